Source: an optimization exercise on an open RTL-to-GDS flow (aim: small area, a short achievable clock period and few clock cycles). Production flows keep margins and buffers that such runs may drop.
Where RTL was checked, it was by simulation tests only, not by an equivalence proof against the original.
Order is by start time. A run may have started before the one above it ended, and the first run may already hold edits.
Not every run is shown, and edits may drop behaviour that the tests do not exercise.
Function not checked in run 3: the RTL went through the layout flow alone.

`flow/constraint.sdc`:
```
create_clock -name core_clock -period 10.0 [get_ports {clk}]
set_input_delay 2.0000 -clock core_clock [delete_from_list [all_inputs] [get_ports {clk}]]
set_output_delay 2.0000 -clock core_clock [all_outputs]
set_load 0.01 [all_outputs]
```
`flow/run.sh`:
```
#!/bin/bash
# synth_recipe.tcl (not shown) runs the flow's synth.tcl, then flattens the netlist and writes it again
# the make line also repeats each setting of config.mk as NAME=value (left out here)
make -C /OpenROAD-flow-scripts/flow DESIGN_CONFIG=/design/flow/config.mk WORK_HOME=/design/flow/orfs CLKGATE_MAP_FILE= SYNTH_SCRIPT=/design/flow/synth_recipe.tcl finish
```
`flow/config.mk`:
```
export PLATFORM = sky130hd
export DESIGN_NAME = l2d_stack_alu
export DESIGN_NICKNAME = l2d_stack_alu
export VERILOG_FILES = /design/flow/design.v
export SDC_FILE = /design/flow/constraint.sdc
export NUM_CORES = 4
export LEC_CHECK = 0
export CAP_MARGIN = 20
export CORE_MARGIN = 2
export CORE_UTILIZATION = 40
export SLEW_MARGIN = 20
```
`flow/design.v`:
```
module l2d_stack_alu (
    input  wire        clk,
    input  wire        rst,           
    input  wire        in_valid,
    output wire        in_ready,
    input  wire [3:0]  in_arg,        
    input  wire [12:0] in_sp,         
    input  wire [31:0] in_a,          
    input  wire [31:0] in_b,          
    output reg         out_valid,
    input  wire        out_ready,
    output reg  [2:0]  out_fault,     
    output reg  [12:0] out_sp,        
    output reg  [1:0]  out_wr,        
    output reg  [31:0] out_top,       
    output reg  [31:0] out_next       
);
    localparam [3:0] OP_SUB  = 4'd0,  OP_ADD = 4'd1, OP_MUL  = 4'd2, OP_DIV = 4'd3,
                     OP_MOD  = 4'd4,  OP_AND = 4'd5, OP_OR   = 4'd6, OP_NOT = 4'd7,
                     OP_POP  = 4'd8,  OP_SWAP = 4'd9, OP_DUP = 4'd10;
    localparam [2:0] F_NONE = 3'd0, F_BADINPUT = 3'd2, F_UNDERFLOW = 3'd5,
                     F_DIVZERO = 3'd6, F_OOB = 3'd7;
    localparam [12:0] STACK_CAP = 13'd4096;
    reg        div_busy;
    reg [4:0]  div_count;
    reg [31:0] div_rem;       
    reg [31:0] div_quo;       
    reg [31:0] div_den;       
    reg        div_q_neg;     
    reg        div_r_neg;     
    reg        div_is_mod;
    reg [12:0] div_sp;
    wire accept = in_valid && in_ready;
    assign in_ready = !div_busy && (!out_valid || out_ready);
    wire sp_ge1 = (in_sp != 13'd0);
    wire sp_ge2 = (in_sp >= 13'd2);
    wire a_zero = (in_a == 32'd0);
    reg  [2:0]  d_fault;
    reg  [12:0] d_sp;
    reg  [1:0]  d_wr;
    reg  [31:0] d_top;
    reg  [31:0] d_next;
    reg         d_start_div;
    wire [31:0] mul_res = in_b * in_a;
    always @(*) begin
        d_fault     = F_NONE;
        d_sp        = in_sp;
        d_wr        = 2'b00;
        d_top       = 32'd0;
        d_next      = 32'd0;
        d_start_div = 1'b0;
        case (in_arg)
            OP_SUB, OP_ADD, OP_MUL, OP_AND, OP_OR: begin
                if (!sp_ge2) begin
                    d_fault = F_UNDERFLOW;
                end else begin
                    d_sp = in_sp - 13'd1;
                    d_wr = 2'b01;
                    case (in_arg)
                        OP_SUB:  d_top = in_b - in_a;
                        OP_ADD:  d_top = in_b + in_a;
                        OP_MUL:  d_top = mul_res;
                        OP_AND:  d_top = in_b & in_a;
                        default: d_top = in_b | in_a;
                    endcase
                end
            end
            OP_DIV, OP_MOD: begin
                if (!sp_ge1)
                    d_fault = F_UNDERFLOW;
                else if (a_zero)
                    d_fault = F_DIVZERO;
                else if (!sp_ge2)
                    d_fault = F_UNDERFLOW;
                else
                    d_start_div = 1'b1;
            end
            OP_NOT: begin
                if (!sp_ge1) begin
                    d_fault = F_UNDERFLOW;
                end else begin
                    d_wr  = 2'b01;
                    d_top = ~in_a;
                end
            end
            OP_POP: begin
                if (!sp_ge1)
                    d_fault = F_UNDERFLOW;
                else
                    d_sp = in_sp - 13'd1;
            end
            OP_SWAP: begin
                if (!sp_ge2) begin
                    d_fault = F_UNDERFLOW;
                end else begin
                    d_wr   = 2'b11;
                    d_top  = in_b;
                    d_next = in_a;
                end
            end
            OP_DUP: begin
                if (!sp_ge1) begin
                    d_fault = F_UNDERFLOW;
                end else if (in_sp == STACK_CAP) begin
                    d_fault = F_OOB;
                end else begin
                    d_sp  = in_sp + 13'd1;
                    d_wr  = 2'b01;
                    d_top = in_a;
                end
            end
            default: d_fault = F_BADINPUT;    
        endcase
    end
    wire [32:0] div_trial = {div_rem, div_quo[31]} - {1'b0, div_den};
    wire        div_fits  = !div_trial[32];
    wire [31:0] div_rem_n = div_fits ? div_trial[31:0] : {div_rem[30:0], div_quo[31]};
    wire [31:0] div_quo_n = {div_quo[30:0], div_fits};
    wire        div_last  = (div_count == 5'd31);
    wire        div_step  = div_busy && (!div_last || !out_valid || out_ready);
    wire [31:0] div_q_final = div_q_neg ? (32'd0 - div_quo_n) : div_quo_n;
    wire [31:0] div_r_final = div_r_neg ? (32'd0 - div_rem_n) : div_rem_n;
    always @(posedge clk) begin
        if (rst) begin
            div_busy  <= 1'b0;
            div_count <= 5'd0;
        end else if (accept && d_start_div) begin
            div_busy   <= 1'b1;
            div_count  <= 5'd0;
            div_rem    <= 32'd0;
            div_quo    <= in_b[31] ? (32'd0 - in_b) : in_b;
            div_den    <= in_a[31] ? (32'd0 - in_a) : in_a;
            div_q_neg  <= in_b[31] ^ in_a[31];
            div_r_neg  <= in_b[31];
            div_is_mod <= (in_arg == OP_MOD);
            div_sp     <= in_sp - 13'd1;
        end else if (div_step) begin
            div_rem   <= div_rem_n;
            div_quo   <= div_quo_n;
            div_count <= div_count + 5'd1;
            if (div_last)
                div_busy <= 1'b0;
        end
    end
    always @(posedge clk) begin
        if (rst) begin
            out_valid <= 1'b0;
        end else if (div_step && div_last) begin
            out_valid <= 1'b1;
            out_fault <= F_NONE;
            out_sp    <= div_sp;
            out_wr    <= 2'b01;
            out_top   <= div_is_mod ? div_r_final : div_q_final;
            out_next  <= 32'd0;
        end else if (accept && !d_start_div) begin
            out_valid <= 1'b1;
            out_fault <= d_fault;
            out_sp    <= d_sp;
            out_wr    <= d_wr;
            out_top   <= d_top;
            out_next  <= d_next;
        end else if (out_ready) begin
            out_valid <= 1'b0;
        end
    end
endmodule
```
==> results of run 1 <==
[kinds of logic (layout without fill, tap and decap cells)]
logic type,Yosys count,in the layout,share of synthesized area
flip-flops,201,201,0.181
XOR/XNOR,299,299,0.0793
adder cells (fa/ha/maj),608,608,0.323
multiplexers,40,40,0.0125
other,0,5,0
AND/OR/NAND/NOR,1258,1258,0.191
AO/OA/AOI/OAI,669,669,0.132
buffers and inverters,693,845,0.0806
[final cells by class]
cell class,instances,area [µm²]
Fill cell,8044,44500
Antenna cell,5,12.5
Sequential cell,201,5970
Multi-Input combinational cell,2874,24500
Clock buffer,26,566
Inverter,443,1660
Tap cell,1070,1340
Timing Repair Buffer,362,3320
Clock inverter,14,158
[through the flow]
stage               instance area (µm²)  setup WS, ns  hold WS, ns
finish                            37500         0.224        0.481
global placement                  36700        -0.266        0.470
CTS                               37500         0.276        0.486
floorplan                         33000         0.309        0.448
global route                      37500        0.0299        0.534
detailed placement                36700        -0.268        0.475
[metal layers]
metal	global-route usage	share of wire	vias up	wire, µm
met1	0.369	0.43	13700	48700
met4	0.0876	0.036	2	4030
met3	0.0301	0.070	186	7870
li1	-	-	12700	-
met5	0	0.00012	-	14
met2	0.430	0.46	1092	51600
[cell usage after synthesis (all sizes together), types with 27 or more instances]
cell type / number / area, µm²
a21o: 43 / 323
a21oi: 156 / 785
a31oi: 33 / 213
and2: 344 / 2150
and3: 27 / 169
buf: 30 / 173
clkbuf: 220 / 828
edfxtp: 194 / 5830
fa: 410 / 8210
ha: 198 / 2480
inv: 443 / 1660
mux2i: 34 / 344
nand2: 441 / 1660
nand2b: 31 / 201
nand3: 30 / 150
nor2: 189 / 709
nor3: 63 / 325
o21ai: 172 / 868
o31ai: 40 / 300
or3: 37 / 246
xnor2: 196 / 1720
xor2: 103 / 902
[sequential cells by signal, summed over array words and instances (netlist names), 2 cells and up]
signal and flops:
out_sp 13, div_den 32, div_quo 32, div_sp 13, out_top 32, out_next 32, out_wr 2, out_fault 3
div_rem 32, div_count 5
[worst paths after layout]
path	to	startpoint	depth (start not counted)	slack [ns]
worst max-delay path	out_top[31]$_DFFE_PP_	in_b[14]	25	0.22
worst min-delay path	div_busy$_SDFFE_PP0P_	div_busy$_SDFFE_PP0P_	2	0.48
worst max register to register	out_top[24]$_DFFE_PP_	div_quo[31]$_DFFE_PP_	21	3.39
worst min register to register	div_busy$_SDFFE_PP0P_	div_busy$_SDFFE_PP0P_	2	0.48
[tightest hold or removal path, stage by stage (launching register included)]
cell and delay, ns:
dfxtp_1 0.33, nand2_1 0.06, a21oi_1 0.05
==> results.cfg, run 1 <==
[run_status]
status = complete, no violations

[timing]
clock_skew_ns = 0.0250
report.final.slew_viol_count = 0
timing.slew.headroom = 0.259
max_freq_mhz = 102
report.final.hold_viol_count = 0
grt_setup_unrepaired = no
setup_tns_ns = 0
post-route-min-period_ns = 9.78
timing_worst_slew_pin_value_ns = 1.11
finalSetupViolCount = 0
min_period_over_period = 0.978

[finish]
final_cells = 4995
layout-drive-gt1-share = 0.0737
area.growth.synth_to_final_pct = 13.5
final_cell_mix = inv_1, nand2_1, fa_1
finalCoreUtilization = 0.457
design.final.nets = 4597
layout_commonest_cell = inv_1

[critical_path]
critical_path.startpoint_type = input port
largest_delay_contributor_family_on_the_critical_path = adder cells
path_buf_inv = 4
worstSetupEndpointType = flop
cp_max_fo = 9
critical_path_class = in2reg
cp_slowest_cell = clkdlybuf4s50_1
critical_path_required_ns = 10.26
timing.critical_path.arrival_ns = 10.04
critical_path.most_common_cell = fa_1
max_stage_delay_ns = 0.66

[clocking]
cts-resized-gates = 0
post_cts_hold_buffer_count = 0
clock_insertion_delay_worst_skew_ns = 0.54
clock-root-buffer = clkbuf_16
cts_tree = built
cts-root-to-sink-buffers = 3
clock_tree.htree_level_count = 1
tritoncts.num_buffers = 22
worst_setup_hold_path_clk_slew_ns = 0.07
cts_num_sinks = 201
cts_setup_buffers = 0

[drt]
num_vias = 27700
route.detailed.drc = 0
finalWirelength_mm = 112
post_drt_wl_per_cell_um = 22.5
drtPass1Iterations = 6
vias_per_cell = 5.54
antenna_violating_nets_post_route = 0
drt_iter0_markers = 2236

[logic_synthesis]
yosys_register_bits = 201
ys.flop_type = edfxtp_1
synth.lib_cells_used.distinct = 89
synth_enable_flop_cells = 194
synth_cells = 3768
synth_async_sr_flop_share = 0
syn-num-nets = 4461
ys_seq_area_frac = 0.181
post_synth_instance_area_mm2 = 0.0330
syn_area_per_cell_um2 = 8.77
ys_warn_count = 1

[global_route]
grt_start_max_net_pins = 66
first_global_vias = 28200
grt_first_pass_wirelength_mm = 173
number_of_antenna_violations_at_the_first_check_in_global_routing = 6
grt_util_all_layers = 0.265
grt_overflow_total = 0

[floorplanning]
dieArea_mm2 = 0.0849
std_cell_rows = 105
core_region_area_mm2 = 0.0820
ioPinCount = 169
floorplan.initialDensity = 0.403
die-height_um = 291
chipWidth_um = 291

[flow_run]
number_of_maximum_capacitance_constraint_violations = 0

[place]
io_buffers = 168
finalWeightedCongestion = 0.946
placed_cells = 4950
dp_hpwl_mm = 90.4

[hold_path]
hold_path.class = reg2reg
Testbench counts, summed over its fixed seeds: cycles 131,176.
Power of run 1 is not shown: the default activity estimate is doubtful for this run.
## Run 2: large edit since run 1, in outline
flow/design.v: 166 -> 1670 lines; modules unchanged: 0
  l2d_stack_alu: edited, 166 -> 1670 lines, shown in part
==> module l2d_stack_alu, changes in run 2, first 56 of 1714 lines <==
@@ -22,17 +22,24 @@
                      F_DIVZERO = 3'd6, F_OOB = 3'd7;
-    localparam [12:0] STACK_CAP = 13'd4096;
-    reg        div_busy;
-    reg [4:0]  div_count;
-    reg [31:0] div_rem;       
-    reg [31:0] div_quo;       
-    reg [31:0] div_den;       
-    reg        div_q_neg;     
-    reg        div_r_neg;     
-    reg        div_is_mod;
-    reg [12:0] div_sp;
-    wire accept = in_valid && in_ready;
-    assign in_ready = !div_busy && (!out_valid || out_ready);
-    wire sp_ge1 = (in_sp != 13'd0);
-    wire sp_ge2 = (in_sp >= 13'd2);
-    wire a_zero = (in_a == 32'd0);
+    reg        v0;           
+    reg        it0;          
+    reg [3:0]  op0;
+    reg [12:0] sp0;
+    reg [32:0] ra;           
+    reg [31:0] rb;           
+    reg [3:0]  cnt;          
+    reg        qneg, rneg;
+    reg        v1;
+    reg [31:0] x1;           
+    reg [31:0] y1;
+    reg        c1, inv1, usey1;
+    reg [2:0]  f1;
+    reg [12:0] sp1;
+    reg [1:0]  wr1;
+    wire s1_free  = !v1 || out_ready;
+    wire sp_ge1 = (sp0 != 13'd0);
+    wire sp_ge2 = (sp0[12:1] != 12'd0);
+    wire a_zero = (ra[31:0] == 32'd0);
+    wire is_div = (op0 == OP_DIV) || (op0 == OP_MOD);
+    wire is_mod = (op0 == OP_MOD);
+    wire [12:0] sp_dec = sp0 - 13'd1;
     reg  [2:0]  d_fault;
@@ -40,14 +47,1445 @@
     reg  [1:0]  d_wr;
-    reg  [31:0] d_top;
-    reg  [31:0] d_next;
-    reg         d_start_div;
-    wire [31:0] mul_res = in_b * in_a;
+    reg  [31:0] d_x, d_y;
+    reg         d_c, d_usey;
+    reg         d_div;       
+    wire m_w0 = ra[0] & rb[0];
+    wire m_w1 = ra[0] & rb[1];
+    wire m_w2 = ra[0] & rb[2];
+    wire m_w3 = ra[0] & rb[3];
+    wire m_w4 = ra[0] & rb[4];
+    wire m_w5 = ra[0] & rb[5];
+    wire m_w6 = ra[0] & rb[6];
==> results.cfg, run 2 <==
[clocking]
worst_setup_hold_path_clk_slew_ns = 0.08
cts_num_sinks = 176
cts_tree = built
cts-resized-gates = 0
clock_tree.htree_level_count = 4
cts-root-to-sink-buffers = 2
clock_insertion_delay_worst_skew_ns = 0.52
tritoncts.num_buffers = 17
cts_setup_buffers = 0
clock-root-buffer = clkbuf_16
post_cts_hold_buffer_count = 0

[floorplanning]
dieArea_mm2 = 0.0871
floorplan.initialDensity = 0.405
ioPinCount = 169
die-height_um = 295
core_region_area_mm2 = 0.0838
chipWidth_um = 295
std_cell_rows = 106

[timing]
min_period_over_period = 0.902
finalSetupViolCount = 0
report.final.slew_viol_count = 0
timing_worst_slew_pin_value_ns = 1.14
post-route-min-period_ns = 9.02
setup_tns_ns = 0
max_freq_mhz = 111
timing.slew.headroom = 0.240
grt_setup_unrepaired = no
clock_skew_ns = 0.0179
report.final.hold_viol_count = 0

[global_route]
grt_first_pass_wirelength_mm = 217
number_of_antenna_violations_at_the_first_check_in_global_routing = 12
first_global_vias = 31800
grt_util_all_layers = 0.343
grt_overflow_total = 0
grt_start_max_net_pins = 66

[finish]
layout_commonest_cell = nor2_1
layout-drive-gt1-share = 0.0592
area.growth.synth_to_final_pct = 10.6
largest_register_ff_count = 33
largest-register = ra
final_cell_mix = nor2_1, inv_1, nand2_1, fa_1, o21ai_0
design.final.nets = 4900
fillCellCount = 8449

[logic_synthesis]
yosysTopAreaCell = fa_1
syn-num-nets = 4880
synth_enable_flop_cells = 172
syn_area_per_cell_um2 = 8.10
synthMostInstantiatedCell = nor2_1
synth_top_cells_by_count = nor2_1, inv_1, fa_1, nand2_1, clkbuf_1
synth_async_sr_flop_share = 0
post_synth_instance_area_mm2 = 0.0339
synth.top_cell.area_share = 0.243
ys_seq_area_frac = 0.155
synth.lib_cells_used.distinct = 91
ys_warn_count = 1
synth_cells = 4190
yosys_register_bits = 176
ys_top_cells_by_area = fa_1, edfxtp_1, ha_1, nor2_1, inv_1
ys.flop_type = edfxtp_1

[critical_path]
critical_path.most_common_cell = o21ai_0
largest_delay_contributor_family_on_the_critical_path = compound AO/OA/AOI/OAI gates
cp_slowest_cell = a2111oi_0
path_buf_inv = 4
timing.critical_path.arrival_ns = 9.30
cp_max_fo = 31
critical_path_required_ns = 10.28
critical_path_class = reg2reg
max_stage_delay_ns = 0.75
critical_path.startpoint_type = flop
worstSetupEndpointType = flop

[drt]
finalWirelength_mm = 149
drt_iter0_markers = 4765
post_drt_wl_per_cell_um = 27.9
drtPass1Iterations = 7
vias_per_cell = 6.13
antenna_violating_nets_post_route = 0
num_vias = 32900
route.detailed.drc = 0

[hold_path]
hold_path.class = reg2reg

[place]
finalWeightedCongestion = 1.05
dp_hpwl_mm = 114
io_buffers = 168

[flow_run]
number_of_maximum_capacitance_constraint_violations = 0

[run_status]
status = complete, no violations
[run 2: cell count changes after synthesis, sizes merged, moves of 46 or more]
cell,delta
nor2,+430
and2,-300
a21oi,+57
o21ai,+55
a211oi,+50
inv,+46
[run 2: layout make-up]
class / count / area (µm²) / share of cell area
clock buffers: 19 / 433 / 0.0115
repair buffers: 298 / 2700 / 0.0720
flip-flops and latches: 176 / 5250 / 0.140
well taps: 1134 / 1420 / 0.0378
inverters: 513 / 1930 / 0.0513
diodes: 4 / 10.0 / 0.000267
multi-input cells: 3204 / 25700 / 0.684
clock inverters: 13 / 130 / 0.00347
[run 2: kinds of logic after synthesis]
| logic type | Yosys count | share of synthesized area |
|---|---|---|
| buffers and inverters | 810 | 0.0915 |
| muxes | 71 | 0.0222 |
| AOI/OAI and AO/OA | 873 | 0.171 |
| and+or+nand+nor | 1404 | 0.181 |
| xor gates and xnor gates | 251 | 0.0654 |
| adders and majority gates | 605 | 0.314 |
| DFF | 176 | 0.155 |
[run 2: metal layers]
metal	GRT usage	vias up	wire length [µm]
met1	0.458	16000	58000
met3	0.110	463	20700
li1	-	14000	-
met4	0.165	14	8430
met2	0.502	2284	62100
met5	0	-	111
[run 2: per-stage QoR]
| stage | utilization | setup slack (ns) | cell area (µm²) | hold slack (ns) | instances |
|---|---|---|---|---|---|
| final | 0.448 | 0.978 | 37500 | 0.616 | 5361 |
| after global routing | 0.448 | 0.604 | 37500 | 0.640 | 5357 |
| after CTS | 0.448 | 1.26 | 37500 | 0.614 | 5357 |
| after detailed placement | 0.441 | 1.30 | 37000 | 0.604 | 5325 |
| after global placement | 0.441 | 1.44 | 36900 | 0.599 | 5324 |
| after floorplan | - | 0.842 | 33900 | 0.501 | 4190 |
[run 2: worst paths after layout]
check,from,endpoint,slack [ns],cells after the start
max,rb[10]$_DFFE_PP_,x1[16]$_DFFE_PP_,0.98,27
min,cnt[0]$_DFFE_PP_,cnt[0]$_DFFE_PP_,0.62,1
max reg2reg,rb[10]$_DFFE_PP_,x1[16]$_DFFE_PP_,0.98,27
min reg2reg,cnt[0]$_DFFE_PP_,cnt[0]$_DFFE_PP_,0.62,1
Testbench counts for the RTL of run 2, summed over its fixed seeds: cycles 34,838.
Power of run 2 is not shown: default switching activity piles up to over one toggle a cycle in this logic, so the estimate is an artifact.
==> inputs of run 3 (changes only) <==
==> flow/design.v (replaced) <==
module l2d_stack_alu (
    input  wire        clk,
    input  wire        rst,           
    input  wire        in_valid,
    output wire        in_ready,
    input  wire [3:0]  in_arg,        
    input  wire [12:0] in_sp,         
    input  wire [31:0] in_a,          
    input  wire [31:0] in_b,          
    output reg         out_valid,
    input  wire        out_ready,
    output reg  [2:0]  out_fault,     
    output reg  [12:0] out_sp,        
    output reg  [1:0]  out_wr,        
    output reg  [31:0] out_top,       
    output reg  [31:0] out_next       
);
    localparam [3:0] OP_SUB  = 4'd0,  OP_ADD = 4'd1, OP_MUL  = 4'd2, OP_DIV = 4'd3,
                     OP_MOD  = 4'd4,  OP_AND = 4'd5, OP_OR   = 4'd6, OP_NOT = 4'd7,
                     OP_POP  = 4'd8,  OP_SWAP = 4'd9, OP_DUP = 4'd10;
    localparam [2:0] F_NONE = 3'd0, F_BADINPUT = 3'd2, F_UNDERFLOW = 3'd5,
                     F_DIVZERO = 3'd6, F_OOB = 3'd7;
    reg        v0;           
    reg        it0;          
    reg [3:0]  op0;
    reg [12:0] sp0;
    reg [32:0] ra;           
    reg [31:0] rb;           
    reg [3:0]  cnt;          
    reg        qneg, rneg;
    reg        v1;
    reg [31:0] x1;           
    reg [31:0] y1;
    reg        c1, inv1, usey1;
    reg [2:0]  f1;
    reg [12:0] sp1;
    reg [1:0]  wr1;
    wire s1_free  = !v1 || out_ready;
    wire sp_ge1 = (sp0 != 13'd0);
    wire sp_ge2 = (sp0[12:1] != 12'd0);
    wire a_zero = (ra[31:0] == 32'd0);
    wire is_div = (op0 == OP_DIV) || (op0 == OP_MOD);
    wire is_mod = (op0 == OP_MOD);
    wire [12:0] sp_dec = sp0 - 13'd1;
    reg  [2:0]  d_fault;
    reg  [12:0] d_sp;
    reg  [1:0]  d_wr;
    reg  [31:0] d_x, d_y;
    reg         d_c, d_usey;
    reg         d_div;       
    wire m_w0 = ~ra[1] & (ra[0] ^ 1'b0);
    wire m_w1 = ra[1] & (ra[0] ^ 1'b0);
    wire m_w2 = ~ra[1] & ra[0] & 1'b0;
    wire m_w3 = ra[1] & ~ra[0] & ~1'b0;
    wire m_w4 = ra[1] & ~(ra[0] & 1'b0);
    wire m_w5 = (m_w0 & rb[0]) | (m_w1 & ~rb[0]) | m_w3;
    wire m_w6 = (m_w0 & rb[1]) | (m_w1 & ~rb[1]) | (m_w2 & rb[0]) | (m_w3 & ~rb[0]);
    wire m_w7 = (m_w0 & rb[2]) | (m_w1 & ~rb[2]) | (m_w2 & rb[1]) | (m_w3 & ~rb[1]);
    wire m_w8 = (m_w0 & rb[3]) | (m_w1 & ~rb[3]) | (m_w2 & rb[2]) | (m_w3 & ~rb[2]);
    wire m_w9 = (m_w0 & rb[4]) | (m_w1 & ~rb[4]) | (m_w2 & rb[3]) | (m_w3 & ~rb[3]);
    wire m_w10 = (m_w0 & rb[5]) | (m_w1 & ~rb[5]) | (m_w2 & rb[4]) | (m_w3 & ~rb[4]);
    wire m_w11 = (m_w0 & rb[6]) | (m_w1 & ~rb[6]) | (m_w2 & rb[5]) | (m_w3 & ~rb[5]);
    wire m_w12 = (m_w0 & rb[7]) | (m_w1 & ~rb[7]) | (m_w2 & rb[6]) | (m_w3 & ~rb[6]);
    wire m_w13 = (m_w0 & rb[8]) | (m_w1 & ~rb[8]) | (m_w2 & rb[7]) | (m_w3 & ~rb[7]);
    wire m_w14 = (m_w0 & rb[9]) | (m_w1 & ~rb[9]) | (m_w2 & rb[8]) | (m_w3 & ~rb[8]);
    wire m_w15 = (m_w0 & rb[10]) | (m_w1 & ~rb[10]) | (m_w2 & rb[9]) | (m_w3 & ~rb[9]);
    wire m_w16 = (m_w0 & rb[11]) | (m_w1 & ~rb[11]) | (m_w2 & rb[10]) | (m_w3 & ~rb[10]);
    wire m_w17 = (m_w0 & rb[12]) | (m_w1 & ~rb[12]) | (m_w2 & rb[11]) | (m_w3 & ~rb[11]);
    wire m_w18 = (m_w0 & rb[13]) | (m_w1 & ~rb[13]) | (m_w2 & rb[12]) | (m_w3 & ~rb[12]);
    wire m_w19 = (m_w0 & rb[14]) | (m_w1 & ~rb[14]) | (m_w2 & rb[13]) | (m_w3 & ~rb[13]);
    wire m_w20 = (m_w0 & rb[15]) | (m_w1 & ~rb[15]) | (m_w2 & rb[14]) | (m_w3 & ~rb[14]);
    wire m_w21 = (m_w0 & rb[16]) | (m_w1 & ~rb[16]) | (m_w2 & rb[15]) | (m_w3 & ~rb[15]);
    wire m_w22 = (m_w0 & rb[17]) | (m_w1 & ~rb[17]) | (m_w2 & rb[16]) | (m_w3 & ~rb[16]);
    wire m_w23 = (m_w0 & rb[18]) | (m_w1 & ~rb[18]) | (m_w2 & rb[17]) | (m_w3 & ~rb[17]);
    wire m_w24 = (m_w0 & rb[19]) | (m_w1 & ~rb[19]) | (m_w2 & rb[18]) | (m_w3 & ~rb[18]);
    wire m_w25 = (m_w0 & rb[20]) | (m_w1 & ~rb[20]) | (m_w2 & rb[19]) | (m_w3 & ~rb[19]);
    wire m_w26 = (m_w0 & rb[21]) | (m_w1 & ~rb[21]) | (m_w2 & rb[20]) | (m_w3 & ~rb[20]);
    wire m_w27 = (m_w0 & rb[22]) | (m_w1 & ~rb[22]) | (m_w2 & rb[21]) | (m_w3 & ~rb[21]);
    wire m_w28 = (m_w0 & rb[23]) | (m_w1 & ~rb[23]) | (m_w2 & rb[22]) | (m_w3 & ~rb[22]);
    wire m_w29 = (m_w0 & rb[24]) | (m_w1 & ~rb[24]) | (m_w2 & rb[23]) | (m_w3 & ~rb[23]);
    wire m_w30 = (m_w0 & rb[25]) | (m_w1 & ~rb[25]) | (m_w2 & rb[24]) | (m_w3 & ~rb[24]);
    wire m_w31 = (m_w0 & rb[26]) | (m_w1 & ~rb[26]) | (m_w2 & rb[25]) | (m_w3 & ~rb[25]);
    wire m_w32 = (m_w0 & rb[27]) | (m_w1 & ~rb[27]) | (m_w2 & rb[26]) | (m_w3 & ~rb[26]);
    wire m_w33 = (m_w0 & rb[28]) | (m_w1 & ~rb[28]) | (m_w2 & rb[27]) | (m_w3 & ~rb[27]);
    wire m_w34 = (m_w0 & rb[29]) | (m_w1 & ~rb[29]) | (m_w2 & rb[28]) | (m_w3 & ~rb[28]);
    wire m_w35 = (m_w0 & rb[30]) | (m_w1 & ~rb[30]) | (m_w2 & rb[29]) | (m_w3 & ~rb[29]);
    wire m_w36 = (m_w0 & rb[31]) | (m_w1 & ~rb[31]) | (m_w2 & rb[30]) | (m_w3 & ~rb[30]);
    wire m_w37 = ~ra[3] & (ra[2] ^ ra[1]);
    wire m_w38 = ra[3] & (ra[2] ^ ra[1]);
    wire m_w39 = ~ra[3] & ra[2] & ra[1];
    wire m_w40 = ra[3] & ~ra[2] & ~ra[1];
    wire m_w41 = ra[3] & ~(ra[2] & ra[1]);
    wire m_w42 = (m_w37 & rb[0]) | (m_w38 & ~rb[0]) | m_w40;
    wire m_w43 = (m_w37 & rb[1]) | (m_w38 & ~rb[1]) | (m_w39 & rb[0]) | (m_w40 & ~rb[0]);
    wire m_w44 = (m_w37 & rb[2]) | (m_w38 & ~rb[2]) | (m_w39 & rb[1]) | (m_w40 & ~rb[1]);
    wire m_w45 = (m_w37 & rb[3]) | (m_w38 & ~rb[3]) | (m_w39 & rb[2]) | (m_w40 & ~rb[2]);
    wire m_w46 = (m_w37 & rb[4]) | (m_w38 & ~rb[4]) | (m_w39 & rb[3]) | (m_w40 & ~rb[3]);
    wire m_w47 = (m_w37 & rb[5]) | (m_w38 & ~rb[5]) | (m_w39 & rb[4]) | (m_w40 & ~rb[4]);
    wire m_w48 = (m_w37 & rb[6]) | (m_w38 & ~rb[6]) | (m_w39 & rb[5]) | (m_w40 & ~rb[5]);
    wire m_w49 = (m_w37 & rb[7]) | (m_w38 & ~rb[7]) | (m_w39 & rb[6]) | (m_w40 & ~rb[6]);
    wire m_w50 = (m_w37 & rb[8]) | (m_w38 & ~rb[8]) | (m_w39 & rb[7]) | (m_w40 & ~rb[7]);
    wire m_w51 = (m_w37 & rb[9]) | (m_w38 & ~rb[9]) | (m_w39 & rb[8]) | (m_w40 & ~rb[8]);
    wire m_w52 = (m_w37 & rb[10]) | (m_w38 & ~rb[10]) | (m_w39 & rb[9]) | (m_w40 & ~rb[9]);
    wire m_w53 = (m_w37 & rb[11]) | (m_w38 & ~rb[11]) | (m_w39 & rb[10]) | (m_w40 & ~rb[10]);
    wire m_w54 = (m_w37 & rb[12]) | (m_w38 & ~rb[12]) | (m_w39 & rb[11]) | (m_w40 & ~rb[11]);
    wire m_w55 = (m_w37 & rb[13]) | (m_w38 & ~rb[13]) | (m_w39 & rb[12]) | (m_w40 & ~rb[12]);
    wire m_w56 = (m_w37 & rb[14]) | (m_w38 & ~rb[14]) | (m_w39 & rb[13]) | (m_w40 & ~rb[13]);
    wire m_w57 = (m_w37 & rb[15]) | (m_w38 & ~rb[15]) | (m_w39 & rb[14]) | (m_w40 & ~rb[14]);
    wire m_w58 = (m_w37 & rb[16]) | (m_w38 & ~rb[16]) | (m_w39 & rb[15]) | (m_w40 & ~rb[15]);
    wire m_w59 = (m_w37 & rb[17]) | (m_w38 & ~rb[17]) | (m_w39 & rb[16]) | (m_w40 & ~rb[16]);
    wire m_w60 = (m_w37 & rb[18]) | (m_w38 & ~rb[18]) | (m_w39 & rb[17]) | (m_w40 & ~rb[17]);
    wire m_w61 = (m_w37 & rb[19]) | (m_w38 & ~rb[19]) | (m_w39 & rb[18]) | (m_w40 & ~rb[18]);
    wire m_w62 = (m_w37 & rb[20]) | (m_w38 & ~rb[20]) | (m_w39 & rb[19]) | (m_w40 & ~rb[19]);
    wire m_w63 = (m_w37 & rb[21]) | (m_w38 & ~rb[21]) | (m_w39 & rb[20]) | (m_w40 & ~rb[20]);
    wire m_w64 = (m_w37 & rb[22]) | (m_w38 & ~rb[22]) | (m_w39 & rb[21]) | (m_w40 & ~rb[21]);
    wire m_w65 = (m_w37 & rb[23]) | (m_w38 & ~rb[23]) | (m_w39 & rb[22]) | (m_w40 & ~rb[22]);
    wire m_w66 = (m_w37 & rb[24]) | (m_w38 & ~rb[24]) | (m_w39 & rb[23]) | (m_w40 & ~rb[23]);
    wire m_w67 = (m_w37 & rb[25]) | (m_w38 & ~rb[25]) | (m_w39 & rb[24]) | (m_w40 & ~rb[24]);
    wire m_w68 = (m_w37 & rb[26]) | (m_w38 & ~rb[26]) | (m_w39 & rb[25]) | (m_w40 & ~rb[25]);
    wire m_w69 = (m_w37 & rb[27]) | (m_w38 & ~rb[27]) | (m_w39 & rb[26]) | (m_w40 & ~rb[26]);
    wire m_w70 = (m_w37 & rb[28]) | (m_w38 & ~rb[28]) | (m_w39 & rb[27]) | (m_w40 & ~rb[27]);
    wire m_w71 = (m_w37 & rb[29]) | (m_w38 & ~rb[29]) | (m_w39 & rb[28]) | (m_w40 & ~rb[28]);
    wire m_w72 = ~ra[5] & (ra[4] ^ ra[3]);
    wire m_w73 = ra[5] & (ra[4] ^ ra[3]);
    wire m_w74 = ~ra[5] & ra[4] & ra[3];
    wire m_w75 = ra[5] & ~ra[4] & ~ra[3];
    wire m_w76 = ra[5] & ~(ra[4] & ra[3]);
    wire m_w77 = (m_w72 & rb[0]) | (m_w73 & ~rb[0]) | m_w75;
    wire m_w78 = (m_w72 & rb[1]) | (m_w73 & ~rb[1]) | (m_w74 & rb[0]) | (m_w75 & ~rb[0]);
    wire m_w79 = (m_w72 & rb[2]) | (m_w73 & ~rb[2]) | (m_w74 & rb[1]) | (m_w75 & ~rb[1]);
    wire m_w80 = (m_w72 & rb[3]) | (m_w73 & ~rb[3]) | (m_w74 & rb[2]) | (m_w75 & ~rb[2]);
    wire m_w81 = (m_w72 & rb[4]) | (m_w73 & ~rb[4]) | (m_w74 & rb[3]) | (m_w75 & ~rb[3]);
    wire m_w82 = (m_w72 & rb[5]) | (m_w73 & ~rb[5]) | (m_w74 & rb[4]) | (m_w75 & ~rb[4]);
    wire m_w83 = (m_w72 & rb[6]) | (m_w73 & ~rb[6]) | (m_w74 & rb[5]) | (m_w75 & ~rb[5]);
    wire m_w84 = (m_w72 & rb[7]) | (m_w73 & ~rb[7]) | (m_w74 & rb[6]) | (m_w75 & ~rb[6]);
    wire m_w85 = (m_w72 & rb[8]) | (m_w73 & ~rb[8]) | (m_w74 & rb[7]) | (m_w75 & ~rb[7]);
    wire m_w86 = (m_w72 & rb[9]) | (m_w73 & ~rb[9]) | (m_w74 & rb[8]) | (m_w75 & ~rb[8]);
    wire m_w87 = (m_w72 & rb[10]) | (m_w73 & ~rb[10]) | (m_w74 & rb[9]) | (m_w75 & ~rb[9]);
    wire m_w88 = (m_w72 & rb[11]) | (m_w73 & ~rb[11]) | (m_w74 & rb[10]) | (m_w75 & ~rb[10]);
    wire m_w89 = (m_w72 & rb[12]) | (m_w73 & ~rb[12]) | (m_w74 & rb[11]) | (m_w75 & ~rb[11]);
    wire m_w90 = (m_w72 & rb[13]) | (m_w73 & ~rb[13]) | (m_w74 & rb[12]) | (m_w75 & ~rb[12]);
    wire m_w91 = (m_w72 & rb[14]) | (m_w73 & ~rb[14]) | (m_w74 & rb[13]) | (m_w75 & ~rb[13]);
    wire m_w92 = (m_w72 & rb[15]) | (m_w73 & ~rb[15]) | (m_w74 & rb[14]) | (m_w75 & ~rb[14]);
    wire m_w93 = (m_w72 & rb[16]) | (m_w73 & ~rb[16]) | (m_w74 & rb[15]) | (m_w75 & ~rb[15]);
    wire m_w94 = (m_w72 & rb[17]) | (m_w73 & ~rb[17]) | (m_w74 & rb[16]) | (m_w75 & ~rb[16]);
    wire m_w95 = (m_w72 & rb[18]) | (m_w73 & ~rb[18]) | (m_w74 & rb[17]) | (m_w75 & ~rb[17]);
    wire m_w96 = (m_w72 & rb[19]) | (m_w73 & ~rb[19]) | (m_w74 & rb[18]) | (m_w75 & ~rb[18]);
    wire m_w97 = (m_w72 & rb[20]) | (m_w73 & ~rb[20]) | (m_w74 & rb[19]) | (m_w75 & ~rb[19]);
    wire m_w98 = (m_w72 & rb[21]) | (m_w73 & ~rb[21]) | (m_w74 & rb[20]) | (m_w75 & ~rb[20]);
    wire m_w99 = (m_w72 & rb[22]) | (m_w73 & ~rb[22]) | (m_w74 & rb[21]) | (m_w75 & ~rb[21]);
    wire m_w100 = (m_w72 & rb[23]) | (m_w73 & ~rb[23]) | (m_w74 & rb[22]) | (m_w75 & ~rb[22]);
    wire m_w101 = (m_w72 & rb[24]) | (m_w73 & ~rb[24]) | (m_w74 & rb[23]) | (m_w75 & ~rb[23]);
    wire m_w102 = (m_w72 & rb[25]) | (m_w73 & ~rb[25]) | (m_w74 & rb[24]) | (m_w75 & ~rb[24]);
    wire m_w103 = (m_w72 & rb[26]) | (m_w73 & ~rb[26]) | (m_w74 & rb[25]) | (m_w75 & ~rb[25]);
    wire m_w104 = (m_w72 & rb[27]) | (m_w73 & ~rb[27]) | (m_w74 & rb[26]) | (m_w75 & ~rb[26]);
    wire m_w105 = ~ra[7] & (ra[6] ^ ra[5]);
    wire m_w106 = ra[7] & (ra[6] ^ ra[5]);
    wire m_w107 = ~ra[7] & ra[6] & ra[5];
    wire m_w108 = ra[7] & ~ra[6] & ~ra[5];
    wire m_w109 = ra[7] & ~(ra[6] & ra[5]);
    wire m_w110 = (m_w105 & rb[0]) | (m_w106 & ~rb[0]) | m_w108;
    wire m_w111 = (m_w105 & rb[1]) | (m_w106 & ~rb[1]) | (m_w107 & rb[0]) | (m_w108 & ~rb[0]);
    wire m_w112 = (m_w105 & rb[2]) | (m_w106 & ~rb[2]) | (m_w107 & rb[1]) | (m_w108 & ~rb[1]);
    wire m_w113 = (m_w105 & rb[3]) | (m_w106 & ~rb[3]) | (m_w107 & rb[2]) | (m_w108 & ~rb[2]);
    wire m_w114 = (m_w105 & rb[4]) | (m_w106 & ~rb[4]) | (m_w107 & rb[3]) | (m_w108 & ~rb[3]);
    wire m_w115 = (m_w105 & rb[5]) | (m_w106 & ~rb[5]) | (m_w107 & rb[4]) | (m_w108 & ~rb[4]);
    wire m_w116 = (m_w105 & rb[6]) | (m_w106 & ~rb[6]) | (m_w107 & rb[5]) | (m_w108 & ~rb[5]);
    wire m_w117 = (m_w105 & rb[7]) | (m_w106 & ~rb[7]) | (m_w107 & rb[6]) | (m_w108 & ~rb[6]);
    wire m_w118 = (m_w105 & rb[8]) | (m_w106 & ~rb[8]) | (m_w107 & rb[7]) | (m_w108 & ~rb[7]);
    wire m_w119 = (m_w105 & rb[9]) | (m_w106 & ~rb[9]) | (m_w107 & rb[8]) | (m_w108 & ~rb[8]);
    wire m_w120 = (m_w105 & rb[10]) | (m_w106 & ~rb[10]) | (m_w107 & rb[9]) | (m_w108 & ~rb[9]);
    wire m_w121 = (m_w105 & rb[11]) | (m_w106 & ~rb[11]) | (m_w107 & rb[10]) | (m_w108 & ~rb[10]);
    wire m_w122 = (m_w105 & rb[12]) | (m_w106 & ~rb[12]) | (m_w107 & rb[11]) | (m_w108 & ~rb[11]);
    wire m_w123 = (m_w105 & rb[13]) | (m_w106 & ~rb[13]) | (m_w107 & rb[12]) | (m_w108 & ~rb[12]);
    wire m_w124 = (m_w105 & rb[14]) | (m_w106 & ~rb[14]) | (m_w107 & rb[13]) | (m_w108 & ~rb[13]);
    wire m_w125 = (m_w105 & rb[15]) | (m_w106 & ~rb[15]) | (m_w107 & rb[14]) | (m_w108 & ~rb[14]);
    wire m_w126 = (m_w105 & rb[16]) | (m_w106 & ~rb[16]) | (m_w107 & rb[15]) | (m_w108 & ~rb[15]);
    wire m_w127 = (m_w105 & rb[17]) | (m_w106 & ~rb[17]) | (m_w107 & rb[16]) | (m_w108 & ~rb[16]);
    wire m_w128 = (m_w105 & rb[18]) | (m_w106 & ~rb[18]) | (m_w107 & rb[17]) | (m_w108 & ~rb[17]);
    wire m_w129 = (m_w105 & rb[19]) | (m_w106 & ~rb[19]) | (m_w107 & rb[18]) | (m_w108 & ~rb[18]);
    wire m_w130 = (m_w105 & rb[20]) | (m_w106 & ~rb[20]) | (m_w107 & rb[19]) | (m_w108 & ~rb[19]);
    wire m_w131 = (m_w105 & rb[21]) | (m_w106 & ~rb[21]) | (m_w107 & rb[20]) | (m_w108 & ~rb[20]);
    wire m_w132 = (m_w105 & rb[22]) | (m_w106 & ~rb[22]) | (m_w107 & rb[21]) | (m_w108 & ~rb[21]);
    wire m_w133 = (m_w105 & rb[23]) | (m_w106 & ~rb[23]) | (m_w107 & rb[22]) | (m_w108 & ~rb[22]);
    wire m_w134 = (m_w105 & rb[24]) | (m_w106 & ~rb[24]) | (m_w107 & rb[23]) | (m_w108 & ~rb[23]);
    wire m_w135 = (m_w105 & rb[25]) | (m_w106 & ~rb[25]) | (m_w107 & rb[24]) | (m_w108 & ~rb[24]);
    wire m_w136 = ~ra[9] & (ra[8] ^ ra[7]);
    wire m_w137 = ra[9] & (ra[8] ^ ra[7]);
    wire m_w138 = ~ra[9] & ra[8] & ra[7];
    wire m_w139 = ra[9] & ~ra[8] & ~ra[7];
    wire m_w140 = ra[9] & ~(ra[8] & ra[7]);
    wire m_w141 = (m_w136 & rb[0]) | (m_w137 & ~rb[0]) | m_w139;
    wire m_w142 = (m_w136 & rb[1]) | (m_w137 & ~rb[1]) | (m_w138 & rb[0]) | (m_w139 & ~rb[0]);
    wire m_w143 = (m_w136 & rb[2]) | (m_w137 & ~rb[2]) | (m_w138 & rb[1]) | (m_w139 & ~rb[1]);
    wire m_w144 = (m_w136 & rb[3]) | (m_w137 & ~rb[3]) | (m_w138 & rb[2]) | (m_w139 & ~rb[2]);
    wire m_w145 = (m_w136 & rb[4]) | (m_w137 & ~rb[4]) | (m_w138 & rb[3]) | (m_w139 & ~rb[3]);
    wire m_w146 = (m_w136 & rb[5]) | (m_w137 & ~rb[5]) | (m_w138 & rb[4]) | (m_w139 & ~rb[4]);
    wire m_w147 = (m_w136 & rb[6]) | (m_w137 & ~rb[6]) | (m_w138 & rb[5]) | (m_w139 & ~rb[5]);
    wire m_w148 = (m_w136 & rb[7]) | (m_w137 & ~rb[7]) | (m_w138 & rb[6]) | (m_w139 & ~rb[6]);
    wire m_w149 = (m_w136 & rb[8]) | (m_w137 & ~rb[8]) | (m_w138 & rb[7]) | (m_w139 & ~rb[7]);
    wire m_w150 = (m_w136 & rb[9]) | (m_w137 & ~rb[9]) | (m_w138 & rb[8]) | (m_w139 & ~rb[8]);
    wire m_w151 = (m_w136 & rb[10]) | (m_w137 & ~rb[10]) | (m_w138 & rb[9]) | (m_w139 & ~rb[9]);
    wire m_w152 = (m_w136 & rb[11]) | (m_w137 & ~rb[11]) | (m_w138 & rb[10]) | (m_w139 & ~rb[10]);
    wire m_w153 = (m_w136 & rb[12]) | (m_w137 & ~rb[12]) | (m_w138 & rb[11]) | (m_w139 & ~rb[11]);
    wire m_w154 = (m_w136 & rb[13]) | (m_w137 & ~rb[13]) | (m_w138 & rb[12]) | (m_w139 & ~rb[12]);
    wire m_w155 = (m_w136 & rb[14]) | (m_w137 & ~rb[14]) | (m_w138 & rb[13]) | (m_w139 & ~rb[13]);
    wire m_w156 = (m_w136 & rb[15]) | (m_w137 & ~rb[15]) | (m_w138 & rb[14]) | (m_w139 & ~rb[14]);
    wire m_w157 = (m_w136 & rb[16]) | (m_w137 & ~rb[16]) | (m_w138 & rb[15]) | (m_w139 & ~rb[15]);
    wire m_w158 = (m_w136 & rb[17]) | (m_w137 & ~rb[17]) | (m_w138 & rb[16]) | (m_w139 & ~rb[16]);
    wire m_w159 = (m_w136 & rb[18]) | (m_w137 & ~rb[18]) | (m_w138 & rb[17]) | (m_w139 & ~rb[17]);
    wire m_w160 = (m_w136 & rb[19]) | (m_w137 & ~rb[19]) | (m_w138 & rb[18]) | (m_w139 & ~rb[18]);
    wire m_w161 = (m_w136 & rb[20]) | (m_w137 & ~rb[20]) | (m_w138 & rb[19]) | (m_w139 & ~rb[19]);
    wire m_w162 = (m_w136 & rb[21]) | (m_w137 & ~rb[21]) | (m_w138 & rb[20]) | (m_w139 & ~rb[20]);
    wire m_w163 = (m_w136 & rb[22]) | (m_w137 & ~rb[22]) | (m_w138 & rb[21]) | (m_w139 & ~rb[21]);
    wire m_w164 = (m_w136 & rb[23]) | (m_w137 & ~rb[23]) | (m_w138 & rb[22]) | (m_w139 & ~rb[22]);
    wire m_w165 = ~ra[11] & (ra[10] ^ ra[9]);
    wire m_w166 = ra[11] & (ra[10] ^ ra[9]);
    wire m_w167 = ~ra[11] & ra[10] & ra[9];
    wire m_w168 = ra[11] & ~ra[10] & ~ra[9];
    wire m_w169 = ra[11] & ~(ra[10] & ra[9]);
    wire m_w170 = (m_w165 & rb[0]) | (m_w166 & ~rb[0]) | m_w168;
    wire m_w171 = (m_w165 & rb[1]) | (m_w166 & ~rb[1]) | (m_w167 & rb[0]) | (m_w168 & ~rb[0]);
    wire m_w172 = (m_w165 & rb[2]) | (m_w166 & ~rb[2]) | (m_w167 & rb[1]) | (m_w168 & ~rb[1]);
    wire m_w173 = (m_w165 & rb[3]) | (m_w166 & ~rb[3]) | (m_w167 & rb[2]) | (m_w168 & ~rb[2]);
    wire m_w174 = (m_w165 & rb[4]) | (m_w166 & ~rb[4]) | (m_w167 & rb[3]) | (m_w168 & ~rb[3]);
    wire m_w175 = (m_w165 & rb[5]) | (m_w166 & ~rb[5]) | (m_w167 & rb[4]) | (m_w168 & ~rb[4]);
    wire m_w176 = (m_w165 & rb[6]) | (m_w166 & ~rb[6]) | (m_w167 & rb[5]) | (m_w168 & ~rb[5]);
    wire m_w177 = (m_w165 & rb[7]) | (m_w166 & ~rb[7]) | (m_w167 & rb[6]) | (m_w168 & ~rb[6]);
    wire m_w178 = (m_w165 & rb[8]) | (m_w166 & ~rb[8]) | (m_w167 & rb[7]) | (m_w168 & ~rb[7]);
    wire m_w179 = (m_w165 & rb[9]) | (m_w166 & ~rb[9]) | (m_w167 & rb[8]) | (m_w168 & ~rb[8]);
    wire m_w180 = (m_w165 & rb[10]) | (m_w166 & ~rb[10]) | (m_w167 & rb[9]) | (m_w168 & ~rb[9]);
    wire m_w181 = (m_w165 & rb[11]) | (m_w166 & ~rb[11]) | (m_w167 & rb[10]) | (m_w168 & ~rb[10]);
    wire m_w182 = (m_w165 & rb[12]) | (m_w166 & ~rb[12]) | (m_w167 & rb[11]) | (m_w168 & ~rb[11]);
    wire m_w183 = (m_w165 & rb[13]) | (m_w166 & ~rb[13]) | (m_w167 & rb[12]) | (m_w168 & ~rb[12]);
    wire m_w184 = (m_w165 & rb[14]) | (m_w166 & ~rb[14]) | (m_w167 & rb[13]) | (m_w168 & ~rb[13]);
    wire m_w185 = (m_w165 & rb[15]) | (m_w166 & ~rb[15]) | (m_w167 & rb[14]) | (m_w168 & ~rb[14]);
    wire m_w186 = (m_w165 & rb[16]) | (m_w166 & ~rb[16]) | (m_w167 & rb[15]) | (m_w168 & ~rb[15]);
    wire m_w187 = (m_w165 & rb[17]) | (m_w166 & ~rb[17]) | (m_w167 & rb[16]) | (m_w168 & ~rb[16]);
    wire m_w188 = (m_w165 & rb[18]) | (m_w166 & ~rb[18]) | (m_w167 & rb[17]) | (m_w168 & ~rb[17]);
    wire m_w189 = (m_w165 & rb[19]) | (m_w166 & ~rb[19]) | (m_w167 & rb[18]) | (m_w168 & ~rb[18]);
    wire m_w190 = (m_w165 & rb[20]) | (m_w166 & ~rb[20]) | (m_w167 & rb[19]) | (m_w168 & ~rb[19]);
    wire m_w191 = (m_w165 & rb[21]) | (m_w166 & ~rb[21]) | (m_w167 & rb[20]) | (m_w168 & ~rb[20]);
    wire m_w192 = ~ra[13] & (ra[12] ^ ra[11]);
    wire m_w193 = ra[13] & (ra[12] ^ ra[11]);
    wire m_w194 = ~ra[13] & ra[12] & ra[11];
    wire m_w195 = ra[13] & ~ra[12] & ~ra[11];
    wire m_w196 = ra[13] & ~(ra[12] & ra[11]);
    wire m_w197 = (m_w192 & rb[0]) | (m_w193 & ~rb[0]) | m_w195;
    wire m_w198 = (m_w192 & rb[1]) | (m_w193 & ~rb[1]) | (m_w194 & rb[0]) | (m_w195 & ~rb[0]);
    wire m_w199 = (m_w192 & rb[2]) | (m_w193 & ~rb[2]) | (m_w194 & rb[1]) | (m_w195 & ~rb[1]);
    wire m_w200 = (m_w192 & rb[3]) | (m_w193 & ~rb[3]) | (m_w194 & rb[2]) | (m_w195 & ~rb[2]);
    wire m_w201 = (m_w192 & rb[4]) | (m_w193 & ~rb[4]) | (m_w194 & rb[3]) | (m_w195 & ~rb[3]);
    wire m_w202 = (m_w192 & rb[5]) | (m_w193 & ~rb[5]) | (m_w194 & rb[4]) | (m_w195 & ~rb[4]);
    wire m_w203 = (m_w192 & rb[6]) | (m_w193 & ~rb[6]) | (m_w194 & rb[5]) | (m_w195 & ~rb[5]);
    wire m_w204 = (m_w192 & rb[7]) | (m_w193 & ~rb[7]) | (m_w194 & rb[6]) | (m_w195 & ~rb[6]);
    wire m_w205 = (m_w192 & rb[8]) | (m_w193 & ~rb[8]) | (m_w194 & rb[7]) | (m_w195 & ~rb[7]);
    wire m_w206 = (m_w192 & rb[9]) | (m_w193 & ~rb[9]) | (m_w194 & rb[8]) | (m_w195 & ~rb[8]);
    wire m_w207 = (m_w192 & rb[10]) | (m_w193 & ~rb[10]) | (m_w194 & rb[9]) | (m_w195 & ~rb[9]);
    wire m_w208 = (m_w192 & rb[11]) | (m_w193 & ~rb[11]) | (m_w194 & rb[10]) | (m_w195 & ~rb[10]);
    wire m_w209 = (m_w192 & rb[12]) | (m_w193 & ~rb[12]) | (m_w194 & rb[11]) | (m_w195 & ~rb[11]);
    wire m_w210 = (m_w192 & rb[13]) | (m_w193 & ~rb[13]) | (m_w194 & rb[12]) | (m_w195 & ~rb[12]);
    wire m_w211 = (m_w192 & rb[14]) | (m_w193 & ~rb[14]) | (m_w194 & rb[13]) | (m_w195 & ~rb[13]);
    wire m_w212 = (m_w192 & rb[15]) | (m_w193 & ~rb[15]) | (m_w194 & rb[14]) | (m_w195 & ~rb[14]);
    wire m_w213 = (m_w192 & rb[16]) | (m_w193 & ~rb[16]) | (m_w194 & rb[15]) | (m_w195 & ~rb[15]);
    wire m_w214 = (m_w192 & rb[17]) | (m_w193 & ~rb[17]) | (m_w194 & rb[16]) | (m_w195 & ~rb[16]);
    wire m_w215 = (m_w192 & rb[18]) | (m_w193 & ~rb[18]) | (m_w194 & rb[17]) | (m_w195 & ~rb[17]);
    wire m_w216 = (m_w192 & rb[19]) | (m_w193 & ~rb[19]) | (m_w194 & rb[18]) | (m_w195 & ~rb[18]);
    wire m_w217 = ~ra[15] & (ra[14] ^ ra[13]);
    wire m_w218 = ra[15] & (ra[14] ^ ra[13]);
    wire m_w219 = ~ra[15] & ra[14] & ra[13];
    wire m_w220 = ra[15] & ~ra[14] & ~ra[13];
    wire m_w221 = ra[15] & ~(ra[14] & ra[13]);
    wire m_w222 = (m_w217 & rb[0]) | (m_w218 & ~rb[0]) | m_w220;
    wire m_w223 = (m_w217 & rb[1]) | (m_w218 & ~rb[1]) | (m_w219 & rb[0]) | (m_w220 & ~rb[0]);
    wire m_w224 = (m_w217 & rb[2]) | (m_w218 & ~rb[2]) | (m_w219 & rb[1]) | (m_w220 & ~rb[1]);
    wire m_w225 = (m_w217 & rb[3]) | (m_w218 & ~rb[3]) | (m_w219 & rb[2]) | (m_w220 & ~rb[2]);
    wire m_w226 = (m_w217 & rb[4]) | (m_w218 & ~rb[4]) | (m_w219 & rb[3]) | (m_w220 & ~rb[3]);
    wire m_w227 = (m_w217 & rb[5]) | (m_w218 & ~rb[5]) | (m_w219 & rb[4]) | (m_w220 & ~rb[4]);
    wire m_w228 = (m_w217 & rb[6]) | (m_w218 & ~rb[6]) | (m_w219 & rb[5]) | (m_w220 & ~rb[5]);
    wire m_w229 = (m_w217 & rb[7]) | (m_w218 & ~rb[7]) | (m_w219 & rb[6]) | (m_w220 & ~rb[6]);
    wire m_w230 = (m_w217 & rb[8]) | (m_w218 & ~rb[8]) | (m_w219 & rb[7]) | (m_w220 & ~rb[7]);
    wire m_w231 = (m_w217 & rb[9]) | (m_w218 & ~rb[9]) | (m_w219 & rb[8]) | (m_w220 & ~rb[8]);
    wire m_w232 = (m_w217 & rb[10]) | (m_w218 & ~rb[10]) | (m_w219 & rb[9]) | (m_w220 & ~rb[9]);
    wire m_w233 = (m_w217 & rb[11]) | (m_w218 & ~rb[11]) | (m_w219 & rb[10]) | (m_w220 & ~rb[10]);
    wire m_w234 = (m_w217 & rb[12]) | (m_w218 & ~rb[12]) | (m_w219 & rb[11]) | (m_w220 & ~rb[11]);
    wire m_w235 = (m_w217 & rb[13]) | (m_w218 & ~rb[13]) | (m_w219 & rb[12]) | (m_w220 & ~rb[12]);
    wire m_w236 = (m_w217 & rb[14]) | (m_w218 & ~rb[14]) | (m_w219 & rb[13]) | (m_w220 & ~rb[13]);
    wire m_w237 = (m_w217 & rb[15]) | (m_w218 & ~rb[15]) | (m_w219 & rb[14]) | (m_w220 & ~rb[14]);
    wire m_w238 = (m_w217 & rb[16]) | (m_w218 & ~rb[16]) | (m_w219 & rb[15]) | (m_w220 & ~rb[15]);
    wire m_w239 = (m_w217 & rb[17]) | (m_w218 & ~rb[17]) | (m_w219 & rb[16]) | (m_w220 & ~rb[16]);
    wire m_w240 = ~ra[17] & (ra[16] ^ ra[15]);
    wire m_w241 = ra[17] & (ra[16] ^ ra[15]);
    wire m_w242 = ~ra[17] & ra[16] & ra[15];
    wire m_w243 = ra[17] & ~ra[16] & ~ra[15];
    wire m_w244 = ra[17] & ~(ra[16] & ra[15]);
    wire m_w245 = (m_w240 & rb[0]) | (m_w241 & ~rb[0]) | m_w243;
    wire m_w246 = (m_w240 & rb[1]) | (m_w241 & ~rb[1]) | (m_w242 & rb[0]) | (m_w243 & ~rb[0]);
    wire m_w247 = (m_w240 & rb[2]) | (m_w241 & ~rb[2]) | (m_w242 & rb[1]) | (m_w243 & ~rb[1]);
    wire m_w248 = (m_w240 & rb[3]) | (m_w241 & ~rb[3]) | (m_w242 & rb[2]) | (m_w243 & ~rb[2]);
    wire m_w249 = (m_w240 & rb[4]) | (m_w241 & ~rb[4]) | (m_w242 & rb[3]) | (m_w243 & ~rb[3]);
    wire m_w250 = (m_w240 & rb[5]) | (m_w241 & ~rb[5]) | (m_w242 & rb[4]) | (m_w243 & ~rb[4]);
    wire m_w251 = (m_w240 & rb[6]) | (m_w241 & ~rb[6]) | (m_w242 & rb[5]) | (m_w243 & ~rb[5]);
    wire m_w252 = (m_w240 & rb[7]) | (m_w241 & ~rb[7]) | (m_w242 & rb[6]) | (m_w243 & ~rb[6]);
    wire m_w253 = (m_w240 & rb[8]) | (m_w241 & ~rb[8]) | (m_w242 & rb[7]) | (m_w243 & ~rb[7]);
    wire m_w254 = (m_w240 & rb[9]) | (m_w241 & ~rb[9]) | (m_w242 & rb[8]) | (m_w243 & ~rb[8]);
    wire m_w255 = (m_w240 & rb[10]) | (m_w241 & ~rb[10]) | (m_w242 & rb[9]) | (m_w243 & ~rb[9]);
    wire m_w256 = (m_w240 & rb[11]) | (m_w241 & ~rb[11]) | (m_w242 & rb[10]) | (m_w243 & ~rb[10]);
    wire m_w257 = (m_w240 & rb[12]) | (m_w241 & ~rb[12]) | (m_w242 & rb[11]) | (m_w243 & ~rb[11]);
    wire m_w258 = (m_w240 & rb[13]) | (m_w241 & ~rb[13]) | (m_w242 & rb[12]) | (m_w243 & ~rb[12]);
    wire m_w259 = (m_w240 & rb[14]) | (m_w241 & ~rb[14]) | (m_w242 & rb[13]) | (m_w243 & ~rb[13]);
    wire m_w260 = (m_w240 & rb[15]) | (m_w241 & ~rb[15]) | (m_w242 & rb[14]) | (m_w243 & ~rb[14]);
    wire m_w261 = ~ra[19] & (ra[18] ^ ra[17]);
    wire m_w262 = ra[19] & (ra[18] ^ ra[17]);
    wire m_w263 = ~ra[19] & ra[18] & ra[17];
    wire m_w264 = ra[19] & ~ra[18] & ~ra[17];
    wire m_w265 = ra[19] & ~(ra[18] & ra[17]);
    wire m_w266 = (m_w261 & rb[0]) | (m_w262 & ~rb[0]) | m_w264;
    wire m_w267 = (m_w261 & rb[1]) | (m_w262 & ~rb[1]) | (m_w263 & rb[0]) | (m_w264 & ~rb[0]);
    wire m_w268 = (m_w261 & rb[2]) | (m_w262 & ~rb[2]) | (m_w263 & rb[1]) | (m_w264 & ~rb[1]);
    wire m_w269 = (m_w261 & rb[3]) | (m_w262 & ~rb[3]) | (m_w263 & rb[2]) | (m_w264 & ~rb[2]);
    wire m_w270 = (m_w261 & rb[4]) | (m_w262 & ~rb[4]) | (m_w263 & rb[3]) | (m_w264 & ~rb[3]);
    wire m_w271 = (m_w261 & rb[5]) | (m_w262 & ~rb[5]) | (m_w263 & rb[4]) | (m_w264 & ~rb[4]);
    wire m_w272 = (m_w261 & rb[6]) | (m_w262 & ~rb[6]) | (m_w263 & rb[5]) | (m_w264 & ~rb[5]);
    wire m_w273 = (m_w261 & rb[7]) | (m_w262 & ~rb[7]) | (m_w263 & rb[6]) | (m_w264 & ~rb[6]);
    wire m_w274 = (m_w261 & rb[8]) | (m_w262 & ~rb[8]) | (m_w263 & rb[7]) | (m_w264 & ~rb[7]);
    wire m_w275 = (m_w261 & rb[9]) | (m_w262 & ~rb[9]) | (m_w263 & rb[8]) | (m_w264 & ~rb[8]);
    wire m_w276 = (m_w261 & rb[10]) | (m_w262 & ~rb[10]) | (m_w263 & rb[9]) | (m_w264 & ~rb[9]);
    wire m_w277 = (m_w261 & rb[11]) | (m_w262 & ~rb[11]) | (m_w263 & rb[10]) | (m_w264 & ~rb[10]);
    wire m_w278 = (m_w261 & rb[12]) | (m_w262 & ~rb[12]) | (m_w263 & rb[11]) | (m_w264 & ~rb[11]);
    wire m_w279 = (m_w261 & rb[13]) | (m_w262 & ~rb[13]) | (m_w263 & rb[12]) | (m_w264 & ~rb[12]);
    wire m_w280 = ~ra[21] & (ra[20] ^ ra[19]);
    wire m_w281 = ra[21] & (ra[20] ^ ra[19]);
    wire m_w282 = ~ra[21] & ra[20] & ra[19];
    wire m_w283 = ra[21] & ~ra[20] & ~ra[19];
    wire m_w284 = ra[21] & ~(ra[20] & ra[19]);
    wire m_w285 = (m_w280 & rb[0]) | (m_w281 & ~rb[0]) | m_w283;
    wire m_w286 = (m_w280 & rb[1]) | (m_w281 & ~rb[1]) | (m_w282 & rb[0]) | (m_w283 & ~rb[0]);
    wire m_w287 = (m_w280 & rb[2]) | (m_w281 & ~rb[2]) | (m_w282 & rb[1]) | (m_w283 & ~rb[1]);
    wire m_w288 = (m_w280 & rb[3]) | (m_w281 & ~rb[3]) | (m_w282 & rb[2]) | (m_w283 & ~rb[2]);
    wire m_w289 = (m_w280 & rb[4]) | (m_w281 & ~rb[4]) | (m_w282 & rb[3]) | (m_w283 & ~rb[3]);
    wire m_w290 = (m_w280 & rb[5]) | (m_w281 & ~rb[5]) | (m_w282 & rb[4]) | (m_w283 & ~rb[4]);
    wire m_w291 = (m_w280 & rb[6]) | (m_w281 & ~rb[6]) | (m_w282 & rb[5]) | (m_w283 & ~rb[5]);
    wire m_w292 = (m_w280 & rb[7]) | (m_w281 & ~rb[7]) | (m_w282 & rb[6]) | (m_w283 & ~rb[6]);
    wire m_w293 = (m_w280 & rb[8]) | (m_w281 & ~rb[8]) | (m_w282 & rb[7]) | (m_w283 & ~rb[7]);
    wire m_w294 = (m_w280 & rb[9]) | (m_w281 & ~rb[9]) | (m_w282 & rb[8]) | (m_w283 & ~rb[8]);
    wire m_w295 = (m_w280 & rb[10]) | (m_w281 & ~rb[10]) | (m_w282 & rb[9]) | (m_w283 & ~rb[9]);
    wire m_w296 = (m_w280 & rb[11]) | (m_w281 & ~rb[11]) | (m_w282 & rb[10]) | (m_w283 & ~rb[10]);
    wire m_w297 = ~ra[23] & (ra[22] ^ ra[21]);
    wire m_w298 = ra[23] & (ra[22] ^ ra[21]);
    wire m_w299 = ~ra[23] & ra[22] & ra[21];
    wire m_w300 = ra[23] & ~ra[22] & ~ra[21];
    wire m_w301 = ra[23] & ~(ra[22] & ra[21]);
    wire m_w302 = (m_w297 & rb[0]) | (m_w298 & ~rb[0]) | m_w300;
    wire m_w303 = (m_w297 & rb[1]) | (m_w298 & ~rb[1]) | (m_w299 & rb[0]) | (m_w300 & ~rb[0]);
    wire m_w304 = (m_w297 & rb[2]) | (m_w298 & ~rb[2]) | (m_w299 & rb[1]) | (m_w300 & ~rb[1]);
    wire m_w305 = (m_w297 & rb[3]) | (m_w298 & ~rb[3]) | (m_w299 & rb[2]) | (m_w300 & ~rb[2]);
    wire m_w306 = (m_w297 & rb[4]) | (m_w298 & ~rb[4]) | (m_w299 & rb[3]) | (m_w300 & ~rb[3]);
    wire m_w307 = (m_w297 & rb[5]) | (m_w298 & ~rb[5]) | (m_w299 & rb[4]) | (m_w300 & ~rb[4]);
    wire m_w308 = (m_w297 & rb[6]) | (m_w298 & ~rb[6]) | (m_w299 & rb[5]) | (m_w300 & ~rb[5]);
    wire m_w309 = (m_w297 & rb[7]) | (m_w298 & ~rb[7]) | (m_w299 & rb[6]) | (m_w300 & ~rb[6]);
    wire m_w310 = (m_w297 & rb[8]) | (m_w298 & ~rb[8]) | (m_w299 & rb[7]) | (m_w300 & ~rb[7]);
    wire m_w311 = (m_w297 & rb[9]) | (m_w298 & ~rb[9]) | (m_w299 & rb[8]) | (m_w300 & ~rb[8]);
    wire m_w312 = ~ra[25] & (ra[24] ^ ra[23]);
    wire m_w313 = ra[25] & (ra[24] ^ ra[23]);
    wire m_w314 = ~ra[25] & ra[24] & ra[23];
    wire m_w315 = ra[25] & ~ra[24] & ~ra[23];
    wire m_w316 = ra[25] & ~(ra[24] & ra[23]);
    wire m_w317 = (m_w312 & rb[0]) | (m_w313 & ~rb[0]) | m_w315;
    wire m_w318 = (m_w312 & rb[1]) | (m_w313 & ~rb[1]) | (m_w314 & rb[0]) | (m_w315 & ~rb[0]);
    wire m_w319 = (m_w312 & rb[2]) | (m_w313 & ~rb[2]) | (m_w314 & rb[1]) | (m_w315 & ~rb[1]);
    wire m_w320 = (m_w312 & rb[3]) | (m_w313 & ~rb[3]) | (m_w314 & rb[2]) | (m_w315 & ~rb[2]);
    wire m_w321 = (m_w312 & rb[4]) | (m_w313 & ~rb[4]) | (m_w314 & rb[3]) | (m_w315 & ~rb[3]);
    wire m_w322 = (m_w312 & rb[5]) | (m_w313 & ~rb[5]) | (m_w314 & rb[4]) | (m_w315 & ~rb[4]);
    wire m_w323 = (m_w312 & rb[6]) | (m_w313 & ~rb[6]) | (m_w314 & rb[5]) | (m_w315 & ~rb[5]);
    wire m_w324 = (m_w312 & rb[7]) | (m_w313 & ~rb[7]) | (m_w314 & rb[6]) | (m_w315 & ~rb[6]);
    wire m_w325 = ~ra[27] & (ra[26] ^ ra[25]);
    wire m_w326 = ra[27] & (ra[26] ^ ra[25]);
    wire m_w327 = ~ra[27] & ra[26] & ra[25];
    wire m_w328 = ra[27] & ~ra[26] & ~ra[25];
    wire m_w329 = ra[27] & ~(ra[26] & ra[25]);
    wire m_w330 = (m_w325 & rb[0]) | (m_w326 & ~rb[0]) | m_w328;
    wire m_w331 = (m_w325 & rb[1]) | (m_w326 & ~rb[1]) | (m_w327 & rb[0]) | (m_w328 & ~rb[0]);
    wire m_w332 = (m_w325 & rb[2]) | (m_w326 & ~rb[2]) | (m_w327 & rb[1]) | (m_w328 & ~rb[1]);
    wire m_w333 = (m_w325 & rb[3]) | (m_w326 & ~rb[3]) | (m_w327 & rb[2]) | (m_w328 & ~rb[2]);
    wire m_w334 = (m_w325 & rb[4]) | (m_w326 & ~rb[4]) | (m_w327 & rb[3]) | (m_w328 & ~rb[3]);
    wire m_w335 = (m_w325 & rb[5]) | (m_w326 & ~rb[5]) | (m_w327 & rb[4]) | (m_w328 & ~rb[4]);
    wire m_w336 = ~ra[29] & (ra[28] ^ ra[27]);
    wire m_w337 = ra[29] & (ra[28] ^ ra[27]);
    wire m_w338 = ~ra[29] & ra[28] & ra[27];
    wire m_w339 = ra[29] & ~ra[28] & ~ra[27];
    wire m_w340 = ra[29] & ~(ra[28] & ra[27]);
    wire m_w341 = (m_w336 & rb[0]) | (m_w337 & ~rb[0]) | m_w339;
    wire m_w342 = (m_w336 & rb[1]) | (m_w337 & ~rb[1]) | (m_w338 & rb[0]) | (m_w339 & ~rb[0]);
    wire m_w343 = (m_w336 & rb[2]) | (m_w337 & ~rb[2]) | (m_w338 & rb[1]) | (m_w339 & ~rb[1]);
    wire m_w344 = (m_w336 & rb[3]) | (m_w337 & ~rb[3]) | (m_w338 & rb[2]) | (m_w339 & ~rb[2]);
    wire m_w345 = ~ra[31] & (ra[30] ^ ra[29]);
    wire m_w346 = ra[31] & (ra[30] ^ ra[29]);
    wire m_w347 = ~ra[31] & ra[30] & ra[29];
    wire m_w348 = ra[31] & ~ra[30] & ~ra[29];
    wire m_w349 = ra[31] & ~(ra[30] & ra[29]);
    wire m_w350 = (m_w345 & rb[0]) | (m_w346 & ~rb[0]) | m_w348;
    wire m_w351 = (m_w345 & rb[1]) | (m_w346 & ~rb[1]) | (m_w347 & rb[0]) | (m_w348 & ~rb[0]);
    wire m_w352 = m_w29 ^ m_w64;
    wire m_w353 = m_w29 & m_w64;
    wire m_w354 = m_w30 ^ m_w65;
    wire m_w355 = m_w30 & m_w65;
    wire m_w356 = m_w31 ^ m_w66 ^ m_w99;
    wire m_w357 = (m_w31 & m_w66) | (m_w31 & m_w99) | (m_w66 & m_w99);
    wire m_w358 = m_w130 ^ m_w159;
    wire m_w359 = m_w130 & m_w159;
    wire m_w360 = m_w32 ^ m_w67 ^ m_w100;
    wire m_w361 = (m_w32 & m_w67) | (m_w32 & m_w100) | (m_w67 & m_w100);
    wire m_w362 = m_w131 ^ m_w160;
    wire m_w363 = m_w131 & m_w160;
    wire m_w364 = m_w33 ^ m_w68 ^ m_w101;
    wire m_w365 = (m_w33 & m_w68) | (m_w33 & m_w101) | (m_w68 & m_w101);
    wire m_w366 = m_w132 ^ m_w161 ^ m_w188;
    wire m_w367 = (m_w132 & m_w161) | (m_w132 & m_w188) | (m_w161 & m_w188);
    wire m_w368 = m_w213 ^ m_w236;
    wire m_w369 = m_w213 & m_w236;
    wire m_w370 = m_w34 ^ m_w69 ^ m_w102;
    wire m_w371 = (m_w34 & m_w69) | (m_w34 & m_w102) | (m_w69 & m_w102);
    wire m_w372 = m_w133 ^ m_w162 ^ m_w189;
    wire m_w373 = (m_w133 & m_w162) | (m_w133 & m_w189) | (m_w162 & m_w189);
    wire m_w374 = m_w214 ^ m_w237;
    wire m_w375 = m_w214 & m_w237;
    wire m_w376 = m_w35 ^ m_w70 ^ m_w103;
    wire m_w377 = (m_w35 & m_w70) | (m_w35 & m_w103) | (m_w70 & m_w103);
    wire m_w378 = m_w134 ^ m_w163 ^ m_w190;
    wire m_w379 = (m_w134 & m_w163) | (m_w134 & m_w190) | (m_w163 & m_w190);
    wire m_w380 = m_w215 ^ m_w238 ^ m_w259;
    wire m_w381 = (m_w215 & m_w238) | (m_w215 & m_w259) | (m_w238 & m_w259);
    wire m_w382 = m_w278 ^ m_w295;
    wire m_w383 = m_w278 & m_w295;
    wire m_w384 = m_w36 ^ m_w71 ^ m_w104;
    wire m_w385 = m_w135 ^ m_w164 ^ m_w191;
    wire m_w386 = m_w216 ^ m_w239 ^ m_w260;
    wire m_w387 = m_w279 ^ m_w296;
    wire m_w388 = m_w21 ^ m_w56;
    wire m_w389 = m_w21 & m_w56;
    wire m_w390 = m_w22 ^ m_w57;
    wire m_w391 = m_w22 & m_w57;
    wire m_w392 = m_w23 ^ m_w58 ^ m_w91;
    wire m_w393 = (m_w23 & m_w58) | (m_w23 & m_w91) | (m_w58 & m_w91);
    wire m_w394 = m_w122 ^ m_w151;
    wire m_w395 = m_w122 & m_w151;
    wire m_w396 = m_w24 ^ m_w59 ^ m_w92;
    wire m_w397 = (m_w24 & m_w59) | (m_w24 & m_w92) | (m_w59 & m_w92);
    wire m_w398 = m_w123 ^ m_w152;
    wire m_w399 = m_w123 & m_w152;
    wire m_w400 = m_w25 ^ m_w60 ^ m_w93;
    wire m_w401 = (m_w25 & m_w60) | (m_w25 & m_w93) | (m_w60 & m_w93);
    wire m_w402 = m_w124 ^ m_w153 ^ m_w180;
    wire m_w403 = (m_w124 & m_w153) | (m_w124 & m_w180) | (m_w153 & m_w180);
    wire m_w404 = m_w205 ^ m_w228;
    wire m_w405 = m_w205 & m_w228;
    wire m_w406 = m_w26 ^ m_w61 ^ m_w94;
    wire m_w407 = (m_w26 & m_w61) | (m_w26 & m_w94) | (m_w61 & m_w94);
    wire m_w408 = m_w125 ^ m_w154 ^ m_w181;
    wire m_w409 = (m_w125 & m_w154) | (m_w125 & m_w181) | (m_w154 & m_w181);
    wire m_w410 = m_w206 ^ m_w229;
    wire m_w411 = m_w206 & m_w229;
    wire m_w412 = m_w27 ^ m_w62 ^ m_w95;
    wire m_w413 = (m_w27 & m_w62) | (m_w27 & m_w95) | (m_w62 & m_w95);
    wire m_w414 = m_w126 ^ m_w155 ^ m_w182;
    wire m_w415 = (m_w126 & m_w155) | (m_w126 & m_w182) | (m_w155 & m_w182);
    wire m_w416 = m_w207 ^ m_w230 ^ m_w251;
    wire m_w417 = (m_w207 & m_w230) | (m_w207 & m_w251) | (m_w230 & m_w251);
    wire m_w418 = m_w270 ^ m_w287;
    wire m_w419 = m_w270 & m_w287;
    wire m_w420 = m_w28 ^ m_w63 ^ m_w96;
    wire m_w421 = (m_w28 & m_w63) | (m_w28 & m_w96) | (m_w63 & m_w96);
    wire m_w422 = m_w127 ^ m_w156 ^ m_w183;
    wire m_w423 = (m_w127 & m_w156) | (m_w127 & m_w183) | (m_w156 & m_w183);
    wire m_w424 = m_w208 ^ m_w231 ^ m_w252;
    wire m_w425 = (m_w208 & m_w231) | (m_w208 & m_w252) | (m_w231 & m_w252);
    wire m_w426 = m_w271 ^ m_w288;
    wire m_w427 = m_w271 & m_w288;
    wire m_w428 = m_w352 ^ m_w97 ^ m_w128;
    wire m_w429 = (m_w352 & m_w97) | (m_w352 & m_w128) | (m_w97 & m_w128);
    wire m_w430 = m_w157 ^ m_w184 ^ m_w209;
    wire m_w431 = (m_w157 & m_w184) | (m_w157 & m_w209) | (m_w184 & m_w209);
    wire m_w432 = m_w232 ^ m_w253 ^ m_w272;
    wire m_w433 = (m_w232 & m_w253) | (m_w232 & m_w272) | (m_w253 & m_w272);
    wire m_w434 = m_w289 ^ m_w304 ^ m_w317;
    wire m_w435 = (m_w289 & m_w304) | (m_w289 & m_w317) | (m_w304 & m_w317);
    wire m_w436 = m_w354 ^ m_w98 ^ m_w129;
    wire m_w437 = (m_w354 & m_w98) | (m_w354 & m_w129) | (m_w98 & m_w129);
    wire m_w438 = m_w158 ^ m_w185 ^ m_w210;
    wire m_w439 = (m_w158 & m_w185) | (m_w158 & m_w210) | (m_w185 & m_w210);
    wire m_w440 = m_w233 ^ m_w254 ^ m_w273;
    wire m_w441 = (m_w233 & m_w254) | (m_w233 & m_w273) | (m_w254 & m_w273);
    wire m_w442 = m_w290 ^ m_w305 ^ m_w318;
    wire m_w443 = (m_w290 & m_w305) | (m_w290 & m_w318) | (m_w305 & m_w318);
    wire m_w444 = m_w356 ^ m_w358 ^ m_w186;
    wire m_w445 = (m_w356 & m_w358) | (m_w356 & m_w186) | (m_w358 & m_w186);
    wire m_w446 = m_w211 ^ m_w234 ^ m_w255;
    wire m_w447 = (m_w211 & m_w234) | (m_w211 & m_w255) | (m_w234 & m_w255);
    wire m_w448 = m_w274 ^ m_w291 ^ m_w306;
    wire m_w449 = (m_w274 & m_w291) | (m_w274 & m_w306) | (m_w291 & m_w306);
    wire m_w450 = m_w319 ^ m_w330 ^ m_w329;
    wire m_w451 = (m_w319 & m_w330) | (m_w319 & m_w329) | (m_w330 & m_w329);
    wire m_w452 = m_w360 ^ m_w362 ^ m_w187;
    wire m_w453 = (m_w360 & m_w362) | (m_w360 & m_w187) | (m_w362 & m_w187);
    wire m_w454 = m_w212 ^ m_w235 ^ m_w256;
    wire m_w455 = (m_w212 & m_w235) | (m_w212 & m_w256) | (m_w235 & m_w256);
    wire m_w456 = m_w275 ^ m_w292 ^ m_w307;
    wire m_w457 = (m_w275 & m_w292) | (m_w275 & m_w307) | (m_w292 & m_w307);
    wire m_w458 = m_w320 ^ m_w331 ^ m_w357;
    wire m_w459 = (m_w320 & m_w331) | (m_w320 & m_w357) | (m_w331 & m_w357);
    wire m_w460 = m_w364 ^ m_w366 ^ m_w368;
    wire m_w461 = (m_w364 & m_w366) | (m_w364 & m_w368) | (m_w366 & m_w368);
    wire m_w462 = m_w257 ^ m_w276 ^ m_w293;
    wire m_w463 = (m_w257 & m_w276) | (m_w257 & m_w293) | (m_w276 & m_w293);
    wire m_w464 = m_w308 ^ m_w321 ^ m_w332;
    wire m_w465 = (m_w308 & m_w321) | (m_w308 & m_w332) | (m_w321 & m_w332);
    wire m_w466 = m_w341 ^ m_w340 ^ m_w361;
    wire m_w467 = (m_w341 & m_w340) | (m_w341 & m_w361) | (m_w340 & m_w361);
    wire m_w468 = m_w370 ^ m_w372 ^ m_w374;
    wire m_w469 = (m_w370 & m_w372) | (m_w370 & m_w374) | (m_w372 & m_w374);
    wire m_w470 = m_w258 ^ m_w277 ^ m_w294;
    wire m_w471 = (m_w258 & m_w277) | (m_w258 & m_w294) | (m_w277 & m_w294);
    wire m_w472 = m_w309 ^ m_w322 ^ m_w333;
    wire m_w473 = (m_w309 & m_w322) | (m_w309 & m_w333) | (m_w322 & m_w333);
    wire m_w474 = m_w342 ^ m_w365 ^ m_w367;
    wire m_w475 = (m_w342 & m_w365) | (m_w342 & m_w367) | (m_w365 & m_w367);
    wire m_w476 = m_w376 ^ m_w378 ^ m_w380;
    wire m_w477 = (m_w376 & m_w378) | (m_w376 & m_w380) | (m_w378 & m_w380);
    wire m_w478 = m_w382 ^ m_w310 ^ m_w323;
    wire m_w479 = (m_w382 & m_w310) | (m_w382 & m_w323) | (m_w310 & m_w323);
    wire m_w480 = m_w334 ^ m_w343 ^ m_w350;
    wire m_w481 = (m_w334 & m_w343) | (m_w334 & m_w350) | (m_w343 & m_w350);
    wire m_w482 = m_w349 ^ m_w371 ^ m_w373;
    wire m_w483 = (m_w349 & m_w371) | (m_w349 & m_w373) | (m_w371 & m_w373);
    wire m_w484 = m_w384 ^ m_w385 ^ m_w386;
    wire m_w485 = m_w387 ^ m_w311 ^ m_w324;
    wire m_w486 = m_w335 ^ m_w344 ^ m_w351;
    wire m_w487 = m_w377 ^ m_w379 ^ m_w381;
    wire m_w488 = m_w15 ^ m_w50;
    wire m_w489 = m_w15 & m_w50;
    wire m_w490 = m_w16 ^ m_w51;
    wire m_w491 = m_w16 & m_w51;
    wire m_w492 = m_w17 ^ m_w52 ^ m_w85;
    wire m_w493 = (m_w17 & m_w52) | (m_w17 & m_w85) | (m_w52 & m_w85);
    wire m_w494 = m_w116 ^ m_w145;
    wire m_w495 = m_w116 & m_w145;
    wire m_w496 = m_w18 ^ m_w53 ^ m_w86;
    wire m_w497 = (m_w18 & m_w53) | (m_w18 & m_w86) | (m_w53 & m_w86);
    wire m_w498 = m_w117 ^ m_w146;
    wire m_w499 = m_w117 & m_w146;
    wire m_w500 = m_w19 ^ m_w54 ^ m_w87;
    wire m_w501 = (m_w19 & m_w54) | (m_w19 & m_w87) | (m_w54 & m_w87);
    wire m_w502 = m_w118 ^ m_w147 ^ m_w174;
    wire m_w503 = (m_w118 & m_w147) | (m_w118 & m_w174) | (m_w147 & m_w174);
    wire m_w504 = m_w199 ^ m_w222;
    wire m_w505 = m_w199 & m_w222;
    wire m_w506 = m_w20 ^ m_w55 ^ m_w88;
    wire m_w507 = (m_w20 & m_w55) | (m_w20 & m_w88) | (m_w55 & m_w88);
    wire m_w508 = m_w119 ^ m_w148 ^ m_w175;
    wire m_w509 = (m_w119 & m_w148) | (m_w119 & m_w175) | (m_w148 & m_w175);
    wire m_w510 = m_w200 ^ m_w223;
    wire m_w511 = m_w200 & m_w223;
    wire m_w512 = m_w388 ^ m_w89 ^ m_w120;
    wire m_w513 = (m_w388 & m_w89) | (m_w388 & m_w120) | (m_w89 & m_w120);
    wire m_w514 = m_w149 ^ m_w176 ^ m_w201;
    wire m_w515 = (m_w149 & m_w176) | (m_w149 & m_w201) | (m_w176 & m_w201);
    wire m_w516 = m_w224 ^ m_w245 ^ m_w244;
    wire m_w517 = (m_w224 & m_w245) | (m_w224 & m_w244) | (m_w245 & m_w244);
    wire m_w518 = m_w390 ^ m_w90 ^ m_w121;
    wire m_w519 = (m_w390 & m_w90) | (m_w390 & m_w121) | (m_w90 & m_w121);
    wire m_w520 = m_w150 ^ m_w177 ^ m_w202;
    wire m_w521 = (m_w150 & m_w177) | (m_w150 & m_w202) | (m_w177 & m_w202);
    wire m_w522 = m_w225 ^ m_w246 ^ m_w389;
    wire m_w523 = (m_w225 & m_w246) | (m_w225 & m_w389) | (m_w246 & m_w389);
    wire m_w524 = m_w392 ^ m_w394 ^ m_w178;
    wire m_w525 = (m_w392 & m_w394) | (m_w392 & m_w178) | (m_w394 & m_w178);
    wire m_w526 = m_w203 ^ m_w226 ^ m_w247;
    wire m_w527 = (m_w203 & m_w226) | (m_w203 & m_w247) | (m_w226 & m_w247);
    wire m_w528 = m_w266 ^ m_w265 ^ m_w391;
    wire m_w529 = (m_w266 & m_w265) | (m_w266 & m_w391) | (m_w265 & m_w391);
    wire m_w530 = m_w396 ^ m_w398 ^ m_w179;
    wire m_w531 = (m_w396 & m_w398) | (m_w396 & m_w179) | (m_w398 & m_w179);
    wire m_w532 = m_w204 ^ m_w227 ^ m_w248;
    wire m_w533 = (m_w204 & m_w227) | (m_w204 & m_w248) | (m_w227 & m_w248);
    wire m_w534 = m_w267 ^ m_w393 ^ m_w395;
    wire m_w535 = (m_w267 & m_w393) | (m_w267 & m_w395) | (m_w393 & m_w395);
    wire m_w536 = m_w400 ^ m_w402 ^ m_w404;
    wire m_w537 = (m_w400 & m_w402) | (m_w400 & m_w404) | (m_w402 & m_w404);
    wire m_w538 = m_w249 ^ m_w268 ^ m_w285;
    wire m_w539 = (m_w249 & m_w268) | (m_w249 & m_w285) | (m_w268 & m_w285);
    wire m_w540 = m_w284 ^ m_w397 ^ m_w399;
    wire m_w541 = (m_w284 & m_w397) | (m_w284 & m_w399) | (m_w397 & m_w399);
    wire m_w542 = m_w406 ^ m_w408 ^ m_w410;
    wire m_w543 = (m_w406 & m_w408) | (m_w406 & m_w410) | (m_w408 & m_w410);
    wire m_w544 = m_w250 ^ m_w269 ^ m_w286;
    wire m_w545 = (m_w250 & m_w269) | (m_w250 & m_w286) | (m_w269 & m_w286);
    wire m_w546 = m_w401 ^ m_w403 ^ m_w405;
    wire m_w547 = (m_w401 & m_w403) | (m_w401 & m_w405) | (m_w403 & m_w405);
    wire m_w548 = m_w412 ^ m_w414 ^ m_w416;
    wire m_w549 = (m_w412 & m_w414) | (m_w412 & m_w416) | (m_w414 & m_w416);
    wire m_w550 = m_w418 ^ m_w302 ^ m_w301;
    wire m_w551 = (m_w418 & m_w302) | (m_w418 & m_w301) | (m_w302 & m_w301);
    wire m_w552 = m_w407 ^ m_w409 ^ m_w411;
    wire m_w553 = (m_w407 & m_w409) | (m_w407 & m_w411) | (m_w409 & m_w411);
    wire m_w554 = m_w420 ^ m_w422 ^ m_w424;
    wire m_w555 = (m_w420 & m_w422) | (m_w420 & m_w424) | (m_w422 & m_w424);
    wire m_w556 = m_w426 ^ m_w303 ^ m_w413;
    wire m_w557 = (m_w426 & m_w303) | (m_w426 & m_w413) | (m_w303 & m_w413);
    wire m_w558 = m_w415 ^ m_w417 ^ m_w419;
    wire m_w559 = (m_w415 & m_w417) | (m_w415 & m_w419) | (m_w417 & m_w419);
    wire m_w560 = m_w428 ^ m_w430 ^ m_w432;
    wire m_w561 = (m_w428 & m_w430) | (m_w428 & m_w432) | (m_w430 & m_w432);
    wire m_w562 = m_w434 ^ m_w316 ^ m_w421;
    wire m_w563 = (m_w434 & m_w316) | (m_w434 & m_w421) | (m_w316 & m_w421);
    wire m_w564 = m_w423 ^ m_w425 ^ m_w427;
    wire m_w565 = (m_w423 & m_w425) | (m_w423 & m_w427) | (m_w425 & m_w427);
    wire m_w566 = m_w436 ^ m_w438 ^ m_w440;
    wire m_w567 = (m_w436 & m_w438) | (m_w436 & m_w440) | (m_w438 & m_w440);
    wire m_w568 = m_w442 ^ m_w353 ^ m_w429;
    wire m_w569 = (m_w442 & m_w353) | (m_w442 & m_w429) | (m_w353 & m_w429);
    wire m_w570 = m_w431 ^ m_w433 ^ m_w435;
    wire m_w571 = (m_w431 & m_w433) | (m_w431 & m_w435) | (m_w433 & m_w435);
    wire m_w572 = m_w444 ^ m_w446 ^ m_w448;
    wire m_w573 = (m_w444 & m_w446) | (m_w444 & m_w448) | (m_w446 & m_w448);
    wire m_w574 = m_w450 ^ m_w355 ^ m_w437;
    wire m_w575 = (m_w450 & m_w355) | (m_w450 & m_w437) | (m_w355 & m_w437);
    wire m_w576 = m_w439 ^ m_w441 ^ m_w443;
    wire m_w577 = (m_w439 & m_w441) | (m_w439 & m_w443) | (m_w441 & m_w443);
    wire m_w578 = m_w452 ^ m_w454 ^ m_w456;
    wire m_w579 = (m_w452 & m_w454) | (m_w452 & m_w456) | (m_w454 & m_w456);
    wire m_w580 = m_w458 ^ m_w359 ^ m_w445;
    wire m_w581 = (m_w458 & m_w359) | (m_w458 & m_w445) | (m_w359 & m_w445);
    wire m_w582 = m_w447 ^ m_w449 ^ m_w451;
    wire m_w583 = (m_w447 & m_w449) | (m_w447 & m_w451) | (m_w449 & m_w451);
    wire m_w584 = m_w460 ^ m_w462 ^ m_w464;
    wire m_w585 = (m_w460 & m_w462) | (m_w460 & m_w464) | (m_w462 & m_w464);
    wire m_w586 = m_w466 ^ m_w363 ^ m_w453;
    wire m_w587 = (m_w466 & m_w363) | (m_w466 & m_w453) | (m_w363 & m_w453);
    wire m_w588 = m_w455 ^ m_w457 ^ m_w459;
    wire m_w589 = (m_w455 & m_w457) | (m_w455 & m_w459) | (m_w457 & m_w459);
    wire m_w590 = m_w468 ^ m_w470 ^ m_w472;
    wire m_w591 = (m_w468 & m_w470) | (m_w468 & m_w472) | (m_w470 & m_w472);
    wire m_w592 = m_w474 ^ m_w369 ^ m_w461;
    wire m_w593 = (m_w474 & m_w369) | (m_w474 & m_w461) | (m_w369 & m_w461);
    wire m_w594 = m_w463 ^ m_w465 ^ m_w467;
    wire m_w595 = (m_w463 & m_w465) | (m_w463 & m_w467) | (m_w465 & m_w467);
    wire m_w596 = m_w476 ^ m_w478 ^ m_w480;
    wire m_w597 = (m_w476 & m_w478) | (m_w476 & m_w480) | (m_w478 & m_w480);
    wire m_w598 = m_w482 ^ m_w375 ^ m_w469;
    wire m_w599 = (m_w482 & m_w375) | (m_w482 & m_w469) | (m_w375 & m_w469);
    wire m_w600 = m_w471 ^ m_w473 ^ m_w475;
    wire m_w601 = (m_w471 & m_w473) | (m_w471 & m_w475) | (m_w473 & m_w475);
    wire m_w602 = m_w484 ^ m_w485 ^ m_w486;
    wire m_w603 = m_w487 ^ m_w383 ^ m_w477;
    wire m_w604 = m_w479 ^ m_w481 ^ m_w483;
    wire m_w605 = m_w11 ^ m_w46;
    wire m_w606 = m_w11 & m_w46;
    wire m_w607 = m_w12 ^ m_w47;
    wire m_w608 = m_w12 & m_w47;
    wire m_w609 = m_w13 ^ m_w48 ^ m_w81;
    wire m_w610 = (m_w13 & m_w48) | (m_w13 & m_w81) | (m_w48 & m_w81);
    wire m_w611 = m_w112 ^ m_w141;
    wire m_w612 = m_w112 & m_w141;
    wire m_w613 = m_w14 ^ m_w49 ^ m_w82;
    wire m_w614 = (m_w14 & m_w49) | (m_w14 & m_w82) | (m_w49 & m_w82);
    wire m_w615 = m_w113 ^ m_w142;
    wire m_w616 = m_w113 & m_w142;
    wire m_w617 = m_w488 ^ m_w83 ^ m_w114;
    wire m_w618 = (m_w488 & m_w83) | (m_w488 & m_w114) | (m_w83 & m_w114);
    wire m_w619 = m_w143 ^ m_w170 ^ m_w169;
    wire m_w620 = (m_w143 & m_w170) | (m_w143 & m_w169) | (m_w170 & m_w169);
    wire m_w621 = m_w490 ^ m_w84 ^ m_w115;
    wire m_w622 = (m_w490 & m_w84) | (m_w490 & m_w115) | (m_w84 & m_w115);
    wire m_w623 = m_w144 ^ m_w171 ^ m_w489;
    wire m_w624 = (m_w144 & m_w171) | (m_w144 & m_w489) | (m_w171 & m_w489);
    wire m_w625 = m_w492 ^ m_w494 ^ m_w172;
    wire m_w626 = (m_w492 & m_w494) | (m_w492 & m_w172) | (m_w494 & m_w172);
    wire m_w627 = m_w197 ^ m_w196 ^ m_w491;
    wire m_w628 = (m_w197 & m_w196) | (m_w197 & m_w491) | (m_w196 & m_w491);
    wire m_w629 = m_w496 ^ m_w498 ^ m_w173;
    wire m_w630 = (m_w496 & m_w498) | (m_w496 & m_w173) | (m_w498 & m_w173);
    wire m_w631 = m_w198 ^ m_w493 ^ m_w495;
    wire m_w632 = (m_w198 & m_w493) | (m_w198 & m_w495) | (m_w493 & m_w495);
    wire m_w633 = m_w500 ^ m_w502 ^ m_w504;
    wire m_w634 = (m_w500 & m_w502) | (m_w500 & m_w504) | (m_w502 & m_w504);
    wire m_w635 = m_w221 ^ m_w497 ^ m_w499;
    wire m_w636 = (m_w221 & m_w497) | (m_w221 & m_w499) | (m_w497 & m_w499);
    wire m_w637 = m_w506 ^ m_w508 ^ m_w510;
    wire m_w638 = (m_w506 & m_w508) | (m_w506 & m_w510) | (m_w508 & m_w510);
    wire m_w639 = m_w501 ^ m_w503 ^ m_w505;
    wire m_w640 = (m_w501 & m_w503) | (m_w501 & m_w505) | (m_w503 & m_w505);
    wire m_w641 = m_w512 ^ m_w514 ^ m_w516;
    wire m_w642 = (m_w512 & m_w514) | (m_w512 & m_w516) | (m_w514 & m_w516);
    wire m_w643 = m_w507 ^ m_w509 ^ m_w511;
    wire m_w644 = (m_w507 & m_w509) | (m_w507 & m_w511) | (m_w509 & m_w511);
    wire m_w645 = m_w518 ^ m_w520 ^ m_w522;
    wire m_w646 = (m_w518 & m_w520) | (m_w518 & m_w522) | (m_w520 & m_w522);
    wire m_w647 = m_w513 ^ m_w515 ^ m_w517;
    wire m_w648 = (m_w513 & m_w515) | (m_w513 & m_w517) | (m_w515 & m_w517);
    wire m_w649 = m_w524 ^ m_w526 ^ m_w528;
    wire m_w650 = (m_w524 & m_w526) | (m_w524 & m_w528) | (m_w526 & m_w528);
    wire m_w651 = m_w519 ^ m_w521 ^ m_w523;
    wire m_w652 = (m_w519 & m_w521) | (m_w519 & m_w523) | (m_w521 & m_w523);
    wire m_w653 = m_w530 ^ m_w532 ^ m_w534;
    wire m_w654 = (m_w530 & m_w532) | (m_w530 & m_w534) | (m_w532 & m_w534);
    wire m_w655 = m_w525 ^ m_w527 ^ m_w529;
    wire m_w656 = (m_w525 & m_w527) | (m_w525 & m_w529) | (m_w527 & m_w529);
    wire m_w657 = m_w536 ^ m_w538 ^ m_w540;
    wire m_w658 = (m_w536 & m_w538) | (m_w536 & m_w540) | (m_w538 & m_w540);
    wire m_w659 = m_w531 ^ m_w533 ^ m_w535;
    wire m_w660 = (m_w531 & m_w533) | (m_w531 & m_w535) | (m_w533 & m_w535);
    wire m_w661 = m_w542 ^ m_w544 ^ m_w546;
    wire m_w662 = (m_w542 & m_w544) | (m_w542 & m_w546) | (m_w544 & m_w546);
    wire m_w663 = m_w537 ^ m_w539 ^ m_w541;
    wire m_w664 = (m_w537 & m_w539) | (m_w537 & m_w541) | (m_w539 & m_w541);
    wire m_w665 = m_w548 ^ m_w550 ^ m_w552;
    wire m_w666 = (m_w548 & m_w550) | (m_w548 & m_w552) | (m_w550 & m_w552);
    wire m_w667 = m_w543 ^ m_w545 ^ m_w547;
    wire m_w668 = (m_w543 & m_w545) | (m_w543 & m_w547) | (m_w545 & m_w547);
    wire m_w669 = m_w554 ^ m_w556 ^ m_w558;
    wire m_w670 = (m_w554 & m_w556) | (m_w554 & m_w558) | (m_w556 & m_w558);
    wire m_w671 = m_w549 ^ m_w551 ^ m_w553;
    wire m_w672 = (m_w549 & m_w551) | (m_w549 & m_w553) | (m_w551 & m_w553);
    wire m_w673 = m_w560 ^ m_w562 ^ m_w564;
    wire m_w674 = (m_w560 & m_w562) | (m_w560 & m_w564) | (m_w562 & m_w564);
    wire m_w675 = m_w555 ^ m_w557 ^ m_w559;
    wire m_w676 = (m_w555 & m_w557) | (m_w555 & m_w559) | (m_w557 & m_w559);
    wire m_w677 = m_w566 ^ m_w568 ^ m_w570;
    wire m_w678 = (m_w566 & m_w568) | (m_w566 & m_w570) | (m_w568 & m_w570);
    wire m_w679 = m_w561 ^ m_w563 ^ m_w565;
    wire m_w680 = (m_w561 & m_w563) | (m_w561 & m_w565) | (m_w563 & m_w565);
    wire m_w681 = m_w572 ^ m_w574 ^ m_w576;
    wire m_w682 = (m_w572 & m_w574) | (m_w572 & m_w576) | (m_w574 & m_w576);
    wire m_w683 = m_w567 ^ m_w569 ^ m_w571;
    wire m_w684 = (m_w567 & m_w569) | (m_w567 & m_w571) | (m_w569 & m_w571);
    wire m_w685 = m_w578 ^ m_w580 ^ m_w582;
    wire m_w686 = (m_w578 & m_w580) | (m_w578 & m_w582) | (m_w580 & m_w582);
    wire m_w687 = m_w573 ^ m_w575 ^ m_w577;
    wire m_w688 = (m_w573 & m_w575) | (m_w573 & m_w577) | (m_w575 & m_w577);
    wire m_w689 = m_w584 ^ m_w586 ^ m_w588;
    wire m_w690 = (m_w584 & m_w586) | (m_w584 & m_w588) | (m_w586 & m_w588);
    wire m_w691 = m_w579 ^ m_w581 ^ m_w583;
    wire m_w692 = (m_w579 & m_w581) | (m_w579 & m_w583) | (m_w581 & m_w583);
    wire m_w693 = m_w590 ^ m_w592 ^ m_w594;
    wire m_w694 = (m_w590 & m_w592) | (m_w590 & m_w594) | (m_w592 & m_w594);
    wire m_w695 = m_w585 ^ m_w587 ^ m_w589;
    wire m_w696 = (m_w585 & m_w587) | (m_w585 & m_w589) | (m_w587 & m_w589);
    wire m_w697 = m_w596 ^ m_w598 ^ m_w600;
    wire m_w698 = (m_w596 & m_w598) | (m_w596 & m_w600) | (m_w598 & m_w600);
    wire m_w699 = m_w591 ^ m_w593 ^ m_w595;
    wire m_w700 = (m_w591 & m_w593) | (m_w591 & m_w595) | (m_w593 & m_w595);
    wire m_w701 = m_w602 ^ m_w603 ^ m_w604;
    wire m_w702 = m_w597 ^ m_w599 ^ m_w601;
    wire m_w703 = m_w9 ^ m_w44;
    wire m_w704 = m_w9 & m_w44;
    wire m_w705 = m_w10 ^ m_w45;
    wire m_w706 = m_w10 & m_w45;
    wire m_w707 = m_w605 ^ m_w79 ^ m_w110;
    wire m_w708 = (m_w605 & m_w79) | (m_w605 & m_w110) | (m_w79 & m_w110);
    wire m_w709 = m_w607 ^ m_w80 ^ m_w111;
    wire m_w710 = (m_w607 & m_w80) | (m_w607 & m_w111) | (m_w80 & m_w111);
    wire m_w711 = m_w609 ^ m_w611 ^ m_w140;
    wire m_w712 = (m_w609 & m_w611) | (m_w609 & m_w140) | (m_w611 & m_w140);
    wire m_w713 = m_w613 ^ m_w615 ^ m_w610;
    wire m_w714 = (m_w613 & m_w615) | (m_w613 & m_w610) | (m_w615 & m_w610);
    wire m_w715 = m_w617 ^ m_w619 ^ m_w614;
    wire m_w716 = (m_w617 & m_w619) | (m_w617 & m_w614) | (m_w619 & m_w614);
    wire m_w717 = m_w621 ^ m_w623 ^ m_w618;
    wire m_w718 = (m_w621 & m_w623) | (m_w621 & m_w618) | (m_w623 & m_w618);
    wire m_w719 = m_w625 ^ m_w627 ^ m_w622;
    wire m_w720 = (m_w625 & m_w627) | (m_w625 & m_w622) | (m_w627 & m_w622);
    wire m_w721 = m_w629 ^ m_w631 ^ m_w626;
    wire m_w722 = (m_w629 & m_w631) | (m_w629 & m_w626) | (m_w631 & m_w626);
    wire m_w723 = m_w633 ^ m_w635 ^ m_w630;
    wire m_w724 = (m_w633 & m_w635) | (m_w633 & m_w630) | (m_w635 & m_w630);
    wire m_w725 = m_w637 ^ m_w639 ^ m_w634;
    wire m_w726 = (m_w637 & m_w639) | (m_w637 & m_w634) | (m_w639 & m_w634);
    wire m_w727 = m_w641 ^ m_w643 ^ m_w638;
    wire m_w728 = (m_w641 & m_w643) | (m_w641 & m_w638) | (m_w643 & m_w638);
    wire m_w729 = m_w645 ^ m_w647 ^ m_w642;
    wire m_w730 = (m_w645 & m_w647) | (m_w645 & m_w642) | (m_w647 & m_w642);
    wire m_w731 = m_w649 ^ m_w651 ^ m_w646;
    wire m_w732 = (m_w649 & m_w651) | (m_w649 & m_w646) | (m_w651 & m_w646);
    wire m_w733 = m_w653 ^ m_w655 ^ m_w650;
    wire m_w734 = (m_w653 & m_w655) | (m_w653 & m_w650) | (m_w655 & m_w650);
    wire m_w735 = m_w657 ^ m_w659 ^ m_w654;
    wire m_w736 = (m_w657 & m_w659) | (m_w657 & m_w654) | (m_w659 & m_w654);
    wire m_w737 = m_w661 ^ m_w663 ^ m_w658;
    wire m_w738 = (m_w661 & m_w663) | (m_w661 & m_w658) | (m_w663 & m_w658);
    wire m_w739 = m_w665 ^ m_w667 ^ m_w662;
    wire m_w740 = (m_w665 & m_w667) | (m_w665 & m_w662) | (m_w667 & m_w662);
    wire m_w741 = m_w669 ^ m_w671 ^ m_w666;
    wire m_w742 = (m_w669 & m_w671) | (m_w669 & m_w666) | (m_w671 & m_w666);
    wire m_w743 = m_w673 ^ m_w675 ^ m_w670;
    wire m_w744 = (m_w673 & m_w675) | (m_w673 & m_w670) | (m_w675 & m_w670);
    wire m_w745 = m_w677 ^ m_w679 ^ m_w674;
    wire m_w746 = (m_w677 & m_w679) | (m_w677 & m_w674) | (m_w679 & m_w674);
    wire m_w747 = m_w681 ^ m_w683 ^ m_w678;
    wire m_w748 = (m_w681 & m_w683) | (m_w681 & m_w678) | (m_w683 & m_w678);
    wire m_w749 = m_w685 ^ m_w687 ^ m_w682;
    wire m_w750 = (m_w685 & m_w687) | (m_w685 & m_w682) | (m_w687 & m_w682);
    wire m_w751 = m_w689 ^ m_w691 ^ m_w686;
    wire m_w752 = (m_w689 & m_w691) | (m_w689 & m_w686) | (m_w691 & m_w686);
    wire m_w753 = m_w693 ^ m_w695 ^ m_w690;
    wire m_w754 = (m_w693 & m_w695) | (m_w693 & m_w690) | (m_w695 & m_w690);
    wire m_w755 = m_w697 ^ m_w699 ^ m_w694;
    wire m_w756 = (m_w697 & m_w699) | (m_w697 & m_w694) | (m_w699 & m_w694);
    wire m_w757 = m_w701 ^ m_w702 ^ m_w698;
    wire m_w758 = m_w7 ^ m_w42;
    wire m_w759 = m_w7 & m_w42;
    wire m_w760 = m_w8 ^ m_w43;
    wire m_w761 = m_w8 & m_w43;
    wire m_w762 = m_w703 ^ m_w77 ^ m_w76;
    wire m_w763 = (m_w703 & m_w77) | (m_w703 & m_w76) | (m_w77 & m_w76);
    wire m_w764 = m_w705 ^ m_w78 ^ m_w704;
    wire m_w765 = (m_w705 & m_w78) | (m_w705 & m_w704) | (m_w78 & m_w704);
    wire m_w766 = m_w707 ^ m_w109 ^ m_w706;
    wire m_w767 = (m_w707 & m_w109) | (m_w707 & m_w706) | (m_w109 & m_w706);
    wire m_w768 = m_w709 ^ m_w606 ^ m_w708;
    wire m_w769 = (m_w709 & m_w606) | (m_w709 & m_w708) | (m_w606 & m_w708);
    wire m_w770 = m_w711 ^ m_w608 ^ m_w710;
    wire m_w771 = (m_w711 & m_w608) | (m_w711 & m_w710) | (m_w608 & m_w710);
    wire m_w772 = m_w713 ^ m_w612 ^ m_w712;
    wire m_w773 = (m_w713 & m_w612) | (m_w713 & m_w712) | (m_w612 & m_w712);
    wire m_w774 = m_w715 ^ m_w616 ^ m_w714;
    wire m_w775 = (m_w715 & m_w616) | (m_w715 & m_w714) | (m_w616 & m_w714);
    wire m_w776 = m_w717 ^ m_w620 ^ m_w716;
    wire m_w777 = (m_w717 & m_w620) | (m_w717 & m_w716) | (m_w620 & m_w716);
    wire m_w778 = m_w719 ^ m_w624 ^ m_w718;
    wire m_w779 = (m_w719 & m_w624) | (m_w719 & m_w718) | (m_w624 & m_w718);
    wire m_w780 = m_w721 ^ m_w628 ^ m_w720;
    wire m_w781 = (m_w721 & m_w628) | (m_w721 & m_w720) | (m_w628 & m_w720);
    wire m_w782 = m_w723 ^ m_w632 ^ m_w722;
    wire m_w783 = (m_w723 & m_w632) | (m_w723 & m_w722) | (m_w632 & m_w722);
    wire m_w784 = m_w725 ^ m_w636 ^ m_w724;
    wire m_w785 = (m_w725 & m_w636) | (m_w725 & m_w724) | (m_w636 & m_w724);
    wire m_w786 = m_w727 ^ m_w640 ^ m_w726;
    wire m_w787 = (m_w727 & m_w640) | (m_w727 & m_w726) | (m_w640 & m_w726);
    wire m_w788 = m_w729 ^ m_w644 ^ m_w728;
    wire m_w789 = (m_w729 & m_w644) | (m_w729 & m_w728) | (m_w644 & m_w728);
    wire m_w790 = m_w731 ^ m_w648 ^ m_w730;
    wire m_w791 = (m_w731 & m_w648) | (m_w731 & m_w730) | (m_w648 & m_w730);
    wire m_w792 = m_w733 ^ m_w652 ^ m_w732;
    wire m_w793 = (m_w733 & m_w652) | (m_w733 & m_w732) | (m_w652 & m_w732);
    wire m_w794 = m_w735 ^ m_w656 ^ m_w734;
    wire m_w795 = (m_w735 & m_w656) | (m_w735 & m_w734) | (m_w656 & m_w734);
    wire m_w796 = m_w737 ^ m_w660 ^ m_w736;
    wire m_w797 = (m_w737 & m_w660) | (m_w737 & m_w736) | (m_w660 & m_w736);
    wire m_w798 = m_w739 ^ m_w664 ^ m_w738;
    wire m_w799 = (m_w739 & m_w664) | (m_w739 & m_w738) | (m_w664 & m_w738);
    wire m_w800 = m_w741 ^ m_w668 ^ m_w740;
    wire m_w801 = (m_w741 & m_w668) | (m_w741 & m_w740) | (m_w668 & m_w740);
    wire m_w802 = m_w743 ^ m_w672 ^ m_w742;
    wire m_w803 = (m_w743 & m_w672) | (m_w743 & m_w742) | (m_w672 & m_w742);
    wire m_w804 = m_w745 ^ m_w676 ^ m_w744;
    wire m_w805 = (m_w745 & m_w676) | (m_w745 & m_w744) | (m_w676 & m_w744);
    wire m_w806 = m_w747 ^ m_w680 ^ m_w746;
    wire m_w807 = (m_w747 & m_w680) | (m_w747 & m_w746) | (m_w680 & m_w746);
    wire m_w808 = m_w749 ^ m_w684 ^ m_w748;
    wire m_w809 = (m_w749 & m_w684) | (m_w749 & m_w748) | (m_w684 & m_w748);
    wire m_w810 = m_w751 ^ m_w688 ^ m_w750;
    wire m_w811 = (m_w751 & m_w688) | (m_w751 & m_w750) | (m_w688 & m_w750);
    wire m_w812 = m_w753 ^ m_w692 ^ m_w752;
    wire m_w813 = (m_w753 & m_w692) | (m_w753 & m_w752) | (m_w692 & m_w752);
    wire m_w814 = m_w755 ^ m_w696 ^ m_w754;
    wire m_w815 = (m_w755 & m_w696) | (m_w755 & m_w754) | (m_w696 & m_w754);
    wire m_w816 = m_w757 ^ m_w700 ^ m_w756;
    wire [31:0] m_x = {m_w816, m_w814, m_w812, m_w810, m_w808, m_w806, m_w804, m_w802, m_w800, m_w798, m_w796, m_w794, m_w792, m_w790, m_w788, m_w786, m_w784, m_w782, m_w780, m_w778, m_w776, m_w774, m_w772, m_w770, m_w768, m_w766, m_w764, m_w762, m_w760, m_w758, m_w6, m_w5};
    wire [31:0] m_y = {m_w815, m_w813, m_w811, m_w809, m_w807, m_w805, m_w803, m_w801, m_w799, m_w797, m_w795, m_w793, m_w791, m_w789, m_w787, m_w785, m_w783, m_w781, m_w779, m_w777, m_w775, m_w773, m_w771, m_w769, m_w767, m_w765, m_w763, m_w761, m_w759, m_w41, 1'b0, m_w4};
    always @(*) begin
        d_fault = F_NONE;
        d_sp    = sp0;
        d_wr    = 2'b00;
        d_x     = 32'd0;
        d_y     = ra[31:0];
        d_c     = 1'b0;
        d_usey  = 1'b0;
        d_div   = 1'b0;
        case (op0)
            OP_SUB, OP_ADD, OP_MUL, OP_AND, OP_OR: begin
                if (!sp_ge2) begin
                    d_fault = F_UNDERFLOW;
                end else begin
                    d_sp = sp_dec;
                    d_wr = 2'b01;
                    case (op0)
                        OP_SUB:  begin d_x = rb; d_y = ~ra[31:0]; d_c = 1'b1; d_usey = 1'b1; end
                        OP_ADD:  begin d_x = rb; d_usey = 1'b1; end
                        OP_MUL:  begin d_x = m_x; d_y = m_y; d_usey = 1'b1; end
                        OP_AND:  d_x = rb & ra[31:0];
                        default: d_x = rb | ra[31:0];
                    endcase
                end
            end
            OP_DIV, OP_MOD: begin
                if (!sp_ge1)
                    d_fault = F_UNDERFLOW;
                else if (a_zero)
                    d_fault = F_DIVZERO;
                else if (!sp_ge2)
                    d_fault = F_UNDERFLOW;
                else
                    d_div = 1'b1;
            end
            OP_NOT: begin
                if (!sp_ge1) begin
                    d_fault = F_UNDERFLOW;
                end else begin
                    d_wr = 2'b01;
                    d_x  = ~ra[31:0];
                end
            end
            OP_POP: begin
                if (!sp_ge1)
                    d_fault = F_UNDERFLOW;
                else
                    d_sp = sp_dec;
            end
            OP_SWAP: begin
                if (!sp_ge2) begin
                    d_fault = F_UNDERFLOW;
                end else begin
                    d_wr = 2'b11;
                    d_x  = rb;
                end
            end
            OP_DUP: begin
                if (!sp_ge1) begin
                    d_fault = F_UNDERFLOW;
                end else if (sp0 == 13'd4096) begin
                    d_fault = F_OOB;
                end else begin
                    d_sp   = sp0 + 13'd1;
                    d_wr   = 2'b01;
                    d_usey = 1'b1;
                end
            end
            default: d_fault = F_BADINPUT;    
        endcase
    end
    reg [31:0] ua, ub;
    reg        oa, ob;
    integer    i;
    always @(*) begin
        oa = 1'b0; ob = 1'b0;
        for (i = 0; i < 32; i = i + 1) begin
            ua[i] = ra[i] ^ (ra[31] & oa);
            ub[i] = rb[i] ^ (rb[31] & ob);
            oa = oa | ra[i];
            ob = ob | rb[i];
        end
    end
    reg [5:0] la, lb;
    always @(*) begin
        la = 6'd0; lb = 6'd0;
        for (i = 0; i < 32; i = i + 1) begin
            if (ua[i]) la = i + 1;
            if (ub[i]) lb = i + 1;
        end
    end
    wire [5:0]  ldiff  = lb - la;
    wire        quick  = ldiff[5];              
    wire [3:0]  half   = ldiff[4:1];            
    wire [32:0] dshift = {ua, 1'b0} << {half, 1'b0};
    wire [33:0] t1  = {2'b00, rb} - {1'b0, ra};
    wire        q1  = !t1[33];
    wire [31:0] r1  = q1 ? t1[31:0] : rb;
    wire [33:0] t2  = {2'b00, r1} - {2'b00, ra[32:1]};
    wire        q2  = !t2[33];
    wire [31:0] r2  = q2 ? t2[31:0] : r1;
    wire [31:0] qn  = {x1[29:0], q1, q2};
    wire        last = (cnt == 4'd0);
    wire s0_go   = v0 && s1_free;                           
    wire s0_prep = s0_go && !it0 && d_div;
    wire s0_adv  = s0_go && (it0 ? last : (!d_div || quick));
    assign in_ready = !v0 || s0_adv;
    wire accept  = in_valid && in_ready;
    always @(posedge clk) begin
        if (rst) begin
            v0  <= 1'b0;
            it0 <= 1'b0;
        end else begin
            if (accept) begin
                v0  <= 1'b1;
                it0 <= 1'b0;
            end else if (s0_adv) begin
                v0  <= 1'b0;
                it0 <= 1'b0;
            end else if (s0_prep) begin
                it0 <= 1'b1;
            end
        end
        if (accept) begin
            op0 <= in_arg;
            sp0 <= in_sp;
            ra  <= {1'b0, in_a};
            rb  <= in_b;
        end else if (s0_prep) begin
            ra   <= dshift;
            rb   <= ub;
            cnt  <= half;
            qneg <= ra[31] ^ rb[31];
            rneg <= rb[31];
        end else if (v0 && it0) begin
            ra  <= {2'b00, ra[32:2]};
            rb  <= r2;
            cnt <= cnt - 4'd1;
        end
    end
    always @(posedge clk) begin
        if (rst) begin
            v1 <= 1'b0;
        end else if (s0_adv) begin
            v1 <= 1'b1;
        end else if (out_ready) begin
            v1 <= 1'b0;
        end
        if (v0 && it0) begin
            x1 <= qn;
            if (last) begin
                if (is_mod) x1 <= r2;
                inv1  <= is_mod ? rneg : qneg;
                c1    <= is_mod ? rneg : qneg;
                usey1 <= 1'b0;
                f1    <= F_NONE;
                sp1   <= sp_dec;
                wr1   <= 2'b01;
            end
        end else if (s0_prep) begin
            x1 <= 32'd0;
            if (quick) begin
                if (is_mod) x1 <= rb;
                inv1  <= 1'b0;
                c1    <= 1'b0;
                usey1 <= 1'b0;
                f1    <= F_NONE;
                sp1   <= sp_dec;
                wr1   <= 2'b01;
            end
        end else if (s0_adv) begin
            x1    <= d_x;
            y1    <= d_y;
            c1    <= d_c;
            inv1  <= 1'b0;
            usey1 <= d_usey;
            f1    <= d_fault;
            sp1   <= d_sp;
            wr1   <= d_wr;
        end
    end
    always @(*) begin
        out_valid = v1;
        out_fault = f1;
        out_sp    = sp1;
        out_wr    = wr1;
        out_top   = (x1 ^ {32{inv1}}) + (y1 & {32{usey1}}) + {31'd0, c1};
        out_next  = y1;
    end
endmodule
--- a/flow/config.mk
+++ b/flow/config.mk
@@ -7,2 +7,3 @@
 export LEC_CHECK = 0
+export ABC_AREA = 1
 export CAP_MARGIN = 20
@@ -10,2 +11,3 @@
 export CORE_UTILIZATION = 40
+export SETUP_SLACK_MARGIN = 3.0
 export SLEW_MARGIN = 20
==> results.cfg, run 3 <==
[logic_synthesis]
ys_seq_area_frac = 0.164
ys.flop_type = edfxtp_1
yosys_register_bits = 176
synth_enable_flop_cells = 172
ys_top_cells_by_area = edfxtp_1, nand2_1, fa_1, ha_1, o21ai_0
ys_warn_count = 1
synth_async_sr_flop_share = 0
yosysTopAreaCell = edfxtp_1
syn_area_per_cell_um2 = 6.80
synth_cells = 4699
synth.lib_cells_used.distinct = 59
synth_top_cells_by_count = nand2_1, inv_1, o21ai_0
post_synth_instance_area_mm2 = 0.0320
syn-num-nets = 5194
synth.top_cell.area_share = 0.162
synthMostInstantiatedCell = nand2_1

[flow_run]
number_of_maximum_capacitance_constraint_violations = 0

[timing]
report.final.hold_viol_count = 0
timing_worst_slew_pin_value_ns = 1.21
clock_skew_ns = 0.0198
worst_slack_ns = 2.71
report.final.slew_viol_count = 0
setup_tns_ns = 0
finalSetupViolCount = 0
grt_setup_unrepaired = yes
timing.slew.headroom = 0.192
max_freq_mhz = 137
post-route-min-period_ns = 7.29
min_period_over_period = 0.729

[finish]
largest-register = ra
largest_register_ff_count = 33
layout-drive-gt1-share = 0.122
regArea_mm2 = 0.00525
fillCellCount = 8006
area.growth.synth_to_final_pct = 17.6
design.final.nets = 5335
multi_input_area_mm2 = 0.0241
layout_commonest_cell = nand2_1
final_cell_mix = nand2_1, inv_1, o21ai_0

[clocking]
clock-root-buffer = clkbuf_16
clock_tree.htree_level_count = 4
clock_insertion_delay_worst_skew_ns = 0.50
worst_setup_hold_path_clk_slew_ns = 0.09
cts_tree = built
cts_num_sinks = 176
cts-root-to-sink-buffers = 2
tritoncts.num_buffers = 17
post_cts_hold_buffer_count = 0

[critical_path]
critical_path_required_ns = 8.00
critical_path.startpoint_type = flop
critical_path_class = reg2out
cp_slowest_cell = edfxtp_1
worstSetupEndpointType = output pin
max_stage_delay_ns = 0.52
timing.critical_path.arrival_ns = 5.29
cp_max_fo = 4
critical_path.most_common_cell = nor2_4

[drt]
num_vias = 36400
drtPass1Iterations = 9
antenna_violating_nets_post_route = 0
post_drt_wl_per_cell_um = 27.5
drt_iter0_markers = 5533
route.top_layer_used = met5
route.detailed.drc = 0
vias_per_cell = 6.16
finalWirelength_mm = 163
dr_wl_met3_mm = 21.4
route.layer.met1.wl_mm = 60.9
wl_met2_mm = 67.3

[floorplanning]
ioPinCount = 169
die-height_um = 287
chipWidth_um = 287
floorplan.initialDensity = 0.405
dieArea_mm2 = 0.0822
std_cell_rows = 103
core_region_area_mm2 = 0.0790

[place]
io_buffers = 168
dp_hpwl_mm = 116
setup_slack_placement_ns = 1.85
finalWeightedCongestion = 1.06

[global_route]
grt_overflow_total = 0
grt_first_pass_wirelength_mm = 231
first_global_vias = 33300
grt_util_all_layers = 0.383
number_of_antenna_violations_at_the_first_check_in_global_routing = 6
grt_start_max_net_pins = 82

[run_status]
status = complete, no violations

[hold_path]
hold_path.class = reg2reg
-- run 3: cell families after synthesis --
kind of cell	synth area share
and+or+nand+nor	0.256
AOI/OAI and AO/OA	0.218
buffers and inverters	0.108
adders and majority gates	0.208
DFF	0.164
xor gates and xnor gates	0.0446
muxes	0.00219
-- run 3: per-layer routing --
layer	GRT usage	vias to the layer above
li1	-	16100
met1	0.491	17100
met2	0.561	2549
met3	0.108	575
met4	0.252	10
met5	0	-
-- run 3: per-stage QoR --
stage	util	cells	hold WS, ns	instance area, µm²
final	0.476	5904	0.539	37600
after global routing	0.476	5903	0.561	37600
after CTS	0.459	5810	0.552	36200
after detailed placement	0.439	5715	0.534	34700
after global placement	0.439	5715	0.544	34700
after floorplan	-	4699	0.474	32000
-- run 3: path summary, 6_finish.rpt --
path | slack, ns | end | cells after the start | startpoint
worst max-delay path | 2.71 | in_ready | 31 | ra[0]$_DFFE_PP_
worst min register to register | 0.54 | v1$_SDFFE_PP0P_ | 2 | v1$_SDFFE_PP0P_
worst max register to register | 3.08 | x1[1]$_DFFE_PP_ | 44 | ra[15]$_DFFE_PP_
worst min-delay path | 0.54 | v1$_SDFFE_PP0P_ | 2 | v1$_SDFFE_PP0P_
-- run 3: repair_timing --
| action | 4_1_cts | 5_1_grt |
|---|---|---|
| endpoints found under the setup margin | 147 | 123 |
| gates cloned | 4 | 7 |
| resized for setup | 105 | 141 |
| setup buffers | 59 | 85 |
| pin swaps | 28 | 54 |
-- run 3: final cells by class --
class                   count  share of cell area
diodes                      1           0.0000666
clock buffers              18              0.0114
clock inverters            14             0.00459
inverters                 542              0.0562
multi-input cells        3642               0.641
flip-flops and latches    176               0.140
well taps                1050              0.0350
repair buffers            457               0.112
repair inverters            4            0.000599
-- run 3: worst max-delay path: cells and delay by family (launching register included) --
family	cells	cell delay, ns
AOI/OAI and AO/OA	1	0.16
DFF	1	0.52
and+or+nand+nor	24	3.22
adders and majority gates	1	0.26
buffers and inverters	4	0.41
xor gates and xnor gates	1	0.18
Power of run 3 is left out for the same reason.
==> inputs of run 4 (changes only) <==
--- a/flow/design.v
+++ b/flow/design.v
@@ -29,3 +29,5 @@
     reg [3:0]  cnt;          
-    reg        qneg, rneg;
+    reg        qk;           
+    reg        az;           
+    reg        qneg, rneg;   
     reg        v1;
@@ -38,6 +40,65 @@
     wire s1_free  = !v1 || out_ready;
+    reg [31:0] ua, ub;
+    reg        oa, ob;
+    integer    i;
+    always @(*) begin
+        oa = 1'b0; ob = 1'b0;
+        for (i = 0; i < 32; i = i + 1) begin
+            ua[i] = in_a[i] ^ (in_a[31] & oa);
+            ub[i] = in_b[i] ^ (in_b[31] & ob);
+            oa = oa | in_a[i];
+            ob = ob | in_b[i];
+        end
+    end
+    wire [31:0] xa = in_a ^ {32{in_a[31]}};
+    wire [31:0] xb = in_b ^ {32{in_b[31]}};
+    reg         ta, tb;      
+    always @(*) begin
+        ta = 1'b1; tb = 1'b1;
+        for (i = 0; i < 31; i = i + 1) begin
+            ta = ta & (xa[i] | !xa[i + 1]);
+            tb = tb & (xb[i] | !xb[i + 1]);
+        end
+    end
+    wire        pa = in_a[31] & ta;
+    wire        pb = in_b[31] & tb;
+    function [5:0] lead32;       
+        input [31:0] x;
+        reg [15:0] v1; reg [7:0] v2; reg [3:0] v3; reg [1:0] v4;
+        reg [15:0] p1; reg [15:0] p2; reg [11:0] p3; reg [7:0] p4;
+        integer k;
+        begin
+            for (k = 0; k < 16; k = k + 1) begin
+                v1[k] = x[2*k+1] | x[2*k];
+                p1[k] = x[2*k+1];
+            end
+            for (k = 0; k < 8; k = k + 1) begin
+                v2[k] = v1[2*k+1] | v1[2*k];
+                p2[2*k+1] = v1[2*k+1];
+                p2[2*k]   = v1[2*k+1] ? p1[2*k+1] : p1[2*k];
+            end
+            for (k = 0; k < 4; k = k + 1) begin
+                v3[k] = v2[2*k+1] | v2[2*k];
+                p3[3*k+2]        = v2[2*k+1];
+                p3[3*k +: 2]     = v2[2*k+1] ? p2[2*(2*k+1) +: 2] : p2[2*(2*k) +: 2];
+            end
+            for (k = 0; k < 2; k = k + 1) begin
+                v4[k] = v3[2*k+1] | v3[2*k];
+                p4[4*k+3]        = v3[2*k+1];
+                p4[4*k +: 3]     = v3[2*k+1] ? p3[3*(2*k+1) +: 3] : p3[3*(2*k) +: 3];
+            end
+            lead32 = {v4[1] | v4[0], v4[1], v4[1] ? p4[7:4] : p4[3:0]};
+        end
+    endfunction
+    wire [5:0]  lda = lead32(xa);
+    wire [5:0]  ldb = lead32(xb);
+    wire [5:0]  ea = lda[5] ? {1'b0, lda[4:0]} + 6'd1 + {5'd0, pa} : {5'd0, pa};
+    wire [5:0]  eb = ldb[5] ? {1'b0, ldb[4:0]} + 6'd1 + {5'd0, pb} : {5'd0, pb};
+    wire [5:0]  ldiff  = eb - ea;
+    wire        quick  = ldiff[5];              
+    wire [3:0]  half   = ldiff[4:1];            
+    wire [32:0] dshift = {ua, 1'b0} << {half, 1'b0};
+    wire        in_div = (in_arg == OP_DIV) || (in_arg == OP_MOD);
     wire sp_ge1 = (sp0 != 13'd0);
     wire sp_ge2 = (sp0[12:1] != 12'd0);
-    wire a_zero = (ra[31:0] == 32'd0);
-    wire is_div = (op0 == OP_DIV) || (op0 == OP_MOD);
     wire is_mod = (op0 == OP_MOD);
@@ -897,3 +958,3 @@
                     d_fault = F_UNDERFLOW;
-                else if (a_zero)
+                else if (az)
                     d_fault = F_DIVZERO;
@@ -940,37 +1001,16 @@
     end
-    reg [31:0] ua, ub;
-    reg        oa, ob;
-    integer    i;
-    always @(*) begin
-        oa = 1'b0; ob = 1'b0;
-        for (i = 0; i < 32; i = i + 1) begin
-            ua[i] = ra[i] ^ (ra[31] & oa);
-            ub[i] = rb[i] ^ (rb[31] & ob);
-            oa = oa | ra[i];
-            ob = ob | rb[i];
-        end
-    end
-    reg [5:0] la, lb;
-    always @(*) begin
-        la = 6'd0; lb = 6'd0;
-        for (i = 0; i < 32; i = i + 1) begin
-            if (ua[i]) la = i + 1;
-            if (ub[i]) lb = i + 1;
-        end
-    end
-    wire [5:0]  ldiff  = lb - la;
-    wire        quick  = ldiff[5];              
-    wire [3:0]  half   = ldiff[4:1];            
-    wire [32:0] dshift = {ua, 1'b0} << {half, 1'b0};
     wire [33:0] t1  = {2'b00, rb} - {1'b0, ra};
     wire        q1  = !t1[33];
-    wire [31:0] r1  = q1 ? t1[31:0] : rb;
-    wire [33:0] t2  = {2'b00, r1} - {2'b00, ra[32:1]};
-    wire        q2  = !t2[33];
-    wire [31:0] r2  = q2 ? t2[31:0] : r1;
-    wire [31:0] qn  = {x1[29:0], q1, q2};
+    wire [33:0] t2a = {2'b00, t1[31:0]} - {2'b00, ra[32:1]};    
+    wire [33:0] t2b = {2'b00, rb} - {2'b00, ra[32:1]};          
+    wire        q2a = !t2a[33];
+    wire        q2b = !t2b[33];
+    wire        q2  = q1 ? q2a : q2b;
+    wire [31:0] r2  = q1 ? (q2a ? t2a[31:0] : t1[31:0]) : (q2b ? t2b[31:0] : rb);
+    wire [31:0] qn  = {it0 ? x1[29:0] : 30'd0, q1, q2};
     wire        last = (cnt == 4'd0);
-    wire s0_go   = v0 && s1_free;                           
-    wire s0_prep = s0_go && !it0 && d_div;
-    wire s0_adv  = s0_go && (it0 ? last : (!d_div || quick));
+    wire s0_go   = v0 && s1_free;                  
+    wire div_it  = s0_go && d_div && !qk;          
+    wire div_qk  = s0_go && d_div && qk;           
+    wire s0_adv  = s0_go && (!d_div || qk || last);
     assign in_ready = !v0 || s0_adv;
@@ -979,30 +1019,24 @@
         if (rst) begin
-            v0  <= 1'b0;
-            it0 <= 1'b0;
-        end else begin
-            if (accept) begin
-                v0  <= 1'b1;
-                it0 <= 1'b0;
-            end else if (s0_adv) begin
-                v0  <= 1'b0;
-                it0 <= 1'b0;
-            end else if (s0_prep) begin
-                it0 <= 1'b1;
-            end
+            v0 <= 1'b0;
+        end else if (accept) begin
+            v0 <= 1'b1;
+        end else if (s0_adv) begin
+            v0 <= 1'b0;
         end
         if (accept) begin
-            op0 <= in_arg;
-            sp0 <= in_sp;
-            ra  <= {1'b0, in_a};
-            rb  <= in_b;
-        end else if (s0_prep) begin
-            ra   <= dshift;
-            rb   <= ub;
+            it0  <= 1'b0;
+            op0  <= in_arg;
+            sp0  <= in_sp;
+            ra   <= in_div ? dshift : {1'b0, in_a};
+            rb   <= in_div ? ub : in_b;
             cnt  <= half;
-            qneg <= ra[31] ^ rb[31];
-            rneg <= rb[31];
-        end else if (v0 && it0) begin
-            ra  <= {2'b00, ra[32:2]};
-            rb  <= r2;
-            cnt <= cnt - 4'd1;
+            qk   <= quick;
+            az   <= (in_a == 32'd0);
+            qneg <= in_a[31] ^ in_b[31];
+            rneg <= in_b[31];
+        end else if (div_it) begin
+            it0  <= 1'b1;
+            ra   <= {2'b00, ra[32:2]};
+            rb   <= r2;
+            cnt  <= cnt - 4'd1;
         end
@@ -1017,24 +1051,18 @@
         end
-        if (v0 && it0) begin
-            x1 <= qn;
-            if (last) begin
-                if (is_mod) x1 <= r2;
-                inv1  <= is_mod ? rneg : qneg;
-                c1    <= is_mod ? rneg : qneg;
-                usey1 <= 1'b0;
-                f1    <= F_NONE;
-                sp1   <= sp_dec;
-                wr1   <= 2'b01;
-            end
-        end else if (s0_prep) begin
-            x1 <= 32'd0;
-            if (quick) begin
-                if (is_mod) x1 <= rb;
-                inv1  <= 1'b0;
-                c1    <= 1'b0;
-                usey1 <= 1'b0;
-                f1    <= F_NONE;
-                sp1   <= sp_dec;
-                wr1   <= 2'b01;
-            end
+        if (div_it) begin
+            x1 <= (last && is_mod) ? r2 : qn;
+            inv1  <= is_mod ? rneg : qneg;
+            c1    <= is_mod ? rneg : qneg;
+            usey1 <= 1'b0;
+            f1    <= F_NONE;
+            sp1   <= sp_dec;
+            wr1   <= 2'b01;
+        end else if (div_qk) begin
+            x1    <= is_mod ? rb : 32'd0;
+            inv1  <= is_mod & rneg;
+            c1    <= is_mod & rneg;
+            usey1 <= 1'b0;
+            f1    <= F_NONE;
+            sp1   <= sp_dec;
+            wr1   <= 2'b01;
         end else if (s0_adv) begin
--- a/flow/config.mk
+++ b/flow/config.mk
@@ -11,3 +11,3 @@
 export CORE_UTILIZATION = 40
-export SETUP_SLACK_MARGIN = 3.0
+export SETUP_SLACK_MARGIN = 4.0
 export SLEW_MARGIN = 20
==> results.cfg, run 4 <==
[logic_synthesis]
synth_enable_flop_cells = 169
ys_warn_count = 1
ys.flop_type = edfxtp_1
syn-num-nets = 5564
post_synth_instance_area_mm2 = 0.0348
synth.top_cell.area_share = 0.146
synthMostInstantiatedCell = nand2_1
ys_top_cells_by_area = edfxtp_1, fa_1, nand2_1, ha_1, o21ai_0
synth_top_cells_by_count = nand2_1, inv_1, o21ai_0
syn_area_per_cell_um2 = 6.92
yosys_register_bits = 178
synth_async_sr_flop_share = 0
synth_cells = 5028
yosysTopAreaCell = edfxtp_1
synth.lib_cells_used.distinct = 76
ys_seq_area_frac = 0.151

[drt]
post_drt_wl_per_cell_um = 26.2
drtPass1Iterations = 12
drt_iter0_markers = 5046
antenna_violating_nets_post_route = 0
route.detailed.drc = 0
num_vias = 39300
vias_per_cell = 6.10
finalWirelength_mm = 168

[clocking]
cts-root-to-sink-buffers = 2
tritoncts.num_buffers = 17
clock_tree.htree_level_count = 4
cts_num_sinks = 178
worst_setup_hold_path_clk_slew_ns = 0.08
cts_tree = built
clock_insertion_delay_worst_skew_ns = 0.51
clock-root-buffer = clkbuf_16
post_cts_hold_buffer_count = 0

[critical_path]
cp_max_fo = 7
r2r-end = x1[30]$_DFFE_PP_
critical_path_required_ns = 10.11
cp_slowest_cell = fa_2
cp-startpoint = ra[3]$_DFFE_PP_
critical_path.startpoint_type = flop
timing.reg2reg.setup_slack_ns = 3.97
critical_path_class = reg2reg
timing.critical_path.arrival_ns = 6.15
rr_startpoint = ra[3]$_DFFE_PP_
largest_delay_contributor_family_on_the_critical_path = adder cells
path_buf_inv = 5
worstSetupEndpointType = flop
cell_breakdown_of_the_critical_path = buf_4, buf_4, buf_4, nor3_1, buf_4, buf_4, a211oi_2, fa_1, fa_2, fa_1, fa_1, fa_1, fa_1, o2111ai_2, nand3_1, nand2_1, a21oi_2, o211ai_1
worst-r2r-cell-count = 18
max_stage_delay_ns = 0.61

[global_route]
grt_start_max_net_pins = 70
first_global_vias = 35700
number_of_antenna_violations_at_the_first_check_in_global_routing = 5
grt_overflow_total = 0
grt_first_pass_wirelength_mm = 240
grt_util_all_layers = 0.360

[timing]
post-route-min-period_ns = 6.03
timing_worst_slew_pin_value_ns = 1.15
max_freq_mhz = 166
timing.slew.headroom = 0.231
grt_setup_unrepaired = yes
report.final.hold_viol_count = 0
min_period_over_period = 0.603
finalSetupViolCount = 0
setup_tns_ns = 0
clock_skew_ns = 0.0192
report.final.slew_viol_count = 0

[finish]
layout_commonest_cell = nand2_1
largest-register = ra
largest_register_ff_count = 33
final_cell_mix = nand2_1, inv_1, o21ai_0
layout-drive-gt1-share = 0.140
area.growth.synth_to_final_pct = 20.1
design.final.nets = 5806

[place]
io_buffers = 168
dp_hpwl_mm = 123
finalWeightedCongestion = 1.02

[flow_run]
number_of_maximum_capacitance_constraint_violations = 0

[hold_path]
hold_end = f1[2]$_SDFFE_PP0P_
holdPathStages = 2
worst_hold_startpoint = f1[2]$_SDFFE_PP0P_
hold_path.class = reg2reg

[floorplanning]
die-height_um = 299
floorplan.initialDensity = 0.402
ioPinCount = 169
std_cell_rows = 108
core_region_area_mm2 = 0.0865
chipWidth_um = 299
dieArea_mm2 = 0.0893

[run_status]
status = complete, no violations
## run 4: cell types whose count changed in the layout (fill, tap and decap cells not counted), moves of 18 or more
cell / change
nor2_1: +36
xor2_1: +39
inv_1: +126
nand2_2: -33
clkdlybuf4s50_1: -37
ha_1: +31
a21oi_1: +102
o21ai_1: +25
nand3_1: -64
nand2_1: -177
dlygate4sd2_1: +18
xnor2_2: +28
o21ai_0: +24
xnor2_1: +32
## run 4: timing repair
action | in CTS | in global routing
pin swaps | 31 | 89
gates resized for setup | 184 | 287
setup endpoints to repair | 126 | 115
gates cloned | 9 | 7
setup buffers | 102 | 123
## run 4: worst min-delay path, cell delays in order (launching register included)
cell and delay, ns:
dfxtp_1 0.31, nand2_1 0.06, a21oi_1 0.05
## run 4: logic make-up after synthesis
group,Yosys count,share of synthesized area
AOI/OAI and AO/OA,1377,0.249
xor gates and xnor gates,263,0.0696
adders and majority gates,451,0.206
buffers and inverters,983,0.110
DFF,178,0.151
muxes,4,0.00115
and+or+nand+nor,1772,0.213
## run 4: per-layer routing
metal  GRT usage  vias to the layer above  wire length, µm
met3      0.0887                      561            20700
met2       0.519                     2555            68400
li1            -                    17600                -
met4       0.211                        2            12700
met5           0                        -                8
met1       0.487                    18600            66700
## run 4: worst max path at each step
stage | cells after the start | to | slack (ns)
floorplan | 27 | ra[19]$_DFFE_PP_ | 4.03
global placement | 29 | ra[31]$_SDFFCE_PN0P_ | 2.32
detailed placement | 23 | ra[31]$_SDFFCE_PN0P_ | 2.24
CTS | 18 | out_top[30] | 3.88
global route | 32 | x1[31]$_DFFE_PP_ | 3.79
finish | 18 | x1[30]$_DFFE_PP_ | 3.97
## run 4: per-stage QoR
stage,std cells,utilization,worst slack [ns],area (µm²),hold slack (ns)
2_1_floorplan,5028,-,4.03,34800,0.485
3_3_place_gp,6165,0.434,2.32,37600,0.451
3_5_place_dp,6165,0.434,2.24,37600,0.465
4_1_cts,6308,0.457,3.88,39500,0.473
5_1_grt,6438,0.483,3.79,41800,0.483
6_report,6441,0.483,3.97,41800,0.469
## run 4: cell type report
cell class	instances	area, µm²
diodes	3	7.51
inverters	688	2730
clock buffers	19	433
repair buffers	511	4900
repair inverters	7	40.0
well taps	1155	1450
clock inverters	13	114
fillers	8748	44700
multi-input cells	3867	26800
flip-flops and latches	178	5260
Testbench counts for the RTL of run 4, summed over its fixed seeds: cycles 33,034.
Power of run 4 is not shown: the default activity estimate is doubtful for this run.
==> inputs of run 5 (changes only) <==
--- a/flow/design.v
+++ b/flow/design.v
@@ -52,47 +52,11 @@
     end
-    wire [31:0] xa = in_a ^ {32{in_a[31]}};
-    wire [31:0] xb = in_b ^ {32{in_b[31]}};
-    reg         ta, tb;      
+    reg [5:0] la, lb;
     always @(*) begin
-        ta = 1'b1; tb = 1'b1;
-        for (i = 0; i < 31; i = i + 1) begin
-            ta = ta & (xa[i] | !xa[i + 1]);
-            tb = tb & (xb[i] | !xb[i + 1]);
+        la = 6'd0; lb = 6'd0;
+        for (i = 0; i < 32; i = i + 1) begin
+            if (ua[i]) la = i + 1;
+            if (ub[i]) lb = i + 1;
         end
     end
-    wire        pa = in_a[31] & ta;
-    wire        pb = in_b[31] & tb;
-    function [5:0] lead32;       
-        input [31:0] x;
-        reg [15:0] v1; reg [7:0] v2; reg [3:0] v3; reg [1:0] v4;
-        reg [15:0] p1; reg [15:0] p2; reg [11:0] p3; reg [7:0] p4;
-        integer k;
-        begin
-            for (k = 0; k < 16; k = k + 1) begin
-                v1[k] = x[2*k+1] | x[2*k];
-                p1[k] = x[2*k+1];
-            end
-            for (k = 0; k < 8; k = k + 1) begin
-                v2[k] = v1[2*k+1] | v1[2*k];
-                p2[2*k+1] = v1[2*k+1];
-                p2[2*k]   = v1[2*k+1] ? p1[2*k+1] : p1[2*k];
-            end
-            for (k = 0; k < 4; k = k + 1) begin
-                v3[k] = v2[2*k+1] | v2[2*k];
-                p3[3*k+2]        = v2[2*k+1];
-                p3[3*k +: 2]     = v2[2*k+1] ? p2[2*(2*k+1) +: 2] : p2[2*(2*k) +: 2];
-            end
-            for (k = 0; k < 2; k = k + 1) begin
-                v4[k] = v3[2*k+1] | v3[2*k];
-                p4[4*k+3]        = v3[2*k+1];
-                p4[4*k +: 3]     = v3[2*k+1] ? p3[3*(2*k+1) +: 3] : p3[3*(2*k) +: 3];
-            end
-            lead32 = {v4[1] | v4[0], v4[1], v4[1] ? p4[7:4] : p4[3:0]};
-        end
-    endfunction
-    wire [5:0]  lda = lead32(xa);
-    wire [5:0]  ldb = lead32(xb);
-    wire [5:0]  ea = lda[5] ? {1'b0, lda[4:0]} + 6'd1 + {5'd0, pa} : {5'd0, pa};
-    wire [5:0]  eb = ldb[5] ? {1'b0, ldb[4:0]} + 6'd1 + {5'd0, pb} : {5'd0, pb};
-    wire [5:0]  ldiff  = eb - ea;
+    wire [5:0]  ldiff  = lb - la;
     wire        quick  = ldiff[5];              
@@ -1003,8 +967,6 @@
     wire        q1  = !t1[33];
-    wire [33:0] t2a = {2'b00, t1[31:0]} - {2'b00, ra[32:1]};    
-    wire [33:0] t2b = {2'b00, rb} - {2'b00, ra[32:1]};          
-    wire        q2a = !t2a[33];
-    wire        q2b = !t2b[33];
-    wire        q2  = q1 ? q2a : q2b;
-    wire [31:0] r2  = q1 ? (q2a ? t2a[31:0] : t1[31:0]) : (q2b ? t2b[31:0] : rb);
+    wire [31:0] r1  = q1 ? t1[31:0] : rb;
+    wire [33:0] t2  = {2'b00, r1} - {2'b00, ra[32:1]};
+    wire        q2  = !t2[33];
+    wire [31:0] r2  = q2 ? t2[31:0] : r1;
     wire [31:0] qn  = {it0 ? x1[29:0] : 30'd0, q1, q2};
==> results.cfg, run 5 <==
[critical_path]
critical_path_class = reg2out
worstSetupEndpointType = output pin
critical_path_required_ns = 8.00
critical_path.most_common_cell = nand2_2
critical_path.startpoint_type = flop
max_stage_delay_ns = 0.44
cp_max_fo = 3
cp_slowest_cell = edfxtp_1
timing.critical_path.arrival_ns = 4.41

[timing]
min_period_over_period = 0.641
clock_skew_ns = 0.0244
grt_setup_unrepaired = yes
timing_worst_slew_pin_value_ns = 1.16
finalSetupViolCount = 0
timing.slew.headroom = 0.218
max_freq_mhz = 156
setup_tns_ns = 0
post-route-min-period_ns = 6.41
report.final.hold_viol_count = 0
report.final.slew_viol_count = 0

[global_route]
grt_overflow_total = 0
grt_start_max_net_pins = 70
grt_first_pass_wirelength_mm = 224
number_of_antenna_violations_at_the_first_check_in_global_routing = 2
grt_util_all_layers = 0.365
first_global_vias = 34200

[drt]
drtPass1Iterations = 9
drt_iter0_markers = 4582
vias_per_cell = 6.14
antenna_violating_nets_post_route = 0
post_drt_wl_per_cell_um = 25.7
num_vias = 37800
route.detailed.drc = 0
finalWirelength_mm = 158

[finish]
num_antenna_cells = 0
design.final.nets = 5593
final_cell_mix = nand2_1, inv_1, buf_4
area.growth.synth_to_final_pct = 35.5
largest-register = ra
layout-drive-gt1-share = 0.257
layout_commonest_cell = nand2_1
largest_register_ff_count = 33

[logic_synthesis]
syn-num-nets = 5124
ys.flop_type = edfxtp_1
synth_cells = 4628
synth.top_cell.area_share = 0.159
synthMostInstantiatedCell = nand2_1
synth_top_cells_by_count = nand2_1, inv_1, o21ai_0
synth_async_sr_flop_share = 0
yosysTopAreaCell = edfxtp_1
ys_seq_area_frac = 0.165
post_synth_instance_area_mm2 = 0.0319
yosys_register_bits = 178
syn_area_per_cell_um2 = 6.90
ys_warn_count = 1
synth_enable_flop_cells = 169
synth.lib_cells_used.distinct = 62
ys_top_cells_by_area = edfxtp_1, fa_1, nand2_1, o21ai_0, ha_1

[clocking]
worst_setup_hold_path_clk_slew_ns = 0.09
clock_insertion_delay_worst_skew_ns = 0.53
tritoncts.num_buffers = 17
cts_num_sinks = 178
cts_tree = built
cts-root-to-sink-buffers = 2
clock_tree.htree_level_count = 4
clock-root-buffer = clkbuf_16
post_cts_hold_buffer_count = 0

[floorplanning]
ioPinCount = 169
chipWidth_um = 286
core_region_area_mm2 = 0.0790
std_cell_rows = 103
die-height_um = 286
dieArea_mm2 = 0.0821
floorplan.initialDensity = 0.404

[place]
finalWeightedCongestion = 1.01
io_buffers = 168
dp_hpwl_mm = 108

[run_status]
status = complete, no violations

[flow_run]
number_of_maximum_capacitance_constraint_violations = 0

[hold_path]
hold_path.class = reg2reg
## run 5: cell count changes in the layout (fill, tap and decap cells not counted), moves of 49 or more
cell,delta
buf_4,+136
buf_6,+64
ha_1,-49
inv_1,-125
nand2_1,-132
nand2_2,+66
nand2_4,+49
nor2_1,-50
o21ai_0,-90
o21ai_2,+53
o21ai_4,+52
xor2_1,-55
## run 5: cell families (layout without fill, tap and decap cells)
logic type / Yosys count / after routing / synth area share
AO/OA/AOI/OAI: 1302 / 1302 / 0.253
XOR/XNOR: 162 / 163 / 0.0452
adder cells (fa/ha/maj): 411 / 411 / 0.208
buffers and inverters: 897 / 1376 / 0.108
flip-flops: 178 / 178 / 0.165
multiplexers: 2 / 2 / 0.000627
AND/OR/NAND/NOR: 1676 / 1678 / 0.220
## run 5: timing repair
item                                   CTS  global route
endpoints found under the hold margin    0             0
gates cloned                            23            12
setup endpoints to repair              167           155
resized for setup                      598           564
pin swaps                              159           239
setup buffers                          270           151
## run 5: worst paths after layout
kind	slack [ns]	cells after the start	from	endpoint
setup / recovery	3.59	30	inv1$_DFFE_PP_	out_top[30]
hold / removal	0.49	1	it0$_SDFFE_PP0P_	it0$_SDFFE_PP0P_
setup reg to reg	3.85	45	ra[21]$_DFFE_PP_	x1[16]$_DFFE_PP_
hold reg to reg	0.49	1	it0$_SDFFE_PP0P_	it0$_SDFFE_PP0P_
## run 5: critical path: cells and delay by family, from the launching register on
| family | cells | cell delay, ns |
|---|---|---|
| and+or+nand+nor | 13 | 1.07 |
| AOI/OAI and AO/OA | 8 | 0.95 |
| DFF | 1 | 0.44 |
| buffers and inverters | 5 | 0.46 |
| xor gates and xnor gates | 2 | 0.35 |
| adders and majority gates | 2 | 0.61 |
## run 5: stage by stage
step | hold WS [ns] | std cells | util | cell area [µm²] | worst slack [ns]
floorplan | 0.486 | 4628 | - | 32200 | 3.82
global placement | 0.448 | 5672 | 0.442 | 34900 | 2.06
detailed placement | 0.457 | 5672 | 0.442 | 34900 | 1.99
CTS | 0.478 | 5997 | 0.504 | 39800 | 3.60
global route | 0.510 | 6160 | 0.547 | 43200 | 3.26
finish | 0.485 | 6160 | 0.547 | 43200 | 3.59
## run 5: final cells by class
class                      count  area, µm²
multi-input combinational   3556      26300
clock inverter                14        158
timing repair buffer         732       7090
clock buffer                  18        450
fill                        7371      35800
timing repair inverter        13        151
sequential                   178       5260
tap                         1050       1310
inverter                     599       2510
## run 5: per-layer routing
layer | share of wire | wire length (µm) | global-route usage
met1 | 0.38 | 59400 | 0.463
met2 | 0.43 | 68000 | 0.564
met3 | 0.12 | 19100 | 0.0995
met4 | 0.074 | 11600 | 0.196
met5 | 0 | 0 | 0
Testbench counts for the RTL of run 5, summed over its fixed seeds: cycles 33,034.
Power of run 5 is not shown: the default activity estimate is doubtful for this run.
==> inputs of run 6 (changes only) <==
==> flow/design.v (replaced) <==
module l2d_stack_alu (
    input  wire        clk,
    input  wire        rst,           
    input  wire        in_valid,
    output wire        in_ready,
    input  wire [3:0]  in_arg,        
    input  wire [12:0] in_sp,         
    input  wire [31:0] in_a,          
    input  wire [31:0] in_b,          
    output reg         out_valid,
    input  wire        out_ready,
    output reg  [2:0]  out_fault,     
    output reg  [12:0] out_sp,        
    output reg  [1:0]  out_wr,        
    output reg  [31:0] out_top,       
    output reg  [31:0] out_next       
);
    localparam [3:0] OP_SUB  = 4'd0,  OP_ADD = 4'd1, OP_MUL  = 4'd2, OP_DIV = 4'd3,
                     OP_MOD  = 4'd4,  OP_AND = 4'd5, OP_OR   = 4'd6, OP_NOT = 4'd7,
                     OP_POP  = 4'd8,  OP_SWAP = 4'd9, OP_DUP = 4'd10;
    localparam [2:0] F_NONE = 3'd0, F_BADINPUT = 3'd2, F_UNDERFLOW = 3'd5,
                     F_DIVZERO = 3'd6, F_OOB = 3'd7;
    reg        v0;           
    reg        it0;          
    reg [3:0]  op0;
    reg [12:0] sp0;
    reg [32:0] ra;           
    reg [31:0] rb;           
    reg [3:0]  cnt;          
    reg        qk;           
    reg        az;           
    reg        qneg, rneg;   
    reg        v1;
    reg [31:0] x1;           
    reg [31:0] y1;
    reg        c1, inv1, usey1;
    reg [2:0]  f1;
    reg [12:0] sp1;
    reg [1:0]  wr1;
    wire s1_free  = !v1 || out_ready;
    reg [31:0] ua, ub;
    reg        oa, ob;
    integer    i;
    always @(*) begin
        oa = 1'b0; ob = 1'b0;
        for (i = 0; i < 32; i = i + 1) begin
            ua[i] = in_a[i] ^ (in_a[31] & oa);
            ub[i] = in_b[i] ^ (in_b[31] & ob);
            oa = oa | in_a[i];
            ob = ob | in_b[i];
        end
    end
    wire [31:0] xa = in_a ^ {32{in_a[31]}};
    wire [31:0] xb = in_b ^ {32{in_b[31]}};
    reg         ta, tb;      
    always @(*) begin
        ta = 1'b1; tb = 1'b1;
        for (i = 0; i < 31; i = i + 1) begin
            ta = ta & (xa[i] | !xa[i + 1]);
            tb = tb & (xb[i] | !xb[i + 1]);
        end
    end
    wire        pa = in_a[31] & ta;
    wire        pb = in_b[31] & tb;
    function [5:0] lead32;       
        input [31:0] x;
        reg [15:0] v1; reg [7:0] v2; reg [3:0] v3; reg [1:0] v4;
        reg [15:0] p1; reg [15:0] p2; reg [11:0] p3; reg [7:0] p4;
        integer k;
        begin
            for (k = 0; k < 16; k = k + 1) begin
                v1[k] = x[2*k+1] | x[2*k];
                p1[k] = x[2*k+1];
            end
            for (k = 0; k < 8; k = k + 1) begin
                v2[k] = v1[2*k+1] | v1[2*k];
                p2[2*k+1] = v1[2*k+1];
                p2[2*k]   = v1[2*k+1] ? p1[2*k+1] : p1[2*k];
            end
            for (k = 0; k < 4; k = k + 1) begin
                v3[k] = v2[2*k+1] | v2[2*k];
                p3[3*k+2]        = v2[2*k+1];
                p3[3*k +: 2]     = v2[2*k+1] ? p2[2*(2*k+1) +: 2] : p2[2*(2*k) +: 2];
            end
            for (k = 0; k < 2; k = k + 1) begin
                v4[k] = v3[2*k+1] | v3[2*k];
                p4[4*k+3]        = v3[2*k+1];
                p4[4*k +: 3]     = v3[2*k+1] ? p3[3*(2*k+1) +: 3] : p3[3*(2*k) +: 3];
            end
            lead32 = {v4[1] | v4[0], v4[1], v4[1] ? p4[7:4] : p4[3:0]};
        end
    endfunction
    wire [5:0]  lda = lead32(xa);
    wire [5:0]  ldb = lead32(xb);
    wire [5:0]  ea = lda[5] ? {1'b0, lda[4:0]} + 6'd1 + {5'd0, pa} : {5'd0, pa};
    wire [5:0]  eb = ldb[5] ? {1'b0, ldb[4:0]} + 6'd1 + {5'd0, pb} : {5'd0, pb};
    wire [5:0]  ldiff  = eb - ea;
    wire        quick  = ldiff[5];              
    wire [3:0]  half   = ldiff[4:1];            
    wire [32:0] dshift = {ua, 1'b0} << {half, 1'b0};
    wire        in_div = (in_arg == OP_DIV) || (in_arg == OP_MOD);
    wire sp_ge1 = (sp0 != 13'd0);
    wire sp_ge2 = (sp0[12:1] != 12'd0);
    wire is_mod = (op0 == OP_MOD);
    wire [12:0] sp_dec = sp0 - 13'd1;
    reg  [2:0]  d_fault;
    reg  [12:0] d_sp;
    reg  [1:0]  d_wr;
    reg  [31:0] d_x, d_y;
    reg         d_c, d_usey;
    reg         d_div;       
    wire m_w0 = ra[0] ^ 1'b0;
    wire m_w1 = (ra[1] & ~ra[0] & ~1'b0) | (~ra[1] & ra[0] & 1'b0);
    wire m_w2 = ra[1] & ~(ra[0] & 1'b0);
    wire m_w3 = rb[0] ^ m_w2;
    wire m_w4 = rb[1] ^ m_w2;
    wire m_w5 = rb[2] ^ m_w2;
    wire m_w6 = rb[3] ^ m_w2;
    wire m_w7 = rb[4] ^ m_w2;
    wire m_w8 = rb[5] ^ m_w2;
    wire m_w9 = rb[6] ^ m_w2;
    wire m_w10 = rb[7] ^ m_w2;
    wire m_w11 = rb[8] ^ m_w2;
    wire m_w12 = rb[9] ^ m_w2;
    wire m_w13 = rb[10] ^ m_w2;
    wire m_w14 = rb[11] ^ m_w2;
    wire m_w15 = rb[12] ^ m_w2;
    wire m_w16 = rb[13] ^ m_w2;
    wire m_w17 = rb[14] ^ m_w2;
    wire m_w18 = rb[15] ^ m_w2;
    wire m_w19 = rb[16] ^ m_w2;
    wire m_w20 = rb[17] ^ m_w2;
    wire m_w21 = rb[18] ^ m_w2;
    wire m_w22 = rb[19] ^ m_w2;
    wire m_w23 = rb[20] ^ m_w2;
    wire m_w24 = rb[21] ^ m_w2;
    wire m_w25 = rb[22] ^ m_w2;
    wire m_w26 = rb[23] ^ m_w2;
    wire m_w27 = rb[24] ^ m_w2;
    wire m_w28 = rb[25] ^ m_w2;
    wire m_w29 = rb[26] ^ m_w2;
    wire m_w30 = rb[27] ^ m_w2;
    wire m_w31 = rb[28] ^ m_w2;
    wire m_w32 = rb[29] ^ m_w2;
    wire m_w33 = rb[30] ^ m_w2;
    wire m_w34 = rb[31] ^ m_w2;
    wire m_w35 = (m_w0 & m_w3) | (m_w1 & m_w2);
    wire m_w36 = (m_w0 & m_w4) | (m_w1 & m_w3);
    wire m_w37 = (m_w0 & m_w5) | (m_w1 & m_w4);
    wire m_w38 = (m_w0 & m_w6) | (m_w1 & m_w5);
    wire m_w39 = (m_w0 & m_w7) | (m_w1 & m_w6);
    wire m_w40 = (m_w0 & m_w8) | (m_w1 & m_w7);
    wire m_w41 = (m_w0 & m_w9) | (m_w1 & m_w8);
    wire m_w42 = (m_w0 & m_w10) | (m_w1 & m_w9);
    wire m_w43 = (m_w0 & m_w11) | (m_w1 & m_w10);
    wire m_w44 = (m_w0 & m_w12) | (m_w1 & m_w11);
    wire m_w45 = (m_w0 & m_w13) | (m_w1 & m_w12);
    wire m_w46 = (m_w0 & m_w14) | (m_w1 & m_w13);
    wire m_w47 = (m_w0 & m_w15) | (m_w1 & m_w14);
    wire m_w48 = (m_w0 & m_w16) | (m_w1 & m_w15);
    wire m_w49 = (m_w0 & m_w17) | (m_w1 & m_w16);
    wire m_w50 = (m_w0 & m_w18) | (m_w1 & m_w17);
    wire m_w51 = (m_w0 & m_w19) | (m_w1 & m_w18);
    wire m_w52 = (m_w0 & m_w20) | (m_w1 & m_w19);
    wire m_w53 = (m_w0 & m_w21) | (m_w1 & m_w20);
    wire m_w54 = (m_w0 & m_w22) | (m_w1 & m_w21);
    wire m_w55 = (m_w0 & m_w23) | (m_w1 & m_w22);
    wire m_w56 = (m_w0 & m_w24) | (m_w1 & m_w23);
    wire m_w57 = (m_w0 & m_w25) | (m_w1 & m_w24);
    wire m_w58 = (m_w0 & m_w26) | (m_w1 & m_w25);
    wire m_w59 = (m_w0 & m_w27) | (m_w1 & m_w26);
    wire m_w60 = (m_w0 & m_w28) | (m_w1 & m_w27);
    wire m_w61 = (m_w0 & m_w29) | (m_w1 & m_w28);
    wire m_w62 = (m_w0 & m_w30) | (m_w1 & m_w29);
    wire m_w63 = (m_w0 & m_w31) | (m_w1 & m_w30);
    wire m_w64 = (m_w0 & m_w32) | (m_w1 & m_w31);
    wire m_w65 = (m_w0 & m_w33) | (m_w1 & m_w32);
    wire m_w66 = (m_w0 & m_w34) | (m_w1 & m_w33);
    wire m_w67 = ra[2] ^ ra[1];
    wire m_w68 = (ra[3] & ~ra[2] & ~ra[1]) | (~ra[3] & ra[2] & ra[1]);
    wire m_w69 = ra[3] & ~(ra[2] & ra[1]);
    wire m_w70 = rb[0] ^ m_w69;
    wire m_w71 = rb[1] ^ m_w69;
    wire m_w72 = rb[2] ^ m_w69;
    wire m_w73 = rb[3] ^ m_w69;
    wire m_w74 = rb[4] ^ m_w69;
    wire m_w75 = rb[5] ^ m_w69;
    wire m_w76 = rb[6] ^ m_w69;
    wire m_w77 = rb[7] ^ m_w69;
    wire m_w78 = rb[8] ^ m_w69;
    wire m_w79 = rb[9] ^ m_w69;
    wire m_w80 = rb[10] ^ m_w69;
    wire m_w81 = rb[11] ^ m_w69;
    wire m_w82 = rb[12] ^ m_w69;
    wire m_w83 = rb[13] ^ m_w69;
    wire m_w84 = rb[14] ^ m_w69;
    wire m_w85 = rb[15] ^ m_w69;
    wire m_w86 = rb[16] ^ m_w69;
    wire m_w87 = rb[17] ^ m_w69;
    wire m_w88 = rb[18] ^ m_w69;
    wire m_w89 = rb[19] ^ m_w69;
    wire m_w90 = rb[20] ^ m_w69;
    wire m_w91 = rb[21] ^ m_w69;
    wire m_w92 = rb[22] ^ m_w69;
    wire m_w93 = rb[23] ^ m_w69;
    wire m_w94 = rb[24] ^ m_w69;
    wire m_w95 = rb[25] ^ m_w69;
    wire m_w96 = rb[26] ^ m_w69;
    wire m_w97 = rb[27] ^ m_w69;
    wire m_w98 = rb[28] ^ m_w69;
    wire m_w99 = rb[29] ^ m_w69;
    wire m_w100 = (m_w67 & m_w70) | (m_w68 & m_w69);
    wire m_w101 = (m_w67 & m_w71) | (m_w68 & m_w70);
    wire m_w102 = (m_w67 & m_w72) | (m_w68 & m_w71);
    wire m_w103 = (m_w67 & m_w73) | (m_w68 & m_w72);
    wire m_w104 = (m_w67 & m_w74) | (m_w68 & m_w73);
    wire m_w105 = (m_w67 & m_w75) | (m_w68 & m_w74);
    wire m_w106 = (m_w67 & m_w76) | (m_w68 & m_w75);
    wire m_w107 = (m_w67 & m_w77) | (m_w68 & m_w76);
    wire m_w108 = (m_w67 & m_w78) | (m_w68 & m_w77);
    wire m_w109 = (m_w67 & m_w79) | (m_w68 & m_w78);
    wire m_w110 = (m_w67 & m_w80) | (m_w68 & m_w79);
    wire m_w111 = (m_w67 & m_w81) | (m_w68 & m_w80);
    wire m_w112 = (m_w67 & m_w82) | (m_w68 & m_w81);
    wire m_w113 = (m_w67 & m_w83) | (m_w68 & m_w82);
    wire m_w114 = (m_w67 & m_w84) | (m_w68 & m_w83);
    wire m_w115 = (m_w67 & m_w85) | (m_w68 & m_w84);
    wire m_w116 = (m_w67 & m_w86) | (m_w68 & m_w85);
    wire m_w117 = (m_w67 & m_w87) | (m_w68 & m_w86);
    wire m_w118 = (m_w67 & m_w88) | (m_w68 & m_w87);
    wire m_w119 = (m_w67 & m_w89) | (m_w68 & m_w88);
    wire m_w120 = (m_w67 & m_w90) | (m_w68 & m_w89);
    wire m_w121 = (m_w67 & m_w91) | (m_w68 & m_w90);
    wire m_w122 = (m_w67 & m_w92) | (m_w68 & m_w91);
    wire m_w123 = (m_w67 & m_w93) | (m_w68 & m_w92);
    wire m_w124 = (m_w67 & m_w94) | (m_w68 & m_w93);
    wire m_w125 = (m_w67 & m_w95) | (m_w68 & m_w94);
    wire m_w126 = (m_w67 & m_w96) | (m_w68 & m_w95);
    wire m_w127 = (m_w67 & m_w97) | (m_w68 & m_w96);
    wire m_w128 = (m_w67 & m_w98) | (m_w68 & m_w97);
    wire m_w129 = (m_w67 & m_w99) | (m_w68 & m_w98);
    wire m_w130 = ra[4] ^ ra[3];
    wire m_w131 = (ra[5] & ~ra[4] & ~ra[3]) | (~ra[5] & ra[4] & ra[3]);
    wire m_w132 = ra[5] & ~(ra[4] & ra[3]);
    wire m_w133 = rb[0] ^ m_w132;
    wire m_w134 = rb[1] ^ m_w132;
    wire m_w135 = rb[2] ^ m_w132;
    wire m_w136 = rb[3] ^ m_w132;
    wire m_w137 = rb[4] ^ m_w132;
    wire m_w138 = rb[5] ^ m_w132;
    wire m_w139 = rb[6] ^ m_w132;
    wire m_w140 = rb[7] ^ m_w132;
    wire m_w141 = rb[8] ^ m_w132;
    wire m_w142 = rb[9] ^ m_w132;
    wire m_w143 = rb[10] ^ m_w132;
    wire m_w144 = rb[11] ^ m_w132;
    wire m_w145 = rb[12] ^ m_w132;
    wire m_w146 = rb[13] ^ m_w132;
    wire m_w147 = rb[14] ^ m_w132;
    wire m_w148 = rb[15] ^ m_w132;
    wire m_w149 = rb[16] ^ m_w132;
    wire m_w150 = rb[17] ^ m_w132;
    wire m_w151 = rb[18] ^ m_w132;
    wire m_w152 = rb[19] ^ m_w132;
    wire m_w153 = rb[20] ^ m_w132;
    wire m_w154 = rb[21] ^ m_w132;
    wire m_w155 = rb[22] ^ m_w132;
    wire m_w156 = rb[23] ^ m_w132;
    wire m_w157 = rb[24] ^ m_w132;
    wire m_w158 = rb[25] ^ m_w132;
    wire m_w159 = rb[26] ^ m_w132;
    wire m_w160 = rb[27] ^ m_w132;
    wire m_w161 = (m_w130 & m_w133) | (m_w131 & m_w132);
    wire m_w162 = (m_w130 & m_w134) | (m_w131 & m_w133);
    wire m_w163 = (m_w130 & m_w135) | (m_w131 & m_w134);
    wire m_w164 = (m_w130 & m_w136) | (m_w131 & m_w135);
    wire m_w165 = (m_w130 & m_w137) | (m_w131 & m_w136);
    wire m_w166 = (m_w130 & m_w138) | (m_w131 & m_w137);
    wire m_w167 = (m_w130 & m_w139) | (m_w131 & m_w138);
    wire m_w168 = (m_w130 & m_w140) | (m_w131 & m_w139);
    wire m_w169 = (m_w130 & m_w141) | (m_w131 & m_w140);
    wire m_w170 = (m_w130 & m_w142) | (m_w131 & m_w141);
    wire m_w171 = (m_w130 & m_w143) | (m_w131 & m_w142);
    wire m_w172 = (m_w130 & m_w144) | (m_w131 & m_w143);
    wire m_w173 = (m_w130 & m_w145) | (m_w131 & m_w144);
    wire m_w174 = (m_w130 & m_w146) | (m_w131 & m_w145);
    wire m_w175 = (m_w130 & m_w147) | (m_w131 & m_w146);
    wire m_w176 = (m_w130 & m_w148) | (m_w131 & m_w147);
    wire m_w177 = (m_w130 & m_w149) | (m_w131 & m_w148);
    wire m_w178 = (m_w130 & m_w150) | (m_w131 & m_w149);
    wire m_w179 = (m_w130 & m_w151) | (m_w131 & m_w150);
    wire m_w180 = (m_w130 & m_w152) | (m_w131 & m_w151);
    wire m_w181 = (m_w130 & m_w153) | (m_w131 & m_w152);
    wire m_w182 = (m_w130 & m_w154) | (m_w131 & m_w153);
    wire m_w183 = (m_w130 & m_w155) | (m_w131 & m_w154);
    wire m_w184 = (m_w130 & m_w156) | (m_w131 & m_w155);
    wire m_w185 = (m_w130 & m_w157) | (m_w131 & m_w156);
    wire m_w186 = (m_w130 & m_w158) | (m_w131 & m_w157);
    wire m_w187 = (m_w130 & m_w159) | (m_w131 & m_w158);
    wire m_w188 = (m_w130 & m_w160) | (m_w131 & m_w159);
    wire m_w189 = ra[6] ^ ra[5];
    wire m_w190 = (ra[7] & ~ra[6] & ~ra[5]) | (~ra[7] & ra[6] & ra[5]);
    wire m_w191 = ra[7] & ~(ra[6] & ra[5]);
    wire m_w192 = rb[0] ^ m_w191;
    wire m_w193 = rb[1] ^ m_w191;
    wire m_w194 = rb[2] ^ m_w191;
    wire m_w195 = rb[3] ^ m_w191;
    wire m_w196 = rb[4] ^ m_w191;
    wire m_w197 = rb[5] ^ m_w191;
    wire m_w198 = rb[6] ^ m_w191;
    wire m_w199 = rb[7] ^ m_w191;
    wire m_w200 = rb[8] ^ m_w191;
    wire m_w201 = rb[9] ^ m_w191;
    wire m_w202 = rb[10] ^ m_w191;
    wire m_w203 = rb[11] ^ m_w191;
    wire m_w204 = rb[12] ^ m_w191;
    wire m_w205 = rb[13] ^ m_w191;
    wire m_w206 = rb[14] ^ m_w191;
    wire m_w207 = rb[15] ^ m_w191;
    wire m_w208 = rb[16] ^ m_w191;
    wire m_w209 = rb[17] ^ m_w191;
    wire m_w210 = rb[18] ^ m_w191;
    wire m_w211 = rb[19] ^ m_w191;
    wire m_w212 = rb[20] ^ m_w191;
    wire m_w213 = rb[21] ^ m_w191;
    wire m_w214 = rb[22] ^ m_w191;
    wire m_w215 = rb[23] ^ m_w191;
    wire m_w216 = rb[24] ^ m_w191;
    wire m_w217 = rb[25] ^ m_w191;
    wire m_w218 = (m_w189 & m_w192) | (m_w190 & m_w191);
    wire m_w219 = (m_w189 & m_w193) | (m_w190 & m_w192);
    wire m_w220 = (m_w189 & m_w194) | (m_w190 & m_w193);
    wire m_w221 = (m_w189 & m_w195) | (m_w190 & m_w194);
    wire m_w222 = (m_w189 & m_w196) | (m_w190 & m_w195);
    wire m_w223 = (m_w189 & m_w197) | (m_w190 & m_w196);
    wire m_w224 = (m_w189 & m_w198) | (m_w190 & m_w197);
    wire m_w225 = (m_w189 & m_w199) | (m_w190 & m_w198);
    wire m_w226 = (m_w189 & m_w200) | (m_w190 & m_w199);
    wire m_w227 = (m_w189 & m_w201) | (m_w190 & m_w200);
    wire m_w228 = (m_w189 & m_w202) | (m_w190 & m_w201);
    wire m_w229 = (m_w189 & m_w203) | (m_w190 & m_w202);
    wire m_w230 = (m_w189 & m_w204) | (m_w190 & m_w203);
    wire m_w231 = (m_w189 & m_w205) | (m_w190 & m_w204);
    wire m_w232 = (m_w189 & m_w206) | (m_w190 & m_w205);
    wire m_w233 = (m_w189 & m_w207) | (m_w190 & m_w206);
    wire m_w234 = (m_w189 & m_w208) | (m_w190 & m_w207);
    wire m_w235 = (m_w189 & m_w209) | (m_w190 & m_w208);
    wire m_w236 = (m_w189 & m_w210) | (m_w190 & m_w209);
    wire m_w237 = (m_w189 & m_w211) | (m_w190 & m_w210);
    wire m_w238 = (m_w189 & m_w212) | (m_w190 & m_w211);
    wire m_w239 = (m_w189 & m_w213) | (m_w190 & m_w212);
    wire m_w240 = (m_w189 & m_w214) | (m_w190 & m_w213);
    wire m_w241 = (m_w189 & m_w215) | (m_w190 & m_w214);
    wire m_w242 = (m_w189 & m_w216) | (m_w190 & m_w215);
    wire m_w243 = (m_w189 & m_w217) | (m_w190 & m_w216);
    wire m_w244 = ra[8] ^ ra[7];
    wire m_w245 = (ra[9] & ~ra[8] & ~ra[7]) | (~ra[9] & ra[8] & ra[7]);
    wire m_w246 = ra[9] & ~(ra[8] & ra[7]);
    wire m_w247 = rb[0] ^ m_w246;
    wire m_w248 = rb[1] ^ m_w246;
    wire m_w249 = rb[2] ^ m_w246;
    wire m_w250 = rb[3] ^ m_w246;
    wire m_w251 = rb[4] ^ m_w246;
    wire m_w252 = rb[5] ^ m_w246;
    wire m_w253 = rb[6] ^ m_w246;
    wire m_w254 = rb[7] ^ m_w246;
    wire m_w255 = rb[8] ^ m_w246;
    wire m_w256 = rb[9] ^ m_w246;
    wire m_w257 = rb[10] ^ m_w246;
    wire m_w258 = rb[11] ^ m_w246;
    wire m_w259 = rb[12] ^ m_w246;
    wire m_w260 = rb[13] ^ m_w246;
    wire m_w261 = rb[14] ^ m_w246;
    wire m_w262 = rb[15] ^ m_w246;
    wire m_w263 = rb[16] ^ m_w246;
    wire m_w264 = rb[17] ^ m_w246;
    wire m_w265 = rb[18] ^ m_w246;
    wire m_w266 = rb[19] ^ m_w246;
    wire m_w267 = rb[20] ^ m_w246;
    wire m_w268 = rb[21] ^ m_w246;
    wire m_w269 = rb[22] ^ m_w246;
    wire m_w270 = rb[23] ^ m_w246;
    wire m_w271 = (m_w244 & m_w247) | (m_w245 & m_w246);
    wire m_w272 = (m_w244 & m_w248) | (m_w245 & m_w247);
    wire m_w273 = (m_w244 & m_w249) | (m_w245 & m_w248);
    wire m_w274 = (m_w244 & m_w250) | (m_w245 & m_w249);
    wire m_w275 = (m_w244 & m_w251) | (m_w245 & m_w250);
    wire m_w276 = (m_w244 & m_w252) | (m_w245 & m_w251);
    wire m_w277 = (m_w244 & m_w253) | (m_w245 & m_w252);
    wire m_w278 = (m_w244 & m_w254) | (m_w245 & m_w253);
    wire m_w279 = (m_w244 & m_w255) | (m_w245 & m_w254);
    wire m_w280 = (m_w244 & m_w256) | (m_w245 & m_w255);
    wire m_w281 = (m_w244 & m_w257) | (m_w245 & m_w256);
    wire m_w282 = (m_w244 & m_w258) | (m_w245 & m_w257);
    wire m_w283 = (m_w244 & m_w259) | (m_w245 & m_w258);
    wire m_w284 = (m_w244 & m_w260) | (m_w245 & m_w259);
    wire m_w285 = (m_w244 & m_w261) | (m_w245 & m_w260);
    wire m_w286 = (m_w244 & m_w262) | (m_w245 & m_w261);
    wire m_w287 = (m_w244 & m_w263) | (m_w245 & m_w262);
    wire m_w288 = (m_w244 & m_w264) | (m_w245 & m_w263);
    wire m_w289 = (m_w244 & m_w265) | (m_w245 & m_w264);
    wire m_w290 = (m_w244 & m_w266) | (m_w245 & m_w265);
    wire m_w291 = (m_w244 & m_w267) | (m_w245 & m_w266);
    wire m_w292 = (m_w244 & m_w268) | (m_w245 & m_w267);
    wire m_w293 = (m_w244 & m_w269) | (m_w245 & m_w268);
    wire m_w294 = (m_w244 & m_w270) | (m_w245 & m_w269);
    wire m_w295 = ra[10] ^ ra[9];
    wire m_w296 = (ra[11] & ~ra[10] & ~ra[9]) | (~ra[11] & ra[10] & ra[9]);
    wire m_w297 = ra[11] & ~(ra[10] & ra[9]);
    wire m_w298 = rb[0] ^ m_w297;
    wire m_w299 = rb[1] ^ m_w297;
    wire m_w300 = rb[2] ^ m_w297;
    wire m_w301 = rb[3] ^ m_w297;
    wire m_w302 = rb[4] ^ m_w297;
    wire m_w303 = rb[5] ^ m_w297;
    wire m_w304 = rb[6] ^ m_w297;
    wire m_w305 = rb[7] ^ m_w297;
    wire m_w306 = rb[8] ^ m_w297;
    wire m_w307 = rb[9] ^ m_w297;
    wire m_w308 = rb[10] ^ m_w297;
    wire m_w309 = rb[11] ^ m_w297;
    wire m_w310 = rb[12] ^ m_w297;
    wire m_w311 = rb[13] ^ m_w297;
    wire m_w312 = rb[14] ^ m_w297;
    wire m_w313 = rb[15] ^ m_w297;
    wire m_w314 = rb[16] ^ m_w297;
    wire m_w315 = rb[17] ^ m_w297;
    wire m_w316 = rb[18] ^ m_w297;
    wire m_w317 = rb[19] ^ m_w297;
    wire m_w318 = rb[20] ^ m_w297;
    wire m_w319 = rb[21] ^ m_w297;
    wire m_w320 = (m_w295 & m_w298) | (m_w296 & m_w297);
    wire m_w321 = (m_w295 & m_w299) | (m_w296 & m_w298);
    wire m_w322 = (m_w295 & m_w300) | (m_w296 & m_w299);
    wire m_w323 = (m_w295 & m_w301) | (m_w296 & m_w300);
    wire m_w324 = (m_w295 & m_w302) | (m_w296 & m_w301);
    wire m_w325 = (m_w295 & m_w303) | (m_w296 & m_w302);
    wire m_w326 = (m_w295 & m_w304) | (m_w296 & m_w303);
    wire m_w327 = (m_w295 & m_w305) | (m_w296 & m_w304);
    wire m_w328 = (m_w295 & m_w306) | (m_w296 & m_w305);
    wire m_w329 = (m_w295 & m_w307) | (m_w296 & m_w306);
    wire m_w330 = (m_w295 & m_w308) | (m_w296 & m_w307);
    wire m_w331 = (m_w295 & m_w309) | (m_w296 & m_w308);
    wire m_w332 = (m_w295 & m_w310) | (m_w296 & m_w309);
    wire m_w333 = (m_w295 & m_w311) | (m_w296 & m_w310);
    wire m_w334 = (m_w295 & m_w312) | (m_w296 & m_w311);
    wire m_w335 = (m_w295 & m_w313) | (m_w296 & m_w312);
    wire m_w336 = (m_w295 & m_w314) | (m_w296 & m_w313);
    wire m_w337 = (m_w295 & m_w315) | (m_w296 & m_w314);
    wire m_w338 = (m_w295 & m_w316) | (m_w296 & m_w315);
    wire m_w339 = (m_w295 & m_w317) | (m_w296 & m_w316);
    wire m_w340 = (m_w295 & m_w318) | (m_w296 & m_w317);
    wire m_w341 = (m_w295 & m_w319) | (m_w296 & m_w318);
    wire m_w342 = ra[12] ^ ra[11];
    wire m_w343 = (ra[13] & ~ra[12] & ~ra[11]) | (~ra[13] & ra[12] & ra[11]);
    wire m_w344 = ra[13] & ~(ra[12] & ra[11]);
    wire m_w345 = rb[0] ^ m_w344;
    wire m_w346 = rb[1] ^ m_w344;
    wire m_w347 = rb[2] ^ m_w344;
    wire m_w348 = rb[3] ^ m_w344;
    wire m_w349 = rb[4] ^ m_w344;
    wire m_w350 = rb[5] ^ m_w344;
    wire m_w351 = rb[6] ^ m_w344;
    wire m_w352 = rb[7] ^ m_w344;
    wire m_w353 = rb[8] ^ m_w344;
    wire m_w354 = rb[9] ^ m_w344;
    wire m_w355 = rb[10] ^ m_w344;
    wire m_w356 = rb[11] ^ m_w344;
    wire m_w357 = rb[12] ^ m_w344;
    wire m_w358 = rb[13] ^ m_w344;
    wire m_w359 = rb[14] ^ m_w344;
    wire m_w360 = rb[15] ^ m_w344;
    wire m_w361 = rb[16] ^ m_w344;
    wire m_w362 = rb[17] ^ m_w344;
    wire m_w363 = rb[18] ^ m_w344;
    wire m_w364 = rb[19] ^ m_w344;
    wire m_w365 = (m_w342 & m_w345) | (m_w343 & m_w344);
    wire m_w366 = (m_w342 & m_w346) | (m_w343 & m_w345);
    wire m_w367 = (m_w342 & m_w347) | (m_w343 & m_w346);
    wire m_w368 = (m_w342 & m_w348) | (m_w343 & m_w347);
    wire m_w369 = (m_w342 & m_w349) | (m_w343 & m_w348);
    wire m_w370 = (m_w342 & m_w350) | (m_w343 & m_w349);
    wire m_w371 = (m_w342 & m_w351) | (m_w343 & m_w350);
    wire m_w372 = (m_w342 & m_w352) | (m_w343 & m_w351);
    wire m_w373 = (m_w342 & m_w353) | (m_w343 & m_w352);
    wire m_w374 = (m_w342 & m_w354) | (m_w343 & m_w353);
    wire m_w375 = (m_w342 & m_w355) | (m_w343 & m_w354);
    wire m_w376 = (m_w342 & m_w356) | (m_w343 & m_w355);
    wire m_w377 = (m_w342 & m_w357) | (m_w343 & m_w356);
    wire m_w378 = (m_w342 & m_w358) | (m_w343 & m_w357);
    wire m_w379 = (m_w342 & m_w359) | (m_w343 & m_w358);
    wire m_w380 = (m_w342 & m_w360) | (m_w343 & m_w359);
    wire m_w381 = (m_w342 & m_w361) | (m_w343 & m_w360);
    wire m_w382 = (m_w342 & m_w362) | (m_w343 & m_w361);
    wire m_w383 = (m_w342 & m_w363) | (m_w343 & m_w362);
    wire m_w384 = (m_w342 & m_w364) | (m_w343 & m_w363);
    wire m_w385 = ra[14] ^ ra[13];
    wire m_w386 = (ra[15] & ~ra[14] & ~ra[13]) | (~ra[15] & ra[14] & ra[13]);
    wire m_w387 = ra[15] & ~(ra[14] & ra[13]);
    wire m_w388 = rb[0] ^ m_w387;
    wire m_w389 = rb[1] ^ m_w387;
    wire m_w390 = rb[2] ^ m_w387;
    wire m_w391 = rb[3] ^ m_w387;
    wire m_w392 = rb[4] ^ m_w387;
    wire m_w393 = rb[5] ^ m_w387;
    wire m_w394 = rb[6] ^ m_w387;
    wire m_w395 = rb[7] ^ m_w387;
    wire m_w396 = rb[8] ^ m_w387;
    wire m_w397 = rb[9] ^ m_w387;
    wire m_w398 = rb[10] ^ m_w387;
    wire m_w399 = rb[11] ^ m_w387;
    wire m_w400 = rb[12] ^ m_w387;
    wire m_w401 = rb[13] ^ m_w387;
    wire m_w402 = rb[14] ^ m_w387;
    wire m_w403 = rb[15] ^ m_w387;
    wire m_w404 = rb[16] ^ m_w387;
    wire m_w405 = rb[17] ^ m_w387;
    wire m_w406 = (m_w385 & m_w388) | (m_w386 & m_w387);
    wire m_w407 = (m_w385 & m_w389) | (m_w386 & m_w388);
    wire m_w408 = (m_w385 & m_w390) | (m_w386 & m_w389);
    wire m_w409 = (m_w385 & m_w391) | (m_w386 & m_w390);
    wire m_w410 = (m_w385 & m_w392) | (m_w386 & m_w391);
    wire m_w411 = (m_w385 & m_w393) | (m_w386 & m_w392);
    wire m_w412 = (m_w385 & m_w394) | (m_w386 & m_w393);
    wire m_w413 = (m_w385 & m_w395) | (m_w386 & m_w394);
    wire m_w414 = (m_w385 & m_w396) | (m_w386 & m_w395);
    wire m_w415 = (m_w385 & m_w397) | (m_w386 & m_w396);
    wire m_w416 = (m_w385 & m_w398) | (m_w386 & m_w397);
    wire m_w417 = (m_w385 & m_w399) | (m_w386 & m_w398);
    wire m_w418 = (m_w385 & m_w400) | (m_w386 & m_w399);
    wire m_w419 = (m_w385 & m_w401) | (m_w386 & m_w400);
    wire m_w420 = (m_w385 & m_w402) | (m_w386 & m_w401);
    wire m_w421 = (m_w385 & m_w403) | (m_w386 & m_w402);
    wire m_w422 = (m_w385 & m_w404) | (m_w386 & m_w403);
    wire m_w423 = (m_w385 & m_w405) | (m_w386 & m_w404);
    wire m_w424 = ra[16] ^ ra[15];
    wire m_w425 = (ra[17] & ~ra[16] & ~ra[15]) | (~ra[17] & ra[16] & ra[15]);
    wire m_w426 = ra[17] & ~(ra[16] & ra[15]);
    wire m_w427 = rb[0] ^ m_w426;
    wire m_w428 = rb[1] ^ m_w426;
    wire m_w429 = rb[2] ^ m_w426;
    wire m_w430 = rb[3] ^ m_w426;
    wire m_w431 = rb[4] ^ m_w426;
    wire m_w432 = rb[5] ^ m_w426;
    wire m_w433 = rb[6] ^ m_w426;
    wire m_w434 = rb[7] ^ m_w426;
    wire m_w435 = rb[8] ^ m_w426;
    wire m_w436 = rb[9] ^ m_w426;
    wire m_w437 = rb[10] ^ m_w426;
    wire m_w438 = rb[11] ^ m_w426;
    wire m_w439 = rb[12] ^ m_w426;
    wire m_w440 = rb[13] ^ m_w426;
    wire m_w441 = rb[14] ^ m_w426;
    wire m_w442 = rb[15] ^ m_w426;
    wire m_w443 = (m_w424 & m_w427) | (m_w425 & m_w426);
    wire m_w444 = (m_w424 & m_w428) | (m_w425 & m_w427);
    wire m_w445 = (m_w424 & m_w429) | (m_w425 & m_w428);
    wire m_w446 = (m_w424 & m_w430) | (m_w425 & m_w429);
    wire m_w447 = (m_w424 & m_w431) | (m_w425 & m_w430);
    wire m_w448 = (m_w424 & m_w432) | (m_w425 & m_w431);
    wire m_w449 = (m_w424 & m_w433) | (m_w425 & m_w432);
    wire m_w450 = (m_w424 & m_w434) | (m_w425 & m_w433);
    wire m_w451 = (m_w424 & m_w435) | (m_w425 & m_w434);
    wire m_w452 = (m_w424 & m_w436) | (m_w425 & m_w435);
    wire m_w453 = (m_w424 & m_w437) | (m_w425 & m_w436);
    wire m_w454 = (m_w424 & m_w438) | (m_w425 & m_w437);
    wire m_w455 = (m_w424 & m_w439) | (m_w425 & m_w438);
    wire m_w456 = (m_w424 & m_w440) | (m_w425 & m_w439);
    wire m_w457 = (m_w424 & m_w441) | (m_w425 & m_w440);
    wire m_w458 = (m_w424 & m_w442) | (m_w425 & m_w441);
    wire m_w459 = ra[18] ^ ra[17];
    wire m_w460 = (ra[19] & ~ra[18] & ~ra[17]) | (~ra[19] & ra[18] & ra[17]);
    wire m_w461 = ra[19] & ~(ra[18] & ra[17]);
    wire m_w462 = rb[0] ^ m_w461;
    wire m_w463 = rb[1] ^ m_w461;
    wire m_w464 = rb[2] ^ m_w461;
    wire m_w465 = rb[3] ^ m_w461;
    wire m_w466 = rb[4] ^ m_w461;
    wire m_w467 = rb[5] ^ m_w461;
    wire m_w468 = rb[6] ^ m_w461;
    wire m_w469 = rb[7] ^ m_w461;
    wire m_w470 = rb[8] ^ m_w461;
    wire m_w471 = rb[9] ^ m_w461;
    wire m_w472 = rb[10] ^ m_w461;
    wire m_w473 = rb[11] ^ m_w461;
    wire m_w474 = rb[12] ^ m_w461;
    wire m_w475 = rb[13] ^ m_w461;
    wire m_w476 = (m_w459 & m_w462) | (m_w460 & m_w461);
    wire m_w477 = (m_w459 & m_w463) | (m_w460 & m_w462);
    wire m_w478 = (m_w459 & m_w464) | (m_w460 & m_w463);
    wire m_w479 = (m_w459 & m_w465) | (m_w460 & m_w464);
    wire m_w480 = (m_w459 & m_w466) | (m_w460 & m_w465);
    wire m_w481 = (m_w459 & m_w467) | (m_w460 & m_w466);
    wire m_w482 = (m_w459 & m_w468) | (m_w460 & m_w467);
    wire m_w483 = (m_w459 & m_w469) | (m_w460 & m_w468);
    wire m_w484 = (m_w459 & m_w470) | (m_w460 & m_w469);
    wire m_w485 = (m_w459 & m_w471) | (m_w460 & m_w470);
    wire m_w486 = (m_w459 & m_w472) | (m_w460 & m_w471);
    wire m_w487 = (m_w459 & m_w473) | (m_w460 & m_w472);
    wire m_w488 = (m_w459 & m_w474) | (m_w460 & m_w473);
    wire m_w489 = (m_w459 & m_w475) | (m_w460 & m_w474);
    wire m_w490 = ra[20] ^ ra[19];
    wire m_w491 = (ra[21] & ~ra[20] & ~ra[19]) | (~ra[21] & ra[20] & ra[19]);
    wire m_w492 = ra[21] & ~(ra[20] & ra[19]);
    wire m_w493 = rb[0] ^ m_w492;
    wire m_w494 = rb[1] ^ m_w492;
    wire m_w495 = rb[2] ^ m_w492;
    wire m_w496 = rb[3] ^ m_w492;
    wire m_w497 = rb[4] ^ m_w492;
    wire m_w498 = rb[5] ^ m_w492;
    wire m_w499 = rb[6] ^ m_w492;
    wire m_w500 = rb[7] ^ m_w492;
    wire m_w501 = rb[8] ^ m_w492;
    wire m_w502 = rb[9] ^ m_w492;
    wire m_w503 = rb[10] ^ m_w492;
    wire m_w504 = rb[11] ^ m_w492;
    wire m_w505 = (m_w490 & m_w493) | (m_w491 & m_w492);
    wire m_w506 = (m_w490 & m_w494) | (m_w491 & m_w493);
    wire m_w507 = (m_w490 & m_w495) | (m_w491 & m_w494);
    wire m_w508 = (m_w490 & m_w496) | (m_w491 & m_w495);
    wire m_w509 = (m_w490 & m_w497) | (m_w491 & m_w496);
    wire m_w510 = (m_w490 & m_w498) | (m_w491 & m_w497);
    wire m_w511 = (m_w490 & m_w499) | (m_w491 & m_w498);
    wire m_w512 = (m_w490 & m_w500) | (m_w491 & m_w499);
    wire m_w513 = (m_w490 & m_w501) | (m_w491 & m_w500);
    wire m_w514 = (m_w490 & m_w502) | (m_w491 & m_w501);
    wire m_w515 = (m_w490 & m_w503) | (m_w491 & m_w502);
    wire m_w516 = (m_w490 & m_w504) | (m_w491 & m_w503);
    wire m_w517 = ra[22] ^ ra[21];
    wire m_w518 = (ra[23] & ~ra[22] & ~ra[21]) | (~ra[23] & ra[22] & ra[21]);
    wire m_w519 = ra[23] & ~(ra[22] & ra[21]);
    wire m_w520 = rb[0] ^ m_w519;
    wire m_w521 = rb[1] ^ m_w519;
    wire m_w522 = rb[2] ^ m_w519;
    wire m_w523 = rb[3] ^ m_w519;
    wire m_w524 = rb[4] ^ m_w519;
    wire m_w525 = rb[5] ^ m_w519;
    wire m_w526 = rb[6] ^ m_w519;
    wire m_w527 = rb[7] ^ m_w519;
    wire m_w528 = rb[8] ^ m_w519;
    wire m_w529 = rb[9] ^ m_w519;
    wire m_w530 = (m_w517 & m_w520) | (m_w518 & m_w519);
    wire m_w531 = (m_w517 & m_w521) | (m_w518 & m_w520);
    wire m_w532 = (m_w517 & m_w522) | (m_w518 & m_w521);
    wire m_w533 = (m_w517 & m_w523) | (m_w518 & m_w522);
    wire m_w534 = (m_w517 & m_w524) | (m_w518 & m_w523);
    wire m_w535 = (m_w517 & m_w525) | (m_w518 & m_w524);
    wire m_w536 = (m_w517 & m_w526) | (m_w518 & m_w525);
    wire m_w537 = (m_w517 & m_w527) | (m_w518 & m_w526);
    wire m_w538 = (m_w517 & m_w528) | (m_w518 & m_w527);
    wire m_w539 = (m_w517 & m_w529) | (m_w518 & m_w528);
    wire m_w540 = ra[24] ^ ra[23];
    wire m_w541 = (ra[25] & ~ra[24] & ~ra[23]) | (~ra[25] & ra[24] & ra[23]);
    wire m_w542 = ra[25] & ~(ra[24] & ra[23]);
    wire m_w543 = rb[0] ^ m_w542;
    wire m_w544 = rb[1] ^ m_w542;
    wire m_w545 = rb[2] ^ m_w542;
    wire m_w546 = rb[3] ^ m_w542;
    wire m_w547 = rb[4] ^ m_w542;
    wire m_w548 = rb[5] ^ m_w542;
    wire m_w549 = rb[6] ^ m_w542;
    wire m_w550 = rb[7] ^ m_w542;
    wire m_w551 = (m_w540 & m_w543) | (m_w541 & m_w542);
    wire m_w552 = (m_w540 & m_w544) | (m_w541 & m_w543);
    wire m_w553 = (m_w540 & m_w545) | (m_w541 & m_w544);
    wire m_w554 = (m_w540 & m_w546) | (m_w541 & m_w545);
    wire m_w555 = (m_w540 & m_w547) | (m_w541 & m_w546);
    wire m_w556 = (m_w540 & m_w548) | (m_w541 & m_w547);
    wire m_w557 = (m_w540 & m_w549) | (m_w541 & m_w548);
    wire m_w558 = (m_w540 & m_w550) | (m_w541 & m_w549);
    wire m_w559 = ra[26] ^ ra[25];
    wire m_w560 = (ra[27] & ~ra[26] & ~ra[25]) | (~ra[27] & ra[26] & ra[25]);
    wire m_w561 = ra[27] & ~(ra[26] & ra[25]);
    wire m_w562 = rb[0] ^ m_w561;
    wire m_w563 = rb[1] ^ m_w561;
    wire m_w564 = rb[2] ^ m_w561;
    wire m_w565 = rb[3] ^ m_w561;
    wire m_w566 = rb[4] ^ m_w561;
    wire m_w567 = rb[5] ^ m_w561;
    wire m_w568 = (m_w559 & m_w562) | (m_w560 & m_w561);
    wire m_w569 = (m_w559 & m_w563) | (m_w560 & m_w562);
    wire m_w570 = (m_w559 & m_w564) | (m_w560 & m_w563);
    wire m_w571 = (m_w559 & m_w565) | (m_w560 & m_w564);
    wire m_w572 = (m_w559 & m_w566) | (m_w560 & m_w565);
    wire m_w573 = (m_w559 & m_w567) | (m_w560 & m_w566);
    wire m_w574 = ra[28] ^ ra[27];
    wire m_w575 = (ra[29] & ~ra[28] & ~ra[27]) | (~ra[29] & ra[28] & ra[27]);
    wire m_w576 = ra[29] & ~(ra[28] & ra[27]);
    wire m_w577 = rb[0] ^ m_w576;
    wire m_w578 = rb[1] ^ m_w576;
    wire m_w579 = rb[2] ^ m_w576;
    wire m_w580 = rb[3] ^ m_w576;
    wire m_w581 = (m_w574 & m_w577) | (m_w575 & m_w576);
    wire m_w582 = (m_w574 & m_w578) | (m_w575 & m_w577);
    wire m_w583 = (m_w574 & m_w579) | (m_w575 & m_w578);
    wire m_w584 = (m_w574 & m_w580) | (m_w575 & m_w579);
    wire m_w585 = ra[30] ^ ra[29];
    wire m_w586 = (ra[31] & ~ra[30] & ~ra[29]) | (~ra[31] & ra[30] & ra[29]);
    wire m_w587 = ra[31] & ~(ra[30] & ra[29]);
    wire m_w588 = rb[0] ^ m_w587;
    wire m_w589 = rb[1] ^ m_w587;
    wire m_w590 = (m_w585 & m_w588) | (m_w586 & m_w587);
    wire m_w591 = (m_w585 & m_w589) | (m_w586 & m_w588);
    wire m_w592 = m_w59 ^ m_w122;
    wire m_w593 = m_w59 & m_w122;
    wire m_w594 = m_w60 ^ m_w123;
    wire m_w595 = m_w60 & m_w123;
    wire m_w596 = m_w61 ^ m_w124 ^ m_w183;
    wire m_w597 = (m_w61 & m_w124) | (m_w61 & m_w183) | (m_w124 & m_w183);
    wire m_w598 = m_w238 ^ m_w289;
    wire m_w599 = m_w238 & m_w289;
    wire m_w600 = m_w62 ^ m_w125 ^ m_w184;
    wire m_w601 = (m_w62 & m_w125) | (m_w62 & m_w184) | (m_w125 & m_w184);
    wire m_w602 = m_w239 ^ m_w290;
    wire m_w603 = m_w239 & m_w290;
    wire m_w604 = m_w63 ^ m_w126 ^ m_w185;
    wire m_w605 = (m_w63 & m_w126) | (m_w63 & m_w185) | (m_w126 & m_w185);
    wire m_w606 = m_w240 ^ m_w291 ^ m_w338;
    wire m_w607 = (m_w240 & m_w291) | (m_w240 & m_w338) | (m_w291 & m_w338);
    wire m_w608 = m_w381 ^ m_w420;
    wire m_w609 = m_w381 & m_w420;
    wire m_w610 = m_w64 ^ m_w127 ^ m_w186;
    wire m_w611 = (m_w64 & m_w127) | (m_w64 & m_w186) | (m_w127 & m_w186);
    wire m_w612 = m_w241 ^ m_w292 ^ m_w339;
    wire m_w613 = (m_w241 & m_w292) | (m_w241 & m_w339) | (m_w292 & m_w339);
    wire m_w614 = m_w382 ^ m_w421;
    wire m_w615 = m_w382 & m_w421;
    wire m_w616 = m_w65 ^ m_w128 ^ m_w187;
    wire m_w617 = (m_w65 & m_w128) | (m_w65 & m_w187) | (m_w128 & m_w187);
    wire m_w618 = m_w242 ^ m_w293 ^ m_w340;
    wire m_w619 = (m_w242 & m_w293) | (m_w242 & m_w340) | (m_w293 & m_w340);
    wire m_w620 = m_w383 ^ m_w422 ^ m_w457;
    wire m_w621 = (m_w383 & m_w422) | (m_w383 & m_w457) | (m_w422 & m_w457);
    wire m_w622 = m_w488 ^ m_w515;
    wire m_w623 = m_w488 & m_w515;
    wire m_w624 = m_w66 ^ m_w129 ^ m_w188;
    wire m_w625 = m_w243 ^ m_w294 ^ m_w341;
    wire m_w626 = m_w384 ^ m_w423 ^ m_w458;
    wire m_w627 = m_w489 ^ m_w516;
    wire m_w628 = m_w51 ^ m_w114;
    wire m_w629 = m_w51 & m_w114;
    wire m_w630 = m_w52 ^ m_w115;
    wire m_w631 = m_w52 & m_w115;
    wire m_w632 = m_w53 ^ m_w116 ^ m_w175;
    wire m_w633 = (m_w53 & m_w116) | (m_w53 & m_w175) | (m_w116 & m_w175);
    wire m_w634 = m_w230 ^ m_w281;
    wire m_w635 = m_w230 & m_w281;
    wire m_w636 = m_w54 ^ m_w117 ^ m_w176;
    wire m_w637 = (m_w54 & m_w117) | (m_w54 & m_w176) | (m_w117 & m_w176);
    wire m_w638 = m_w231 ^ m_w282;
    wire m_w639 = m_w231 & m_w282;
    wire m_w640 = m_w55 ^ m_w118 ^ m_w177;
    wire m_w641 = (m_w55 & m_w118) | (m_w55 & m_w177) | (m_w118 & m_w177);
    wire m_w642 = m_w232 ^ m_w283 ^ m_w330;
    wire m_w643 = (m_w232 & m_w283) | (m_w232 & m_w330) | (m_w283 & m_w330);
    wire m_w644 = m_w373 ^ m_w412;
    wire m_w645 = m_w373 & m_w412;
    wire m_w646 = m_w56 ^ m_w119 ^ m_w178;
    wire m_w647 = (m_w56 & m_w119) | (m_w56 & m_w178) | (m_w119 & m_w178);
    wire m_w648 = m_w233 ^ m_w284 ^ m_w331;
    wire m_w649 = (m_w233 & m_w284) | (m_w233 & m_w331) | (m_w284 & m_w331);
    wire m_w650 = m_w374 ^ m_w413;
    wire m_w651 = m_w374 & m_w413;
    wire m_w652 = m_w57 ^ m_w120 ^ m_w179;
    wire m_w653 = (m_w57 & m_w120) | (m_w57 & m_w179) | (m_w120 & m_w179);
    wire m_w654 = m_w234 ^ m_w285 ^ m_w332;
    wire m_w655 = (m_w234 & m_w285) | (m_w234 & m_w332) | (m_w285 & m_w332);
    wire m_w656 = m_w375 ^ m_w414 ^ m_w449;
    wire m_w657 = (m_w375 & m_w414) | (m_w375 & m_w449) | (m_w414 & m_w449);
    wire m_w658 = m_w480 ^ m_w507;
    wire m_w659 = m_w480 & m_w507;
    wire m_w660 = m_w58 ^ m_w121 ^ m_w180;
    wire m_w661 = (m_w58 & m_w121) | (m_w58 & m_w180) | (m_w121 & m_w180);
    wire m_w662 = m_w235 ^ m_w286 ^ m_w333;
    wire m_w663 = (m_w235 & m_w286) | (m_w235 & m_w333) | (m_w286 & m_w333);
    wire m_w664 = m_w376 ^ m_w415 ^ m_w450;
    wire m_w665 = (m_w376 & m_w415) | (m_w376 & m_w450) | (m_w415 & m_w450);
    wire m_w666 = m_w481 ^ m_w508;
    wire m_w667 = m_w481 & m_w508;
    wire m_w668 = m_w592 ^ m_w181 ^ m_w236;
    wire m_w669 = (m_w592 & m_w181) | (m_w592 & m_w236) | (m_w181 & m_w236);
    wire m_w670 = m_w287 ^ m_w334 ^ m_w377;
    wire m_w671 = (m_w287 & m_w334) | (m_w287 & m_w377) | (m_w334 & m_w377);
    wire m_w672 = m_w416 ^ m_w451 ^ m_w482;
    wire m_w673 = (m_w416 & m_w451) | (m_w416 & m_w482) | (m_w451 & m_w482);
    wire m_w674 = m_w509 ^ m_w532 ^ m_w551;
    wire m_w675 = (m_w509 & m_w532) | (m_w509 & m_w551) | (m_w532 & m_w551);
    wire m_w676 = m_w594 ^ m_w182 ^ m_w237;
    wire m_w677 = (m_w594 & m_w182) | (m_w594 & m_w237) | (m_w182 & m_w237);
    wire m_w678 = m_w288 ^ m_w335 ^ m_w378;
    wire m_w679 = (m_w288 & m_w335) | (m_w288 & m_w378) | (m_w335 & m_w378);
    wire m_w680 = m_w417 ^ m_w452 ^ m_w483;
    wire m_w681 = (m_w417 & m_w452) | (m_w417 & m_w483) | (m_w452 & m_w483);
    wire m_w682 = m_w510 ^ m_w533 ^ m_w552;
    wire m_w683 = (m_w510 & m_w533) | (m_w510 & m_w552) | (m_w533 & m_w552);
    wire m_w684 = m_w596 ^ m_w598 ^ m_w336;
    wire m_w685 = (m_w596 & m_w598) | (m_w596 & m_w336) | (m_w598 & m_w336);
    wire m_w686 = m_w379 ^ m_w418 ^ m_w453;
    wire m_w687 = (m_w379 & m_w418) | (m_w379 & m_w453) | (m_w418 & m_w453);
    wire m_w688 = m_w484 ^ m_w511 ^ m_w534;
    wire m_w689 = (m_w484 & m_w511) | (m_w484 & m_w534) | (m_w511 & m_w534);
    wire m_w690 = m_w553 ^ m_w568 ^ m_w561;
    wire m_w691 = (m_w553 & m_w568) | (m_w553 & m_w561) | (m_w568 & m_w561);
    wire m_w692 = m_w600 ^ m_w602 ^ m_w337;
    wire m_w693 = (m_w600 & m_w602) | (m_w600 & m_w337) | (m_w602 & m_w337);
    wire m_w694 = m_w380 ^ m_w419 ^ m_w454;
    wire m_w695 = (m_w380 & m_w419) | (m_w380 & m_w454) | (m_w419 & m_w454);
    wire m_w696 = m_w485 ^ m_w512 ^ m_w535;
    wire m_w697 = (m_w485 & m_w512) | (m_w485 & m_w535) | (m_w512 & m_w535);
    wire m_w698 = m_w554 ^ m_w569 ^ m_w597;
    wire m_w699 = (m_w554 & m_w569) | (m_w554 & m_w597) | (m_w569 & m_w597);
    wire m_w700 = m_w604 ^ m_w606 ^ m_w608;
    wire m_w701 = (m_w604 & m_w606) | (m_w604 & m_w608) | (m_w606 & m_w608);
    wire m_w702 = m_w455 ^ m_w486 ^ m_w513;
    wire m_w703 = (m_w455 & m_w486) | (m_w455 & m_w513) | (m_w486 & m_w513);
    wire m_w704 = m_w536 ^ m_w555 ^ m_w570;
    wire m_w705 = (m_w536 & m_w555) | (m_w536 & m_w570) | (m_w555 & m_w570);
    wire m_w706 = m_w581 ^ m_w576 ^ m_w601;
    wire m_w707 = (m_w581 & m_w576) | (m_w581 & m_w601) | (m_w576 & m_w601);
    wire m_w708 = m_w610 ^ m_w612 ^ m_w614;
    wire m_w709 = (m_w610 & m_w612) | (m_w610 & m_w614) | (m_w612 & m_w614);
    wire m_w710 = m_w456 ^ m_w487 ^ m_w514;
    wire m_w711 = (m_w456 & m_w487) | (m_w456 & m_w514) | (m_w487 & m_w514);
    wire m_w712 = m_w537 ^ m_w556 ^ m_w571;
    wire m_w713 = (m_w537 & m_w556) | (m_w537 & m_w571) | (m_w556 & m_w571);
    wire m_w714 = m_w582 ^ m_w605 ^ m_w607;
    wire m_w715 = (m_w582 & m_w605) | (m_w582 & m_w607) | (m_w605 & m_w607);
    wire m_w716 = m_w616 ^ m_w618 ^ m_w620;
    wire m_w717 = (m_w616 & m_w618) | (m_w616 & m_w620) | (m_w618 & m_w620);
    wire m_w718 = m_w622 ^ m_w538 ^ m_w557;
    wire m_w719 = (m_w622 & m_w538) | (m_w622 & m_w557) | (m_w538 & m_w557);
    wire m_w720 = m_w572 ^ m_w583 ^ m_w590;
    wire m_w721 = (m_w572 & m_w583) | (m_w572 & m_w590) | (m_w583 & m_w590);
    wire m_w722 = m_w587 ^ m_w611 ^ m_w613;
    wire m_w723 = (m_w587 & m_w611) | (m_w587 & m_w613) | (m_w611 & m_w613);
    wire m_w724 = m_w624 ^ m_w625 ^ m_w626;
    wire m_w725 = m_w627 ^ m_w539 ^ m_w558;
    wire m_w726 = m_w573 ^ m_w584 ^ m_w591;
    wire m_w727 = m_w617 ^ m_w619 ^ m_w621;
    wire m_w728 = m_w45 ^ m_w108;
    wire m_w729 = m_w45 & m_w108;
    wire m_w730 = m_w46 ^ m_w109;
    wire m_w731 = m_w46 & m_w109;
    wire m_w732 = m_w47 ^ m_w110 ^ m_w169;
    wire m_w733 = (m_w47 & m_w110) | (m_w47 & m_w169) | (m_w110 & m_w169);
    wire m_w734 = m_w224 ^ m_w275;
    wire m_w735 = m_w224 & m_w275;
    wire m_w736 = m_w48 ^ m_w111 ^ m_w170;
    wire m_w737 = (m_w48 & m_w111) | (m_w48 & m_w170) | (m_w111 & m_w170);
    wire m_w738 = m_w225 ^ m_w276;
    wire m_w739 = m_w225 & m_w276;
    wire m_w740 = m_w49 ^ m_w112 ^ m_w171;
    wire m_w741 = (m_w49 & m_w112) | (m_w49 & m_w171) | (m_w112 & m_w171);
    wire m_w742 = m_w226 ^ m_w277 ^ m_w324;
    wire m_w743 = (m_w226 & m_w277) | (m_w226 & m_w324) | (m_w277 & m_w324);
    wire m_w744 = m_w367 ^ m_w406;
    wire m_w745 = m_w367 & m_w406;
    wire m_w746 = m_w50 ^ m_w113 ^ m_w172;
    wire m_w747 = (m_w50 & m_w113) | (m_w50 & m_w172) | (m_w113 & m_w172);
    wire m_w748 = m_w227 ^ m_w278 ^ m_w325;
    wire m_w749 = (m_w227 & m_w278) | (m_w227 & m_w325) | (m_w278 & m_w325);
    wire m_w750 = m_w368 ^ m_w407;
    wire m_w751 = m_w368 & m_w407;
    wire m_w752 = m_w628 ^ m_w173 ^ m_w228;
    wire m_w753 = (m_w628 & m_w173) | (m_w628 & m_w228) | (m_w173 & m_w228);
    wire m_w754 = m_w279 ^ m_w326 ^ m_w369;
    wire m_w755 = (m_w279 & m_w326) | (m_w279 & m_w369) | (m_w326 & m_w369);
    wire m_w756 = m_w408 ^ m_w443 ^ m_w426;
    wire m_w757 = (m_w408 & m_w443) | (m_w408 & m_w426) | (m_w443 & m_w426);
    wire m_w758 = m_w630 ^ m_w174 ^ m_w229;
    wire m_w759 = (m_w630 & m_w174) | (m_w630 & m_w229) | (m_w174 & m_w229);
    wire m_w760 = m_w280 ^ m_w327 ^ m_w370;
    wire m_w761 = (m_w280 & m_w327) | (m_w280 & m_w370) | (m_w327 & m_w370);
    wire m_w762 = m_w409 ^ m_w444 ^ m_w629;
    wire m_w763 = (m_w409 & m_w444) | (m_w409 & m_w629) | (m_w444 & m_w629);
    wire m_w764 = m_w632 ^ m_w634 ^ m_w328;
    wire m_w765 = (m_w632 & m_w634) | (m_w632 & m_w328) | (m_w634 & m_w328);
    wire m_w766 = m_w371 ^ m_w410 ^ m_w445;
    wire m_w767 = (m_w371 & m_w410) | (m_w371 & m_w445) | (m_w410 & m_w445);
    wire m_w768 = m_w476 ^ m_w461 ^ m_w631;
    wire m_w769 = (m_w476 & m_w461) | (m_w476 & m_w631) | (m_w461 & m_w631);
    wire m_w770 = m_w636 ^ m_w638 ^ m_w329;
    wire m_w771 = (m_w636 & m_w638) | (m_w636 & m_w329) | (m_w638 & m_w329);
    wire m_w772 = m_w372 ^ m_w411 ^ m_w446;
    wire m_w773 = (m_w372 & m_w411) | (m_w372 & m_w446) | (m_w411 & m_w446);
    wire m_w774 = m_w477 ^ m_w633 ^ m_w635;
    wire m_w775 = (m_w477 & m_w633) | (m_w477 & m_w635) | (m_w633 & m_w635);
    wire m_w776 = m_w640 ^ m_w642 ^ m_w644;
    wire m_w777 = (m_w640 & m_w642) | (m_w640 & m_w644) | (m_w642 & m_w644);
    wire m_w778 = m_w447 ^ m_w478 ^ m_w505;
    wire m_w779 = (m_w447 & m_w478) | (m_w447 & m_w505) | (m_w478 & m_w505);
    wire m_w780 = m_w492 ^ m_w637 ^ m_w639;
    wire m_w781 = (m_w492 & m_w637) | (m_w492 & m_w639) | (m_w637 & m_w639);
    wire m_w782 = m_w646 ^ m_w648 ^ m_w650;
    wire m_w783 = (m_w646 & m_w648) | (m_w646 & m_w650) | (m_w648 & m_w650);
    wire m_w784 = m_w448 ^ m_w479 ^ m_w506;
    wire m_w785 = (m_w448 & m_w479) | (m_w448 & m_w506) | (m_w479 & m_w506);
    wire m_w786 = m_w641 ^ m_w643 ^ m_w645;
    wire m_w787 = (m_w641 & m_w643) | (m_w641 & m_w645) | (m_w643 & m_w645);
    wire m_w788 = m_w652 ^ m_w654 ^ m_w656;
    wire m_w789 = (m_w652 & m_w654) | (m_w652 & m_w656) | (m_w654 & m_w656);
    wire m_w790 = m_w658 ^ m_w530 ^ m_w519;
    wire m_w791 = (m_w658 & m_w530) | (m_w658 & m_w519) | (m_w530 & m_w519);
    wire m_w792 = m_w647 ^ m_w649 ^ m_w651;
    wire m_w793 = (m_w647 & m_w649) | (m_w647 & m_w651) | (m_w649 & m_w651);
    wire m_w794 = m_w660 ^ m_w662 ^ m_w664;
    wire m_w795 = (m_w660 & m_w662) | (m_w660 & m_w664) | (m_w662 & m_w664);
    wire m_w796 = m_w666 ^ m_w531 ^ m_w653;
    wire m_w797 = (m_w666 & m_w531) | (m_w666 & m_w653) | (m_w531 & m_w653);
    wire m_w798 = m_w655 ^ m_w657 ^ m_w659;
    wire m_w799 = (m_w655 & m_w657) | (m_w655 & m_w659) | (m_w657 & m_w659);
    wire m_w800 = m_w668 ^ m_w670 ^ m_w672;
    wire m_w801 = (m_w668 & m_w670) | (m_w668 & m_w672) | (m_w670 & m_w672);
    wire m_w802 = m_w674 ^ m_w542 ^ m_w661;
    wire m_w803 = (m_w674 & m_w542) | (m_w674 & m_w661) | (m_w542 & m_w661);
    wire m_w804 = m_w663 ^ m_w665 ^ m_w667;
    wire m_w805 = (m_w663 & m_w665) | (m_w663 & m_w667) | (m_w665 & m_w667);
    wire m_w806 = m_w676 ^ m_w678 ^ m_w680;
    wire m_w807 = (m_w676 & m_w678) | (m_w676 & m_w680) | (m_w678 & m_w680);
    wire m_w808 = m_w682 ^ m_w593 ^ m_w669;
    wire m_w809 = (m_w682 & m_w593) | (m_w682 & m_w669) | (m_w593 & m_w669);
    wire m_w810 = m_w671 ^ m_w673 ^ m_w675;
    wire m_w811 = (m_w671 & m_w673) | (m_w671 & m_w675) | (m_w673 & m_w675);
    wire m_w812 = m_w684 ^ m_w686 ^ m_w688;
    wire m_w813 = (m_w684 & m_w686) | (m_w684 & m_w688) | (m_w686 & m_w688);
    wire m_w814 = m_w690 ^ m_w595 ^ m_w677;
    wire m_w815 = (m_w690 & m_w595) | (m_w690 & m_w677) | (m_w595 & m_w677);
    wire m_w816 = m_w679 ^ m_w681 ^ m_w683;
    wire m_w817 = (m_w679 & m_w681) | (m_w679 & m_w683) | (m_w681 & m_w683);
    wire m_w818 = m_w692 ^ m_w694 ^ m_w696;
    wire m_w819 = (m_w692 & m_w694) | (m_w692 & m_w696) | (m_w694 & m_w696);
    wire m_w820 = m_w698 ^ m_w599 ^ m_w685;
    wire m_w821 = (m_w698 & m_w599) | (m_w698 & m_w685) | (m_w599 & m_w685);
    wire m_w822 = m_w687 ^ m_w689 ^ m_w691;
    wire m_w823 = (m_w687 & m_w689) | (m_w687 & m_w691) | (m_w689 & m_w691);
    wire m_w824 = m_w700 ^ m_w702 ^ m_w704;
    wire m_w825 = (m_w700 & m_w702) | (m_w700 & m_w704) | (m_w702 & m_w704);
    wire m_w826 = m_w706 ^ m_w603 ^ m_w693;
    wire m_w827 = (m_w706 & m_w603) | (m_w706 & m_w693) | (m_w603 & m_w693);
    wire m_w828 = m_w695 ^ m_w697 ^ m_w699;
    wire m_w829 = (m_w695 & m_w697) | (m_w695 & m_w699) | (m_w697 & m_w699);
    wire m_w830 = m_w708 ^ m_w710 ^ m_w712;
    wire m_w831 = (m_w708 & m_w710) | (m_w708 & m_w712) | (m_w710 & m_w712);
    wire m_w832 = m_w714 ^ m_w609 ^ m_w701;
    wire m_w833 = (m_w714 & m_w609) | (m_w714 & m_w701) | (m_w609 & m_w701);
    wire m_w834 = m_w703 ^ m_w705 ^ m_w707;
    wire m_w835 = (m_w703 & m_w705) | (m_w703 & m_w707) | (m_w705 & m_w707);
    wire m_w836 = m_w716 ^ m_w718 ^ m_w720;
    wire m_w837 = (m_w716 & m_w718) | (m_w716 & m_w720) | (m_w718 & m_w720);
    wire m_w838 = m_w722 ^ m_w615 ^ m_w709;
    wire m_w839 = (m_w722 & m_w615) | (m_w722 & m_w709) | (m_w615 & m_w709);
    wire m_w840 = m_w711 ^ m_w713 ^ m_w715;
    wire m_w841 = (m_w711 & m_w713) | (m_w711 & m_w715) | (m_w713 & m_w715);
    wire m_w842 = m_w724 ^ m_w725 ^ m_w726;
    wire m_w843 = m_w727 ^ m_w623 ^ m_w717;
    wire m_w844 = m_w719 ^ m_w721 ^ m_w723;
    wire m_w845 = m_w41 ^ m_w104;
    wire m_w846 = m_w41 & m_w104;
    wire m_w847 = m_w42 ^ m_w105;
    wire m_w848 = m_w42 & m_w105;
    wire m_w849 = m_w43 ^ m_w106 ^ m_w165;
    wire m_w850 = (m_w43 & m_w106) | (m_w43 & m_w165) | (m_w106 & m_w165);
    wire m_w851 = m_w220 ^ m_w271;
    wire m_w852 = m_w220 & m_w271;
    wire m_w853 = m_w44 ^ m_w107 ^ m_w166;
    wire m_w854 = (m_w44 & m_w107) | (m_w44 & m_w166) | (m_w107 & m_w166);
    wire m_w855 = m_w221 ^ m_w272;
    wire m_w856 = m_w221 & m_w272;
    wire m_w857 = m_w728 ^ m_w167 ^ m_w222;
    wire m_w858 = (m_w728 & m_w167) | (m_w728 & m_w222) | (m_w167 & m_w222);
    wire m_w859 = m_w273 ^ m_w320 ^ m_w297;
    wire m_w860 = (m_w273 & m_w320) | (m_w273 & m_w297) | (m_w320 & m_w297);
    wire m_w861 = m_w730 ^ m_w168 ^ m_w223;
    wire m_w862 = (m_w730 & m_w168) | (m_w730 & m_w223) | (m_w168 & m_w223);
    wire m_w863 = m_w274 ^ m_w321 ^ m_w729;
    wire m_w864 = (m_w274 & m_w321) | (m_w274 & m_w729) | (m_w321 & m_w729);
    wire m_w865 = m_w732 ^ m_w734 ^ m_w322;
    wire m_w866 = (m_w732 & m_w734) | (m_w732 & m_w322) | (m_w734 & m_w322);
    wire m_w867 = m_w365 ^ m_w344 ^ m_w731;
    wire m_w868 = (m_w365 & m_w344) | (m_w365 & m_w731) | (m_w344 & m_w731);
    wire m_w869 = m_w736 ^ m_w738 ^ m_w323;
    wire m_w870 = (m_w736 & m_w738) | (m_w736 & m_w323) | (m_w738 & m_w323);
    wire m_w871 = m_w366 ^ m_w733 ^ m_w735;
    wire m_w872 = (m_w366 & m_w733) | (m_w366 & m_w735) | (m_w733 & m_w735);
    wire m_w873 = m_w740 ^ m_w742 ^ m_w744;
    wire m_w874 = (m_w740 & m_w742) | (m_w740 & m_w744) | (m_w742 & m_w744);
    wire m_w875 = m_w387 ^ m_w737 ^ m_w739;
    wire m_w876 = (m_w387 & m_w737) | (m_w387 & m_w739) | (m_w737 & m_w739);
    wire m_w877 = m_w746 ^ m_w748 ^ m_w750;
    wire m_w878 = (m_w746 & m_w748) | (m_w746 & m_w750) | (m_w748 & m_w750);
    wire m_w879 = m_w741 ^ m_w743 ^ m_w745;
    wire m_w880 = (m_w741 & m_w743) | (m_w741 & m_w745) | (m_w743 & m_w745);
    wire m_w881 = m_w752 ^ m_w754 ^ m_w756;
    wire m_w882 = (m_w752 & m_w754) | (m_w752 & m_w756) | (m_w754 & m_w756);
    wire m_w883 = m_w747 ^ m_w749 ^ m_w751;
    wire m_w884 = (m_w747 & m_w749) | (m_w747 & m_w751) | (m_w749 & m_w751);
    wire m_w885 = m_w758 ^ m_w760 ^ m_w762;
    wire m_w886 = (m_w758 & m_w760) | (m_w758 & m_w762) | (m_w760 & m_w762);
    wire m_w887 = m_w753 ^ m_w755 ^ m_w757;
    wire m_w888 = (m_w753 & m_w755) | (m_w753 & m_w757) | (m_w755 & m_w757);
    wire m_w889 = m_w764 ^ m_w766 ^ m_w768;
    wire m_w890 = (m_w764 & m_w766) | (m_w764 & m_w768) | (m_w766 & m_w768);
    wire m_w891 = m_w759 ^ m_w761 ^ m_w763;
    wire m_w892 = (m_w759 & m_w761) | (m_w759 & m_w763) | (m_w761 & m_w763);
    wire m_w893 = m_w770 ^ m_w772 ^ m_w774;
    wire m_w894 = (m_w770 & m_w772) | (m_w770 & m_w774) | (m_w772 & m_w774);
    wire m_w895 = m_w765 ^ m_w767 ^ m_w769;
    wire m_w896 = (m_w765 & m_w767) | (m_w765 & m_w769) | (m_w767 & m_w769);
    wire m_w897 = m_w776 ^ m_w778 ^ m_w780;
    wire m_w898 = (m_w776 & m_w778) | (m_w776 & m_w780) | (m_w778 & m_w780);
    wire m_w899 = m_w771 ^ m_w773 ^ m_w775;
    wire m_w900 = (m_w771 & m_w773) | (m_w771 & m_w775) | (m_w773 & m_w775);
    wire m_w901 = m_w782 ^ m_w784 ^ m_w786;
    wire m_w902 = (m_w782 & m_w784) | (m_w782 & m_w786) | (m_w784 & m_w786);
    wire m_w903 = m_w777 ^ m_w779 ^ m_w781;
    wire m_w904 = (m_w777 & m_w779) | (m_w777 & m_w781) | (m_w779 & m_w781);
    wire m_w905 = m_w788 ^ m_w790 ^ m_w792;
    wire m_w906 = (m_w788 & m_w790) | (m_w788 & m_w792) | (m_w790 & m_w792);
    wire m_w907 = m_w783 ^ m_w785 ^ m_w787;
    wire m_w908 = (m_w783 & m_w785) | (m_w783 & m_w787) | (m_w785 & m_w787);
    wire m_w909 = m_w794 ^ m_w796 ^ m_w798;
    wire m_w910 = (m_w794 & m_w796) | (m_w794 & m_w798) | (m_w796 & m_w798);
    wire m_w911 = m_w789 ^ m_w791 ^ m_w793;
    wire m_w912 = (m_w789 & m_w791) | (m_w789 & m_w793) | (m_w791 & m_w793);
    wire m_w913 = m_w800 ^ m_w802 ^ m_w804;
    wire m_w914 = (m_w800 & m_w802) | (m_w800 & m_w804) | (m_w802 & m_w804);
    wire m_w915 = m_w795 ^ m_w797 ^ m_w799;
    wire m_w916 = (m_w795 & m_w797) | (m_w795 & m_w799) | (m_w797 & m_w799);
    wire m_w917 = m_w806 ^ m_w808 ^ m_w810;
    wire m_w918 = (m_w806 & m_w808) | (m_w806 & m_w810) | (m_w808 & m_w810);
    wire m_w919 = m_w801 ^ m_w803 ^ m_w805;
    wire m_w920 = (m_w801 & m_w803) | (m_w801 & m_w805) | (m_w803 & m_w805);
    wire m_w921 = m_w812 ^ m_w814 ^ m_w816;
    wire m_w922 = (m_w812 & m_w814) | (m_w812 & m_w816) | (m_w814 & m_w816);
    wire m_w923 = m_w807 ^ m_w809 ^ m_w811;
    wire m_w924 = (m_w807 & m_w809) | (m_w807 & m_w811) | (m_w809 & m_w811);
    wire m_w925 = m_w818 ^ m_w820 ^ m_w822;
    wire m_w926 = (m_w818 & m_w820) | (m_w818 & m_w822) | (m_w820 & m_w822);
    wire m_w927 = m_w813 ^ m_w815 ^ m_w817;
    wire m_w928 = (m_w813 & m_w815) | (m_w813 & m_w817) | (m_w815 & m_w817);
    wire m_w929 = m_w824 ^ m_w826 ^ m_w828;
    wire m_w930 = (m_w824 & m_w826) | (m_w824 & m_w828) | (m_w826 & m_w828);
    wire m_w931 = m_w819 ^ m_w821 ^ m_w823;
    wire m_w932 = (m_w819 & m_w821) | (m_w819 & m_w823) | (m_w821 & m_w823);
    wire m_w933 = m_w830 ^ m_w832 ^ m_w834;
    wire m_w934 = (m_w830 & m_w832) | (m_w830 & m_w834) | (m_w832 & m_w834);
    wire m_w935 = m_w825 ^ m_w827 ^ m_w829;
    wire m_w936 = (m_w825 & m_w827) | (m_w825 & m_w829) | (m_w827 & m_w829);
    wire m_w937 = m_w836 ^ m_w838 ^ m_w840;
    wire m_w938 = (m_w836 & m_w838) | (m_w836 & m_w840) | (m_w838 & m_w840);
    wire m_w939 = m_w831 ^ m_w833 ^ m_w835;
    wire m_w940 = (m_w831 & m_w833) | (m_w831 & m_w835) | (m_w833 & m_w835);
    wire m_w941 = m_w842 ^ m_w843 ^ m_w844;
    wire m_w942 = m_w837 ^ m_w839 ^ m_w841;
    wire m_w943 = m_w39 ^ m_w102;
    wire m_w944 = m_w39 & m_w102;
    wire m_w945 = m_w40 ^ m_w103;
    wire m_w946 = m_w40 & m_w103;
    wire m_w947 = m_w845 ^ m_w163 ^ m_w218;
    wire m_w948 = (m_w845 & m_w163) | (m_w845 & m_w218) | (m_w163 & m_w218);
    wire m_w949 = m_w847 ^ m_w164 ^ m_w219;
    wire m_w950 = (m_w847 & m_w164) | (m_w847 & m_w219) | (m_w164 & m_w219);
    wire m_w951 = m_w849 ^ m_w851 ^ m_w246;
    wire m_w952 = (m_w849 & m_w851) | (m_w849 & m_w246) | (m_w851 & m_w246);
    wire m_w953 = m_w853 ^ m_w855 ^ m_w850;
    wire m_w954 = (m_w853 & m_w855) | (m_w853 & m_w850) | (m_w855 & m_w850);
    wire m_w955 = m_w857 ^ m_w859 ^ m_w854;
    wire m_w956 = (m_w857 & m_w859) | (m_w857 & m_w854) | (m_w859 & m_w854);
    wire m_w957 = m_w861 ^ m_w863 ^ m_w858;
    wire m_w958 = (m_w861 & m_w863) | (m_w861 & m_w858) | (m_w863 & m_w858);
    wire m_w959 = m_w865 ^ m_w867 ^ m_w862;
    wire m_w960 = (m_w865 & m_w867) | (m_w865 & m_w862) | (m_w867 & m_w862);
    wire m_w961 = m_w869 ^ m_w871 ^ m_w866;
    wire m_w962 = (m_w869 & m_w871) | (m_w869 & m_w866) | (m_w871 & m_w866);
    wire m_w963 = m_w873 ^ m_w875 ^ m_w870;
    wire m_w964 = (m_w873 & m_w875) | (m_w873 & m_w870) | (m_w875 & m_w870);
    wire m_w965 = m_w877 ^ m_w879 ^ m_w874;
    wire m_w966 = (m_w877 & m_w879) | (m_w877 & m_w874) | (m_w879 & m_w874);
    wire m_w967 = m_w881 ^ m_w883 ^ m_w878;
    wire m_w968 = (m_w881 & m_w883) | (m_w881 & m_w878) | (m_w883 & m_w878);
    wire m_w969 = m_w885 ^ m_w887 ^ m_w882;
    wire m_w970 = (m_w885 & m_w887) | (m_w885 & m_w882) | (m_w887 & m_w882);
    wire m_w971 = m_w889 ^ m_w891 ^ m_w886;
    wire m_w972 = (m_w889 & m_w891) | (m_w889 & m_w886) | (m_w891 & m_w886);
    wire m_w973 = m_w893 ^ m_w895 ^ m_w890;
    wire m_w974 = (m_w893 & m_w895) | (m_w893 & m_w890) | (m_w895 & m_w890);
    wire m_w975 = m_w897 ^ m_w899 ^ m_w894;
    wire m_w976 = (m_w897 & m_w899) | (m_w897 & m_w894) | (m_w899 & m_w894);
    wire m_w977 = m_w901 ^ m_w903 ^ m_w898;
    wire m_w978 = (m_w901 & m_w903) | (m_w901 & m_w898) | (m_w903 & m_w898);
    wire m_w979 = m_w905 ^ m_w907 ^ m_w902;
    wire m_w980 = (m_w905 & m_w907) | (m_w905 & m_w902) | (m_w907 & m_w902);
    wire m_w981 = m_w909 ^ m_w911 ^ m_w906;
    wire m_w982 = (m_w909 & m_w911) | (m_w909 & m_w906) | (m_w911 & m_w906);
    wire m_w983 = m_w913 ^ m_w915 ^ m_w910;
    wire m_w984 = (m_w913 & m_w915) | (m_w913 & m_w910) | (m_w915 & m_w910);
    wire m_w985 = m_w917 ^ m_w919 ^ m_w914;
    wire m_w986 = (m_w917 & m_w919) | (m_w917 & m_w914) | (m_w919 & m_w914);
    wire m_w987 = m_w921 ^ m_w923 ^ m_w918;
    wire m_w988 = (m_w921 & m_w923) | (m_w921 & m_w918) | (m_w923 & m_w918);
    wire m_w989 = m_w925 ^ m_w927 ^ m_w922;
    wire m_w990 = (m_w925 & m_w927) | (m_w925 & m_w922) | (m_w927 & m_w922);
    wire m_w991 = m_w929 ^ m_w931 ^ m_w926;
    wire m_w992 = (m_w929 & m_w931) | (m_w929 & m_w926) | (m_w931 & m_w926);
    wire m_w993 = m_w933 ^ m_w935 ^ m_w930;
    wire m_w994 = (m_w933 & m_w935) | (m_w933 & m_w930) | (m_w935 & m_w930);
    wire m_w995 = m_w937 ^ m_w939 ^ m_w934;
    wire m_w996 = (m_w937 & m_w939) | (m_w937 & m_w934) | (m_w939 & m_w934);
    wire m_w997 = m_w941 ^ m_w942 ^ m_w938;
    wire m_w998 = m_w37 ^ m_w100;
    wire m_w999 = m_w37 & m_w100;
    wire m_w1000 = m_w38 ^ m_w101;
    wire m_w1001 = m_w38 & m_w101;
    wire m_w1002 = m_w943 ^ m_w161 ^ m_w132;
    wire m_w1003 = (m_w943 & m_w161) | (m_w943 & m_w132) | (m_w161 & m_w132);
    wire m_w1004 = m_w945 ^ m_w162 ^ m_w944;
    wire m_w1005 = (m_w945 & m_w162) | (m_w945 & m_w944) | (m_w162 & m_w944);
    wire m_w1006 = m_w947 ^ m_w191 ^ m_w946;
    wire m_w1007 = (m_w947 & m_w191) | (m_w947 & m_w946) | (m_w191 & m_w946);
    wire m_w1008 = m_w949 ^ m_w846 ^ m_w948;
    wire m_w1009 = (m_w949 & m_w846) | (m_w949 & m_w948) | (m_w846 & m_w948);
    wire m_w1010 = m_w951 ^ m_w848 ^ m_w950;
    wire m_w1011 = (m_w951 & m_w848) | (m_w951 & m_w950) | (m_w848 & m_w950);
    wire m_w1012 = m_w953 ^ m_w852 ^ m_w952;
    wire m_w1013 = (m_w953 & m_w852) | (m_w953 & m_w952) | (m_w852 & m_w952);
    wire m_w1014 = m_w955 ^ m_w856 ^ m_w954;
    wire m_w1015 = (m_w955 & m_w856) | (m_w955 & m_w954) | (m_w856 & m_w954);
    wire m_w1016 = m_w957 ^ m_w860 ^ m_w956;
    wire m_w1017 = (m_w957 & m_w860) | (m_w957 & m_w956) | (m_w860 & m_w956);
    wire m_w1018 = m_w959 ^ m_w864 ^ m_w958;
    wire m_w1019 = (m_w959 & m_w864) | (m_w959 & m_w958) | (m_w864 & m_w958);
    wire m_w1020 = m_w961 ^ m_w868 ^ m_w960;
    wire m_w1021 = (m_w961 & m_w868) | (m_w961 & m_w960) | (m_w868 & m_w960);
    wire m_w1022 = m_w963 ^ m_w872 ^ m_w962;
    wire m_w1023 = (m_w963 & m_w872) | (m_w963 & m_w962) | (m_w872 & m_w962);
    wire m_w1024 = m_w965 ^ m_w876 ^ m_w964;
    wire m_w1025 = (m_w965 & m_w876) | (m_w965 & m_w964) | (m_w876 & m_w964);
    wire m_w1026 = m_w967 ^ m_w880 ^ m_w966;
    wire m_w1027 = (m_w967 & m_w880) | (m_w967 & m_w966) | (m_w880 & m_w966);
    wire m_w1028 = m_w969 ^ m_w884 ^ m_w968;
    wire m_w1029 = (m_w969 & m_w884) | (m_w969 & m_w968) | (m_w884 & m_w968);
    wire m_w1030 = m_w971 ^ m_w888 ^ m_w970;
    wire m_w1031 = (m_w971 & m_w888) | (m_w971 & m_w970) | (m_w888 & m_w970);
    wire m_w1032 = m_w973 ^ m_w892 ^ m_w972;
    wire m_w1033 = (m_w973 & m_w892) | (m_w973 & m_w972) | (m_w892 & m_w972);
    wire m_w1034 = m_w975 ^ m_w896 ^ m_w974;
    wire m_w1035 = (m_w975 & m_w896) | (m_w975 & m_w974) | (m_w896 & m_w974);
    wire m_w1036 = m_w977 ^ m_w900 ^ m_w976;
    wire m_w1037 = (m_w977 & m_w900) | (m_w977 & m_w976) | (m_w900 & m_w976);
    wire m_w1038 = m_w979 ^ m_w904 ^ m_w978;
    wire m_w1039 = (m_w979 & m_w904) | (m_w979 & m_w978) | (m_w904 & m_w978);
    wire m_w1040 = m_w981 ^ m_w908 ^ m_w980;
    wire m_w1041 = (m_w981 & m_w908) | (m_w981 & m_w980) | (m_w908 & m_w980);
    wire m_w1042 = m_w983 ^ m_w912 ^ m_w982;
    wire m_w1043 = (m_w983 & m_w912) | (m_w983 & m_w982) | (m_w912 & m_w982);
    wire m_w1044 = m_w985 ^ m_w916 ^ m_w984;
    wire m_w1045 = (m_w985 & m_w916) | (m_w985 & m_w984) | (m_w916 & m_w984);
    wire m_w1046 = m_w987 ^ m_w920 ^ m_w986;
    wire m_w1047 = (m_w987 & m_w920) | (m_w987 & m_w986) | (m_w920 & m_w986);
    wire m_w1048 = m_w989 ^ m_w924 ^ m_w988;
    wire m_w1049 = (m_w989 & m_w924) | (m_w989 & m_w988) | (m_w924 & m_w988);
    wire m_w1050 = m_w991 ^ m_w928 ^ m_w990;
    wire m_w1051 = (m_w991 & m_w928) | (m_w991 & m_w990) | (m_w928 & m_w990);
    wire m_w1052 = m_w993 ^ m_w932 ^ m_w992;
    wire m_w1053 = (m_w993 & m_w932) | (m_w993 & m_w992) | (m_w932 & m_w992);
    wire m_w1054 = m_w995 ^ m_w936 ^ m_w994;
    wire m_w1055 = (m_w995 & m_w936) | (m_w995 & m_w994) | (m_w936 & m_w994);
    wire m_w1056 = m_w997 ^ m_w940 ^ m_w996;
    wire [31:0] m_x = {m_w1056, m_w1054, m_w1052, m_w1050, m_w1048, m_w1046, m_w1044, m_w1042, m_w1040, m_w1038, m_w1036, m_w1034, m_w1032, m_w1030, m_w1028, m_w1026, m_w1024, m_w1022, m_w1020, m_w1018, m_w1016, m_w1014, m_w1012, m_w1010, m_w1008, m_w1006, m_w1004, m_w1002, m_w1000, m_w998, m_w36, m_w35};
    wire [31:0] m_y = {m_w1055, m_w1053, m_w1051, m_w1049, m_w1047, m_w1045, m_w1043, m_w1041, m_w1039, m_w1037, m_w1035, m_w1033, m_w1031, m_w1029, m_w1027, m_w1025, m_w1023, m_w1021, m_w1019, m_w1017, m_w1015, m_w1013, m_w1011, m_w1009, m_w1007, m_w1005, m_w1003, m_w1001, m_w999, m_w69, 1'b0, m_w2};
    always @(*) begin
        d_fault = F_NONE;
        d_sp    = sp0;
        d_wr    = 2'b00;
        d_x     = 32'd0;
        d_y     = ra[31:0];
        d_c     = 1'b0;
        d_usey  = 1'b0;
        d_div   = 1'b0;
        case (op0)
            OP_SUB, OP_ADD, OP_MUL, OP_AND, OP_OR: begin
                if (!sp_ge2) begin
                    d_fault = F_UNDERFLOW;
                end else begin
                    d_sp = sp_dec;
                    d_wr = 2'b01;
                    case (op0)
                        OP_SUB:  begin d_x = rb; d_y = ~ra[31:0]; d_c = 1'b1; d_usey = 1'b1; end
                        OP_ADD:  begin d_x = rb; d_usey = 1'b1; end
                        OP_MUL:  begin d_x = m_x; d_y = m_y; d_usey = 1'b1; end
                        OP_AND:  d_x = rb & ra[31:0];
                        default: d_x = rb | ra[31:0];
                    endcase
                end
            end
            OP_DIV, OP_MOD: begin
                if (!sp_ge1)
                    d_fault = F_UNDERFLOW;
                else if (az)
                    d_fault = F_DIVZERO;
                else if (!sp_ge2)
                    d_fault = F_UNDERFLOW;
                else
                    d_div = 1'b1;
            end
            OP_NOT: begin
                if (!sp_ge1) begin
                    d_fault = F_UNDERFLOW;
                end else begin
                    d_wr = 2'b01;
                    d_x  = ~ra[31:0];
                end
            end
            OP_POP: begin
                if (!sp_ge1)
                    d_fault = F_UNDERFLOW;
                else
                    d_sp = sp_dec;
            end
            OP_SWAP: begin
                if (!sp_ge2) begin
                    d_fault = F_UNDERFLOW;
                end else begin
                    d_wr = 2'b11;
                    d_x  = rb;
                end
            end
            OP_DUP: begin
                if (!sp_ge1) begin
                    d_fault = F_UNDERFLOW;
                end else if (sp0 == 13'd4096) begin
                    d_fault = F_OOB;
                end else begin
                    d_sp   = sp0 + 13'd1;
                    d_wr   = 2'b01;
                    d_usey = 1'b1;
                end
            end
            default: d_fault = F_BADINPUT;    
        endcase
    end
    wire [33:0] t1  = {2'b00, rb} - {1'b0, ra};
    wire        q1  = !t1[33];
    wire [33:0] t2a = {2'b00, t1[31:0]} - {2'b00, ra[32:1]};    
    wire [33:0] t2b = {2'b00, rb} - {2'b00, ra[32:1]};          
    wire        q2a = !t2a[33];
    wire        q2b = !t2b[33];
    wire        q2  = q1 ? q2a : q2b;
    wire [31:0] r2  = q1 ? (q2a ? t2a[31:0] : t1[31:0]) : (q2b ? t2b[31:0] : rb);
    wire [31:0] qn  = {it0 ? x1[29:0] : 30'd0, q1, q2};
    wire        last = (cnt == 4'd0);
    wire s0_go   = v0 && s1_free;                  
    wire div_it  = s0_go && d_div && !qk;          
    wire div_qk  = s0_go && d_div && qk;           
    wire s0_adv  = s0_go && (!d_div || qk || last);
    assign in_ready = !v0 || s0_adv;
    wire accept  = in_valid && in_ready;
    always @(posedge clk) begin
        if (rst) begin
            v0 <= 1'b0;
        end else if (accept) begin
            v0 <= 1'b1;
        end else if (s0_adv) begin
            v0 <= 1'b0;
        end
        if (accept) begin
            it0  <= 1'b0;
            op0  <= in_arg;
            sp0  <= in_sp;
            ra   <= in_div ? dshift : {1'b0, in_a};
            rb   <= in_div ? ub : in_b;
            cnt  <= half;
            qk   <= quick;
            az   <= (in_a == 32'd0);
            qneg <= in_a[31] ^ in_b[31];
            rneg <= in_b[31];
        end else if (div_it) begin
            it0  <= 1'b1;
            ra   <= {2'b00, ra[32:2]};
            rb   <= r2;
            cnt  <= cnt - 4'd1;
        end
    end
    always @(posedge clk) begin
        if (rst) begin
            v1 <= 1'b0;
        end else if (s0_adv) begin
            v1 <= 1'b1;
        end else if (out_ready) begin
            v1 <= 1'b0;
        end
        if (div_it) begin
            x1 <= (last && is_mod) ? r2 : qn;
            inv1  <= is_mod ? rneg : qneg;
            c1    <= is_mod ? rneg : qneg;
            usey1 <= 1'b0;
            f1    <= F_NONE;
            sp1   <= sp_dec;
            wr1   <= 2'b01;
        end else if (div_qk) begin
            x1    <= is_mod ? rb : 32'd0;
            inv1  <= is_mod & rneg;
            c1    <= is_mod & rneg;
            usey1 <= 1'b0;
            f1    <= F_NONE;
            sp1   <= sp_dec;
            wr1   <= 2'b01;
        end else if (s0_adv) begin
            x1    <= d_x;
            y1    <= d_y;
            c1    <= d_c;
            inv1  <= 1'b0;
            usey1 <= d_usey;
            f1    <= d_fault;
            sp1   <= d_sp;
            wr1   <= d_wr;
        end
    end
    always @(*) begin
        out_valid = v1;
        out_fault = f1;
        out_sp    = sp1;
        out_wr    = wr1;
        out_top   = (x1 ^ {32{inv1}}) + (y1 & {32{usey1}}) + {31'd0, c1};
        out_next  = y1;
    end
endmodule
==> results.cfg, run 6 <==
[drt]
drt_iter0_markers = 4233
drtPass1Iterations = 6
finalWirelength_mm = 158
post_drt_wl_per_cell_um = 25.6
vias_per_cell = 5.91
wl_met2_mm = 67.8
route.detailed.drc = 0
dr_wl_met3_mm = 17.4
antenna_violating_nets_post_route = 0
route.top_layer_used = met5
route.layer.met1.wl_mm = 63.3
num_vias = 36500

[floorplanning]
dieArea_mm2 = 0.0878
chipWidth_um = 296
floorplan.initialDensity = 0.403
core_region_area_mm2 = 0.0849
ioPinCount = 169
std_cell_rows = 107
die-height_um = 296

[logic_synthesis]
synth_comb_area_leader = compound AO/OA/AOI/OAI gates
post_synth_instance_area_mm2 = 0.0342
yosys_register_bits = 178
ys_warn_count = 1
synth.lib_cells_used.distinct = 68
synthMuxAreaShare = 0.00205
yosysTopAreaCell = edfxtp_1
ys.flop_type = edfxtp_1
syn_area_per_cell_um2 = 7.15
xor_xnor_share_of_the_synthesized_area = 0.134
synth_fa_ha_area_frac = 0.209
synth.top_cell.area_share = 0.148
synth-compound-area-share = 0.216
ys_seq_area_frac = 0.154
synthMostInstantiatedCell = nand2_1
synth_top_cells_by_count = nand2_1, inv_1, xor2_1
synth-simple-area-share = 0.172
ys_top_cells_by_area = edfxtp_1, fa_1, xor2_1, ha_1, nand2_1
synth_cells = 4779
syn-num-nets = 5315
synth_async_sr_flop_share = 0
synth_enable_flop_cells = 169

[clocking]
clock_tree.htree_level_count = 4
tritoncts.num_buffers = 17
cts_tree = built
clock-root-buffer = clkbuf_16
clock_insertion_delay_worst_skew_ns = 0.51
post_cts_hold_buffer_count = 0
cts-root-to-sink-buffers = 2
cts_num_sinks = 178
worst_setup_hold_path_clk_slew_ns = 0.08

[finish]
largest_register_ff_count = 33
largest-register = ra
regArea_mm2 = 0.00526
layout_commonest_cell = nand2_1
num_antenna_cells = 0
final_cell_mix = nand2_1, inv_1, xor2_1
layout-drive-gt1-share = 0.136
fillCellCount = 8623
multi_input_area_mm2 = 0.0263
design.final.nets = 5561
area.growth.synth_to_final_pct = 19.8

[timing]
setup_tns_ns = 0
report.final.slew_viol_count = 0
report.final.hold_viol_count = 0
max_freq_mhz = 168
post-route-min-period_ns = 5.94
clock_skew_ns = 0.0281
timing.slew.headroom = 0.252
min_period_over_period = 0.594
timing_worst_slew_pin_value_ns = 1.11
worst_slack_ns = 4.06
grt_setup_unrepaired = yes
finalSetupViolCount = 0

[global_route]
grt_util_all_layers = 0.349
grt_start_max_net_pins = 60
first_global_vias = 33900
grt_overflow_total = 0
grt_first_pass_wirelength_mm = 226
number_of_antenna_violations_at_the_first_check_in_global_routing = 7

[critical_path]
critical_path_required_ns = 10.26
worstSetupEndpointType = flop
critical_path.startpoint_type = flop
timing.critical_path.arrival_ns = 6.20
critical_path_class = reg2reg
cp_max_fo = 5

[run_status]
status = complete, no violations

[place]
finalWeightedCongestion = 1.01
setup_slack_placement_ns = 2.60
dp_hpwl_mm = 121
io_buffers = 168

[hold_path]
hold_path.class = reg2reg

[flow_run]
number_of_maximum_capacitance_constraint_violations = 0
run 6: kinds of logic after synthesis:
logic type | Yosys count
and+or+nand+nor | 1392
DFF | 178
AOI/OAI and AO/OA | 1254
buffers and inverters | 985
adders and majority gates | 451
muxes | 7
xor gates and xnor gates | 512
run 6: timing repair:
item                       CTS  global route
gates cloned                 8            12
setup buffers               45           120
setup endpoints to repair  123           166
gates resized for setup    186           314
pin swaps                   20            87
run 6: cell type report:
type                    count  share of cell area
multi-input cells        3616               0.641
clock buffers              18              0.0110
clock inverters            14             0.00421
well taps                1144              0.0349
repair inverters            6            0.000977
inverters                 761              0.0740
repair buffers            445               0.106
flip-flops and latches    178               0.128
run 6: critical path, stage by stage, from the launching register on:
cell,delay [ns]
edfxtp_1,0.51
ha_1,0.28
nor2_4,0.21
buf_12,0.17
buf_12,0.12
xor2_1,0.23
o22ai_1,0.16
fa_2,0.54
fa_1,0.41
fa_1,0.55
inv_1,0.05
fa_1,0.50
inv_1,0.05
fa_1,0.50
fa_2,0.53
a211oi_1,0.29
a211oi_1,0.08
a21oi_1,0.15
o221ai_1,0.19
inv_1,0.11
nand2_1,0.06
run 6: metal layers:
metal  GRT usage  up-vias
li1            -    16500
met1       0.464    17400
met2       0.535     2166
met3      0.0781      438
met4       0.173        6
met5           0        -
run 6: path summary, 6_finish.rpt:
kind	from	to	slack, ns	cells after the start
worst min register to register	f1[2]$_SDFFE_PP0P_	f1[2]$_SDFFE_PP0P_	0.49	2
worst max-delay path	ra[3]$_DFFE_PP_	x1[27]$_DFFE_PP_	4.06	20
worst max register to register	ra[3]$_DFFE_PP_	x1[27]$_DFFE_PP_	4.06	20
worst min-delay path	f1[2]$_SDFFE_PP0P_	f1[2]$_SDFFE_PP0P_	0.49	2
run 6: per-stage QoR:
step | util | hold slack [ns] | instance area, µm² | std cells
floorplan | - | 0.484 | 34200 | 4779
global placement | 0.437 | 0.475 | 37100 | 5965
detailed placement | 0.437 | 0.476 | 37100 | 5965
CTS | 0.456 | 0.488 | 38700 | 6050
global route | 0.483 | 0.490 | 41000 | 6182
finish | 0.483 | 0.485 | 41000 | 6182
Testbench counts for the RTL of run 6, summed over its fixed seeds: cycles 33,034.
Power of run 6 is not shown: the default activity estimate is doubtful for this run.
==> inputs of run 7 (changes only) <==
==> flow/flow/run.sh (new file) <==
#!/bin/bash
# The standard layout (standard.sh: the standard flow's synthesis and ORFS flow, unchanged), with one
# difference: buffer_ports buffers every input and output port with buf_2 cells instead of
# the cell it picks by default (clkdlybuf4s50_1, a slow delay buffer).
set -euo pipefail
export BUFFER_PORTS_ARGS="-buffer_cell sky130_fd_sc_hd__buf_2"
bash standard.sh > standard.log 2>&1
==> flow/standard.sh (new file) <==
#!/bin/bash
# synth_recipe.tcl (not shown) runs the flow's synth.tcl, then flattens the netlist and writes it again
# the make line also repeats each setting of config.mk as NAME=value (left out here)
make -C /OpenROAD-flow-scripts/flow DESIGN_CONFIG=/design/flow/config.mk WORK_HOME=/design/flow/orfs CLKGATE_MAP_FILE= SYNTH_SCRIPT=/design/flow/synth_recipe.tcl "${@:-finish}"
removed: flow/run.sh
==> results.cfg, run 7 <==
[run_status]
status = complete, no violations

[floorplanning]
floorplan.initialDensity = 0.403
chipWidth_um = 296
std_cell_rows = 107
core_region_area_mm2 = 0.0849
dieArea_mm2 = 0.0878
ioPinCount = 169
die-height_um = 296

[critical_path]
timing.critical_path.arrival_ns = 3.90
max_stage_delay_ns = 0.48
cp_slowest_cell = edfxtp_1
path_buf_inv = 3
cp_max_fo = 5
worstSetupEndpointType = output pin
critical_path_required_ns = 8.00
critical_path_class = reg2out
largest_delay_contributor_family_on_the_critical_path = compound AO/OA/AOI/OAI gates
critical_path.startpoint_type = flop
cell_breakdown_of_the_critical_path = buf_12, buf_4, xor2_1, ha_1, a21oi_2, a21boi_4, o21ai_2, nand3_1, nand2_1, nand3_1, nand2_2, a21oi_4, o21ai_4, a21oi_2, o21ai_2, a21boi_2, o21ai_1, xor2_1, buf_4

[global_route]
number_of_antenna_violations_at_the_first_check_in_global_routing = 6
grt_start_max_net_pins = 87
grt_overflow_total = 0
grt_util_all_layers = 0.342
grt_first_pass_wirelength_mm = 222
first_global_vias = 33600

[flow_run]
number_of_maximum_capacitance_constraint_violations = 0

[timing]
clock_skew_ns = 0.0178
grt_setup_unrepaired = yes
report.final.hold_viol_count = 0
max_freq_mhz = 169
report.final.slew_viol_count = 0
setup_tns_ns = 0
timing.slew.headroom = 0.256
finalSetupViolCount = 0
min_period_over_period = 0.590
post-route-min-period_ns = 5.90
timing_worst_slew_pin_value_ns = 1.11

[drt]
route.detailed.drc = 0
finalWirelength_mm = 155
num_vias = 36200
post_drt_wl_per_cell_um = 25.1
drt_iter0_markers = 4368
vias_per_cell = 5.87
drtPass1Iterations = 7
antenna_violating_nets_post_route = 0

[clocking]
cts-root-to-sink-buffers = 2
worst_setup_hold_path_clk_slew_ns = 0.08
cts_tree = built
clock_tree.htree_level_count = 4
cts_num_sinks = 178
clock_insertion_delay_worst_skew_ns = 0.50
tritoncts.num_buffers = 17
clock-root-buffer = clkbuf_16

[logic_synthesis]
synthMostInstantiatedCell = nand2_1
syn_area_per_cell_um2 = 7.15
synthMuxAreaShare = 0.00205
synth.top_cell.area_share = 0.148
synth_async_sr_flop_share = 0
synth-compound-area-share = 0.216
ys_top_cells_by_area = edfxtp_1, fa_1, xor2_1, ha_1, nand2_1
ys_warn_count = 1
synth_top_cells_by_count = nand2_1, inv_1, xor2_1
yosysTopAreaCell = edfxtp_1
yosys_register_bits = 178
ys.flop_type = edfxtp_1
synth-simple-area-share = 0.172
post_synth_instance_area_mm2 = 0.0342
xor_xnor_share_of_the_synthesized_area = 0.134
ys_seq_area_frac = 0.154
synth_comb_area_leader = compound AO/OA/AOI/OAI gates
synth_enable_flop_cells = 169
synth_fa_ha_area_frac = 0.209
synth.lib_cells_used.distinct = 68
synth_cells = 4779
syn-num-nets = 5315

[finish]
area.growth.synth_to_final_pct = 16.8
finalCoreUtilization = 0.471
multi_input_area_mm2 = 0.0260
final_cell_mix = nand2_1, inv_1, xor2_1
layout_commonest_cell = nand2_1
post-route-cell-area_mm2 = 0.0399
layout-drive-gt1-share = 0.154
regArea_mm2 = 0.00526
design.final.nets = 5553
final_cells = 6179
fillCellCount = 8724
largest-register = ra
largest_register_ff_count = 33

[place]
io_buffers = 168
dpl-instance-area_mm2 = 0.0362
finalWeightedCongestion = 1.00
dp_hpwl_mm = 118
placed_cells = 5951

[hold_path]
hold_path.class = reg2reg
[run 7: cells by family after synthesis]
group / Yosys count
buf+inv: 985
xor+xnor: 512
mux: 7
flops: 178
compound gates: 1254
fa+ha+maj: 451
simple gates: 1392
[run 7: path summary, 6_finish.rpt]
check                                   startpoint                 end  slack (ns)  depth (start not counted)
worst min-delay path            f1[2]$_SDFFE_PP0P_  f1[2]$_SDFFE_PP0P_        0.47                          2
worst max register to register     ra[8]$_DFFE_PP_    x1[29]$_DFFE_PP_        4.13                         18
worst min register to register  f1[2]$_SDFFE_PP0P_  f1[2]$_SDFFE_PP0P_        0.47                          2
worst max-delay path                inv1$_DFFE_PP_         out_top[23]        4.10                         19
[run 7: metal layers]
layer | up-vias | track usage | part of all wire
met3 | 517 | 0.0910 | 0.12
met2 | 2209 | 0.525 | 0.43
li1 | 16500 | - | -
met4 | 4 | 0.160 | 0.062
met5 | - | 0.00277 | 0.00025
met1 | 17000 | 0.446 | 0.40
[run 7: repair_timing]
action                                  4_1_cts  5_1_grt
endpoints found under the hold margin         0        0
hold buffers                                  0        0
gates resized for setup                     139      205
pin swaps                                    11       64
gates cloned                                 10       13
endpoints found under the setup margin      117      172
setup buffers                                74       94
[run 7: stage by stage]
stage | setup slack, ns | hold slack, ns
2_1_floorplan | 4.00 | 0.484
3_3_place_gp | 2.43 | 0.450
3_5_place_dp | 2.34 | 0.453
4_1_cts | 4.00 | 0.466
5_1_grt | 3.86 | 0.498
6_report | 4.10 | 0.469
[run 7: worst register-to-register path: cells and delay by family (launching register included)]
family          cells  cell delay (ns)
fa+ha+maj           7             3.51
compound gates      5             0.91
buf+inv             6             0.69
flops               1             0.49
[run 7: cell type report]
cell class,count,area share
multi-input combinational,3616,0.650
sequential,178,0.132
clock buffer,17,0.0107
tap,1144,0.0358
clock inverter,15,0.00451
antenna,5,0.000313
inverter,761,0.0766
timing repair inverter,6,0.000940
timing repair buffer,437,0.0893
Power of run 7 is not shown: the default activity estimate is doubtful for this run.
==> inputs of run 8 (changes only) <==
--- a/flow/config.mk
+++ b/flow/config.mk
@@ -10,3 +10,4 @@
 export CORE_MARGIN = 2
-export CORE_UTILIZATION = 40
+export CORE_UTILIZATION = 50
+export PLACE_DENSITY = 0.7
 export SETUP_SLACK_MARGIN = 4.0
==> results.cfg, run 8 <==
[timing]
min_period_over_period = 0.596
report.final.slew_viol_count = 0
report.final.hold_viol_count = 0
finalSetupViolCount = 0
setup_tns_ns = 0
grt_setup_unrepaired = no
max_freq_mhz = 168
timing.slew.headroom = 0.190
post-route-min-period_ns = 5.96
timing_worst_slew_pin_value_ns = 1.20
clock_skew_ns = 0.0201

[logic_synthesis]
synth.top_cell.area_share = 0.148
synth_cells = 4779
syn_area_per_cell_um2 = 7.15
synth_enable_flop_cells = 169
syn-num-nets = 5315
ys_top_cells_by_area = edfxtp_1, fa_1, xor2_1, ha_1, nand2_1
synth_top_cells_by_count = nand2_1, inv_1, xor2_1
synth_async_sr_flop_share = 0
synthMostInstantiatedCell = nand2_1
ys_seq_area_frac = 0.154
yosysTopAreaCell = edfxtp_1
yosys_register_bits = 178
synth.lib_cells_used.distinct = 68
ys.flop_type = edfxtp_1
post_synth_instance_area_mm2 = 0.0342
ys_warn_count = 1

[finish]
layout_commonest_cell = nand2_1
layout-drive-gt1-share = 0.150
final_cell_mix = nand2_1, inv_1, xor2_1
largest_register_ff_count = 33
design.final.nets = 5537
area.growth.synth_to_final_pct = 14.8
largest-register = ra

[critical_path]
critical_path_class = reg2reg
timing.reg2reg.setup_slack_ns = 4.04
cp_max_fo = 17
worst_setup_path_endpoint = x1[21]$_DFFE_PP_
critical_path_required_ns = 10.24
r2r-end = x1[21]$_DFFE_PP_
cp-startpoint = ra[5]$_DFFE_PP_
worstSetupEndpointType = flop
timing.critical_path.arrival_ns = 6.20
critical_path.startpoint_type = flop
worst-r2r-cell-count = 17
rr_startpoint = ra[5]$_DFFE_PP_

[global_route]
grt_start_max_net_pins = 70
grt_first_pass_wirelength_mm = 216
grt_util_all_layers = 0.410
first_global_vias = 33800
number_of_antenna_violations_at_the_first_check_in_global_routing = 3
grt_overflow_total = 0

[floorplanning]
chipWidth_um = 266
floorplan.initialDensity = 0.507
ioPinCount = 169
die-height_um = 266
dieArea_mm2 = 0.0705
std_cell_rows = 95
core_region_area_mm2 = 0.0674

[place]
io_buffers = 168
dp_hpwl_mm = 113
finalWeightedCongestion = 1.08

[clocking]
tritoncts.num_buffers = 17
post_cts_hold_buffer_count = 0
worst_setup_hold_path_clk_slew_ns = 0.08
clock_insertion_delay_worst_skew_ns = 0.51
cts_num_sinks = 178
clock-root-buffer = clkbuf_16
cts-root-to-sink-buffers = 2
cts_tree = built
clock_tree.htree_level_count = 4

[drt]
drt_iter0_markers = 5633
vias_per_cell = 6.29
post_drt_wl_per_cell_um = 25.6
route.detailed.drc = 0
drtPass1Iterations = 10
antenna_violating_nets_post_route = 0
finalWirelength_mm = 151
num_vias = 37100

[run_status]
status = complete, no violations

[flow_run]
number_of_maximum_capacitance_constraint_violations = 0

[hold_path]
holdPathStages = 2
hold_path.class = reg2reg
==> run 8: cell types whose count changed in the layout (fill, tap and decap cells not counted), moves of 6 or more <==
cell,before,now
o21ai_2,28,18
ha_1,247,240
xor2_1,377,384
buf_4,217,211
clkinvlp_4,31,37
ha_2,1,7
o21ai_1,56,62
xor2_2,16,10
==> run 8: area by class of cell <==
cell class	instances	area, µm²
Antenna cell	2	5.00
Clock buffer	17	425
Clock inverter	15	240
Fill cell	6327	28100
Inverter	761	3060
Multi-Input combinational cell	3616	25800
Sequential cell	178	5260
Tap cell	873	1090
Timing Repair Buffer	422	3310
Timing Repair inverter	5	33.8
==> run 8: cells by family after synthesis <==
kind of cell | count (synthesis) | synth area share
flops | 178 | 0.154
compound gates | 1254 | 0.216
mux | 7 | 0.00205
fa+ha+maj | 451 | 0.209
xor+xnor | 512 | 0.134
simple gates | 1392 | 0.172
buf+inv | 985 | 0.113
==> run 8: stage by stage <==
step	area, µm²	hold slack [ns]	instances	setup slack, ns	util
4_1_cts	37300	0.476	5772	3.84	0.553
3_5_place_dp	35900	0.456	5685	2.50	0.532
2_1_floorplan	34200	0.484	4779	4.00	-
5_1_grt	39200	0.502	5887	3.83	0.582
6_report	39300	0.476	5889	4.04	0.582
3_3_place_gp	35900	0.448	5685	2.52	0.532
==> run 8: metal layers <==
layer  share of wire  GRT usage  routed length, µm  up-vias
li1                -          -                  -    16500
met1            0.38      0.538              56800    17200
met2            0.41      0.603              61400     2764
met3            0.14      0.124              21800      620
met4           0.072      0.226              10800        4
met5         0.00016          0                 24        -
==> run 8: repair_timing <==
item                                    CTS  global route
cloned                                    3            13
endpoints found under the setup margin  119           105
resized for setup                        96           233
hold endpoints to repair                  0             0
setup buffers                            52           102
pin swaps                                 5            60
==> run 8: critical path, cell delays in order, from the launching register on <==
cell and delay [ns]:
edfxtp_1 0.54, ha_1 0.30, nor2_4 0.21, buf_4 0.20, buf_4 0.32, xor2_1 0.24, o22ai_1 0.13, fa_1 0.44
fa_1 0.51, inv_1 0.06, fa_1 0.53, inv_1 0.06, fa_1 0.51, fa_1 0.46, a211oi_1 0.69, a211oi_1 0.09
a221oi_1 0.25, o211ai_1 0.14
==> run 8: worst min-delay path by stage <==
stage                              startpoint                   to
final                      f1[0]$_SDFFE_PP0P_   f1[0]$_SDFFE_PP0P_
after global routing       f1[0]$_SDFFE_PP0P_   f1[0]$_SDFFE_PP0P_
after CTS                 wr1[0]$_SDFFE_PP1P_  wr1[0]$_SDFFE_PP1P_
after detailed placement  wr1[0]$_SDFFE_PP1P_  wr1[0]$_SDFFE_PP1P_
after global placement    wr1[0]$_SDFFE_PP1P_  wr1[0]$_SDFFE_PP1P_
after floorplan            f1[0]$_SDFFE_PP0P_   f1[0]$_SDFFE_PP0P_
Power of run 8 is not shown: the default activity estimate is doubtful for this run.
==> inputs of run 9 (changes only) <==
--- a/flow/config.mk
+++ b/flow/config.mk
@@ -10,4 +10,4 @@
 export CORE_MARGIN = 2
-export CORE_UTILIZATION = 50
-export PLACE_DENSITY = 0.7
+export CORE_UTILIZATION = 40
+export CTS_BUF_LIST = sky130_fd_sc_hd__clkbuf_4 sky130_fd_sc_hd__clkbuf_8
 export SETUP_SLACK_MARGIN = 4.0
==> results.cfg, run 9 <==
[run_status]
status = complete, no violations

[clocking]
clock_insertion_delay_worst_skew_ns = 0.58
worst_setup_hold_path_clk_slew_ns = 0.12
clock_tree.htree_level_count = 4
tritoncts.num_buffers = 17
clock-root-buffer = clkbuf_8
cts_tree = built
cts-root-to-sink-buffers = 2
cts_num_sinks = 178

[timing]
timing.slew.headroom = 0.203
timing_worst_slew_pin_value_ns = 1.18
report.final.slew_viol_count = 0
clock_skew_ns = 0.0283
post-route-min-period_ns = 5.89
min_period_over_period = 0.589
max_freq_mhz = 170
grt_setup_unrepaired = yes
report.final.hold_viol_count = 0
finalSetupViolCount = 0
setup_tns_ns = 0

[drt]
num_vias = 36300
route.detailed.drc = 0
antenna_violating_nets_post_route = 0
drt_iter0_markers = 4311
finalWirelength_mm = 155
drtPass1Iterations = 6
vias_per_cell = 5.89
post_drt_wl_per_cell_um = 25.2

[logic_synthesis]
syn_area_per_cell_um2 = 7.15
synthMuxAreaShare = 0.00205
synth_enable_flop_cells = 169
ys_top_cells_by_area = edfxtp_1, fa_1, xor2_1, ha_1, nand2_1
synth_cells = 4779
ys_warn_count = 1
synthMostInstantiatedCell = nand2_1
synth.top_cell.area_share = 0.148
synth-simple-area-share = 0.172
synth_async_sr_flop_share = 0
ys_seq_area_frac = 0.154
synth-compound-area-share = 0.216
synth_fa_ha_area_frac = 0.209
synth.lib_cells_used.distinct = 68
synth_top_cells_by_count = nand2_1, inv_1, xor2_1
yosys_register_bits = 178
ys.flop_type = edfxtp_1
xor_xnor_share_of_the_synthesized_area = 0.134
syn-num-nets = 5315
synth_comb_area_leader = compound AO/OA/AOI/OAI gates
post_synth_instance_area_mm2 = 0.0342
yosysTopAreaCell = edfxtp_1

[place]
finalWeightedCongestion = 1.00
dp_hpwl_mm = 118
io_buffers = 168
placed_cells = 5951

[critical_path]
critical_path.startpoint_type = flop
critical_path_class = reg2out
r2r-end = x1[30]$_DFFE_PP_
rr_startpoint = rb[20]$_DFFE_PP_
cp_max_fo = 5
timing.critical_path.arrival_ns = 3.89
worstSetupEndpointType = output pin
cp-startpoint = inv1$_DFFE_PP_
worst_setup_path_endpoint = out_top[23]
timing.reg2reg.setup_slack_ns = 4.12
critical_path_required_ns = 8.00
worst-r2r-cell-count = 19

[floorplanning]
floorplan.initialDensity = 0.403
ioPinCount = 169
core_region_area_mm2 = 0.0849
dieArea_mm2 = 0.0878
chipWidth_um = 296
die-height_um = 296
std_cell_rows = 107

[finish]
largest_register_ff_count = 33
fillCellCount = 8823
largest-register = ra
design.final.nets = 5542
area.growth.synth_to_final_pct = 14.8
layout-drive-gt1-share = 0.147
final_cells = 6164
layout_commonest_cell = nand2_1
final_cell_mix = nand2_1, inv_1, xor2_1

[global_route]
number_of_antenna_violations_at_the_first_check_in_global_routing = 6
grt_overflow_total = 0
grt_start_max_net_pins = 87
first_global_vias = 33500
grt_first_pass_wirelength_mm = 221
grt_util_all_layers = 0.341

[flow_run]
number_of_maximum_capacitance_constraint_violations = 0

[hold_path]
hold_path.class = reg2reg
run 9: cell types whose count changed in the layout (fill, tap and decap cells not counted), sizes merged:
cell / change
buf: +3
bufbuf: +3
bufinv: -2
clkbuf: -3
clkinvlp: -6
diode: -1
inv: +10
run 9: stage by stage:
stage	hold slack, ns	setup slack, ns	utilization	cell area, µm²
global route	0.504	3.90	0.463	39300
CTS	0.472	3.93	0.444	37700
detailed placement	0.453	2.34	0.426	36200
floorplan	0.484	4.00	-	34200
finish	0.473	4.11	0.463	39300
global placement	0.450	2.43	0.426	36200
run 9: repair_timing:
item | 4_1_cts | 5_1_grt
endpoints found under the setup margin | 117 | 174
pin swaps | 11 | 51
resized for setup | 126 | 156
hold buffers | 0 | 0
gates cloned | 8 | 11
setup buffers | 73 | 88
run 9: layout make-up:
type	instances	area [µm²]	share of cell area
timing repair inverter	7	43.8	0.00112
clock inverter	15	180	0.00459
antenna	1	2.50	0.0000637
tap	1144	1430	0.0365
inverter	761	3030	0.0771
multi-input combinational	3616	25800	0.657
sequential	178	5260	0.134
clock buffer	17	234	0.00596
timing repair buffer	425	3300	0.0840
run 9: critical path, stage by stage, from the launching register on:
cell and delay [ns]:
edfxtp_1 0.48, buf_12 0.18, xor2_1 0.17, ha_1 0.36, a21oi_1 0.16, nand2_1 0.11, a21boi_2 0.21, o21ai_2 0.09
nand3_1 0.09, nand2_2 0.07, nand3_2 0.07, nand2_2 0.09, a21oi_4 0.21, o21ai_4 0.09, a21oi_4 0.18, o21ai_2 0.09
a21boi_2 0.21, o21ai_1 0.09, xor2_1 0.21, buf_4 0.17
run 9: per-layer routing:
metal / wire length (µm) / GRT usage / vias to the layer above
met3: 17700 / 0.0849 / 470
met2: 66500 / 0.519 / 2199
met1: 61900 / 0.447 / 17200
li1: - / - / 16500
met5: 172 / 0.00942 / -
met4: 8910 / 0.173 / 8
run 9: worst min-delay path by stage:
stage,start,endpoint,slack [ns],cells after the start
2_1_floorplan,f1[0]$_SDFFE_PP0P_,f1[0]$_SDFFE_PP0P_,0.48,2
3_3_place_gp,f1[2]$_SDFFE_PP0P_,f1[2]$_SDFFE_PP0P_,0.45,2
3_5_place_dp,f1[2]$_SDFFE_PP0P_,f1[2]$_SDFFE_PP0P_,0.45,2
4_1_cts,f1[2]$_SDFFE_PP0P_,f1[2]$_SDFFE_PP0P_,0.47,2
5_1_grt,f1[2]$_SDFFE_PP0P_,f1[2]$_SDFFE_PP0P_,0.50,2
6_report,f1[2]$_SDFFE_PP0P_,f1[2]$_SDFFE_PP0P_,0.47,2
run 9: logic make-up after synthesis:
family                     count (synthesis)
DFF                                      178
xor gates and xnor gates                 512
AOI/OAI and AO/OA                       1254
adders and majority gates                451
buffers and inverters                    985
and+or+nand+nor                         1392
muxes                                      7
Power of run 9 is not shown: the default activity estimate is doubtful for this run.
==> inputs of run 10 (changes only) <==
--- a/flow/design.v
+++ b/flow/design.v
@@ -104,5 +104,4 @@
     wire is_mod = (op0 == OP_MOD);
-    wire [12:0] sp_dec = sp0 - 13'd1;
     reg  [2:0]  d_fault;
-    reg  [12:0] d_sp;
+    reg         d_dec, d_inc;    
     reg  [1:0]  d_wr;
@@ -1172,3 +1171,4 @@
         d_fault = F_NONE;
-        d_sp    = sp0;
+        d_dec   = 1'b0;
+        d_inc   = 1'b0;
         d_wr    = 2'b00;
@@ -1184,3 +1184,3 @@
                 end else begin
-                    d_sp = sp_dec;
+                    d_dec = 1'b1;
                     d_wr = 2'b01;
@@ -1202,4 +1202,6 @@
                     d_fault = F_UNDERFLOW;
-                else
+                else begin
                     d_div = 1'b1;
+                    d_dec = 1'b1;
+                end
             end
@@ -1209,4 +1211,5 @@
                 end else begin
-                    d_wr = 2'b01;
-                    d_x  = ~ra[31:0];
+                    d_wr   = 2'b01;
+                    d_y    = ~ra[31:0];
+                    d_usey = 1'b1;
                 end
@@ -1217,3 +1220,3 @@
                 else
-                    d_sp = sp_dec;
+                    d_dec = 1'b1;
             end
@@ -1233,3 +1236,3 @@
                 end else begin
-                    d_sp   = sp0 + 13'd1;
+                    d_inc  = 1'b1;
                     d_wr   = 2'b01;
@@ -1241,2 +1244,3 @@
     end
+    wire [12:0] d_sp = sp0 + {{12{d_dec}}, d_dec | d_inc};
     wire [33:0] t1  = {2'b00, rb} - {1'b0, ra};
@@ -1297,3 +1301,3 @@
             f1    <= F_NONE;
-            sp1   <= sp_dec;
+            sp1   <= d_sp;
             wr1   <= 2'b01;
@@ -1305,3 +1309,3 @@
             f1    <= F_NONE;
-            sp1   <= sp_dec;
+            sp1   <= d_sp;
             wr1   <= 2'b01;
--- a/flow/config.mk
+++ b/flow/config.mk
@@ -11,3 +11,2 @@
 export CORE_UTILIZATION = 40
-export CTS_BUF_LIST = sky130_fd_sc_hd__clkbuf_4 sky130_fd_sc_hd__clkbuf_8
 export SETUP_SLACK_MARGIN = 4.0
==> results.cfg, run 10 <==
[clocking]
clock_tree.htree_level_count = 4
tritoncts.num_buffers = 17
post_cts_hold_buffer_count = 0
cts_tree = built
clock-root-buffer = clkbuf_16
cts_num_sinks = 178
worst_setup_hold_path_clk_slew_ns = 0.08
clock_insertion_delay_worst_skew_ns = 0.50
cts-root-to-sink-buffers = 2

[hold_path]
hold_path.class = reg2reg

[logic_synthesis]
synth_top_cells_by_count = nand2_1, inv_1, xor2_1
synth_enable_flop_cells = 169
synthMostInstantiatedCell = nand2_1
yosys_register_bits = 178
ys_warn_count = 1
syn-num-nets = 5192
ys.flop_type = edfxtp_1
yosysTopAreaCell = edfxtp_1
post_synth_instance_area_mm2 = 0.0336
synth_async_sr_flop_share = 0
synth.top_cell.area_share = 0.151
ys_seq_area_frac = 0.156
synth.lib_cells_used.distinct = 66
ys_top_cells_by_area = edfxtp_1, fa_1, xor2_1, ha_1, nand2_1
syn_area_per_cell_um2 = 7.24
synth_cells = 4645

[timing]
clock_skew_ns = 0.0215
report.final.hold_viol_count = 0
timing_worst_slew_pin_value_ns = 1.18
max_freq_mhz = 168
timing.slew.headroom = 0.216
finalSetupViolCount = 0
report.final.slew_viol_count = 0
min_period_over_period = 0.594
post-route-min-period_ns = 5.94
setup_tns_ns = 0
grt_setup_unrepaired = yes

[critical_path]
critical_path.most_common_cell = fa_1
rr_startpoint = ra[10]$_DFFE_PP_
critical_path.startpoint_type = flop
cell_breakdown_of_the_critical_path = ha_1, nor2_2, buf_8, xor2_1, o22ai_1, inv_1, fa_1, inv_1, fa_1, inv_1, fa_1, fa_1, inv_1, fa_1, fa_1, nand2_2, o21ai_0, o21ai_0, o211ai_1
worst-r2r-cell-count = 19
cp_slowest_cell = edfxtp_1
cp-startpoint = ra[10]$_DFFE_PP_
worst_setup_path_endpoint = y1[30]$_DFFE_PP_
timing.reg2reg.setup_slack_ns = 4.06
timing.critical_path.arrival_ns = 6.10
critical_path_required_ns = 10.16
worstSetupEndpointType = flop
r2r-end = y1[30]$_DFFE_PP_
max_stage_delay_ns = 0.61
critical_path_class = reg2reg
cp_max_fo = 23

[finish]
largest-register = ra
layout_commonest_cell = nand2_1
layout-drive-gt1-share = 0.133
area.growth.synth_to_final_pct = 13.4
design.final.nets = 5374
largest_register_ff_count = 33
final_cell_mix = nand2_1, inv_1, xor2_1

[drt]
vias_per_cell = 5.92
drtPass1Iterations = 9
finalWirelength_mm = 150
drt_iter0_markers = 4438
post_drt_wl_per_cell_um = 25.3
route.detailed.drc = 0
num_vias = 35000
antenna_violating_nets_post_route = 0

[place]
finalWeightedCongestion = 1.03
io_buffers = 168
dp_hpwl_mm = 114

[floorplanning]
dieArea_mm2 = 0.0865
core_region_area_mm2 = 0.0834
ioPinCount = 169
std_cell_rows = 106
chipWidth_um = 294
floorplan.initialDensity = 0.403
die-height_um = 294

[global_route]
grt_start_max_net_pins = 70
first_global_vias = 32900
grt_overflow_total = 0
grt_util_all_layers = 0.335
grt_first_pass_wirelength_mm = 215
number_of_antenna_violations_at_the_first_check_in_global_routing = 4

[flow_run]
number_of_maximum_capacitance_constraint_violations = 0

[run_status]
status = complete, no violations
## run 10: layer usage
layer  wire length (µm)  track usage  vias to the layer above
li1                   -            -                    16000
met1              60600        0.456                    16600
met2              61700        0.486                     2063
met3              17700       0.0785                      412
met4               9590        0.185                        0
met5                  0            0                        -
## run 10: logic make-up (layout without fill, tap and decap cells)
group	Yosys count	in the layout	share of synthesized area
AO/OA/AOI/OAI	1292	1292	0.223
XOR/XNOR	513	513	0.136
adder cells (fa/ha/maj)	462	462	0.217
buffers and inverters	937	1130	0.109
flip-flops	178	178	0.156
multiplexers	4	4	0.00123
other	0	3	0
AND/OR/NAND/NOR	1259	1261	0.157
## run 10: worst min-delay path by stage
stage	from	endpoint	slack, ns	cells past startpoint
2_1_floorplan	f1[0]$_SDFFE_PP0P_	f1[0]$_SDFFE_PP0P_	0.49	2
3_3_place_gp	f1[2]$_SDFFE_PP0P_	f1[2]$_SDFFE_PP0P_	0.46	2
3_5_place_dp	f1[0]$_SDFFE_PP0P_	f1[0]$_SDFFE_PP0P_	0.46	2
4_1_cts	f1[0]$_SDFFE_PP0P_	f1[0]$_SDFFE_PP0P_	0.47	2
5_1_grt	f1[0]$_SDFFE_PP0P_	f1[0]$_SDFFE_PP0P_	0.50	2
6_report	f1[0]$_SDFFE_PP0P_	f1[0]$_SDFFE_PP0P_	0.47	2
## run 10: cell type report
| type | count | area, µm² |
|---|---|---|
| Fill cell | 8614 | 45300 |
| Multi-Input combinational cell | 3532 | 25300 |
| Sequential cell | 178 | 5260 |
| Timing Repair Buffer | 385 | 2830 |
| Inverter | 706 | 2760 |
| Tap cell | 1080 | 1350 |
| Clock buffer | 17 | 425 |
| Clock inverter | 15 | 183 |
| Timing Repair inverter | 7 | 50.0 |
| Antenna cell | 3 | 7.51 |
## run 10: through the flow
stage	area [µm²]	std cells	hold slack [ns]	worst slack [ns]	util
floorplan	33600	4645	0.490	4.06	-
global placement	35600	5756	0.457	2.45	0.427
detailed placement	35600	5756	0.464	2.44	0.427
CTS	36900	5839	0.475	3.96	0.442
global route	38100	5920	0.496	3.87	0.457
finish	38100	5923	0.471	4.06	0.457
## run 10: worst max-delay path: cells and delay by family, from the launching register on
family,cells,cell delay [ns]
flops,1,0.61
simple gates,2,0.32
xor+xnor,1,0.14
buf+inv,5,0.53
compound gates,4,0.83
fa+ha+maj,7,3.19
## run 10: timing repair
action,in CTS,in global routing
endpoints found under the setup margin,116,107
gates cloned,5,9
pin swaps,5,27
resized for setup,89,130
setup buffers,46,72
Testbench counts for the RTL of run 10, summed over its fixed seeds: cycles 33,034.
Power of run 10 is not shown: the default activity estimate is doubtful for this run.
==> inputs of run 11 (changes only) <==
--- a/flow/design.v
+++ b/flow/design.v
@@ -94,4 +94,4 @@
     wire [5:0]  ldb = lead32(xb);
-    wire [5:0]  ea = lda[5] ? {1'b0, lda[4:0]} + 6'd1 + {5'd0, pa} : {5'd0, pa};
-    wire [5:0]  eb = ldb[5] ? {1'b0, ldb[4:0]} + 6'd1 + {5'd0, pb} : {5'd0, pb};
+    wire [5:0]  ea = {1'b0, lda[4:0]} + {5'd0, lda[5]} + {5'd0, pa};
+    wire [5:0]  eb = {1'b0, ldb[4:0]} + {5'd0, ldb[5]} + {5'd0, pb};
     wire [5:0]  ldiff  = eb - ea;
==> results.cfg, run 11 <==
[finish]
largest-register = ra
layout-drive-gt1-share = 0.166
finalCoreUtilization = 0.477
fillCellCount = 8342
largest_register_ff_count = 33
final_cell_mix = nand2_1, inv_1, xor2_1
design.final.nets = 5490
regArea_mm2 = 0.00526
layout_commonest_cell = nand2_1
area.growth.synth_to_final_pct = 18.8
multi_input_area_mm2 = 0.0258

[logic_synthesis]
ys.flop_type = edfxtp_1
synth_top_cells_by_count = inv_1, nand2_1, o21ai_0
synth_enable_flop_cells = 169
synth.lib_cells_used.distinct = 61
synth_cells = 4662
ys_top_cells_by_area = edfxtp_1, fa_1, xor2_1, ha_1, inv_1
ys_warn_count = 1
synth.top_cell.area_share = 0.152
syn_area_per_cell_um2 = 7.17
ys_seq_area_frac = 0.157
synthMostInstantiatedCell = inv_1
syn-num-nets = 5216
yosysTopAreaCell = edfxtp_1
yosys_register_bits = 178
post_synth_instance_area_mm2 = 0.0334
synth_async_sr_flop_share = 0

[timing]
report.final.slew_viol_count = 0
max_freq_mhz = 160
finalSetupViolCount = 0
min_period_over_period = 0.624
setup_tns_ns = 0
fin_hold_ws_ns = 0.474
grt_setup_unrepaired = yes
report.final.hold_viol_count = 0
post-route-min-period_ns = 6.24
timing_worst_slew_pin_value_ns = 1.04
worst_slack_ns = 3.76
clock_skew_ns = 0.0225
timing.slew.headroom = 0.306

[global_route]
grt_overflow_total = 0
first_global_vias = 33600
grt_start_max_net_pins = 70
grt_first_pass_wirelength_mm = 224
number_of_antenna_violations_at_the_first_check_in_global_routing = 4
grt_util_all_layers = 0.352

[floorplanning]
ioPinCount = 169
chipWidth_um = 293
floorplan.initialDensity = 0.402
core_region_area_mm2 = 0.0832
std_cell_rows = 106
dieArea_mm2 = 0.0859
die-height_um = 293

[drt]
antenna_violating_nets_post_route = 0
post_drt_wl_per_cell_um = 25.9
num_vias = 35800
drt_iter0_markers = 4128
vias_per_cell = 5.94
route.detailed.drc = 0
drtPass1Iterations = 8
finalWirelength_mm = 156

[flow_run]
number_of_maximum_capacitance_constraint_violations = 0

[critical_path]
critical_path.startpoint_type = input port
cp_max_fo = 8
worstSetupEndpointType = flop
critical_path_required_ns = 10.25
critical_path.most_common_cell = nor2_4
timing.critical_path.arrival_ns = 6.49
cp_slowest_cell = fa_2
critical_path_class = in2reg
max_stage_delay_ns = 0.63

[place]
dp_hpwl_mm = 119
setup_slack_placement_ns = 1.98
finalWeightedCongestion = 1.02
io_buffers = 168

[clocking]
clock_insertion_delay_worst_skew_ns = 0.51
cts-root-to-sink-buffers = 2
clock_tree.htree_level_count = 4
cts_tree = built
post_cts_hold_buffer_count = 0
worst_setup_hold_path_clk_slew_ns = 0.08
clock-root-buffer = clkbuf_16
cts_num_sinks = 178
tritoncts.num_buffers = 17

[run_status]
status = complete, no violations

[hold_path]
hold_path.class = reg2reg
==> run 11: final cells by class <==
type	count	share of cell area
diodes	3	0.000189
repair inverters	3	0.00136
clock inverters	13	0.00331
inverters	734	0.0726
repair buffers	486	0.0956
flip-flops and latches	178	0.132
well taps	1080	0.0340
multi-input cells	3516	0.649
clock buffers	19	0.0112
==> run 11: logic make-up (layout without fill, tap and decap cells) <==
logic type | after synthesis | after routing | synth area share
flip-flops | 178 | 178 | 0.157
XOR/XNOR | 503 | 503 | 0.132
other | 0 | 3 | 0
buffers and inverters | 968 | 1255 | 0.110
AO/OA/AOI/OAI | 1308 | 1308 | 0.224
adder cells (fa/ha/maj) | 469 | 469 | 0.222
multiplexers | 4 | 4 | 0.00124
AND/OR/NAND/NOR | 1232 | 1232 | 0.154
==> run 11: final timing paths <==
check / startpoint / to / slack [ns] / cells after the start
worst min register to register: f1[2]$_SDFFE_PP0P_ / f1[2]$_SDFFE_PP0P_ / 0.47 / 2
worst max-delay path: in_a[31] / ra[29]$_DFFE_PP_ / 3.76 / 29
worst min-delay path: f1[2]$_SDFFE_PP0P_ / f1[2]$_SDFFE_PP0P_ / 0.47 / 2
worst max register to register: ra[11]$_DFFE_PP_ / y1[31]$_DFFE_PP_ / 3.99 / 20
==> run 11: timing repair <==
item                       4_1_cts  5_1_grt
setup endpoints to repair      124      107
gates resized for setup        218      220
cloned                          13        5
pin swaps                       49       85
setup buffers                  124       82
==> run 11: worst max-delay path: cells and delay by family <==
family | cells | cell delay [ns]
simple gates | 10 | 1.03
buf+inv | 9 | 0.94
compound gates | 5 | 0.58
fa+ha+maj | 5 | 1.90
==> run 11: routing by layer <==
layer	vias up	GRT usage	wire, µm
met4	6	0.210	11100
met5	-	0	39
li1	16200	-	-
met1	17100	0.450	60500
met3	479	0.0752	15900
met2	1981	0.547	68600
==> run 11: through the flow <==
| stage | std cells | instance area, µm² |
|---|---|---|
| after floorplan | 4662 | 33700 |
| after global placement | 5772 | 35600 |
| after detailed placement | 5773 | 35600 |
| after CTS | 5942 | 38100 |
| after global routing | 6029 | 39700 |
| final | 6032 | 39700 |
Testbench counts for the RTL of run 11, summed over its fixed seeds: cycles 33,034.
Power of run 11 is not shown: the default activity estimate is doubtful for this run.
==> inputs of run 12 (changes only) <==
--- a/flow/design.v
+++ b/flow/design.v
@@ -94,4 +94,4 @@
     wire [5:0]  ldb = lead32(xb);
-    wire [5:0]  ea = {1'b0, lda[4:0]} + {5'd0, lda[5]} + {5'd0, pa};
-    wire [5:0]  eb = {1'b0, ldb[4:0]} + {5'd0, ldb[5]} + {5'd0, pb};
+    wire [5:0]  ea = lda[5] ? {1'b0, lda[4:0]} + 6'd1 + {5'd0, pa} : {5'd0, pa};
+    wire [5:0]  eb = ldb[5] ? {1'b0, ldb[4:0]} + 6'd1 + {5'd0, pb} : {5'd0, pb};
     wire [5:0]  ldiff  = eb - ea;
--- a/flow/config.mk
+++ b/flow/config.mk
@@ -11,3 +11,3 @@
 export CORE_UTILIZATION = 40
-export SETUP_SLACK_MARGIN = 4.0
+export SETUP_SLACK_MARGIN = 3.8
 export SLEW_MARGIN = 20
==> results.cfg, run 12 <==
[timing]
min_period_over_period = 0.619
post-route-min-period_ns = 6.19
max_freq_mhz = 161
finalSetupViolCount = 0
grt_setup_unrepaired = yes
report.final.hold_viol_count = 0
timing_worst_slew_pin_value_ns = 1.14
report.final.slew_viol_count = 0
clock_skew_ns = 0.0165
setup_tns_ns = 0
timing.slew.headroom = 0.238

[critical_path]
critical_path_required_ns = 10.19
rr_startpoint = ra[21]$_DFFE_PP_
cp_max_fo = 14
cp-startpoint = ra[21]$_DFFE_PP_
cell_breakdown_of_the_critical_path = buf_4, clkinvlp_4, nor2_1, buf_4, xor2_1, o21ai_0, ha_1, inv_1, fa_1, fa_1, fa_1, inv_1, fa_1, xnor2_1, xnor2_1, xnor2_1, a21oi_1, o21ai_1, nand3_1, o21ai_2, nand4_1
critical_path.most_common_cell = fa_1
timing.critical_path.arrival_ns = 6.38
largest_delay_contributor_family_on_the_critical_path = adder cells
timing.reg2reg.setup_slack_ns = 3.81
critical_path.startpoint_type = flop
max_stage_delay_ns = 0.52
cp_slowest_cell = clkinvlp_4
critical_path_class = reg2reg
path_buf_inv = 5
worstSetupEndpointType = flop

[finish]
post-route-cell-area_mm2 = 0.0373
largest_register_ff_count = 33
fillCellCount = 8628
multi_input_area_mm2 = 0.0250
final_cell_mix = nand2_1, inv_1, xor2_1
design.final.nets = 5320
layout_commonest_cell = nand2_1
area.growth.synth_to_final_pct = 11.0
largest-register = ra
layout-drive-gt1-share = 0.116
regArea_mm2 = 0.00526

[global_route]
grt_util_all_layers = 0.331
grt_first_pass_wirelength_mm = 213
first_global_vias = 32800
number_of_antenna_violations_at_the_first_check_in_global_routing = 5
grt_start_max_net_pins = 77
grt_overflow_total = 0

[floorplanning]
std_cell_rows = 106
dieArea_mm2 = 0.0865
die-height_um = 294
chipWidth_um = 294
core_region_area_mm2 = 0.0834
floorplan.initialDensity = 0.403
ioPinCount = 169

[logic_synthesis]
syn_area_per_cell_um2 = 7.24
synth_top_cells_by_count = nand2_1, inv_1, xor2_1
ys_top_cells_by_area = edfxtp_1, fa_1, xor2_1, ha_1, nand2_1
synth_cells = 4645
yosysTopAreaCell = edfxtp_1
ys_seq_area_frac = 0.156
ys.flop_type = edfxtp_1
synth_async_sr_flop_share = 0
syn-num-nets = 5192
post_synth_instance_area_mm2 = 0.0336
yosys_register_bits = 178
ys_warn_count = 1
synthMostInstantiatedCell = nand2_1
synth_enable_flop_cells = 169
synth.top_cell.area_share = 0.151
synth.lib_cells_used.distinct = 66

[clocking]
worst_setup_hold_path_clk_slew_ns = 0.08
clock-root-buffer = clkbuf_16
cts_num_sinks = 178
clock_tree.htree_level_count = 4
cts-root-to-sink-buffers = 2
cts_tree = built
post_cts_hold_buffer_count = 0
clock_insertion_delay_worst_skew_ns = 0.51
tritoncts.num_buffers = 17

[drt]
vias_per_cell = 5.92
route.detailed.drc = 0
drt_iter0_markers = 4127
finalWirelength_mm = 146
drtPass1Iterations = 6
post_drt_wl_per_cell_um = 24.9
num_vias = 34700
antenna_violating_nets_post_route = 0

[place]
dpl-instance-area_mm2 = 0.0356
finalWeightedCongestion = 1.02
io_buffers = 168
dp_hpwl_mm = 114

[hold_path]
worst_hold_startpoint = f1[2]$_SDFFE_PP0P_
hold_path.class = reg2reg

[flow_run]
number_of_maximum_capacitance_constraint_violations = 0

[run_status]
status = complete, no violations
## run 12: worst paths after layout
path | to | cells past startpoint
worst max-delay path | x1[31]$_DFFE_PP_ | 21
worst min-delay path | f1[2]$_SDFFE_PP0P_ | 2
worst max register to register | x1[31]$_DFFE_PP_ | 21
worst min register to register | f1[2]$_SDFFE_PP0P_ | 2
## run 12: layout make-up
cell class / instances / area share
diodes: 5 / 0.000335
clock buffers: 18 / 0.0115
clock inverters: 14 / 0.00325
multi-input cells: 3530 / 0.670
well taps: 1080 / 0.0362
flip-flops and latches: 178 / 0.141
inverters: 706 / 0.0740
repair inverters: 5 / 0.000938
repair buffers: 335 / 0.0635
## run 12: kinds of logic (layout without fill, tap and decap cells)
group | Yosys count | in the layout | synth area share
muxes | 4 | 4 | 0.00123
adders and majority gates | 462 | 462 | 0.217
and+or+nand+nor | 1259 | 1259 | 0.157
xor gates and xnor gates | 513 | 513 | 0.136
buffers and inverters | 937 | 1078 | 0.109
DFF | 178 | 178 | 0.156
AOI/OAI and AO/OA | 1292 | 1292 | 0.223
other | 0 | 5 | 0
## run 12: metrics by stage
step                instances  hold slack (ns)  setup WS (ns)  utilization
floorplan                4645            0.490           3.83            -
global placement         5753            0.459           2.34        0.426
detailed placement       5753            0.467           2.29        0.426
CTS                      5830            0.478           3.79        0.439
global route             5867            0.501           3.75        0.448
finish                   5871            0.471           3.81        0.448
## run 12: metal layers
metal  vias up  global-route usage  wire length, µm  share of wire
met4         4               0.167             8360          0.057
met5         -                   0               23        0.00016
met2      1954               0.487            60900           0.42
li1      15900                   -                -              -
met1     16600               0.452            59900           0.41
met3       327              0.0779            16900           0.12
## run 12: what timing repair did
item | 4_1_cts | 5_1_grt
setup endpoints to repair | 117 | 103
setup buffers | 42 | 30
cloned | 3 | 6
gates resized for setup | 62 | 107
pin swaps | 4 | 7
## run 12: worst register-to-register path, stage by stage, from the launching register on
cell and delay, ns:
edfxtp_1 0.33, buf_4 0.29, clkinvlp_4 0.52, nor2_1 0.22, buf_4 0.30, xor2_1 0.29, o21ai_0 0.15, ha_1 0.33
inv_1 0.09, fa_1 0.46, fa_1 0.49, fa_1 0.50, inv_1 0.05, fa_1 0.43, xnor2_1 0.22, xnor2_1 0.13
xnor2_1 0.28, a21oi_1 0.11, o21ai_1 0.13, nand3_1 0.11, o21ai_2 0.20, nand4_1 0.24
Testbench counts for the RTL of run 12, summed over its fixed seeds: cycles 33,034.
Power of run 12 is not shown: the default activity estimate is doubtful for this run.
==> inputs of run 13 (changes only) <==
--- a/flow/config.mk
+++ b/flow/config.mk
@@ -11,3 +11,4 @@
 export CORE_UTILIZATION = 40
-export SETUP_SLACK_MARGIN = 3.8
+export CTS_BUF_LIST = sky130_fd_sc_hd__clkbuf_8 sky130_fd_sc_hd__clkbuf_16
+export SETUP_SLACK_MARGIN = 4.0
 export SLEW_MARGIN = 20
==> results.cfg, run 13 <==
[finish]
design.final.nets = 5374
fillCellCount = 8614
layout-drive-gt1-share = 0.133
largest_register_ff_count = 33
area.growth.synth_to_final_pct = 13.4
layout_commonest_cell = nand2_1
final_cell_mix = nand2_1, inv_1, xor2_1
largest-register = ra
final_cells = 5923

[floorplanning]
die-height_um = 294
dieArea_mm2 = 0.0865
std_cell_rows = 106
floorplan.initialDensity = 0.403
chipWidth_um = 294
core_region_area_mm2 = 0.0834
ioPinCount = 169

[critical_path]
cp_slowest_cell = edfxtp_1
cp_max_fo = 23
critical_path_required_ns = 10.16
critical_path_class = reg2reg
cell_breakdown_of_the_critical_path = ha_1, nor2_2, buf_8, xor2_1, o22ai_1, inv_1, fa_1, inv_1, fa_1, inv_1, fa_1, fa_1, inv_1, fa_1, fa_1, nand2_2, o21ai_0, o21ai_0, o211ai_1
critical_path.startpoint_type = flop
largest_delay_contributor_family_on_the_critical_path = adder cells
critical_path.most_common_cell = fa_1
max_stage_delay_ns = 0.61
path_buf_inv = 5
worstSetupEndpointType = flop
timing.critical_path.arrival_ns = 6.10

[timing]
timing_worst_slew_pin_value_ns = 1.18
post-route-min-period_ns = 5.94
report.final.slew_viol_count = 0
clock_skew_ns = 0.0215
finalSetupViolCount = 0
setup_tns_ns = 0
worst_slack_ns = 4.06
timing.slew.headroom = 0.216
grt_setup_unrepaired = yes
report.final.hold_viol_count = 0
min_period_over_period = 0.594
max_freq_mhz = 168

[drt]
vias_per_cell = 5.92
num_vias = 35000
post_drt_wl_per_cell_um = 25.3
drt_iter0_markers = 4438
route.detailed.drc = 0
antenna_violating_nets_post_route = 0
finalWirelength_mm = 150
drtPass1Iterations = 9

[logic_synthesis]
ys_warn_count = 1
synth.lib_cells_used.distinct = 66
ys.flop_type = edfxtp_1
synthMostInstantiatedCell = nand2_1
ys_top_cells_by_area = edfxtp_1, fa_1, xor2_1, ha_1, nand2_1
synth.top_cell.area_share = 0.151
synth_enable_flop_cells = 169
synth_async_sr_flop_share = 0
post_synth_instance_area_mm2 = 0.0336
ys_seq_area_frac = 0.156
syn-num-nets = 5192
synth_cells = 4645
synth_top_cells_by_count = nand2_1, inv_1, xor2_1
yosys_register_bits = 178
syn_area_per_cell_um2 = 7.24
yosysTopAreaCell = edfxtp_1

[global_route]
grt_start_max_net_pins = 70
first_global_vias = 32900
number_of_antenna_violations_at_the_first_check_in_global_routing = 4
grt_overflow_total = 0
grt_first_pass_wirelength_mm = 215
grt_util_all_layers = 0.335

[flow_run]
number_of_maximum_capacitance_constraint_violations = 0

[hold_path]
hold_path.class = reg2reg

[place]
setup_slack_placement_ns = 2.44
dp_hpwl_mm = 114
finalWeightedCongestion = 1.03
io_buffers = 168
placed_cells = 5756

[clocking]
clock_insertion_delay_worst_skew_ns = 0.50
clock-root-buffer = clkbuf_16
tritoncts.num_buffers = 17
cts-root-to-sink-buffers = 2
worst_setup_hold_path_clk_slew_ns = 0.08
clock_tree.htree_level_count = 4
cts_num_sinks = 178
cts_tree = built

[run_status]
status = complete, no violations
run 13: cell counts after synthesis:
No cell type changed its count.
run 13: kinds of logic (layout without fill, tap and decap cells):
family                   Yosys count  in the layout  share of synthesized area
XOR/XNOR                         513            513                      0.136
flip-flops                       178            178                      0.156
multiplexers                       4              4                    0.00123
other                              0              3                          0
adder cells (fa/ha/maj)          462            462                      0.217
buffers and inverters            937           1130                      0.109
AND/OR/NAND/NOR                 1259           1261                      0.157
AO/OA/AOI/OAI                   1292           1292                      0.223
run 13: final cells by class:
cell class | count | area (µm²) | area share
Tap cell | 1080 | 1350 | 0.0354
Clock buffer | 17 | 425 | 0.0112
Multi-Input combinational cell | 3532 | 25300 | 0.663
Clock inverter | 15 | 183 | 0.00479
Timing Repair inverter | 7 | 50.0 | 0.00131
Sequential cell | 178 | 5260 | 0.138
Antenna cell | 3 | 7.51 | 0.000197
Timing Repair Buffer | 385 | 2830 | 0.0743
Inverter | 706 | 2760 | 0.0723
run 13: per-stage QoR:
stage	hold WS, ns	instance area [µm²]	util
6_report	0.471	38100	0.457
5_1_grt	0.496	38100	0.457
4_1_cts	0.475	36900	0.442
3_5_place_dp	0.464	35600	0.427
3_3_place_gp	0.457	35600	0.427
2_1_floorplan	0.490	33600	-
run 13: per-layer routing:
metal | share of wire | routed length (µm) | GRT usage
met3 | 0.12 | 17700 | 0.0785
met2 | 0.41 | 61700 | 0.486
met1 | 0.41 | 60600 | 0.456
met5 | 0 | 0 | 0
met4 | 0.064 | 9590 | 0.185
run 13: timing repair:
item,CTS,global route
resized for setup,89,130
gates cloned,5,9
hold buffers,0,0
setup buffers,46,72
pin swaps,5,27
setup endpoints to repair,116,107
run 13: worst register-to-register path: stages, from the launching register on:
cell and delay [ns]:
edfxtp_1 0.61, ha_1 0.30, nor2_2 0.14, buf_8 0.28, xor2_1 0.14, o22ai_1 0.17
inv_1 0.08, fa_1 0.54, inv_1 0.06, fa_1 0.53, inv_1 0.06, fa_1 0.45
fa_1 0.49, inv_1 0.05, fa_1 0.40, fa_1 0.49, nand2_2 0.18, o21ai_0 0.18
o21ai_0 0.23, o211ai_1 0.25
run 13: final timing paths:
path                 startpoint                 end  slack [ns]  depth (start not counted)
max            ra[10]$_DFFE_PP_    y1[30]$_DFFE_PP_        4.06                         19
min          f1[0]$_SDFFE_PP0P_  f1[0]$_SDFFE_PP0P_        0.47                          2
max reg2reg    ra[10]$_DFFE_PP_    y1[30]$_DFFE_PP_        4.06                         19
min reg2reg  f1[0]$_SDFFE_PP0P_  f1[0]$_SDFFE_PP0P_        0.47                          2
Power of run 13 is not shown: the default activity estimate is doubtful for this run.

## what the ideal ports hide
How much do the figures lean on ideal ports? The routed layouts below were timed once more, with nothing changed but the port constraints. Step 1, drivers: a clkbuf_16 drives clk and a buf_2 each remaining input, both assumed. Step 2 moves the port delays by t, midway between the first and last clock arrival at a register: inputs arrive t later, outputs are due t later. That takes back most of the time a late clock gives input paths. Three values: ideal ports, drivers, drivers and shift; two values: the first two.
run	shift t [ns]	setup WS [ns]	hold WS [ns]	clock arrival spread, ns
run 1	0.591	0.224 / 0.171 / -0.419	0.481 / 0.481 / 0.481	0.027 / 0.027
run 2	0.579	0.978 / 0.978 / 0.978	0.616 / 0.616 / 0.616	0.018 / 0.018
run 3	0.554	2.708 / 2.649 / 3.082	0.539 / 0.539 / 0.539	0.020 / 0.020
run 4	0.567	3.969 / 3.969 / 3.637	0.469 / 0.469 / 0.469	0.019 / 0.019
run 5	0.573	3.594 / 3.535 / 3.170	0.485 / 0.485 / 0.485	0.025 / 0.025
run 6	0.562	4.060 / 4.024 / 3.537	0.485 / 0.485 / 0.485	0.029 / 0.028
run 7	0.552	4.096 / 4.037 / 3.586	0.469 / 0.469 / 0.469	0.019 / 0.019
run 8	0.563	4.038 / 4.038 / 3.493	0.476 / 0.476 / 0.476	0.020 / 0.020
run 9	0.631	4.110 / 4.046 / 3.579	0.473 / 0.473 / 0.473	0.028 / 0.029
run 10	0.553	4.059 / 4.048 / 3.690	0.471 / 0.471 / 0.471	0.022 / 0.022
run 11	0.564	3.764 / 3.671 / 3.108	0.474 / 0.474 / 0.474	0.022 / 0.023
run 12	0.568	3.806 / 3.806 / 3.509	0.471 / 0.471 / 0.471	0.017 / 0.016
run 13	0.553	4.059 / 4.048 / 3.690	0.471 / 0.471 / 0.471	0.022 / 0.022
With both steps, setup timing fails in run 1, where it was met with ideal ports. The setup slack of run 11, which loses most, moves by -0.093 ns with the drivers and by -0.656 ns with both steps.
